From an optimization exercise on the open Yosys and OpenROAD flow, aimed at small area, a short achievable clock period and few clock cycles per item; shortcuts taken in it are not production practice.
At most, simulation tests tie the RTL to the original design; equivalence was not proved.
The runs stand in the order in which they began. Some may have run side by side, so a run need not build on the results above it, and the first need not be the original design.
The series may have gaps, and a smaller design here may also do less where the tests do not look.
Function not checked in runs 2 to 4, 6 to 8, 10 to 15, 18, 19 and 21 to 23: the RTL went through the layout flow alone.

<file path="design/flow/design.v">
module a429pk (
    input  wire         clk,
    input  wire         rst,
    input  wire         cmd_valid,
    output wire         cmd_ready,
    input  wire [287:0] cmd,
    output reg          rsp_valid,
    output reg  [127:0] rsp_rn,
    output reg  [63:0]  rsp_rd,
    output reg          diag_valid,
    output reg  [3:0]   diag_code,
    output wire [31:0]  raw,
    output wire [7:0]   dsr
);
    localparam [7:0] OP_SETRAW  = 8'h01, OP_GETRAW  = 8'h02,
                     OP_SETID   = 8'h03, OP_GETID   = 8'h04,
                     OP_SETSDI  = 8'h05, OP_GETSDI  = 8'h06,
                     OP_SETSSM  = 8'h07, OP_GETSSM  = 8'h08,
                     OP_SETPAR  = 8'h09, OP_GETPAR  = 8'h0A,
                     OP_SETBNR  = 8'h0B, OP_GETBNR  = 8'h0C,
                     OP_SETBCDD = 8'h0D, OP_SETBCD  = 8'h0E,
                     OP_GETBCD  = 8'h0F, OP_SETDISC = 8'h10,
                     OP_GETDISC = 8'h11, OP_SETDBIT = 8'h12,
                     OP_GETDBIT = 8'h13, OP_CLR     = 8'h14,
                     OP_GETWORD = 8'h15, OP_GETDSR  = 8'h16,
                     OP_CLRDSR  = 8'h17;
    localparam [3:0] E_NONE     = 4'd0,
                     E_RANGE    = 4'd1,    
                     E_TOOWIDE  = 4'd2,    
                     E_OCCUPIED = 4'd3,    
                     E_OUTRANGE = 4'd4,    
                     E_DIGIT    = 4'd5,    
                     E_RADIX    = 4'd6,    
                     E_SIGNOVL  = 4'd7,    
                     E_ILLEGAL  = 4'd8;    
    localparam [4:0] S_IDLE     = 5'd0,
                     S_DECODE   = 5'd1,
                     S_RESP     = 5'd2,
                     S_BCD_LOOP = 5'd3,
                     S_BCD_DIV  = 5'd4,
                     S_BCD_WR   = 5'd5,
                     S_GBCD     = 5'd6,
                     S_GBNR_MAG = 5'd7,
                     S_GBNR_SGN = 5'd8,
                     S_GBNR_MUL = 5'd9,
                     S_BNR_MUL1 = 5'd10,
                     S_BNR_MUL2 = 5'd11,
                     S_BNR_DIV  = 5'd12,
                     S_BNR_CHK  = 5'd13,
                     S_BNR_MAG  = 5'd14,
                     S_BNR_SGN  = 5'd15;
    reg [4:0] state;
    reg [31:0] raw_q;
    reg [7:0]  dsr_q;
    assign raw       = raw_q;
    assign dsr       = dsr_q;
    assign cmd_ready = (state == S_IDLE);
    reg [7:0]  op;
    reg [5:0]  fb, lb, sb;
    reg [5:0]  rsv;
    reg [63:0] opa, opb, opc, opd;
    reg [127:0] mul_a;       
    reg [63:0]  mul_b;       
    reg [127:0] mul_acc;     
    reg [6:0]   mul_cnt;
    reg [127:0] div_dq;      
    reg [127:0] div_rem;     
    reg [127:0] div_dvs;     
    reg [7:0]   div_cnt;
    reg [63:0]  bcd_rem;     
    reg [6:0]   bcd_p;       
    reg [63:0]  bcd_acc;     
    reg [63:0]  bcd_pw;      
    reg [3:0]   bcd_digit;   
    reg         bnr_neg;     
    reg [31:0]  gb_mag;      
    reg         gb_sgn;      
    function [63:0] abs64(input [63:0] v);
        abs64 = v[63] ? (~v + 64'd1) : v;
    endfunction
    function bounds_ok(input [5:0] f, input [5:0] l);
        bounds_ok = (f != 6'd0) && (l <= 6'd32) && (f <= l);
    endfunction
    function [6:0] width0(input [5:0] f, input [5:0] l);
        width0 = (f > l) ? 7'd0 : ({1'b0, l} - {1'b0, f} + 7'd1);
    endfunction
    function [31:0] range_mask(input [5:0] f, input [5:0] l);
        reg [32:0] ones;
        begin
            ones       = (33'd1 << (l - f + 6'd1)) - 33'd1;
            range_mask = ones[31:0] << (f - 6'd1);
        end
    endfunction
    function fits_w(input [63:0] v, input [6:0] w);
        fits_w = (w >= 7'd64) ? 1'b1 : ((v >> w) == 64'd0);
    endfunction
    reg  [5:0]  sr_f, sr_l;
    reg         sr_neg;
    reg  [63:0] sr_mag;
    reg  [3:0]  sr_err;
    reg  [31:0] sr_new;
    always @(*) begin
        sr_err = E_NONE;
        sr_new = raw_q;
        if (!bounds_ok(sr_f, sr_l))
            sr_err = E_RANGE;
        else if (sr_neg || !fits_w(sr_mag, width0(sr_f, sr_l)))
            sr_err = E_TOOWIDE;
        else if ((raw_q & range_mask(sr_f, sr_l)) != 32'd0)
            sr_err = E_OCCUPIED;
        else
            sr_new = raw_q | (sr_mag[31:0] << (sr_f - 6'd1));
    end
    reg  [5:0]  gr_f, gr_l;
    reg         gr_ok;
    reg  [31:0] gr_val;
    always @(*) begin
        gr_ok  = bounds_ok(gr_f, gr_l);
        gr_val = 32'd0;
        if (gr_ok)
            gr_val = (raw_q & range_mask(gr_f, gr_l)) >> (gr_f - 6'd1);
    end
    wire op_known = (op >= OP_SETRAW) && (op <= OP_CLRDSR);
    wire illegal  = (rsv != 6'd0) || !op_known ||
                    (op == OP_SETBNR && (opb == 64'd0 || opd == 64'd0)) ||
                    (op == OP_GETBNR && opd == 64'd0) ||
                    (op == OP_SETPAR && opa != 64'd0 && opa != 64'd1);
    wire [6:0] grp_hi7 = ((bcd_p + 7'd3) < {1'b0, lb}) ? (bcd_p + 7'd3) : {1'b0, lb};
    wire [5:0] grp_lo  = bcd_p[5:0];
    wire [5:0] grp_hi  = grp_hi7[5:0];
    wire       grp_end = (bcd_p > {1'b0, lb});
    wire [6:0]   bnr_w     = width0(fb, lb);
    wire [127:0] bnr_q     = div_dq;
    wire         bnr_toobig = (bnr_q >> bnr_w) != 128'd0;
    wire [127:0] div_shift = {div_rem[126:0], div_dq[127]};
    wire         div_ge    = (div_shift >= div_dvs);
    always @(*) begin
        sr_f   = fb;
        sr_l   = lb;
        sr_neg = opa[63];
        sr_mag = opa;
        gr_f   = fb;
        gr_l   = lb;
        case (state)
            S_DECODE: begin
                case (op)
                    OP_SETID:   begin sr_f = 6'd1;  sr_l = 6'd8;  end
                    OP_SETSDI:  begin sr_f = 6'd9;  sr_l = 6'd10; end
                    OP_SETSSM:  begin sr_f = 6'd30; sr_l = 6'd31; end
                    OP_SETDBIT: begin sr_l = fb; end
                    OP_SETPAR:  begin
                        sr_f   = 6'd32;
                        sr_l   = 6'd32;
                        sr_neg = 1'b0;
                        sr_mag = {63'd0, opa[0] ^ (^raw_q)};
                    end
                    OP_GETID:   begin gr_f = 6'd1;  gr_l = 6'd8;  end
                    OP_GETSDI:  begin gr_f = 6'd9;  gr_l = 6'd10; end
                    OP_GETSSM:  begin gr_f = 6'd30; gr_l = 6'd31; end
                    OP_GETPAR:  begin gr_f = 6'd32; gr_l = 6'd32; end
                    OP_GETDBIT: begin gr_l = fb; end
                    default: ;
                endcase
            end
            S_BCD_WR: begin
                sr_f   = grp_lo;
                sr_l   = grp_hi;
                sr_neg = 1'b0;
                sr_mag = {60'd0, bcd_digit};
            end
            S_GBCD: begin
                gr_f = grp_lo;
                gr_l = grp_hi;
            end
            S_GBNR_SGN: begin
                gr_f = sb;
                gr_l = sb;
            end
            S_BNR_MAG: begin
                sr_neg = 1'b0;
                sr_mag = bnr_q[63:0];
            end
            S_BNR_SGN: begin
                sr_f   = sb;
                sr_l   = sb;
                sr_neg = 1'b0;
                sr_mag = {63'd0, bnr_neg && (bnr_q != 128'd0)};
            end
            default: ;
        endcase
    end
    task report(input [3:0] code);
        begin
            diag_valid <= 1'b1;
            diag_code  <= code;
            dsr_q[code - 4'd1] <= 1'b1;
        end
    endtask
    task start_mul(input [63:0] a, input [63:0] b);
        begin
            mul_a   <= {64'd0, a};
            mul_b   <= b;
            mul_acc <= 128'd0;
            mul_cnt <= 7'd64;
        end
    endtask
    always @(posedge clk) begin
        if (rst) begin
            state      <= S_IDLE;
            raw_q      <= 32'd0;
            dsr_q      <= 8'd0;
            rsp_valid  <= 1'b0;
            diag_valid <= 1'b0;
            diag_code  <= 4'd0;
            rsp_rn     <= 128'd0;
            rsp_rd     <= 64'd1;
            mul_cnt    <= 7'd0;
            div_cnt    <= 8'd0;
        end else begin
            rsp_valid  <= 1'b0;
            diag_valid <= 1'b0;
            if (mul_cnt != 7'd0) begin
                if (mul_b[0])
                    mul_acc <= mul_acc + mul_a;
                mul_a   <= mul_a << 1;
                mul_b   <= mul_b >> 1;
                mul_cnt <= mul_cnt - 7'd1;
            end
            if (div_cnt != 8'd0) begin
                div_rem <= div_ge ? (div_shift - div_dvs) : div_shift;
                div_dq  <= {div_dq[126:0], div_ge};
                div_cnt <= div_cnt - 8'd1;
            end
            case (state)
                S_IDLE: begin
                    if (cmd_valid) begin
                        op    <= cmd[7:0];
                        fb    <= cmd[13:8];
                        lb    <= cmd[19:14];
                        sb    <= cmd[25:20];
                        rsv   <= cmd[31:26];
                        opa   <= cmd[95:32];
                        opb   <= cmd[159:96];
                        opc   <= cmd[223:160];
                        opd   <= cmd[287:224];
                        state <= S_DECODE;
                    end
                end
                S_DECODE: begin
                    rsp_rn <= 128'd0;
                    rsp_rd <= 64'd1;
                    state  <= S_RESP;
                    if (illegal) begin
                        report(E_ILLEGAL);
                    end else begin
                        case (op)
                            OP_SETRAW, OP_SETDISC, OP_SETDBIT,
                            OP_SETID, OP_SETSDI, OP_SETSSM, OP_SETPAR: begin
                                if (sr_err != E_NONE)
                                    report(sr_err);
                                raw_q <= sr_new;
                            end
                            OP_GETRAW, OP_GETDISC, OP_GETDBIT,
                            OP_GETID, OP_GETSDI, OP_GETSSM, OP_GETPAR: begin
                                if (!gr_ok)
                                    report(E_RANGE);
                                rsp_rn <= {96'd0, gr_val};
                            end
                            OP_SETBCDD: begin
                                if (opa[63] || !fits_w(opa, width0(fb, lb)))
                                    report(E_DIGIT);
                                else begin
                                    if (sr_err != E_NONE)
                                        report(sr_err);
                                    raw_q <= sr_new;
                                end
                            end
                            OP_SETBCD: begin
                                if (opb != 64'd10)
                                    report(E_RADIX);
                                else if (opa[63])
                                    report(E_OUTRANGE);
                                else begin
                                    bcd_rem <= opa;
                                    bcd_p   <= {1'b0, fb};
                                    state   <= S_BCD_LOOP;
                                end
                            end
                            OP_GETBCD: begin
                                if (opb != 64'd10)
                                    report(E_RADIX);
                                else begin
                                    bcd_acc <= 64'd0;
                                    bcd_pw  <= 64'd1;
                                    bcd_p   <= {1'b0, fb};
                                    state   <= S_GBCD;
                                end
                            end
                            OP_SETBNR: begin
                                if (opc == 64'd0)
                                    report(E_ILLEGAL);
                                else begin
                                    if (fb <= sb && sb <= lb)
                                        report(E_SIGNOVL);
                                    bnr_neg <= opa[63] ^ opb[63] ^ opc[63] ^ opd[63];
                                    start_mul(abs64(opa), abs64(opd));
                                    state <= S_BNR_MUL1;
                                end
                            end
                            OP_GETBNR: begin
                                rsp_rd <= opd;
                                state  <= S_GBNR_MAG;
                            end
                            OP_CLR:     raw_q  <= 32'd0;
                            OP_CLRDSR:  dsr_q  <= 8'd0;
                            OP_GETWORD: rsp_rn <= {96'd0, raw_q};
                            OP_GETDSR:  rsp_rn <= {120'd0, dsr_q};
                            default: ;
                        endcase
                    end
                end
                S_BCD_LOOP: begin
                    if (grp_end) begin
                        if (bcd_rem != 64'd0)
                            report(E_OUTRANGE);
                        state <= S_RESP;
                    end else begin
                        div_dq  <= {bcd_rem, 64'd0};
                        div_rem <= 128'd0;
                        div_dvs <= 128'd10;
                        div_cnt <= 8'd64;
                        state   <= S_BCD_DIV;
                    end
                end
                S_BCD_DIV: begin
                    if (div_cnt == 8'd0) begin
                        bcd_digit <= div_rem[3:0];
                        bcd_rem   <= div_dq[63:0];
                        state     <= S_BCD_WR;
                    end
                end
                S_BCD_WR: begin
                    if (!fits_w({60'd0, bcd_digit}, width0(grp_lo, grp_hi)))
                        report(E_DIGIT);
                    else begin
                        if (sr_err != E_NONE)
                            report(sr_err);
                        raw_q <= sr_new;
                    end
                    bcd_p <= bcd_p + 7'd4;
                    state <= S_BCD_LOOP;
                end
                S_GBCD: begin
                    if (grp_end) begin
                        rsp_rn <= {64'd0, bcd_acc};
                        state  <= S_RESP;
                    end else begin
                        if (!gr_ok)
                            report(E_RANGE);
                        bcd_acc <= bcd_acc + gr_val[3:0] * bcd_pw;
                        bcd_pw  <= (bcd_pw << 3) + (bcd_pw << 1);
                        bcd_p   <= bcd_p + 7'd4;
                    end
                end
                S_GBNR_MAG: begin
                    if (!gr_ok)
                        report(E_RANGE);
                    gb_mag <= gr_val;
                    state  <= S_GBNR_SGN;
                end
                S_GBNR_SGN: begin
                    if (!gr_ok)
                        report(E_RANGE);
                    gb_sgn <= (gr_val != 32'd0);
                    start_mul({32'd0, gb_mag}, abs64(opc));
                    state  <= S_GBNR_MUL;
                end
                S_GBNR_MUL: begin
                    if (mul_cnt == 7'd0) begin
                        rsp_rn <= (gb_sgn ^ opc[63]) ? (~mul_acc + 128'd1) : mul_acc;
                        state  <= S_RESP;
                    end
                end
                S_BNR_MUL1: begin
                    if (mul_cnt == 7'd0) begin
                        div_dq <= mul_acc;                   
                        start_mul(abs64(opb), abs64(opc));
                        state  <= S_BNR_MUL2;
                    end
                end
                S_BNR_MUL2: begin
                    if (mul_cnt == 7'd0) begin
                        div_dvs <= mul_acc;                  
                        div_rem <= 128'd0;
                        div_cnt <= 8'd128;
                        state   <= S_BNR_DIV;
                    end
                end
                S_BNR_DIV: begin
                    if (div_cnt == 8'd0)
                        state <= S_BNR_CHK;
                end
                S_BNR_CHK: begin
                    if (bnr_toobig) begin
                        report(E_OUTRANGE);
                        state <= S_RESP;
                    end else
                        state <= S_BNR_MAG;
                end
                S_BNR_MAG: begin
                    if (sr_err != E_NONE)
                        report(sr_err);
                    raw_q <= sr_new;
                    state <= S_BNR_SGN;
                end
                S_BNR_SGN: begin
                    if (sr_err != E_NONE)
                        report(sr_err);
                    raw_q <= sr_new;
                    state <= S_RESP;
                end
                S_RESP: begin
                    rsp_valid <= 1'b1;
                    state     <= S_IDLE;
                end
                default: state <= S_IDLE;
            endcase
        end
    end
endmodule
</file>
<file path="design/flow/run.sh">
#!/bin/bash
# synth_recipe.tcl (not shown) runs the flow's synth.tcl, then flattens the netlist and writes it again
# the make line also repeats each setting of config.mk as NAME=value (left out here)
make -C /OpenROAD-flow-scripts/flow DESIGN_CONFIG=/design/flow/config.mk WORK_HOME=/design/flow/orfs CLKGATE_MAP_FILE= SYNTH_SCRIPT=/design/flow/synth_recipe.tcl finish
</file>
<file path="design/flow/config.mk">
export PLATFORM = sky130hd
export DESIGN_NAME = a429pk
export DESIGN_NICKNAME = a429pk
export VERILOG_FILES = /design/flow/design.v
export SDC_FILE = /design/flow/constraint.sdc
export NUM_CORES = 8
export LEC_CHECK = 0
export CAP_MARGIN = 20
export CORE_MARGIN = 2
export CORE_UTILIZATION = 40
export SLEW_MARGIN = 20
</file>
<file path="design/flow/constraint.sdc">
create_clock -name core_clock -period 15.0 [get_ports {clk}]
set_input_delay 3.0000 -clock core_clock [delete_from_list [all_inputs] [get_ports {clk}]]
set_output_delay 3.0000 -clock core_clock [all_outputs]
set_load 0.01 [all_outputs]
</file>
==> reports/metrics.cfg, run 1 <==
[status]
status=finished clean

[global_routing]
gr-usage-all-layers_pct=33.0
antenna_found_initial=44
grt_pass1_wl_microns=766000
grt_max_degree=178
first_global_vias=109000
grt_overflow=0

[hold_path]
whs_path_depth=2
hold_start=div_cnt[3]$_SDFF_PP0_
min_to=div_cnt[3]$_SDFF_PP0_
holdCritPathClass=reg2reg

[finish]
stdcell_area_sq_mm=0.139
fill_cells=29600
multi_input_area_sq_mm=0.0751
final_common_cell=nor2_1
finalNetCount=15100
seqCellArea_sq_mm=0.0420
final_cell_mix=1381 x nor2_1, 1228 x edfxtp_1, 1131 x a21oi_1
synthToLayoutAreaGrowth_pct=13.5
layout-drive-gt1-share_pct=7.94

[clock_tree]
hold_buffers=0
cts_buffers=184
cts_tree=done
cts_root_buffer=clkbuf_16
h-tree-depth=4
cts_max_path_buffers=4
cts.sinks=1485
path_clk_slew_ns=0.07
clk_latency_ns=0.93

[floorplanning]
die-area_sq_mm=0.311
start_util_pct=40.2
rows=203
core_sq_mm=0.306
boundaryPins=530
fp.dieH_microns=558
die_w_microns=558

[setup_path]
crit_path_end_kind=flop
reg2reg_depth=54
critPathBufInv=9
cp_data_required_time_ns=15.75
cp_top_family=compound AO/OA/AOI/OAI gates
worst_path_max_delay_cell=or3b_2
slowest_delay_ns=0.52
r2r_slack_ns=0.63
r2r-start=op[2]$_DFFE_PP_
path_max_fanout=41
cpMostUsedCell=buf_4
startpoint_type=flop
timing.rr.end=bcd_acc[63]$_SDFFCE_PN0P_
arrival_ns=15.12
crit_type=reg2reg

[synthesis]
seq_area_frac_synth_pct=34.2
synth_edf_count=1228
ys_ff_latch=1485
synthArstFlopShare_pct=0
synth-warning-count=1
synthesis.area_sq_mm=0.123
syn_avg_cell_area_sq_um=8.73
synthCells=14100
yosys_most_used_dff=edfxtp_1
ys_types=104

[routing]
drt_iter0_drc=17200
vias=119000
drtPass1Iterations=9
wl_per_cell_microns=29.0
via_per_inst=6.45
drtAntennaViolNets=0
drc=0
drt_wl_total_microns=535000

[placed_design]
gp_congestion=1.05
placed_cell_area_sq_mm=0.133
port_buffers=529
hpwl_microns=397000

[timing]
rsz0062_at_grt=no
hold_ws_ns=0.489
post-route-min-period_ns=14.37
hold_viol_final=0
finalCritPeriodShare_pct=95.8
drv_slew=0
max_freq_ghz=0.0696
skew_ns=0.0999
setup_tns_ns=0
relSlewSlack_pct=19.7
worst_pin_slew_ns=1.19
setup_viol=0

[job]
max_cap_viol_count=0

[routing by layer]
metal,vias up,routed length (microns),GRT usage (%)
met1,57300,219000,45.6
met3,1461,66000,8.94
met5,-,222,0
li1,52700,-,-
met2,7318,218000,46.9
met4,32,31500,16.4
[flip-flops by register name, indices dropped and copies added, names as in the netlist, 8 cells and up, named ones only]
name	count
div_dvs	128
opc	64
div_rem	127
mul_b	64
rsp_rd	64
div_cnt	8
opb	64
bcd_acc	64
mul_acc	128
opd	64
bcd_rem	64
rsp_rn	128
mul_a	128
gb_mag	32
raw_q	32
op	8
div_dq	128
bcd_pw	64
opa	64
[layout make-up]
cell class | count | share of cell area (%)
timing repair buffer | 925 | 6.01
clock inverter | 97 | 0.807
multi-input combinational | 10900 | 53.9
clock buffer | 243 | 3.64
sequential | 1485 | 30.2
tap | 4100 | 3.68
antenna | 22 | 0.0395
inverter | 642 | 1.74
[timing repair]
action / CTS / global route
endpoints found under the setup margin: 0 / 19
setup buffers: 0 / 2
resized for setup: 0 / 36
[per-stage QoR]
step | std cells | setup WS [ns] | util (%)
after floorplan | 14100 | 0.00990 | -
after global placement | 18100 | 0.255 | 43.5
after detailed placement | 18100 | 0.0737 | 43.5
after CTS | 18400 | 0.0675 | 45.5
after global routing | 18400 | 0.0252 | 45.6
final | 18400 | 0.634 | 45.6
[logic make-up after synthesis]
kind of cell	share of synthesized area, %
AND/OR/NAND/NOR	17.5
flip-flops	34.2
AO/OA/AOI/OAI	24.3
buffers and inverters	5.13
adder cells (fa/ha/maj)	8.16
multiplexers	4.96
XOR/XNOR	5.76
[how the worst max path moves through the flow]
stage                          start                        end  depth (start not counted)  slack, ns
2_1_floorplan  state[3]$_SDFFE_PP0P_  bcd_acc[63]$_SDFFCE_PN0P_                         58       0.01
3_3_place_gp      bcd_p[0]$_DFFE_PP_  bcd_acc[62]$_SDFFCE_PN0P_                         57       0.25
3_5_place_dp      bcd_p[0]$_DFFE_PP_  bcd_acc[62]$_SDFFCE_PN0P_                         57       0.07
4_1_cts           bcd_p[0]$_DFFE_PP_  bcd_acc[62]$_SDFFCE_PN0P_                         57       0.07
5_1_grt              op[2]$_DFFE_PP_  bcd_acc[63]$_SDFFCE_PN0P_                         55       0.03
6_report             op[2]$_DFFE_PP_  bcd_acc[63]$_SDFFCE_PN0P_                         54       0.63
[Yosys cell counts (all sizes together), types with 127 or more instances]
master | instances | share of area [%]
and2 | 406 | 2.1
o21ai | 777 | 3.2
a22oi | 237 | 1.4
nor4 | 133 | 0.68
fa | 191 | 3.1
buf | 127 | 0.42
o211ai | 139 | 0.85
o31ai | 200 | 1.2
nor3 | 408 | 1.7
inv | 635 | 1.9
a221oi | 174 | 1.2
nand3 | 265 | 1.1
xnor2 | 435 | 3.1
xor2 | 368 | 2.6
nand4 | 151 | 0.77
a21o | 320 | 2.0
nor2 | 1407 | 4.3
a211oi | 230 | 1.4
nand2 | 1098 | 3.4
mux2i | 292 | 2.4
a31oi | 138 | 0.70
edfxtp | 1228 | 30
dfxtp | 257 | 4.2
a21oi | 1138 | 4.6
clkbuf | 899 | 2.8
ha | 495 | 5.0
[worst min-delay path: cells and delay by family, from the launching register on]
family         cells  cell delay (ns)
flip-flops         1             0.31
AO/OA/AOI/OAI      2             0.13
Testbench counts, summed over its fixed seeds: cycles 68,886, commands 3,486.
Power of run 1 is not shown: the default activity estimate is doubtful for this run.
==> run 2, diff against run 1 <==
==> design/flow/design.v (replaced) <==
module a429pk_add #(parameter W = 8) (
    input  wire [W-1:0] a,
    input  wire [W-1:0] b,
    input  wire         ci,
    output wire [W:0]   s
);
    localparam N = W + 1;
    localparam L = $clog2(N);
    wire [N-1:0] g0 = {a & b, ci};
    wire [N-1:0] p0 = {a ^ b, 1'b0};
    wire [N-1:0] G [0:2*L];
    wire [N-1:0] P [0:2*L];
    assign G[0] = g0;
    assign P[0] = p0;
    genvar l, i;
    generate
        for (l = 0; l < L; l = l + 1) begin : up
            for (i = 0; i < N; i = i + 1) begin : b_
                if (((i + 1) % (1 << (l + 1))) == 0) begin : n
                    assign G[l+1][i] = G[l][i] | (P[l][i] & G[l][i - (1 << l)]);
                    assign P[l+1][i] = P[l][i] & P[l][i - (1 << l)];
                end else begin : t
                    assign G[l+1][i] = G[l][i];
                    assign P[l+1][i] = P[l][i];
                end
            end
        end
        for (l = L - 2; l >= 0; l = l - 1) begin : dn
            for (i = 0; i < N; i = i + 1) begin : b_
                if (((i + 1) % (1 << (l + 1))) == (1 << l) && i >= (1 << (l + 1))) begin : n
                    assign G[2*L-1-l][i] = G[2*L-2-l][i] | (P[2*L-2-l][i] & G[2*L-2-l][i - (1 << l)]);
                    assign P[2*L-1-l][i] = P[2*L-2-l][i] & P[2*L-2-l][i - (1 << l)];
                end else begin : t
                    assign G[2*L-1-l][i] = G[2*L-2-l][i];
                    assign P[2*L-1-l][i] = P[2*L-2-l][i];
                end
            end
        end
    endgenerate
    wire [N-1:0] c = G[2*L-1];             
    assign s = {c[N-1], p0[N-1:1] ^ c[N-2:0]};
endmodule
module a429pk (
    input  wire         clk,
    input  wire         rst,
    input  wire         cmd_valid,
    output wire         cmd_ready,
    input  wire [287:0] cmd,
    output reg          rsp_valid,
    output wire [127:0] rsp_rn,
    output wire [63:0]  rsp_rd,
    output reg          diag_valid,
    output reg  [3:0]   diag_code,
    output wire [31:0]  raw,
    output wire [7:0]   dsr
);
    localparam [7:0] OP_SETRAW  = 8'h01, OP_GETRAW  = 8'h02,
                     OP_SETID   = 8'h03, OP_GETID   = 8'h04,
                     OP_SETSDI  = 8'h05, OP_GETSDI  = 8'h06,
                     OP_SETSSM  = 8'h07, OP_GETSSM  = 8'h08,
                     OP_SETPAR  = 8'h09, OP_GETPAR  = 8'h0A,
                     OP_SETBNR  = 8'h0B, OP_GETBNR  = 8'h0C,
                     OP_SETBCDD = 8'h0D, OP_SETBCD  = 8'h0E,
                     OP_GETBCD  = 8'h0F, OP_SETDISC = 8'h10,
                     OP_GETDISC = 8'h11, OP_SETDBIT = 8'h12,
                     OP_GETDBIT = 8'h13, OP_CLR     = 8'h14,
                     OP_GETWORD = 8'h15, OP_GETDSR  = 8'h16,
                     OP_CLRDSR  = 8'h17;
    localparam [3:0] E_NONE     = 4'd0,
                     E_RANGE    = 4'd1,
                     E_TOOWIDE  = 4'd2,
                     E_OCCUPIED = 4'd3,
                     E_OUTRANGE = 4'd4,
                     E_DIGIT    = 4'd5,
                     E_RADIX    = 4'd6,
                     E_SIGNOVL  = 4'd7,
                     E_ILLEGAL  = 4'd8;
    localparam [3:0] S_IDLE  = 4'd0,
                     S_PREP  = 4'd1,    
                     S_P2    = 4'd2,    
                     S_P1    = 4'd3,    
                     S_DIV   = 4'd4,    
                     S_FIN   = 4'd5,    
                     S_FIN2  = 4'd6,    
                     S_GMUL  = 4'd7,    
                     S_GD2   = 4'd8,    
                     S_DAB   = 4'd9,    
                     S_BW    = 4'd10,   
                     S_BREM  = 4'd11,   
                     S_BSCAN = 4'd12,   
                     S_GBCD  = 4'd13;   
    localparam DSTG = 2;                
    reg [3:0] st;
    reg [31:0]  raw_q;
    reg [7:0]   dsr_q;
    reg [130:0] acc;         
    reg [130:0] ds;          
    reg [63:0]  opx;         
    reg [63:0]  rd;          
    reg [32:0]  alq;         
    reg [5:0]   fb, lb, sb;
    reg [6:0]   wv;          
    reg [4:0]   jc;          
    reg [4:0]   jd;          
    reg [2:0]   dig;         
    reg         first;       
    reg         flip;        
    reg         flip1;       
    reg         neg;         
    reg         nz;          
    reg         hdone;       
    reg         shdone;      
    reg [4:0]   shc;         
    reg [4:0]   sht;         
    reg [6:0]   pos;         
    reg         pend;        
    reg [4:0]   np;          
    reg [3:0]   bk;          
    reg         remq;        
    reg [15:0]  gmask;       
    reg         isset;       
    assign raw       = raw_q;
    assign dsr       = dsr_q;
    assign cmd_ready = (st == S_IDLE);
    assign rsp_rn    = acc[127:0];
    assign rsp_rd    = rd;
    wire idle = (st == S_IDLE);
    wire [7:0]  c_op  = cmd[7:0];
    wire [5:0]  c_f   = cmd[13:8];
    wire [5:0]  c_l   = cmd[19:14];
    wire [5:0]  c_s   = cmd[25:20];
    wire [5:0]  c_rsv = cmd[31:26];
    wire [63:0] c_a   = cmd[95:32];
    wire [63:0] c_b   = cmd[159:96];
    wire [63:0] c_c   = cmd[223:160];
    wire [63:0] c_d   = cmd[287:224];
    function [5:0] msb64(input [63:0] x);
        reg [31:0] a;
        reg [15:0] b;
        reg [7:0]  c;
        reg [3:0]  d;
        reg [1:0]  e;
        begin
            msb64[5] = |x[63:32]; a = msb64[5] ? x[63:32] : x[31:0];
            msb64[4] = |a[31:16]; b = msb64[4] ? a[31:16] : a[15:0];
            msb64[3] = |b[15:8];  c = msb64[3] ? b[15:8]  : b[7:0];
            msb64[2] = |c[7:4];   d = msb64[2] ? c[7:4]   : c[3:0];
            msb64[1] = |d[3:2];   e = msb64[1] ? d[3:2]   : d[1:0];
            msb64[0] = e[1];
        end
    endfunction
    function [4:0] btop(input [63:0] x);
        reg [5:0] m;
        begin
            m    = msb64(x ^ {x[62:0], 1'b0});
            btop = m[5:1];
        end
    endfunction
    function [2:0] bdig(input [63:0] x, input [4:0] j);
        reg [64:0] xx;
        begin
            xx   = {x, 1'b0};
            bdig = xx[{j, 1'b0} +: 3];
        end
    endfunction
    function [6:0] width0(input [5:0] f, input [5:0] l);
        width0 = (f > l) ? 7'd0 : ({1'b0, l} - {1'b0, f} + 7'd1);
    endfunction
    wire c_known   = (c_op >= OP_SETRAW) && (c_op <= OP_CLRDSR);
    wire c_b0      = (c_b == 64'd0);
    wire c_c0      = (c_c == 64'd0);
    wire c_d0      = (c_d == 64'd0);
    wire c_illegal = (c_rsv != 6'd0) || !c_known ||
                     (c_op == OP_SETBNR && (c_b0 || c_d0)) ||
                     (c_op == OP_GETBNR && c_d0) ||
                     (c_op == OP_SETPAR && c_a[63:1] != 63'd0);
    wire op_setbnr = (c_op == OP_SETBNR);
    wire op_getbnr = (c_op == OP_GETBNR);
    wire op_setbcd = (c_op == OP_SETBCD);
    wire op_get    = (c_op == OP_GETRAW) || (c_op == OP_GETDISC) || (c_op == OP_GETDBIT) ||
                     (c_op == OP_GETID)  || (c_op == OP_GETSDI)  || (c_op == OP_GETSSM)  ||
                     (c_op == OP_GETPAR);
    reg [5:0] uf, ul;
    always @(*) begin
        uf = c_f;
        ul = c_l;
        case (c_op)
            OP_SETID,  OP_GETID:  begin uf = 6'd1;  ul = 6'd8;  end
            OP_SETSDI, OP_GETSDI: begin uf = 6'd9;  ul = 6'd10; end
            OP_SETSSM, OP_GETSSM: begin uf = 6'd30; ul = 6'd31; end
            OP_SETPAR, OP_GETPAR: begin uf = 6'd32; ul = 6'd32; end
            OP_SETDBIT, OP_GETDBIT: ul = c_f;
            default: ;
        endcase
    end
    reg  [32:0] u_ge, u_le;
    integer n;
    always @(*) begin
        for (n = 0; n < 33; n = n + 1) begin
            u_ge[n] = (n >= uf);
            u_le[n] = (n <= ul);
        end
    end
    wire [32:0] ext    = {raw_q, 1'b0};                  
    wire        u_bok  = (uf != 6'd0) && (ul <= 6'd32) && (uf <= ul);
    wire [32:0] al     = (ext & u_le) >> uf;             
    wire [31:0] u_get  = al[31:0];                       
    wire [31:0] u_mask = u_ge[32:1] & u_le[32:1];        
    wire        u_occ  = (raw_q & u_mask) != 32'd0;
    wire [5:0]  u_wm1  = ul - uf;                        
    wire [5:0] c_amsb = msb64(c_a);
    wire       c_anz  = (c_a != 64'd0);
    wire [6:0] c_w0   = width0(c_f, c_l);
    wire       c_afit = !c_a[63] && (!c_anz || c_amsb <= u_wm1);
    wire       c_dfit = !c_a[63] && (!c_anz || {1'b0, c_amsb} < c_w0);
    wire       c_par  = c_a[0] ^ (^raw_q);
    wire       c_sok  = (c_s != 6'd0) && (c_s <= 6'd32);    
    wire       c_sbit = ext[c_s[5:0]];
    reg  [31:0] wval;
    reg  [5:0]  wsh;
    wire [31:0] u_wr = wval << wsh;
    wire        in_p1   = (st == S_P1);
    wire [63:0] m_cand  = in_p1 ? rd : ds[127:64];
    wire        d_one   = dig[1] ^ dig[0];
    wire        d_two   = (dig == 3'b011) || (dig == 3'b100);
    wire        d_neg0  = dig[2] && !(dig[1] && dig[0]);
    wire        d_neg   = (d_one || d_two) && (d_neg0 ^ flip);
    wire [65:0] m_c66   = {{2{m_cand[63]}}, m_cand};
    wire [65:0] pp_mag  = d_one ? m_c66 : (d_two ? {m_c66[64:0], 1'b0} : 66'd0);
    wire [65:0] pp_x    = pp_mag ^ {66{d_neg}};
    wire [131:0] pp_y   = {{66{pp_x[65]}}, pp_x};
    wire        nd_opx  = in_p1 || (st == S_P2 && jc == 5'd0);
    wire [63:0] nd_src  = nd_opx ? opx : ds[63:0];
    wire [4:0]  nd_idx  = (st == S_PREP) ? jc : ((st == S_P2 && jc == 5'd0) ? jd : jc - 5'd1);
    wire [2:0]  nd_dig  = bdig(nd_src, nd_idx);
    wire        in_div  = (st == S_DIV);
    wire [131:0] x_d    = {acc, 1'b0};
    wire [131:0] ad_x   = in_div ? x_d : (first ? 132'd0 : {acc[129:0], 2'b00});
    wire [131:0] ad_y   = in_div ? ~{1'b0, ds} : pp_y;
    wire         ad_ci  = in_div ? 1'b1 : d_neg;
    wire [132:0] ad_s;
    a429pk_add #(.W(132)) u_add (.a(ad_x), .b(ad_y), .ci(ad_ci), .s(ad_s));
    wire         q_ge   = ad_s[132];
    wire [130:0] div_r  = q_ge ? ad_s[130:0] : x_d[130:0];
    reg  [32:0] f_ge, f_le;
    integer n2;
    always @(*) begin
        for (n2 = 0; n2 < 33; n2 = n2 + 1) begin
            f_ge[n2] = (n2 >= fb);
            f_le[n2] = (n2 <= lb);
        end
    end
    wire        f_bok   = (fb != 6'd0) && (lb <= 6'd32) && (fb <= lb);
    wire        f_occ   = (raw_q & f_ge[32:1] & f_le[32:1]) != 32'd0;
    wire        f_sgn   = neg && nz;
    wire [31:0] f_raw1  = raw_q | ((f_bok && !f_occ) ? u_wr : 32'd0);
    wire        f_b2    = (sb != 6'd0) && (sb <= 6'd32);
    wire        f_occ2  = f_raw1[sb[4:0] - 5'd1];
    wire [3:0]  f_e1    = !f_bok ? E_RANGE : (f_occ ? E_OCCUPIED : E_NONE);
    wire [3:0]  f_e2    = !f_b2 ? E_RANGE : (f_occ2 ? E_OCCUPIED : E_NONE);
    wire [31:0] f_wr2   = (f_b2 && !f_occ2 && f_sgn) ? (32'd1 << (sb[4:0] - 5'd1)) : 32'd0;
    wire [6:0]  c_span = {1'b0, c_l} - {1'b0, c_f};
    wire [4:0]  c_gcnt = (c_f <= c_l) ? ({1'b0, c_span[5:2]} + 5'd1) : 5'd0;
    wire [1:0]  c_glw  = c_span[1:0];                   
    wire [3:0]  c_glm  = (c_glw == 2'd0) ? 4'b0001 : (c_glw == 2'd1) ? 4'b0011 :
                         (c_glw == 2'd2) ? 4'b0111 : 4'b1111;
    wire [5:0]  c_gt   = 6'd29 - c_f;
    reg  [15:0] c_ginb;
    integer kk;
    always @(*) begin
        for (kk = 0; kk < 16; kk = kk + 1)
            c_ginb[kk] = (kk != 0 || c_f != 6'd0) &&
                         ((kk + 1 == c_gcnt) ? (c_l <= 6'd32) :
                                               (c_f <= 6'd29 && kk <= c_gt[5:2]));
    end
    reg  [4:0]  g_cnt;       
    reg  [3:0]  g_lm;        
    reg  [15:0] g_inb;       
    wire [35:0] al36   = {3'b000, alq};
    reg  [15:0] g_act, g_lst, g_bad, g_occ;
    reg  [63:0] g_dig;      
    reg  [31:0] g_err;      
    integer k;
    always @(*) begin
        for (k = 0; k < 16; k = k + 1) begin : grp
            reg [3:0] d, gm, occn;
            g_act[k] = (k < g_cnt);
            g_lst[k] = (k + 1 == g_cnt);
            gm = g_lst[k] ? g_lm : 4'b1111;
            d  = ds[4*k +: 4];
            g_bad[k] = (d & ~gm) != 4'd0;
            occn = (k <= 8) ? al36[4*k +: 4] : 4'd0;
            g_occ[k] = (occn & gm) != 4'd0;
            g_err[2*k +: 2] = !g_act[k] ? 2'd0 :
                              g_bad[k] ? 2'd3 :
                              !g_inb[k] ? 2'd1 :
                              g_occ[k] ? 2'd2 : 2'd0;
            g_dig[4*k +: 4] = (g_act[k] && g_err[2*k +: 2] == 2'd0) ? d : 4'd0;
        end
    end
    reg [15:0] g_errv;
    integer k2;
    always @(*) begin
        for (k2 = 0; k2 < 16; k2 = k2 + 1)
            g_errv[k2] = g_err[2*k2 +: 2] != 2'd0;
    end
    wire g_e0 = (g_errv == 16'd0);
    wire g_e1 = !g_e0 && ((g_errv & (g_errv - 16'd1)) == 16'd0);
    function [3:0] ecode(input [1:0] e);
        ecode = (e == 2'd1) ? E_RANGE : (e == 2'd2) ? E_OCCUPIED :
                (e == 2'd3) ? E_DIGIT : E_NONE;
    endfunction
    reg [3:0] g_first;
    integer k3;
    always @(*) begin
        g_first = E_NONE;
        for (k3 = 15; k3 >= 0; k3 = k3 - 1)
            if (g_errv[k3]) g_first = ecode(g_err[2*k3 +: 2]);
    end
    wire [3:0] g_scan = ecode(g_err[2*bk +: 2]);
    wire [79:0] g_hmask = ~(80'd0) << {g_cnt, 2'b00};
    wire        g_rem   = (ds[79:0] & g_hmask) != 80'd0;
    wire [3:0]  gi     = np[3:0];
    wire        gb_inb = g_inb[gi];
    wire [3:0]  gb_dig = gb_inb ? al36[{gi, 2'b00} +: 4] : 4'd0;
    wire [31:0] gb_x   = {acc[28:0], 3'b000};
    wire [31:0] gb_y   = {acc[30:0], 1'b0};
    wire [31:0] gb_z   = {28'd0, gb_dig};
    wire [31:0] gb_s   = gb_x ^ gb_y ^ gb_z;
    wire [31:0] gb_c   = {(gb_x[30:0] & gb_y[30:0]) | (gb_x[30:0] & gb_z[30:0]) |
                          (gb_y[30:0] & gb_z[30:0]), 1'b0};
    wire [32:0] gb_acc;
    a429pk_add #(.W(32)) u_gadd (.a(gb_s), .b(gb_c), .ci(1'b0), .s(gb_acc));
    function [3:0] dadj(input [3:0] a);
        begin
            dadj[3] = a[3] | (a[2] & (a[1] | a[0]));
            dadj[2] = (a[2] & ~a[1] & ~a[0]) | (a[3] & a[0]);
            dadj[1] = (~a[2] & a[1]) | (a[1] & a[0]) | (a[3] & ~a[0]);
            dadj[0] = (~a[3] & ~a[2] & a[0]) | (a[2] & a[1] & ~a[0]) | (a[3] & ~a[0]);
        end
    endfunction
    function [75:0] dab1(input [75:0] v, input b);
        integer i;
        reg [75:0] t;
        begin
            for (i = 0; i < 19; i = i + 1)
                t[4*i +: 4] = dadj(v[4*i +: 4]);
            dab1 = {t[74:0], b};
        end
    endfunction
    wire [1:0]  dab_bits = opx[{np, 1'b0} +: 2];
    wire [75:0] dab_out  = dab1(dab1(ds[75:0], dab_bits[1]), dab_bits[0]);
    always @(*) begin
        wval = c_a[31:0];
        wsh  = uf - 6'd1;
        if (idle) begin
            if (c_op == OP_SETPAR) wval = {31'd0, c_par};
        end else if (st == S_FIN) begin
            wval = opx[31:0];
            wsh  = fb - 6'd1;
        end else begin
            if (fb == 6'd0) begin
                wval = g_dig[32:1];
                wsh  = 6'd0;
            end else begin
                wval = g_dig[31:0];
                wsh  = fb - 6'd1;
            end
        end
    end
    reg        nx_diag;
    reg [3:0]  nx_code;
    reg        p1_hd, p1_sd;
    reg [4:0]  p1_shc;
    always @(posedge clk) begin
        nx_diag = 1'b0;
        nx_code = E_NONE;
        p1_hd   = 1'b0;
        p1_sd   = 1'b0;
        p1_shc  = 5'd0;
        dig <= nd_dig;
        if (idle) begin
            fb    <= c_f;
            lb    <= c_l;
            sb    <= c_s;
            alq   <= al;
            g_cnt <= c_gcnt;
            g_lm  <= c_glm;
            g_inb <= c_ginb;
            wv    <= c_w0;
            sht   <= c_w0[6:2] + {4'd0, c_w0[1] | c_w0[0]};
            neg   <= c_a[63] ^ c_b[63] ^ c_c[63] ^ c_d[63];
            flip  <= op_getbnr ? (c_sok && c_sbit) : (c_b[63] ^ c_c[63]);
            flip1 <= c_a[63] ^ c_d[63];
            jc    <= op_setbcd ? 5'd0 : btop(c_c);
            jd    <= btop(c_d);
            first <= 1'b1;
            pend  <= op_getbnr && !u_bok && !c_sok;
            np    <= op_setbcd ? c_amsb[5:1] : {1'b0, u_wm1[5:2]};
            isset <= op_setbnr;
            opx   <= op_setbnr ? c_d : c_a;
            ds    <= {3'd0, (op_getbnr ? {32'd0, (u_bok ? u_get : 32'd0)} :
                             (op_setbcd ? 64'd0 : c_b)),
                            (op_setbcd ? 64'd0 : c_c)};
            rd    <= (!c_illegal && op_getbnr) ? c_d :
                     ((!c_illegal && op_setbnr && !c_c0) ? c_a : 64'd1);
            acc   <= c_illegal ? 131'd0 :
                     op_get ? {99'd0, (u_bok ? u_get : 32'd0)} :
                     (c_op == OP_GETWORD) ? {99'd0, raw_q} :
                     (c_op == OP_GETDSR) ? {123'd0, dsr_q} : 131'd0;
        end
        if (rst) begin
            st         <= S_IDLE;
            raw_q      <= 32'd0;
            dsr_q      <= 8'd0;
            rsp_valid  <= 1'b0;
            diag_valid <= 1'b0;
            diag_code  <= 4'd0;
        end else begin
            rsp_valid <= 1'b0;
            case (st)
            S_IDLE: if (cmd_valid) begin
                rsp_valid <= 1'b1;
                if (c_illegal) begin
                    nx_diag = 1'b1; nx_code = E_ILLEGAL;
                end else begin
                    case (c_op)
                    OP_SETRAW, OP_SETDISC, OP_SETDBIT, OP_SETID, OP_SETSDI,
                    OP_SETSSM, OP_SETPAR, OP_SETBCDD: begin
                        if (c_op == OP_SETBCDD && !c_dfit) begin
                            nx_diag = 1'b1; nx_code = E_DIGIT;
                        end else if (!u_bok) begin
                            nx_diag = 1'b1; nx_code = E_RANGE;
                        end else if (c_op != OP_SETPAR && !c_afit) begin
                            nx_diag = 1'b1; nx_code = E_TOOWIDE;
                        end else if (u_occ) begin
                            nx_diag = 1'b1; nx_code = E_OCCUPIED;
                        end else
                            raw_q <= raw_q | u_wr;
                    end
                    OP_GETRAW, OP_GETDISC, OP_GETDBIT, OP_GETID, OP_GETSDI,
                    OP_GETSSM, OP_GETPAR: begin
                        if (!u_bok) begin
                            nx_diag = 1'b1; nx_code = E_RANGE;
                        end
                    end
                    OP_CLR:     raw_q <= 32'd0;
                    OP_CLRDSR:  dsr_q <= 8'd0;
                    OP_SETBNR: begin
                        if (c_c0) begin
                            nx_diag = 1'b1; nx_code = E_ILLEGAL;
                        end else begin
                            if (c_f <= c_s && c_s <= c_l) begin
                                nx_diag = 1'b1; nx_code = E_SIGNOVL;
                            end
                            rsp_valid <= 1'b0;
                            st <= S_PREP;
                        end
                    end
                    OP_GETBNR: begin
                        if (!u_bok || !c_sok) begin
                            nx_diag = 1'b1; nx_code = E_RANGE;
                        end
                        if (c_c0 || !u_bok || u_get == 32'd0) begin
                            if (!u_bok && !c_sok) begin
                                rsp_valid <= 1'b0;
                                st <= S_GD2;
                            end
                        end else begin
                            rsp_valid <= 1'b0;
                            st <= S_PREP;
                        end
                    end
                    OP_SETBCD: begin
                        if (c_b != 64'd10) begin
                            nx_diag = 1'b1; nx_code = E_RADIX;
                        end else if (c_a[63]) begin
                            nx_diag = 1'b1; nx_code = E_OUTRANGE;
                        end else begin
                            rsp_valid <= 1'b0;
                            st <= c_anz ? S_DAB : S_BW;
                        end
                    end
                    OP_GETBCD: begin
                        if (c_b != 64'd10) begin
                            nx_diag = 1'b1; nx_code = E_RADIX;
                        end else if (c_f <= c_l) begin
                            rsp_valid <= 1'b0;
                            st <= S_GBCD;
                        end
                    end
                    default: ;
                    endcase
                end
            end
            S_PREP: begin
                if (pend) begin
                    nx_diag = 1'b1; nx_code = E_RANGE;
                end
                st <= isset ? S_P2 : S_GMUL;
            end
            S_P2: begin
                acc   <= ad_s[130:0];
                first <= 1'b0;
                jc    <= jc - 5'd1;
                if (jc == 5'd0) begin
                    st     <= S_P1;
                    jc     <= jd;
                    first  <= 1'b1;
                    flip   <= flip1;
                    hdone  <= 1'b0;
                    shdone <= 1'b0;
                    shc    <= 5'd0;
                end
            end
            S_P1: begin
                p1_hd  = hdone;
                p1_sd  = shdone;
                p1_shc = shc;
                if (first) begin
                    ds <= {acc[129:0], 1'b0};
                    p1_sd = (sht == 5'd0);
                end else if (!shdone) begin
                    if (ds[130:127] != 4'd0)
                        p1_sd = 1'b1;
                    else begin
                        ds <= {ds[126:0], 4'd0};
                        p1_shc = shc + 5'd1;
                        p1_sd  = (p1_shc == sht);
                    end
                end
                if (!hdone) begin
                    acc   <= ad_s[130:0];
                    first <= 1'b0;
                    jc    <= jc - 5'd1;
                    p1_hd = (jc == 5'd0);
                end
                hdone  <= p1_hd;
                shdone <= p1_sd;
                shc    <= p1_shc;
                if (p1_hd && p1_sd) begin
                    st  <= S_DIV;
                    opx <= 64'd0;
                    nz  <= 1'b0;
                    pos <= {p1_shc, 2'b00};
                end
            end
            S_DIV: begin
                acc <= div_r;
                opx <= {opx[62:0], q_ge};
                pos <= pos - 7'd1;
                if (q_ge) nz <= 1'b1;
                if (q_ge && pos >= wv) begin
                    nx_diag = 1'b1; nx_code = E_OUTRANGE;
                    rsp_valid <= 1'b1;
                    acc <= 131'd0;
                    rd  <= 64'd1;
                    st  <= S_IDLE;
                end else if (pos == 7'd0)
                    st <= S_FIN;
            end
            S_FIN: begin
                acc <= 131'd0;
                rd  <= 64'd1;
                if (f_e1 != E_NONE && f_e2 != E_NONE) begin
                    nx_diag = 1'b1; nx_code = f_e1;
                    st <= S_FIN2;
                end else begin
                    raw_q <= f_raw1 | f_wr2;
                    if (f_e1 != E_NONE) begin nx_diag = 1'b1; nx_code = f_e1; end
                    if (f_e2 != E_NONE) begin nx_diag = 1'b1; nx_code = f_e2; end
                    rsp_valid <= 1'b1;
                    st <= S_IDLE;
                end
            end
            S_FIN2: begin
                raw_q <= raw_q | f_wr2;
                nx_diag = 1'b1; nx_code = f_e2;
                rsp_valid <= 1'b1;
                st <= S_IDLE;
            end
            S_GMUL: begin
                acc   <= ad_s[130:0];
                first <= 1'b0;
                jc    <= jc - 5'd1;
                if (jc == 5'd0) begin
                    rsp_valid <= 1'b1;
                    st <= S_IDLE;
                end
            end
            S_GD2: begin
                nx_diag = 1'b1; nx_code = E_RANGE;
                rsp_valid <= 1'b1;
                st <= S_IDLE;
            end
            S_DAB: begin
                ds[75:0] <= dab_out;
                np <= np - 5'd1;
                if (np == 5'd0) st <= S_BW;
            end
            S_BW: begin
                raw_q <= raw_q | u_wr;
                if (g_e0) begin
                    if (g_rem) begin nx_diag = 1'b1; nx_code = E_OUTRANGE; end
                    rsp_valid <= 1'b1;
                    st <= S_IDLE;
                end else if (g_e1) begin
                    nx_diag = 1'b1; nx_code = g_first;
                    if (g_rem) st <= S_BREM;
                    else begin
                        rsp_valid <= 1'b1;
                        st <= S_IDLE;
                    end
                end else begin
                    bk    <= 4'd0;
                    remq  <= g_rem;
                    gmask <= g_errv;
                    st    <= S_BSCAN;
                end
            end
            S_BREM: begin
                nx_diag = 1'b1; nx_code = E_OUTRANGE;
                rsp_valid <= 1'b1;
                st <= S_IDLE;
            end
            S_BSCAN: begin
                if (gmask[bk]) begin nx_diag = 1'b1; nx_code = g_scan; end
                bk <= bk + 4'd1;
                if ({1'b0, bk} + 5'd1 == g_cnt) begin
                    if (remq) st <= S_BREM;
                    else begin
                        rsp_valid <= 1'b1;
                        st <= S_IDLE;
                    end
                end
            end
            S_GBCD: begin
                acc[31:0] <= gb_acc[31:0];
                if (!gb_inb) begin nx_diag = 1'b1; nx_code = E_RANGE; end
                np <= np - 5'd1;
                if (np == 5'd0) begin
                    rsp_valid <= 1'b1;
                    st <= S_IDLE;
                end
            end
            default: st <= S_IDLE;
            endcase
            diag_valid <= nx_diag;
            diag_code  <= nx_code;
            if (nx_diag)
                dsr_q[nx_code - 4'd1] <= 1'b1;
        end
    end
endmodule
==> reports/metrics.cfg, run 2 <==
[clock_tree]
cts_root_buffer=clkbuf_16  ; unchanged
post_cts_buffers=0  ; unchanged
hold_buffers=0  ; unchanged
cts_resized=0  ; unchanged
cts_tree=done  ; unchanged
cts_buffers=82  ; was 184
clk_latency_ns=0.78  ; was 0.93 ns
h-tree-depth=3  ; was 4
path_clk_slew_ns=0.06  ; was 0.07 ns
cts_max_path_buffers=3  ; was 4
cts.sinks=587  ; was 1485

[routing]
drc=0  ; unchanged
drtPass1Iterations=11  ; was 9
vias=79600  ; was 119k
drt_wl_total_microns=418000  ; was 535000 microns
via_per_inst=6.98  ; was 6.45
wl_per_cell_microns=36.7  ; was 29.0 microns
drtAntennaViolNets=0  ; unchanged
drt_iter0_drc=13600  ; was 17.2k

[floorplanning]
boundaryPins=530  ; unchanged
rows=148  ; was 203
die_w_microns=410  ; was 558 microns
start_util_pct=40.4  ; was 40.2%
core_sq_mm=0.163  ; was 0.306 sq mm
die-area_sq_mm=0.168  ; was 0.311 sq mm
fp.dieH_microns=410  ; was 558 microns

[timing]
hold_viol_final=0  ; unchanged
worst_pin_slew_ns=1.28  ; was 1.19 ns
layout_setup_ws_ns=3.52  ; was 0.634 ns
rsz0062_at_grt=no  ; unchanged
finalCritPeriodShare_pct=76.5  ; was 95.8%
setup_tns_ns=0  ; unchanged
drv_slew=0  ; unchanged
setup_viol=0  ; unchanged
relSlewSlack_pct=12.5  ; was 19.7%
max_freq_ghz=0.0871  ; was 0.0696 GHz
post-route-min-period_ns=11.48  ; was 14.37 ns
hold_ws_ns=0.487  ; was 0.489 ns
skew_ns=0.0629  ; was 0.0999 ns

[synthesis]
synth_most_common_cell=nand2_1  ; was nor2_1
yosys.area_share.simple_pct=22.2  ; was 17.5%
syn_avg_cell_area_sq_um=7.21  ; was 8.73 sq um
yosys_most_used_dff=dfxtp_1  ; was edfxtp_1
ys_ff_latch=587  ; was 1485
synthArstFlopShare_pct=0  ; unchanged
synth-warning-count=3  ; was 1
synth_top_area_cell=dfxtp_1  ; was edfxtp_1
synthCells=9139  ; was 14.1k
synth_top_area_share_pct=13.8  ; was 30.0%
synth_edf_count=132  ; was 1228
yosys-top-cells-area=dfxtp_1 14%, nand2_1 6.8%, ha_1 6.4%, edfxtp_1 6.0%, o21ai_0 5.5%  ; was edfxtp_1 30%, ha_1 5.0%, a21oi_1 4.6%, nor2_1 4.3%, dfxtp_1 4.2%
synth.mux.area_fraction_pct=4.32  ; was 4.96%
synth_common_cells=1200 x nand2_1, 719 x o21ai_0, 671 x nor2_1  ; was 1407 x nor2_1, 1228 x edfxtp_1, 1137 x a21oi_1
synth_xor_area_share_pct=3.89  ; was 5.76%
synth_comb_area_leader=compound AO/OA/AOI/OAI gates  ; unchanged
synthesis.area_sq_mm=0.0659  ; was 0.123 sq mm
synth_adder_area_share_pct=8.93  ; was 8.16%
seq_area_frac_synth_pct=19.8  ; was 34.2%
synth_compound_area_share_pct=32.1  ; was 24.3%
ys_types=122  ; was 104

[setup_path]
critPathBufInv=6  ; was 9
slowest_delay_ns=1.01  ; was 0.52 ns
r2r_slack_ns=5.29  ; was 0.63 ns
reg2reg_depth=27  ; was 54
r2r-start=st[1]$_SDFFE_PP0P_  ; was op[2]$_DFFE_PP_
crit_type=in2reg  ; was reg2reg
timing.rr.end=dsr_q[1]$_SDFF_PP0_  ; was bcd_acc[63]$_SDFFCE_PN0P_
arrival_ns=12.08  ; was 15.12 ns
cp_data_required_time_ns=15.60  ; was 15.75 ns
worst_path_max_delay_cell=or4_1  ; was or3b_2
startpoint_type=input port  ; was flop
cp_top_family=simple AND/OR/NAND/NOR gates  ; was compound AO/OA/AOI/OAI gates
path_max_fanout=47  ; was 41
crit_path_end_kind=flop  ; unchanged

[job]
max_cap_viol_count=0  ; unchanged

[global_routing]
antenna_found_initial=44  ; unchanged
grt_pass1_wl_microns=576000  ; was 766000 microns
grt_overflow=0  ; unchanged
gr-usage-all-layers_pct=47.7  ; was 33.0%
grt_max_degree=212  ; was 178
grt_util_met1_pct=60.6  ; was 45.6%
first_global_vias=72100  ; was 109k
use_met2_pct=67.0  ; was 46.9%
grt_use_met3_pct=17.8  ; was 8.94%
busiest_layer=met2  ; unchanged

[hold_path]
hold_start=acc[130]$_DFF_P_  ; was div_cnt[3]$_SDFF_PP0_
holdCritPathClass=reg2reg  ; unchanged
min_to=acc[130]$_DFF_P_  ; was div_cnt[3]$_SDFF_PP0_
whs_path_depth=1  ; was 2

[finish]
finalNetCount=9851  ; was 15.1k
synthToLayoutAreaGrowth_pct=14.2  ; was 13.5%
final_common_cell=nand2_1  ; was nor2_1
reg_top3=acc (131), ds (131)
final_cell_mix=1194 x nand2_1, 715 x o21ai_0, 661 x a21oi_1  ; was 1381 x nor2_1, 1228 x edfxtp_1, 1131 x a21oi_1
final_util_pct=46.2  ; was 45.6%
layout-drive-gt1-share_pct=7.19  ; was 7.94%

[placed_design]
dp_slack_ns=3.02  ; was 0.0737 ns
hpwl_microns=321000  ; was 397000 microns
port_buffers=529  ; unchanged
gp_congestion=1.10  ; was 1.05

[status]
status=finished clean  ; unchanged

[run 2: changes by cell type after synthesis, sizes merged, moves of 198 or more]
cell    delta
and2     -362
nor2     -731
a21oi    -474
dfxtp    +198
clkbuf   -292
xnor2    -349
edfxtp  -1096
[run 2: how the worst max path moves through the flow]
| stage | end | slack, ns | startpoint | depth (start not counted) |
|---|---|---|---|---|
| 2_1_floorplan | dsr_q[1]$_SDFF_PP0_ | 5.55 | cmd[5] | 29 |
| 3_3_place_gp | dsr_q[3]$_SDFF_PP0_ | 3.03 | cmd[4] | 27 |
| 3_5_place_dp | dsr_q[1]$_SDFF_PP0_ | 3.02 | cmd[4] | 26 |
| 4_1_cts | dsr_q[1]$_SDFF_PP0_ | 3.79 | cmd[4] | 27 |
| 5_1_grt | dsr_q[1]$_SDFF_PP0_ | 3.06 | cmd[4] | 26 |
| 6_report | dsr_q[1]$_SDFF_PP0_ | 3.52 | cmd[4] | 27 |
[run 2: cell type report]
class | count | area (sq um)
diodes | 20 | 50.0
clock buffers | 106 | 2280
clock inverters | 43 | 571
fillers | 16600 | 87800
inverters | 489 | 1850
multi-input cells | 7193 | 47500
flip-flops and latches | 587 | 13100
well taps | 2175 | 2720
repair buffers | 788 | 7270
[run 2: per-stage QoR]
| step | cell area [sq um] | instances |
|---|---|---|
| 2_1_floorplan | 65900 | 9139 |
| 3_3_place_gp | 72300 | 11200 |
| 3_5_place_dp | 72300 | 11200 |
| 4_1_cts | 75200 | 11400 |
| 5_1_grt | 75300 | 11400 |
| 6_report | 75300 | 11400 |
[run 2: logic make-up after synthesis]
kind of cell | after synthesis
and+or+nand+nor | 3096
muxes | 213
xor gates and xnor gates | 293
adders and majority gates | 422
DFF | 587
buffers and inverters | 1359
AOI/OAI and AO/OA | 3169
[run 2: per-layer routing]
metal  share of wire, %  vias to the layer above
met3                 14                     1323
met4                7.9                       30
met5              0.051                        -
li1                   -                    33600
met1                 38                    38600
met2                 40                     5992
Power of run 2 is not shown: the default activity estimate is doubtful for this run.
==> run 3, diff against run 2 <==
--- a/design/flow/config.mk
+++ b/design/flow/config.mk
@@ -5,7 +5,8 @@
 export SDC_FILE = /design/flow/constraint.sdc
 export NUM_CORES = 8
 export LEC_CHECK = 0
-export CAP_MARGIN = 20
+export CAP_MARGIN = 40
 export CORE_MARGIN = 2
 export CORE_UTILIZATION = 40
-export SLEW_MARGIN = 20
+export SETUP_SLACK_MARGIN = 5
+export SLEW_MARGIN = 40
==> reports/metrics.cfg, run 3 <==
[synthesis]
ys_types=122  ; unchanged
syn_avg_cell_area_sq_um=7.21  ; unchanged
yosys.area_share.simple_pct=22.2  ; unchanged
yosys_most_used_dff=dfxtp_1  ; unchanged
synth-warning-count=3  ; unchanged
synthesis.area_sq_mm=0.0659  ; unchanged
synth_edf_count=132  ; unchanged
seq_area_frac_synth_pct=19.8  ; unchanged
synth_adder_area_share_pct=8.93  ; unchanged
synth_xor_area_share_pct=3.89  ; unchanged
synth_compound_area_share_pct=32.1  ; unchanged
synthArstFlopShare_pct=0  ; unchanged
synthCells=9139  ; unchanged
synth_comb_area_leader=compound AO/OA/AOI/OAI gates  ; unchanged
synth_most_common_cell=nand2_1  ; unchanged
synth_common_cells=1200 x nand2_1, 719 x o21ai_0, 671 x nor2_1  ; unchanged
synth.mux.area_fraction_pct=4.32  ; unchanged
synth_top_area_cell=dfxtp_1  ; unchanged
yosys-top-cells-area=dfxtp_1 14%, nand2_1 6.8%, ha_1 6.4%, edfxtp_1 6.0%, o21ai_0 5.5%  ; unchanged
synth_top_area_share_pct=13.8  ; unchanged
ys_ff_latch=587  ; unchanged

[floorplanning]
rows=148  ; unchanged
die-area_sq_mm=0.168  ; unchanged
die_w_microns=410  ; unchanged
start_util_pct=40.4  ; unchanged
fp.dieH_microns=410  ; unchanged
core_sq_mm=0.163  ; unchanged
boundaryPins=530  ; unchanged

[timing]
finalCritPeriodShare_pct=65.0  ; was 76.5%
setup_tns_ns=0  ; unchanged
setup_viol=0  ; unchanged
skew_ns=0.0582  ; was 0.0629 ns
hold_viol_final=0  ; unchanged
drv_slew=0  ; unchanged
post-route-min-period_ns=9.76  ; was 11.48 ns
relSlewSlack_pct=28.7  ; was 12.5%
rsz0062_at_grt=yes  ; was no
max_freq_ghz=0.103  ; was 0.0871 GHz
worst_pin_slew_ns=1.06  ; was 1.28 ns

[routing]
drc=0  ; unchanged
drtPass1Iterations=10  ; was 11
vias=79700  ; was 79.6k
drtAntennaViolNets=0  ; unchanged
wl_per_cell_microns=36.7  ; about the same
drt_wl_total_microns=419000  ; was 418000 microns
via_per_inst=6.98  ; about the same
drt_iter0_drc=13600  ; about the same

[global_routing]
grt_overflow=0  ; unchanged
first_global_vias=72200  ; was 72.1k
antenna_found_initial=48  ; was 44
gr-usage-all-layers_pct=47.6  ; was 47.7%
grt_max_degree=212  ; unchanged
grt_pass1_wl_microns=575000  ; was 576000 microns

[setup_path]
cp_data_required_time_ns=15.59  ; was 15.60 ns
critPathBufInv=6  ; unchanged
crit_path_end_kind=flop  ; unchanged
crit_type=in2reg  ; unchanged
slowest_delay_ns=0.71  ; was 1.01 ns
path_max_fanout=51  ; was 47
arrival_ns=10.34  ; was 12.08 ns
worst_path_max_delay_cell=or4_4  ; was or4_1
startpoint_type=input port  ; unchanged
cpMostUsedCell=buf_4
crit_chain=clkdlybuf4s50_1, or4_4, buf_4, nor3_4, nor3_4, buf_4, inv_2, buf_4, nand3_2, nor4_2, nor3_4, buf_4, and3_1, a211oi_2, o211a_1, o32ai_1, o41ai_2, nand4_1, o21ai_4, ha_2, xor2_2, nor2_1, a22oi_1, o21ai_0
cp_top_family=simple AND/OR/NAND/NOR gates  ; unchanged

[finish]
synthToLayoutAreaGrowth_pct=15.1  ; was 14.2%
reg_top3=acc (131), ds (131)  ; unchanged
layout-drive-gt1-share_pct=7.99  ; was 7.19%
final_common_cell=nand2_1  ; unchanged
fill_cells=16600  ; about the same
finalNetCount=9870  ; was 9851
final_cell_mix=1192 x nand2_1, 712 x o21ai_0, 655 x a21oi_1  ; was 1194 x nand2_1, 715 x o21ai_0, 661 x a21oi_1

[clock_tree]
cts_buffers=80  ; was 82
cts_tree=done  ; unchanged
path_clk_slew_ns=0.06  ; about the same
cts_root_buffer=clkbuf_16  ; unchanged
cts.sinks=587  ; unchanged
cts_max_path_buffers=3  ; unchanged
clk_latency_ns=0.77  ; was 0.78 ns
h-tree-depth=3  ; unchanged

[hold_path]
holdCritPathClass=reg2reg  ; unchanged

[placed_design]
hpwl_microns=321000  ; about the same
gp_congestion=1.10  ; unchanged
port_buffers=529  ; unchanged

[status]
status=finished clean  ; unchanged

[job]
max_cap_viol_count=0  ; unchanged

==> run 3: routing by layer <==
layer | routed length [microns] | vias to the layer above | GRT usage, % | share of wire (%)
met5 | 162 | - | 0.0862 | 0.039
met4 | 34700 | 24 | 31.9 | 8.3
met3 | 59400 | 1359 | 17.5 | 14
met2 | 166000 | 6123 | 66.8 | 40
met1 | 158000 | 38500 | 60.6 | 38
li1 | - | 33700 | - | -
==> run 3: cell type report <==
cell class              instances  area, sq um  area share [%]
clock buffers                 109         2240            2.96
repair buffers                809         7560            9.97
inverters                     489         1850            2.44
well taps                    2175         2720            3.59
diodes                         20         50.0          0.0660
clock inverters                34          460           0.607
flip-flops and latches        587        13100            17.2
multi-input cells            7193        47900            63.1
==> run 3: path summary, 6_finish.rpt <==
kind                                          from                   to  slack (ns)  cells after the start
worst max register to register  st[1]$_SDFFE_PP0P_       acc[1]$_DFF_P_        5.39                     28
worst min register to register     flip1$_DFFE_PP_         flip$_DFF_P_        0.48                      1
worst max-delay path                        cmd[5]  dsr_q[1]$_SDFF_PP0_        5.24                     24
worst min-delay path               flip1$_DFFE_PP_         flip$_DFF_P_        0.48                      1
==> run 3: cell families after synthesis <==
| group | count (synthesis) |
|---|---|
| compound gates | 3169 |
| xor+xnor | 293 |
| fa+ha+maj | 422 |
| buf+inv | 1359 |
| flops | 587 |
| mux | 213 |
| simple gates | 3096 |
==> run 3: what timing repair did <==
action                                  CTS  global route
endpoints found under the setup margin   45            39
hold buffers                              0             0
gates resized for setup                  19            15
pin swaps                                 3             7
setup buffers                             1            14
==> run 3: per-stage QoR <==
step	cells	hold slack (ns)	area (sq um)	util, %	setup slack, ns
6_report	11400	0.484	75900	46.5	5.24
5_1_grt	11400	0.492	75800	46.5	4.98
4_1_cts	11400	0.481	75500	46.3	5.02
3_5_place_dp	11200	0.459	72700	44.6	2.97
3_3_place_gp	11200	0.458	72300	44.3	3.03
2_1_floorplan	9139	0.443	65900	-	5.55
==> run 3: worst reg2reg max path, delay by kind of cell (launching register included) <==
kind / cells / cell delay, ns
AND/OR/NAND/NOR: 7 / 1.81
adder cells (fa/ha/maj): 1 / 0.35
XOR/XNOR: 1 / 0.32
buffers and inverters: 4 / 1.89
multiplexers: 1 / 0.60
AO/OA/AOI/OAI: 14 / 4.18
flip-flops: 1 / 0.32
Power of run 3 is not shown: the default activity estimate is doubtful for this run.
==> run 4, diff against run 3 <==
==> design/flow/design.v (replaced) <==
module a429pk_ks #(parameter W = 8) (
    input  wire [W-1:0] a,
    input  wire [W-1:0] b,
    input  wire         ci,
    output wire [W-1:0] s
);
    localparam L = $clog2(W + 1);
    wire [W:0] G [0:L];
    wire [W:0] P [0:L];
    assign G[0] = {a & b, ci};
    assign P[0] = {a ^ b, 1'b0};
    genvar l, i;
    generate
        for (l = 0; l < L; l = l + 1) begin : lv
            for (i = 0; i <= W; i = i + 1) begin : b_
                if (i >= (1 << l)) begin : n
                    assign G[l+1][i] = G[l][i] | (P[l][i] & G[l][i - (1 << l)]);
                    assign P[l+1][i] = P[l][i] & P[l][i - (1 << l)];
                end else begin : t
                    assign G[l+1][i] = G[l][i];
                    assign P[l+1][i] = P[l][i];
                end
            end
        end
    endgenerate
    wire [W:0] c = G[L];                  
    assign s = P[0][W:1] ^ c[W-1:0];
endmodule
module a429pk_bk #(parameter W = 8) (
    input  wire [W-1:0] a,
    input  wire [W-1:0] b,
    input  wire         ci,
    output wire [W-1:0] s
);
    localparam N = W + 1;
    localparam L = $clog2(N);
    wire [N-1:0] G [0:2*L];
    wire [N-1:0] P [0:2*L];
    assign G[0] = {a & b, ci};
    assign P[0] = {a ^ b, 1'b0};
    genvar l, i;
    generate
        for (l = 0; l < L; l = l + 1) begin : up
            for (i = 0; i < N; i = i + 1) begin : b_
                if (((i + 1) % (1 << (l + 1))) == 0) begin : n
                    assign G[l+1][i] = G[l][i] | (P[l][i] & G[l][i - (1 << l)]);
                    assign P[l+1][i] = P[l][i] & P[l][i - (1 << l)];
                end else begin : t
                    assign G[l+1][i] = G[l][i];
                    assign P[l+1][i] = P[l][i];
                end
            end
        end
        for (l = L - 2; l >= 0; l = l - 1) begin : dn
            for (i = 0; i < N; i = i + 1) begin : b_
                if (((i + 1) % (1 << (l + 1))) == (1 << l) && i >= (1 << (l + 1))) begin : n
                    assign G[2*L-1-l][i] = G[2*L-2-l][i] | (P[2*L-2-l][i] & G[2*L-2-l][i - (1 << l)]);
                    assign P[2*L-1-l][i] = P[2*L-2-l][i] & P[2*L-2-l][i - (1 << l)];
                end else begin : t
                    assign G[2*L-1-l][i] = G[2*L-2-l][i];
                    assign P[2*L-1-l][i] = P[2*L-2-l][i];
                end
            end
        end
    endgenerate
    wire [N-1:0] c = G[2*L-1];
    assign s = P[0][N-1:1] ^ c[N-2:0];
endmodule
module a429pk (
    input  wire         clk,
    input  wire         rst,
    input  wire         cmd_valid,
    output wire         cmd_ready,
    input  wire [287:0] cmd,
    output reg          rsp_valid,
    output wire [127:0] rsp_rn,
    output wire [63:0]  rsp_rd,
    output reg          diag_valid,
    output reg  [3:0]   diag_code,
    output wire [31:0]  raw,
    output wire [7:0]   dsr
);
    localparam [7:0] OP_SETRAW  = 8'h01, OP_GETRAW  = 8'h02,
                     OP_SETID   = 8'h03, OP_GETID   = 8'h04,
                     OP_SETSDI  = 8'h05, OP_GETSDI  = 8'h06,
                     OP_SETSSM  = 8'h07, OP_GETSSM  = 8'h08,
                     OP_SETPAR  = 8'h09, OP_GETPAR  = 8'h0A,
                     OP_SETBNR  = 8'h0B, OP_GETBNR  = 8'h0C,
                     OP_SETBCDD = 8'h0D, OP_SETBCD  = 8'h0E,
                     OP_GETBCD  = 8'h0F, OP_SETDISC = 8'h10,
                     OP_GETDISC = 8'h11, OP_SETDBIT = 8'h12,
                     OP_GETDBIT = 8'h13, OP_CLR     = 8'h14,
                     OP_GETWORD = 8'h15, OP_GETDSR  = 8'h16,
                     OP_CLRDSR  = 8'h17;
    localparam [3:0] E_NONE     = 4'd0,
                     E_RANGE    = 4'd1,
                     E_TOOWIDE  = 4'd2,
                     E_OCCUPIED = 4'd3,
                     E_OUTRANGE = 4'd4,
                     E_DIGIT    = 4'd5,
                     E_RADIX    = 4'd6,
                     E_SIGNOVL  = 4'd7,
                     E_ILLEGAL  = 4'd8;
    localparam [4:0] S_IDLE  = 5'd0,
                     S_EXEC  = 5'd1,    
                     S_PREP  = 5'd2,    
                     S_P2    = 5'd3,    
                     S_P1    = 5'd4,    
                     S_DIV   = 5'd5,    
                     S_FIN   = 5'd6,    
                     S_FIN2  = 5'd7,    
                     S_GMUL  = 5'd8,    
                     S_GD2   = 5'd9,    
                     S_DAB   = 5'd10,   
                     S_BW    = 5'd11,   
                     S_BREM  = 5'd12,   
                     S_BSCAN = 5'd13,   
                     S_GPREP = 5'd14,   
                     S_GBCD  = 5'd15,   
                     S_TB    = 5'd16;   
    reg [4:0] st;
    reg [31:0]  raw_q;
    reg [7:0]   dsr_q;
    reg [131:0] acc;         
    reg [130:0] ds;          
    reg [63:0]  opx;         
    reg [63:0]  rd;          
    reg [32:0]  alq;         
    reg [7:0]   opq;         
    reg [5:0]   fb, lb, sb;
    reg [6:0]   wv;          
    reg [4:0]   sht;         
    reg [4:0]   jc;          
    reg [4:0]   jd;          
    reg         bone, btwo, bneg;    
    reg         first;       
    reg         flip;        
    reg         flip1;       
    reg         neg;         
    reg         nz;          
    reg         hdone;       
    reg         shdone;      
    reg [4:0]   shc;         
    reg [6:0]   pos;         
    reg         m_div;       
    reg         m_ar;        
    reg         pend;        
    reg [4:0]   np;          
    reg [3:0]   bk;          
    reg         remq;        
    reg [15:0]  gmask;       
    reg [4:0]   g_cnt;       
    reg [3:0]   g_lm;        
    reg [15:0]  g_inb;       
    assign raw       = raw_q;
    assign dsr       = dsr_q;
    assign cmd_ready = (st == S_IDLE);
    assign rsp_rn    = acc[127:0];
    assign rsp_rd    = rd;
    wire idle = (st == S_IDLE);
    function [5:0] msb64(input [63:0] x);
        reg [31:0] a;
        reg [15:0] b;
        reg [7:0]  c;
        reg [3:0]  d;
        reg [1:0]  e;
        begin
            msb64[5] = |x[63:32]; a = msb64[5] ? x[63:32] : x[31:0];
            msb64[4] = |a[31:16]; b = msb64[4] ? a[31:16] : a[15:0];
            msb64[3] = |b[15:8];  c = msb64[3] ? b[15:8]  : b[7:0];
            msb64[2] = |c[7:4];   d = msb64[2] ? c[7:4]   : c[3:0];
            msb64[1] = |d[3:2];   e = msb64[1] ? d[3:2]   : d[1:0];
            msb64[0] = e[1];
        end
    endfunction
    function [4:0] btop(input [63:0] x);
        reg [5:0] m;
        begin
            m    = msb64(x ^ {x[62:0], 1'b0});
            btop = m[5:1];
        end
    endfunction
    function [2:0] bdig(input [63:0] x, input [4:0] j);
        reg [64:0] xx;
        begin
            xx   = {x, 1'b0};
            bdig = xx[{j, 1'b0} +: 3];
        end
    endfunction
    function [6:0] width0(input [5:0] f, input [5:0] l);
        width0 = (f > l) ? 7'd0 : ({1'b0, l} - {1'b0, f} + 7'd1);
    endfunction
    wire [7:0]  c_op  = cmd[7:0];
    wire [5:0]  c_rsv = cmd[31:26];
    wire [63:0] c_a   = cmd[95:32];
    wire [63:0] c_b   = cmd[159:96];
    wire [63:0] c_d   = cmd[287:224];
    wire c_known   = (c_op >= OP_SETRAW) && (c_op <= OP_CLRDSR);
    wire c_illegal = (c_rsv != 6'd0) || !c_known ||
                     (c_op == OP_SETBNR && (c_b == 64'd0 || c_d == 64'd0)) ||
                     (c_op == OP_GETBNR && c_d == 64'd0) ||
                     (c_op == OP_SETPAR && c_a[63:1] != 63'd0);
    wire c_b10     = (c_b == 64'd10);
    wire c_hi8  = (c_a[63:8] != 56'd0);
    wire c_hi2  = c_hi8 || (c_a[7:2] != 6'd0);
    wire c_par  = c_a[0] ^ (^raw_q);
    wire occ_id  = (raw_q[7:0]   != 8'd0);
    wire occ_sdi = (raw_q[9:8]   != 2'd0);
    wire occ_ssm = (raw_q[30:29] != 2'd0);
    wire occ_par = raw_q[31];
    wire        e_dbit = (opq == OP_SETDBIT) || (opq == OP_GETDBIT);
    wire [5:0]  ef     = fb;
    wire [5:0]  el     = e_dbit ? fb : lb;
    reg  [32:0] e_ge, e_le;
    integer n;
    always @(*) begin
        for (n = 0; n < 33; n = n + 1) begin
            e_ge[n] = (n >= ef);
            e_le[n] = (n <= el);
        end
    end
    wire [32:0] ext    = {raw_q, 1'b0};                  
    wire        e_bok  = (ef != 6'd0) && (el <= 6'd32) && (ef <= el);
    wire [32:0] e_al   = (ext & e_le) >> ef;             
    wire [31:0] e_mask = e_ge[32:1] & e_le[32:1];
    wire        e_occ  = (raw_q & e_mask) != 32'd0;
    wire [5:0]  e_wm1  = el - ef;
    wire [6:0]  e_w0   = width0(ef, el);
    wire [5:0]  e_amsb = msb64(opx);
    wire        e_anz  = (opx != 64'd0);
    wire        e_fit  = !opx[63] && (!e_anz || e_amsb <= e_wm1);
    wire        e_dfit = !opx[63] && (!e_anz || {1'b0, e_amsb} < e_w0);
    reg  [31:0] wval;
    reg  [5:0]  wsh;
    wire [31:0] u_wr = wval << wsh;
    wire        in_p1   = (st == S_P1);
    wire [63:0] m_cand  = in_p1 ? rd : ds[127:64];
    wire [65:0] m_c66   = {{2{m_cand[63]}}, m_cand};
    wire [65:0] pp_mag  = bone ? m_c66 : (btwo ? {m_c66[64:0], 1'b0} : 66'd0);
    wire [65:0] pp_x    = pp_mag ^ {66{bneg}};
    wire [131:0] pp_y   = {{66{pp_x[65]}}, pp_x};
    wire         d_sub  = !acc[131];                     
    wire [131:0] ad_x   = m_div ? {acc[130:0], 1'b0} :
                          (first ? 132'd0 : {acc[129:0], 2'b00});
    wire [131:0] ad_y   = m_div ? ({1'b0, ds} ^ {132{d_sub}}) : pp_y;
    wire         ad_ci  = m_div ? d_sub : bneg;
    wire [131:0] ad_s;
    a429pk_ks #(.W(132)) u_add (.a(ad_x), .b(ad_y), .ci(ad_ci), .s(ad_s));
    wire         q_bit  = !ad_s[131];
    reg  [4:0]  nd_idx;
    reg  [63:0] nd_src;
    reg         nd_flip;
    wire [63:0] c_reg   = ds[63:0];
    always @(*) begin
        nd_src  = c_reg;
        nd_idx  = jc - 5'd1;
        nd_flip = flip;
        case (st)
            S_PREP: begin
                nd_idx = btop(c_reg);
                if (opq == OP_GETBNR) nd_flip = g_sbit;
            end
            S_P2: if (jc == 5'd0) begin
                nd_src  = opx;
                nd_idx  = jd;
                nd_flip = flip1;
            end
            S_P1: nd_src = opx;
            default: ;
        endcase
    end
    wire [2:0] nd_dig  = bdig(nd_src, nd_idx);
    wire       nd_one  = nd_dig[1] ^ nd_dig[0];
    wire       nd_two  = (nd_dig == 3'b011) || (nd_dig == 3'b100);
    wire       nd_neg  = (nd_one || nd_two) && ((nd_dig[2] && !(nd_dig[1] && nd_dig[0])) ^ nd_flip);
    wire        f_sgn   = neg && nz;
    wire        g_sbit  = f_b2 && ext[sb];
    wire [31:0] f_raw1  = raw_q | ((e_bok && !e_occ) ? u_wr : 32'd0);
    wire        f_b2    = (sb != 6'd0) && (sb <= 6'd32);
    wire        f_occ2  = f_raw1[sb[4:0] - 5'd1];
    wire [3:0]  f_e1    = !e_bok ? E_RANGE : (e_occ ? E_OCCUPIED : E_NONE);
    wire [3:0]  f_e2    = !f_b2 ? E_RANGE : (f_occ2 ? E_OCCUPIED : E_NONE);
    wire [31:0] f_wr2   = (f_b2 && !f_occ2 && f_sgn) ? (32'd1 << (sb[4:0] - 5'd1)) : 32'd0;
    wire [6:0]  r_span = {1'b0, lb} - {1'b0, fb};
    wire [4:0]  r_gcnt = (fb <= lb) ? ({1'b0, r_span[5:2]} + 5'd1) : 5'd0;
    wire [1:0]  r_glw  = r_span[1:0];
    wire [3:0]  r_glm  = (r_glw == 2'd0) ? 4'b0001 : (r_glw == 2'd1) ? 4'b0011 :
                         (r_glw == 2'd2) ? 4'b0111 : 4'b1111;
    wire [5:0]  r_gt   = 6'd29 - fb;
    reg  [15:0] r_ginb;
    integer kk;
    always @(*) begin
        for (kk = 0; kk < 16; kk = kk + 1)
            r_ginb[kk] = (kk != 0 || fb != 6'd0) &&
                         ((kk + 1 == r_gcnt) ? (lb <= 6'd32) :
                                               (fb <= 6'd29 && kk <= r_gt[5:2]));
    end
    wire [35:0] al36 = {3'b000, alq};
    reg  [15:0] g_act, g_lst, g_bad, g_occ;
    reg  [63:0] g_dig;      
    reg  [31:0] g_err;      
    integer k;
    always @(*) begin
        for (k = 0; k < 16; k = k + 1) begin : grp
            reg [3:0] d, gm, occn;
            g_act[k] = (k < g_cnt);
            g_lst[k] = (k + 1 == g_cnt);
            gm = g_lst[k] ? g_lm : 4'b1111;
            d  = ds[4*k +: 4];
            g_bad[k] = (d & ~gm) != 4'd0;
            occn = (k <= 8) ? al36[4*k +: 4] : 4'd0;
            g_occ[k] = (occn & gm) != 4'd0;
            g_err[2*k +: 2] = !g_act[k] ? 2'd0 :
                              g_bad[k] ? 2'd3 :
                              !g_inb[k] ? 2'd1 :
                              g_occ[k] ? 2'd2 : 2'd0;
            g_dig[4*k +: 4] = (g_act[k] && g_err[2*k +: 2] == 2'd0) ? d : 4'd0;
        end
    end
    reg [15:0] g_errv;
    integer k2;
    always @(*) begin
        for (k2 = 0; k2 < 16; k2 = k2 + 1)
            g_errv[k2] = g_err[2*k2 +: 2] != 2'd0;
    end
    wire g_e0 = (g_errv == 16'd0);
    wire g_e1 = !g_e0 && ((g_errv & (g_errv - 16'd1)) == 16'd0);
    function [3:0] ecode(input [1:0] e);
        ecode = (e == 2'd1) ? E_RANGE : (e == 2'd2) ? E_OCCUPIED :
                (e == 2'd3) ? E_DIGIT : E_NONE;
    endfunction
    reg [3:0] g_first;
    integer k3;
    always @(*) begin
        g_first = E_NONE;
        for (k3 = 15; k3 >= 0; k3 = k3 - 1)
            if (g_errv[k3]) g_first = ecode(g_err[2*k3 +: 2]);
    end
    wire [3:0] g_scan = ecode(g_err[2*bk +: 2]);
    wire [75:0] g_hmask = ~(76'd0) << {g_cnt, 2'b00};
    wire        g_rem   = (ds[75:0] & g_hmask) != 76'd0;
    wire [3:0]  gi     = np[3:0];
    wire        gb_inb = g_inb[gi];
    wire [3:0]  gb_dig = gb_inb ? al36[{gi, 2'b00} +: 4] : 4'd0;
    wire [31:0] gb_x   = {acc[28:0], 3'b000};
    wire [31:0] gb_y   = {acc[30:0], 1'b0};
    wire [31:0] gb_z   = {28'd0, gb_dig};
    wire [31:0] gb_s   = gb_x ^ gb_y ^ gb_z;
    wire [31:0] gb_c   = {(gb_x[30:0] & gb_y[30:0]) | (gb_x[30:0] & gb_z[30:0]) |
                          (gb_y[30:0] & gb_z[30:0]), 1'b0};
    wire [31:0] gb_acc;
    a429pk_bk #(.W(32)) u_gadd (.a(gb_s), .b(gb_c), .ci(1'b0), .s(gb_acc));
    function [3:0] dadj(input [3:0] a);
        begin
            dadj[3] = a[3] | (a[2] & (a[1] | a[0]));
            dadj[2] = (a[2] & ~a[1] & ~a[0]) | (a[3] & a[0]);
            dadj[1] = (~a[2] & a[1]) | (a[1] & a[0]) | (a[3] & ~a[0]);
            dadj[0] = (~a[3] & ~a[2] & a[0]) | (a[2] & a[1] & ~a[0]) | (a[3] & ~a[0]);
        end
    endfunction
    function [75:0] dab1(input [75:0] v, input b);
        integer i;
        reg [75:0] t;
        begin
            for (i = 0; i < 19; i = i + 1)
                t[4*i +: 4] = dadj(v[4*i +: 4]);
            dab1 = {t[74:0], b};
        end
    endfunction
    wire [4:0]  dab_i    = first ? e_amsb[5:1] : np;
    wire [1:0]  dab_bits = opx[{dab_i, 1'b0} +: 2];
    wire [75:0] dab_in   = first ? 76'd0 : ds[75:0];
    wire [75:0] dab_out  = dab1(dab1(dab_in, dab_bits[1]), dab_bits[0]);
    always @(*) begin
        wval = opx[31:0];
        wsh  = ef - 6'd1;
        if (st == S_BW) begin
            if (fb == 6'd0) begin
                wval = g_dig[32:1];
                wsh  = 6'd0;
            end else
                wval = g_dig[31:0];
        end
    end
    reg        nx_diag;
    reg [3:0]  nx_code;
    reg        p1_hd, p1_sd;
    reg [131:0] acc_m;
    reg [7:0]  dsr_set;
    reg [4:0]  p1_shc;
    always @(posedge clk) begin
        nx_diag = 1'b0;
        nx_code = E_NONE;
        p1_hd   = 1'b0;
        p1_sd   = 1'b0;
        p1_shc  = 5'd0;
        acc_m   = acc;
        bone <= nd_one;
        btwo <= nd_two;
        bneg <= nd_neg;
        if (idle) begin
            opq   <= c_op;
            fb    <= cmd[13:8];
            lb    <= cmd[19:14];
            sb    <= cmd[25:20];
            neg   <= cmd[95] ^ cmd[159] ^ cmd[223] ^ cmd[287];
            flip  <= cmd[159] ^ cmd[223];
            flip1 <= cmd[95] ^ cmd[287];
            first <= 1'b1;
            m_div <= 1'b0;
            m_ar  <= 1'b0;
            opx   <= (c_op == OP_SETBNR) ? c_d : c_a;
            ds    <= {3'd0, c_b, cmd[223:160]};
            rd    <= (c_op == OP_GETBNR) ? c_d : ((c_op == OP_SETBNR) ? c_a : 64'd1);
            acc_m  = (c_op == OP_GETID)   ? {124'd0, raw_q[7:0]} :
                     (c_op == OP_GETSDI)  ? {130'd0, raw_q[9:8]} :
                     (c_op == OP_GETSSM)  ? {130'd0, raw_q[30:29]} :
                     (c_op == OP_GETPAR)  ? {131'd0, raw_q[31]} :
                     (c_op == OP_GETWORD) ? {100'd0, raw_q} :
                     (c_op == OP_GETDSR)  ? {124'd0, dsr_q} : 132'd0;
        end
        begin
            rsp_valid <= 1'b0;
            case (st)
            S_IDLE: if (cmd_valid) begin
                rsp_valid <= 1'b1;
                if (c_illegal) begin
                    nx_diag = 1'b1; nx_code = E_ILLEGAL;
                    rd  <= 64'd1;
                    acc_m = 132'd0;
                end else begin
                    case (c_op)
                    OP_SETID:
                        if (c_hi8)        begin nx_diag = 1'b1; nx_code = E_TOOWIDE;  end
                        else if (occ_id)  begin nx_diag = 1'b1; nx_code = E_OCCUPIED; end
                        else raw_q[7:0] <= c_a[7:0];
                    OP_SETSDI:
                        if (c_hi2)        begin nx_diag = 1'b1; nx_code = E_TOOWIDE;  end
                        else if (occ_sdi) begin nx_diag = 1'b1; nx_code = E_OCCUPIED; end
                        else raw_q[9:8] <= c_a[1:0];
                    OP_SETSSM:
                        if (c_hi2)        begin nx_diag = 1'b1; nx_code = E_TOOWIDE;  end
                        else if (occ_ssm) begin nx_diag = 1'b1; nx_code = E_OCCUPIED; end
                        else raw_q[30:29] <= c_a[1:0];
                    OP_SETPAR:
                        if (occ_par)      begin nx_diag = 1'b1; nx_code = E_OCCUPIED; end
                        else raw_q[31] <= c_par;
                    OP_CLR:    raw_q <= 32'd0;
                    OP_CLRDSR: dsr_q <= 8'd0;
                    OP_SETRAW, OP_SETDISC, OP_SETDBIT, OP_SETBCDD,
                    OP_GETRAW, OP_GETDISC, OP_GETDBIT: begin
                        rsp_valid <= 1'b0;
                        st <= S_EXEC;
                    end
                    OP_SETBNR, OP_GETBNR: begin
                        rsp_valid <= 1'b0;
                        st <= S_PREP;
                    end
                    OP_SETBCD: begin
                        if (!c_b10) begin
                            nx_diag = 1'b1; nx_code = E_RADIX;
                        end else if (c_a[63]) begin
                            nx_diag = 1'b1; nx_code = E_OUTRANGE;
                        end else begin
                            rsp_valid <= 1'b0;
                            st <= S_DAB;
                        end
                    end
                    OP_GETBCD: begin
                        if (!c_b10) begin
                            nx_diag = 1'b1; nx_code = E_RADIX;
                        end else begin
                            rsp_valid <= 1'b0;
                            st <= S_GPREP;
                        end
                    end
                    default: ;
                    endcase
                end
            end
            S_EXEC: begin
                rsp_valid <= 1'b1;
                st <= S_IDLE;
                case (opq)
                OP_GETRAW, OP_GETDISC, OP_GETDBIT: begin
                    if (!e_bok) begin nx_diag = 1'b1; nx_code = E_RANGE; end
                    else acc_m = {100'd0, e_al[31:0]};
                end
                default: begin   
                    if (opq == OP_SETBCDD && !e_dfit) begin
                        nx_diag = 1'b1; nx_code = E_DIGIT;
                    end else if (!e_bok) begin
                        nx_diag = 1'b1; nx_code = E_RANGE;
                    end else if (!e_fit) begin
                        nx_diag = 1'b1; nx_code = E_TOOWIDE;
                    end else if (e_occ) begin
                        nx_diag = 1'b1; nx_code = E_OCCUPIED;
                    end else
                        raw_q <= raw_q | u_wr;
                end
                endcase
            end
            S_PREP: begin
                jc  <= btop(c_reg);
                jd  <= btop(opx);
                wv  <= e_w0;
                sht <= e_w0[6:2] + {4'd0, e_w0[1] | e_w0[0]};
                if (opq == OP_SETBNR) begin
                    if (c_reg == 64'd0) begin
                        nx_diag = 1'b1; nx_code = E_ILLEGAL;
                        rsp_valid <= 1'b1;
                        rd <= 64'd1;
                        st <= S_IDLE;
                    end else begin
                        if (fb <= sb && sb <= lb) begin
                            nx_diag = 1'b1; nx_code = E_SIGNOVL;
                        end
                        st   <= S_P2;
                        m_ar <= 1'b1;
                    end
                end else begin
                    ds[127:64] <= {32'd0, (e_bok ? e_al[31:0] : 32'd0)};
                    flip <= g_sbit;
                    pend <= !e_bok && !f_b2;
                    if (!e_bok || !f_b2) begin
                        nx_diag = 1'b1; nx_code = E_RANGE;
                    end
                    if (c_reg == 64'd0 || !e_bok || e_al[31:0] == 32'd0) begin
                        if (!e_bok && !f_b2)
                            st <= S_GD2;
                        else begin
                            rsp_valid <= 1'b1;
                            st <= S_IDLE;
                        end
                    end else begin
                        st   <= S_GMUL;
                        m_ar <= 1'b1;
                    end
                end
            end
            S_P2: begin
                first <= 1'b0;
                jc    <= jc - 5'd1;
                if (jc == 5'd0) begin
                    st     <= S_P1;
                    jc     <= jd;
                    first  <= 1'b1;
                    flip   <= flip1;
                    hdone  <= 1'b0;
                    shdone <= 1'b0;
                    shc    <= 5'd0;
                end
            end
            S_P1: begin
                p1_hd  = hdone;
                p1_sd  = shdone;
                p1_shc = shc;
                if (first) begin
                    ds <= {acc[129:0], 1'b0};
                    p1_sd = (sht == 5'd0);
                end else if (!shdone) begin
                    if (ds[130:127] != 4'd0)
                        p1_sd = 1'b1;
                    else begin
                        ds <= {ds[126:0], 4'd0};
                        p1_shc = shc + 5'd1;
                        p1_sd  = (p1_shc == sht);
                    end
                end
                if (!hdone) begin
                    first <= 1'b0;
                    jc    <= jc - 5'd1;
                    p1_hd = (jc == 5'd0);
                end
                hdone  <= p1_hd;
                shdone <= p1_sd;
                shc    <= p1_shc;
                m_ar   <= !p1_hd;
                if (p1_hd && p1_sd) begin
                    st    <= S_DIV;
                    m_div <= 1'b1;
                    m_ar  <= 1'b1;
                    opx   <= 64'd0;
                    nz    <= 1'b0;
                    pos   <= {p1_shc, 2'b00};
                end
            end
            S_DIV: begin
                opx <= {opx[62:0], q_bit};
                pos <= pos - 7'd1;
                if (q_bit) nz <= 1'b1;
                if ((q_bit && pos >= wv) || pos == 7'd0) begin
                    m_div <= 1'b0;
                    m_ar  <= 1'b0;
                    st    <= (q_bit && pos >= wv) ? S_TB : S_FIN;
                end
            end
            S_TB: begin
                nx_diag = 1'b1; nx_code = E_OUTRANGE;
                rsp_valid <= 1'b1;
                acc_m = 132'd0;
                rd    <= 64'd1;
                st    <= S_IDLE;
            end
            S_FIN: begin
                acc_m = 132'd0;
                rd  <= 64'd1;
                if (f_e1 != E_NONE && f_e2 != E_NONE) begin
                    nx_diag = 1'b1; nx_code = f_e1;
                    st <= S_FIN2;
                end else begin
                    raw_q <= f_raw1 | f_wr2;
                    if (f_e1 != E_NONE) begin nx_diag = 1'b1; nx_code = f_e1; end
                    if (f_e2 != E_NONE) begin nx_diag = 1'b1; nx_code = f_e2; end
                    rsp_valid <= 1'b1;
                    st <= S_IDLE;
                end
            end
            S_FIN2: begin
                raw_q <= raw_q | f_wr2;
                nx_diag = 1'b1; nx_code = f_e2;
                rsp_valid <= 1'b1;
                st <= S_IDLE;
            end
            S_GMUL: begin
                first <= 1'b0;
                jc    <= jc - 5'd1;
                if (pend) begin
                    nx_diag = 1'b1; nx_code = E_RANGE;
                    pend <= 1'b0;
                end
                if (jc == 5'd0) begin
                    m_ar <= 1'b0;
                    rsp_valid <= 1'b1;
                    st <= S_IDLE;
                end
            end
            S_GD2: begin
                nx_diag = 1'b1; nx_code = E_RANGE;
                rsp_valid <= 1'b1;
                st <= S_IDLE;
            end
            S_DAB: begin
                ds[75:0] <= dab_out;
                first <= 1'b0;
                np    <= dab_i - 5'd1;
                alq   <= e_al;
                g_cnt <= r_gcnt;
                g_lm  <= r_glm;
                g_inb <= r_ginb;
                if (dab_i == 5'd0) st <= S_BW;
            end
            S_BW: begin
                raw_q <= raw_q | u_wr;
                if (g_e0) begin
                    if (g_rem) begin nx_diag = 1'b1; nx_code = E_OUTRANGE; end
                    rsp_valid <= 1'b1;
                    st <= S_IDLE;
                end else if (g_e1) begin
                    nx_diag = 1'b1; nx_code = g_first;
                    if (g_rem) st <= S_BREM;
                    else begin
                        rsp_valid <= 1'b1;
                        st <= S_IDLE;
                    end
                end else begin
                    bk    <= 4'd0;
                    remq  <= g_rem;
                    gmask <= g_errv;
                    st    <= S_BSCAN;
                end
            end
            S_BREM: begin
                nx_diag = 1'b1; nx_code = E_OUTRANGE;
                rsp_valid <= 1'b1;
                st <= S_IDLE;
            end
            S_BSCAN: begin
                if (gmask[bk]) begin nx_diag = 1'b1; nx_code = g_scan; end
                bk <= bk + 4'd1;
                if ({1'b0, bk} + 5'd1 == g_cnt) begin
                    if (remq) st <= S_BREM;
                    else begin
                        rsp_valid <= 1'b1;
                        st <= S_IDLE;
                    end
                end
            end
            S_GPREP: begin
                alq   <= e_al;
                g_cnt <= r_gcnt;
                g_lm  <= r_glm;
                g_inb <= r_ginb;
                np    <= r_gcnt - 5'd1;
                if (r_gcnt == 5'd0) begin
                    rsp_valid <= 1'b1;
                    st <= S_IDLE;
                end else
                    st <= S_GBCD;
            end
            S_GBCD: begin
                acc_m[31:0] = gb_acc;
                if (!gb_inb) begin nx_diag = 1'b1; nx_code = E_RANGE; end
                np <= np - 5'd1;
                if (np == 5'd0) begin
                    rsp_valid <= 1'b1;
                    st <= S_IDLE;
                end
            end
            default: st <= S_IDLE;
            endcase
            diag_valid <= nx_diag;
            diag_code  <= nx_code;
            case (nx_code)
                4'd1: dsr_set = 8'h01;
                4'd2: dsr_set = 8'h02;
                4'd3: dsr_set = 8'h04;
                4'd4: dsr_set = 8'h08;
                4'd5: dsr_set = 8'h10;
                4'd6: dsr_set = 8'h20;
                4'd7: dsr_set = 8'h40;
                4'd8: dsr_set = 8'h80;
                default: dsr_set = 8'h00;
            endcase
            if (nx_diag)
                dsr_q <= dsr_q | dsr_set;
        end
        acc <= m_ar ? ad_s : acc_m;
        if (rst) begin
            st         <= S_IDLE;
            raw_q      <= 32'd0;
            dsr_q      <= 8'd0;
            rsp_valid  <= 1'b0;
            diag_valid <= 1'b0;
            diag_code  <= 4'd0;
        end
    end
endmodule
==> reports/metrics.cfg, run 4 <==
[clock_tree]
cts.sinks=598  ; was 587
clk_latency_ns=0.79  ; was 0.77 ns
post_cts_buffers=0  ; was 1
h-tree-depth=3  ; unchanged
hold_buffers=0  ; unchanged
cts_buffers=83  ; was 80
path_clk_slew_ns=0.07  ; was 0.06 ns
cts_max_path_buffers=3  ; unchanged
cts_resized=0  ; was 19
cts_root_buffer=clkbuf_16  ; unchanged
cts_tree=done  ; unchanged

[timing]
setup_tns_ns=0  ; unchanged
rsz0062_at_grt=no  ; was yes
relSlewSlack_pct=25.2  ; was 28.7%
finalCritPeriodShare_pct=59.0  ; was 65.0%
drv_slew=0  ; unchanged
worst_pin_slew_ns=1.12  ; was 1.06 ns
max_freq_ghz=0.113  ; was 0.103 GHz
setup_viol=0  ; unchanged
skew_ns=0.0561  ; was 0.0582 ns
post-route-min-period_ns=8.84  ; was 9.76 ns
hold_viol_final=0  ; unchanged

[routing]
vias=80300  ; was 79.7k
drt_iter0_drc=14500  ; was 13.6k
drc=0  ; unchanged
drt_wl_total_microns=439000  ; was 419000 microns
met3_length_microns=59500  ; was 59400 microns
drtAntennaViolNets=0  ; unchanged
wl_per_cell_microns=38.6  ; was 36.7 microns
highest_layer=met5  ; unchanged
drtPass1Iterations=13  ; was 10
via_per_inst=7.05  ; was 6.98
met1_length_microns=156000  ; was 158000 microns
wl_met2_microns=180000  ; was 166000 microns

[synthesis]
yosys_most_used_dff=dfxtp_1  ; unchanged
synth_edf_count=149  ; was 132
synthCells=9027  ; was 9139
synth_top_area_share_pct=13.7  ; was 13.8%
seq_area_frac_synth_pct=20.6  ; was 19.8%
synth_top_area_cell=dfxtp_1  ; unchanged
ys_types=124  ; was 122
syn_avg_cell_area_sq_um=7.26  ; was 7.21 sq um
synthesis.area_sq_mm=0.0655  ; was 0.0659 sq mm
synth-warning-count=3  ; unchanged
yosys-top-cells-area=dfxtp_1 14%, nand2_1 7.1%, edfxtp_1 6.8%, ha_1 6.4%, a21oi_1 6.2%  ; was dfxtp_1 14%, nand2_1 6.8%, ha_1 6.4%, edfxtp_1 6.0%, o21ai_0 5.5%
synth_most_common_cell=nand2_1  ; unchanged
synthArstFlopShare_pct=0  ; unchanged
ys_ff_latch=598  ; was 587
synth_common_cells=1242 x nand2_1, 817 x a21oi_1, 716 x o21ai_0  ; was 1200 x nand2_1, 719 x o21ai_0, 671 x nor2_1

[setup_path]
slowest_delay_ns=0.71  ; about the same
worst_path_max_delay_cell=dfxtp_1  ; was or4_4
startpoint_type=flop  ; was input port
crit_path_end_kind=flop  ; unchanged
path_max_fanout=67  ; was 51
arrival_ns=9.49  ; was 10.34 ns
cp_data_required_time_ns=15.64  ; was 15.59 ns
crit_type=reg2reg  ; was in2reg

[finish]
finalNetCount=9737  ; was 9870
largest_register_ff_count=132
reg_top3=acc (132), ds (131)  ; was acc (131), ds (131)
stdcell_area_sq_mm=0.0759  ; about the same
final_common_cell=nand2_1  ; unchanged
final_cell_mix=1238 x nand2_1, 798 x a21oi_1, 708 x o21ai_0  ; was 1192 x nand2_1, 712 x o21ai_0, 655 x a21oi_1
layout-drive-gt1-share_pct=8.51  ; was 7.99%
regMostFlops=acc
synthToLayoutAreaGrowth_pct=15.8  ; was 15.1%
fill_cells=16500  ; was 16.6k
final_cells=11400  ; about the same

[global_routing]
grt_overflow=0  ; unchanged
antenna_found_initial=74  ; was 48
gr-usage-all-layers_pct=50.2  ; was 47.6%
first_global_vias=73300  ; was 72.2k
grt_max_degree=136  ; was 212
grt_pass1_wl_microns=596000  ; was 575000 microns

[placed_design]
port_buffers=529  ; unchanged
hpwl_microns=342000  ; was 321000 microns
placed_cell_area_sq_mm=0.0726  ; was 0.0727 sq mm
dp.cells=11200  ; about the same
gp_congestion=1.11  ; was 1.10

[hold_path]
holdCritPathClass=reg2reg  ; unchanged

[floorplanning]
fp.dieH_microns=409  ; was 410 microns
start_util_pct=40.2  ; was 40.4%
die_w_microns=409  ; was 410 microns
die-area_sq_mm=0.167  ; was 0.168 sq mm
rows=148  ; unchanged
boundaryPins=530  ; unchanged
core_sq_mm=0.163  ; about the same

[job]
max_cap_viol_count=0  ; unchanged

[status]
status=finished clean  ; unchanged

[run 4: cell count changes after synthesis, sizes merged, moves of 43 or more]
cell / change
xnor2: +177
inv: -171
a21oi: +158
a22oi: -118
nand2b: -98
a22o: +94
a21o: +77
nand3b: -77
a221oi: -72
mux2i: +64
fa: -61
nand2: +44
o22ai: -43
[run 4: path summary, 6_finish.rpt]
kind                      startpoint                to  slack [ns]  cells after the start
setup reg to reg  st[2]$_SDFFE_PP0P_      m_ar$_DFF_P_        6.16                     27
hold reg to reg     acc[130]$_DFF_P_  acc[130]$_DFF_P_        0.48                      2
hold / removal      acc[130]$_DFF_P_  acc[130]$_DFF_P_        0.48                      2
setup / recovery  st[2]$_SDFFE_PP0P_      m_ar$_DFF_P_        6.16                     27
[run 4: per-layer routing]
| layer | GRT usage (%) | up-vias |
|---|---|---|
| met1 | 58.2 | 38500 |
| met5 | 0.833 | - |
| met3 | 19.8 | 1745 |
| met2 | 72.4 | 6489 |
| met4 | 41.5 | 62 |
| li1 | - | 33500 |
[run 4: area by class of cell]
class / count / area, sq um / area share (%)
antenna: 52 / 130 / 0.171
clock buffer: 101 / 2260 / 2.98
clock inverter: 54 / 669 / 0.882
inverter: 332 / 1260 / 1.66
multi-input combinational: 7242 / 47700 / 62.8
sequential: 598 / 13500 / 17.8
tap: 2175 / 2720 / 3.59
timing repair buffer: 835 / 7680 / 10.1
[run 4: critical path, delay by kind of cell, from the launching register on]
kind                       cells  cell delay, ns
DFF                            1            0.71
and+or+nand+nor                7            1.97
adders and majority gates      1            0.50
AOI/OAI and AO/OA             16            4.62
buffers and inverters          2            0.65
xor gates and xnor gates       1            0.17
[run 4: stage by stage]
stage / setup slack (ns) / util (%) / hold slack, ns
floorplan: 8.76 / - / 0.446
global placement: 6.22 / 44.4 / 0.465
detailed placement: 6.44 / 44.6 / 0.478
CTS: 6.41 / 46.4 / 0.488
global route: 5.82 / 46.6 / 0.508
finish: 6.16 / 46.6 / 0.481
[run 4: logic make-up (layout without fill, tap and decap cells)]
| kind of cell | Yosys count | count (layout) | share of synthesized area, % |
|---|---|---|---|
| AOI/OAI and AO/OA | 3226 | 3226 | 32.6 |
| adders and majority gates | 360 | 360 | 7.09 |
| muxes | 280 | 280 | 5.43 |
| and+or+nand+nor | 2893 | 2893 | 20.1 |
| xor gates and xnor gates | 483 | 483 | 6.46 |
| DFF | 598 | 598 | 20.6 |
| other | 0 | 52 | 0 |
| buffers and inverters | 1187 | 1322 | 7.75 |
Power of run 4 is not shown: the default activity estimate is doubtful for this run.
==> run 5, diff against run 4 <==
==> design/flow/design.v (replaced) <==
module a429pk_add #(parameter W = 8) (
    input  wire [W-1:0] a,
    input  wire [W-1:0] b,
    input  wire         ci,
    output wire [W:0]   s
);
    function integer clg(input integer v);
        integer t;
        begin
            clg = 0;
            for (t = v - 1; t > 0; t = t >> 1)
                clg = clg + 1;
        end
    endfunction
    localparam N = W + 1;
    localparam L = clg(N);
    wire [N-1:0] g0 = {a & b, ci};
    wire [N-1:0] p0 = {a ^ b, 1'b0};
    wire [N-1:0] G [0:2*L];
    wire [N-1:0] P [0:2*L];
    assign G[0] = g0;
    assign P[0] = p0;
    genvar l, i;
    generate
        for (l = 0; l < L; l = l + 1) begin : up
            for (i = 0; i < N; i = i + 1) begin : b_
                if (((i + 1) % (1 << (l + 1))) == 0) begin : n
                    assign G[l+1][i] = G[l][i] | (P[l][i] & G[l][i - (1 << l)]);
                    assign P[l+1][i] = P[l][i] & P[l][i - (1 << l)];
                end else begin : t
                    assign G[l+1][i] = G[l][i];
                    assign P[l+1][i] = P[l][i];
                end
            end
        end
        for (l = L - 2; l >= 0; l = l - 1) begin : dn
            for (i = 0; i < N; i = i + 1) begin : b_
                if (((i + 1) % (1 << (l + 1))) == (1 << l) && i >= (1 << (l + 1))) begin : n
                    assign G[2*L-1-l][i] = G[2*L-2-l][i] | (P[2*L-2-l][i] & G[2*L-2-l][i - (1 << l)]);
                    assign P[2*L-1-l][i] = P[2*L-2-l][i] & P[2*L-2-l][i - (1 << l)];
                end else begin : t
                    assign G[2*L-1-l][i] = G[2*L-2-l][i];
                    assign P[2*L-1-l][i] = P[2*L-2-l][i];
                end
            end
        end
    endgenerate
    wire [N-1:0] c = G[2*L-1];             
    assign s = {c[N-1], p0[N-1:1] ^ c[N-2:0]};
endmodule
module a429pk (
    input  wire         clk,
    input  wire         rst,
    input  wire         cmd_valid,
    output wire         cmd_ready,
    input  wire [287:0] cmd,
    output reg          rsp_valid,
    output wire [127:0] rsp_rn,
    output wire [63:0]  rsp_rd,
    output reg          diag_valid,
    output reg  [3:0]   diag_code,
    output wire [31:0]  raw,
    output wire [7:0]   dsr
);
    localparam [7:0] OP_SETRAW  = 8'h01, OP_GETRAW  = 8'h02,
                     OP_SETID   = 8'h03, OP_GETID   = 8'h04,
                     OP_SETSDI  = 8'h05, OP_GETSDI  = 8'h06,
                     OP_SETSSM  = 8'h07, OP_GETSSM  = 8'h08,
                     OP_SETPAR  = 8'h09, OP_GETPAR  = 8'h0A,
                     OP_SETBNR  = 8'h0B, OP_GETBNR  = 8'h0C,
                     OP_SETBCDD = 8'h0D, OP_SETBCD  = 8'h0E,
                     OP_GETBCD  = 8'h0F, OP_SETDISC = 8'h10,
                     OP_GETDISC = 8'h11, OP_SETDBIT = 8'h12,
                     OP_GETDBIT = 8'h13, OP_CLR     = 8'h14,
                     OP_GETWORD = 8'h15, OP_GETDSR  = 8'h16,
                     OP_CLRDSR  = 8'h17;
    localparam [3:0] E_NONE     = 4'd0,
                     E_RANGE    = 4'd1,
                     E_TOOWIDE  = 4'd2,
                     E_OCCUPIED = 4'd3,
                     E_OUTRANGE = 4'd4,
                     E_DIGIT    = 4'd5,
                     E_RADIX    = 4'd6,
                     E_SIGNOVL  = 4'd7,
                     E_ILLEGAL  = 4'd8;
    localparam [3:0] S_IDLE  = 4'd0,
                     S_PREP  = 4'd1,    
                     S_P2    = 4'd2,    
                     S_P1    = 4'd3,    
                     S_DIV   = 4'd4,    
                     S_FIN   = 4'd5,    
                     S_FIN2  = 4'd6,    
                     S_GMUL  = 4'd7,    
                     S_GD2   = 4'd8,    
                     S_DAB   = 4'd9,    
                     S_BW    = 4'd10,   
                     S_BREM  = 4'd11,   
                     S_BSCAN = 4'd12,   
                     S_GBCD  = 4'd13;   
    localparam DSTG = 2;                
    reg [3:0] st;
    reg [31:0]  raw_q;
    reg [7:0]   dsr_q;
    reg [130:0] acc;         
    reg [130:0] ds;          
    reg [63:0]  opx;         
    reg [63:0]  rd;          
    reg [32:0]  alq;         
    reg [5:0]   fb, lb, sb;
    reg [6:0]   wv;          
    reg [4:0]   jc;          
    reg [4:0]   jd;          
    reg [2:0]   dig;         
    reg         first;       
    reg         flip;        
    reg         flip1;       
    reg         neg;         
    reg         nz;          
    reg         hdone;       
    reg         shdone;      
    reg [4:0]   shc;         
    reg [4:0]   sht;         
    reg [6:0]   pos;         
    reg         pend;        
    reg [4:0]   np;          
    reg [3:0]   bk;          
    reg         remq;        
    reg [15:0]  gmask;       
    reg         isset;       
    assign raw       = raw_q;
    assign dsr       = dsr_q;
    assign cmd_ready = (st == S_IDLE);
    assign rsp_rn    = acc[127:0];
    assign rsp_rd    = rd;
    wire idle = (st == S_IDLE);
    wire [7:0]  c_op  = cmd[7:0];
    wire [5:0]  c_f   = cmd[13:8];
    wire [5:0]  c_l   = cmd[19:14];
    wire [5:0]  c_s   = cmd[25:20];
    wire [5:0]  c_rsv = cmd[31:26];
    wire [63:0] c_a   = cmd[95:32];
    wire [63:0] c_b   = cmd[159:96];
    wire [63:0] c_c   = cmd[223:160];
    wire [63:0] c_d   = cmd[287:224];
    function [5:0] msb64(input [63:0] x);
        reg [31:0] a;
        reg [15:0] b;
        reg [7:0]  c;
        reg [3:0]  d;
        reg [1:0]  e;
        begin
            msb64[5] = |x[63:32]; a = msb64[5] ? x[63:32] : x[31:0];
            msb64[4] = |a[31:16]; b = msb64[4] ? a[31:16] : a[15:0];
            msb64[3] = |b[15:8];  c = msb64[3] ? b[15:8]  : b[7:0];
            msb64[2] = |c[7:4];   d = msb64[2] ? c[7:4]   : c[3:0];
            msb64[1] = |d[3:2];   e = msb64[1] ? d[3:2]   : d[1:0];
            msb64[0] = e[1];
        end
    endfunction
    function [4:0] btop(input [63:0] x);
        reg [5:0] m;
        begin
            m    = msb64(x ^ {x[62:0], 1'b0});
            btop = m[5:1];
        end
    endfunction
    function [2:0] bdig(input [63:0] x, input [4:0] j);
        reg [64:0] xx;
        begin
            xx   = {x, 1'b0};
            bdig = xx[{j, 1'b0} +: 3];
        end
    endfunction
    function [6:0] width0(input [5:0] f, input [5:0] l);
        width0 = (f > l) ? 7'd0 : ({1'b0, l} - {1'b0, f} + 7'd1);
    endfunction
    wire c_known   = (c_op >= OP_SETRAW) && (c_op <= OP_CLRDSR);
    wire c_b0      = (c_b == 64'd0);
    wire c_c0      = (c_c == 64'd0);
    wire c_d0      = (c_d == 64'd0);
    wire c_illegal = (c_rsv != 6'd0) || !c_known ||
                     (c_op == OP_SETBNR && (c_b0 || c_d0)) ||
                     (c_op == OP_GETBNR && c_d0) ||
                     (c_op == OP_SETPAR && c_a[63:1] != 63'd0);
    wire op_setbnr = (c_op == OP_SETBNR);
    wire op_getbnr = (c_op == OP_GETBNR);
    wire op_setbcd = (c_op == OP_SETBCD);
    wire op_get    = (c_op == OP_GETRAW) || (c_op == OP_GETDISC) || (c_op == OP_GETDBIT) ||
                     (c_op == OP_GETID)  || (c_op == OP_GETSDI)  || (c_op == OP_GETSSM)  ||
                     (c_op == OP_GETPAR);
    reg [5:0] uf, ul;
    always @(*) begin
        uf = c_f;
        ul = c_l;
        case (c_op)
            OP_SETID,  OP_GETID:  begin uf = 6'd1;  ul = 6'd8;  end
            OP_SETSDI, OP_GETSDI: begin uf = 6'd9;  ul = 6'd10; end
            OP_SETSSM, OP_GETSSM: begin uf = 6'd30; ul = 6'd31; end
            OP_SETPAR, OP_GETPAR: begin uf = 6'd32; ul = 6'd32; end
            OP_SETDBIT, OP_GETDBIT: ul = c_f;
            default: ;
        endcase
    end
    reg  [32:0] u_ge, u_le;
    integer n;
    always @(*) begin
        for (n = 0; n < 33; n = n + 1) begin
            u_ge[n] = (n >= uf);
            u_le[n] = (n <= ul);
        end
    end
    wire [32:0] ext    = {raw_q, 1'b0};                  
    wire        u_bok  = (uf != 6'd0) && (ul <= 6'd32) && (uf <= ul);
    wire [32:0] al     = (ext & u_le) >> uf;             
    wire [31:0] u_get  = al[31:0];                       
    wire [31:0] u_mask = u_ge[32:1] & u_le[32:1];        
    wire        u_occ  = (raw_q & u_mask) != 32'd0;
    wire [5:0]  u_wm1  = ul - uf;                        
    wire [5:0] c_amsb = msb64(c_a);
    wire       c_anz  = (c_a != 64'd0);
    wire [6:0] c_w0   = width0(c_f, c_l);
    wire       c_afit = !c_a[63] && (!c_anz || c_amsb <= u_wm1);
    wire       c_dfit = !c_a[63] && (!c_anz || {1'b0, c_amsb} < c_w0);
    wire       c_par  = c_a[0] ^ (^raw_q);
    wire       c_sok  = (c_s != 6'd0) && (c_s <= 6'd32);    
    wire       c_sbit = ext[c_s[5:0]];
    reg  [31:0] wval;
    reg  [5:0]  wsh;
    wire [31:0] u_wr = wval << wsh;
    wire        in_p1   = (st == S_P1);
    wire [63:0] m_cand  = in_p1 ? rd : ds[127:64];
    wire        d_one   = dig[1] ^ dig[0];
    wire        d_two   = (dig == 3'b011) || (dig == 3'b100);
    wire        d_neg0  = dig[2] && !(dig[1] && dig[0]);
    wire        d_neg   = (d_one || d_two) && (d_neg0 ^ flip);
    wire [65:0] m_c66   = {{2{m_cand[63]}}, m_cand};
    wire [65:0] pp_mag  = d_one ? m_c66 : (d_two ? {m_c66[64:0], 1'b0} : 66'd0);
    wire [65:0] pp_x    = pp_mag ^ {66{d_neg}};
    wire [131:0] pp_y   = {{66{pp_x[65]}}, pp_x};
    wire        nd_opx  = in_p1 || (st == S_P2 && jc == 5'd0);
    wire [63:0] nd_src  = nd_opx ? opx : ds[63:0];
    wire [4:0]  nd_idx  = (st == S_PREP) ? jc : ((st == S_P2 && jc == 5'd0) ? jd : jc - 5'd1);
    wire [2:0]  nd_dig  = bdig(nd_src, nd_idx);
    wire        in_div  = (st == S_DIV);
    wire [131:0] x_d    = {acc, 1'b0};
    wire [131:0] ad_x   = in_div ? x_d : (first ? 132'd0 : {acc[129:0], 2'b00});
    wire [131:0] ad_y   = in_div ? ~{1'b0, ds} : pp_y;
    wire         ad_ci  = in_div ? 1'b1 : d_neg;
    wire [132:0] ad_s;
    a429pk_add #(.W(132)) u_add (.a(ad_x), .b(ad_y), .ci(ad_ci), .s(ad_s));
    wire         q_ge   = ad_s[132];
    wire [130:0] div_r  = q_ge ? ad_s[130:0] : x_d[130:0];
    reg  [32:0] f_ge, f_le;
    integer n2;
    always @(*) begin
        for (n2 = 0; n2 < 33; n2 = n2 + 1) begin
            f_ge[n2] = (n2 >= fb);
            f_le[n2] = (n2 <= lb);
        end
    end
    wire        f_bok   = (fb != 6'd0) && (lb <= 6'd32) && (fb <= lb);
    wire        f_occ   = (raw_q & f_ge[32:1] & f_le[32:1]) != 32'd0;
    wire        f_sgn   = neg && nz;
    wire [31:0] f_raw1  = raw_q | ((f_bok && !f_occ) ? u_wr : 32'd0);
    wire        f_b2    = (sb != 6'd0) && (sb <= 6'd32);
    wire        f_occ2  = f_raw1[sb[4:0] - 5'd1];
    wire [3:0]  f_e1    = !f_bok ? E_RANGE : (f_occ ? E_OCCUPIED : E_NONE);
    wire [3:0]  f_e2    = !f_b2 ? E_RANGE : (f_occ2 ? E_OCCUPIED : E_NONE);
    wire [31:0] f_wr2   = (f_b2 && !f_occ2 && f_sgn) ? (32'd1 << (sb[4:0] - 5'd1)) : 32'd0;
    wire [6:0]  c_span = {1'b0, c_l} - {1'b0, c_f};
    wire [4:0]  c_gcnt = (c_f <= c_l) ? ({1'b0, c_span[5:2]} + 5'd1) : 5'd0;
    wire [1:0]  c_glw  = c_span[1:0];                   
    wire [3:0]  c_glm  = (c_glw == 2'd0) ? 4'b0001 : (c_glw == 2'd1) ? 4'b0011 :
                         (c_glw == 2'd2) ? 4'b0111 : 4'b1111;
    wire [5:0]  c_gt   = 6'd29 - c_f;
    reg  [15:0] c_ginb;
    integer kk;
    always @(*) begin
        for (kk = 0; kk < 16; kk = kk + 1)
            c_ginb[kk] = (kk != 0 || c_f != 6'd0) &&
                         ((kk + 1 == c_gcnt) ? (c_l <= 6'd32) :
                                               (c_f <= 6'd29 && kk <= c_gt[5:2]));
    end
    reg  [4:0]  g_cnt;       
    reg  [3:0]  g_lm;        
    reg  [15:0] g_inb;       
    wire [35:0] al36   = {3'b000, alq};
    reg  [15:0] g_act, g_lst, g_bad, g_occ;
    reg  [63:0] g_dig;      
    reg  [31:0] g_err;      
    integer k;
    always @(*) begin
        for (k = 0; k < 16; k = k + 1) begin : grp
            reg [3:0] d, gm, occn;
            g_act[k] = (k < g_cnt);
            g_lst[k] = (k + 1 == g_cnt);
            gm = g_lst[k] ? g_lm : 4'b1111;
            d  = ds[4*k +: 4];
            g_bad[k] = (d & ~gm) != 4'd0;
            occn = (k <= 8) ? al36[4*k +: 4] : 4'd0;
            g_occ[k] = (occn & gm) != 4'd0;
            g_err[2*k +: 2] = !g_act[k] ? 2'd0 :
                              g_bad[k] ? 2'd3 :
                              !g_inb[k] ? 2'd1 :
                              g_occ[k] ? 2'd2 : 2'd0;
            g_dig[4*k +: 4] = (g_act[k] && g_err[2*k +: 2] == 2'd0) ? d : 4'd0;
        end
    end
    reg [15:0] g_errv;
    integer k2;
    always @(*) begin
        for (k2 = 0; k2 < 16; k2 = k2 + 1)
            g_errv[k2] = g_err[2*k2 +: 2] != 2'd0;
    end
    wire g_e0 = (g_errv == 16'd0);
    wire g_e1 = !g_e0 && ((g_errv & (g_errv - 16'd1)) == 16'd0);
    function [3:0] ecode(input [1:0] e);
        ecode = (e == 2'd1) ? E_RANGE : (e == 2'd2) ? E_OCCUPIED :
                (e == 2'd3) ? E_DIGIT : E_NONE;
    endfunction
    reg [3:0] g_first;
    integer k3;
    always @(*) begin
        g_first = E_NONE;
        for (k3 = 15; k3 >= 0; k3 = k3 - 1)
            if (g_errv[k3]) g_first = ecode(g_err[2*k3 +: 2]);
    end
    wire [3:0] g_scan = ecode(g_err[2*bk +: 2]);
    wire [79:0] g_hmask = ~(80'd0) << {g_cnt, 2'b00};
    wire        g_rem   = (ds[79:0] & g_hmask) != 80'd0;
    wire [3:0]  gi     = np[3:0];
    wire        gb_inb = g_inb[gi];
    wire [3:0]  gb_dig = gb_inb ? al36[{gi, 2'b00} +: 4] : 4'd0;
    wire [31:0] gb_x   = {acc[28:0], 3'b000};
    wire [31:0] gb_y   = {acc[30:0], 1'b0};
    wire [31:0] gb_z   = {28'd0, gb_dig};
    wire [31:0] gb_s   = gb_x ^ gb_y ^ gb_z;
    wire [31:0] gb_c   = {(gb_x[30:0] & gb_y[30:0]) | (gb_x[30:0] & gb_z[30:0]) |
                          (gb_y[30:0] & gb_z[30:0]), 1'b0};
    wire [32:0] gb_acc;
    a429pk_add #(.W(32)) u_gadd (.a(gb_s), .b(gb_c), .ci(1'b0), .s(gb_acc));
    function [3:0] dadj(input [3:0] a);
        begin
            dadj[3] = a[3] | (a[2] & (a[1] | a[0]));
            dadj[2] = (a[2] & ~a[1] & ~a[0]) | (a[3] & a[0]);
            dadj[1] = (~a[2] & a[1]) | (a[1] & a[0]) | (a[3] & ~a[0]);
            dadj[0] = (~a[3] & ~a[2] & a[0]) | (a[2] & a[1] & ~a[0]) | (a[3] & ~a[0]);
        end
    endfunction
    function [75:0] dab1(input [75:0] v, input b);
        integer i;
        reg [75:0] t;
        begin
            for (i = 0; i < 19; i = i + 1)
                t[4*i +: 4] = dadj(v[4*i +: 4]);
            dab1 = {t[74:0], b};
        end
    endfunction
    wire [1:0]  dab_bits = opx[{np, 1'b0} +: 2];
    wire [75:0] dab_out  = dab1(dab1(ds[75:0], dab_bits[1]), dab_bits[0]);
    always @(*) begin
        wval = c_a[31:0];
        wsh  = uf - 6'd1;
        if (idle) begin
            if (c_op == OP_SETPAR) wval = {31'd0, c_par};
        end else if (st == S_FIN) begin
            wval = opx[31:0];
            wsh  = fb - 6'd1;
        end else begin
            if (fb == 6'd0) begin
                wval = g_dig[32:1];
                wsh  = 6'd0;
            end else begin
                wval = g_dig[31:0];
                wsh  = fb - 6'd1;
            end
        end
    end
    reg        nx_diag;
    reg [3:0]  nx_code;
    reg        p1_hd, p1_sd;
    reg [4:0]  p1_shc;
    always @(posedge clk) begin
        nx_diag = 1'b0;
        nx_code = E_NONE;
        p1_hd   = 1'b0;
        p1_sd   = 1'b0;
        p1_shc  = 5'd0;
        dig <= nd_dig;
        if (idle) begin
            fb    <= c_f;
            lb    <= c_l;
            sb    <= c_s;
            alq   <= al;
            g_cnt <= c_gcnt;
            g_lm  <= c_glm;
            g_inb <= c_ginb;
            wv    <= c_w0;
            sht   <= c_w0[6:2] + {4'd0, c_w0[1] | c_w0[0]};
            neg   <= c_a[63] ^ c_b[63] ^ c_c[63] ^ c_d[63];
            flip  <= op_getbnr ? (c_sok && c_sbit) : (c_b[63] ^ c_c[63]);
            flip1 <= c_a[63] ^ c_d[63];
            jc    <= op_setbcd ? 5'd0 : btop(c_c);
            jd    <= btop(c_d);
            first <= 1'b1;
            pend  <= op_getbnr && !u_bok && !c_sok;
            np    <= op_setbcd ? c_amsb[5:1] : {1'b0, u_wm1[5:2]};
            isset <= op_setbnr;
            opx   <= op_setbnr ? c_d : c_a;
            ds    <= {3'd0, (op_getbnr ? {32'd0, (u_bok ? u_get : 32'd0)} :
                             (op_setbcd ? 64'd0 : c_b)),
                            (op_setbcd ? 64'd0 : c_c)};
            rd    <= (!c_illegal && op_getbnr) ? c_d :
                     ((!c_illegal && op_setbnr && !c_c0) ? c_a : 64'd1);
            acc   <= c_illegal ? 131'd0 :
                     op_get ? {99'd0, (u_bok ? u_get : 32'd0)} :
                     (c_op == OP_GETWORD) ? {99'd0, raw_q} :
                     (c_op == OP_GETDSR) ? {123'd0, dsr_q} : 131'd0;
        end
        if (rst) begin
            st         <= S_IDLE;
            raw_q      <= 32'd0;
            dsr_q      <= 8'd0;
            rsp_valid  <= 1'b0;
            diag_valid <= 1'b0;
            diag_code  <= 4'd0;
        end else begin
            rsp_valid <= 1'b0;
            case (st)
            S_IDLE: if (cmd_valid) begin
                rsp_valid <= 1'b1;
                if (c_illegal) begin
                    nx_diag = 1'b1; nx_code = E_ILLEGAL;
                end else begin
                    case (c_op)
                    OP_SETRAW, OP_SETDISC, OP_SETDBIT, OP_SETID, OP_SETSDI,
                    OP_SETSSM, OP_SETPAR, OP_SETBCDD: begin
                        if (c_op == OP_SETBCDD && !c_dfit) begin
                            nx_diag = 1'b1; nx_code = E_DIGIT;
                        end else if (!u_bok) begin
                            nx_diag = 1'b1; nx_code = E_RANGE;
                        end else if (c_op != OP_SETPAR && !c_afit) begin
                            nx_diag = 1'b1; nx_code = E_TOOWIDE;
                        end else if (u_occ) begin
                            nx_diag = 1'b1; nx_code = E_OCCUPIED;
                        end else
                            raw_q <= raw_q | u_wr;
                    end
                    OP_GETRAW, OP_GETDISC, OP_GETDBIT, OP_GETID, OP_GETSDI,
                    OP_GETSSM, OP_GETPAR: begin
                        if (!u_bok) begin
                            nx_diag = 1'b1; nx_code = E_RANGE;
                        end
                    end
                    OP_CLR:     raw_q <= 32'd0;
                    OP_CLRDSR:  dsr_q <= 8'd0;
                    OP_SETBNR: begin
                        if (c_c0) begin
                            nx_diag = 1'b1; nx_code = E_ILLEGAL;
                        end else begin
                            if (c_f <= c_s && c_s <= c_l) begin
                                nx_diag = 1'b1; nx_code = E_SIGNOVL;
                            end
                            rsp_valid <= 1'b0;
                            st <= S_PREP;
                        end
                    end
                    OP_GETBNR: begin
                        if (!u_bok || !c_sok) begin
                            nx_diag = 1'b1; nx_code = E_RANGE;
                        end
                        if (c_c0 || !u_bok || u_get == 32'd0) begin
                            if (!u_bok && !c_sok) begin
                                rsp_valid <= 1'b0;
                                st <= S_GD2;
                            end
                        end else begin
                            rsp_valid <= 1'b0;
                            st <= S_PREP;
                        end
                    end
                    OP_SETBCD: begin
                        if (c_b != 64'd10) begin
                            nx_diag = 1'b1; nx_code = E_RADIX;
                        end else if (c_a[63]) begin
                            nx_diag = 1'b1; nx_code = E_OUTRANGE;
                        end else begin
                            rsp_valid <= 1'b0;
                            st <= c_anz ? S_DAB : S_BW;
                        end
                    end
                    OP_GETBCD: begin
                        if (c_b != 64'd10) begin
                            nx_diag = 1'b1; nx_code = E_RADIX;
                        end else if (c_f <= c_l) begin
                            rsp_valid <= 1'b0;
                            st <= S_GBCD;
                        end
                    end
                    default: ;
                    endcase
                end
            end
            S_PREP: begin
                if (pend) begin
                    nx_diag = 1'b1; nx_code = E_RANGE;
                end
                st <= isset ? S_P2 : S_GMUL;
            end
            S_P2: begin
                acc   <= ad_s[130:0];
                first <= 1'b0;
                jc    <= jc - 5'd1;
                if (jc == 5'd0) begin
                    st     <= S_P1;
                    jc     <= jd;
                    first  <= 1'b1;
                    flip   <= flip1;
                    hdone  <= 1'b0;
                    shdone <= 1'b0;
                    shc    <= 5'd0;
                end
            end
            S_P1: begin
                p1_hd  = hdone;
                p1_sd  = shdone;
                p1_shc = shc;
                if (first) begin
                    ds <= {acc[129:0], 1'b0};
                    p1_sd = (sht == 5'd0);
                end else if (!shdone) begin
                    if (ds[130:127] != 4'd0)
                        p1_sd = 1'b1;
                    else begin
                        ds <= {ds[126:0], 4'd0};
                        p1_shc = shc + 5'd1;
                        p1_sd  = (p1_shc == sht);
                    end
                end
                if (!hdone) begin
                    acc   <= ad_s[130:0];
                    first <= 1'b0;
                    jc    <= jc - 5'd1;
                    p1_hd = (jc == 5'd0);
                end
                hdone  <= p1_hd;
                shdone <= p1_sd;
                shc    <= p1_shc;
                if (p1_hd && p1_sd) begin
                    st  <= S_DIV;
                    opx <= 64'd0;
                    nz  <= 1'b0;
                    pos <= {p1_shc, 2'b00};
                end
            end
            S_DIV: begin
                acc <= div_r;
                opx <= {opx[62:0], q_ge};
                pos <= pos - 7'd1;
                if (q_ge) nz <= 1'b1;
                if (q_ge && pos >= wv) begin
                    nx_diag = 1'b1; nx_code = E_OUTRANGE;
                    rsp_valid <= 1'b1;
                    acc <= 131'd0;
                    rd  <= 64'd1;
                    st  <= S_IDLE;
                end else if (pos == 7'd0)
                    st <= S_FIN;
            end
            S_FIN: begin
                acc <= 131'd0;
                rd  <= 64'd1;
                if (f_e1 != E_NONE && f_e2 != E_NONE) begin
                    nx_diag = 1'b1; nx_code = f_e1;
                    st <= S_FIN2;
                end else begin
                    raw_q <= f_raw1 | f_wr2;
                    if (f_e1 != E_NONE) begin nx_diag = 1'b1; nx_code = f_e1; end
                    if (f_e2 != E_NONE) begin nx_diag = 1'b1; nx_code = f_e2; end
                    rsp_valid <= 1'b1;
                    st <= S_IDLE;
                end
            end
            S_FIN2: begin
                raw_q <= raw_q | f_wr2;
                nx_diag = 1'b1; nx_code = f_e2;
                rsp_valid <= 1'b1;
                st <= S_IDLE;
            end
            S_GMUL: begin
                acc   <= ad_s[130:0];
                first <= 1'b0;
                jc    <= jc - 5'd1;
                if (jc == 5'd0) begin
                    rsp_valid <= 1'b1;
                    st <= S_IDLE;
                end
            end
            S_GD2: begin
                nx_diag = 1'b1; nx_code = E_RANGE;
                rsp_valid <= 1'b1;
                st <= S_IDLE;
            end
            S_DAB: begin
                ds[75:0] <= dab_out;
                np <= np - 5'd1;
                if (np == 5'd0) st <= S_BW;
            end
            S_BW: begin
                raw_q <= raw_q | u_wr;
                if (g_e0) begin
                    if (g_rem) begin nx_diag = 1'b1; nx_code = E_OUTRANGE; end
                    rsp_valid <= 1'b1;
                    st <= S_IDLE;
                end else if (g_e1) begin
                    nx_diag = 1'b1; nx_code = g_first;
                    if (g_rem) st <= S_BREM;
                    else begin
                        rsp_valid <= 1'b1;
                        st <= S_IDLE;
                    end
                end else begin
                    bk    <= 4'd0;
                    remq  <= g_rem;
                    gmask <= g_errv;
                    st    <= S_BSCAN;
                end
            end
            S_BREM: begin
                nx_diag = 1'b1; nx_code = E_OUTRANGE;
                rsp_valid <= 1'b1;
                st <= S_IDLE;
            end
            S_BSCAN: begin
                if (gmask[bk]) begin nx_diag = 1'b1; nx_code = g_scan; end
                bk <= bk + 4'd1;
                if ({1'b0, bk} + 5'd1 == g_cnt) begin
                    if (remq) st <= S_BREM;
                    else begin
                        rsp_valid <= 1'b1;
                        st <= S_IDLE;
                    end
                end
            end
            S_GBCD: begin
                acc[31:0] <= gb_acc[31:0];
                if (!gb_inb) begin nx_diag = 1'b1; nx_code = E_RANGE; end
                np <= np - 5'd1;
                if (np == 5'd0) begin
                    rsp_valid <= 1'b1;
                    st <= S_IDLE;
                end
            end
            default: st <= S_IDLE;
            endcase
            diag_valid <= nx_diag;
            diag_code  <= nx_code;
            if (nx_diag)
                dsr_q[nx_code - 4'd1] <= 1'b1;
        end
    end
endmodule
==> reports/metrics.cfg, run 5 <==
[timing]
skew_ns=0.0582  ; was 0.0561 ns
finalCritPeriodShare_pct=65.0  ; was 59.0%
worst_pin_slew_ns=1.06  ; was 1.12 ns
relSlewSlack_pct=28.7  ; was 25.2%
post-route-min-period_ns=9.76  ; was 8.84 ns
hold_ws_ns=0.484  ; was 0.481 ns
hold_viol_final=0  ; unchanged
max_freq_ghz=0.103  ; was 0.113 GHz
rsz0062_at_grt=yes  ; was no
setup_tns_ns=0  ; unchanged
setup_viol=0  ; unchanged
drv_slew=0  ; unchanged
layout_setup_ws_ns=5.24  ; was 6.16 ns

[synthesis]
synth_most_common_cell=nand2_1  ; unchanged
synthesis.area_sq_mm=0.0659  ; was 0.0655 sq mm
synth-warning-count=3  ; unchanged
yosys-top-cells-area=dfxtp_1 14%, nand2_1 6.8%, ha_1 6.4%, edfxtp_1 6.0%, o21ai_0 5.5%  ; was dfxtp_1 14%, nand2_1 7.1%, edfxtp_1 6.8%, ha_1 6.4%, a21oi_1 6.2%
synth_top_area_share_pct=13.8  ; was 13.7%
synth_edf_count=132  ; was 149
seq_area_frac_synth_pct=19.8  ; was 20.6%
synthCells=9139  ; was 9027
syn_avg_cell_area_sq_um=7.21  ; was 7.26 sq um
ys_types=122  ; was 124
yosys_most_used_dff=dfxtp_1  ; unchanged
synth_common_cells=1200 x nand2_1, 719 x o21ai_0, 671 x nor2_1  ; was 1242 x nand2_1, 817 x a21oi_1, 716 x o21ai_0
ys_ff_latch=587  ; was 598
synthArstFlopShare_pct=0  ; unchanged
synth_top_area_cell=dfxtp_1  ; unchanged

[floorplanning]
fp.dieH_microns=410  ; was 409 microns
start_util_pct=40.4  ; was 40.2%
die_w_microns=410  ; was 409 microns
rows=148  ; unchanged
core_sq_mm=0.163  ; about the same
die-area_sq_mm=0.168  ; was 0.167 sq mm
boundaryPins=530  ; unchanged

[clock_tree]
cts.sinks=587  ; was 598
path_clk_slew_ns=0.06  ; was 0.07 ns
hold_buffers=0  ; unchanged
cts_tree=done  ; unchanged
clk_latency_ns=0.77  ; was 0.79 ns
h-tree-depth=3  ; unchanged
cts_max_path_buffers=3  ; unchanged
cts_root_buffer=clkbuf_16  ; unchanged
cts_buffers=80  ; was 83

[routing]
wl_met2_microns=166000  ; was 180000 microns
via_per_inst=6.98  ; was 7.05
drt_iter0_drc=13600  ; was 14.5k
drc=0  ; unchanged
drtAntennaViolNets=0  ; unchanged
met3_length_microns=59400  ; was 59500 microns
met1_length_microns=158000  ; was 156000 microns
highest_layer=met5  ; unchanged
wl_per_cell_microns=36.7  ; was 38.6 microns
vias=79700  ; was 80.3k
drtPass1Iterations=10  ; was 13
drt_wl_total_microns=419000  ; was 439000 microns

[hold_path]
whs_path_depth=1  ; was 2
holdCritPathClass=reg2reg  ; unchanged
min_to=flip$_DFF_P_  ; was acc[130]$_DFF_P_
hold_start=flip1$_DFFE_PP_  ; was acc[130]$_DFF_P_

[setup_path]
crit_path_end_kind=flop  ; unchanged
arrival_ns=10.34  ; was 9.49 ns
crit_type=in2reg  ; was reg2reg
reg2reg_depth=28  ; was 27
r2r-start=st[1]$_SDFFE_PP0P_  ; was st[2]$_SDFFE_PP0P_
timing.rr.end=acc[1]$_DFF_P_  ; was m_ar$_DFF_P_
r2r_slack_ns=5.39  ; was 6.16 ns
path_max_fanout=51  ; was 67
cp_data_required_time_ns=15.59  ; was 15.64 ns
startpoint_type=input port  ; was flop

[finish]
layout-drive-gt1-share_pct=7.99  ; was 8.51%
reg_top3=acc (131), ds (131)  ; was acc (132), ds (131)
final_cell_mix=1192 x nand2_1, 712 x o21ai_0, 655 x a21oi_1  ; was 1238 x nand2_1, 798 x a21oi_1, 708 x o21ai_0
finalNetCount=9870  ; was 9737
final_common_cell=nand2_1  ; unchanged
synthToLayoutAreaGrowth_pct=15.1  ; was 15.8%
final_util_pct=46.5  ; was 46.6%

[placed_design]
hpwl_microns=321000  ; was 342000 microns
port_buffers=529  ; unchanged
gp_congestion=1.10  ; was 1.11
dp_slack_ns=2.97  ; was 6.44 ns

[global_routing]
grt_pass1_wl_microns=575000  ; was 596000 microns
antenna_found_initial=48  ; was 74
grt_overflow=0  ; unchanged
grt_max_degree=212  ; was 136
gr-usage-all-layers_pct=47.6  ; was 50.2%
first_global_vias=72200  ; was 73.3k

[status]
status=finished clean  ; unchanged

[job]
max_cap_viol_count=0  ; unchanged

[run 5: layout make-up]
cell class | count | area [sq um]
Antenna cell | 20 | 50.0
Fill cell | 16600 | 87300
Clock inverter | 34 | 460
Inverter | 489 | 1850
Timing Repair Buffer | 809 | 7560
Tap cell | 2175 | 2720
Multi-Input combinational cell | 7193 | 47900
Clock buffer | 109 | 2240
Sequential cell | 587 | 13100
[run 5: timing repair]
item                       CTS  global route
resized for setup           19            15
setup endpoints to repair   45            39
setup buffers                1            14
pin swaps                    3             7
[run 5: metal layers]
metal  track usage [%]  vias to the layer above
met1              60.6                    38500
met2              66.8                     6123
met3              17.5                     1359
met5            0.0862                        -
met4              31.9                       24
li1                  -                    33700
[run 5: stage by stage]
stage	cell area, sq um	instances
2_1_floorplan	65900	9139
3_5_place_dp	72700	11200
3_3_place_gp	72300	11200
6_report	75900	11400
4_1_cts	75500	11400
5_1_grt	75800	11400
[run 5: worst max path at each step]
| stage | cells after the start | to | startpoint |
|---|---|---|---|
| after floorplan | 29 | dsr_q[1]$_SDFF_PP0_ | cmd[5] |
| after global placement | 27 | dsr_q[3]$_SDFF_PP0_ | cmd[4] |
| after detailed placement | 27 | dsr_q[1]$_SDFF_PP0_ | cmd[4] |
| after CTS | 29 | dsr_q[1]$_SDFF_PP0_ | cmd[4] |
| after global routing | 26 | dsr_q[1]$_SDFF_PP0_ | cmd[5] |
| final | 24 | dsr_q[1]$_SDFF_PP0_ | cmd[5] |
[run 5: cells by family after synthesis]
group | after synthesis | synth area share, %
and+or+nand+nor | 3096 | 22.2
buffers and inverters | 1359 | 8.69
adders and majority gates | 422 | 8.93
muxes | 213 | 4.32
xor gates and xnor gates | 293 | 3.89
AOI/OAI and AO/OA | 3169 | 32.1
DFF | 587 | 19.8
[run 5: critical path, stage by stage]
cell             delay, ns
clkdlybuf4s50_1       0.51
or4_4                 0.71
buf_4                 0.21
nor3_4                0.36
nor3_4                0.07
buf_4                 0.32
inv_2                 0.13
buf_4                 0.49
nand3_2               0.33
nor4_2                0.63
nor3_4                0.07
buf_4                 0.30
and3_1                0.23
a211oi_2              0.50
o211a_1               0.20
o32ai_1               0.13
o41ai_2               0.44
nand4_1               0.23
o21ai_4               0.36
ha_2                  0.32
xor2_2                0.30
nor2_1                0.09
a22oi_1               0.15
o21ai_0               0.10
Testbench counts for the RTL of run 5, summed over its fixed seeds: cycles 8,110, commands 3,486.
Power of run 5 is not shown: the default activity estimate is doubtful for this run.
==> run 6, diff against run 5 <==
==> design/flow/design.v (replaced) <==
module a429pk_bk #(parameter W = 8) (
    input  wire [W-1:0] a,
    input  wire [W-1:0] b,
    input  wire         ci,
    output wire [W-1:0] s
);
    function integer clg(input integer v);
        integer t;
        begin
            clg = 0;
            for (t = v - 1; t > 0; t = t >> 1)
                clg = clg + 1;
        end
    endfunction
    localparam N = W + 1;
    localparam L = clg(N);
    wire [N-1:0] G [0:2*L];
    wire [N-1:0] P [0:2*L];
    assign G[0] = {a & b, ci};
    assign P[0] = {a ^ b, 1'b0};
    genvar l, i;
    generate
        for (l = 0; l < L; l = l + 1) begin : up
            for (i = 0; i < N; i = i + 1) begin : b_
                if (((i + 1) % (1 << (l + 1))) == 0) begin : n
                    assign G[l+1][i] = G[l][i] | (P[l][i] & G[l][i - (1 << l)]);
                    assign P[l+1][i] = P[l][i] & P[l][i - (1 << l)];
                end else begin : t
                    assign G[l+1][i] = G[l][i];
                    assign P[l+1][i] = P[l][i];
                end
            end
        end
        for (l = L - 2; l >= 0; l = l - 1) begin : dn
            for (i = 0; i < N; i = i + 1) begin : b_
                if (((i + 1) % (1 << (l + 1))) == (1 << l) && i >= (1 << (l + 1))) begin : n
                    assign G[2*L-1-l][i] = G[2*L-2-l][i] | (P[2*L-2-l][i] & G[2*L-2-l][i - (1 << l)]);
                    assign P[2*L-1-l][i] = P[2*L-2-l][i] & P[2*L-2-l][i - (1 << l)];
                end else begin : t
                    assign G[2*L-1-l][i] = G[2*L-2-l][i];
                    assign P[2*L-1-l][i] = P[2*L-2-l][i];
                end
            end
        end
    endgenerate
    wire [N-1:0] c = G[2*L-1];
    assign s = P[0][N-1:1] ^ c[N-2:0];
endmodule
module a429pk (
    input  wire         clk,
    input  wire         rst,
    input  wire         cmd_valid,
    output wire         cmd_ready,
    input  wire [287:0] cmd,
    output reg          rsp_valid,
    output wire [127:0] rsp_rn,
    output wire [63:0]  rsp_rd,
    output reg          diag_valid,
    output reg  [3:0]   diag_code,
    output wire [31:0]  raw,
    output wire [7:0]   dsr
);
    localparam [7:0] OP_SETRAW  = 8'h01, OP_GETRAW  = 8'h02,
                     OP_SETID   = 8'h03, OP_GETID   = 8'h04,
                     OP_SETSDI  = 8'h05, OP_GETSDI  = 8'h06,
                     OP_SETSSM  = 8'h07, OP_GETSSM  = 8'h08,
                     OP_SETPAR  = 8'h09, OP_GETPAR  = 8'h0A,
                     OP_SETBNR  = 8'h0B, OP_GETBNR  = 8'h0C,
                     OP_SETBCDD = 8'h0D, OP_SETBCD  = 8'h0E,
                     OP_GETBCD  = 8'h0F, OP_SETDISC = 8'h10,
                     OP_GETDISC = 8'h11, OP_SETDBIT = 8'h12,
                     OP_GETDBIT = 8'h13, OP_CLR     = 8'h14,
                     OP_GETWORD = 8'h15, OP_GETDSR  = 8'h16,
                     OP_CLRDSR  = 8'h17;
    localparam [3:0] E_NONE     = 4'd0,
                     E_RANGE    = 4'd1,
                     E_TOOWIDE  = 4'd2,
                     E_OCCUPIED = 4'd3,
                     E_OUTRANGE = 4'd4,
                     E_DIGIT    = 4'd5,
                     E_RADIX    = 4'd6,
                     E_SIGNOVL  = 4'd7,
                     E_ILLEGAL  = 4'd8;
    localparam [4:0] S_IDLE  = 5'd0,
                     S_EXEC  = 5'd1,    
                     S_PREP  = 5'd2,    
                     S_P2    = 5'd3,    
                     S_P1    = 5'd4,    
                     S_DIV   = 5'd5,    
                     S_FIN   = 5'd6,    
                     S_FIN2  = 5'd7,    
                     S_GMUL  = 5'd8,    
                     S_GD2   = 5'd9,    
                     S_DAB   = 5'd10,   
                     S_BW    = 5'd11,   
                     S_BREM  = 5'd12,   
                     S_BSCAN = 5'd13,   
                     S_GPREP = 5'd14,   
                     S_GBCD  = 5'd15,   
                     S_TB    = 5'd16;   
    reg [4:0] st;
    reg [31:0]  raw_q;
    reg [7:0]   dsr_q;
    reg [131:0] acc;         
    reg [130:0] ds;          
    reg [63:0]  opx;         
    reg [63:0]  rd;          
    reg [32:0]  alq;         
    reg [7:0]   opq;         
    reg [5:0]   fb, lb, sb;
    reg [6:0]   wv;          
    reg [4:0]   sht;         
    reg [4:0]   jc;          
    reg [4:0]   jd;          
    reg         bneg;        
    reg [65:0]  ppq;         
    reg         first;       
    reg         flip;        
    reg         flip1;       
    reg         neg;         
    reg         nz;          
    reg         tbq;         
    reg         hdone;       
    reg         shdone;      
    reg [4:0]   shc;         
    reg [6:0]   pos;         
    reg         m_div;       
    reg         m_ar;        
    reg         m_p1;        
    reg         pend;        
    reg [4:0]   np;          
    reg [3:0]   bk;          
    reg         remq;        
    reg [15:0]  gmask;       
    reg [4:0]   g_cnt;       
    reg [3:0]   g_lm;        
    reg [15:0]  g_inb;       
    assign raw       = raw_q;
    assign dsr       = dsr_q;
    assign cmd_ready = (st == S_IDLE);
    assign rsp_rn    = acc[127:0];
    assign rsp_rd    = rd;
    wire idle = (st == S_IDLE);
    function [5:0] msb64(input [63:0] x);
        reg [31:0] a;
        reg [15:0] b;
        reg [7:0]  c;
        reg [3:0]  d;
        reg [1:0]  e;
        begin
            msb64[5] = |x[63:32]; a = msb64[5] ? x[63:32] : x[31:0];
            msb64[4] = |a[31:16]; b = msb64[4] ? a[31:16] : a[15:0];
            msb64[3] = |b[15:8];  c = msb64[3] ? b[15:8]  : b[7:0];
            msb64[2] = |c[7:4];   d = msb64[2] ? c[7:4]   : c[3:0];
            msb64[1] = |d[3:2];   e = msb64[1] ? d[3:2]   : d[1:0];
            msb64[0] = e[1];
        end
    endfunction
    function [4:0] btop(input [63:0] x);
        reg [5:0] m;
        begin
            m    = msb64(x ^ {x[62:0], 1'b0});
            btop = m[5:1];
        end
    endfunction
    function [2:0] bdig(input [63:0] x, input [4:0] j);
        reg [64:0] xx;
        begin
            xx   = {x, 1'b0};
            bdig = xx[{j, 1'b0} +: 3];
        end
    endfunction
    function [6:0] width0(input [5:0] f, input [5:0] l);
        width0 = (f > l) ? 7'd0 : ({1'b0, l} - {1'b0, f} + 7'd1);
    endfunction
    wire [7:0]  c_op  = cmd[7:0];
    wire [5:0]  c_rsv = cmd[31:26];
    wire [63:0] c_a   = cmd[95:32];
    wire [63:0] c_b   = cmd[159:96];
    wire [63:0] c_d   = cmd[287:224];
    wire c_known   = (c_op >= OP_SETRAW) && (c_op <= OP_CLRDSR);
    wire c_illegal = (c_rsv != 6'd0) || !c_known ||
                     (c_op == OP_SETBNR && (c_b == 64'd0 || c_d == 64'd0)) ||
                     (c_op == OP_GETBNR && c_d == 64'd0) ||
                     (c_op == OP_SETPAR && c_a[63:1] != 63'd0);
    wire c_b10     = (c_b == 64'd10);
    wire c_hi8  = (c_a[63:8] != 56'd0);
    wire c_hi2  = c_hi8 || (c_a[7:2] != 6'd0);
    wire c_par  = c_a[0] ^ (^raw_q);
    wire occ_id  = (raw_q[7:0]   != 8'd0);
    wire occ_sdi = (raw_q[9:8]   != 2'd0);
    wire occ_ssm = (raw_q[30:29] != 2'd0);
    wire occ_par = raw_q[31];
    wire o_setid  = (c_op == OP_SETID);
    wire o_setsdi = (c_op == OP_SETSDI);
    wire o_setssm = (c_op == OP_SETSSM);
    wire o_setpar = (c_op == OP_SETPAR);
    wire o_setbcd = (c_op == OP_SETBCD);
    wire o_getbcd = (c_op == OP_GETBCD);
    wire o_exec   = (c_op == OP_SETRAW) || (c_op == OP_SETDISC) || (c_op == OP_SETDBIT) ||
                    (c_op == OP_SETBCDD) || (c_op == OP_GETRAW) || (c_op == OP_GETDISC) ||
                    (c_op == OP_GETDBIT);
    wire o_bnr    = (c_op == OP_SETBNR) || (c_op == OP_GETBNR);
    wire i_e2   = !c_illegal && ((o_setid && c_hi8) || ((o_setsdi || o_setssm) && c_hi2));
    wire i_e3   = !c_illegal && ((o_setid && !c_hi8 && occ_id) || (o_setsdi && !c_hi2 && occ_sdi) ||
                                 (o_setssm && !c_hi2 && occ_ssm) || (o_setpar && occ_par));
    wire i_e6   = !c_illegal && (o_setbcd || o_getbcd) && !c_b10;
    wire i_e4   = !c_illegal && o_setbcd && c_b10 && c_a[63];
    wire i_diag = c_illegal || i_e2 || i_e3 || i_e6 || i_e4;
    wire [3:0] i_code = {c_illegal, i_e6 || i_e4, i_e6 || i_e3 || i_e2, i_e3};
    wire i_wid  = !c_illegal && o_setid && !c_hi8 && !occ_id;
    wire i_wsdi = !c_illegal && o_setsdi && !c_hi2 && !occ_sdi;
    wire i_wssm = !c_illegal && o_setssm && !c_hi2 && !occ_ssm;
    wire i_wpar = !c_illegal && o_setpar && !occ_par;
    wire i_clr  = !c_illegal && (c_op == OP_CLR);
    wire i_clrd = !c_illegal && (c_op == OP_CLRDSR);
    wire i_multi = !c_illegal && (o_exec || o_bnr || (o_setbcd && c_b10 && !c_a[63]) ||
                                  (o_getbcd && c_b10));
    wire [4:0] i_next = c_illegal ? S_IDLE :
                        o_exec ? S_EXEC :
                        o_bnr ? S_PREP :
                        (o_setbcd && c_b10 && !c_a[63]) ? S_DAB :
                        (o_getbcd && c_b10) ? S_GPREP : S_IDLE;
    wire        e_dbit = (opq == OP_SETDBIT) || (opq == OP_GETDBIT);
    wire [5:0]  ef     = fb;
    wire [5:0]  el     = e_dbit ? fb : lb;
    reg  [32:0] e_ge, e_le;
    integer n;
    always @(*) begin
        for (n = 0; n < 33; n = n + 1) begin
            e_ge[n] = (n >= ef);
            e_le[n] = (n <= el);
        end
    end
    wire [32:0] ext    = {raw_q, 1'b0};                  
    wire        e_bok  = (ef != 6'd0) && (el <= 6'd32) && (ef <= el);
    wire [32:0] e_al   = (ext & e_le) >> ef;             
    wire [31:0] e_mask = e_ge[32:1] & e_le[32:1];
    wire        e_occ  = (raw_q & e_mask) != 32'd0;
    wire [5:0]  e_wm1  = el - ef;
    wire [6:0]  e_w0   = width0(ef, el);
    wire [5:0]  e_amsb = msb64(opx);
    wire        e_anz  = (opx != 64'd0);
    wire        e_fit  = !opx[63] && (!e_anz || e_amsb <= e_wm1);
    wire        e_dfit = !opx[63] && (!e_anz || {1'b0, e_amsb} < e_w0);
    reg  [31:0] wval;
    reg  [5:0]  wsh;
    wire [31:0] u_wr = wval << wsh;
    wire        in_p1   = (st == S_P1);
    reg  [4:0]  nd_idx;
    reg  [63:0] nd_src;
    reg         nd_flip;
    wire [63:0] c_reg   = ds[63:0];
    always @(*) begin
        nd_src  = c_reg;
        nd_idx  = jc - 5'd1;
        nd_flip = flip;
        case (st)
            S_PREP: begin
                nd_idx = btop(c_reg);
                if (opq == OP_GETBNR) nd_flip = g_sbit;
            end
            S_P2: if (jc == 5'd0) begin
                nd_src  = opx;
                nd_idx  = jd;
                nd_flip = flip1;
            end
            S_P1: nd_src = opx;
            default: ;
        endcase
    end
    wire [2:0] nd_dig  = bdig(nd_src, nd_idx);
    wire       nd_one  = nd_dig[1] ^ nd_dig[0];
    wire       nd_two  = (nd_dig == 3'b011) || (nd_dig == 3'b100);
    wire       nd_neg  = (nd_one || nd_two) && ((nd_dig[2] && !(nd_dig[1] && nd_dig[0])) ^ nd_flip);
    wire        nd_p1   = m_p1 || (st == S_P2 && jc == 5'd0);
    wire        nd_gm   = (st == S_PREP) && (opq == OP_GETBNR);
    wire [63:0] m_cand  = nd_p1 ? rd : (nd_gm ? {32'd0, e_bok ? e_al[31:0] : 32'd0} : ds[127:64]);
    wire [65:0] m_c66   = {{2{m_cand[63]}}, m_cand};
    wire [65:0] pp_mag  = nd_one ? m_c66 : (nd_two ? {m_c66[64:0], 1'b0} : 66'd0);
    wire [65:0] pp_nx   = pp_mag ^ {66{nd_neg}};
    wire [131:0] pp_y   = {{66{ppq[65]}}, ppq};
    wire         d_sub  = !acc[131];                     
    wire [131:0] ad_x   = m_div ? {acc[130:0], 1'b0} :
                          (first ? 132'd0 : {acc[129:0], 2'b00});
    wire [131:0] ad_y   = m_div ? ({1'b0, ds} ^ {132{d_sub}}) : pp_y;
    wire         ad_ci  = m_div ? d_sub : bneg;
    wire [131:0] ad_s;
    a429pk_bk #(.W(132)) u_add (.a(ad_x), .b(ad_y), .ci(ad_ci), .s(ad_s));
    wire         q_bit  = !ad_s[131];
    wire        f_sgn   = neg && nz;
    wire        g_sbit  = f_b2 && ext[sb];
    wire [31:0] f_raw1  = raw_q | ((e_bok && !e_occ) ? u_wr : 32'd0);
    wire        f_b2    = (sb != 6'd0) && (sb <= 6'd32);
    wire        f_occ2  = f_raw1[sb[4:0] - 5'd1];
    wire [3:0]  f_e1    = !e_bok ? E_RANGE : (e_occ ? E_OCCUPIED : E_NONE);
    wire [3:0]  f_e2    = !f_b2 ? E_RANGE : (f_occ2 ? E_OCCUPIED : E_NONE);
    wire [31:0] f_wr2   = (f_b2 && !f_occ2 && f_sgn) ? (32'd1 << (sb[4:0] - 5'd1)) : 32'd0;
    wire [6:0]  r_span = {1'b0, lb} - {1'b0, fb};
    wire [4:0]  r_gcnt = (fb <= lb) ? ({1'b0, r_span[5:2]} + 5'd1) : 5'd0;
    wire [1:0]  r_glw  = r_span[1:0];
    wire [3:0]  r_glm  = (r_glw == 2'd0) ? 4'b0001 : (r_glw == 2'd1) ? 4'b0011 :
                         (r_glw == 2'd2) ? 4'b0111 : 4'b1111;
    wire [5:0]  r_gt   = 6'd29 - fb;
    reg  [15:0] r_ginb;
    integer kk;
    always @(*) begin
        for (kk = 0; kk < 16; kk = kk + 1)
            r_ginb[kk] = (kk != 0 || fb != 6'd0) &&
                         ((kk + 1 == r_gcnt) ? (lb <= 6'd32) :
                                               (fb <= 6'd29 && kk <= r_gt[5:2]));
    end
    wire [35:0] al36 = {3'b000, alq};
    reg  [15:0] g_act, g_lst, g_bad, g_occ;
    reg  [63:0] g_dig;      
    reg  [31:0] g_err;      
    integer k;
    always @(*) begin
        for (k = 0; k < 16; k = k + 1) begin : grp
            reg [3:0] d, gm, occn;
            reg g_inbk;
            g_act[k] = (k < g_cnt);
            g_lst[k] = (k + 1 == g_cnt);
            gm = g_lst[k] ? g_lm : 4'b1111;
            d  = ds[4*k +: 4];
            g_bad[k] = (d & ~gm) != 4'd0;
            occn = (k <= 8) ? al36[4*k +: 4] : 4'd0;
            if (k > 8) g_inbk = 1'b0; else g_inbk = g_inb[k];
            g_occ[k] = (occn & gm) != 4'd0;
            g_err[2*k +: 2] = !g_act[k] ? 2'd0 :
                              g_bad[k] ? 2'd3 :
                              !g_inbk ? 2'd1 :
                              g_occ[k] ? 2'd2 : 2'd0;
            g_dig[4*k +: 4] = (g_act[k] && g_err[2*k +: 2] == 2'd0) ? d : 4'd0;
        end
    end
    reg [15:0] g_errv;
    integer k2;
    always @(*) begin
        for (k2 = 0; k2 < 16; k2 = k2 + 1)
            g_errv[k2] = g_err[2*k2 +: 2] != 2'd0;
    end
    wire g_e0 = (g_errv == 16'd0);
    wire g_e1 = !g_e0 && ((g_errv & (g_errv - 16'd1)) == 16'd0);
    function [3:0] ecode(input [1:0] e);
        ecode = (e == 2'd1) ? E_RANGE : (e == 2'd2) ? E_OCCUPIED :
                (e == 2'd3) ? E_DIGIT : E_NONE;
    endfunction
    reg [3:0] g_first;
    integer k3;
    always @(*) begin
        g_first = E_NONE;
        for (k3 = 15; k3 >= 0; k3 = k3 - 1)
            if (g_errv[k3]) g_first = ecode(g_err[2*k3 +: 2]);
    end
    wire [3:0] g_scan = ecode(g_err[2*bk +: 2]);
    wire [75:0] g_hmask = ~(76'd0) << {g_cnt, 2'b00};
    wire        g_rem   = (ds[75:0] & g_hmask) != 76'd0;
    wire [3:0]  gi     = np[3:0];
    wire        gb_inb = (gi <= 4'd8) && g_inb[gi];
    wire [3:0]  gb_dig = gb_inb ? al36[{gi, 2'b00} +: 4] : 4'd0;
    wire [31:0] gb_x   = {acc[28:0], 3'b000};
    wire [31:0] gb_y   = {acc[30:0], 1'b0};
    wire [31:0] gb_z   = {28'd0, gb_dig};
    wire [31:0] gb_s   = gb_x ^ gb_y ^ gb_z;
    wire [31:0] gb_c   = {(gb_x[30:0] & gb_y[30:0]) | (gb_x[30:0] & gb_z[30:0]) |
                          (gb_y[30:0] & gb_z[30:0]), 1'b0};
    wire [31:0] gb_acc;
    a429pk_bk #(.W(32)) u_gadd (.a(gb_s), .b(gb_c), .ci(1'b0), .s(gb_acc));
    function [3:0] dadj(input [3:0] a);
        begin
            dadj[3] = a[3] | (a[2] & (a[1] | a[0]));
            dadj[2] = (a[2] & ~a[1] & ~a[0]) | (a[3] & a[0]);
            dadj[1] = (~a[2] & a[1]) | (a[1] & a[0]) | (a[3] & ~a[0]);
            dadj[0] = (~a[3] & ~a[2] & a[0]) | (a[2] & a[1] & ~a[0]) | (a[3] & ~a[0]);
        end
    endfunction
    function [75:0] dab1(input [75:0] v, input b);
        integer i;
        reg [75:0] t;
        begin
            for (i = 0; i < 19; i = i + 1)
                t[4*i +: 4] = dadj(v[4*i +: 4]);
            dab1 = {t[74:0], b};
        end
    endfunction
    wire [4:0]  dab_i    = first ? e_amsb[5:1] : np;
    wire [1:0]  dab_bits = opx[{dab_i, 1'b0} +: 2];
    wire [75:0] dab_in   = first ? 76'd0 : ds[75:0];
    wire [75:0] dab_out  = dab1(dab1(dab_in, dab_bits[1]), dab_bits[0]);
    always @(*) begin
        wval = opx[31:0];
        wsh  = ef - 6'd1;
        if (st == S_BW) begin
            if (fb == 6'd0) begin
                wval = g_dig[32:1];
                wsh  = 6'd0;
            end else
                wval = g_dig[31:0];
        end
    end
    reg        nx_diag;
    reg [3:0]  nx_code;
    reg        p1_hd, p1_sd;
    reg [131:0] acc_m;
    reg [7:0]  dsr_set;
    reg [4:0]  p1_shc;
    always @(posedge clk) begin
        nx_diag = 1'b0;
        nx_code = E_NONE;
        p1_hd   = 1'b0;
        p1_sd   = 1'b0;
        p1_shc  = 5'd0;
        acc_m   = acc;
        bneg <= nd_neg;
        ppq  <= pp_nx;
        if (idle) begin
            opq   <= c_op;
            fb    <= cmd[13:8];
            lb    <= cmd[19:14];
            sb    <= cmd[25:20];
            neg   <= cmd[95] ^ cmd[159] ^ cmd[223] ^ cmd[287];
            flip  <= cmd[159] ^ cmd[223];
            flip1 <= cmd[95] ^ cmd[287];
            first <= 1'b1;
            m_div <= 1'b0;
            m_ar  <= 1'b0;
            m_p1  <= 1'b0;
            opx   <= (c_op == OP_SETBNR) ? c_d : c_a;
            ds    <= {3'd0, c_b, cmd[223:160]};
            rd    <= (c_op == OP_GETBNR) ? c_d : ((c_op == OP_SETBNR) ? c_a : 64'd1);
            acc_m  = (c_op == OP_GETID)   ? {124'd0, raw_q[7:0]} :
                     (c_op == OP_GETSDI)  ? {130'd0, raw_q[9:8]} :
                     (c_op == OP_GETSSM)  ? {130'd0, raw_q[30:29]} :
                     (c_op == OP_GETPAR)  ? {131'd0, raw_q[31]} :
                     (c_op == OP_GETWORD) ? {100'd0, raw_q} :
                     (c_op == OP_GETDSR)  ? {124'd0, dsr_q} : 132'd0;
        end
        begin
            rsp_valid <= 1'b0;
            case (st)
            S_IDLE: if (cmd_valid) begin
                rsp_valid <= !i_multi;
                if (i_diag) begin
                    nx_diag = 1'b1; nx_code = i_code;
                end
                if (c_illegal) begin
                    rd    <= 64'd1;
                    acc_m = 132'd0;
                end
                if (i_wid)  raw_q[7:0]   <= c_a[7:0];
                if (i_wsdi) raw_q[9:8]   <= c_a[1:0];
                if (i_wssm) raw_q[30:29] <= c_a[1:0];
                if (i_wpar) raw_q[31]    <= c_par;
                if (i_clr)  raw_q        <= 32'd0;
                if (i_clrd) dsr_q        <= 8'd0;
                st <= i_next;
            end
            S_EXEC: begin
                rsp_valid <= 1'b1;
                st <= S_IDLE;
                case (opq)
                OP_GETRAW, OP_GETDISC, OP_GETDBIT: begin
                    if (!e_bok) begin nx_diag = 1'b1; nx_code = E_RANGE; end
                    else acc_m = {100'd0, e_al[31:0]};
                end
                default: begin   
                    if (opq == OP_SETBCDD && !e_dfit) begin
                        nx_diag = 1'b1; nx_code = E_DIGIT;
                    end else if (!e_bok) begin
                        nx_diag = 1'b1; nx_code = E_RANGE;
                    end else if (!e_fit) begin
                        nx_diag = 1'b1; nx_code = E_TOOWIDE;
                    end else if (e_occ) begin
                        nx_diag = 1'b1; nx_code = E_OCCUPIED;
                    end else
                        raw_q <= raw_q | u_wr;
                end
                endcase
            end
            S_PREP: begin
                jc  <= btop(c_reg);
                jd  <= btop(opx);
                wv  <= e_w0;
                sht <= e_w0[6:2] + {4'd0, e_w0[1] | e_w0[0]};
                if (opq == OP_SETBNR) begin
                    if (c_reg == 64'd0) begin
                        nx_diag = 1'b1; nx_code = E_ILLEGAL;
                        rsp_valid <= 1'b1;
                        rd <= 64'd1;
                        st <= S_IDLE;
                    end else begin
                        if (fb <= sb && sb <= lb) begin
                            nx_diag = 1'b1; nx_code = E_SIGNOVL;
                        end
                        st   <= S_P2;
                        m_ar <= 1'b1;
                    end
                end else begin
                    ds[127:64] <= {32'd0, (e_bok ? e_al[31:0] : 32'd0)};
                    flip <= g_sbit;
                    pend <= !e_bok && !f_b2;
                    if (!e_bok || !f_b2) begin
                        nx_diag = 1'b1; nx_code = E_RANGE;
                    end
                    if (c_reg == 64'd0 || !e_bok || e_al[31:0] == 32'd0) begin
                        if (!e_bok && !f_b2)
                            st <= S_GD2;
                        else begin
                            rsp_valid <= 1'b1;
                            st <= S_IDLE;
                        end
                    end else begin
                        st   <= S_GMUL;
                        m_ar <= 1'b1;
                    end
                end
            end
            S_P2: begin
                first <= 1'b0;
                jc    <= jc - 5'd1;
                if (jc == 5'd0) begin
                    st     <= S_P1;
                    m_p1   <= 1'b1;
                    jc     <= jd;
                    first  <= 1'b1;
                    flip   <= flip1;
                    hdone  <= 1'b0;
                    shdone <= 1'b0;
                    shc    <= 5'd0;
                end
            end
            S_P1: begin
                p1_hd  = hdone;
                p1_sd  = shdone;
                p1_shc = shc;
                if (first) begin
                    ds <= {acc[129:0], 1'b0};
                    p1_sd = (sht == 5'd0);
                end else if (!shdone) begin
                    if (ds[130:127] != 4'd0)
                        p1_sd = 1'b1;
                    else begin
                        ds <= {ds[126:0], 4'd0};
                        p1_shc = shc + 5'd1;
                        p1_sd  = (p1_shc == sht);
                    end
                end
                if (!hdone) begin
                    first <= 1'b0;
                    jc    <= jc - 5'd1;
                    p1_hd = (jc == 5'd0);
                end
                hdone  <= p1_hd;
                shdone <= p1_sd;
                shc    <= p1_shc;
                m_ar   <= !p1_hd;
                if (p1_hd && p1_sd) begin
                    tbq   <= 1'b0;
                    st    <= S_DIV;
                    m_div <= 1'b1;
                    m_ar  <= 1'b1;
                    opx   <= 64'd0;
                    nz    <= 1'b0;
                    pos   <= {p1_shc, 2'b00};
                end
            end
            S_DIV: begin
                opx <= {opx[62:0], q_bit};
                pos <= pos - 7'd1;
                if (q_bit) nz <= 1'b1;
                tbq <= q_bit && (pos >= wv);
                if (tbq) begin
                    m_div <= 1'b0;
                    m_ar  <= 1'b0;
                    st    <= S_TB;
                end else if (pos == 7'd0) begin
                    m_div <= 1'b0;
                    m_ar  <= 1'b0;
                    st    <= S_FIN;
                end
            end
            S_TB: begin
                nx_diag = 1'b1; nx_code = E_OUTRANGE;
                rsp_valid <= 1'b1;
                acc_m = 132'd0;
                rd    <= 64'd1;
                st    <= S_IDLE;
            end
            S_FIN: begin
                acc_m = 132'd0;
                rd  <= 64'd1;
                if (tbq) begin
                    nx_diag = 1'b1; nx_code = E_OUTRANGE;
                    rsp_valid <= 1'b1;
                    st <= S_IDLE;
                end else if (f_e1 != E_NONE && f_e2 != E_NONE) begin
                    nx_diag = 1'b1; nx_code = f_e1;
                    st <= S_FIN2;
                end else begin
                    raw_q <= f_raw1 | f_wr2;
                    if (f_e1 != E_NONE) begin nx_diag = 1'b1; nx_code = f_e1; end
                    if (f_e2 != E_NONE) begin nx_diag = 1'b1; nx_code = f_e2; end
                    rsp_valid <= 1'b1;
                    st <= S_IDLE;
                end
            end
            S_FIN2: begin
                raw_q <= raw_q | f_wr2;
                nx_diag = 1'b1; nx_code = f_e2;
                rsp_valid <= 1'b1;
                st <= S_IDLE;
            end
            S_GMUL: begin
                first <= 1'b0;
                jc    <= jc - 5'd1;
                if (pend) begin
                    nx_diag = 1'b1; nx_code = E_RANGE;
                    pend <= 1'b0;
                end
                if (jc == 5'd0) begin
                    m_ar <= 1'b0;
                    rsp_valid <= 1'b1;
                    st <= S_IDLE;
                end
            end
            S_GD2: begin
                nx_diag = 1'b1; nx_code = E_RANGE;
                rsp_valid <= 1'b1;
                st <= S_IDLE;
            end
            S_DAB: begin
                ds[75:0] <= dab_out;
                first <= 1'b0;
                np    <= dab_i - 5'd1;
                alq   <= e_al;
                g_cnt <= r_gcnt;
                g_lm  <= r_glm;
                g_inb <= r_ginb;
                if (dab_i == 5'd0) st <= S_BW;
            end
            S_BW: begin
                raw_q <= raw_q | u_wr;
                if (g_e0) begin
                    if (g_rem) begin nx_diag = 1'b1; nx_code = E_OUTRANGE; end
                    rsp_valid <= 1'b1;
                    st <= S_IDLE;
                end else if (g_e1) begin
                    nx_diag = 1'b1; nx_code = g_first;
                    if (g_rem) st <= S_BREM;
                    else begin
                        rsp_valid <= 1'b1;
                        st <= S_IDLE;
                    end
                end else begin
                    bk    <= 4'd0;
                    remq  <= g_rem;
                    gmask <= g_errv;
                    st    <= S_BSCAN;
                end
            end
            S_BREM: begin
                nx_diag = 1'b1; nx_code = E_OUTRANGE;
                rsp_valid <= 1'b1;
                st <= S_IDLE;
            end
            S_BSCAN: begin
                if (gmask[bk]) begin nx_diag = 1'b1; nx_code = g_scan; end
                bk <= bk + 4'd1;
                if ({1'b0, bk} + 5'd1 == g_cnt) begin
                    if (remq) st <= S_BREM;
                    else begin
                        rsp_valid <= 1'b1;
                        st <= S_IDLE;
                    end
                end
            end
            S_GPREP: begin
                alq   <= e_al;
                g_cnt <= r_gcnt;
                g_lm  <= r_glm;
                g_inb <= r_ginb;
                np    <= r_gcnt - 5'd1;
                if (r_gcnt == 5'd0) begin
                    rsp_valid <= 1'b1;
                    st <= S_IDLE;
                end else
                    st <= S_GBCD;
            end
            S_GBCD: begin
                acc_m[31:0] = gb_acc;
                if (!gb_inb) begin nx_diag = 1'b1; nx_code = E_RANGE; end
                np <= np - 5'd1;
                if (np == 5'd0) begin
                    rsp_valid <= 1'b1;
                    st <= S_IDLE;
                end
            end
            default: st <= S_IDLE;
            endcase
            diag_valid <= nx_diag;
            diag_code  <= nx_code;
            case (nx_code)
                4'd1: dsr_set = 8'h01;
                4'd2: dsr_set = 8'h02;
                4'd3: dsr_set = 8'h04;
                4'd4: dsr_set = 8'h08;
                4'd5: dsr_set = 8'h10;
                4'd6: dsr_set = 8'h20;
                4'd7: dsr_set = 8'h40;
                4'd8: dsr_set = 8'h80;
                default: dsr_set = 8'h00;
            endcase
            if (nx_diag && !(st == S_IDLE && i_clrd))
                dsr_q <= dsr_q | dsr_set;
        end
        acc <= m_ar ? ad_s : acc_m;
        if (rst) begin
            st         <= S_IDLE;
            raw_q      <= 32'd0;
            dsr_q      <= 8'd0;
            rsp_valid  <= 1'b0;
            diag_valid <= 1'b0;
            diag_code  <= 4'd0;
        end
    end
endmodule
==> design/flow/flow/run.sh (new file) <==
#!/bin/bash
# The standard layout (standard.sh), with ORFS's setup repair asked to
# leave a larger setup-slack margin on the design's own clock period.
set -euo pipefail
export SETUP_SLACK_MARGIN=8
bash standard.sh > standard.log 2>&1
==> design/flow/standard.sh (new file) <==
#!/bin/bash
# synth_recipe.tcl (not shown) runs the flow's synth.tcl, then flattens the netlist and writes it again
# the make line also repeats each setting of config.mk as NAME=value (left out here)
make -C /OpenROAD-flow-scripts/flow DESIGN_CONFIG=/design/flow/config.mk WORK_HOME=/design/flow/orfs CLKGATE_MAP_FILE= SYNTH_SCRIPT=/design/flow/synth_recipe.tcl "${@:-finish}"
--- a/design/flow/config.mk
+++ b/design/flow/config.mk
@@ -8,5 +8,4 @@
 export CAP_MARGIN = 40
 export CORE_MARGIN = 2
 export CORE_UTILIZATION = 40
-export SETUP_SLACK_MARGIN = 5
 export SLEW_MARGIN = 40
removed: design/flow/run.sh
==> reports/metrics.cfg, run 6 <==
[synthesis]
synth_common_cells=1133 x nand2_1, 687 x nor2_1, 657 x a21oi_1  ; was 1200 x nand2_1, 719 x o21ai_0, 671 x nor2_1
synth_most_common_cell=nand2_1  ; unchanged
yosys-top-cells-area=dfxtp_1 15%, edfxtp_1 6.1%, nand2_1 6.1%, ha_1 6.0%, a21oi_1 4.7%  ; was dfxtp_1 14%, nand2_1 6.8%, ha_1 6.4%, edfxtp_1 6.0%, o21ai_0 5.5%
synth_top_area_cell=dfxtp_1  ; unchanged
syn_avg_cell_area_sq_um=7.50  ; was 7.21 sq um
synth_top_area_share_pct=14.7  ; was 13.8%
synth-warning-count=3  ; unchanged
synthCells=9322  ; was 9139
synth_edf_count=143  ; was 132
seq_area_frac_synth_pct=20.8  ; was 19.8%
synthArstFlopShare_pct=0  ; unchanged
yosys_most_used_dff=dfxtp_1  ; unchanged
ys_ff_latch=656  ; was 587
ys_types=121  ; was 122
synthesis.area_sq_mm=0.0699  ; was 0.0659 sq mm

[timing]
hold_viol_final=0  ; unchanged
relSlewSlack_pct=30.1  ; was 28.7%
setup_viol=0  ; unchanged
setup_tns_ns=0  ; unchanged
post-route-min-period_ns=7.07  ; was 9.76 ns
rsz0062_at_grt=yes  ; unchanged
max_freq_ghz=0.141  ; was 0.103 GHz
drv_slew=0  ; unchanged
skew_ns=0.0582  ; about the same
worst_pin_slew_ns=1.02  ; was 1.06 ns
finalCritPeriodShare_pct=47.2  ; was 65.0%

[job]
max_cap_viol_count=0  ; unchanged

[hold_path]
holdCritPathClass=reg2reg  ; unchanged

[setup_path]
crit_type=reg2reg  ; was in2reg
startpoint_type=flop  ; was input port
crit_path_end_kind=flop  ; unchanged
cp_data_required_time_ns=15.67  ; was 15.59 ns
arrival_ns=7.74  ; was 10.34 ns
r2r_slack_ns=7.93  ; was 5.39 ns
path_max_fanout=39  ; was 51

[finish]
final_common_cell=nand2_1  ; unchanged
regMostFlops=acc
final_cell_mix=1125 x nand2_1, 655 x nor2_1, 650 x a21oi_1  ; was 1192 x nand2_1, 712 x o21ai_0, 655 x a21oi_1
finalNetCount=10100  ; was 9870
seqCellArea_sq_mm=0.0147  ; was 0.0131 sq mm
multi_input_area_sq_mm=0.0506  ; was 0.0479 sq mm
largest_register_ff_count=132
layout-drive-gt1-share_pct=10.5  ; was 7.99%
synthToLayoutAreaGrowth_pct=16.4  ; was 15.1%
reg_top3=acc (132), ds (131), ppq (65)  ; was acc (131), ds (131)
fill_cells=17400  ; was 16.6k

[floorplanning]
start_util_pct=40.2  ; was 40.4%
rows=153  ; was 148
boundaryPins=530  ; unchanged
core_sq_mm=0.174  ; was 0.163 sq mm
fp.dieH_microns=422  ; was 410 microns
die_w_microns=422  ; was 410 microns
die-area_sq_mm=0.178  ; was 0.168 sq mm

[clock_tree]
cts.sinks=656  ; was 587
cts_max_path_buffers=3  ; unchanged
cts_buffers=88  ; was 80
cts_tree=done  ; unchanged
cts_root_buffer=clkbuf_16  ; unchanged
h-tree-depth=3  ; unchanged
clk_latency_ns=0.79  ; was 0.77 ns
path_clk_slew_ns=0.07  ; was 0.06 ns

[routing]
drc=0  ; unchanged
drt_iter0_drc=14200  ; was 13.6k
vias=83800  ; was 79.7k
via_per_inst=7.10  ; was 6.98
drtPass1Iterations=14  ; was 10
wl_per_cell_microns=38.6  ; was 36.7 microns
drt_wl_total_microns=455000  ; was 419000 microns
drtAntennaViolNets=0  ; unchanged

[placed_design]
gp_congestion=1.17  ; was 1.10
port_buffers=529  ; unchanged
hpwl_microns=348000  ; was 321000 microns

[global_routing]
gr-usage-all-layers_pct=48.4  ; was 47.6%
antenna_found_initial=57  ; was 48
grt_pass1_wl_microns=618000  ; was 575000 microns
grt_overflow=0  ; unchanged
first_global_vias=76000  ; was 72.2k
grt_max_degree=143  ; was 212

[status]
status=finished clean  ; unchanged

run 6: path summary, 6_finish.rpt:
kind                                  startpoint                     end  depth (start not counted)
worst min register to register  acc[130]$_DFF_P_        acc[130]$_DFF_P_                          2
worst max-delay path             fb[4]$_DFFE_PP_  raw_q[11]$_SDFFE_PP0P_                         20
worst max register to register   fb[4]$_DFFE_PP_  raw_q[11]$_SDFFE_PP0P_                         20
worst min-delay path            acc[130]$_DFF_P_        acc[130]$_DFF_P_                          2
run 6: routing by layer:
layer / part of all wire [%] / global-route usage [%]
met5: 0.081 / 0.430
met3: 15 / 19.9
met2: 39 / 66.3
met4: 8.1 / 30.9
met1: 38 / 62.0
run 6: final cells by class:
| type | instances | share of cell area, % |
|---|---|---|
| inverter | 478 | 2.23 |
| timing repair buffer | 900 | 10.4 |
| clock buffer | 124 | 3.17 |
| multi-input combinational | 7265 | 62.1 |
| antenna | 18 | 0.0554 |
| tap | 2325 | 3.58 |
| clock inverter | 37 | 0.417 |
| sequential | 656 | 18.0 |
run 6: kinds of logic after synthesis:
kind of cell	share of synthesized area [%]
adders and majority gates	8.53
and+or+nand+nor	19.6
muxes	6.99
AOI/OAI and AO/OA	29.2
DFF	20.8
xor gates and xnor gates	6.40
buffers and inverters	8.40
run 6: timing repair:
| action | 4_1_cts | 5_1_grt |
|---|---|---|
| cloned | 0 | 4 |
| setup endpoints to repair | 192 | 186 |
| setup buffers | 12 | 30 |
| hold buffers | 0 | 0 |
| gates resized for setup | 79 | 77 |
| pin swaps | 3 | 14 |
run 6: metrics by stage:
step	utilization (%)	setup WS [ns]	instances	hold WS (ns)	cell area (sq um)
floorplan	-	8.24	9322	0.446	69900
finish	46.9	7.93	11800	0.483	81400
global route	46.8	7.93	11800	0.505	81300
global placement	44.2	6.21	11600	0.460	76800
CTS	46.4	8.02	11700	0.482	80500
detailed placement	44.4	6.75	11600	0.470	77200
run 6: worst max-delay path: stages (launching register included):
cell and delay, ns:
edfxtp_1 0.36, buf_4 0.29, nor2_2 0.18, buf_4 0.49, nand2_1 0.40, o211ai_1 0.52
o21ai_1 0.14, a2111oi_1 0.75, o2111ai_1 0.33, a211o_1 0.42, buf_4 0.27, or4_1 0.65
a311oi_1 0.37, nor4_1 0.10, buf_4 0.20, a211o_1 0.27, a32oi_4 0.35, o211ai_4 0.19
buf_4 0.19, a31oi_4 0.26, o2bb2ai_1 0.16
Power of run 6 is not shown: the default activity estimate is doubtful for this run.
==> run 7, diff against run 6 <==
==> design/flow/run.sh (new file) <==
#!/bin/bash
# synth_recipe.tcl (not shown) runs the flow's synth.tcl, then flattens the netlist and writes it again
# the make line also repeats each setting of config.mk as NAME=value (left out here)
make -C /OpenROAD-flow-scripts/flow DESIGN_CONFIG=/design/flow/config.mk WORK_HOME=/design/flow/orfs CLKGATE_MAP_FILE= SYNTH_SCRIPT=/design/flow/synth_recipe.tcl finish
--- a/design/flow/config.mk
+++ b/design/flow/config.mk
@@ -8,4 +8,5 @@
 export CAP_MARGIN = 40
 export CORE_MARGIN = 2
 export CORE_UTILIZATION = 40
+export SETUP_SLACK_MARGIN = 5
 export SLEW_MARGIN = 40
removed: design/flow/flow/run.sh
removed: design/flow/standard.sh
==> reports/metrics.cfg, run 7 <==
[clock_tree]
cts_tree=done  ; unchanged
cts.sinks=656  ; unchanged
cts_root_buffer=clkbuf_16  ; unchanged
post_cts_buffers=0  ; was 12
cts_resized=0  ; was 79
h-tree-depth=3  ; unchanged
clk_latency_ns=0.79  ; about the same
cts_buffers=88  ; unchanged
path_clk_slew_ns=0.07  ; about the same
cts_max_path_buffers=3  ; unchanged
hold_buffers=0  ; unchanged

[synthesis]
syn_avg_cell_area_sq_um=7.50  ; unchanged
synth_comb_area_leader=compound AO/OA/AOI/OAI gates  ; unchanged
synth-warning-count=3  ; unchanged
synthArstFlopShare_pct=0  ; unchanged
synth_adder_area_share_pct=8.53  ; unchanged
seq_area_frac_synth_pct=20.8  ; unchanged
synth_edf_count=143  ; unchanged
yosys-top-cells-area=dfxtp_1 15%, edfxtp_1 6.1%, nand2_1 6.1%, ha_1 6.0%, a21oi_1 4.7%  ; unchanged
synth_most_common_cell=nand2_1  ; unchanged
synth_common_cells=1133 x nand2_1, 687 x nor2_1, 657 x a21oi_1  ; unchanged
synth.mux.area_fraction_pct=6.99  ; unchanged
synth_top_area_share_pct=14.7  ; unchanged
yosys_most_used_dff=dfxtp_1  ; unchanged
synthesis.area_sq_mm=0.0699  ; unchanged
synth_top_area_cell=dfxtp_1  ; unchanged
synth_xor_area_share_pct=6.40  ; unchanged
ys_types=121  ; unchanged
synthCells=9322  ; unchanged
synth_compound_area_share_pct=29.2  ; unchanged
ys_ff_latch=656  ; unchanged
yosys.area_share.simple_pct=19.6  ; unchanged

[timing]
setup_viol=0  ; unchanged
max_freq_ghz=0.119  ; was 0.141 GHz
rsz0062_at_grt=no  ; was yes
setup_tns_ns=0  ; unchanged
hold_viol_final=0  ; unchanged
drv_slew=0  ; unchanged
relSlewSlack_pct=29.2  ; was 30.1%
post-route-min-period_ns=8.37  ; was 7.07 ns
finalCritPeriodShare_pct=55.8  ; was 47.2%
skew_ns=0.0585  ; was 0.0582 ns
worst_pin_slew_ns=1.06  ; was 1.02 ns

[floorplanning]
boundaryPins=530  ; unchanged
fp.dieH_microns=422  ; unchanged
start_util_pct=40.2  ; unchanged
die_w_microns=422  ; unchanged
rows=153  ; unchanged
die-area_sq_mm=0.178  ; unchanged
core_sq_mm=0.174  ; unchanged

[finish]
layout-drive-gt1-share_pct=9.32  ; was 10.5%
final_cell_mix=1128 x nand2_1, 660 x nor2_1, 653 x a21oi_1  ; was 1125 x nand2_1, 655 x nor2_1, 650 x a21oi_1
fill_cells=17500  ; was 17.4k
finalNetCount=10100  ; about the same
synthToLayoutAreaGrowth_pct=14.9  ; was 16.4%
reg_top3=acc (132), ds (131), ppq (65)  ; unchanged
largest_register_ff_count=132  ; unchanged
regMostFlops=acc  ; unchanged
final_common_cell=nand2_1  ; unchanged

[placed_design]
port_buffers=529  ; unchanged
hpwl_microns=348000  ; unchanged
gp_congestion=1.17  ; unchanged

[routing]
drtPass1Iterations=9  ; was 14
vias=83100  ; was 83.8k
drtAntennaViolNets=0  ; unchanged
wl_per_cell_microns=38.4  ; was 38.6 microns
drt_iter0_drc=14400  ; was 14.2k
drt_wl_total_microns=452000  ; was 455000 microns
drc=0  ; unchanged
via_per_inst=7.06  ; was 7.10

[setup_path]
r2r_slack_ns=6.63  ; was 7.93 ns
critPathBufInv=5  ; unchanged
slowest_delay_ns=0.78  ; was 0.75 ns
worst_path_max_delay_cell=a2111oi_0  ; was a2111oi_1
cp_top_family=compound AO/OA/AOI/OAI gates  ; unchanged
arrival_ns=8.96  ; was 7.74 ns
crit_path_end_kind=flop  ; unchanged
crit_type=reg2reg  ; unchanged
path_max_fanout=38  ; was 39
startpoint_type=flop  ; unchanged
cpMostUsedCell=buf_4  ; unchanged
crit_chain=buf_4, clkinv_1, ha_1, or3b_2, nor4_4, buf_4, nor2_1, buf_4, a211oi_1, buf_4, nand2_1, a2111oi_0, a311o_1, a311oi_1, a311oi_1, a311o_1, nand4_1, a32oi_4, o211ai_4, nand3_1, o21ai_0  ; was buf_4, nor2_2, buf_4, nand2_1, o211ai_1, o21ai_1, a2111oi_1, o2111ai_1, a211o_1, buf_4, or4_1, a311oi_1, nor4_1, buf_4, a211o_1, a32oi_4, o211ai_4, buf_4, a31oi_4, o2bb2ai_1
cp_data_required_time_ns=15.59  ; was 15.67 ns

[status]
status=finished clean  ; unchanged

[global_routing]
antenna_found_initial=57  ; unchanged
gr-usage-all-layers_pct=48.3  ; was 48.4%
grt_overflow=0  ; unchanged
grt_max_degree=143  ; unchanged
first_global_vias=75800  ; was 76.0k
grt_pass1_wl_microns=616000  ; was 618000 microns

[job]
max_cap_viol_count=0  ; unchanged

[hold_path]
holdCritPathClass=reg2reg  ; unchanged

[run 7: cell counts after synthesis]
Identical to the previous run, type by type.
[run 7: layer usage]
metal / up-vias / GRT usage, % / routed length, microns
li1: 34400 / - / -
met1: 40500 / 62.2 / 174000
met2: 6573 / 66.3 / 177000
met3: 1473 / 19.4 / 65000
met4: 42 / 30.7 / 35400
met5: - / 0.0806 / 296
[run 7: final cells by class]
type                       count  area (sq um)  share of cell area, %
sequential                   656         14600                   18.2
antenna                       23          57.6                 0.0717
timing repair buffer         853          7850                   9.77
clock inverter                37           339                  0.422
clock buffer                 124          2580                   3.21
multi-input combinational   7265         50200                   62.5
inverter                     478          1800                   2.25
tap                         2325          2910                   3.62
[run 7: cell families after synthesis]
kind of cell             count (synthesis)
AND/OR/NAND/NOR                       2969
XOR/XNOR                               478
flip-flops                             656
AO/OA/AOI/OAI                         2978
adder cells (fa/ha/maj)                426
multiplexers                           414
buffers and inverters                 1401
[run 7: metrics by stage]
| stage | setup WS (ns) | area, sq um | cells | utilization (%) | hold WS (ns) |
|---|---|---|---|---|---|
| detailed placement | 6.75 | 77200 | 11600 | 44.4 | 0.470 |
| finish | 6.63 | 80300 | 11800 | 46.3 | 0.481 |
| global placement | 6.21 | 76800 | 11600 | 44.2 | 0.460 |
| CTS | 6.79 | 80100 | 11700 | 46.1 | 0.482 |
| global route | 6.39 | 80300 | 11700 | 46.2 | 0.505 |
| floorplan | 8.24 | 69900 | 9322 | - | 0.446 |
[run 7: tightest hold or removal path: stages (launching register included)]
cell and delay, ns:
dfxtp_1 0.32, nand2_1 0.05, o21ai_0 0.06
[run 7: worst paths after layout]
| path | to | cells past startpoint | from |
|---|---|---|---|
| worst min-delay path | acc[130]$_DFF_P_ | 2 | acc[130]$_DFF_P_ |
| worst min register to register | acc[130]$_DFF_P_ | 2 | acc[130]$_DFF_P_ |
| worst max-delay path | raw_q[10]$_SDFFE_PP0P_ | 21 | fb[1]$_DFFE_PP_ |
| worst max register to register | raw_q[10]$_SDFFE_PP0P_ | 21 | fb[1]$_DFFE_PP_ |
Power of run 7 is not shown: the default activity estimate is doubtful for this run.
==> run 8, diff against run 7 <==
--- a/design/flow/design.v
+++ b/design/flow/design.v
@@ -97,7 +97,8 @@
                      S_BSCAN = 5'd13,   
                      S_GPREP = 5'd14,   
                      S_GBCD  = 5'd15,   
-                     S_TB    = 5'd16;   
+                     S_TB    = 5'd16,   
+                     S_PREP2 = 5'd17;   
     reg [4:0] st;
     reg [31:0]  raw_q;
     reg [7:0]   dsr_q;
@@ -141,19 +142,27 @@
     assign rsp_rn    = acc[127:0];
     assign rsp_rd    = rd;
     wire idle = (st == S_IDLE);
+    function [2:0] msb8(input [7:0] f);
+        reg hi;
+        begin
+            hi = |f[7:4];
+            msb8[2] = hi;
+            msb8[1] = hi ? (f[7] | f[6]) : (f[3] | f[2]);
+            msb8[0] = hi ? (f[7] | (~f[6] & f[5])) : (f[3] | (~f[2] & f[1]));
+        end
+    endfunction
     function [5:0] msb64(input [63:0] x);
-        reg [31:0] a;
-        reg [15:0] b;
-        reg [7:0]  c;
-        reg [3:0]  d;
-        reg [1:0]  e;
+        reg [7:0]  nzb;
+        reg [23:0] lo;
+        reg [2:0]  g;
+        integer i;
         begin
-            msb64[5] = |x[63:32]; a = msb64[5] ? x[63:32] : x[31:0];
-            msb64[4] = |a[31:16]; b = msb64[4] ? a[31:16] : a[15:0];
-            msb64[3] = |b[15:8];  c = msb64[3] ? b[15:8]  : b[7:0];
-            msb64[2] = |c[7:4];   d = msb64[2] ? c[7:4]   : c[3:0];
-            msb64[1] = |d[3:2];   e = msb64[1] ? d[3:2]   : d[1:0];
-            msb64[0] = e[1];
+            for (i = 0; i < 8; i = i + 1) begin
+                nzb[i]       = |x[8*i +: 8];
+                lo[3*i +: 3] = msb8(x[8*i +: 8]);
+            end
+            g     = msb8(nzb);
+            msb64 = {g, lo[3*g +: 3]};
         end
     endfunction
     function [4:0] btop(input [63:0] x);
@@ -179,9 +188,8 @@
     wire [63:0] c_b   = cmd[159:96];
     wire [63:0] c_d   = cmd[287:224];
     wire c_known   = (c_op >= OP_SETRAW) && (c_op <= OP_CLRDSR);
+    wire [63:0] c_c   = cmd[223:160];
     wire c_illegal = (c_rsv != 6'd0) || !c_known ||
-                     (c_op == OP_SETBNR && (c_b == 64'd0 || c_d == 64'd0)) ||
-                     (c_op == OP_GETBNR && c_d == 64'd0) ||
                      (c_op == OP_SETPAR && c_a[63:1] != 63'd0);
     wire c_b10     = (c_b == 64'd10);
     wire c_hi8  = (c_a[63:8] != 56'd0);
@@ -256,10 +264,7 @@
         nd_idx  = jc - 5'd1;
         nd_flip = flip;
         case (st)
-            S_PREP: begin
-                nd_idx = btop(c_reg);
-                if (opq == OP_GETBNR) nd_flip = g_sbit;
-            end
+            S_PREP, S_PREP2: nd_idx = jc;
             S_P2: if (jc == 5'd0) begin
                 nd_src  = opx;
                 nd_idx  = jd;
@@ -274,8 +279,7 @@
     wire       nd_two  = (nd_dig == 3'b011) || (nd_dig == 3'b100);
     wire       nd_neg  = (nd_one || nd_two) && ((nd_dig[2] && !(nd_dig[1] && nd_dig[0])) ^ nd_flip);
     wire        nd_p1   = m_p1 || (st == S_P2 && jc == 5'd0);
-    wire        nd_gm   = (st == S_PREP) && (opq == OP_GETBNR);
-    wire [63:0] m_cand  = nd_p1 ? rd : (nd_gm ? {32'd0, e_bok ? e_al[31:0] : 32'd0} : ds[127:64]);
+    wire [63:0] m_cand  = nd_p1 ? rd : ds[127:64];
     wire [65:0] m_c66   = {{2{m_cand[63]}}, m_cand};
     wire [65:0] pp_mag  = nd_one ? m_c66 : (nd_two ? {m_c66[64:0], 1'b0} : 66'd0);
     wire [65:0] pp_nx   = pp_mag ^ {66{nd_neg}};
@@ -423,6 +427,8 @@
             flip  <= cmd[159] ^ cmd[223];
             flip1 <= cmd[95] ^ cmd[287];
             first <= 1'b1;
+            jc    <= btop(c_c);
+            jd    <= btop(c_d);
             m_div <= 1'b0;
             m_ar  <= 1'b0;
             m_p1  <= 1'b0;
@@ -479,12 +485,10 @@
                 endcase
             end
             S_PREP: begin
-                jc  <= btop(c_reg);
-                jd  <= btop(opx);
                 wv  <= e_w0;
                 sht <= e_w0[6:2] + {4'd0, e_w0[1] | e_w0[0]};
                 if (opq == OP_SETBNR) begin
-                    if (c_reg == 64'd0) begin
+                    if (c_reg == 64'd0 || ds[127:64] == 64'd0 || opx == 64'd0) begin
                         nx_diag = 1'b1; nx_code = E_ILLEGAL;
                         rsp_valid <= 1'b1;
                         rd <= 64'd1;
@@ -496,6 +500,11 @@
                         st   <= S_P2;
                         m_ar <= 1'b1;
                     end
+                end else if (rd == 64'd0) begin
+                    nx_diag = 1'b1; nx_code = E_ILLEGAL;
+                    rsp_valid <= 1'b1;
+                    rd <= 64'd1;
+                    st <= S_IDLE;
                 end else begin
                     ds[127:64] <= {32'd0, (e_bok ? e_al[31:0] : 32'd0)};
                     flip <= g_sbit;
@@ -510,12 +519,14 @@
                             rsp_valid <= 1'b1;
                             st <= S_IDLE;
                         end
-                    end else begin
-                        st   <= S_GMUL;
-                        m_ar <= 1'b1;
-                    end
+                    end else
+                        st <= S_PREP2;
                 end
             end
+            S_PREP2: begin
+                st   <= S_GMUL;
+                m_ar <= 1'b1;
+            end
             S_P2: begin
                 first <= 1'b0;
                 jc    <= jc - 5'd1;
==> design/flow/flow/run.sh (new file) <==
#!/bin/bash
# The standard layout (standard.sh), with ORFS's setup repair asked to
# leave a larger setup-slack margin on the design's own clock period.
set -euo pipefail
export SETUP_SLACK_MARGIN=8
bash standard.sh > standard.log 2>&1
==> design/flow/standard.sh (new file) <==
#!/bin/bash
# synth_recipe.tcl (not shown) runs the flow's synth.tcl, then flattens the netlist and writes it again
# the make line also repeats each setting of config.mk as NAME=value (left out here)
make -C /OpenROAD-flow-scripts/flow DESIGN_CONFIG=/design/flow/config.mk WORK_HOME=/design/flow/orfs CLKGATE_MAP_FILE= SYNTH_SCRIPT=/design/flow/synth_recipe.tcl "${@:-finish}"
--- a/design/flow/config.mk
+++ b/design/flow/config.mk
@@ -8,5 +8,4 @@
 export CAP_MARGIN = 40
 export CORE_MARGIN = 2
 export CORE_UTILIZATION = 40
-export SETUP_SLACK_MARGIN = 5
 export SLEW_MARGIN = 40
removed: design/flow/run.sh
==> reports/metrics.cfg, run 8 <==
[setup_path]
timing.rr.end=raw_q[14]$_SDFFE_PP0P_  ; was raw_q[10]$_SDFFE_PP0P_
crit_path_end_kind=flop  ; unchanged
cp_top_family=compound AO/OA/AOI/OAI gates  ; unchanged
reg2reg_depth=19  ; was 21
crit_type=reg2reg  ; unchanged
startpoint_type=flop  ; unchanged
r2r-start=fb[1]$_DFFE_PP_  ; unchanged
cp_data_required_time_ns=15.62  ; was 15.59 ns
path_max_fanout=38  ; unchanged
arrival_ns=7.59  ; was 8.96 ns
critPathBufInv=5  ; unchanged
cpMostUsedCell=buf_4  ; unchanged
slowest_delay_ns=0.61  ; was 0.78 ns
worst_path_max_delay_cell=a211o_1  ; was a2111oi_0
r2r_slack_ns=8.03  ; was 6.63 ns
crit_chain=buf_4, inv_2, ha_1, buf_4, inv_1, o41ai_4, buf_4, o21ai_1, a311oi_1, or4_1, nand2_1, a31o_1, a2111oi_0, a41oi_1, o311ai_0, o2111ai_2, a211o_1, or4_1, a221oi_2  ; was buf_4, clkinv_1, ha_1, or3b_2, nor4_4, buf_4, nor2_1, buf_4, a211oi_1, buf_4, nand2_1, a2111oi_0, a311o_1, a311oi_1, a311oi_1, a311o_1, nand4_1, a32oi_4, o211ai_4, nand3_1, o21ai_0

[routing]
drt_wl_total_microns=382000  ; was 452000 microns
drtPass1Iterations=8  ; was 9
via_per_inst=6.81  ; was 7.06
wl_per_cell_microns=34.5  ; was 38.4 microns
drc=0  ; unchanged
vias=75400  ; was 83.1k
drtAntennaViolNets=0  ; unchanged
drt_iter0_drc=12400  ; was 14.4k

[timing]
max_freq_ghz=0.144  ; was 0.119 GHz
setup_tns_ns=0  ; unchanged
worst_pin_slew_ns=1.06  ; about the same
post-route-min-period_ns=6.97  ; was 8.37 ns
layout_setup_ws_ns=8.03  ; was 6.63 ns
drv_slew=0  ; unchanged
setup_viol=0  ; unchanged
relSlewSlack_pct=29.0  ; was 29.2%
hold_ws_ns=0.495  ; was 0.481 ns
finalCritPeriodShare_pct=46.5  ; was 55.8%
rsz0062_at_grt=yes  ; was no
hold_viol_final=0  ; unchanged
skew_ns=0.0515  ; was 0.0585 ns

[finish]
regMostFlops=acc  ; unchanged
reg_top3=acc (132), ds (131), ppq (65)  ; unchanged
finalNetCount=9475  ; was 10.1k
fill_cells=16400  ; was 17.5k
final_common_cell=nand2_1  ; unchanged
synthToLayoutAreaGrowth_pct=16.3  ; was 14.9%
layout-drive-gt1-share_pct=9.13  ; was 9.32%
stdcell_area_sq_mm=0.0754  ; was 0.0803 sq mm
final_cell_mix=1223 x nand2_1, 722 x nor2_1, 699 x a21oi_1  ; was 1128 x nand2_1, 660 x nor2_1, 653 x a21oi_1
largest_register_ff_count=132  ; unchanged

[synthesis]
synthArstFlopShare_pct=0  ; unchanged
seq_area_frac_synth_pct=22.4  ; was 20.8%
ys_ff_latch=656  ; unchanged
yosys_most_used_dff=dfxtp_1  ; unchanged
ys_types=120  ; was 121
synth-warning-count=3  ; unchanged
yosys-top-cells-area=dfxtp_1 16%, nand2_1 7.1%, edfxtp_1 6.4%, a21oi_1 5.5%, ha_1 5.2%  ; was dfxtp_1 15%, edfxtp_1 6.1%, nand2_1 6.1%, ha_1 6.0%, a21oi_1 4.7%
synth_top_area_share_pct=16.0  ; was 14.7%
synthCells=8736  ; was 9322
synthesis.area_sq_mm=0.0648  ; was 0.0699 sq mm
synth_common_cells=1229 x nand2_1, 745 x nor2_1, 710 x a21oi_1  ; was 1133 x nand2_1, 687 x nor2_1, 657 x a21oi_1
synth_top_area_cell=dfxtp_1  ; unchanged
synth_most_common_cell=nand2_1  ; unchanged
synth_edf_count=138  ; was 143
syn_avg_cell_area_sq_um=7.42  ; was 7.50 sq um

[placed_design]
hpwl_microns=296000  ; was 348000 microns
port_buffers=529  ; unchanged
placed_cell_area_sq_mm=0.0719  ; was 0.0772 sq mm
dp_slack_ns=7.40  ; was 6.75 ns
gp_congestion=1.14  ; was 1.17

[hold_path]
hold_start=acc[130]$_DFF_P_  ; unchanged
whs_path_depth=2  ; unchanged
min_to=acc[130]$_DFF_P_  ; unchanged
holdCritPathClass=reg2reg  ; unchanged

[clock_tree]
cts_buffers=87  ; was 88
cts_tree=done  ; unchanged
cts_root_buffer=clkbuf_16  ; unchanged
clk_latency_ns=0.76  ; was 0.79 ns
path_clk_slew_ns=0.07  ; about the same
h-tree-depth=3  ; unchanged
cts_max_path_buffers=3  ; unchanged
cts.sinks=656  ; unchanged

[floorplanning]
fp.dieH_microns=407  ; was 422 microns
boundaryPins=530  ; unchanged
core_sq_mm=0.161  ; was 0.174 sq mm
die_w_microns=407  ; was 422 microns
die-area_sq_mm=0.165  ; was 0.178 sq mm
rows=147  ; was 153
start_util_pct=40.3  ; was 40.2%

[global_routing]
grt_max_degree=97  ; was 143
grt_overflow=0  ; unchanged
first_global_vias=68100  ; was 75.8k
antenna_found_initial=33  ; was 57
gr-usage-all-layers_pct=44.3  ; was 48.3%
grt_pass1_wl_microns=528000  ; was 616000 microns

[job]
max_cap_viol_count=0  ; unchanged

[status]
status=finished clean  ; unchanged

## run 8: cell types whose count changed after synthesis, moves of 64 or more
cell      change
nand3_1     -163
xnor2_1      -98
nand2_1      +96
o211ai_1     -74
clkbuf_1     -71
inv_1        -71
o221ai_1     -64
## run 8: how the worst max path moves through the flow
stage / start / endpoint / slack (ns) / cells after the start
floorplan: first$_DFF_P_ / acc[118]$_DFF_P_ / 8.69 / 27
global placement: m_div$_DFF_P_ / nz$_DFFE_PP_ / 7.34 / 20
detailed placement: m_div$_DFF_P_ / acc[125]$_DFF_P_ / 7.40 / 22
CTS: m_div$_DFF_P_ / acc[125]$_DFF_P_ / 8.00 / 22
global route: m_div$_DFF_P_ / acc[126]$_DFF_P_ / 7.99 / 26
finish: fb[1]$_DFFE_PP_ / raw_q[14]$_SDFFE_PP0P_ / 8.03 / 19
## run 8: final cells by class
type | instances | area, sq um | share of cell area [%]
antenna | 23 | 57.6 | 0.0763
multi-input combinational | 6870 | 46000 | 60.9
clock buffer | 121 | 2540 | 3.37
timing repair buffer | 807 | 7580 | 10.0
tap | 2160 | 2700 | 3.58
clock inverter | 43 | 518 | 0.687
sequential | 656 | 14500 | 19.3
inverter | 404 | 1530 | 2.03
## run 8: kinds of logic (layout without fill, tap and decap cells)
kind of cell / count (synthesis) / count (layout) / synth area share (%)
and+or+nand+nor: 2976 / 2976 / 20.9
AOI/OAI and AO/OA: 2759 / 2759 / 28.2
other: 0 / 23 / 0
adders and majority gates: 363 / 363 / 7.98
DFF: 656 / 656 / 22.4
muxes: 403 / 403 / 7.68
xor gates and xnor gates: 369 / 369 / 4.98
buffers and inverters: 1210 / 1375 / 7.87
## run 8: repair_timing
item | in CTS | in global routing
hold buffers | 0 | 0
pin swaps | 1 | 4
resized for setup | 10 | 25
setup endpoints to repair | 55 | 110
cloned | 0 | 1
setup buffers | 1 | 15
## run 8: metal layers
layer | vias up | track usage, % | wire (microns)
met5 | - | 0 | 157
met4 | 24 | 26.6 | 26900
met3 | 1023 | 14.9 | 53000
met2 | 5662 | 61.9 | 153000
met1 | 36600 | 58.6 | 149000
li1 | 32100 | - | -
## run 8: per-stage QoR
step / utilization, % / instances
global placement: 44.5 / 10900
floorplan: - / 8736
CTS: 46.6 / 11000
global route: 46.9 / 11100
finish: 46.9 / 11100
detailed placement: 44.7 / 10900
## run 8: worst reg2reg max path, stage by stage (launching register included)
cell and delay [ns]:
edfxtp_1 0.32, buf_4 0.40, inv_2 0.26, ha_1 0.33
buf_4 0.45, inv_1 0.47, o41ai_4 0.21, buf_4 0.40
o21ai_1 0.15, a311oi_1 0.27, or4_1 0.53, nand2_1 0.14
a31o_1 0.28, a2111oi_0 0.42, a41oi_1 0.09, o311ai_0 0.27
o2111ai_2 0.36, a211o_1 0.61, or4_1 0.61, a221oi_2 0.30
Power of run 8 is not shown: the default activity estimate is doubtful for this run.
==> run 9, diff against run 8 <==
--- a/design/flow/design.v
+++ b/design/flow/design.v
@@ -205,33 +205,54 @@
     wire o_setpar = (c_op == OP_SETPAR);
     wire o_setbcd = (c_op == OP_SETBCD);
     wire o_getbcd = (c_op == OP_GETBCD);
-    wire o_exec   = (c_op == OP_SETRAW) || (c_op == OP_SETDISC) || (c_op == OP_SETDBIT) ||
-                    (c_op == OP_SETBCDD) || (c_op == OP_GETRAW) || (c_op == OP_GETDISC) ||
-                    (c_op == OP_GETDBIT);
-    wire o_bnr    = (c_op == OP_SETBNR) || (c_op == OP_GETBNR);
-    wire i_e2   = !c_illegal && ((o_setid && c_hi8) || ((o_setsdi || o_setssm) && c_hi2));
+    wire x_set    = (c_op == OP_SETRAW) || (c_op == OP_SETDISC) || (c_op == OP_SETDBIT) ||
+                    (c_op == OP_SETBCDD);
+    wire x_get    = (c_op == OP_GETRAW) || (c_op == OP_GETDISC) || (c_op == OP_GETDBIT);
+    wire o_sbnr   = (c_op == OP_SETBNR);
+    wire o_gbnr   = (c_op == OP_GETBNR);
+    wire x_e5     = (c_op == OP_SETBCDD) && !e_dfit;
+    wire x_e1     = x_get ? !e_bok : (x_set && !x_e5 && !e_bok);
+    wire x_e2     = x_set && !x_e5 && e_bok && !e_fit;
+    wire x_e3     = x_set && !x_e5 && e_bok && e_fit && e_occ;
+    wire x_w      = x_set && !x_e5 && e_bok && e_fit && !e_occ;
+    wire c_d0     = (c_d == 64'd0);
+    wire c_c0     = (c_c == 64'd0);
+    wire g_e8     = o_gbnr && c_d0;
+    wire gx_e1     = o_gbnr && !c_d0 && (!e_bok || !c_sok);
+    wire g_two    = o_gbnr && !c_d0 && !e_bok && !c_sok;
+    wire g_zero   = c_c0 || !e_bok || (e_al[31:0] == 32'd0);
+    wire i_e1   = !c_illegal && (x_e1 || gx_e1);
+    wire i_e5   = !c_illegal && x_e5;
+    wire i_e8   = c_illegal || g_e8;
+    wire i_e2   = !c_illegal && ((o_setid && c_hi8) || ((o_setsdi || o_setssm) && c_hi2) || x_e2);
     wire i_e3   = !c_illegal && ((o_setid && !c_hi8 && occ_id) || (o_setsdi && !c_hi2 && occ_sdi) ||
-                                 (o_setssm && !c_hi2 && occ_ssm) || (o_setpar && occ_par));
+                                 (o_setssm && !c_hi2 && occ_ssm) || (o_setpar && occ_par) || x_e3);
     wire i_e6   = !c_illegal && (o_setbcd || o_getbcd) && !c_b10;
     wire i_e4   = !c_illegal && o_setbcd && c_b10 && c_a[63];
-    wire i_diag = c_illegal || i_e2 || i_e3 || i_e6 || i_e4;
-    wire [3:0] i_code = {c_illegal, i_e6 || i_e4, i_e6 || i_e3 || i_e2, i_e3};
+    wire i_diag = i_e8 || i_e1 || i_e2 || i_e3 || i_e4 || i_e5 || i_e6;
+    wire [3:0] i_code = {i_e8, i_e6 || i_e4 || i_e5, i_e6 || i_e3 || i_e2, i_e3 || i_e1 || i_e5};
+    wire i_wx   = !c_illegal && x_w;
     wire i_wid  = !c_illegal && o_setid && !c_hi8 && !occ_id;
     wire i_wsdi = !c_illegal && o_setsdi && !c_hi2 && !occ_sdi;
     wire i_wssm = !c_illegal && o_setssm && !c_hi2 && !occ_ssm;
     wire i_wpar = !c_illegal && o_setpar && !occ_par;
     wire i_clr  = !c_illegal && (c_op == OP_CLR);
     wire i_clrd = !c_illegal && (c_op == OP_CLRDSR);
-    wire i_multi = !c_illegal && (o_exec || o_bnr || (o_setbcd && c_b10 && !c_a[63]) ||
-                                  (o_getbcd && c_b10));
+    wire i_gmul  = o_gbnr && !c_d0 && !g_zero;
+    wire i_multi = !c_illegal && (o_sbnr || i_gmul || g_two || (o_setbcd && c_b10 && !c_a[63]) ||
+                                  (o_getbcd && c_b10 && c_f <= c_l));
     wire [4:0] i_next = c_illegal ? S_IDLE :
-                        o_exec ? S_EXEC :
-                        o_bnr ? S_PREP :
+                        o_sbnr ? S_PREP :
+                        i_gmul ? S_PREP :
+                        g_two ? S_GD2 :
                         (o_setbcd && c_b10 && !c_a[63]) ? S_DAB :
-                        (o_getbcd && c_b10) ? S_GPREP : S_IDLE;
-    wire        e_dbit = (opq == OP_SETDBIT) || (opq == OP_GETDBIT);
-    wire [5:0]  ef     = fb;
-    wire [5:0]  el     = e_dbit ? fb : lb;
+                        (o_getbcd && c_b10 && c_f <= c_l) ? S_GBCD : S_IDLE;
+    wire [5:0]  c_f    = cmd[13:8];
+    wire [5:0]  c_l    = cmd[19:14];
+    wire [5:0]  c_s    = cmd[25:20];
+    wire        c_dbit = (c_op == OP_SETDBIT) || (c_op == OP_GETDBIT);
+    wire [5:0]  ef     = idle ? c_f : fb;
+    wire [5:0]  el     = idle ? (c_dbit ? c_f : c_l) : lb;
     reg  [32:0] e_ge, e_le;
     integer n;
     always @(*) begin
@@ -241,16 +262,24 @@
         end
     end
     wire [32:0] ext    = {raw_q, 1'b0};                  
-    wire        e_bok  = (ef != 6'd0) && (el <= 6'd32) && (ef <= el);
+    wire [6:0]  e_d;
+    a429pk_bk #(.W(7)) u_sub (.a({1'b0, el}), .b({1'b1, ~ef}), .ci(1'b1), .s(e_d));
+    wire        e_le0  = !e_d[6];                           
+    wire        e_bok  = (ef != 6'd0) && (el <= 6'd32) && e_le0;
     wire [32:0] e_al   = (ext & e_le) >> ef;             
     wire [31:0] e_mask = e_ge[32:1] & e_le[32:1];
     wire        e_occ  = (raw_q & e_mask) != 32'd0;
-    wire [5:0]  e_wm1  = el - ef;
-    wire [6:0]  e_w0   = width0(ef, el);
-    wire [5:0]  e_amsb = msb64(opx);
-    wire        e_anz  = (opx != 64'd0);
-    wire        e_fit  = !opx[63] && (!e_anz || e_amsb <= e_wm1);
-    wire        e_dfit = !opx[63] && (!e_anz || {1'b0, e_amsb} < e_w0);
+    wire [6:0]  e_w0   = e_le0 ? (e_d + 7'd1) : 7'd0;    
+    wire [5:0]  c_amsb = msb64(c_a);
+    wire        c_anz  = (c_a != 64'd0);
+    wire [6:0]  e_dm;
+    a429pk_bk #(.W(7)) u_cmp (.a(e_d), .b({1'b1, ~c_amsb}), .ci(1'b1), .s(e_dm));
+    wire        e_mle  = e_le0 && !e_dm[6];
+    wire        e_fit  = !c_a[63] && (!c_anz || e_mle);
+    wire        e_dfit = e_fit;
+    wire [5:0]  o_amsb = msb64(opx);
+    wire        c_sok  = (c_s != 6'd0) && (c_s <= 6'd32);    
+    wire        c_sbit = c_sok && ext[c_s];
     reg  [31:0] wval;
     reg  [5:0]  wsh;
     wire [31:0] u_wr = wval << wsh;
@@ -264,7 +293,7 @@
         nd_idx  = jc - 5'd1;
         nd_flip = flip;
         case (st)
-            S_PREP, S_PREP2: nd_idx = jc;
+            S_PREP: nd_idx = jc;
             S_P2: if (jc == 5'd0) begin
                 nd_src  = opx;
                 nd_idx  = jd;
@@ -292,27 +321,39 @@
     wire [131:0] ad_s;
     a429pk_bk #(.W(132)) u_add (.a(ad_x), .b(ad_y), .ci(ad_ci), .s(ad_s));
     wire         q_bit  = !ad_s[131];
+    reg  [32:0] f_ge, f_le;
+    integer n2;
+    always @(*) begin
+        for (n2 = 0; n2 < 33; n2 = n2 + 1) begin
+            f_ge[n2] = (n2 >= fb);
+            f_le[n2] = (n2 <= lb);
+        end
+    end
+    wire        f_bok   = (fb != 6'd0) && (lb <= 6'd32) && (fb <= lb);
+    wire        f_occ   = (raw_q & f_ge[32:1] & f_le[32:1]) != 32'd0;
+    wire        f_mok   = f_bok && !f_occ;                  
     wire        f_sgn   = neg && nz;
-    wire        g_sbit  = f_b2 && ext[sb];
-    wire [31:0] f_raw1  = raw_q | ((e_bok && !e_occ) ? u_wr : 32'd0);
     wire        f_b2    = (sb != 6'd0) && (sb <= 6'd32);
-    wire        f_occ2  = f_raw1[sb[4:0] - 5'd1];
-    wire [3:0]  f_e1    = !e_bok ? E_RANGE : (e_occ ? E_OCCUPIED : E_NONE);
+    wire [5:0]  f_qi    = sb - fb;                          
+    wire        f_inm   = f_mok && (fb <= sb) && (sb <= lb) && opx[f_qi[4:0]];
+    wire        f_occ2  = raw_q[sb[4:0] - 5'd1] || f_inm;
+    wire [31:0] f_raw1  = raw_q | (f_mok ? u_wr : 32'd0);
+    wire [3:0]  f_e1    = !f_bok ? E_RANGE : (f_occ ? E_OCCUPIED : E_NONE);
     wire [3:0]  f_e2    = !f_b2 ? E_RANGE : (f_occ2 ? E_OCCUPIED : E_NONE);
     wire [31:0] f_wr2   = (f_b2 && !f_occ2 && f_sgn) ? (32'd1 << (sb[4:0] - 5'd1)) : 32'd0;
-    wire [6:0]  r_span = {1'b0, lb} - {1'b0, fb};
-    wire [4:0]  r_gcnt = (fb <= lb) ? ({1'b0, r_span[5:2]} + 5'd1) : 5'd0;
-    wire [1:0]  r_glw  = r_span[1:0];
-    wire [3:0]  r_glm  = (r_glw == 2'd0) ? 4'b0001 : (r_glw == 2'd1) ? 4'b0011 :
-                         (r_glw == 2'd2) ? 4'b0111 : 4'b1111;
-    wire [5:0]  r_gt   = 6'd29 - fb;
-    reg  [15:0] r_ginb;
+    wire [6:0]  c_span = e_d;
+    wire [4:0]  c_gcnt = e_le0 ? ({1'b0, c_span[5:2]} + 5'd1) : 5'd0;
+    wire [1:0]  c_glw  = c_span[1:0];
+    wire [3:0]  c_glm  = (c_glw == 2'd0) ? 4'b0001 : (c_glw == 2'd1) ? 4'b0011 :
+                         (c_glw == 2'd2) ? 4'b0111 : 4'b1111;
+    wire [5:0]  c_gt   = 6'd29 - c_f;
+    reg  [15:0] c_ginb;
     integer kk;
     always @(*) begin
         for (kk = 0; kk < 16; kk = kk + 1)
-            r_ginb[kk] = (kk != 0 || fb != 6'd0) &&
-                         ((kk + 1 == r_gcnt) ? (lb <= 6'd32) :
-                                               (fb <= 6'd29 && kk <= r_gt[5:2]));
+            c_ginb[kk] = (kk != 0 || c_f != 6'd0) &&
+                         ((kk + 1 == c_gcnt) ? (c_l <= 6'd32) :
+                                               (c_f <= 6'd29 && kk <= c_gt[5:2]));
     end
     wire [35:0] al36 = {3'b000, alq};
     reg  [15:0] g_act, g_lst, g_bad, g_occ;
@@ -345,7 +386,7 @@
             g_errv[k2] = g_err[2*k2 +: 2] != 2'd0;
     end
     wire g_e0 = (g_errv == 16'd0);
-    wire g_e1 = !g_e0 && ((g_errv & (g_errv - 16'd1)) == 16'd0);
+    wire g_one = !g_e0 && ((g_errv & (g_errv - 16'd1)) == 16'd0);
     function [3:0] ecode(input [1:0] e);
         ecode = (e == 2'd1) ? E_RANGE : (e == 2'd2) ? E_OCCUPIED :
                 (e == 2'd3) ? E_DIGIT : E_NONE;
@@ -388,14 +429,16 @@
             dab1 = {t[74:0], b};
         end
     endfunction
-    wire [4:0]  dab_i    = first ? e_amsb[5:1] : np;
+    wire [4:0]  dab_i    = first ? o_amsb[5:1] : np;
     wire [1:0]  dab_bits = opx[{dab_i, 1'b0} +: 2];
     wire [75:0] dab_in   = first ? 76'd0 : ds[75:0];
     wire [75:0] dab_out  = dab1(dab1(dab_in, dab_bits[1]), dab_bits[0]);
     always @(*) begin
         wval = opx[31:0];
         wsh  = ef - 6'd1;
-        if (st == S_BW) begin
+        if (idle)
+            wval = c_a[31:0];
+        else if (st == S_BW) begin
             if (fb == 6'd0) begin
                 wval = g_dig[32:1];
                 wsh  = 6'd0;
@@ -424,7 +467,7 @@
             lb    <= cmd[19:14];
             sb    <= cmd[25:20];
             neg   <= cmd[95] ^ cmd[159] ^ cmd[223] ^ cmd[287];
-            flip  <= cmd[159] ^ cmd[223];
+            flip  <= o_gbnr ? c_sbit : (cmd[159] ^ cmd[223]);
             flip1 <= cmd[95] ^ cmd[287];
             first <= 1'b1;
             jc    <= btop(c_c);
@@ -433,14 +476,20 @@
             m_ar  <= 1'b0;
             m_p1  <= 1'b0;
             opx   <= (c_op == OP_SETBNR) ? c_d : c_a;
-            ds    <= {3'd0, c_b, cmd[223:160]};
+            ds    <= {3'd0, (o_gbnr ? {32'd0, e_al[31:0]} : c_b), c_c};
+            alq   <= e_al;
+            np    <= c_gcnt - 5'd1;
+            g_cnt <= c_gcnt;
+            g_lm  <= c_glm;
+            g_inb <= c_ginb;
             rd    <= (c_op == OP_GETBNR) ? c_d : ((c_op == OP_SETBNR) ? c_a : 64'd1);
             acc_m  = (c_op == OP_GETID)   ? {124'd0, raw_q[7:0]} :
                      (c_op == OP_GETSDI)  ? {130'd0, raw_q[9:8]} :
                      (c_op == OP_GETSSM)  ? {130'd0, raw_q[30:29]} :
                      (c_op == OP_GETPAR)  ? {131'd0, raw_q[31]} :
                      (c_op == OP_GETWORD) ? {100'd0, raw_q} :
-                     (c_op == OP_GETDSR)  ? {124'd0, dsr_q} : 132'd0;
+                     (c_op == OP_GETDSR)  ? {124'd0, dsr_q} :
+                     (x_get && e_bok)     ? {100'd0, e_al[31:0]} : 132'd0;
         end
         begin
             rsp_valid <= 1'b0;
@@ -458,32 +507,12 @@
                 if (i_wsdi) raw_q[9:8]   <= c_a[1:0];
                 if (i_wssm) raw_q[30:29] <= c_a[1:0];
                 if (i_wpar) raw_q[31]    <= c_par;
+                if (i_wx)   raw_q        <= raw_q | u_wr;
+                if (g_e8)   rd           <= 64'd1;
                 if (i_clr)  raw_q        <= 32'd0;
                 if (i_clrd) dsr_q        <= 8'd0;
                 st <= i_next;
             end
-            S_EXEC: begin
-                rsp_valid <= 1'b1;
-                st <= S_IDLE;
-                case (opq)
-                OP_GETRAW, OP_GETDISC, OP_GETDBIT: begin
-                    if (!e_bok) begin nx_diag = 1'b1; nx_code = E_RANGE; end
-                    else acc_m = {100'd0, e_al[31:0]};
-                end
-                default: begin   
-                    if (opq == OP_SETBCDD && !e_dfit) begin
-                        nx_diag = 1'b1; nx_code = E_DIGIT;
-                    end else if (!e_bok) begin
-                        nx_diag = 1'b1; nx_code = E_RANGE;
-                    end else if (!e_fit) begin
-                        nx_diag = 1'b1; nx_code = E_TOOWIDE;
-                    end else if (e_occ) begin
-                        nx_diag = 1'b1; nx_code = E_OCCUPIED;
-                    end else
-                        raw_q <= raw_q | u_wr;
-                end
-                endcase
-            end
             S_PREP: begin
                 wv  <= e_w0;
                 sht <= e_w0[6:2] + {4'd0, e_w0[1] | e_w0[0]};
@@ -500,33 +529,11 @@
                         st   <= S_P2;
                         m_ar <= 1'b1;
                     end
-                end else if (rd == 64'd0) begin
-                    nx_diag = 1'b1; nx_code = E_ILLEGAL;
-                    rsp_valid <= 1'b1;
-                    rd <= 64'd1;
-                    st <= S_IDLE;
                 end else begin
-                    ds[127:64] <= {32'd0, (e_bok ? e_al[31:0] : 32'd0)};
-                    flip <= g_sbit;
-                    pend <= !e_bok && !f_b2;
-                    if (!e_bok || !f_b2) begin
-                        nx_diag = 1'b1; nx_code = E_RANGE;
-                    end
-                    if (c_reg == 64'd0 || !e_bok || e_al[31:0] == 32'd0) begin
-                        if (!e_bok && !f_b2)
-                            st <= S_GD2;
-                        else begin
-                            rsp_valid <= 1'b1;
-                            st <= S_IDLE;
-                        end
-                    end else
-                        st <= S_PREP2;
+                    st   <= S_GMUL;
+                    m_ar <= 1'b1;
                 end
             end
-            S_PREP2: begin
-                st   <= S_GMUL;
-                m_ar <= 1'b1;
-            end
             S_P2: begin
                 first <= 1'b0;
                 jc    <= jc - 5'd1;
@@ -625,10 +632,6 @@
             S_GMUL: begin
                 first <= 1'b0;
                 jc    <= jc - 5'd1;
-                if (pend) begin
-                    nx_diag = 1'b1; nx_code = E_RANGE;
-                    pend <= 1'b0;
-                end
                 if (jc == 5'd0) begin
                     m_ar <= 1'b0;
                     rsp_valid <= 1'b1;
@@ -644,10 +647,6 @@
                 ds[75:0] <= dab_out;
                 first <= 1'b0;
                 np    <= dab_i - 5'd1;
-                alq   <= e_al;
-                g_cnt <= r_gcnt;
-                g_lm  <= r_glm;
-                g_inb <= r_ginb;
                 if (dab_i == 5'd0) st <= S_BW;
             end
             S_BW: begin
@@ -656,7 +655,7 @@
                     if (g_rem) begin nx_diag = 1'b1; nx_code = E_OUTRANGE; end
                     rsp_valid <= 1'b1;
                     st <= S_IDLE;
-                end else if (g_e1) begin
+                end else if (g_one) begin
                     nx_diag = 1'b1; nx_code = g_first;
                     if (g_rem) st <= S_BREM;
                     else begin
@@ -686,18 +685,6 @@
                     end
                 end
             end
-            S_GPREP: begin
-                alq   <= e_al;
-                g_cnt <= r_gcnt;
-                g_lm  <= r_glm;
-                g_inb <= r_ginb;
-                np    <= r_gcnt - 5'd1;
-                if (r_gcnt == 5'd0) begin
-                    rsp_valid <= 1'b1;
-                    st <= S_IDLE;
-                end else
-                    st <= S_GBCD;
-            end
             S_GBCD: begin
                 acc_m[31:0] = gb_acc;
                 if (!gb_inb) begin nx_diag = 1'b1; nx_code = E_RANGE; end
==> reports/metrics.cfg, run 9 <==
[setup_path]
r2r_slack_ns=7.98  ; was 8.03 ns
slowest_delay_ns=0.52  ; was 0.61 ns
crit_cells=25  ; was 19
arrival_ns=7.87  ; was 7.59 ns
startpoint=cmd[45]  ; was fb[1]$_DFFE_PP_
r2r-start=m_div$_DFF_P_  ; was fb[1]$_DFFE_PP_
crit_path_end_kind=flop  ; unchanged
setup.worst_path.end=raw_q[1]$_SDFFE_PP0P_  ; was raw_q[14]$_SDFFE_PP0P_
startpoint_type=input port  ; was flop
critPathBufInv=6  ; was 5
cpMostUsedCell=buf_4  ; unchanged
cp_data_required_time_ns=15.60  ; was 15.62 ns
crit_type=in2reg  ; was reg2reg
cp_top_family=compound AO/OA/AOI/OAI gates  ; unchanged
timing.rr.end=acc[129]$_DFF_P_  ; was raw_q[14]$_SDFFE_PP0P_
path_max_fanout=6  ; was 38
worst_path_max_delay_cell=or4_4  ; was a211o_1
reg2reg_depth=19  ; unchanged

[global_routing]
grt_pass1_wl_microns=548000  ; was 528000 microns
first_global_vias=69600  ; was 68.1k
antenna_found_initial=55  ; was 33
grt_max_degree=165  ; was 97
grt_overflow=0  ; unchanged
gr-usage-all-layers_pct=45.5  ; was 44.3%

[clock_tree]
cts_root_buffer=clkbuf_16  ; unchanged
cts.sinks=655  ; was 656
h-tree-depth=3  ; unchanged
path_clk_slew_ns=0.06  ; was 0.07 ns
cts_max_path_buffers=3  ; unchanged
cts_tree=done  ; unchanged
cts_buffers=88  ; was 87
clk_latency_ns=0.77  ; was 0.76 ns

[finish]
reg_top3=acc (132), ds (131), ppq (65)  ; unchanged
regMostFlops=acc  ; unchanged
synthToLayoutAreaGrowth_pct=19.5  ; was 16.3%
finalNetCount=9698  ; was 9475
largest_register_ff_count=132  ; unchanged
layout-drive-gt1-share_pct=11.4  ; was 9.13%
final_common_cell=nand2_1  ; unchanged
final_cell_mix=997 x nand2_1, 791 x nor2_1, 738 x a21oi_1  ; was 1223 x nand2_1, 722 x nor2_1, 699 x a21oi_1
fill_cells=16500  ; was 16.4k

[timing]
rsz0062_at_grt=yes  ; unchanged
hold_viol_final=0  ; unchanged
hold_ws_ns=0.478  ; was 0.495 ns
relSlewSlack_pct=31.2  ; was 29.0%
worst_pin_slew_ns=1.02  ; was 1.06 ns
skew_ns=0.0569  ; was 0.0515 ns
drv_slew=0  ; unchanged
max_freq_ghz=0.138  ; was 0.144 GHz
finalCritPeriodShare_pct=48.5  ; was 46.5%
setup_viol=0  ; unchanged
post-route-min-period_ns=7.27  ; was 6.97 ns
setup_tns_ns=0  ; unchanged

[floorplanning]
boundaryPins=530  ; unchanged
start_util_pct=40.2  ; was 40.3%
fp.dieH_microns=408  ; was 407 microns
die_w_microns=408  ; was 407 microns
die-area_sq_mm=0.167  ; was 0.165 sq mm
core_sq_mm=0.163  ; was 0.161 sq mm
rows=148  ; was 147

[placed_design]
hpwl_microns=309000  ; was 296000 microns
gp_congestion=1.08  ; was 1.14
port_buffers=529  ; unchanged

[synthesis]
synthCells=8815  ; was 8736
yosys-top-cells-area=dfxtp_1 16%, ha_1 6.2%, edfxtp_1 6.0%, a21oi_1 5.8%, nand2_1 5.8%  ; was dfxtp_1 16%, nand2_1 7.1%, edfxtp_1 6.4%, a21oi_1 5.5%, ha_1 5.2%
ys_types=106  ; was 120
synth_top_area_cell=dfxtp_1  ; unchanged
synth_edf_count=131  ; was 138
synthArstFlopShare_pct=0  ; unchanged
synth-warning-count=4  ; was 3
syn_avg_cell_area_sq_um=7.42  ; about the same
synth_most_common_cell=nand2_1  ; unchanged
seq_area_frac_synth_pct=22.0  ; was 22.4%
synth_top_area_share_pct=16.0  ; about the same
synthesis.area_sq_mm=0.0654  ; was 0.0648 sq mm
yosys_most_used_dff=dfxtp_1  ; unchanged
synth_common_cells=1010 x nand2_1, 814 x nor2_1, 760 x a21oi_1  ; was 1229 x nand2_1, 745 x nor2_1, 710 x a21oi_1
ys_ff_latch=655  ; was 656

[job]
max_cap_viol_count=0  ; unchanged

[routing]
drtPass1Iterations=10  ; was 8
drt_iter0_drc=12100  ; was 12.4k
via_per_inst=6.78  ; was 6.81
drt_wl_total_microns=400000  ; was 382000 microns
vias=76500  ; was 75.4k
wl_per_cell_microns=35.5  ; was 34.5 microns
drtAntennaViolNets=0  ; unchanged
drc=0  ; unchanged

[hold_path]
holdCritPathClass=reg2reg  ; unchanged
whs_path_depth=2  ; unchanged

[status]
status=finished clean  ; unchanged

## run 9: cell types whose count changed in the layout (fill, tap and decap cells not counted), moves of 51 or more
cell | before | now
inv_1 | 389 | 491
mux2i_1 | 247 | 190
a22o_1 | 75 | 140
nor2_1 | 722 | 791
nand2_1 | 1223 | 997
xor2_1 | 158 | 221
a221oi_1 | 119 | 44
buf_4 | 249 | 300
## run 9: worst min path at each step
| stage | end | start | slack, ns |
|---|---|---|---|
| finish | acc[130]$_DFF_P_ | acc[130]$_DFF_P_ | 0.48 |
| global route | acc[130]$_DFF_P_ | acc[130]$_DFF_P_ | 0.52 |
| CTS | acc[130]$_DFF_P_ | acc[130]$_DFF_P_ | 0.48 |
| detailed placement | acc[130]$_DFF_P_ | acc[130]$_DFF_P_ | 0.47 |
| global placement | acc[130]$_DFF_P_ | acc[130]$_DFF_P_ | 0.47 |
| floorplan | acc[130]$_DFF_P_ | acc[130]$_DFF_P_ | 0.44 |
## run 9: kinds of logic after synthesis
| kind of cell | synth area share (%) |
|---|---|
| xor+xnor | 5.70 |
| flops | 22.0 |
| fa+ha+maj | 8.82 |
| compound gates | 28.5 |
| mux | 6.75 |
| buf+inv | 8.46 |
| simple gates | 19.7 |
## run 9: cell type report
type / count / area [sq um] / share of cell area (%)
clock buffer: 115 / 2480 / 3.17
clock inverter: 43 / 598 / 0.765
multi-input combinational: 6839 / 47400 / 60.6
inverter: 515 / 1990 / 2.54
sequential: 655 / 14400 / 18.5
timing repair buffer: 899 / 8510 / 10.9
antenna: 31 / 77.6 / 0.0992
tap: 2175 / 2720 / 3.48
## run 9: what timing repair did
| action | 4_1_cts | 5_1_grt |
|---|---|---|
| hold buffers | 0 | 0 |
| setup buffers | 69 | 30 |
| setup endpoints to repair | 208 | 110 |
| gates cloned | 8 | 2 |
| pin swaps | 66 | 62 |
| gates resized for setup | 257 | 124 |
## run 9: worst reg2reg max path: stages (launching register included)
cell and delay (ns):
dfxtp_4 0.71, buf_16 0.41, and2_1 0.27, ha_1 0.26, a21o_1 0.19, a21o_1 0.21, a2111oi_1 0.74, nor4_1 0.19
o2111ai_1 0.56, a31oi_1 0.36, nor4b_4 0.69, o311a_1 0.39, o31ai_2 0.11, buf_4 0.20, a21o_1 0.24, a31o_2 0.33
a2111oi_0 0.40, or3_1 0.19, fa_1 0.40, o21ai_0 0.15
## run 9: metal layers
| layer | global-route usage (%) | vias up | share of wire, % |
|---|---|---|---|
| met4 | 25.1 | 32 | 6.7 |
| met2 | 62.1 | 5714 | 39 |
| met1 | 60.9 | 37100 | 40 |
| met5 | 0 | - | 0.053 |
| li1 | - | 32500 | - |
| met3 | 17.3 | 1089 | 15 |
## run 9: stage by stage
step	setup WS [ns]	cells	utilization (%)	cell area (sq um)
after floorplan	7.45	8815	-	65800
after global placement	4.99	11000	44.5	72300
after detailed placement	4.82	11000	44.8	72800
after CTS	7.90	11200	47.5	77300
after global routing	7.55	11300	48.1	78200
final	7.73	11300	48.1	78200
Testbench counts for the RTL of run 9, summed over its fixed seeds: cycles 8,134, commands 3,486.
Power of run 9 is not shown: the default activity estimate is doubtful for this run.
==> run 10, diff against run 9 <==
--- a/design/flow/design.v
+++ b/design/flow/design.v
@@ -100,6 +100,7 @@
                      S_TB    = 5'd16,   
                      S_PREP2 = 5'd17;   
     reg [4:0] st;
+    reg       busy;          
     reg [31:0]  raw_q;
     reg [7:0]   dsr_q;
     reg [131:0] acc;         
@@ -138,7 +139,7 @@
     reg [15:0]  g_inb;       
     assign raw       = raw_q;
     assign dsr       = dsr_q;
-    assign cmd_ready = (st == S_IDLE);
+    assign cmd_ready = !busy;
     assign rsp_rn    = acc[127:0];
     assign rsp_rd    = rd;
     wire idle = (st == S_IDLE);
@@ -185,6 +186,7 @@
     wire [7:0]  c_op  = cmd[7:0];
     wire [5:0]  c_rsv = cmd[31:26];
     wire [63:0] c_a   = cmd[95:32];
+    wire [32:0] ext   = {raw_q, 1'b0};                   
     wire [63:0] c_b   = cmd[159:96];
     wire [63:0] c_d   = cmd[287:224];
     wire c_known   = (c_op >= OP_SETRAW) && (c_op <= OP_CLRDSR);
@@ -205,15 +207,23 @@
     wire o_setpar = (c_op == OP_SETPAR);
     wire o_setbcd = (c_op == OP_SETBCD);
     wire o_getbcd = (c_op == OP_GETBCD);
-    wire x_set    = (c_op == OP_SETRAW) || (c_op == OP_SETDISC) || (c_op == OP_SETDBIT) ||
-                    (c_op == OP_SETBCDD);
-    wire x_get    = (c_op == OP_GETRAW) || (c_op == OP_GETDISC) || (c_op == OP_GETDBIT);
+    wire x_set    = (c_op == OP_SETRAW) || (c_op == OP_SETDISC) || (c_op == OP_SETBCDD);
+    wire x_get    = (c_op == OP_GETRAW) || (c_op == OP_GETDISC);
+    wire b_set    = (c_op == OP_SETDBIT);
+    wire b_get    = (c_op == OP_GETDBIT);
+    wire b_ok     = (c_f != 6'd0) && (c_f <= 6'd32);
+    wire b_bit    = ext[c_f];
+    wire b_e1     = (b_set || b_get) && !b_ok;
+    wire b_e2     = b_set && b_ok && (c_a[63:1] != 63'd0);
+    wire b_e3     = b_set && b_ok && (c_a[63:1] == 63'd0) && b_bit;
+    wire b_w      = b_set && b_ok && (c_a[63:1] == 63'd0) && !b_bit && c_a[0];
+    wire [31:0] b_dec = 32'd1 << (c_f[4:0] - 5'd1);
     wire o_sbnr   = (c_op == OP_SETBNR);
     wire o_gbnr   = (c_op == OP_GETBNR);
     wire x_e5     = (c_op == OP_SETBCDD) && !e_dfit;
-    wire x_e1     = x_get ? !e_bok : (x_set && !x_e5 && !e_bok);
-    wire x_e2     = x_set && !x_e5 && e_bok && !e_fit;
-    wire x_e3     = x_set && !x_e5 && e_bok && e_fit && e_occ;
+    wire x_e1     = (x_get ? !e_bok : (x_set && !x_e5 && !e_bok)) || b_e1;
+    wire x_e2     = (x_set && !x_e5 && e_bok && !e_fit) || b_e2;
+    wire x_e3     = (x_set && !x_e5 && e_bok && e_fit && e_occ) || b_e3;
     wire x_w      = x_set && !x_e5 && e_bok && e_fit && !e_occ;
     wire c_d0     = (c_d == 64'd0);
     wire c_c0     = (c_c == 64'd0);
@@ -251,8 +261,8 @@
     wire [5:0]  c_l    = cmd[19:14];
     wire [5:0]  c_s    = cmd[25:20];
     wire        c_dbit = (c_op == OP_SETDBIT) || (c_op == OP_GETDBIT);
-    wire [5:0]  ef     = idle ? c_f : fb;
-    wire [5:0]  el     = idle ? (c_dbit ? c_f : c_l) : lb;
+    wire [5:0]  ef     = busy ? fb : c_f;
+    wire [5:0]  el     = busy ? lb : c_l;
     reg  [32:0] e_ge, e_le;
     integer n;
     always @(*) begin
@@ -261,7 +271,6 @@
             e_le[n] = (n <= el);
         end
     end
-    wire [32:0] ext    = {raw_q, 1'b0};                  
     wire [6:0]  e_d;
     a429pk_bk #(.W(7)) u_sub (.a({1'b0, el}), .b({1'b1, ~ef}), .ci(1'b1), .s(e_d));
     wire        e_le0  = !e_d[6];                           
@@ -272,9 +281,14 @@
     wire [6:0]  e_w0   = e_le0 ? (e_d + 7'd1) : 7'd0;    
     wire [5:0]  c_amsb = msb64(c_a);
     wire        c_anz  = (c_a != 64'd0);
-    wire [6:0]  e_dm;
-    a429pk_bk #(.W(7)) u_cmp (.a(e_d), .b({1'b1, ~c_amsb}), .ci(1'b1), .s(e_dm));
-    wire        e_mle  = e_le0 && !e_dm[6];
+    wire [7:0]  e_t1   = {2'b00, el};
+    wire [7:0]  e_t2   = ~{2'b00, ef};
+    wire [7:0]  e_t3   = ~{2'b00, c_amsb};
+    wire [7:0]  e_cs   = e_t1 ^ e_t2 ^ e_t3;
+    wire [7:0]  e_cc   = {(e_t1[6:0] & e_t2[6:0]) | (e_t1[6:0] & e_t3[6:0]) | (e_t2[6:0] & e_t3[6:0]), 1'b1};
+    wire [7:0]  e_dm;
+    a429pk_bk #(.W(8)) u_cmp (.a(e_cs), .b(e_cc), .ci(1'b1), .s(e_dm));
+    wire        e_mle  = e_le0 && !e_dm[7];
     wire        e_fit  = !c_a[63] && (!c_anz || e_mle);
     wire        e_dfit = e_fit;
     wire [5:0]  o_amsb = msb64(opx);
@@ -436,7 +450,7 @@
     always @(*) begin
         wval = opx[31:0];
         wsh  = ef - 6'd1;
-        if (idle)
+        if (!busy)
             wval = c_a[31:0];
         else if (st == S_BW) begin
             if (fb == 6'd0) begin
@@ -447,6 +461,7 @@
         end
     end
     reg        nx_diag;
+    reg [4:0]  st_n;
     reg [3:0]  nx_code;
     reg        p1_hd, p1_sd;
     reg [131:0] acc_m;
@@ -454,6 +469,7 @@
     reg [4:0]  p1_shc;
     always @(posedge clk) begin
         nx_diag = 1'b0;
+        st_n    = st;
         nx_code = E_NONE;
         p1_hd   = 1'b0;
         p1_sd   = 1'b0;
@@ -489,7 +505,8 @@
                      (c_op == OP_GETPAR)  ? {131'd0, raw_q[31]} :
                      (c_op == OP_GETWORD) ? {100'd0, raw_q} :
                      (c_op == OP_GETDSR)  ? {124'd0, dsr_q} :
-                     (x_get && e_bok)     ? {100'd0, e_al[31:0]} : 132'd0;
+                     (x_get && e_bok)     ? {100'd0, e_al[31:0]} :
+                     (b_get && b_ok)      ? {131'd0, b_bit} : 132'd0;
         end
         begin
             rsp_valid <= 1'b0;
@@ -508,10 +525,11 @@
                 if (i_wssm) raw_q[30:29] <= c_a[1:0];
                 if (i_wpar) raw_q[31]    <= c_par;
                 if (i_wx)   raw_q        <= raw_q | u_wr;
+                if (!c_illegal && b_w) raw_q <= raw_q | b_dec;
                 if (g_e8)   rd           <= 64'd1;
                 if (i_clr)  raw_q        <= 32'd0;
                 if (i_clrd) dsr_q        <= 8'd0;
-                st <= i_next;
+                st_n = i_next;
             end
             S_PREP: begin
                 wv  <= e_w0;
@@ -521,16 +539,16 @@
                         nx_diag = 1'b1; nx_code = E_ILLEGAL;
                         rsp_valid <= 1'b1;
                         rd <= 64'd1;
-                        st <= S_IDLE;
+                        st_n = S_IDLE;
                     end else begin
                         if (fb <= sb && sb <= lb) begin
                             nx_diag = 1'b1; nx_code = E_SIGNOVL;
                         end
-                        st   <= S_P2;
+                        st_n = S_P2;
                         m_ar <= 1'b1;
                     end
                 end else begin
-                    st   <= S_GMUL;
+                    st_n = S_GMUL;
                     m_ar <= 1'b1;
                 end
             end
@@ -538,7 +556,7 @@
                 first <= 1'b0;
                 jc    <= jc - 5'd1;
                 if (jc == 5'd0) begin
-                    st     <= S_P1;
+                    st_n = S_P1;
                     m_p1   <= 1'b1;
                     jc     <= jd;
                     first  <= 1'b1;
@@ -575,7 +593,7 @@
                 m_ar   <= !p1_hd;
                 if (p1_hd && p1_sd) begin
                     tbq   <= 1'b0;
-                    st    <= S_DIV;
+                    st_n = S_DIV;
                     m_div <= 1'b1;
                     m_ar  <= 1'b1;
                     opx   <= 64'd0;
@@ -591,11 +609,11 @@
                 if (tbq) begin
                     m_div <= 1'b0;
                     m_ar  <= 1'b0;
-                    st    <= S_TB;
+                    st_n = S_TB;
                 end else if (pos == 7'd0) begin
                     m_div <= 1'b0;
                     m_ar  <= 1'b0;
-                    st    <= S_FIN;
+                    st_n = S_FIN;
                 end
             end
             S_TB: begin
@@ -603,7 +621,7 @@
                 rsp_valid <= 1'b1;
                 acc_m = 132'd0;
                 rd    <= 64'd1;
-                st    <= S_IDLE;
+                st_n = S_IDLE;
             end
             S_FIN: begin
                 acc_m = 132'd0;
@@ -611,23 +629,23 @@
                 if (tbq) begin
                     nx_diag = 1'b1; nx_code = E_OUTRANGE;
                     rsp_valid <= 1'b1;
-                    st <= S_IDLE;
+                    st_n = S_IDLE;
                 end else if (f_e1 != E_NONE && f_e2 != E_NONE) begin
                     nx_diag = 1'b1; nx_code = f_e1;
-                    st <= S_FIN2;
+                    st_n = S_FIN2;
                 end else begin
                     raw_q <= f_raw1 | f_wr2;
                     if (f_e1 != E_NONE) begin nx_diag = 1'b1; nx_code = f_e1; end
                     if (f_e2 != E_NONE) begin nx_diag = 1'b1; nx_code = f_e2; end
                     rsp_valid <= 1'b1;
-                    st <= S_IDLE;
+                    st_n = S_IDLE;
                 end
             end
             S_FIN2: begin
                 raw_q <= raw_q | f_wr2;
                 nx_diag = 1'b1; nx_code = f_e2;
                 rsp_valid <= 1'b1;
-                st <= S_IDLE;
+                st_n = S_IDLE;
             end
             S_GMUL: begin
                 first <= 1'b0;
@@ -635,53 +653,53 @@
                 if (jc == 5'd0) begin
                     m_ar <= 1'b0;
                     rsp_valid <= 1'b1;
-                    st <= S_IDLE;
+                    st_n = S_IDLE;
                 end
             end
             S_GD2: begin
                 nx_diag = 1'b1; nx_code = E_RANGE;
                 rsp_valid <= 1'b1;
-                st <= S_IDLE;
+                st_n = S_IDLE;
             end
             S_DAB: begin
                 ds[75:0] <= dab_out;
                 first <= 1'b0;
                 np    <= dab_i - 5'd1;
-                if (dab_i == 5'd0) st <= S_BW;
+                if (dab_i == 5'd0) st_n = S_BW;
             end
             S_BW: begin
                 raw_q <= raw_q | u_wr;
                 if (g_e0) begin
                     if (g_rem) begin nx_diag = 1'b1; nx_code = E_OUTRANGE; end
                     rsp_valid <= 1'b1;
-                    st <= S_IDLE;
+                    st_n = S_IDLE;
                 end else if (g_one) begin
                     nx_diag = 1'b1; nx_code = g_first;
-                    if (g_rem) st <= S_BREM;
+                    if (g_rem) st_n = S_BREM;
                     else begin
                         rsp_valid <= 1'b1;
-                        st <= S_IDLE;
+                        st_n = S_IDLE;
                     end
                 end else begin
                     bk    <= 4'd0;
                     remq  <= g_rem;
                     gmask <= g_errv;
-                    st    <= S_BSCAN;
+                    st_n = S_BSCAN;
                 end
             end
             S_BREM: begin
                 nx_diag = 1'b1; nx_code = E_OUTRANGE;
                 rsp_valid <= 1'b1;
-                st <= S_IDLE;
+                st_n = S_IDLE;
             end
             S_BSCAN: begin
                 if (gmask[bk]) begin nx_diag = 1'b1; nx_code = g_scan; end
                 bk <= bk + 4'd1;
                 if ({1'b0, bk} + 5'd1 == g_cnt) begin
-                    if (remq) st <= S_BREM;
+                    if (remq) st_n = S_BREM;
                     else begin
                         rsp_valid <= 1'b1;
-                        st <= S_IDLE;
+                        st_n = S_IDLE;
                     end
                 end
             end
@@ -691,10 +709,10 @@
                 np <= np - 5'd1;
                 if (np == 5'd0) begin
                     rsp_valid <= 1'b1;
-                    st <= S_IDLE;
+                    st_n = S_IDLE;
                 end
             end
-            default: st <= S_IDLE;
+            default: st_n = S_IDLE;
             endcase
             diag_valid <= nx_diag;
             diag_code  <= nx_code;
@@ -713,8 +731,11 @@
                 dsr_q <= dsr_q | dsr_set;
         end
         acc <= m_ar ? ad_s : acc_m;
+        st   <= st_n;
+        busy <= (st_n != S_IDLE);
         if (rst) begin
             st         <= S_IDLE;
+            busy       <= 1'b0;
             raw_q      <= 32'd0;
             dsr_q      <= 8'd0;
             rsp_valid  <= 1'b0;
==> reports/metrics.cfg, run 10 <==
[timing]
setup_viol=0  ; unchanged
skew_ns=0.0510  ; was 0.0569 ns
post-route-min-period_ns=7.73  ; was 7.27 ns
setup_tns_ns=0  ; unchanged
finalCritPeriodShare_pct=51.5  ; was 48.5%
rsz0062_at_grt=yes  ; unchanged
max_freq_ghz=0.129  ; was 0.138 GHz
drv_slew=0  ; unchanged
worst_pin_slew_ns=0.998  ; was 1.02 ns
hold_viol_final=0  ; unchanged
relSlewSlack_pct=31.6  ; was 31.2%

[routing]
drtAntennaViolNets=0  ; unchanged
drtPass1Iterations=10  ; unchanged
drc=0  ; unchanged
wl_per_cell_microns=36.8  ; was 35.5 microns
drt_wl_total_microns=431000  ; was 400000 microns
drt_iter0_drc=13500  ; was 12.1k
via_per_inst=6.87  ; was 6.78
vias=80600  ; was 76.5k

[synthesis]
yosys-top-cells-area=dfxtp_1 15%, nand2_1 6.6%, ha_1 6.1%, edfxtp_1 6.0%, a21oi_1 5.1%  ; was dfxtp_1 16%, ha_1 6.2%, edfxtp_1 6.0%, a21oi_1 5.8%, nand2_1 5.8%
synth_common_cells=1203 x nand2_1, 769 x nor2_1, 691 x a21oi_1  ; was 1010 x nand2_1, 814 x nor2_1, 760 x a21oi_1
synth-warning-count=5  ; was 4
synthArstFlopShare_pct=0  ; unchanged
seq_area_frac_synth_pct=21.3  ; was 22.0%
synthCells=9240  ; was 8815
synthesis.area_sq_mm=0.0682  ; was 0.0654 sq mm
synth_most_common_cell=nand2_1  ; unchanged
synth_edf_count=137  ; was 131
ys_types=103  ; was 106
yosys_most_used_dff=dfxtp_1  ; unchanged
ys_ff_latch=656  ; was 655
synth_top_area_cell=dfxtp_1  ; unchanged
syn_avg_cell_area_sq_um=7.38  ; was 7.42 sq um
synth_top_area_share_pct=15.2  ; was 16.0%

[floorplanning]
boundaryPins=530  ; unchanged
start_util_pct=40.3  ; was 40.2%
die_w_microns=417  ; was 408 microns
rows=151  ; was 148
core_sq_mm=0.169  ; was 0.163 sq mm
fp.dieH_microns=417  ; was 408 microns
die-area_sq_mm=0.174  ; was 0.167 sq mm

[setup_path]
r2r-start=st[1]$_SDFF_PP0_  ; was m_div$_DFF_P_
cp_data_required_time_ns=15.70  ; was 15.60 ns
r2r_slack_ns=8.15  ; was 7.98 ns
crit_type=in2reg  ; unchanged
reg2reg_depth=20  ; was 19
timing.rr.end=ppq[53]$_DFF_P_  ; was acc[129]$_DFF_P_
arrival_ns=8.43  ; was 7.87 ns
crit_path_end_kind=flop  ; unchanged
path_max_fanout=7  ; was 6
startpoint_type=input port  ; unchanged

[clock_tree]
clk_latency_ns=0.79  ; was 0.77 ns
path_clk_slew_ns=0.06  ; about the same
cts_buffers=85  ; was 88
h-tree-depth=3  ; unchanged
cts.sinks=656  ; was 655
cts_max_path_buffers=3  ; unchanged
hold_buffers=0  ; unchanged
cts_tree=done  ; unchanged
cts_root_buffer=clkbuf_16  ; unchanged

[status]
status=finished clean  ; unchanged

[finish]
layout-drive-gt1-share_pct=10.9  ; was 11.4%
regMostFlops=acc  ; unchanged
final_cell_mix=1189 x nand2_1, 747 x nor2_1, 676 x a21oi_1  ; was 997 x nand2_1, 791 x nor2_1, 738 x a21oi_1
fill_cells=16900  ; was 16.5k
finalNetCount=10100  ; was 9698
synthToLayoutAreaGrowth_pct=17.9  ; was 19.5%
reg_top3=acc (132), ds (131), ppq (65)  ; unchanged
final_util_pct=47.5  ; was 48.1%
final_common_cell=nand2_1  ; unchanged
largest_register_ff_count=132  ; unchanged

[global_routing]
grt_pass1_wl_microns=589000  ; was 548000 microns
gr-usage-all-layers_pct=47.6  ; was 45.5%
antenna_found_initial=38  ; was 55
first_global_vias=73500  ; was 69.6k
grt_max_degree=114  ; was 165
grt_overflow=0  ; unchanged

[hold_path]
whs_path_depth=2  ; unchanged
min_to=acc[130]$_DFF_P_  ; unchanged
holdCritPathClass=reg2reg  ; unchanged
hold_start=acc[130]$_DFF_P_  ; unchanged

[placed_design]
gp_congestion=1.09  ; was 1.08
hpwl_microns=336000  ; was 309000 microns
port_buffers=529  ; unchanged

[job]
max_cap_viol_count=0  ; unchanged

==> run 10: cell count changes after synthesis, moves of 27 or more <==
cell      previous run  this run
nand2_1           1010      1203
o21ai_0            541       690
xnor2_1            203       320
mux2i_1            192       285
a21oi_1            760       691
nand3_1            191       254
xor2_1             223       170
nor2_1             814       769
clkbuf_1           552       591
a22oi_1            192       155
a211oi_1            99        72
==> run 10: what timing repair did <==
action,4_1_cts,5_1_grt
cloned,2,0
resized for setup,241,69
setup buffers,46,17
endpoints found under the setup margin,119,108
pin swaps,72,41
==> run 10: worst max-delay path: stages <==
cell and delay, ns:
buf_6 0.10, buf_12 0.14, or4_4 0.55, nand4b_4 0.21
a21oi_4 0.21, inv_4 0.08, nor4_4 0.26, o21ai_1 0.13
a31oi_2 0.27, fa_1 0.46, ha_1 0.29, o21a_1 0.11
o21a_1 0.17, o2111ai_4 0.20, a21oi_2 0.24, o31ai_2 0.07
a221o_1 0.33, or4_4 0.52, buf_12 0.17, a211oi_4 0.17
buf_4 0.15, buf_4 0.11, nor3_4 0.05, o221a_1 0.25
a211oi_1 0.16
==> run 10: area by class of cell <==
type | instances | area [sq um] | share of cell area, %
multi-input combinational | 7211 | 49500 | 61.6
clock buffer | 121 | 2520 | 3.14
antenna | 32 | 80.1 | 0.0996
sequential | 656 | 14500 | 18.1
tap | 2218 | 2780 | 3.45
clock inverter | 39 | 492 | 0.612
timing repair buffer | 923 | 8450 | 10.5
inverter | 523 | 1980 | 2.47
==> run 10: through the flow <==
stage                     hold WS, ns  std cells  area (sq um)  setup slack [ns]
after floorplan                 0.442       9240         68400              7.33
after global placement          0.465      11500         75400              4.35
after detailed placement        0.470      11500         75900              4.78
after CTS                       0.497      11700         79800              7.29
after global routing            0.528      11700         80300              7.15
final                           0.495      11700         80400              7.27
==> run 10: cell families after synthesis <==
kind of cell    count (synthesis)  share of synthesized area, %
simple gates                 2991                          19.8
compound gates               2862                          27.6
buf+inv                      1374                          8.35
flops                         656                          21.3
xor+xnor                      491                          6.32
mux                           442                          7.85
fa+ha+maj                     424                          8.75
==> run 10: worst max-delay path by stage <==
stage          slack, ns  startpoint                      to
3_5_place_dp        4.78     cmd[44]  raw_q[27]$_SDFFE_PP0P_
3_3_place_gp        4.35     cmd[44]  raw_q[27]$_SDFFE_PP0P_
4_1_cts             7.29     cmd[47]  raw_q[30]$_SDFFE_PP0P_
2_1_floorplan       7.33     cmd[44]   raw_q[4]$_SDFFE_PP0P_
6_report            7.27     cmd[95]   raw_q[7]$_SDFFE_PP0P_
5_1_grt             7.15     cmd[71]   raw_q[3]$_SDFFE_PP0P_
==> run 10: routing by layer <==
layer | wire, microns | part of all wire, % | GRT usage (%) | vias up
met5 | 228 | 0.053 | 0.361 | -
li1 | - | - | - | 33900
met1 | 164000 | 38 | 61.1 | 39100
met4 | 38200 | 8.9 | 34.3 | 12
met2 | 174000 | 40 | 67.7 | 6171
met3 | 54800 | 13 | 13.8 | 1363
Power of run 10 is not shown: the default activity estimate is doubtful for this run.
==> run 11, diff against run 10 <==
--- a/design/flow/design.v
+++ b/design/flow/design.v
@@ -128,7 +128,9 @@
     reg [6:0]   pos;         
     reg         m_div;       
     reg         m_ar;        
-    reg         m_p1;        
+    reg         nsrc;        
+    reg [4:0]   nidx;        
+    reg         issb;        
     reg         pend;        
     reg [4:0]   np;          
     reg [3:0]   bk;          
@@ -291,38 +293,20 @@
     wire        e_mle  = e_le0 && !e_dm[7];
     wire        e_fit  = !c_a[63] && (!c_anz || e_mle);
     wire        e_dfit = e_fit;
-    wire [5:0]  o_amsb = msb64(opx);
     wire        c_sok  = (c_s != 6'd0) && (c_s <= 6'd32);    
     wire        c_sbit = c_sok && ext[c_s];
     reg  [31:0] wval;
     reg  [5:0]  wsh;
     wire [31:0] u_wr = wval << wsh;
     wire        in_p1   = (st == S_P1);
-    reg  [4:0]  nd_idx;
-    reg  [63:0] nd_src;
-    reg         nd_flip;
     wire [63:0] c_reg   = ds[63:0];
-    always @(*) begin
-        nd_src  = c_reg;
-        nd_idx  = jc - 5'd1;
-        nd_flip = flip;
-        case (st)
-            S_PREP: nd_idx = jc;
-            S_P2: if (jc == 5'd0) begin
-                nd_src  = opx;
-                nd_idx  = jd;
-                nd_flip = flip1;
-            end
-            S_P1: nd_src = opx;
-            default: ;
-        endcase
-    end
-    wire [2:0] nd_dig  = bdig(nd_src, nd_idx);
+    wire [63:0] nd_src  = nsrc ? opx : c_reg;
+    wire        nd_flip = nsrc ? flip1 : flip;
+    wire [2:0] nd_dig  = bdig(nd_src, nidx);
     wire       nd_one  = nd_dig[1] ^ nd_dig[0];
     wire       nd_two  = (nd_dig == 3'b011) || (nd_dig == 3'b100);
     wire       nd_neg  = (nd_one || nd_two) && ((nd_dig[2] && !(nd_dig[1] && nd_dig[0])) ^ nd_flip);
-    wire        nd_p1   = m_p1 || (st == S_P2 && jc == 5'd0);
-    wire [63:0] m_cand  = nd_p1 ? rd : ds[127:64];
+    wire [63:0] m_cand  = nsrc ? rd : ds[127:64];
     wire [65:0] m_c66   = {{2{m_cand[63]}}, m_cand};
     wire [65:0] pp_mag  = nd_one ? m_c66 : (nd_two ? {m_c66[64:0], 1'b0} : 66'd0);
     wire [65:0] pp_nx   = pp_mag ^ {66{nd_neg}};
@@ -346,12 +330,17 @@
     wire        f_bok   = (fb != 6'd0) && (lb <= 6'd32) && (fb <= lb);
     wire        f_occ   = (raw_q & f_ge[32:1] & f_le[32:1]) != 32'd0;
     wire        f_mok   = f_bok && !f_occ;                  
-    wire        f_sgn   = neg && nz;
+    wire        f_indiv = (st == S_DIV);
+    wire        q_lsb   = f_indiv ? q_bit : opx[0];
+    wire [31:0] q_up    = f_indiv ? {opx[30:0], 1'b0} : {opx[31:1], 1'b0};
+    wire        f_sgn   = neg && (nz || (f_indiv && q_bit));
     wire        f_b2    = (sb != 6'd0) && (sb <= 6'd32);
     wire [5:0]  f_qi    = sb - fb;                          
-    wire        f_inm   = f_mok && (fb <= sb) && (sb <= lb) && opx[f_qi[4:0]];
+    wire        f_qb    = (f_qi[4:0] == 5'd0) ? q_lsb : q_up[f_qi[4:0]];
+    wire        f_inm   = f_mok && (fb <= sb) && (sb <= lb) && f_qb;
     wire        f_occ2  = raw_q[sb[4:0] - 5'd1] || f_inm;
-    wire [31:0] f_raw1  = raw_q | (f_mok ? u_wr : 32'd0);
+    wire [31:0] f_dec1  = 32'd1 << (fb[4:0] - 5'd1);
+    wire [31:0] f_raw1  = raw_q | (f_mok ? (u_wr | (q_lsb ? f_dec1 : 32'd0)) : 32'd0);
     wire [3:0]  f_e1    = !f_bok ? E_RANGE : (f_occ ? E_OCCUPIED : E_NONE);
     wire [3:0]  f_e2    = !f_b2 ? E_RANGE : (f_occ2 ? E_OCCUPIED : E_NONE);
     wire [31:0] f_wr2   = (f_b2 && !f_occ2 && f_sgn) ? (32'd1 << (sb[4:0] - 5'd1)) : 32'd0;
@@ -443,12 +432,12 @@
             dab1 = {t[74:0], b};
         end
     endfunction
-    wire [4:0]  dab_i    = first ? o_amsb[5:1] : np;
+    wire [4:0]  dab_i    = np;
     wire [1:0]  dab_bits = opx[{dab_i, 1'b0} +: 2];
-    wire [75:0] dab_in   = first ? 76'd0 : ds[75:0];
+    wire [75:0] dab_in   = ds[75:0];
     wire [75:0] dab_out  = dab1(dab1(dab_in, dab_bits[1]), dab_bits[0]);
     always @(*) begin
-        wval = opx[31:0];
+        wval = q_up;
         wsh  = ef - 6'd1;
         if (!busy)
             wval = c_a[31:0];
@@ -477,6 +466,11 @@
         acc_m   = acc;
         bneg <= nd_neg;
         ppq  <= pp_nx;
+        if (!nsrc && nidx == 5'd0 && issb) begin
+            nsrc <= 1'b1;
+            nidx <= (st == S_PREP) ? btop(opx) : jd;
+        end else
+            nidx <= nidx - 5'd1;
         if (idle) begin
             opq   <= c_op;
             fb    <= cmd[13:8];
@@ -487,14 +481,15 @@
             flip1 <= cmd[95] ^ cmd[287];
             first <= 1'b1;
             jc    <= btop(c_c);
-            jd    <= btop(c_d);
+            nidx  <= btop(c_c);
+            nsrc  <= 1'b0;
+            issb  <= o_sbnr;
             m_div <= 1'b0;
             m_ar  <= 1'b0;
-            m_p1  <= 1'b0;
             opx   <= (c_op == OP_SETBNR) ? c_d : c_a;
-            ds    <= {3'd0, (o_gbnr ? {32'd0, e_al[31:0]} : c_b), c_c};
+            ds    <= o_setbcd ? 131'd0 : {3'd0, (o_gbnr ? {32'd0, e_al[31:0]} : c_b), c_c};
             alq   <= e_al;
-            np    <= c_gcnt - 5'd1;
+            np    <= o_setbcd ? c_amsb[5:1] : (c_gcnt - 5'd1);
             g_cnt <= c_gcnt;
             g_lm  <= c_glm;
             g_inb <= c_ginb;
@@ -532,6 +527,7 @@
                 st_n = i_next;
             end
             S_PREP: begin
+                jd  <= btop(opx);
                 wv  <= e_w0;
                 sht <= e_w0[6:2] + {4'd0, e_w0[1] | e_w0[0]};
                 if (opq == OP_SETBNR) begin
@@ -557,7 +553,6 @@
                 jc    <= jc - 5'd1;
                 if (jc == 5'd0) begin
                     st_n = S_P1;
-                    m_p1   <= 1'b1;
                     jc     <= jd;
                     first  <= 1'b1;
                     flip   <= flip1;
@@ -595,7 +590,7 @@
                     tbq   <= 1'b0;
                     st_n = S_DIV;
                     m_div <= 1'b1;
-                    m_ar  <= 1'b1;
+                    m_ar  <= (p1_shc != 5'd0);   
                     opx   <= 64'd0;
                     nz    <= 1'b0;
                     pos   <= {p1_shc, 2'b00};
@@ -606,6 +601,8 @@
                 pos <= pos - 7'd1;
                 if (q_bit) nz <= 1'b1;
                 tbq <= q_bit && (pos >= wv);
+                if (pos == 7'd1)
+                    m_ar <= 1'b0;            
                 if (tbq) begin
                     m_div <= 1'b0;
                     m_ar  <= 1'b0;
@@ -613,7 +610,22 @@
                 end else if (pos == 7'd0) begin
                     m_div <= 1'b0;
                     m_ar  <= 1'b0;
-                    st_n = S_FIN;
+                    if (wv == 7'd0)
+                        st_n = S_FIN;
+                    else begin
+                        acc_m = 132'd0;
+                        rd  <= 64'd1;
+                        if (f_e1 != E_NONE && f_e2 != E_NONE) begin
+                            nx_diag = 1'b1; nx_code = f_e1;
+                            st_n = S_FIN2;
+                        end else begin
+                            raw_q <= f_raw1 | f_wr2;
+                            if (f_e1 != E_NONE) begin nx_diag = 1'b1; nx_code = f_e1; end
+                            if (f_e2 != E_NONE) begin nx_diag = 1'b1; nx_code = f_e2; end
+                            rsp_valid <= 1'b1;
+                            st_n = S_IDLE;
+                        end
+                    end
                 end
             end
             S_TB: begin
==> reports/metrics.cfg, run 11 <==
[status]
status=finished clean  ; unchanged

[timing]
setup_tns_ns=0  ; unchanged
rsz0062_at_grt=yes  ; unchanged
skew_ns=0.0428  ; was 0.0510 ns
finalCritPeriodShare_pct=52.4  ; was 51.5%
relSlewSlack_pct=27.1  ; was 31.6%
max_freq_ghz=0.127  ; was 0.129 GHz
layout_setup_ws_ns=7.14  ; was 7.27 ns
drv_slew=0  ; unchanged
setup_viol=0  ; unchanged
post-route-min-period_ns=7.86  ; was 7.73 ns
hold_viol_final=0  ; unchanged
worst_pin_slew_ns=1.08  ; was 0.998 ns

[finish]
largest_register_ff_count=132  ; unchanged
reg_top3=acc (132), ds (131), ppq (65)  ; unchanged
seqCellArea_sq_mm=0.0147  ; was 0.0145 sq mm
layout-drive-gt1-share_pct=12.6  ; was 10.9%
fill_cells=16900  ; about the same
synthToLayoutAreaGrowth_pct=18.2  ; was 17.9%
regMostFlops=acc  ; unchanged
final_util_pct=47.5  ; about the same
multi_input_area_sq_mm=0.0493  ; was 0.0495 sq mm
final_cells=11300  ; was 11.7k
final_cell_mix=875 x nand2_1, 655 x o21ai_0, 629 x a21oi_1  ; was 1189 x nand2_1, 747 x nor2_1, 676 x a21oi_1
finalNetCount=9716  ; was 10.1k
final_common_cell=nand2_1  ; unchanged

[routing]
drt_wl_total_microns=419000  ; was 431000 microns
drtPass1Iterations=9  ; was 10
drtAntennaViolNets=0  ; unchanged
drt_iter0_drc=14100  ; was 13.5k
vias=79700  ; was 80.6k
via_per_inst=7.04  ; was 6.87
drc=0  ; unchanged
wl_per_cell_microns=37.0  ; was 36.8 microns

[setup_path]
timing.rr.end=raw_q[4]$_SDFFE_PP0P_  ; was ppq[53]$_DFF_P_
startpoint_type=input port  ; unchanged
r2r-start=acc[131]$_DFF_P_  ; was st[1]$_SDFF_PP0_
worst_path_max_delay_cell=fa_1  ; was or4_4
reg2reg_depth=21  ; was 20
cp_data_required_time_ns=15.59  ; was 15.70 ns
path_max_fanout=6  ; was 7
slowest_delay_ns=0.55  ; about the same
crit_cells=32  ; was 25
crit_type=in2reg  ; unchanged
cpMostUsedCell=buf_12
critPathBufInv=10  ; was 6
cp_top_family=simple AND/OR/NAND/NOR gates  ; was compound AO/OA/AOI/OAI gates
arrival_ns=8.45  ; was 8.43 ns
crit_path_end_kind=flop  ; unchanged
r2r_slack_ns=7.66  ; was 8.15 ns

[global_routing]
grt_pass1_wl_microns=576000  ; was 589000 microns
first_global_vias=72500  ; was 73.5k
grt_max_degree=184  ; was 114
grt_overflow=0  ; unchanged
antenna_found_initial=36  ; was 38
gr-usage-all-layers_pct=46.4  ; was 47.6%

[floorplanning]
boundaryPins=530  ; unchanged
die_w_microns=416  ; was 417 microns
core_sq_mm=0.169  ; about the same
die-area_sq_mm=0.173  ; was 0.174 sq mm
fp.dieH_microns=416  ; was 417 microns
start_util_pct=40.1  ; was 40.3%
rows=151  ; unchanged

[clock_tree]
path_clk_slew_ns=0.06  ; about the same
cts_buffers=90  ; was 85
cts.sinks=665  ; was 656
clk_latency_ns=0.76  ; was 0.79 ns
cts_root_buffer=clkbuf_16  ; unchanged
cts_tree=done  ; unchanged
cts_max_path_buffers=3  ; unchanged
h-tree-depth=3  ; unchanged

[synthesis]
synth_common_cells=886 x nand2_1, 687 x o21ai_0, 647 x a21oi_1  ; was 1203 x nand2_1, 769 x nor2_1, 691 x a21oi_1
synthArstFlopShare_pct=0  ; unchanged
synthCells=8852  ; was 9240
synth-warning-count=5  ; unchanged
seq_area_frac_synth_pct=21.6  ; was 21.3%
synth_top_area_cell=dfxtp_1  ; unchanged
ys_types=111  ; was 103
syn_avg_cell_area_sq_um=7.66  ; was 7.38 sq um
synthesis.area_sq_mm=0.0678  ; was 0.0682 sq mm
yosys-top-cells-area=dfxtp_1 16%, ha_1 6.1%, edfxtp_1 6.0%, o21ai_0 5.1%, nand2_1 4.9%  ; was dfxtp_1 15%, nand2_1 6.6%, ha_1 6.1%, edfxtp_1 6.0%, a21oi_1 5.1%
synth_edf_count=136  ; was 137
ys_ff_latch=665  ; was 656
yosys_most_used_dff=dfxtp_1  ; unchanged
synth_top_area_share_pct=15.6  ; was 15.2%
synth_most_common_cell=nand2_1  ; unchanged

[placed_design]
dp.cells=11000  ; was 11.5k
hpwl_microns=321000  ; was 336000 microns
gp_congestion=1.19  ; was 1.09
dp_slack_ns=4.32  ; was 4.78 ns
port_buffers=529  ; unchanged

[hold_path]
min_to=rd[39]$_DFF_P_  ; was acc[130]$_DFF_P_
holdCritPathClass=reg2reg  ; unchanged
whs_path_depth=2  ; unchanged
hold_start=rd[39]$_DFF_P_  ; was acc[130]$_DFF_P_

[job]
max_cap_viol_count=0  ; unchanged

## run 11: logic make-up (layout without fill, tap and decap cells)
family          after synthesis  in the layout  share of synthesized area [%]
flops                       665            665                           21.6
fa+ha+maj                   420            420                           8.73
other cells                   0             21                              0
simple gates               2611           2613                           18.2
xor+xnor                    422            422                           5.45
buf+inv                    1328           1556                           8.25
compound gates             2975           2976                           29.3
mux                         431            431                           8.45
## run 11: how the worst max path moves through the flow
stage | startpoint | to | slack (ns)
after global routing | cmd[41] | raw_q[20]$_SDFFE_PP0P_ | 7.09
after floorplan | cmd[43] | dsr_q[1]$_SDFFE_PP0P_ | 7.71
after CTS | cmd[47] | raw_q[21]$_SDFFE_PP0P_ | 7.35
after detailed placement | cmd[62] | raw_q[20]$_SDFFE_PP0P_ | 4.32
after global placement | cmd[62] | raw_q[20]$_SDFFE_PP0P_ | 3.98
final | cmd[41] | raw_q[15]$_SDFFE_PP0P_ | 7.14
## run 11: repair_timing
action,4_1_cts,5_1_grt
cloned,3,1
gates resized for setup,336,136
pin swaps,84,50
endpoints found under the setup margin,107,89
setup buffers,73,32
hold buffers,0,0
## run 11: per-layer routing
layer	vias to the layer above	GRT usage, %	part of all wire [%]
met5	-	0	0.085
met1	38500	56.7	36
met3	1592	17.0	13
met2	6395	64.0	39
met4	28	39.7	11
li1	33200	-	-
## run 11: per-stage QoR
stage	area [sq um]	hold WS, ns
after floorplan	68000	0.444
after global placement	74200	0.464
after detailed placement	74700	0.469
after CTS	79300	0.480
after global routing	80100	0.506
final	80100	0.478
## run 11: final cells by class
class                      instances  share of cell area, %
multi-input combinational       6862                   61.5
sequential                       665                   18.3
timing repair buffer             905                   10.4
tap                             2218                   3.46
clock buffer                     118                   3.12
inverter                         482                   2.28
clock inverter                    51                  0.838
antenna                           21                 0.0656
## run 11: tightest hold or removal path: cells and delay by family (launching register included)
| kind | cells | cell delay [ns] |
|---|---|---|
| compound gates | 1 | 0.06 |
| flops | 1 | 0.32 |
| simple gates | 1 | 0.05 |
Power of run 11 is not shown: the default activity estimate is doubtful for this run.
==> run 12, diff against run 11 <==
--- a/design/flow/design.v
+++ b/design/flow/design.v
@@ -312,8 +312,7 @@
     wire [65:0] pp_nx   = pp_mag ^ {66{nd_neg}};
     wire [131:0] pp_y   = {{66{ppq[65]}}, ppq};
     wire         d_sub  = !acc[131];                     
-    wire [131:0] ad_x   = m_div ? {acc[130:0], 1'b0} :
-                          (first ? 132'd0 : {acc[129:0], 2'b00});
+    wire [131:0] ad_x   = m_div ? {acc[130:0], 1'b0} : {acc[129:0], 2'b00};
     wire [131:0] ad_y   = m_div ? ({1'b0, ds} ^ {132{d_sub}}) : pp_y;
     wire         ad_ci  = m_div ? d_sub : bneg;
     wire [131:0] ad_s;
@@ -472,7 +471,6 @@
         end else
             nidx <= nidx - 5'd1;
         if (idle) begin
-            opq   <= c_op;
             fb    <= cmd[13:8];
             lb    <= cmd[19:14];
             sb    <= cmd[25:20];
@@ -530,7 +528,7 @@
                 jd  <= btop(opx);
                 wv  <= e_w0;
                 sht <= e_w0[6:2] + {4'd0, e_w0[1] | e_w0[0]};
-                if (opq == OP_SETBNR) begin
+                if (issb) begin
                     if (c_reg == 64'd0 || ds[127:64] == 64'd0 || opx == 64'd0) begin
                         nx_diag = 1'b1; nx_code = E_ILLEGAL;
                         rsp_valid <= 1'b1;
@@ -549,15 +547,15 @@
                 end
             end
             S_P2: begin
-                first <= 1'b0;
                 jc    <= jc - 5'd1;
                 if (jc == 5'd0) begin
+                    ds     <= {ad_s[129:0], 1'b0};
+                    acc_m  = 132'd0;
                     st_n = S_P1;
                     jc     <= jd;
-                    first  <= 1'b1;
                     flip   <= flip1;
                     hdone  <= 1'b0;
-                    shdone <= 1'b0;
+                    shdone <= (sht == 5'd0);
                     shc    <= 5'd0;
                 end
             end
@@ -565,10 +563,7 @@
                 p1_hd  = hdone;
                 p1_sd  = shdone;
                 p1_shc = shc;
-                if (first) begin
-                    ds <= {acc[129:0], 1'b0};
-                    p1_sd = (sht == 5'd0);
-                end else if (!shdone) begin
+                if (!shdone) begin
                     if (ds[130:127] != 4'd0)
                         p1_sd = 1'b1;
                     else begin
@@ -578,7 +573,6 @@
                     end
                 end
                 if (!hdone) begin
-                    first <= 1'b0;
                     jc    <= jc - 5'd1;
                     p1_hd = (jc == 5'd0);
                 end
@@ -742,7 +736,7 @@
             if (nx_diag && !(st == S_IDLE && i_clrd))
                 dsr_q <= dsr_q | dsr_set;
         end
-        acc <= m_ar ? ad_s : acc_m;
+        acc <= (m_ar && !(st == S_P2 && jc == 5'd0)) ? ad_s : acc_m;
         st   <= st_n;
         busy <= (st_n != S_IDLE);
         if (rst) begin
==> design/flow/flow/run.sh (replaced) <==
#!/bin/bash
# The standard layout (standard.sh), with ORFS's setup repair asked to
# leave a larger setup-slack margin on the design's own clock period, and
# allowed to resize cells to other footprints.
set -euo pipefail
export SETUP_SLACK_MARGIN=8
bash standard.sh MATCH_CELL_FOOTPRINT=0 finish > standard.log 2>&1
==> reports/metrics.cfg, run 12 <==
[placed_design]
placed_cell_area_sq_mm=0.0758  ; was 0.0747 sq mm
hpwl_microns=335000  ; was 321000 microns
gp_congestion=1.07  ; was 1.19
dp.cells=11200  ; was 11.0k
port_buffers=529  ; unchanged

[routing]
drtAntennaViolNets=0  ; unchanged
wl_met2_microns=173000  ; was 165000 microns
drc=0  ; unchanged
via_per_inst=6.96  ; was 7.04
drt_wl_total_microns=433000  ; was 419000 microns
met1_length_microns=162000  ; was 153000 microns
highest_layer=met5  ; unchanged
wl_per_cell_microns=37.6  ; was 37.0 microns
met3_length_microns=57800  ; was 55700 microns
drt_iter0_drc=13000  ; was 14.1k
vias=80000  ; was 79.7k
drtPass1Iterations=16  ; was 9

[synthesis]
synth_edf_count=128  ; was 136
synth_top_area_cell=dfxtp_1  ; unchanged
yosys-top-cells-area=dfxtp_1 16%, ha_1 6.1%, edfxtp_1 5.6%, nand2_1 5.5%, a21oi_1 4.8%  ; was dfxtp_1 16%, ha_1 6.1%, edfxtp_1 6.0%, o21ai_0 5.1%, nand2_1 4.9%
synth_top_area_share_pct=15.5  ; was 15.6%
synth_common_cells=1005 x nand2_1, 691 x nor2_1, 656 x a21oi_1  ; was 886 x nand2_1, 687 x o21ai_0, 647 x a21oi_1
ys_ff_latch=656  ; was 665
syn_avg_cell_area_sq_um=7.59  ; was 7.66 sq um
seq_area_frac_synth_pct=21.1  ; was 21.6%
yosys_most_used_dff=dfxtp_1  ; unchanged
synth-warning-count=5  ; unchanged
ys_types=100  ; was 111
synth_most_common_cell=nand2_1  ; unchanged
synthArstFlopShare_pct=0  ; unchanged
synthesis.area_sq_mm=0.0682  ; was 0.0678 sq mm
synthCells=8984  ; was 8852

[setup_path]
slowest_delay_ns=0.52  ; was 0.55 ns
startpoint_type=input port  ; unchanged
arrival_ns=8.25  ; was 8.45 ns
cp_data_required_time_ns=15.64  ; was 15.59 ns
path_max_fanout=4  ; was 6
crit_path_end_kind=flop  ; unchanged
cp_top_family=compound AO/OA/AOI/OAI gates  ; was simple AND/OR/NAND/NOR gates
crit_type=in2reg  ; unchanged
critPathBufInv=4  ; was 10
worst_path_max_delay_cell=or4_4  ; was fa_1

[floorplanning]
boundaryPins=530  ; unchanged
start_util_pct=40.3  ; was 40.1%
fp.dieH_microns=417  ; was 416 microns
rows=151  ; unchanged
die_w_microns=417  ; was 416 microns
die-area_sq_mm=0.174  ; was 0.173 sq mm
core_sq_mm=0.169  ; about the same

[timing]
drv_slew=0  ; unchanged
setup_viol=0  ; unchanged
post-route-min-period_ns=7.61  ; was 7.86 ns
max_freq_ghz=0.131  ; was 0.127 GHz
hold_viol_final=0  ; unchanged
skew_ns=0.0392  ; was 0.0428 ns
hold_ws_ns=0.474  ; was 0.478 ns
relSlewSlack_pct=31.5  ; was 27.1%
rsz0062_at_grt=yes  ; unchanged
finalCritPeriodShare_pct=50.8  ; was 52.4%
worst_pin_slew_ns=1.02  ; was 1.08 ns
setup_tns_ns=0  ; unchanged

[finish]
regMostFlops=acc  ; unchanged
final_common_cell=nand2_1  ; unchanged
reg_top3=acc (132), ds (131), ppq (65)  ; unchanged
stdcell_area_sq_mm=0.0811  ; was 0.0801 sq mm
multi_input_area_sq_mm=0.0503  ; was 0.0493 sq mm
seqCellArea_sq_mm=0.0144  ; was 0.0147 sq mm
layout-drive-gt1-share_pct=13.9  ; was 12.6%
final_cells=11500  ; was 11.3k
final_cell_mix=993 x nand2_1, 665 x nor2_1, 637 x a21oi_1  ; was 875 x nand2_1, 655 x o21ai_0, 629 x a21oi_1
synthToLayoutAreaGrowth_pct=19.0  ; was 18.2%
fill_cells=16900  ; about the same
finalNetCount=9891  ; was 9716
largest_register_ff_count=132  ; unchanged

[status]
status=finished clean  ; unchanged

[clock_tree]
cts_max_path_buffers=3  ; unchanged
cts_tree=done  ; unchanged
hold_buffers=0  ; unchanged
path_clk_slew_ns=0.06  ; about the same
clk_latency_ns=0.76  ; about the same
cts_root_buffer=clkbuf_16  ; unchanged
cts_buffers=88  ; was 90
cts.sinks=656  ; was 665
h-tree-depth=3  ; unchanged

[global_routing]
grt_overflow=0  ; unchanged
antenna_found_initial=54  ; was 36
grt_pass1_wl_microns=588000  ; was 576000 microns
grt_max_degree=109  ; was 184
first_global_vias=72800  ; was 72.5k
gr-usage-all-layers_pct=47.5  ; was 46.4%

[hold_path]
holdCritPathClass=reg2reg  ; unchanged

[job]
max_cap_viol_count=0  ; unchanged

-- run 12: cell types whose count changed in the layout (fill, tap and decap cells not counted), moves of 27 or more --
cell and delta:
mux2i_1 -43, nor2_1 +61, o211ai_1 +77, nand3_1 +49
buf_2 -27, o221ai_1 +36, o21ai_0 -75, a22o_1 -108
a22oi_1 -90, buf_4 +47, nand2_1 +118, mux2_2 +127
dlymetal6s2s_1 +35, inv_1 -45
-- run 12: worst min-delay path: cells and delay by family, from the launching register on --
kind            cells  cell delay, ns
flops               1            0.34
compound gates      1            0.06
simple gates        1            0.05
-- run 12: what timing repair did --
action,CTS,global route
setup buffers,49,31
pin swaps,65,49
setup endpoints to repair,155,109
resized for setup,245,153
cloned,4,1
-- run 12: cell type report --
cell class	instances	share of cell area [%]
clock buffers	122	3.13
multi-input cells	7043	62.0
well taps	2218	3.42
repair buffers	940	10.9
clock inverters	42	0.581
diodes	32	0.0987
inverters	447	2.12
flip-flops and latches	656	17.8
-- run 12: kinds of logic after synthesis --
| logic type | synth area share (%) |
|---|---|
| and+or+nand+nor | 20.1 |
| AOI/OAI and AO/OA | 26.7 |
| buffers and inverters | 7.86 |
| DFF | 21.1 |
| muxes | 9.82 |
| xor gates and xnor gates | 5.59 |
| adders and majority gates | 8.82 |
-- run 12: path summary, 6_finish.rpt --
| kind | startpoint | to | slack [ns] | cells after the start |
|---|---|---|---|---|
| hold reg to reg | acc[130]$_DFF_P_ | acc[130]$_DFF_P_ | 0.47 | 2 |
| hold / removal | acc[130]$_DFF_P_ | acc[130]$_DFF_P_ | 0.47 | 2 |
| setup / recovery | cmd[46] | dsr_q[0]$_SDFFE_PP0P_ | 7.39 | 26 |
| setup reg to reg | m_div$_DFF_P_ | raw_q[1]$_SDFFE_PP0P_ | 7.92 | 16 |
-- run 12: per-layer routing --
metal	GRT usage (%)	up-vias
li1	-	33500
met1	59.7	38900
met2	66.9	6176
met3	17.0	1466
met4	34.1	28
met5	0	-
-- run 12: through the flow --
stage / util (%) / worst slack, ns
after floorplan: - / 7.22
after global placement: 44.5 / 4.46
after detailed placement: 44.8 / 4.67
after CTS: 47.4 / 7.42
after global routing: 47.9 / 7.24
final: 47.9 / 7.39
Power of run 12 is not shown: the default activity estimate is doubtful for this run.
==> run 13, diff against run 12 <==
--- a/design/flow/design.v
+++ b/design/flow/design.v
@@ -209,23 +209,15 @@
     wire o_setpar = (c_op == OP_SETPAR);
     wire o_setbcd = (c_op == OP_SETBCD);
     wire o_getbcd = (c_op == OP_GETBCD);
-    wire x_set    = (c_op == OP_SETRAW) || (c_op == OP_SETDISC) || (c_op == OP_SETBCDD);
-    wire x_get    = (c_op == OP_GETRAW) || (c_op == OP_GETDISC);
-    wire b_set    = (c_op == OP_SETDBIT);
-    wire b_get    = (c_op == OP_GETDBIT);
-    wire b_ok     = (c_f != 6'd0) && (c_f <= 6'd32);
-    wire b_bit    = ext[c_f];
-    wire b_e1     = (b_set || b_get) && !b_ok;
-    wire b_e2     = b_set && b_ok && (c_a[63:1] != 63'd0);
-    wire b_e3     = b_set && b_ok && (c_a[63:1] == 63'd0) && b_bit;
-    wire b_w      = b_set && b_ok && (c_a[63:1] == 63'd0) && !b_bit && c_a[0];
-    wire [31:0] b_dec = 32'd1 << (c_f[4:0] - 5'd1);
+    wire x_set    = (c_op == OP_SETRAW) || (c_op == OP_SETDISC) || (c_op == OP_SETDBIT) ||
+                    (c_op == OP_SETBCDD);
+    wire x_get    = (c_op == OP_GETRAW) || (c_op == OP_GETDISC) || (c_op == OP_GETDBIT);
     wire o_sbnr   = (c_op == OP_SETBNR);
     wire o_gbnr   = (c_op == OP_GETBNR);
     wire x_e5     = (c_op == OP_SETBCDD) && !e_dfit;
-    wire x_e1     = (x_get ? !e_bok : (x_set && !x_e5 && !e_bok)) || b_e1;
-    wire x_e2     = (x_set && !x_e5 && e_bok && !e_fit) || b_e2;
-    wire x_e3     = (x_set && !x_e5 && e_bok && e_fit && e_occ) || b_e3;
+    wire x_e1     = x_get ? !e_bok : (x_set && !x_e5 && !e_bok);
+    wire x_e2     = x_set && !x_e5 && e_bok && !e_fit;
+    wire x_e3     = x_set && !x_e5 && e_bok && e_fit && e_occ;
     wire x_w      = x_set && !x_e5 && e_bok && e_fit && !e_occ;
     wire c_d0     = (c_d == 64'd0);
     wire c_c0     = (c_c == 64'd0);
@@ -250,6 +242,11 @@
     wire i_wpar = !c_illegal && o_setpar && !occ_par;
     wire i_clr  = !c_illegal && (c_op == OP_CLR);
     wire i_clrd = !c_illegal && (c_op == OP_CLRDSR);
+    wire [31:0] i_wval = (i_wid  ? {24'd0, c_a[7:0]}        : 32'd0) |
+                         (i_wsdi ? {22'd0, c_a[1:0], 8'd0}  : 32'd0) |
+                         (i_wssm ? {1'b0, c_a[1:0], 29'd0}  : 32'd0) |
+                         (i_wpar ? {c_par, 31'd0}           : 32'd0) |
+                         (i_wx   ? u_wr                     : 32'd0);
     wire i_gmul  = o_gbnr && !c_d0 && !g_zero;
     wire i_multi = !c_illegal && (o_sbnr || i_gmul || g_two || (o_setbcd && c_b10 && !c_a[63]) ||
                                   (o_getbcd && c_b10 && c_f <= c_l));
@@ -264,7 +261,7 @@
     wire [5:0]  c_s    = cmd[25:20];
     wire        c_dbit = (c_op == OP_SETDBIT) || (c_op == OP_GETDBIT);
     wire [5:0]  ef     = busy ? fb : c_f;
-    wire [5:0]  el     = busy ? lb : c_l;
+    wire [5:0]  el     = busy ? lb : (c_dbit ? c_f : c_l);
     reg  [32:0] e_ge, e_le;
     integer n;
     always @(*) begin
@@ -498,8 +495,7 @@
                      (c_op == OP_GETPAR)  ? {131'd0, raw_q[31]} :
                      (c_op == OP_GETWORD) ? {100'd0, raw_q} :
                      (c_op == OP_GETDSR)  ? {124'd0, dsr_q} :
-                     (x_get && e_bok)     ? {100'd0, e_al[31:0]} :
-                     (b_get && b_ok)      ? {131'd0, b_bit} : 132'd0;
+                     (x_get && e_bok)     ? {100'd0, e_al[31:0]} : 132'd0;
         end
         begin
             rsp_valid <= 1'b0;
@@ -513,14 +509,8 @@
                     rd    <= 64'd1;
                     acc_m = 132'd0;
                 end
-                if (i_wid)  raw_q[7:0]   <= c_a[7:0];
-                if (i_wsdi) raw_q[9:8]   <= c_a[1:0];
-                if (i_wssm) raw_q[30:29] <= c_a[1:0];
-                if (i_wpar) raw_q[31]    <= c_par;
-                if (i_wx)   raw_q        <= raw_q | u_wr;
-                if (!c_illegal && b_w) raw_q <= raw_q | b_dec;
+                raw_q <= i_clr ? 32'd0 : (raw_q | i_wval);
                 if (g_e8)   rd           <= 64'd1;
-                if (i_clr)  raw_q        <= 32'd0;
                 if (i_clrd) dsr_q        <= 8'd0;
                 st_n = i_next;
             end
==> design/flow/flow/run.sh (replaced) <==
#!/bin/bash
# The standard layout (standard.sh), with ORFS's setup repair asked to
# leave a larger setup-slack margin on the design's own clock period.
set -euo pipefail
export SETUP_SLACK_MARGIN=8
bash standard.sh > standard.log 2>&1
==> reports/metrics.cfg, run 13 <==
[routing]
via_per_inst=6.69  ; was 6.96
drtPass1Iterations=10  ; was 16
drtAntennaViolNets=0  ; unchanged
drc=0  ; unchanged
drt_iter0_drc=11600  ; was 13.0k
wl_per_cell_microns=33.7  ; was 37.6 microns
drt_wl_total_microns=365000  ; was 433000 microns
vias=72400  ; was 80.0k

[setup_path]
slowest_delay_ns=0.50  ; was 0.52 ns
critPathBufInv=12  ; was 4
startpoint_type=input port  ; unchanged
worst_path_max_delay_cell=fa_1  ; was or4_4
cp_top_family=compound AO/OA/AOI/OAI gates  ; unchanged
path_max_fanout=6  ; was 4
crit_type=in2reg  ; unchanged
cp_data_required_time_ns=15.66  ; was 15.64 ns
arrival_ns=8.49  ; was 8.25 ns
crit_path_end_kind=flop  ; unchanged
cpMostUsedCell=buf_4

[timing]
post-route-min-period_ns=7.83  ; was 7.61 ns
setup_viol=0  ; unchanged
rsz0062_at_grt=yes  ; unchanged
layout_setup_ws_ns=7.17  ; was 7.39 ns
drv_slew=0  ; unchanged
worst_pin_slew_ns=1.07  ; was 1.02 ns
finalCritPeriodShare_pct=52.2  ; was 50.8%
relSlewSlack_pct=28.4  ; was 31.5%
setup_tns_ns=0  ; unchanged
max_freq_ghz=0.128  ; was 0.131 GHz
skew_ns=0.0560  ; was 0.0392 ns
hold_viol_final=0  ; unchanged

[finish]
multi_input_area_sq_mm=0.0470  ; was 0.0503 sq mm
layout-drive-gt1-share_pct=14.2  ; was 13.9%
regMostFlops=acc  ; unchanged
final_util_pct=48.0  ; was 47.9%
finalNetCount=9295  ; was 9891
largest_register_ff_count=132  ; unchanged
reg_top3=acc (132), ds (131), ppq (65)  ; unchanged
seqCellArea_sq_mm=0.0144  ; about the same
fill_cells=15900  ; was 16.9k
final_cell_mix=913 x nand2_1, 703 x nor2_1, 621 x a21oi_1  ; was 993 x nand2_1, 665 x nor2_1, 637 x a21oi_1
final_common_cell=nand2_1  ; unchanged
synthToLayoutAreaGrowth_pct=19.1  ; was 19.0%

[global_routing]
first_global_vias=66300  ; was 72.8k
antenna_found_initial=39  ; was 54
gr-usage-all-layers_pct=42.0  ; was 47.5%
grt_pass1_wl_microns=502000  ; was 588000 microns
grt_max_degree=142  ; was 109
grt_use_met3_pct=14.3  ; was 17.0%
use_met2_pct=59.5  ; was 66.9%
grt_util_met1_pct=53.8  ; was 59.7%
busiest_layer=met2  ; unchanged
grt_overflow=0  ; unchanged

[synthesis]
synthCells=8370  ; was 8984
yosys-top-cells-area=dfxtp_1 16%, ha_1 6.4%, edfxtp_1 5.9%, nand2_1 5.4%, a21oi_1 5.0%  ; was dfxtp_1 16%, ha_1 6.1%, edfxtp_1 5.6%, nand2_1 5.5%, a21oi_1 4.8%
syn_avg_cell_area_sq_um=7.74  ; was 7.59 sq um
synth_top_area_share_pct=16.3  ; was 15.5%
synth_edf_count=128  ; unchanged
ys_types=106  ; was 100
synthArstFlopShare_pct=0  ; unchanged
seq_area_frac_synth_pct=22.2  ; was 21.1%
ys_ff_latch=656  ; unchanged
synth_most_common_cell=nand2_1  ; unchanged
synth-warning-count=5  ; unchanged
synth_common_cells=928 x nand2_1, 729 x nor2_1, 647 x a21oi_1  ; was 1005 x nand2_1, 691 x nor2_1, 656 x a21oi_1
synth_top_area_cell=dfxtp_1  ; unchanged
yosys_most_used_dff=dfxtp_1  ; unchanged
synthesis.area_sq_mm=0.0648  ; was 0.0682 sq mm

[floorplanning]
core_sq_mm=0.161  ; was 0.169 sq mm
boundaryPins=530  ; unchanged
fp.dieH_microns=407  ; was 417 microns
start_util_pct=40.3  ; about the same
die-area_sq_mm=0.165  ; was 0.174 sq mm
rows=147  ; was 151
die_w_microns=407  ; was 417 microns

[hold_path]
holdCritPathClass=reg2reg  ; unchanged

[clock_tree]
cts_tree=done  ; unchanged
hold_buffers=0  ; unchanged
cts.sinks=656  ; unchanged
path_clk_slew_ns=0.06  ; about the same
cts_root_buffer=clkbuf_16  ; unchanged
clk_latency_ns=0.73  ; was 0.76 ns
cts_buffers=86  ; was 88
cts_max_path_buffers=3  ; unchanged
h-tree-depth=3  ; unchanged

[placed_design]
hpwl_microns=278000  ; was 335000 microns
gp_congestion=1.07  ; about the same
dp_slack_ns=4.84  ; was 4.67 ns
port_buffers=529  ; unchanged

[job]
max_cap_viol_count=0  ; unchanged

[status]
status=finished clean  ; unchanged

==> run 13: timing repair <==
item	4_1_cts	5_1_grt
setup endpoints to repair	268	132
resized for setup	392	121
gates cloned	2	1
setup buffers	102	31
pin swaps	97	64
==> run 13: through the flow <==
step	cells	hold slack (ns)	area, sq um
2_1_floorplan	8370	0.436	65000
3_3_place_gp	10500	0.457	71300
3_5_place_dp	10500	0.473	71700
4_1_cts	10800	0.482	76400
5_1_grt	10800	0.513	77200
6_report	10800	0.483	77200
==> run 13: worst paths after layout <==
kind | slack [ns] | start | cells past startpoint | endpoint
setup / recovery | 7.17 | cmd[53] | 33 | dsr_q[2]$_SDFFE_PP0P_
hold / removal | 0.48 | jd[2]$_DFF_P_ | 2 | jd[2]$_DFF_P_
setup reg to reg | 7.95 | acc[131]$_DFF_P_ | 22 | raw_q[31]$_SDFFE_PP0P_
hold reg to reg | 0.48 | jd[2]$_DFF_P_ | 2 | jd[2]$_DFF_P_
==> run 13: layout make-up <==
cell class              instances  area share (%)
diodes                         18          0.0583
clock buffers                 117            3.20
clock inverters                42           0.643
inverters                     417            2.07
multi-input cells            6519            60.9
flip-flops and latches        656            18.7
well taps                    2160            3.50
repair buffers                901            10.9
==> run 13: per-layer routing <==
layer | vias to the layer above | part of all wire, %
li1 | 30900 | -
met1 | 35000 | 38
met2 | 5261 | 40
met3 | 1161 | 14
met4 | 42 | 8.3
met5 | - | 0.070
==> run 13: worst register-to-register path, cell delays in order (launching register included) <==
cell and delay (ns):
dfxtp_4 0.55, buf_12 0.34, buf_8 0.53, xnor2_1 0.20
nand2_1 0.08, nand2_1 0.06, ha_1 0.37, a21o_1 0.18
a21o_1 0.18, a21oi_1 0.27, nor2_1 0.08, a211oi_1 0.34
o21a_1 0.28, o21ai_0 0.34, a2111oi_1 0.70, inv_1 0.12
a2bb2oi_1 0.30, o21ai_1 0.13, buf_4 0.20, or4b_1 0.61
a31oi_1 0.64, nand4_1 0.16, a311oi_1 0.28
==> run 13: cell families after synthesis <==
group / after synthesis / share of synthesized area, %
compound gates: 2487 / 25.0
xor+xnor: 424 / 5.73
fa+ha+maj: 427 / 9.26
buf+inv: 1196 / 7.76
flops: 656 / 22.2
mux: 595 / 12.0
simple gates: 2585 / 18.1
Power of run 13 is not shown: the default activity estimate is doubtful for this run.
==> run 14, diff against run 13 <==
--- a/design/flow/design.v
+++ b/design/flow/design.v
@@ -280,14 +280,20 @@
     wire [6:0]  e_w0   = e_le0 ? (e_d + 7'd1) : 7'd0;    
     wire [5:0]  c_amsb = msb64(c_a);
     wire        c_anz  = (c_a != 64'd0);
-    wire [7:0]  e_t1   = {2'b00, el};
-    wire [7:0]  e_t2   = ~{2'b00, ef};
-    wire [7:0]  e_t3   = ~{2'b00, c_amsb};
-    wire [7:0]  e_cs   = e_t1 ^ e_t2 ^ e_t3;
-    wire [7:0]  e_cc   = {(e_t1[6:0] & e_t2[6:0]) | (e_t1[6:0] & e_t3[6:0]) | (e_t2[6:0] & e_t3[6:0]), 1'b1};
-    wire [7:0]  e_dm;
-    a429pk_bk #(.W(8)) u_cmp (.a(e_cs), .b(e_cc), .ci(1'b1), .s(e_dm));
-    wire        e_mle  = e_le0 && !e_dm[7];
+    function le6(input [5:0] a, input [5:0] b);      
+        reg [5:0] eq, lt;
+        reg       ghi, ehi, glo, elo;
+        begin
+            eq  = ~(a ^ b);
+            lt  = ~a & b;
+            ghi = lt[5] | (eq[5] & lt[4]) | (eq[5] & eq[4] & lt[3]);
+            ehi = eq[5] & eq[4] & eq[3];
+            glo = lt[2] | (eq[2] & lt[1]) | (eq[2] & eq[1] & lt[0]);
+            elo = eq[2] & eq[1] & eq[0];
+            le6 = ghi | (ehi & (glo | elo));
+        end
+    endfunction
+    wire        e_mle  = e_le0 && le6(c_amsb, e_d[5:0]);
     wire        e_fit  = !c_a[63] && (!c_anz || e_mle);
     wire        e_dfit = e_fit;
     wire        c_sok  = (c_s != 6'd0) && (c_s <= 6'd32);    
@@ -489,13 +495,13 @@
             g_lm  <= c_glm;
             g_inb <= c_ginb;
             rd    <= (c_op == OP_GETBNR) ? c_d : ((c_op == OP_SETBNR) ? c_a : 64'd1);
-            acc_m  = (c_op == OP_GETID)   ? {124'd0, raw_q[7:0]} :
-                     (c_op == OP_GETSDI)  ? {130'd0, raw_q[9:8]} :
-                     (c_op == OP_GETSSM)  ? {130'd0, raw_q[30:29]} :
-                     (c_op == OP_GETPAR)  ? {131'd0, raw_q[31]} :
-                     (c_op == OP_GETWORD) ? {100'd0, raw_q} :
-                     (c_op == OP_GETDSR)  ? {124'd0, dsr_q} :
-                     (x_get && e_bok)     ? {100'd0, e_al[31:0]} : 132'd0;
+            acc_m  = {100'd0, ({32{c_op == OP_GETID}}   & {24'd0, raw_q[7:0]})   |
+                              ({32{c_op == OP_GETSDI}}  & {30'd0, raw_q[9:8]})   |
+                              ({32{c_op == OP_GETSSM}}  & {30'd0, raw_q[30:29]}) |
+                              ({32{c_op == OP_GETPAR}}  & {31'd0, raw_q[31]})    |
+                              ({32{c_op == OP_GETWORD}} & raw_q)                 |
+                              ({32{c_op == OP_GETDSR}}  & {24'd0, dsr_q})        |
+                              ({32{x_get && e_bok}}     & e_al[31:0])};
         end
         begin
             rsp_valid <= 1'b0;
@@ -505,10 +511,10 @@
                 if (i_diag) begin
                     nx_diag = 1'b1; nx_code = i_code;
                 end
-                if (c_illegal) begin
+                if (c_illegal)
                     rd    <= 64'd1;
+                if (c_rsv != 6'd0)
                     acc_m = 132'd0;
-                end
                 raw_q <= i_clr ? 32'd0 : (raw_q | i_wval);
                 if (g_e8)   rd           <= 64'd1;
                 if (i_clrd) dsr_q        <= 8'd0;
==> reports/metrics.cfg, run 14 <==
[floorplanning]
die-area_sq_mm=0.169  ; was 0.165 sq mm
die_w_microns=411  ; was 407 microns
rows=149  ; was 147
start_util_pct=40.2  ; was 40.3%
core_sq_mm=0.165  ; was 0.161 sq mm
boundaryPins=530  ; unchanged
fp.dieH_microns=411  ; was 407 microns

[setup_path]
cp_data_required_time_ns=15.60  ; was 15.66 ns
reg2reg_depth=20  ; was 22
critPathBufInv=2  ; was 12
slowest_delay_ns=0.64  ; was 0.50 ns
crit_chain=clkdlybuf4s50_1, mux2i_4, buf_4, nand2_1, nor2_1, nand3_1, xnor2_2, or2_2, nand2_1, nor2_1, a221oi_1, o21a_1, nor2_1, a221o_1
crit_path_end_kind=flop  ; unchanged
r2r_slack_ns=7.66  ; was 7.95 ns
r2r-start=acc[131]$_DFF_P_  ; unchanged
crit_type=in2reg  ; unchanged
arrival_ns=8.29  ; was 8.49 ns
worst_path_max_delay_cell=nand2_1  ; was fa_1
cpMostUsedCell=nor2_1  ; was buf_4
startpoint_type=input port  ; unchanged
cp_top_family=simple AND/OR/NAND/NOR gates  ; was compound AO/OA/AOI/OAI gates
timing.rr.end=raw_q[27]$_SDFFE_PP0P_  ; was raw_q[31]$_SDFFE_PP0P_
path_max_fanout=37  ; was 6

[clock_tree]
cts_root_buffer=clkbuf_16  ; unchanged
cts_buffers=87  ; was 86
cts.sinks=656  ; unchanged
h-tree-depth=3  ; unchanged
cts_tree=done  ; unchanged
clk_latency_ns=0.74  ; was 0.73 ns
path_clk_slew_ns=0.06  ; about the same
cts_max_path_buffers=3  ; unchanged

[synthesis]
synth.mux.area_fraction_pct=10.1  ; was 12.0%
yosys.area_share.simple_pct=19.2  ; was 18.1%
synth_adder_area_share_pct=8.89  ; was 9.26%
synthCells=8553  ; was 8370
ys_types=110  ; was 106
yosys-top-cells-area=dfxtp_1 16%, ha_1 6.3%, nand2_1 5.8%, edfxtp_1 5.8%, a21oi_1 5.0%  ; was dfxtp_1 16%, ha_1 6.4%, edfxtp_1 5.9%, nand2_1 5.4%, a21oi_1 5.0%
yosys_most_used_dff=dfxtp_1  ; unchanged
synthArstFlopShare_pct=0  ; unchanged
synth_common_cells=1026 x nand2_1, 662 x a21oi_1, 574 x o21ai_0  ; was 928 x nand2_1, 729 x nor2_1, 647 x a21oi_1
synth-warning-count=4  ; was 5
ys_ff_latch=656  ; unchanged
synth_comb_area_leader=compound AO/OA/AOI/OAI gates  ; unchanged
synth_edf_count=128  ; unchanged
synth_compound_area_share_pct=26.7  ; was 25.0%
synth_top_area_cell=dfxtp_1  ; unchanged
synth_xor_area_share_pct=5.64  ; was 5.73%
synth_most_common_cell=nand2_1  ; unchanged
seq_area_frac_synth_pct=21.8  ; was 22.2%
syn_avg_cell_area_sq_um=7.73  ; was 7.74 sq um
synthesis.area_sq_mm=0.0662  ; was 0.0648 sq mm
synth_top_area_share_pct=16.0  ; was 16.3%

[hold_path]
holdCritPathClass=reg2reg  ; unchanged
hold_start=acc[128]$_DFF_P_  ; was jd[2]$_DFF_P_
whs_path_depth=2  ; unchanged
min_to=acc[128]$_DFF_P_  ; was jd[2]$_DFF_P_

[timing]
layout_setup_ws_ns=7.31  ; was 7.17 ns
worst_pin_slew_ns=1.00  ; was 1.07 ns
setup_viol=0  ; unchanged
hold_ws_ns=0.488  ; was 0.483 ns
setup_tns_ns=0  ; unchanged
skew_ns=0.0553  ; was 0.0560 ns
post-route-min-period_ns=7.69  ; was 7.83 ns
finalCritPeriodShare_pct=51.2  ; was 52.2%
drv_slew=0  ; unchanged
hold_viol_final=0  ; unchanged
rsz0062_at_grt=yes  ; unchanged
relSlewSlack_pct=32.5  ; was 28.4%
max_freq_ghz=0.130  ; was 0.128 GHz

[global_routing]
gr-usage-all-layers_pct=41.5  ; was 42.0%
grt_pass1_wl_microns=511000  ; was 502000 microns
grt_max_degree=161  ; was 142
first_global_vias=68700  ; was 66.3k
grt_overflow=0  ; unchanged
antenna_found_initial=33  ; was 39

[placed_design]
hpwl_microns=281000  ; was 278000 microns
dp.cells=10700  ; was 10.5k
dp_slack_ns=5.06  ; was 4.84 ns
port_buffers=529  ; unchanged
gp_congestion=1.06  ; was 1.07

[finish]
largest_register_ff_count=132  ; unchanged
synthToLayoutAreaGrowth_pct=17.9  ; was 19.1%
finalNetCount=9362  ; was 9295
seqCellArea_sq_mm=0.0144  ; about the same
regMostFlops=acc  ; unchanged
multi_input_area_sq_mm=0.0483  ; was 0.0470 sq mm
final_cell_mix=1017 x nand2_1, 639 x a21oi_1, 547 x o21ai_0  ; was 913 x nand2_1, 703 x nor2_1, 621 x a21oi_1
final_common_cell=nand2_1  ; unchanged
final_cells=10900  ; was 10.8k
fill_cells=16300  ; was 15.9k
layout-drive-gt1-share_pct=13.2  ; was 14.2%
reg_top3=acc (132), ds (131), ppq (65)  ; unchanged

[job]
max_cap_viol_count=0  ; unchanged

[status]
status=finished clean  ; unchanged

[routing]
drt_iter0_drc=11400  ; was 11.6k
drt_wl_total_microns=368000  ; was 365000 microns
drtPass1Iterations=8  ; was 10
drtAntennaViolNets=0  ; unchanged
via_per_inst=6.83  ; was 6.69
drc=0  ; unchanged
vias=74600  ; was 72.4k
wl_per_cell_microns=33.7  ; about the same

run 14: area by class of cell:
class	instances	area share (%)
Multi-Input combinational cell	6694	62.0
Sequential cell	656	18.5
Timing Repair Buffer	824	10.1
Tap cell	2189	3.51
Clock buffer	120	3.17
Inverter	392	1.94
Clock inverter	41	0.813
Antenna cell	7	0.0225
run 14: worst max path at each step:
stage | depth (start not counted) | endpoint | slack (ns) | start
floorplan | 24 | raw_q[23]$_SDFFE_PP0P_ | 7.34 | cmd[5]
global placement | 25 | raw_q[8]$_SDFFE_PP0P_ | 5.02 | cmd[44]
detailed placement | 24 | raw_q[24]$_SDFFE_PP0P_ | 5.06 | cmd[44]
CTS | 27 | raw_q[23]$_SDFFE_PP0P_ | 7.51 | cmd[45]
global route | 14 | raw_q[21]$_SDFFE_PP0P_ | 7.22 | cmd[10]
finish | 14 | raw_q[21]$_SDFFE_PP0P_ | 7.31 | cmd[10]
run 14: logic make-up after synthesis:
kind of cell,Yosys count
buffers and inverters,1206
AOI/OAI and AO/OA,2667
and+or+nand+nor,2679
adders and majority gates,421
muxes,498
DFF,656
xor gates and xnor gates,426
run 14: repair_timing:
action,CTS,global route
hold buffers,0,0
setup buffers,38,29
setup endpoints to repair,222,123
gates cloned,4,2
endpoints found under the hold margin,0,0
pin swaps,53,30
resized for setup,196,108
run 14: metrics by stage:
stage / util, % / cell area, sq um
after floorplan: - / 66300
after global placement: 44.1 / 72600
after detailed placement: 44.3 / 72900
after CTS: 46.8 / 77000
after global routing: 47.4 / 78000
final: 47.4 / 78000
run 14: worst reg2reg max path, stage by stage (launching register included):
cell and delay, ns:
dfxtp_4 0.63, buf_12 0.35, buf_8 0.44, xnor2_1 0.21
nand2_1 0.09, nand2_1 0.06, ha_1 0.38, a21o_1 0.19
a21o_1 0.18, a221oi_1 0.54, o22ai_1 0.36, nor3_2 0.43
a31oi_1 0.32, o31ai_2 0.53, or4b_1 0.61, a211o_1 0.40
nor3b_2 0.22, buf_4 0.28, or4b_1 0.54, nor3_2 0.30
a221o_1 0.20
run 14: per-layer routing:
metal / vias to the layer above / track usage (%) / wire (microns)
li1: 31700 / - / -
met1: 36400 / 55.0 / 144000
met2: 5366 / 59.3 / 150000
met3: 1033 / 12.7 / 48900
met4: 14 / 24.1 / 25200
met5: - / 0 / 138
Power of run 14 is not shown: the default activity estimate is doubtful for this run.
==> run 15, diff against run 14 <==
--- a/design/flow/design.v
+++ b/design/flow/design.v
@@ -98,7 +98,8 @@
                      S_GPREP = 5'd14,   
                      S_GBCD  = 5'd15,   
                      S_TB    = 5'd16,   
-                     S_PREP2 = 5'd17;   
+                     S_PREP2 = 5'd17,   
+                     S_BCDD  = 5'd18;   
     reg [4:0] st;
     reg       busy;          
     reg [31:0]  raw_q;
@@ -214,11 +215,13 @@
     wire x_get    = (c_op == OP_GETRAW) || (c_op == OP_GETDISC) || (c_op == OP_GETDBIT);
     wire o_sbnr   = (c_op == OP_SETBNR);
     wire o_gbnr   = (c_op == OP_GETBNR);
-    wire x_e5     = (c_op == OP_SETBCDD) && !e_dfit;
-    wire x_e1     = x_get ? !e_bok : (x_set && !x_e5 && !e_bok);
-    wire x_e2     = x_set && !x_e5 && e_bok && !e_fit;
-    wire x_e3     = x_set && !x_e5 && e_bok && e_fit && e_occ;
-    wire x_w      = x_set && !x_e5 && e_bok && e_fit && !e_occ;
+    wire o_bcdd   = (c_op == OP_SETBCDD);
+    wire x_bcdd2  = o_bcdd && !e_bok;
+    wire x_e5     = o_bcdd && e_bok && !e_fit;
+    wire x_e1     = x_get ? !e_bok : (x_set && !o_bcdd && !e_bok);
+    wire x_e2     = x_set && !o_bcdd && e_bok && !e_fit;
+    wire x_e3     = x_set && e_bok && e_fit && e_occ;
+    wire x_w      = x_set && e_bok && e_fit && !e_occ;
     wire c_d0     = (c_d == 64'd0);
     wire c_c0     = (c_c == 64'd0);
     wire g_e8     = o_gbnr && c_d0;
@@ -248,12 +251,13 @@
                          (i_wpar ? {c_par, 31'd0}           : 32'd0) |
                          (i_wx   ? u_wr                     : 32'd0);
     wire i_gmul  = o_gbnr && !c_d0 && !g_zero;
-    wire i_multi = !c_illegal && (o_sbnr || i_gmul || g_two || (o_setbcd && c_b10 && !c_a[63]) ||
+    wire i_multi = !c_illegal && (o_sbnr || i_gmul || g_two || x_bcdd2 || (o_setbcd && c_b10 && !c_a[63]) ||
                                   (o_getbcd && c_b10 && c_f <= c_l));
     wire [4:0] i_next = c_illegal ? S_IDLE :
                         o_sbnr ? S_PREP :
                         i_gmul ? S_PREP :
                         g_two ? S_GD2 :
+                        x_bcdd2 ? S_BCDD :
                         (o_setbcd && c_b10 && !c_a[63]) ? S_DAB :
                         (o_getbcd && c_b10 && c_f <= c_l) ? S_GBCD : S_IDLE;
     wire [5:0]  c_f    = cmd[13:8];
@@ -293,14 +297,21 @@
             le6 = ghi | (ehi & (glo | elo));
         end
     endfunction
-    wire        e_mle  = e_le0 && le6(c_amsb, e_d[5:0]);
-    wire        e_fit  = !c_a[63] && (!c_anz || e_mle);
-    wire        e_dfit = e_fit;
+    wire [5:0]  o_pe   = msb64(st == S_PREP ? (opx ^ {opx[62:0], 1'b0}) : opx);
+    wire        e_dfit = !opx[63] && ((opx == 64'd0) || (e_le0 && le6(o_pe, e_d[5:0])));
     wire        c_sok  = (c_s != 6'd0) && (c_s <= 6'd32);    
     wire        c_sbit = c_sok && ext[c_s];
     reg  [31:0] wval;
     reg  [5:0]  wsh;
-    wire [31:0] u_wr = wval << wsh;
+    wire [62:0] u_wr63 = {31'd0, wval} << wsh;
+    wire [31:0] u_wr   = u_wr63[31:0];
+    reg  [62:0] e_hi;
+    integer n3;
+    always @(*) begin
+        for (n3 = 0; n3 < 63; n3 = n3 + 1)
+            e_hi[n3] = (n3 >= el);             
+    end
+    wire        e_fit  = (c_a[63:32] == 32'd0) && ((u_wr63 & e_hi) == 63'd0);
     wire        in_p1   = (st == S_P1);
     wire [63:0] c_reg   = ds[63:0];
     wire [63:0] nd_src  = nsrc ? opx : c_reg;
@@ -470,7 +481,7 @@
         ppq  <= pp_nx;
         if (!nsrc && nidx == 5'd0 && issb) begin
             nsrc <= 1'b1;
-            nidx <= (st == S_PREP) ? btop(opx) : jd;
+            nidx <= (st == S_PREP) ? o_pe[5:1] : jd;
         end else
             nidx <= nidx - 5'd1;
         if (idle) begin
@@ -520,8 +531,14 @@
                 if (i_clrd) dsr_q        <= 8'd0;
                 st_n = i_next;
             end
+            S_BCDD: begin
+                nx_diag = 1'b1;
+                nx_code = e_dfit ? E_RANGE : E_DIGIT;
+                rsp_valid <= 1'b1;
+                st_n = S_IDLE;
+            end
             S_PREP: begin
-                jd  <= btop(opx);
+                jd  <= o_pe[5:1];
                 wv  <= e_w0;
                 sht <= e_w0[6:2] + {4'd0, e_w0[1] | e_w0[0]};
                 if (issb) begin
==> reports/metrics.cfg, run 15 <==
[setup_path]
crit_type=in2reg  ; unchanged
cp_data_required_time_ns=15.70  ; was 15.60 ns
arrival_ns=8.29  ; about the same
path_max_fanout=5  ; was 37
crit_path_end_kind=flop  ; unchanged
startpoint_type=input port  ; unchanged

[timing]
finalCritPeriodShare_pct=50.6  ; was 51.2%
hold_viol_final=0  ; unchanged
drv_slew=0  ; unchanged
post-route-min-period_ns=7.60  ; was 7.69 ns
max_freq_ghz=0.132  ; was 0.130 GHz
relSlewSlack_pct=27.5  ; was 32.5%
worst_pin_slew_ns=1.09  ; was 1.00 ns
skew_ns=0.0742  ; was 0.0553 ns
setup_tns_ns=0  ; unchanged
setup_viol=0  ; unchanged
rsz0062_at_grt=yes  ; unchanged

[floorplanning]
die-area_sq_mm=0.177  ; was 0.169 sq mm
fp.dieH_microns=420  ; was 411 microns
die_w_microns=420  ; was 411 microns
boundaryPins=530  ; unchanged
rows=152  ; was 149
core_sq_mm=0.172  ; was 0.165 sq mm
start_util_pct=40.3  ; was 40.2%

[routing]
wl_per_cell_microns=37.1  ; was 33.7 microns
drc=0  ; unchanged
drt_iter0_drc=13800  ; was 11.4k
via_per_inst=6.98  ; was 6.83
drtAntennaViolNets=0  ; unchanged
drtPass1Iterations=9  ; was 8
drt_wl_total_microns=440000  ; was 368000 microns
vias=82900  ; was 74.6k

[synthesis]
yosys.area_share.simple_pct=19.2  ; about the same
synth_comb_area_leader=compound AO/OA/AOI/OAI gates  ; unchanged
synth_xor_area_share_pct=5.23  ; was 5.64%
synthesis.area_sq_mm=0.0693  ; was 0.0662 sq mm
synthArstFlopShare_pct=0  ; unchanged
ys_ff_latch=656  ; unchanged
synth_most_common_cell=nand2_1  ; unchanged
syn_avg_cell_area_sq_um=7.56  ; was 7.73 sq um
synth_adder_area_share_pct=8.46  ; was 8.89%
synth_top_area_cell=dfxtp_1  ; unchanged
synth-warning-count=4  ; unchanged
synth_top_area_share_pct=15.3  ; was 16.0%
synthCells=9169  ; was 8553
yosys_most_used_dff=dfxtp_1  ; unchanged
synth_common_cells=999 x nand2_1, 777 x nor2_1, 698 x o21ai_0  ; was 1026 x nand2_1, 662 x a21oi_1, 574 x o21ai_0
yosys-top-cells-area=dfxtp_1 15%, ha_1 6.0%, edfxtp_1 5.5%, nand2_1 5.4%, o21ai_0 5.0%  ; was dfxtp_1 16%, ha_1 6.3%, nand2_1 5.8%, edfxtp_1 5.8%, a21oi_1 5.0%
synth_edf_count=128  ; unchanged
synth.mux.area_fraction_pct=10.8  ; was 10.1%
ys_types=104  ; was 110
seq_area_frac_synth_pct=20.8  ; was 21.8%
synth_compound_area_share_pct=27.4  ; was 26.7%

[placed_design]
placed_cell_area_sq_mm=0.0769  ; was 0.0729 sq mm
port_buffers=529  ; unchanged
gp_congestion=1.09  ; was 1.06
hpwl_microns=338000  ; was 281000 microns

[job]
max_cap_viol_count=0  ; unchanged

[finish]
layout-drive-gt1-share_pct=17.4  ; was 13.2%
stdcell_area_sq_mm=0.0857  ; was 0.0780 sq mm
final_common_cell=nand2_1  ; unchanged
finalNetCount=10200  ; was 9362
fill_cells=16800  ; was 16.3k
regMostFlops=acc  ; unchanged
reg_top3=acc (132), ds (131), ppq (65)  ; unchanged
largest_register_ff_count=132  ; unchanged
synthToLayoutAreaGrowth_pct=23.7  ; was 17.9%
final_cell_mix=965 x nand2_1, 722 x nor2_1, 612 x o21ai_0  ; was 1017 x nand2_1, 639 x a21oi_1, 547 x o21ai_0

[clock_tree]
hold_buffers=0  ; unchanged
cts_buffers=86  ; was 87
cts_tree=done  ; unchanged
path_clk_slew_ns=0.06  ; about the same
h-tree-depth=3  ; unchanged
cts_root_buffer=clkbuf_16  ; unchanged
clk_latency_ns=0.77  ; was 0.74 ns
cts.sinks=656  ; unchanged
cts_max_path_buffers=3  ; unchanged

[global_routing]
antenna_found_initial=43  ; was 33
gr-usage-all-layers_pct=47.7  ; was 41.5%
grt_pass1_wl_microns=599000  ; was 511000 microns
grt_max_degree=90  ; was 161
first_global_vias=75800  ; was 68.7k
grt_overflow=0  ; unchanged

[hold_path]
holdCritPathClass=reg2reg  ; unchanged

[status]
status=finished clean  ; unchanged

[run 15: changes by cell type in the layout (fill, tap and decap cells not counted), moves of 51 or more]
cell / previous run / this run
buf_4: 251 / 436
inv_1: 378 / 440
nand2_1: 1017 / 965
nor2_1: 536 / 722
nor3_1: 155 / 237
o21ai_0: 547 / 612
xnor2_1: 296 / 226
xor2_1: 124 / 175
[run 15: cell families after synthesis]
kind of cell / Yosys count
buf+inv: 1348
simple gates: 2889
flops: 656
fa+ha+maj: 419
compound gates: 2875
mux: 568
xor+xnor: 414
[run 15: final cells by class]
| class | count | area (sq um) | share of cell area, % |
|---|---|---|---|
| multi-input cells | 7167 | 52800 | 61.6 |
| well taps | 2310 | 2890 | 3.37 |
| flip-flops and latches | 656 | 14400 | 16.8 |
| diodes | 24 | 60.1 | 0.0701 |
| repair inverters | 2 | 16.3 | 0.0190 |
| repair buffers | 1083 | 10600 | 12.4 |
| clock buffers | 118 | 2530 | 2.95 |
| clock inverters | 41 | 495 | 0.578 |
| inverters | 468 | 1820 | 2.13 |
[run 15: worst max-delay path, stage by stage]
cell and delay [ns]:
clkdlybuf4s50_1 0.72, nor2_1 0.30, a21oi_1 0.07, a21oi_1 0.47, o22ai_1 0.25, a21oi_1 0.39, o221ai_2 0.40, o21ai_0 0.34
o211ai_1 0.19, o21ba_2 0.29, nand4_1 0.15, nor3_4 0.19, buf_12 0.15, nand4_4 0.17, o211a_4 0.30, or3_1 0.31
and3_4 0.18, a31oi_1 0.22, o21a_1 0.16
[run 15: metrics by stage]
stage	utilization [%]	setup WS, ns	hold WS, ns	instances
finish	49.9	7.40	0.493	11900
detailed placement	44.7	3.48	0.485	11400
global placement	44.4	3.60	0.460	11400
global route	49.8	7.25	0.516	11900
CTS	49.4	7.61	0.494	11800
floorplan	-	7.48	0.440	9169
[run 15: repair_timing]
item                                    CTS  global route
setup buffers                           235            20
pin swaps                               162            58
endpoints found under the setup margin  313            81
gates resized for setup                 646            88
gates cloned                             19             0
endpoints found under the hold margin     0             0
[run 15: path summary, 6_finish.rpt]
check | startpoint | end | slack (ns) | depth (start not counted)
worst max-delay path | cmd[41] | raw_q[1]$_SDFFE_PP0P_ | 7.40 | 19
worst min register to register | acc[50]$_DFF_P_ | acc[50]$_DFF_P_ | 0.49 | 2
worst min-delay path | acc[50]$_DFF_P_ | acc[50]$_DFF_P_ | 0.49 | 2
worst max register to register | busy$_SDFF_PP0_ | raw_q[1]$_SDFFE_PP0P_ | 7.51 | 26
[run 15: layer usage]
metal | up-vias | track usage (%) | part of all wire (%)
li1 | 34500 | - | -
met1 | 40400 | 61.2 | 38
met2 | 6547 | 66.0 | 40
met3 | 1494 | 18.1 | 14
met4 | 25 | 31.3 | 8.2
met5 | - | 0 | 0.060
Power of run 15 is not shown: the default activity estimate is doubtful for this run.
==> run 16, diff against run 15 <==
--- a/design/flow/design.v
+++ b/design/flow/design.v
@@ -98,10 +98,8 @@
                      S_GPREP = 5'd14,   
                      S_GBCD  = 5'd15,   
                      S_TB    = 5'd16,   
-                     S_PREP2 = 5'd17,   
-                     S_BCDD  = 5'd18;   
+                     S_PREP2 = 5'd17;   
     reg [4:0] st;
-    reg       busy;          
     reg [31:0]  raw_q;
     reg [7:0]   dsr_q;
     reg [131:0] acc;         
@@ -129,9 +127,7 @@
     reg [6:0]   pos;         
     reg         m_div;       
     reg         m_ar;        
-    reg         nsrc;        
-    reg [4:0]   nidx;        
-    reg         issb;        
+    reg         m_p1;        
     reg         pend;        
     reg [4:0]   np;          
     reg [3:0]   bk;          
@@ -142,7 +138,7 @@
     reg [15:0]  g_inb;       
     assign raw       = raw_q;
     assign dsr       = dsr_q;
-    assign cmd_ready = !busy;
+    assign cmd_ready = (st == S_IDLE);
     assign rsp_rn    = acc[127:0];
     assign rsp_rd    = rd;
     wire idle = (st == S_IDLE);
@@ -189,7 +185,6 @@
     wire [7:0]  c_op  = cmd[7:0];
     wire [5:0]  c_rsv = cmd[31:26];
     wire [63:0] c_a   = cmd[95:32];
-    wire [32:0] ext   = {raw_q, 1'b0};                   
     wire [63:0] c_b   = cmd[159:96];
     wire [63:0] c_d   = cmd[287:224];
     wire c_known   = (c_op >= OP_SETRAW) && (c_op <= OP_CLRDSR);
@@ -215,13 +210,11 @@
     wire x_get    = (c_op == OP_GETRAW) || (c_op == OP_GETDISC) || (c_op == OP_GETDBIT);
     wire o_sbnr   = (c_op == OP_SETBNR);
     wire o_gbnr   = (c_op == OP_GETBNR);
-    wire o_bcdd   = (c_op == OP_SETBCDD);
-    wire x_bcdd2  = o_bcdd && !e_bok;
-    wire x_e5     = o_bcdd && e_bok && !e_fit;
-    wire x_e1     = x_get ? !e_bok : (x_set && !o_bcdd && !e_bok);
-    wire x_e2     = x_set && !o_bcdd && e_bok && !e_fit;
-    wire x_e3     = x_set && e_bok && e_fit && e_occ;
-    wire x_w      = x_set && e_bok && e_fit && !e_occ;
+    wire x_e5     = (c_op == OP_SETBCDD) && !e_dfit;
+    wire x_e1     = x_get ? !e_bok : (x_set && !x_e5 && !e_bok);
+    wire x_e2     = x_set && !x_e5 && e_bok && !e_fit;
+    wire x_e3     = x_set && !x_e5 && e_bok && e_fit && e_occ;
+    wire x_w      = x_set && !x_e5 && e_bok && e_fit && !e_occ;
     wire c_d0     = (c_d == 64'd0);
     wire c_c0     = (c_c == 64'd0);
     wire g_e8     = o_gbnr && c_d0;
@@ -245,27 +238,21 @@
     wire i_wpar = !c_illegal && o_setpar && !occ_par;
     wire i_clr  = !c_illegal && (c_op == OP_CLR);
     wire i_clrd = !c_illegal && (c_op == OP_CLRDSR);
-    wire [31:0] i_wval = (i_wid  ? {24'd0, c_a[7:0]}        : 32'd0) |
-                         (i_wsdi ? {22'd0, c_a[1:0], 8'd0}  : 32'd0) |
-                         (i_wssm ? {1'b0, c_a[1:0], 29'd0}  : 32'd0) |
-                         (i_wpar ? {c_par, 31'd0}           : 32'd0) |
-                         (i_wx   ? u_wr                     : 32'd0);
     wire i_gmul  = o_gbnr && !c_d0 && !g_zero;
-    wire i_multi = !c_illegal && (o_sbnr || i_gmul || g_two || x_bcdd2 || (o_setbcd && c_b10 && !c_a[63]) ||
+    wire i_multi = !c_illegal && (o_sbnr || i_gmul || g_two || (o_setbcd && c_b10 && !c_a[63]) ||
                                   (o_getbcd && c_b10 && c_f <= c_l));
     wire [4:0] i_next = c_illegal ? S_IDLE :
                         o_sbnr ? S_PREP :
                         i_gmul ? S_PREP :
                         g_two ? S_GD2 :
-                        x_bcdd2 ? S_BCDD :
                         (o_setbcd && c_b10 && !c_a[63]) ? S_DAB :
                         (o_getbcd && c_b10 && c_f <= c_l) ? S_GBCD : S_IDLE;
     wire [5:0]  c_f    = cmd[13:8];
     wire [5:0]  c_l    = cmd[19:14];
     wire [5:0]  c_s    = cmd[25:20];
     wire        c_dbit = (c_op == OP_SETDBIT) || (c_op == OP_GETDBIT);
-    wire [5:0]  ef     = busy ? fb : c_f;
-    wire [5:0]  el     = busy ? lb : (c_dbit ? c_f : c_l);
+    wire [5:0]  ef     = idle ? c_f : fb;
+    wire [5:0]  el     = idle ? (c_dbit ? c_f : c_l) : lb;
     reg  [32:0] e_ge, e_le;
     integer n;
     always @(*) begin
@@ -274,6 +261,7 @@
             e_le[n] = (n <= el);
         end
     end
+    wire [32:0] ext    = {raw_q, 1'b0};                  
     wire [6:0]  e_d;
     a429pk_bk #(.W(7)) u_sub (.a({1'b0, el}), .b({1'b1, ~ef}), .ci(1'b1), .s(e_d));
     wire        e_le0  = !e_d[6];                           
@@ -284,43 +272,43 @@
     wire [6:0]  e_w0   = e_le0 ? (e_d + 7'd1) : 7'd0;    
     wire [5:0]  c_amsb = msb64(c_a);
     wire        c_anz  = (c_a != 64'd0);
-    function le6(input [5:0] a, input [5:0] b);      
-        reg [5:0] eq, lt;
-        reg       ghi, ehi, glo, elo;
-        begin
-            eq  = ~(a ^ b);
-            lt  = ~a & b;
-            ghi = lt[5] | (eq[5] & lt[4]) | (eq[5] & eq[4] & lt[3]);
-            ehi = eq[5] & eq[4] & eq[3];
-            glo = lt[2] | (eq[2] & lt[1]) | (eq[2] & eq[1] & lt[0]);
-            elo = eq[2] & eq[1] & eq[0];
-            le6 = ghi | (ehi & (glo | elo));
-        end
-    endfunction
-    wire [5:0]  o_pe   = msb64(st == S_PREP ? (opx ^ {opx[62:0], 1'b0}) : opx);
-    wire        e_dfit = !opx[63] && ((opx == 64'd0) || (e_le0 && le6(o_pe, e_d[5:0])));
+    wire [6:0]  e_dm;
+    a429pk_bk #(.W(7)) u_cmp (.a(e_d), .b({1'b1, ~c_amsb}), .ci(1'b1), .s(e_dm));
+    wire        e_mle  = e_le0 && !e_dm[6];
+    wire        e_fit  = !c_a[63] && (!c_anz || e_mle);
+    wire        e_dfit = e_fit;
+    wire [5:0]  o_amsb = msb64(opx);
     wire        c_sok  = (c_s != 6'd0) && (c_s <= 6'd32);    
     wire        c_sbit = c_sok && ext[c_s];
     reg  [31:0] wval;
     reg  [5:0]  wsh;
-    wire [62:0] u_wr63 = {31'd0, wval} << wsh;
-    wire [31:0] u_wr   = u_wr63[31:0];
-    reg  [62:0] e_hi;
-    integer n3;
-    always @(*) begin
-        for (n3 = 0; n3 < 63; n3 = n3 + 1)
-            e_hi[n3] = (n3 >= el);             
-    end
-    wire        e_fit  = (c_a[63:32] == 32'd0) && ((u_wr63 & e_hi) == 63'd0);
+    wire [31:0] u_wr = wval << wsh;
     wire        in_p1   = (st == S_P1);
+    reg  [4:0]  nd_idx;
+    reg  [63:0] nd_src;
+    reg         nd_flip;
     wire [63:0] c_reg   = ds[63:0];
-    wire [63:0] nd_src  = nsrc ? opx : c_reg;
-    wire        nd_flip = nsrc ? flip1 : flip;
-    wire [2:0] nd_dig  = bdig(nd_src, nidx);
+    always @(*) begin
+        nd_src  = c_reg;
+        nd_idx  = jc - 5'd1;
+        nd_flip = flip;
+        case (st)
+            S_PREP: nd_idx = jc;
+            S_P2: if (jc == 5'd0) begin
+                nd_src  = opx;
+                nd_idx  = jd;
+                nd_flip = flip1;
+            end
+            S_P1: nd_src = opx;
+            default: ;
+        endcase
+    end
+    wire [2:0] nd_dig  = bdig(nd_src, nd_idx);
     wire       nd_one  = nd_dig[1] ^ nd_dig[0];
     wire       nd_two  = (nd_dig == 3'b011) || (nd_dig == 3'b100);
     wire       nd_neg  = (nd_one || nd_two) && ((nd_dig[2] && !(nd_dig[1] && nd_dig[0])) ^ nd_flip);
-    wire [63:0] m_cand  = nsrc ? rd : ds[127:64];
+    wire        nd_p1   = m_p1 || (st == S_P2 && jc == 5'd0);
+    wire [63:0] m_cand  = nd_p1 ? rd : ds[127:64];
     wire [65:0] m_c66   = {{2{m_cand[63]}}, m_cand};
     wire [65:0] pp_mag  = nd_one ? m_c66 : (nd_two ? {m_c66[64:0], 1'b0} : 66'd0);
     wire [65:0] pp_nx   = pp_mag ^ {66{nd_neg}};
@@ -445,14 +433,14 @@
             dab1 = {t[74:0], b};
         end
     endfunction
-    wire [4:0]  dab_i    = np;
+    wire [4:0]  dab_i    = first ? o_amsb[5:1] : np;
     wire [1:0]  dab_bits = opx[{dab_i, 1'b0} +: 2];
-    wire [75:0] dab_in   = ds[75:0];
+    wire [75:0] dab_in   = first ? 76'd0 : ds[75:0];
     wire [75:0] dab_out  = dab1(dab1(dab_in, dab_bits[1]), dab_bits[0]);
     always @(*) begin
         wval = q_up;
         wsh  = ef - 6'd1;
-        if (!busy)
+        if (idle)
             wval = c_a[31:0];
         else if (st == S_BW) begin
             if (fb == 6'd0) begin
@@ -463,7 +451,6 @@
         end
     end
     reg        nx_diag;
-    reg [4:0]  st_n;
     reg [3:0]  nx_code;
     reg        p1_hd, p1_sd;
     reg [131:0] acc_m;
@@ -471,7 +458,6 @@
     reg [4:0]  p1_shc;
     always @(posedge clk) begin
         nx_diag = 1'b0;
-        st_n    = st;
         nx_code = E_NONE;
         p1_hd   = 1'b0;
         p1_sd   = 1'b0;
@@ -479,12 +465,8 @@
         acc_m   = acc;
         bneg <= nd_neg;
         ppq  <= pp_nx;
-        if (!nsrc && nidx == 5'd0 && issb) begin
-            nsrc <= 1'b1;
-            nidx <= (st == S_PREP) ? o_pe[5:1] : jd;
-        end else
-            nidx <= nidx - 5'd1;
         if (idle) begin
+            opq   <= c_op;
             fb    <= cmd[13:8];
             lb    <= cmd[19:14];
             sb    <= cmd[25:20];
@@ -493,26 +475,25 @@
             flip1 <= cmd[95] ^ cmd[287];
             first <= 1'b1;
             jc    <= btop(c_c);
-            nidx  <= btop(c_c);
-            nsrc  <= 1'b0;
-            issb  <= o_sbnr;
+            jd    <= btop(c_d);
             m_div <= 1'b0;
             m_ar  <= 1'b0;
+            m_p1  <= 1'b0;
             opx   <= (c_op == OP_SETBNR) ? c_d : c_a;
-            ds    <= o_setbcd ? 131'd0 : {3'd0, (o_gbnr ? {32'd0, e_al[31:0]} : c_b), c_c};
+            ds    <= {3'd0, (o_gbnr ? {32'd0, e_al[31:0]} : c_b), c_c};
             alq   <= e_al;
-            np    <= o_setbcd ? c_amsb[5:1] : (c_gcnt - 5'd1);
+            np    <= c_gcnt - 5'd1;
             g_cnt <= c_gcnt;
             g_lm  <= c_glm;
             g_inb <= c_ginb;
             rd    <= (c_op == OP_GETBNR) ? c_d : ((c_op == OP_SETBNR) ? c_a : 64'd1);
-            acc_m  = {100'd0, ({32{c_op == OP_GETID}}   & {24'd0, raw_q[7:0]})   |
-                              ({32{c_op == OP_GETSDI}}  & {30'd0, raw_q[9:8]})   |
-                              ({32{c_op == OP_GETSSM}}  & {30'd0, raw_q[30:29]}) |
-                              ({32{c_op == OP_GETPAR}}  & {31'd0, raw_q[31]})    |
-                              ({32{c_op == OP_GETWORD}} & raw_q)                 |
-                              ({32{c_op == OP_GETDSR}}  & {24'd0, dsr_q})        |
-                              ({32{x_get && e_bok}}     & e_al[31:0])};
+            acc_m  = (c_op == OP_GETID)   ? {124'd0, raw_q[7:0]} :
+                     (c_op == OP_GETSDI)  ? {130'd0, raw_q[9:8]} :
+                     (c_op == OP_GETSSM)  ? {130'd0, raw_q[30:29]} :
+                     (c_op == OP_GETPAR)  ? {131'd0, raw_q[31]} :
+                     (c_op == OP_GETWORD) ? {100'd0, raw_q} :
+                     (c_op == OP_GETDSR)  ? {124'd0, dsr_q} :
+                     (x_get && e_bok)     ? {100'd0, e_al[31:0]} : 132'd0;
         end
         begin
             rsp_valid <= 1'b0;
@@ -522,40 +503,38 @@
                 if (i_diag) begin
                     nx_diag = 1'b1; nx_code = i_code;
                 end
-                if (c_illegal)
+                if (c_illegal) begin
                     rd    <= 64'd1;
-                if (c_rsv != 6'd0)
                     acc_m = 132'd0;
-                raw_q <= i_clr ? 32'd0 : (raw_q | i_wval);
+                end
+                if (i_wid)  raw_q[7:0]   <= c_a[7:0];
+                if (i_wsdi) raw_q[9:8]   <= c_a[1:0];
+                if (i_wssm) raw_q[30:29] <= c_a[1:0];
+                if (i_wpar) raw_q[31]    <= c_par;
+                if (i_wx)   raw_q        <= raw_q | u_wr;
                 if (g_e8)   rd           <= 64'd1;
+                if (i_clr)  raw_q        <= 32'd0;
                 if (i_clrd) dsr_q        <= 8'd0;
-                st_n = i_next;
-            end
-            S_BCDD: begin
-                nx_diag = 1'b1;
-                nx_code = e_dfit ? E_RANGE : E_DIGIT;
-                rsp_valid <= 1'b1;
-                st_n = S_IDLE;
+                st <= i_next;
             end
             S_PREP: begin
-                jd  <= o_pe[5:1];
                 wv  <= e_w0;
                 sht <= e_w0[6:2] + {4'd0, e_w0[1] | e_w0[0]};
-                if (issb) begin
+                if (opq == OP_SETBNR) begin
                     if (c_reg == 64'd0 || ds[127:64] == 64'd0 || opx == 64'd0) begin
                         nx_diag = 1'b1; nx_code = E_ILLEGAL;
                         rsp_valid <= 1'b1;
                         rd <= 64'd1;
-                        st_n = S_IDLE;
+                        st <= S_IDLE;
                     end else begin
                         if (fb <= sb && sb <= lb) begin
                             nx_diag = 1'b1; nx_code = E_SIGNOVL;
                         end
-                        st_n = S_P2;
+                        st   <= S_P2;
                         m_ar <= 1'b1;
                     end
                 end else begin
-                    st_n = S_GMUL;
+                    st   <= S_GMUL;
                     m_ar <= 1'b1;
                 end
             end
@@ -564,7 +543,8 @@
                 if (jc == 5'd0) begin
                     ds     <= {ad_s[129:0], 1'b0};
                     acc_m  = 132'd0;
-                    st_n = S_P1;
+                    st     <= S_P1;
+                    m_p1   <= 1'b1;
                     jc     <= jd;
                     flip   <= flip1;
                     hdone  <= 1'b0;
@@ -595,7 +575,7 @@
                 m_ar   <= !p1_hd;
                 if (p1_hd && p1_sd) begin
                     tbq   <= 1'b0;
-                    st_n = S_DIV;
+                    st    <= S_DIV;
                     m_div <= 1'b1;
                     m_ar  <= (p1_shc != 5'd0);   
                     opx   <= 64'd0;
@@ -613,24 +593,24 @@
                 if (tbq) begin
                     m_div <= 1'b0;
                     m_ar  <= 1'b0;
-                    st_n = S_TB;
+                    st    <= S_TB;
                 end else if (pos == 7'd0) begin
                     m_div <= 1'b0;
                     m_ar  <= 1'b0;
                     if (wv == 7'd0)
-                        st_n = S_FIN;
+                        st <= S_FIN;
                     else begin
                         acc_m = 132'd0;
                         rd  <= 64'd1;
                         if (f_e1 != E_NONE && f_e2 != E_NONE) begin
                             nx_diag = 1'b1; nx_code = f_e1;
-                            st_n = S_FIN2;
+                            st <= S_FIN2;
                         end else begin
                             raw_q <= f_raw1 | f_wr2;
                             if (f_e1 != E_NONE) begin nx_diag = 1'b1; nx_code = f_e1; end
                             if (f_e2 != E_NONE) begin nx_diag = 1'b1; nx_code = f_e2; end
                             rsp_valid <= 1'b1;
-                            st_n = S_IDLE;
+                            st <= S_IDLE;
                         end
                     end
                 end
@@ -640,7 +620,7 @@
                 rsp_valid <= 1'b1;
                 acc_m = 132'd0;
                 rd    <= 64'd1;
-                st_n = S_IDLE;
+                st    <= S_IDLE;
             end
             S_FIN: begin
                 acc_m = 132'd0;
@@ -648,23 +628,23 @@
                 if (tbq) begin
                     nx_diag = 1'b1; nx_code = E_OUTRANGE;
                     rsp_valid <= 1'b1;
-                    st_n = S_IDLE;
+                    st <= S_IDLE;
                 end else if (f_e1 != E_NONE && f_e2 != E_NONE) begin
                     nx_diag = 1'b1; nx_code = f_e1;
-                    st_n = S_FIN2;
+                    st <= S_FIN2;
                 end else begin
                     raw_q <= f_raw1 | f_wr2;
                     if (f_e1 != E_NONE) begin nx_diag = 1'b1; nx_code = f_e1; end
                     if (f_e2 != E_NONE) begin nx_diag = 1'b1; nx_code = f_e2; end
                     rsp_valid <= 1'b1;
-                    st_n = S_IDLE;
+                    st <= S_IDLE;
                 end
             end
             S_FIN2: begin
                 raw_q <= raw_q | f_wr2;
                 nx_diag = 1'b1; nx_code = f_e2;
                 rsp_valid <= 1'b1;
-                st_n = S_IDLE;
+                st <= S_IDLE;
             end
             S_GMUL: begin
                 first <= 1'b0;
@@ -672,53 +652,53 @@
                 if (jc == 5'd0) begin
                     m_ar <= 1'b0;
                     rsp_valid <= 1'b1;
-                    st_n = S_IDLE;
+                    st <= S_IDLE;
                 end
             end
             S_GD2: begin
                 nx_diag = 1'b1; nx_code = E_RANGE;
                 rsp_valid <= 1'b1;
-                st_n = S_IDLE;
+                st <= S_IDLE;
             end
             S_DAB: begin
                 ds[75:0] <= dab_out;
                 first <= 1'b0;
                 np    <= dab_i - 5'd1;
-                if (dab_i == 5'd0) st_n = S_BW;
+                if (dab_i == 5'd0) st <= S_BW;
             end
             S_BW: begin
                 raw_q <= raw_q | u_wr;
                 if (g_e0) begin
                     if (g_rem) begin nx_diag = 1'b1; nx_code = E_OUTRANGE; end
                     rsp_valid <= 1'b1;
-                    st_n = S_IDLE;
+                    st <= S_IDLE;
                 end else if (g_one) begin
                     nx_diag = 1'b1; nx_code = g_first;
-                    if (g_rem) st_n = S_BREM;
+                    if (g_rem) st <= S_BREM;
                     else begin
                         rsp_valid <= 1'b1;
-                        st_n = S_IDLE;
+                        st <= S_IDLE;
                     end
                 end else begin
                     bk    <= 4'd0;
                     remq  <= g_rem;
                     gmask <= g_errv;
-                    st_n = S_BSCAN;
+                    st    <= S_BSCAN;
                 end
             end
             S_BREM: begin
                 nx_diag = 1'b1; nx_code = E_OUTRANGE;
                 rsp_valid <= 1'b1;
-                st_n = S_IDLE;
+                st <= S_IDLE;
             end
             S_BSCAN: begin
                 if (gmask[bk]) begin nx_diag = 1'b1; nx_code = g_scan; end
                 bk <= bk + 4'd1;
                 if ({1'b0, bk} + 5'd1 == g_cnt) begin
-                    if (remq) st_n = S_BREM;
+                    if (remq) st <= S_BREM;
                     else begin
                         rsp_valid <= 1'b1;
-                        st_n = S_IDLE;
+                        st <= S_IDLE;
                     end
                 end
             end
@@ -728,10 +708,10 @@
                 np <= np - 5'd1;
                 if (np == 5'd0) begin
                     rsp_valid <= 1'b1;
-                    st_n = S_IDLE;
+                    st <= S_IDLE;
                 end
             end
-            default: st_n = S_IDLE;
+            default: st <= S_IDLE;
             endcase
             diag_valid <= nx_diag;
             diag_code  <= nx_code;
@@ -750,11 +730,8 @@
                 dsr_q <= dsr_q | dsr_set;
         end
         acc <= (m_ar && !(st == S_P2 && jc == 5'd0)) ? ad_s : acc_m;
-        st   <= st_n;
-        busy <= (st_n != S_IDLE);
         if (rst) begin
             st         <= S_IDLE;
-            busy       <= 1'b0;
             raw_q      <= 32'd0;
             dsr_q      <= 8'd0;
             rsp_valid  <= 1'b0;
==> reports/metrics.cfg, run 16 <==
[status]
status=finished clean  ; unchanged

[setup_path]
startpoint=cmd[6]  ; was cmd[41]
r2r_slack_ns=7.44  ; was 7.51 ns
crit_path_end_kind=flop  ; unchanged
path_max_fanout=6  ; was 5
r2r-start=st[1]$_SDFFE_PP0P_  ; was busy$_SDFF_PP0_
setup.worst_path.end=raw_q[2]$_SDFFE_PP0P_  ; was raw_q[1]$_SDFFE_PP0P_
cp_data_required_time_ns=15.66  ; was 15.70 ns
timing.rr.end=raw_q[2]$_SDFFE_PP0P_  ; was raw_q[1]$_SDFFE_PP0P_
reg2reg_depth=22  ; was 26
crit_type=in2reg  ; unchanged
startpoint_type=input port  ; unchanged
arrival_ns=8.53  ; was 8.29 ns

[synthesis]
ys_ff_latch=655  ; was 656
yosys-top-cells-area=dfxtp_1 16%, ha_1 6.2%, a21oi_1 6.0%, edfxtp_1 5.9%, nand2_1 5.7%  ; was dfxtp_1 15%, ha_1 6.0%, edfxtp_1 5.5%, nand2_1 5.4%, o21ai_0 5.0%
syn_avg_cell_area_sq_um=7.44  ; was 7.56 sq um
synthArstFlopShare_pct=0  ; unchanged
synthCells=8911  ; was 9169
synth_common_cells=1016 x nand2_1, 859 x nor2_1, 791 x a21oi_1  ; was 999 x nand2_1, 777 x nor2_1, 698 x o21ai_0
synth_top_area_cell=dfxtp_1  ; unchanged
synth_most_common_cell=nand2_1  ; unchanged
synth_top_area_share_pct=15.8  ; was 15.3%
yosys_most_used_dff=dfxtp_1  ; unchanged
ys_types=114  ; was 104
synth_edf_count=131  ; was 128
seq_area_frac_synth_pct=21.7  ; was 20.8%
synth-warning-count=4  ; unchanged
synthesis.area_sq_mm=0.0663  ; was 0.0693 sq mm

[timing]
rsz0062_at_grt=yes  ; unchanged
worst_pin_slew_ns=1.06  ; was 1.09 ns
relSlewSlack_pct=27.4  ; was 27.5%
drv_slew=0  ; unchanged
post-route-min-period_ns=7.87  ; was 7.60 ns
max_freq_ghz=0.127  ; was 0.132 GHz
setup_viol=0  ; unchanged
setup_tns_ns=0  ; unchanged
hold_viol_final=0  ; unchanged
hold_ws_ns=0.480  ; was 0.493 ns
finalCritPeriodShare_pct=52.5  ; was 50.6%
skew_ns=0.0649  ; was 0.0742 ns
layout_setup_ws_ns=7.13  ; was 7.40 ns

[routing]
drt_iter0_drc=13300  ; was 13.8k
wl_per_cell_microns=37.0  ; was 37.1 microns
via_per_inst=6.84  ; was 6.98
drtAntennaViolNets=0  ; unchanged
drtPass1Iterations=11  ; was 9
drc=0  ; unchanged
vias=78000  ; was 82.9k
drt_wl_total_microns=422000  ; was 440000 microns

[finish]
final_cell_mix=1003 x nand2_1, 838 x nor2_1, 758 x a21oi_1  ; was 965 x nand2_1, 722 x nor2_1, 612 x o21ai_0
fill_cells=16600  ; was 16.8k
layout-drive-gt1-share_pct=13.3  ; was 17.4%
finalNetCount=9822  ; was 10.2k
regMostFlops=acc  ; unchanged
stdcell_area_sq_mm=0.0787  ; was 0.0857 sq mm
final_common_cell=nand2_1  ; unchanged
reg_top3=acc (132), ds (131), ppq (65)  ; unchanged
largest_register_ff_count=132  ; unchanged
synthToLayoutAreaGrowth_pct=18.7  ; was 23.7%

[floorplanning]
die-area_sq_mm=0.169  ; was 0.177 sq mm
boundaryPins=530  ; unchanged
rows=149  ; was 152
die_w_microns=411  ; was 420 microns
fp.dieH_microns=411  ; was 420 microns
core_sq_mm=0.165  ; was 0.172 sq mm
start_util_pct=40.3  ; about the same

[clock_tree]
cts_max_path_buffers=3  ; unchanged
cts_buffers=84  ; was 86
clk_latency_ns=0.78  ; was 0.77 ns
cts.sinks=655  ; was 656
path_clk_slew_ns=0.06  ; about the same
h-tree-depth=3  ; unchanged
cts_tree=done  ; unchanged
cts_root_buffer=clkbuf_16  ; unchanged

[hold_path]
holdCritPathClass=reg2reg  ; unchanged

[placed_design]
port_buffers=529  ; unchanged
dp_slack_ns=4.77  ; was 3.48 ns
hpwl_microns=329000  ; was 338000 microns
placed_cell_area_sq_mm=0.0735  ; was 0.0769 sq mm
gp_congestion=1.15  ; was 1.09

[global_routing]
grt_pass1_wl_microns=569000  ; was 599000 microns
grt_overflow=0  ; unchanged
grt_max_degree=84  ; was 90
antenna_found_initial=51  ; was 43
first_global_vias=70400  ; was 75.8k
gr-usage-all-layers_pct=47.6  ; was 47.7%

[job]
max_cap_viol_count=0  ; unchanged

-- run 16: final cells by class --
class | count | area [sq um] | area share [%]
tap | 2189 | 2740 | 3.48
clock inverter | 38 | 438 | 0.556
multi-input combinational | 7027 | 48600 | 61.7
clock buffer | 107 | 2300 | 2.92
sequential | 655 | 14400 | 18.3
antenna | 36 | 90.1 | 0.114
inverter | 438 | 1670 | 2.12
timing repair buffer | 914 | 8480 | 10.8
-- run 16: cell families (layout without fill, tap and decap cells) --
group,after synthesis,in the layout,synth area share (%)
buffers and inverters,1229,1497,7.86
other,0,36,0
adder cells (fa/ha/maj),422,422,8.87
flip-flops,655,655,21.7
multiplexers,493,493,8.81
AO/OA/AOI/OAI,2694,2694,26.1
AND/OR/NAND/NOR,2998,2998,21.0
XOR/XNOR,420,420,5.55
-- run 16: how the worst min path moves through the flow --
stage / endpoint / slack (ns) / from / cells past startpoint
floorplan: acc[128]$_DFF_P_ / 0.44 / acc[128]$_DFF_P_ / 2
global placement: acc[130]$_DFF_P_ / 0.46 / acc[130]$_DFF_P_ / 2
finish: acc[130]$_DFF_P_ / 0.48 / acc[130]$_DFF_P_ / 2
CTS: acc[130]$_DFF_P_ / 0.48 / acc[130]$_DFF_P_ / 2
detailed placement: acc[130]$_DFF_P_ / 0.46 / acc[130]$_DFF_P_ / 2
global route: acc[128]$_DFF_P_ / 0.51 / acc[128]$_DFF_P_ / 2
-- run 16: layer usage --
| metal | global-route usage (%) | wire length (microns) | share of wire, % | vias to the layer above |
|---|---|---|---|---|
| li1 | - | - | - | 32800 |
| met3 | 19.9 | 62700 | 15 | 1204 |
| met2 | 64.9 | 165000 | 39 | 6074 |
| met1 | 61.8 | 163000 | 39 | 37900 |
| met4 | 28.0 | 30500 | 7.2 | 30 |
| met5 | 0 | 420 | 0.10 | - |
-- run 16: worst max-delay path, cell delays in order --
cell and delay (ns):
buf_6 0.09, or3_4 0.50, o21ai_4 0.22, a21oi_4 0.09
nor2_4 0.17, ha_2 0.20, inv_2 0.05, a21o_1 0.17
a21o_1 0.18, a21o_1 0.16, a21o_1 0.17, fa_2 0.46
ha_4 0.28, a21o_1 0.14, buf_4 0.12, o21ai_2 0.05
o32a_1 0.43, buf_4 0.17, buf_6 0.10, or3b_4 0.39
nor3_1 0.51, a211oi_1 0.15, o221a_2 0.27, and3_1 0.18
nor4_1 0.23
-- run 16: timing repair --
action / CTS / global route
hold buffers: 0 / 0
endpoints found under the hold margin: 0 / 0
resized for setup: 376 / 116
endpoints found under the setup margin: 228 / 141
setup buffers: 90 / 37
pin swaps: 95 / 55
gates cloned: 3 / 1
-- run 16: stage by stage --
stage	util (%)	cells
2_1_floorplan	-	8911
3_3_place_gp	44.3	11100
3_5_place_dp	44.6	11100
4_1_cts	47.3	11300
5_1_grt	47.7	11400
6_report	47.8	11400
Testbench counts for the RTL of run 16, summed over its fixed seeds: cycles 8,017, commands 3,486.
Power of run 16 is not shown: the default activity estimate is doubtful for this run.
==> run 17, diff against run 16 <==
==> design/flow/run.sh (new file) <==
#!/bin/bash
# synth_recipe.tcl (not shown) runs the flow's synth.tcl, then flattens the netlist and writes it again
# the make line also repeats each setting of config.mk as NAME=value (left out here)
make -C /OpenROAD-flow-scripts/flow DESIGN_CONFIG=/design/flow/config.mk WORK_HOME=/design/flow/orfs CLKGATE_MAP_FILE= SYNTH_SCRIPT=/design/flow/synth_recipe.tcl finish
--- a/design/flow/config.mk
+++ b/design/flow/config.mk
@@ -8,4 +8,5 @@
 export CAP_MARGIN = 40
 export CORE_MARGIN = 2
 export CORE_UTILIZATION = 40
+export SETUP_SLACK_MARGIN = 5
 export SLEW_MARGIN = 40
removed: design/flow/flow/run.sh
removed: design/flow/standard.sh
==> reports/metrics.cfg, run 17 <==
[status]
status=finished clean  ; unchanged

[setup_path]
startpoint_type=input port  ; unchanged
path_max_fanout=13  ; was 6
arrival_ns=10.22  ; was 8.53 ns
critPathBufInv=2  ; was 5
reg2reg_depth=25  ; was 22
startpoint=cmd[4]  ; was cmd[6]
crit_cells=23  ; was 25
r2r-start=st[2]$_SDFFE_PP0P_  ; was st[1]$_SDFFE_PP0P_
slowest_delay_ns=0.78  ; was 0.51 ns
cpMostUsedCell=a21o_1  ; unchanged
worst_path_max_delay_cell=clkdlybuf4s50_1  ; was nor3_1
cp_data_required_time_ns=15.62  ; was 15.66 ns
crit_path_end_kind=flop  ; unchanged
cp_top_family=simple AND/OR/NAND/NOR gates  ; was compound AO/OA/AOI/OAI gates
crit_chain=clkdlybuf4s50_1, nand4bb_1, o21ai_1, a21oi_1, nor2_2, inv_1, ha_1, a21o_1, a21o_1, a21o_1, fa_1, ha_1, a21o_1, a41oi_1, o2111a_1, o32a_1, or4_4, nor3_4, nor3_4, nor2_1, nor2_1, o21ai_0, a21oi_1
crit_type=in2reg  ; unchanged

[floorplanning]
start_util_pct=40.3  ; unchanged
rows=149  ; unchanged
fp.dieH_microns=411  ; unchanged
die_w_microns=411  ; unchanged
boundaryPins=530  ; unchanged
core_sq_mm=0.165  ; unchanged
die-area_sq_mm=0.169  ; unchanged

[timing]
worst_pin_slew_ns=1.07  ; was 1.06 ns
setup_viol=0  ; unchanged
post-route-min-period_ns=9.60  ; was 7.87 ns
drv_slew=0  ; unchanged
rsz0062_at_grt=no  ; was yes
finalCritPeriodShare_pct=64.0  ; was 52.5%
skew_ns=0.0484  ; was 0.0649 ns
relSlewSlack_pct=28.9  ; was 27.4%
hold_viol_final=0  ; unchanged
max_freq_ghz=0.104  ; was 0.127 GHz
setup_tns_ns=0  ; unchanged

[finish]
largest_register_ff_count=132  ; unchanged
reg_top3=acc (132), ds (131), ppq (65)  ; unchanged
synthToLayoutAreaGrowth_pct=15.3  ; was 18.7%
layout-drive-gt1-share_pct=9.83  ; was 13.3%
final_common_cell=nand2_1  ; unchanged
final_cell_mix=1010 x nand2_1, 848 x nor2_1, 783 x a21oi_1  ; was 1003 x nand2_1, 838 x nor2_1, 758 x a21oi_1
regMostFlops=acc  ; unchanged
finalNetCount=9698  ; was 9822
fill_cells=16800  ; was 16.6k

[clock_tree]
post_cts_buffers=0  ; was 90
h-tree-depth=3  ; unchanged
cts_root_buffer=clkbuf_16  ; unchanged
cts_max_path_buffers=3  ; unchanged
cts_tree=done  ; unchanged
path_clk_slew_ns=0.06  ; about the same
cts.sinks=655  ; unchanged
cts_resized=0  ; was 376
clk_latency_ns=0.75  ; was 0.78 ns
hold_buffers=0  ; unchanged
cts_buffers=86  ; was 84

[routing]
drt_wl_total_microns=417000  ; was 422000 microns
drc=0  ; unchanged
drtAntennaViolNets=0  ; unchanged
via_per_inst=6.81  ; was 6.84
drtPass1Iterations=9  ; was 11
wl_per_cell_microns=36.9  ; was 37.0 microns
drt_iter0_drc=13500  ; was 13.3k
vias=76900  ; was 78.0k

[placed_design]
gp_congestion=1.12  ; was 1.15
port_buffers=529  ; unchanged
hpwl_microns=328000  ; was 329000 microns

[synthesis]
ys_types=114  ; unchanged
synth-warning-count=4  ; unchanged
ys_ff_latch=655  ; unchanged
synthArstFlopShare_pct=0  ; unchanged
synth_most_common_cell=nand2_1  ; unchanged
seq_area_frac_synth_pct=21.7  ; unchanged
syn_avg_cell_area_sq_um=7.44  ; unchanged
synth_common_cells=1016 x nand2_1, 859 x nor2_1, 791 x a21oi_1  ; unchanged
synth_top_area_share_pct=15.8  ; unchanged
synth_edf_count=131  ; unchanged
synthCells=8911  ; unchanged
synth_top_area_cell=dfxtp_1  ; unchanged
yosys-top-cells-area=dfxtp_1 16%, ha_1 6.2%, a21oi_1 6.0%, edfxtp_1 5.9%, nand2_1 5.7%  ; unchanged
synthesis.area_sq_mm=0.0663  ; unchanged
yosys_most_used_dff=dfxtp_1  ; unchanged

[hold_path]
whs_path_depth=2  ; unchanged
holdCritPathClass=reg2reg  ; unchanged
hold_start=acc[47]$_DFF_P_  ; was acc[130]$_DFF_P_

[global_routing]
grt_pass1_wl_microns=563000  ; was 569000 microns
grt_max_degree=150  ; was 84
gr-usage-all-layers_pct=47.0  ; was 47.6%
antenna_found_initial=54  ; was 51
first_global_vias=69200  ; was 70.4k
grt_overflow=0  ; unchanged

[job]
max_cap_viol_count=0  ; unchanged

-- run 17: final timing paths --
check	end	slack, ns
worst min register to register	acc[47]$_DFF_P_	0.49
worst max register to register	raw_q[16]$_SDFFE_PP0P_	6.71
worst max-delay path	raw_q[16]$_SDFFE_PP0P_	5.40
worst min-delay path	acc[47]$_DFF_P_	0.49
-- run 17: layer usage --
layer | GRT usage [%] | wire, microns | up-vias | part of all wire (%)
met5 | 0 | 246 | - | 0.059
met4 | 26.9 | 28600 | 28 | 6.9
met3 | 17.4 | 59300 | 1024 | 14
met2 | 63.2 | 161000 | 5841 | 39
met1 | 63.7 | 168000 | 37500 | 40
li1 | - | - | 32500 | -
-- run 17: layout make-up --
type	instances	area [sq um]	share of cell area, %
repair buffers	788	7330	9.59
diodes	32	80.1	0.105
well taps	2189	2740	3.58
clock inverters	39	430	0.563
flip-flops and latches	655	14400	18.9
inverters	438	1650	2.16
clock buffers	119	2400	3.13
multi-input cells	7027	47400	62.0
-- run 17: worst reg2reg max path: stages (launching register included) --
cell      delay [ns]
dfxtp_1         0.58
nor3_4          0.52
buf_4           0.38
nand2_8         0.40
a21o_1          0.34
buf_4           0.29
inv_2           0.12
buf_4           0.49
ha_1            0.35
a21o_1          0.18
a21o_1          0.21
a21o_1          0.19
a21o_1          0.20
fa_1            0.62
ha_1            0.36
a21o_1          0.12
a41oi_1         0.04
o2111a_1        0.19
o32a_1          0.42
or4_4           0.52
nor3_4          0.37
nor3_4          0.18
nor2_1          0.50
nor2_1          0.25
o21ai_0         0.25
a21oi_1         0.10
-- run 17: through the flow --
step	hold slack (ns)	util [%]	setup WS, ns	instance area (sq um)	instances
floorplan	0.437	-	6.22	66300	8911
global placement	0.460	44.3	4.23	73000	11100
detailed placement	0.481	44.5	4.39	73400	11100
CTS	0.492	46.2	5.10	76200	11200
global route	0.516	46.4	5.11	76400	11300
finish	0.493	46.4	5.40	76500	11300
-- run 17: kinds of logic after synthesis --
family | Yosys count | share of synthesized area [%]
compound gates | 2694 | 26.1
mux | 493 | 8.81
fa+ha+maj | 422 | 8.87
xor+xnor | 420 | 5.55
buf+inv | 1229 | 7.86
flops | 655 | 21.7
simple gates | 2998 | 21.0
Power of run 17 is not shown: the default activity estimate is doubtful for this run.
==> run 18, diff against run 17 <==
--- a/design/flow/design.v
+++ b/design/flow/design.v
@@ -98,7 +98,8 @@
                      S_GPREP = 5'd14,   
                      S_GBCD  = 5'd15,   
                      S_TB    = 5'd16,   
-                     S_PREP2 = 5'd17;   
+                     S_PREP2 = 5'd17,   
+                     S_BCDD  = 5'd18;   
     reg [4:0] st;
     reg [31:0]  raw_q;
     reg [7:0]   dsr_q;
@@ -133,6 +134,7 @@
     reg [3:0]   bk;          
     reg         remq;        
     reg [15:0]  gmask;       
+    reg         dovf;        
     reg [4:0]   g_cnt;       
     reg [3:0]   g_lm;        
     reg [15:0]  g_inb;       
@@ -210,11 +212,13 @@
     wire x_get    = (c_op == OP_GETRAW) || (c_op == OP_GETDISC) || (c_op == OP_GETDBIT);
     wire o_sbnr   = (c_op == OP_SETBNR);
     wire o_gbnr   = (c_op == OP_GETBNR);
-    wire x_e5     = (c_op == OP_SETBCDD) && !e_dfit;
-    wire x_e1     = x_get ? !e_bok : (x_set && !x_e5 && !e_bok);
-    wire x_e2     = x_set && !x_e5 && e_bok && !e_fit;
-    wire x_e3     = x_set && !x_e5 && e_bok && e_fit && e_occ;
-    wire x_w      = x_set && !x_e5 && e_bok && e_fit && !e_occ;
+    wire o_bcdd   = (c_op == OP_SETBCDD);
+    wire x_bcdd2  = o_bcdd && !e_bok;
+    wire x_e5     = o_bcdd && e_bok && !e_fit;
+    wire x_e1     = x_get ? !e_bok : (x_set && !o_bcdd && !e_bok);
+    wire x_e2     = x_set && !o_bcdd && e_bok && !e_fit;
+    wire x_e3     = x_set && e_bok && e_fit && e_occ;
+    wire x_w      = x_set && e_bok && e_fit && !e_occ;
     wire c_d0     = (c_d == 64'd0);
     wire c_c0     = (c_c == 64'd0);
     wire g_e8     = o_gbnr && c_d0;
@@ -238,13 +242,23 @@
     wire i_wpar = !c_illegal && o_setpar && !occ_par;
     wire i_clr  = !c_illegal && (c_op == OP_CLR);
     wire i_clrd = !c_illegal && (c_op == OP_CLRDSR);
+    wire [31:0] i_wfix = (i_wid  ? {24'd0, c_a[7:0]}        : 32'd0) |
+                         (i_wsdi ? {22'd0, c_a[1:0], 8'd0}  : 32'd0) |
+                         (i_wssm ? {1'b0, c_a[1:0], 29'd0}  : 32'd0) |
+                         (i_wpar ? {c_par, 31'd0}           : 32'd0);
+    wire [31:0] i_rawb = i_clr ? 32'd0 : (raw_q | i_wfix);
+    wire [31:0] i_rawx = raw_q | u_wr;
+    wire [31:0] i_raw  = i_wx ? i_rawx : i_rawb;
+    wire [7:0]  i_dsr  = i_clrd ? 8'd0 :
+                         (dsr_q | {i_e8, 1'b0, i_e6, i_e5, i_e4, i_e3, i_e2, i_e1});
     wire i_gmul  = o_gbnr && !c_d0 && !g_zero;
-    wire i_multi = !c_illegal && (o_sbnr || i_gmul || g_two || (o_setbcd && c_b10 && !c_a[63]) ||
+    wire i_multi = !c_illegal && (o_sbnr || i_gmul || g_two || x_bcdd2 || (o_setbcd && c_b10 && !c_a[63]) ||
                                   (o_getbcd && c_b10 && c_f <= c_l));
     wire [4:0] i_next = c_illegal ? S_IDLE :
                         o_sbnr ? S_PREP :
                         i_gmul ? S_PREP :
                         g_two ? S_GD2 :
+                        x_bcdd2 ? S_BCDD :
                         (o_setbcd && c_b10 && !c_a[63]) ? S_DAB :
                         (o_getbcd && c_b10 && c_f <= c_l) ? S_GBCD : S_IDLE;
     wire [5:0]  c_f    = cmd[13:8];
@@ -252,32 +266,41 @@
     wire [5:0]  c_s    = cmd[25:20];
     wire        c_dbit = (c_op == OP_SETDBIT) || (c_op == OP_GETDBIT);
     wire [5:0]  ef     = idle ? c_f : fb;
-    wire [5:0]  el     = idle ? (c_dbit ? c_f : c_l) : lb;
-    reg  [32:0] e_ge, e_le;
+    wire [5:0]  el     = idle ? c_l : lb;
+    wire        dsel   = idle && c_dbit;
+    reg  [32:0] e_ge, e_lel, e_lef;
     integer n;
     always @(*) begin
         for (n = 0; n < 33; n = n + 1) begin
-            e_ge[n] = (n >= ef);
-            e_le[n] = (n <= el);
+            e_ge[n]  = (n >= ef);
+            e_lel[n] = (n <= el);
+            e_lef[n] = (n <= ef);
         end
     end
+    wire [32:0] e_le   = dsel ? e_lef : e_lel;
     wire [32:0] ext    = {raw_q, 1'b0};                  
-    wire [6:0]  e_d;
-    a429pk_bk #(.W(7)) u_sub (.a({1'b0, el}), .b({1'b1, ~ef}), .ci(1'b1), .s(e_d));
-    wire        e_le0  = !e_d[6];                           
-    wire        e_bok  = (ef != 6'd0) && (el <= 6'd32) && e_le0;
+    wire [5:0]  o_amsb = msb64(opx);
+    wire [6:0]  e_dg;
+    a429pk_bk #(.W(7)) u_sub (.a({1'b0, el}), .b({1'b1, ~ef}), .ci(1'b1), .s(e_dg));
+    wire [6:0]  e_d    = dsel ? 7'd0 : e_dg;
+    wire        e_le0  = dsel || !e_dg[6];                  
+    wire        e_bok  = (ef != 6'd0) && (dsel ? (ef <= 6'd32) : ((el <= 6'd32) && !e_dg[6]));
     wire [32:0] e_al   = (ext & e_le) >> ef;             
     wire [31:0] e_mask = e_ge[32:1] & e_le[32:1];
     wire        e_occ  = (raw_q & e_mask) != 32'd0;
     wire [6:0]  e_w0   = e_le0 ? (e_d + 7'd1) : 7'd0;    
     wire [5:0]  c_amsb = msb64(c_a);
     wire        c_anz  = (c_a != 64'd0);
+    reg  [31:0] e_th;
+    integer n4;
+    always @(*) begin
+        for (n4 = 0; n4 < 32; n4 = n4 + 1)
+            e_th[n4] = (n4 <= e_d[5:0]);
+    end
+    wire        e_fit  = (c_a[63:32] == 32'd0) && ((c_a[31:0] & ~e_th) == 32'd0);
     wire [6:0]  e_dm;
-    a429pk_bk #(.W(7)) u_cmp (.a(e_d), .b({1'b1, ~c_amsb}), .ci(1'b1), .s(e_dm));
-    wire        e_mle  = e_le0 && !e_dm[6];
-    wire        e_fit  = !c_a[63] && (!c_anz || e_mle);
-    wire        e_dfit = e_fit;
-    wire [5:0]  o_amsb = msb64(opx);
+    a429pk_bk #(.W(7)) u_cmp (.a(e_d), .b({1'b1, ~o_amsb}), .ci(1'b1), .s(e_dm));
+    wire        e_dfit = !opx[63] && ((opx == 64'd0) || (e_le0 && !e_dm[6]));
     wire        c_sok  = (c_s != 6'd0) && (c_s <= 6'd32);    
     wire        c_sbit = c_sok && ext[c_s];
     reg  [31:0] wval;
@@ -403,8 +426,8 @@
             if (g_errv[k3]) g_first = ecode(g_err[2*k3 +: 2]);
     end
     wire [3:0] g_scan = ecode(g_err[2*bk +: 2]);
-    wire [75:0] g_hmask = ~(76'd0) << {g_cnt, 2'b00};
-    wire        g_rem   = (ds[75:0] & g_hmask) != 76'd0;
+    wire [63:0] g_hmask = ~(64'd0) << {g_cnt, 2'b00};
+    wire        g_rem   = ((ds[63:0] & g_hmask) != 64'd0) || dovf;
     wire [3:0]  gi     = np[3:0];
     wire        gb_inb = (gi <= 4'd8) && g_inb[gi];
     wire [3:0]  gb_dig = gb_inb ? al36[{gi, 2'b00} +: 4] : 4'd0;
@@ -424,19 +447,22 @@
             dadj[0] = (~a[3] & ~a[2] & a[0]) | (a[2] & a[1] & ~a[0]) | (a[3] & ~a[0]);
         end
     endfunction
-    function [75:0] dab1(input [75:0] v, input b);
+    function [64:0] dab1(input [63:0] v, input b);
         integer i;
-        reg [75:0] t;
+        reg [63:0] t;
         begin
-            for (i = 0; i < 19; i = i + 1)
+            for (i = 0; i < 16; i = i + 1)
                 t[4*i +: 4] = dadj(v[4*i +: 4]);
-            dab1 = {t[74:0], b};
+            dab1 = {t[63:0], b};
         end
     endfunction
     wire [4:0]  dab_i    = first ? o_amsb[5:1] : np;
     wire [1:0]  dab_bits = opx[{dab_i, 1'b0} +: 2];
-    wire [75:0] dab_in   = first ? 76'd0 : ds[75:0];
-    wire [75:0] dab_out  = dab1(dab1(dab_in, dab_bits[1]), dab_bits[0]);
+    wire [63:0] dab_in   = first ? 64'd0 : ds[63:0];
+    wire [64:0] dab_s1   = dab1(dab_in, dab_bits[1]);
+    wire [64:0] dab_s2   = dab1(dab_s1[63:0], dab_bits[0]);
+    wire [63:0] dab_out  = dab_s2[63:0];
+    wire        dab_ovf  = dab_s1[64] || dab_s2[64];
     always @(*) begin
         wval = q_up;
         wsh  = ef - 6'd1;
@@ -482,18 +508,19 @@
             opx   <= (c_op == OP_SETBNR) ? c_d : c_a;
             ds    <= {3'd0, (o_gbnr ? {32'd0, e_al[31:0]} : c_b), c_c};
             alq   <= e_al;
+            dovf  <= 1'b0;
             np    <= c_gcnt - 5'd1;
             g_cnt <= c_gcnt;
             g_lm  <= c_glm;
             g_inb <= c_ginb;
             rd    <= (c_op == OP_GETBNR) ? c_d : ((c_op == OP_SETBNR) ? c_a : 64'd1);
-            acc_m  = (c_op == OP_GETID)   ? {124'd0, raw_q[7:0]} :
-                     (c_op == OP_GETSDI)  ? {130'd0, raw_q[9:8]} :
-                     (c_op == OP_GETSSM)  ? {130'd0, raw_q[30:29]} :
-                     (c_op == OP_GETPAR)  ? {131'd0, raw_q[31]} :
-                     (c_op == OP_GETWORD) ? {100'd0, raw_q} :
-                     (c_op == OP_GETDSR)  ? {124'd0, dsr_q} :
-                     (x_get && e_bok)     ? {100'd0, e_al[31:0]} : 132'd0;
+            acc_m  = {100'd0, ({32{c_op == OP_GETID}}   & {24'd0, raw_q[7:0]})   |
+                              ({32{c_op == OP_GETSDI}}  & {30'd0, raw_q[9:8]})   |
+                              ({32{c_op == OP_GETSSM}}  & {30'd0, raw_q[30:29]}) |
+                              ({32{c_op == OP_GETPAR}}  & {31'd0, raw_q[31]})    |
+                              ({32{c_op == OP_GETWORD}} & raw_q)                 |
+                              ({32{c_op == OP_GETDSR}}  & {24'd0, dsr_q})        |
+                              ({32{x_get && e_bok}}     & e_al[31:0])};
         end
         begin
             rsp_valid <= 1'b0;
@@ -503,20 +530,21 @@
                 if (i_diag) begin
                     nx_diag = 1'b1; nx_code = i_code;
                 end
-                if (c_illegal) begin
+                if (c_illegal)
                     rd    <= 64'd1;
+                if (c_rsv != 6'd0)
                     acc_m = 132'd0;
-                end
-                if (i_wid)  raw_q[7:0]   <= c_a[7:0];
-                if (i_wsdi) raw_q[9:8]   <= c_a[1:0];
-                if (i_wssm) raw_q[30:29] <= c_a[1:0];
-                if (i_wpar) raw_q[31]    <= c_par;
-                if (i_wx)   raw_q        <= raw_q | u_wr;
+                raw_q <= i_raw;
+                dsr_q <= i_dsr;
                 if (g_e8)   rd           <= 64'd1;
-                if (i_clr)  raw_q        <= 32'd0;
-                if (i_clrd) dsr_q        <= 8'd0;
                 st <= i_next;
             end
+            S_BCDD: begin
+                nx_diag = 1'b1;
+                nx_code = e_dfit ? E_RANGE : E_DIGIT;
+                rsp_valid <= 1'b1;
+                st <= S_IDLE;
+            end
             S_PREP: begin
                 wv  <= e_w0;
                 sht <= e_w0[6:2] + {4'd0, e_w0[1] | e_w0[0]};
@@ -661,7 +689,8 @@
                 st <= S_IDLE;
             end
             S_DAB: begin
-                ds[75:0] <= dab_out;
+                ds[63:0] <= dab_out;
+                if (dab_ovf) dovf <= 1'b1;
                 first <= 1'b0;
                 np    <= dab_i - 5'd1;
                 if (dab_i == 5'd0) st <= S_BW;
@@ -726,7 +755,7 @@
                 4'd8: dsr_set = 8'h80;
                 default: dsr_set = 8'h00;
             endcase
-            if (nx_diag && !(st == S_IDLE && i_clrd))
+            if (nx_diag && st != S_IDLE)
                 dsr_q <= dsr_q | dsr_set;
         end
         acc <= (m_ar && !(st == S_P2 && jc == 5'd0)) ? ad_s : acc_m;
==> design/flow/flow/run.sh (new file) <==
#!/bin/bash
# The standard layout (standard.sh), with ORFS's setup repair asked to
# leave a larger setup-slack margin on the design's own clock period.
set -euo pipefail
export SETUP_SLACK_MARGIN=8
bash standard.sh > standard.log 2>&1
==> design/flow/standard.sh (new file) <==
#!/bin/bash
# synth_recipe.tcl (not shown) runs the flow's synth.tcl, then flattens the netlist and writes it again
# the make line also repeats each setting of config.mk as NAME=value (left out here)
make -C /OpenROAD-flow-scripts/flow DESIGN_CONFIG=/design/flow/config.mk WORK_HOME=/design/flow/orfs CLKGATE_MAP_FILE= SYNTH_SCRIPT=/design/flow/synth_recipe.tcl "${@:-finish}"
--- a/design/flow/config.mk
+++ b/design/flow/config.mk
@@ -8,5 +8,4 @@
 export CAP_MARGIN = 40
 export CORE_MARGIN = 2
 export CORE_UTILIZATION = 40
-export SETUP_SLACK_MARGIN = 5
 export SLEW_MARGIN = 40
removed: design/flow/run.sh
==> reports/metrics.cfg, run 18 <==
[routing]
wl_per_cell_microns=36.3  ; was 36.9 microns
vias=77000  ; was 76.9k
via_per_inst=6.75  ; was 6.81
drtAntennaViolNets=0  ; unchanged
drt_wl_total_microns=414000  ; was 417000 microns
drc=0  ; unchanged
drt_iter0_drc=11900  ; was 13.5k
drtPass1Iterations=9  ; unchanged

[hold_path]
whs_path_depth=2  ; unchanged
holdCritPathClass=reg2reg  ; unchanged

[synthesis]
yosys_most_used_dff=dfxtp_1  ; unchanged
synth_compound_area_share_pct=26.3  ; was 26.1%
synth_most_common_cell=nand2_1  ; unchanged
yosys-top-cells-area=dfxtp_1 16%, ha_1 6.2%, a21oi_1 5.7%, edfxtp_1 5.6%, nand2_1 5.6%  ; was dfxtp_1 16%, ha_1 6.2%, a21oi_1 6.0%, edfxtp_1 5.9%, nand2_1 5.7%
yosys.area_share.simple_pct=20.6  ; was 21.0%
synth_top_area_cell=dfxtp_1  ; unchanged
seq_area_frac_synth_pct=21.4  ; was 21.7%
synth_top_area_share_pct=15.8  ; about the same
synthArstFlopShare_pct=0  ; unchanged
syn_avg_cell_area_sq_um=7.49  ; was 7.44 sq um
synth-warning-count=4  ; unchanged
ys_ff_latch=656  ; was 655
synthesis.area_sq_mm=0.0671  ; was 0.0663 sq mm
synth_comb_area_leader=compound AO/OA/AOI/OAI gates  ; unchanged
synth_common_cells=998 x nand2_1, 823 x nor2_1, 769 x a21oi_1  ; was 1016 x nand2_1, 859 x nor2_1, 791 x a21oi_1
synthCells=8958  ; was 8911
synth.mux.area_fraction_pct=9.33  ; was 8.81%
synth_adder_area_share_pct=8.88  ; was 8.87%
synth_xor_area_share_pct=5.60  ; was 5.55%
ys_types=114  ; unchanged
synth_edf_count=125  ; was 131

[floorplanning]
start_util_pct=40.2  ; was 40.3%
core_sq_mm=0.167  ; was 0.165 sq mm
die_w_microns=414  ; was 411 microns
rows=150  ; was 149
fp.dieH_microns=414  ; was 411 microns
die-area_sq_mm=0.171  ; was 0.169 sq mm
boundaryPins=530  ; unchanged

[timing]
setup_tns_ns=0  ; unchanged
hold_viol_final=0  ; unchanged
post-route-min-period_ns=7.64  ; was 9.60 ns
finalCritPeriodShare_pct=51.0  ; was 64.0%
max_freq_ghz=0.131  ; was 0.104 GHz
relSlewSlack_pct=25.0  ; was 28.9%
drv_slew=0  ; unchanged
worst_pin_slew_ns=1.12  ; was 1.07 ns
rsz0062_at_grt=yes  ; was no
setup_viol=0  ; unchanged
skew_ns=0.0629  ; was 0.0484 ns

[setup_path]
worst_path_max_delay_cell=fa_2  ; was clkdlybuf4s50_1
reg2reg_depth=21  ; was 25
crit_path_end_kind=flop  ; unchanged
path_max_fanout=14  ; was 13
startpoint_type=input port  ; unchanged
crit_type=in2reg  ; unchanged
slowest_delay_ns=0.71  ; was 0.78 ns
cp_data_required_time_ns=15.62  ; about the same
arrival_ns=8.26  ; was 10.22 ns

[clock_tree]
cts_max_path_buffers=3  ; unchanged
path_clk_slew_ns=0.06  ; about the same
clk_latency_ns=0.76  ; was 0.75 ns
cts_tree=done  ; unchanged
h-tree-depth=3  ; unchanged
cts_root_buffer=clkbuf_16  ; unchanged
cts.sinks=656  ; was 655
cts_buffers=89  ; was 86

[global_routing]
grt_pass1_wl_microns=562000  ; was 563000 microns
grt_use_met3_pct=11.2  ; was 17.4%
grt_util_met1_pct=59.8  ; was 63.7%
first_global_vias=70400  ; was 69.2k
antenna_found_initial=39  ; was 54
use_met2_pct=65.3  ; was 63.2%
grt_max_degree=128  ; was 150
gr-usage-all-layers_pct=46.2  ; was 47.0%
busiest_layer=met2  ; was met1
grt_overflow=0  ; unchanged

[finish]
final_common_cell=nand2_1  ; unchanged
layout-drive-gt1-share_pct=11.9  ; was 9.83%
reg_top3=acc (132), ds (131), ppq (65)  ; unchanged
final_cell_mix=986 x nand2_1, 803 x nor2_1, 746 x a21oi_1  ; was 1010 x nand2_1, 848 x nor2_1, 783 x a21oi_1
fill_cells=16700  ; was 16.8k
synthToLayoutAreaGrowth_pct=18.6  ; was 15.3%
largest_register_ff_count=132  ; unchanged
regMostFlops=acc  ; unchanged
finalNetCount=9819  ; was 9698

[placed_design]
port_buffers=529  ; unchanged
hpwl_microns=318000  ; was 328000 microns
gp_congestion=1.09  ; was 1.12

[status]
status=finished clean  ; unchanged

[job]
max_cap_viol_count=0  ; unchanged

run 18: cell types whose count changed after synthesis, moves of 25 or more:
| cell | before | now |
|---|---|---|
| mux2i_1 | 226 | 253 |
| a22o_1 | 41 | 93 |
| nor2_1 | 859 | 823 |
| o21ai_0 | 649 | 601 |
| o211ai_1 | 77 | 115 |
| nor4_1 | 116 | 141 |
| nand2b_1 | 90 | 62 |
run 18: final cells by class:
class / count / area [sq um] / share of cell area (%)
antenna: 29 / 72.6 / 0.0912
sequential: 656 / 14400 / 18.1
timing repair buffer: 876 / 8480 / 10.7
multi-input combinational: 7059 / 49000 / 61.6
tap: 2204 / 2760 / 3.47
inverter: 428 / 1660 / 2.09
clock inverter: 59 / 862 / 1.08
clock buffer: 106 / 2350 / 2.96
run 18: per-layer routing:
layer  part of all wire (%)  vias up
li1                       -    32900
met1                     39    37600
met2                     40     5482
met3                     11     1063
met4                    9.3       16
met5                  0.033        -
run 18: kinds of logic after synthesis:
family,after synthesis
flops,656
buf+inv,1246
xor+xnor,427
mux,534
compound gates,2703
simple gates,2964
fa+ha+maj,428
run 18: worst paths after layout:
kind | from | to | slack (ns)
worst max-delay path | cmd[17] | raw_q[24]$_SDFFE_PP0P_ | 7.36
worst min-delay path | acc[112]$_DFF_P_ | acc[112]$_DFF_P_ | 0.49
worst max register to register | m_div$_DFF_P_ | raw_q[28]$_SDFFE_PP0P_ | 7.50
worst min register to register | acc[112]$_DFF_P_ | acc[112]$_DFF_P_ | 0.49
run 18: metrics by stage:
stage	util (%)	setup slack (ns)	instances	hold slack, ns	instance area, sq um
floorplan	-	6.80	8958	0.427	67300
global placement	44.2	4.13	11100	0.461	73700
detailed placement	44.4	4.71	11100	0.478	74100
CTS	47.3	7.56	11400	0.487	78900
global route	47.7	7.16	11400	0.514	79500
finish	47.7	7.36	11400	0.492	79600
run 18: timing repair:
item | in CTS | in global routing
pin swaps | 49 | 36
resized for setup | 213 | 70
hold endpoints to repair | 0 | 0
cloned | 7 | 2
setup buffers | 72 | 18
endpoints found under the setup margin | 232 | 128
hold buffers | 0 | 0
run 18: critical path: cells and delay by family:
kind	cells	cell delay (ns)
simple gates	9	1.65
fa+ha+maj	2	1.03
buf+inv	7	1.40
compound gates	7	1.16
Power of run 18 is not shown: the default activity estimate is doubtful for this run.
==> run 19, diff against run 18 <==
==> design/flow/flow/run.sh (replaced) <==
#!/bin/bash
# The standard layout (standard.sh), with ORFS's setup repair asked to
# leave a larger setup-slack margin on the design's own clock period, and
# allowed to resize cells to other footprints.
set -euo pipefail
export SETUP_SLACK_MARGIN=8
bash standard.sh MATCH_CELL_FOOTPRINT=0 finish > standard.log 2>&1
==> reports/metrics.cfg, run 19 <==
[status]
status=finished clean  ; unchanged

[finish]
layout-drive-gt1-share_pct=12.8  ; was 11.9%
final_common_cell=nand2_1  ; unchanged
finalNetCount=9832  ; was 9819
largest_register_ff_count=132  ; unchanged
regMostFlops=acc  ; unchanged
final_cell_mix=984 x nand2_1, 795 x nor2_1, 736 x a21oi_1  ; was 986 x nand2_1, 803 x nor2_1, 746 x a21oi_1
multi_input_area_sq_mm=0.0492  ; was 0.0490 sq mm
synthToLayoutAreaGrowth_pct=18.9  ; was 18.6%
fill_cells=16600  ; was 16.7k
final_cells=11400  ; about the same
seqCellArea_sq_mm=0.0144  ; about the same
final_util_pct=47.8  ; was 47.7%
reg_top3=acc (132), ds (131), ppq (65)  ; unchanged

[global_routing]
grt_overflow=0  ; unchanged
gr-usage-all-layers_pct=45.1  ; was 46.2%
grt_max_degree=151  ; was 128
antenna_found_initial=37  ; was 39
grt_pass1_wl_microns=551000  ; was 562000 microns
first_global_vias=70300  ; was 70.4k

[synthesis]
ys_ff_latch=656  ; unchanged
synthArstFlopShare_pct=0  ; unchanged
synth_top_area_share_pct=15.8  ; unchanged
yosys_most_used_dff=dfxtp_1  ; unchanged
synth-warning-count=4  ; unchanged
seq_area_frac_synth_pct=21.4  ; unchanged
synth_top_area_cell=dfxtp_1  ; unchanged
synthesis.area_sq_mm=0.0671  ; unchanged
ys_types=114  ; unchanged
synth_most_common_cell=nand2_1  ; unchanged
synthCells=8958  ; unchanged
synth_edf_count=125  ; unchanged
synth_common_cells=998 x nand2_1, 823 x nor2_1, 769 x a21oi_1  ; unchanged
syn_avg_cell_area_sq_um=7.49  ; unchanged
yosys-top-cells-area=dfxtp_1 16%, ha_1 6.2%, a21oi_1 5.7%, edfxtp_1 5.6%, nand2_1 5.6%  ; unchanged

[setup_path]
crit_type=in2reg  ; unchanged
reg2reg_depth=20  ; was 21
arrival_ns=8.15  ; was 8.26 ns
cp_data_required_time_ns=15.66  ; was 15.62 ns
startpoint_type=input port  ; unchanged
crit_path_end_kind=flop  ; unchanged
path_max_fanout=11  ; was 14

[clock_tree]
clk_latency_ns=0.77  ; was 0.76 ns
path_clk_slew_ns=0.06  ; about the same
cts_max_path_buffers=3  ; unchanged
h-tree-depth=3  ; unchanged
cts_buffers=90  ; was 89
cts.sinks=656  ; unchanged
hold_buffers=0  ; unchanged
cts_root_buffer=clkbuf_16  ; unchanged
cts_tree=done  ; unchanged

[routing]
drc=0  ; unchanged
drtPass1Iterations=7  ; was 9
wl_per_cell_microns=35.1  ; was 36.3 microns
via_per_inst=6.68  ; was 6.75
drt_iter0_drc=11200  ; was 11.9k
drt_wl_total_microns=402000  ; was 414000 microns
drtAntennaViolNets=0  ; unchanged
vias=76400  ; was 77.0k

[placed_design]
port_buffers=529  ; unchanged
dp.cells=11100  ; about the same
hpwl_microns=311000  ; was 318000 microns
gp_congestion=1.06  ; was 1.09

[timing]
worst_pin_slew_ns=1.13  ; was 1.12 ns
max_freq_ghz=0.134  ; was 0.131 GHz
relSlewSlack_pct=23.8  ; was 25.0%
finalCritPeriodShare_pct=49.9  ; was 51.0%
drv_slew=0  ; unchanged
hold_viol_final=0  ; unchanged
skew_ns=0.0856  ; was 0.0629 ns
setup_tns_ns=0  ; unchanged
rsz0062_at_grt=yes  ; unchanged
setup_viol=0  ; unchanged
post-route-min-period_ns=7.49  ; was 7.64 ns

[floorplanning]
core_sq_mm=0.167  ; unchanged
rows=150  ; unchanged
die_w_microns=414  ; unchanged
start_util_pct=40.2  ; unchanged
fp.dieH_microns=414  ; unchanged
die-area_sq_mm=0.171  ; unchanged
boundaryPins=530  ; unchanged

[job]
max_cap_viol_count=0  ; unchanged

[hold_path]
holdCritPathClass=reg2reg  ; unchanged
whs_path_depth=2  ; unchanged

[run 19: cell counts after synthesis]
No cell type changed its count.
[run 19: repair_timing]
item | CTS | global route
pin swaps | 51 | 58
setup buffers | 74 | 42
endpoints found under the setup margin | 211 | 119
resized for setup | 201 | 164
cloned | 8 | 0
hold endpoints to repair | 0 | 0
[run 19: routing by layer]
metal  share of wire [%]  GRT usage (%)  routed length, microns
met5               0.041          0.226                     163
met4                 9.2           34.6                   37200
met3                  11           11.8                   44000
met2                  41           64.7                  165000
met1                  39           57.3                  156000
[run 19: layout make-up]
type	count	share of cell area, %
inverter	428	2.08
timing repair buffer	887	10.6
antenna	31	0.0972
multi-input combinational	7060	61.7
tap	2204	3.46
sequential	656	18.1
clock buffer	126	3.33
clock inverter	41	0.646
[run 19: cell families after synthesis]
logic type,count (synthesis),synth area share (%)
mux,534,9.33
simple gates,2964,20.6
compound gates,2703,26.3
buf+inv,1246,7.88
flops,656,21.4
xor+xnor,427,5.60
fa+ha+maj,428,8.88
[run 19: worst max-delay path, cell delays in order]
cell	delay, ns
dlymetal6s2s_1	0.39
nand3_1	0.24
nand2_4	0.28
ha_1	0.36
a21oi_2	0.20
fa_2	0.55
buf_4	0.20
nand2_1	0.25
nand2_1	0.19
a32oi_1	0.23
o2111ai_2	0.15
nor4bb_1	0.26
and4_2	0.32
nand4b_1	0.16
nor3_4	0.18
buf_12	0.15
or2b_4	0.19
nand2_8	0.10
or4_4	0.57
nand3_2	0.07
o21ai_1	0.06
[run 19: worst paths after layout]
path / start / endpoint / slack (ns)
min reg2reg: acc[128]$_DFF_P_ / acc[128]$_DFF_P_ / 0.48
max: cmd[18] / raw_q[26]$_SDFFE_PP0P_ / 7.51
min: acc[128]$_DFF_P_ / acc[128]$_DFF_P_ / 0.48
max reg2reg: m_div$_DFF_P_ / raw_q[0]$_SDFFE_PP0P_ / 7.73
[run 19: through the flow]
step           instance area (sq um)  setup WS, ns  hold slack [ns]
2_1_floorplan                  67300          6.90            0.427
3_3_place_gp                   73700          4.37            0.459
3_5_place_dp                   74000          4.67            0.477
4_1_cts                        78600          7.69            0.484
5_1_grt                        79800          7.44            0.511
6_report                       79800          7.51            0.485
Power of run 19 is not shown: the default activity estimate is doubtful for this run.
==> run 20, diff against run 19 <==
==> design/flow/design.v: back to that of run 9 <==
==> design/flow/flow/run.sh (replaced) <==
#!/bin/bash
# The standard layout (standard.sh), with ORFS's setup repair asked to
# leave a larger setup-slack margin on the design's own clock period.
set -euo pipefail
export SETUP_SLACK_MARGIN=8
bash standard.sh > standard.log 2>&1
--- a/design/flow/config.mk
+++ b/design/flow/config.mk
@@ -9,3 +9,5 @@
 export CORE_MARGIN = 2
 export CORE_UTILIZATION = 40
 export SLEW_MARGIN = 40
+export SYNTH_HIERARCHICAL = 1
+export SYNTH_MINIMUM_KEEP_SIZE = 0
==> reports/metrics.cfg, run 20 <==
[finish]
finalNetCount=9640  ; was 9832
final_common_cell=nand2_1  ; unchanged
regMostFlops=acc  ; unchanged
final_cell_mix=955 x nand2_1, 693 x a21oi_1, 665 x nor2_1  ; was 984 x nand2_1, 795 x nor2_1, 736 x a21oi_1
largest_register_ff_count=132  ; unchanged
synthToLayoutAreaGrowth_pct=20.0  ; was 18.9%
layout-drive-gt1-share_pct=12.6  ; was 12.8%
reg_top3=acc (132), ds (131), ppq (65)  ; unchanged
stdcell_area_sq_mm=0.0793  ; was 0.0798 sq mm
fill_cells=16500  ; was 16.6k

[global_routing]
first_global_vias=70200  ; was 70.3k
grt_max_degree=104  ; was 151
grt_overflow=0  ; unchanged
grt_pass1_wl_microns=554000  ; was 551000 microns
gr-usage-all-layers_pct=45.7  ; was 45.1%
antenna_found_initial=40  ; was 37

[setup_path]
cp_top_family=buffers and inverters  ; was simple AND/OR/NAND/NOR gates
critPathBufInv=7  ; was 3
setup.worst_path.end=raw_q[3]$_SDFFE_PP0P_  ; was raw_q[26]$_SDFFE_PP0P_
r2r_slack_ns=8.16  ; was 7.73 ns
worst_path_max_delay_cell=mux2i_1  ; was or4_4
reg2reg_depth=19  ; was 20
r2r-start=jc[1]$_DFF_P_  ; was m_div$_DFF_P_
crit_type=in2reg  ; unchanged
startpoint_type=input port  ; unchanged
cpMostUsedCell=buf_6  ; was nand2_1
path_max_fanout=7  ; was 11
crit_cells=27  ; was 21
slowest_delay_ns=0.64  ; was 0.57 ns
cp_data_required_time_ns=15.62  ; was 15.66 ns
arrival_ns=8.59  ; was 8.15 ns
crit_path_end_kind=flop  ; unchanged
timing.rr.end=ppq[48]$_DFF_P_  ; was raw_q[0]$_SDFFE_PP0P_
startpoint=cmd[95]  ; was cmd[18]

[timing]
setup_tns_ns=0  ; unchanged
finalCritPeriodShare_pct=53.1  ; was 49.9%
skew_ns=0.0691  ; was 0.0856 ns
post-route-min-period_ns=7.97  ; was 7.49 ns
setup_viol=0  ; unchanged
rsz0062_at_grt=yes  ; unchanged
relSlewSlack_pct=30.6  ; was 23.8%
worst_pin_slew_ns=1.01  ; was 1.13 ns
layout_setup_ws_ns=7.03  ; was 7.51 ns
max_freq_ghz=0.125  ; was 0.134 GHz
hold_viol_final=0  ; unchanged
drv_slew=0  ; unchanged

[hold_path]
holdCritPathClass=reg2reg  ; unchanged
whs_path_depth=1  ; was 2

[placed_design]
hpwl_microns=311000  ; about the same
dp_slack_ns=5.08  ; was 4.67 ns
placed_cell_area_sq_mm=0.0735  ; was 0.0740 sq mm
gp_congestion=1.05  ; was 1.06
port_buffers=529  ; unchanged

[synthesis]
synthesis.area_sq_mm=0.0661  ; was 0.0671 sq mm
synth-warning-count=10  ; was 4
synthCells=8701  ; was 8958
syn_avg_cell_area_sq_um=7.59  ; was 7.49 sq um

[routing]
via_per_inst=6.86  ; was 6.68
drc=0  ; unchanged
vias=76900  ; was 76.4k
drt_iter0_drc=13200  ; was 11.2k
drt_wl_total_microns=404000  ; was 402000 microns
wl_per_cell_microns=36.1  ; was 35.1 microns
drtAntennaViolNets=0  ; unchanged
drtPass1Iterations=7  ; unchanged

[floorplanning]
die-area_sq_mm=0.168  ; was 0.171 sq mm
core_sq_mm=0.164  ; was 0.167 sq mm
start_util_pct=40.2  ; about the same
boundaryPins=530  ; unchanged
die_w_microns=410  ; was 414 microns
fp.dieH_microns=410  ; was 414 microns
rows=149  ; was 150

[clock_tree]
cts_buffers=86  ; was 90
h-tree-depth=3  ; unchanged
path_clk_slew_ns=0.06  ; about the same
cts.sinks=655  ; was 656
cts_max_path_buffers=3  ; unchanged
clk_latency_ns=0.76  ; was 0.77 ns
cts_tree=done  ; unchanged
cts_root_buffer=clkbuf_16  ; unchanged

[status]
status=finished clean  ; unchanged

[job]
max_cap_viol_count=0  ; unchanged

-- run 20: cell count changes in the layout (fill, tap and decap cells not counted), moves of 62 or more --
cell	before	now
a22o_1	93	245
mux2_2	230	84
nor2_1	795	665
mux2i_1	248	126
a22oi_1	47	141
o21ai_0	570	476
inv_1	402	487
buf_4	300	363
a222oi_1	14	76
-- run 20: how the worst min path moves through the flow --
stage / startpoint / end / slack, ns
2_1_floorplan: acc[130]$_DFF_P_ / acc[130]$_DFF_P_ / 0.44
3_3_place_gp: acc[130]$_DFF_P_ / acc[130]$_DFF_P_ / 0.49
3_5_place_dp: acc[130]$_DFF_P_ / acc[130]$_DFF_P_ / 0.48
4_1_cts: acc[130]$_DFF_P_ / acc[130]$_DFF_P_ / 0.50
5_1_grt: acc[130]$_DFF_P_ / acc[130]$_DFF_P_ / 0.51
6_report: acc[130]$_DFF_P_ / acc[130]$_DFF_P_ / 0.50
-- run 20: timing repair --
action | 4_1_cts | 5_1_grt
endpoints found under the setup margin | 218 | 216
cloned | 6 | 6
gates resized for setup | 178 | 186
hold buffers | 0 | 0
setup buffers | 62 | 71
pin swaps | 37 | 82
-- run 20: final cells by class --
class / instances / area, sq um / share of cell area, %
clock inverter: 44 / 648 / 0.818
antenna: 17 / 42.5 / 0.0537
tap: 2189 / 2740 / 3.46
clock buffer: 116 / 2440 / 3.08
multi-input combinational: 6733 / 48000 / 60.6
timing repair inverter: 1 / 8.76 / 0.0111
inverter: 502 / 1940 / 2.45
timing repair buffer: 956 / 8940 / 11.3
sequential: 655 / 14400 / 18.2
-- run 20: routing by layer --
layer	routed length, microns	global-route usage [%]
met5	356	0.833
met4	26100	24.7
met3	55200	14.7
met2	164000	65.2
met1	158000	60.8
-- run 20: per-stage QoR --
stage	instances	util (%)	hold WS, ns
4_1_cts	11100	47.3	0.498
3_3_place_gp	10900	44.3	0.486
6_report	11200	48.2	0.503
5_1_grt	11200	48.2	0.514
3_5_place_dp	10900	44.7	0.476
2_1_floorplan	8709	-	0.443
Testbench counts for the RTL of run 20, summed over its fixed seeds: cycles 8,134, commands 3,486.
Power of run 20 is not shown: the default activity estimate is doubtful for this run.
==> run 21, diff against run 20 <==
==> design/flow/design.v: back to that of run 18 <==
==> reports/metrics.cfg, run 21 <==
[status]
status=finished clean  ; unchanged

[finish]
seqCellArea_sq_mm=0.0144  ; about the same
layout-drive-gt1-share_pct=13.6  ; was 12.6%
final_common_cell=nor2_1  ; was nand2_1
finalNetCount=10100  ; was 9640
multi_input_area_sq_mm=0.0513  ; was 0.0480 sq mm
final_cell_mix=865 x nor2_1, 846 x nand2_1, 748 x a21oi_1  ; was 955 x nand2_1, 693 x a21oi_1, 665 x nor2_1
synthToLayoutAreaGrowth_pct=19.8  ; was 20.0%
fill_cells=17000  ; was 16.5k
largest_register_ff_count=132  ; unchanged
regMostFlops=acc  ; unchanged
reg_top3=acc (132), ds (131), ppq (65)  ; unchanged

[global_routing]
grt_use_met3_pct=17.0  ; was 14.7%
first_global_vias=74500  ; was 70.2k
grt_util_met1_pct=60.2  ; was 60.8%
antenna_found_initial=48  ; was 40
grt_max_degree=140  ; was 104
use_met2_pct=66.4  ; was 65.2%
grt_pass1_wl_microns=591000  ; was 554000 microns
gr-usage-all-layers_pct=47.1  ; was 45.7%
busiest_layer=met2  ; unchanged
grt_overflow=0  ; unchanged

[clock_tree]
cts.sinks=656  ; was 655
cts_tree=done  ; unchanged
cts_max_path_buffers=3  ; unchanged
h-tree-depth=3  ; unchanged
clk_latency_ns=0.77  ; was 0.76 ns
cts_root_buffer=clkbuf_16  ; unchanged
cts_buffers=87  ; was 86
path_clk_slew_ns=0.06  ; about the same

[routing]
drtPass1Iterations=7  ; unchanged
drc=0  ; unchanged
wl_per_cell_microns=36.9  ; was 36.1 microns
vias=81400  ; was 76.9k
drtAntennaViolNets=0  ; unchanged
drt_wl_total_microns=435000  ; was 404000 microns
via_per_inst=6.91  ; was 6.86
drt_iter0_drc=13000  ; was 13.2k

[timing]
worst_pin_slew_ns=1.03  ; was 1.01 ns
relSlewSlack_pct=31.4  ; was 30.6%
drv_slew=0  ; unchanged
post-route-min-period_ns=7.11  ; was 7.97 ns
setup_tns_ns=0  ; unchanged
hold_viol_final=0  ; unchanged
finalCritPeriodShare_pct=47.4  ; was 53.1%
rsz0062_at_grt=yes  ; unchanged
setup_viol=0  ; unchanged
skew_ns=0.0380  ; was 0.0691 ns
max_freq_ghz=0.141  ; was 0.125 GHz

[placed_design]
gp_congestion=1.07  ; was 1.05
port_buffers=529  ; unchanged
hpwl_microns=333000  ; was 311000 microns

[job]
max_cap_viol_count=0  ; unchanged

[setup_path]
timing.rr.end=raw_q[25]$_SDFFE_PP0P_  ; was ppq[48]$_DFF_P_
arrival_ns=7.74  ; was 8.59 ns
startpoint_type=flop  ; was input port
worst_path_max_delay_cell=or4_4  ; was mux2i_1
startpoint=m_div$_DFF_P_  ; was cmd[95]
path_max_fanout=7  ; unchanged
crit_path_end_kind=flop  ; unchanged
slowest_delay_ns=0.59  ; was 0.64 ns
r2r_slack_ns=7.89  ; was 8.16 ns
crit_type=reg2reg  ; was in2reg
r2r-start=m_div$_DFF_P_  ; was jc[1]$_DFF_P_
reg2reg_depth=31  ; was 19
cp_data_required_time_ns=15.63  ; was 15.62 ns
cpMostUsedCell=buf_6  ; unchanged

[hold_path]
holdCritPathClass=reg2reg  ; unchanged
whs_path_depth=1  ; unchanged
hold_start=acc[130]$_DFF_P_  ; unchanged
min_to=acc[130]$_DFF_P_  ; unchanged

[floorplanning]
fp.dieH_microns=420  ; was 410 microns
rows=152  ; was 149
die-area_sq_mm=0.176  ; was 0.168 sq mm
die_w_microns=420  ; was 410 microns
core_sq_mm=0.172  ; was 0.164 sq mm
start_util_pct=40.3  ; was 40.2%
boundaryPins=530  ; unchanged

[synthesis]
synthesis.area_sq_mm=0.0692  ; was 0.0661 sq mm
synth-warning-count=10  ; unchanged
synthCells=9203  ; was 8701
syn_avg_cell_area_sq_um=7.52  ; was 7.59 sq um

[run 21: area by class of cell]
cell class	count	area share (%)
multi-input combinational	7205	61.8
sequential	656	17.4
timing repair buffer	935	11.2
tap	2310	3.48
clock buffer	121	3.12
inverter	486	2.25
clock inverter	38	0.603
antenna	25	0.0754
timing repair inverter	2	0.0181
[run 21: worst max path at each step]
stage                              to  cells past startpoint
2_1_floorplan   raw_q[4]$_SDFFE_PP0P_                     29
3_3_place_gp   raw_q[20]$_SDFFE_PP0P_                     19
3_5_place_dp   raw_q[20]$_SDFFE_PP0P_                     23
4_1_cts        raw_q[20]$_SDFFE_PP0P_                     27
5_1_grt        raw_q[20]$_SDFFE_PP0P_                     29
6_report       raw_q[25]$_SDFFE_PP0P_                     31
[run 21: repair_timing]
action,CTS,global route
setup buffers,77,28
endpoints found under the setup margin,133,138
cloned,19,4
hold buffers,0,0
resized for setup,210,213
pin swaps,43,71
[run 21: through the flow]
step	setup WS, ns	area (sq um)	hold slack [ns]	util (%)	std cells
CTS	7.91	81500	0.481	47.4	11700
global route	7.80	82900	0.520	48.3	11800
detailed placement	5.10	76500	0.457	44.5	11500
floorplan	7.26	69600	0.437	-	9211
global placement	4.96	76000	0.452	44.2	11400
finish	7.89	82900	0.482	48.3	11800
[run 21: critical path, delay by kind of cell, from the launching register on]
family | cells | cell delay, ns
compound gates | 11 | 2.08
xor+xnor | 1 | 0.15
fa+ha+maj | 1 | 0.28
buf+inv | 9 | 1.57
flops | 1 | 0.47
mux | 1 | 0.32
simple gates | 8 | 2.08
[run 21: layer usage]
metal	wire length, microns	vias to the layer above
li1	-	34200
met1	168000	39900
met2	175000	5978
met3	57100	1330
met4	34200	42
met5	552	-
Power of run 21 is left out: the tool's default activity adds up to more than one toggle a clock period on the data nets, which glitch-free logic cannot reach.
==> run 22, diff against run 21 <==
--- a/design/flow/design.v
+++ b/design/flow/design.v
@@ -181,6 +181,28 @@
             bdig = xx[{j, 1'b0} +: 3];
         end
     endfunction
+    function [31:0] pfx_add(input [31:0] a, input [31:0] b, input ci);
+        reg [32:0] g, p, gn, pn;
+        integer lv, i;
+        begin
+            g = {a & b, ci};
+            p = {a ^ b, 1'b0};
+            for (lv = 1; lv < 33; lv = lv * 2) begin
+                for (i = 0; i < 33; i = i + 1) begin
+                    if (i >= lv) begin
+                        gn[i] = g[i] | (p[i] & g[i - lv]);
+                        pn[i] = p[i] & p[i - lv];
+                    end else begin
+                        gn[i] = g[i];
+                        pn[i] = p[i];
+                    end
+                end
+                g = gn;
+                p = pn;
+            end
+            pfx_add = (a ^ b) ^ g[31:0];
+        end
+    endfunction
     function [6:0] width0(input [5:0] f, input [5:0] l);
         width0 = (f > l) ? 7'd0 : ({1'b0, l} - {1'b0, f} + 7'd1);
     endfunction
@@ -281,7 +303,8 @@
     wire [32:0] ext    = {raw_q, 1'b0};                  
     wire [5:0]  o_amsb = msb64(opx);
     wire [6:0]  e_dg;
-    a429pk_bk #(.W(7)) u_sub (.a({1'b0, el}), .b({1'b1, ~ef}), .ci(1'b1), .s(e_dg));
+    wire [31:0] e_dg32 = pfx_add({26'd0, el}, {26'h3FFFFFF, ~ef}, 1'b1);
+    assign e_dg = e_dg32[6:0];
     wire [6:0]  e_d    = dsel ? 7'd0 : e_dg;
     wire        e_le0  = dsel || !e_dg[6];                  
     wire        e_bok  = (ef != 6'd0) && (dsel ? (ef <= 6'd32) : ((el <= 6'd32) && !e_dg[6]));
@@ -299,7 +322,8 @@
     end
     wire        e_fit  = (c_a[63:32] == 32'd0) && ((c_a[31:0] & ~e_th) == 32'd0);
     wire [6:0]  e_dm;
-    a429pk_bk #(.W(7)) u_cmp (.a(e_d), .b({1'b1, ~o_amsb}), .ci(1'b1), .s(e_dm));
+    wire [31:0] e_dm32 = pfx_add({{25{e_d[6]}}, e_d}, {26'h3FFFFFF, ~o_amsb}, 1'b1);
+    assign e_dm = e_dm32[6:0];
     wire        e_dfit = !opx[63] && ((opx == 64'd0) || (e_le0 && !e_dm[6]));
     wire        c_sok  = (c_s != 6'd0) && (c_s <= 6'd32);    
     wire        c_sbit = c_sok && ext[c_s];
@@ -438,7 +462,7 @@
     wire [31:0] gb_c   = {(gb_x[30:0] & gb_y[30:0]) | (gb_x[30:0] & gb_z[30:0]) |
                           (gb_y[30:0] & gb_z[30:0]), 1'b0};
     wire [31:0] gb_acc;
-    a429pk_bk #(.W(32)) u_gadd (.a(gb_s), .b(gb_c), .ci(1'b0), .s(gb_acc));
+    assign gb_acc = pfx_add(gb_s, gb_c, 1'b0);
     function [3:0] dadj(input [3:0] a);
         begin
             dadj[3] = a[3] | (a[2] & (a[1] | a[0]));
==> reports/metrics.cfg, run 22 <==
[synthesis]
ys_ff_latch=656
seq_area_frac_synth_pct=20.7
yosys_most_used_dff=dfxtp_1
synth-warning-count=8  ; was 10
synth_most_common_cell=nand2_1
synth_edf_count=125
syn_avg_cell_area_sq_um=7.54  ; was 7.52 sq um
synthArstFlopShare_pct=0
yosys-top-cells-area=dfxtp_1 15%, ha_1 6.0%, nand2_1 5.4%, edfxtp_1 5.4%, a21oi_1 5.4%
synth_top_area_share_pct=15.3
synth_top_area_cell=dfxtp_1
synthesis.area_sq_mm=0.0696  ; was 0.0692 sq mm
synthCells=9237  ; was 9203
ys_types=120
synth_common_cells=1006 x nand2_1, 745 x a21oi_1, 702 x nor2_1

[finish]
seqCellArea_sq_mm=0.0144  ; about the same
final_common_cell=nand2_1  ; was nor2_1
synthToLayoutAreaGrowth_pct=20.0  ; was 19.8%
multi_input_area_sq_mm=0.0517  ; was 0.0513 sq mm
fill_cells=17400  ; was 17.0k
layout-drive-gt1-share_pct=13.9  ; was 13.6%
reg_top3=acc (132), ds (131), ppq (65)  ; unchanged
largest_register_ff_count=132  ; unchanged
final_util_pct=48.2  ; was 48.3%
regMostFlops=acc  ; unchanged
finalNetCount=10100  ; about the same
final_cell_mix=997 x nand2_1, 729 x a21oi_1, 674 x nor2_1  ; was 865 x nor2_1, 846 x nand2_1, 748 x a21oi_1

[timing]
post-route-min-period_ns=7.12  ; was 7.11 ns
max_freq_ghz=0.140  ; was 0.141 GHz
setup_viol=0  ; unchanged
rsz0062_at_grt=yes  ; unchanged
drv_slew=0  ; unchanged
hold_viol_final=0  ; unchanged
skew_ns=0.0420  ; was 0.0380 ns
setup_tns_ns=0  ; unchanged
worst_pin_slew_ns=1.06  ; was 1.03 ns
finalCritPeriodShare_pct=47.5  ; was 47.4%
relSlewSlack_pct=29.2  ; was 31.4%

[routing]
drtPass1Iterations=9  ; was 7
drt_iter0_drc=12800  ; was 13.0k
vias=82400  ; was 81.4k
met1_length_microns=171000  ; was 168000 microns
drt_wl_total_microns=432000  ; was 435000 microns
via_per_inst=6.94  ; was 6.91
wl_met2_microns=171000  ; was 175000 microns
highest_layer=met5  ; unchanged
drtAntennaViolNets=0  ; unchanged
wl_per_cell_microns=36.4  ; was 36.9 microns
drc=0  ; unchanged
met3_length_microns=60700  ; was 57100 microns

[placed_design]
port_buffers=529  ; unchanged
gp_congestion=1.09  ; was 1.07
hpwl_microns=329000  ; was 333000 microns

[setup_path]
reg2reg_depth=27  ; was 31
crit_path_end_kind=flop  ; unchanged
startpoint_type=input port  ; was flop
critPathBufInv=8  ; was 9
cpMostUsedCell=buf_4  ; was buf_6
crit_type=in2reg  ; was reg2reg
timing.rr.end=raw_q[2]$_SDFFE_PP0P_  ; was raw_q[25]$_SDFFE_PP0P_
crit_chain=dlygate4sd2_1, nor4b_4, buf_4, buf_4, nand4_1, buf_4, o31ai_2, a31oi_4, buf_12, nor2_1, o21bai_1, a2111oi_4, buf_4, nand3_2, or4_4, o21ai_4, buf_12, nor2_4, buf_12, a311oi_1
arrival_ns=7.77  ; was 7.74 ns
path_max_fanout=20  ; was 7
cp_data_required_time_ns=15.65  ; was 15.63 ns
r2r-start=m_div$_DFF_P_  ; unchanged
startpoint=cmd[6]  ; was m_div$_DFF_P_
slowest_delay_ns=0.65  ; was 0.59 ns
r2r_slack_ns=8.00  ; was 7.89 ns
worst_path_max_delay_cell=or4_4  ; unchanged
cp_top_family=buffers and inverters  ; was simple AND/OR/NAND/NOR gates

[clock_tree]
cts_root_buffer=clkbuf_16  ; unchanged
cts_max_path_buffers=3  ; unchanged
clk_latency_ns=0.78  ; was 0.77 ns
hold_buffers=0  ; unchanged
path_clk_slew_ns=0.06  ; about the same
cts_tree=done  ; unchanged
cts_buffers=89  ; was 87
cts.sinks=656  ; unchanged
h-tree-depth=3  ; unchanged

[hold_path]
hold_start=rd[53]$_DFF_P_  ; was acc[130]$_DFF_P_
min_to=rd[53]$_DFF_P_  ; was acc[130]$_DFF_P_
holdCritPathClass=reg2reg  ; unchanged
whs_path_depth=2  ; was 1

[floorplanning]
boundaryPins=530  ; unchanged
fp.dieH_microns=421  ; was 420 microns
die_w_microns=421  ; was 420 microns
core_sq_mm=0.173  ; was 0.172 sq mm
start_util_pct=40.1  ; was 40.3%
rows=153  ; was 152
die-area_sq_mm=0.177  ; was 0.176 sq mm

[global_routing]
grt_max_degree=179  ; was 140
antenna_found_initial=52  ; was 48
gr-usage-all-layers_pct=46.1  ; was 47.1%
first_global_vias=75700  ; was 74.5k
grt_overflow=0  ; unchanged
grt_pass1_wl_microns=593000  ; was 591000 microns

[job]
max_cap_viol_count=0  ; unchanged

[status]
status=finished clean  ; unchanged

==> run 22: repair_timing <==
item,in CTS,in global routing
pin swaps,70,62
gates resized for setup,255,115
cloned,9,4
endpoints found under the setup margin,189,107
setup buffers,90,27
==> run 22: logic make-up (layout without fill, tap and decap cells) <==
group           count (synthesis)  after routing  share of synthesized area, %
xor+xnor                      511            511                          6.46
compound gates               3050           3050                          29.8
buf+inv                      1304           1588                          7.95
simple gates                 2855           2856                          19.3
fa+ha+maj                     404            404                          8.00
flops                         656            656                          20.7
other cells                     1             29                       0.00539
mux                           456            456                          7.81
==> run 22: metrics by stage <==
stage	setup slack (ns)	hold WS, ns	cells	area (sq um)
after floorplan	7.22	0.437	9237	70000
after global placement	4.70	0.453	11500	76800
after global routing	7.77	0.501	11800	83500
after detailed placement	4.98	0.465	11500	77300
final	7.88	0.476	11900	83500
after CTS	8.01	0.479	11800	82500
==> run 22: worst min-delay path: cells and delay by family (launching register included) <==
family           cells  cell delay (ns)
flip-flops           1             0.34
AO/OA/AOI/OAI        1             0.06
AND/OR/NAND/NOR      1             0.05
==> run 22: area by class of cell <==
cell class                      count  share of cell area [%]
Tap cell                         2325                    3.48
Inverter                          449                    2.12
Multi-Input combinational cell   7278                    62.0
Sequential cell                   656                    17.3
Clock inverter                     48                   0.692
Clock buffer                      119                    3.08
Timing Repair Buffer              970                    11.3
Antenna cell                       28                  0.0839
Timing Repair inverter              2                  0.0270
==> run 22: worst max path at each step <==
| stage | end | slack (ns) | cells past startpoint |
|---|---|---|---|
| floorplan | raw_q[5]$_SDFFE_PP0P_ | 7.22 | 29 |
| global placement | raw_q[24]$_SDFFE_PP0P_ | 4.70 | 18 |
| detailed placement | raw_q[24]$_SDFFE_PP0P_ | 4.98 | 18 |
| CTS | raw_q[27]$_SDFFE_PP0P_ | 8.01 | 28 |
| global route | raw_q[2]$_SDFFE_PP0P_ | 7.77 | 26 |
| finish | raw_q[24]$_SDFFE_PP0P_ | 7.88 | 20 |
==> run 22: metal layers <==
| metal | GRT usage, % | up-vias |
|---|---|---|
| met5 | 0 | - |
| met4 | 25.5 | 44 |
| met3 | 17.0 | 1312 |
| met2 | 64.4 | 6080 |
| met1 | 60.9 | 40400 |
| li1 | - | 34600 |
Power of run 22 is not shown: the default activity estimate is doubtful for this run.
==> run 23, diff against run 22 <==
==> design/flow/design.v: back to that of run 18 <==
==> design/flow/flow/run.sh (replaced) <==
#!/bin/bash
# The standard layout (standard.sh), with ORFS's setup repair asked to
# leave a larger setup-slack margin on the design's own clock period, and
# plain buffers (buf_2) for the port buffers.
set -euo pipefail
export SETUP_SLACK_MARGIN=8
export BUFFER_PORTS_ARGS="-buffer_cell sky130_fd_sc_hd__buf_2"
bash standard.sh > standard.log 2>&1
--- a/design/flow/config.mk
+++ b/design/flow/config.mk
@@ -9,5 +9,3 @@
 export CORE_MARGIN = 2
 export CORE_UTILIZATION = 40
 export SLEW_MARGIN = 40
-export SYNTH_HIERARCHICAL = 1
-export SYNTH_MINIMUM_KEEP_SIZE = 0
==> reports/metrics.cfg, run 23 <==
[status]
status=finished clean  ; unchanged

[setup_path]
worst_path_max_delay_cell=or4_1  ; was or4_4
path_max_fanout=21  ; was 20
startpoint_type=input port  ; unchanged
arrival_ns=8.22  ; was 7.77 ns
crit_type=in2reg  ; unchanged
slowest_delay_ns=0.69  ; was 0.65 ns
cp_data_required_time_ns=15.54  ; was 15.65 ns
crit_chain=buf_2, or4b_1, buf_4, nor4_4, buf_6, nand2_4, a2111oi_1, nor3_1, a21oi_1, a21oi_1, a222oi_1, o221ai_1, or4_1, nor4_4, buf_4, or4_1, a221oi_1  ; was dlygate4sd2_1, nor4b_4, buf_4, buf_4, nand4_1, buf_4, o31ai_2, a31oi_4, buf_12, nor2_1, o21bai_1, a2111oi_4, buf_4, nand3_2, or4_4, o21ai_4, buf_12, nor2_4, buf_12, a311oi_1
critPathBufInv=4  ; was 8
cp_top_family=simple AND/OR/NAND/NOR gates  ; was buffers and inverters
crit_path_end_kind=flop  ; unchanged

[timing]
post-route-min-period_ns=7.68  ; was 7.12 ns
setup_viol=0  ; unchanged
hold_ws_ns=0.491  ; was 0.476 ns
worst_pin_slew_ns=1.02  ; was 1.06 ns
setup_tns_ns=0  ; unchanged
relSlewSlack_pct=32.1  ; was 29.2%
skew_ns=0.104  ; was 0.0420 ns
rsz0062_at_grt=yes  ; unchanged
drv_slew=0  ; unchanged
finalCritPeriodShare_pct=51.2  ; was 47.5%
hold_viol_final=0  ; unchanged
max_freq_ghz=0.130  ; was 0.140 GHz

[finish]
regMostFlops=acc  ; unchanged
seqCellArea_sq_mm=0.0144  ; about the same
final_util_pct=45.6  ; was 48.2%
finalNetCount=9785  ; was 10.1k
reg_top3=acc (132), ds (131), ppq (65)  ; unchanged
fill_cells=16900  ; was 17.4k
multi_input_area_sq_mm=0.0487  ; was 0.0517 sq mm
layout-drive-gt1-share_pct=16.9  ; was 13.9%
final_cell_mix=992 x nand2_1, 800 x nor2_1, 752 x a21oi_1  ; was 997 x nand2_1, 729 x a21oi_1, 674 x nor2_1
synthToLayoutAreaGrowth_pct=13.3  ; was 20.0%
largest_register_ff_count=132  ; unchanged
final_common_cell=nand2_1  ; unchanged

[routing]
drt_iter0_drc=11200  ; was 12.8k
drtPass1Iterations=12  ; was 9
drc=0  ; unchanged
drtAntennaViolNets=0  ; unchanged
drt_wl_total_microns=398000  ; was 432000 microns
wl_per_cell_microns=35.0  ; was 36.4 microns
vias=76300  ; was 82.4k
via_per_inst=6.70  ; was 6.94

[synthesis]
ys_ff_latch=656  ; unchanged
synth-warning-count=4  ; was 8
synth_most_common_cell=nand2_1  ; unchanged
seq_area_frac_synth_pct=21.4  ; was 20.7%
synth_top_area_cell=dfxtp_1  ; unchanged
syn_avg_cell_area_sq_um=7.49  ; was 7.54 sq um
synth_edf_count=125  ; unchanged
synthArstFlopShare_pct=0  ; unchanged
yosys-top-cells-area=dfxtp_1 16%, ha_1 6.2%, a21oi_1 5.7%, edfxtp_1 5.6%, nand2_1 5.6%  ; was dfxtp_1 15%, ha_1 6.0%, nand2_1 5.4%, edfxtp_1 5.4%, a21oi_1 5.4%
synthCells=8958  ; was 9237
yosys_most_used_dff=dfxtp_1  ; unchanged
synthesis.area_sq_mm=0.0671  ; was 0.0696 sq mm
ys_types=114  ; was 120
synth_top_area_share_pct=15.8  ; was 15.3%
synth_common_cells=998 x nand2_1, 823 x nor2_1, 769 x a21oi_1  ; was 1006 x nand2_1, 745 x a21oi_1, 702 x nor2_1

[global_routing]
first_global_vias=69800  ; was 75.7k
grt_pass1_wl_microns=547000  ; was 593000 microns
grt_max_degree=129  ; was 179
antenna_found_initial=41  ; was 52
gr-usage-all-layers_pct=44.6  ; was 46.1%
grt_overflow=0  ; unchanged

[floorplanning]
die-area_sq_mm=0.171  ; was 0.177 sq mm
boundaryPins=530  ; unchanged
die_w_microns=414  ; was 421 microns
start_util_pct=40.2  ; was 40.1%
core_sq_mm=0.167  ; was 0.173 sq mm
fp.dieH_microns=414  ; was 421 microns
rows=150  ; was 153

[clock_tree]
cts_root_buffer=clkbuf_16  ; unchanged
clk_latency_ns=0.80  ; was 0.78 ns
cts_buffers=89  ; unchanged
path_clk_slew_ns=0.06  ; about the same
cts_max_path_buffers=3  ; unchanged
cts_tree=done  ; unchanged
cts.sinks=656  ; unchanged
h-tree-depth=3  ; unchanged
hold_buffers=0  ; unchanged

[job]
max_cap_viol_count=0  ; unchanged

[placed_design]
port_buffers=529  ; unchanged
hpwl_microns=306000  ; was 329000 microns
gp_congestion=1.07  ; was 1.09

[hold_path]
holdCritPathClass=reg2reg  ; unchanged

run 23: stage by stage:
step                instance area, sq um  std cells  worst slack, ns
global placement                   71000      11100             4.52
detailed placement                 71300      11100             4.90
global route                       76000      11400             7.21
CTS                                75400      11300             7.51
floorplan                          67300       8958             6.80
finish                             76000      11400             7.32
run 23: cells by family after synthesis:
kind of cell	Yosys count	synth area share, %
flip-flops	656	21.4
AND/OR/NAND/NOR	2964	20.6
AO/OA/AOI/OAI	2703	26.3
multiplexers	534	9.33
buffers and inverters	1246	7.88
adder cells (fa/ha/maj)	428	8.88
XOR/XNOR	427	5.60
run 23: layout make-up:
class / instances / share of cell area, %
timing repair buffer: 840 / 7.10
antenna: 28 / 0.0922
tap: 2204 / 3.63
clock buffer: 124 / 3.39
sequential: 656 / 18.9
multi-input combinational: 7059 / 64.0
inverter: 428 / 2.18
clock inverter: 39 / 0.609
timing repair inverter: 2 / 0.0230
run 23: what timing repair did:
action                                  4_1_cts  5_1_grt
endpoints found under the setup margin      172      135
resized for setup                           126       69
pin swaps                                    45       25
gates cloned                                  8        0
setup buffers                                48       16
run 23: worst reg2reg max path: cells and delay by family, from the launching register on:
family          cells  cell delay, ns
compound gates      7            1.24
buf+inv             9            2.09
simple gates       11            2.70
mux                 1            0.38
flops               1            0.30
fa+ha+maj           3            0.79
run 23: layer usage:
metal  track usage [%]  vias up  wire (microns)
met3              10.0     1082           41700
met5                 0        -              67
met2              63.8     5087          162000
li1                  -    32800               -
met1              57.8    37200          158000
met4              34.3       10           36600
run 23: final timing paths:
kind,start,to,slack [ns],cells after the start
worst max-delay path,cmd[4],st[1]$_SDFFE_PP0P_,7.32,17
worst min-delay path,acc[112]$_DFF_P_,acc[112]$_DFF_P_,0.49,2
worst max register to register,st[0]$_SDFFE_PP0P_,raw_q[26]$_SDFFE_PP0P_,7.45,31
worst min register to register,acc[112]$_DFF_P_,acc[112]$_DFF_P_,0.49,2
Power of run 23 is not shown: the default activity estimate is doubtful for this run.
==> run 24, diff against run 23 <==
==> design/flow/design.v: back to that of run 9 <==
==> reports/metrics.cfg, run 24 <==
[routing]
drc=0  ; unchanged
vias=76200  ; was 76.3k
drtPass1Iterations=10  ; was 12
drt_iter0_drc=12400  ; was 11.2k
drtAntennaViolNets=0  ; unchanged
wl_per_cell_microns=35.2  ; was 35.0 microns
drt_wl_total_microns=394000  ; was 398000 microns
via_per_inst=6.80  ; was 6.70

[synthesis]
synthesis.area_sq_mm=0.0654  ; was 0.0671 sq mm
syn_avg_cell_area_sq_um=7.42  ; was 7.49 sq um
synth_top_area_share_pct=16.0  ; was 15.8%
synth_common_cells=1010 x nand2_1, 814 x nor2_1, 760 x a21oi_1  ; was 998 x nand2_1, 823 x nor2_1, 769 x a21oi_1
synth_xor_area_share_pct=5.70  ; was 5.60%
yosys-top-cells-area=dfxtp_1 16%, ha_1 6.2%, edfxtp_1 6.0%, a21oi_1 5.8%, nand2_1 5.8%  ; was dfxtp_1 16%, ha_1 6.2%, a21oi_1 5.7%, edfxtp_1 5.6%, nand2_1 5.6%
synth_top_area_cell=dfxtp_1  ; unchanged
synth_adder_area_share_pct=8.82  ; was 8.88%
synth-warning-count=4  ; unchanged
ys_types=106  ; was 114
synth_edf_count=131  ; was 125
synth.mux.area_fraction_pct=6.75  ; was 9.33%
seq_area_frac_synth_pct=22.0  ; was 21.4%
synth_compound_area_share_pct=28.5  ; was 26.3%
synth_most_common_cell=nand2_1  ; unchanged
synthCells=8815  ; was 8958
yosys_most_used_dff=dfxtp_1  ; unchanged
ys_ff_latch=655  ; was 656
synth_comb_area_leader=compound AO/OA/AOI/OAI gates  ; unchanged
yosys.area_share.simple_pct=19.7  ; was 20.6%
synthArstFlopShare_pct=0  ; unchanged

[floorplanning]
core_sq_mm=0.163  ; was 0.167 sq mm
boundaryPins=530  ; unchanged
fp.dieH_microns=408  ; was 414 microns
start_util_pct=40.2  ; about the same
die-area_sq_mm=0.167  ; was 0.171 sq mm
rows=148  ; was 150
die_w_microns=408  ; was 414 microns

[placed_design]
placed_cell_area_sq_mm=0.0700  ; was 0.0713 sq mm
port_buffers=529  ; unchanged
hpwl_microns=304000  ; was 306000 microns
dp_slack_ns=5.41  ; was 4.90 ns
gp_congestion=1.08  ; was 1.07

[timing]
skew_ns=0.0402  ; was 0.104 ns
max_freq_ghz=0.139  ; was 0.130 GHz
worst_pin_slew_ns=1.10  ; was 1.02 ns
post-route-min-period_ns=7.19  ; was 7.68 ns
finalCritPeriodShare_pct=47.9  ; was 51.2%
drv_slew=0  ; unchanged
layout_setup_ws_ns=7.81  ; was 7.32 ns
relSlewSlack_pct=26.4  ; was 32.1%
hold_viol_final=0  ; unchanged
hold_ws_ns=0.489  ; was 0.491 ns
rsz0062_at_grt=yes  ; unchanged
setup_tns_ns=0  ; unchanged
setup_viol=0  ; unchanged

[setup_path]
crit_type=in2reg  ; unchanged
cp_top_family=compound AO/OA/AOI/OAI gates  ; was simple AND/OR/NAND/NOR gates
crit_chain=buf_4, or4_4, o211ai_1, a31oi_1, o211a_1, nor2_4, buf_4, mux2i_1, a221oi_2, ha_1, a21o_1, a211oi_2, a21oi_2, nand4b_1, o31ai_4, o31ai_4, buf_6, nor3_4, o21ba_4, buf_6, nand3_4, a22oi_2, nor2_1  ; was buf_2, or4b_1, buf_4, nor4_4, buf_6, nand2_4, a2111oi_1, nor3_1, a21oi_1, a21oi_1, a222oi_1, o221ai_1, or4_1, nor4_4, buf_4, or4_1, a221oi_1
startpoint_type=input port  ; unchanged
slowest_delay_ns=0.58  ; was 0.69 ns
critPathBufInv=4  ; unchanged
cp_data_required_time_ns=15.58  ; was 15.54 ns
arrival_ns=7.77  ; was 8.22 ns
crit_path_end_kind=flop  ; unchanged
path_max_fanout=6  ; was 21
worst_path_max_delay_cell=a221oi_2  ; was or4_1

[global_routing]
gr-usage-all-layers_pct=44.9  ; was 44.6%
first_global_vias=68500  ; was 69.8k
grt_overflow=0  ; unchanged
grt_max_degree=140  ; was 129
antenna_found_initial=57  ; was 41
grt_pass1_wl_microns=540000  ; was 547000 microns

[finish]
layout-drive-gt1-share_pct=16.4  ; was 16.9%
finalNetCount=9632  ; was 9785
regMostFlops=acc  ; unchanged
final_common_cell=nand2_1  ; unchanged
largest_register_ff_count=132  ; unchanged
stdcell_area_sq_mm=0.0751  ; was 0.0760 sq mm
final_cell_mix=1001 x nand2_1, 788 x nor2_1, 734 x a21oi_1  ; was 992 x nand2_1, 800 x nor2_1, 752 x a21oi_1
reg_top3=acc (132), ds (131), ppq (65)  ; unchanged
synthToLayoutAreaGrowth_pct=14.8  ; was 13.3%

[clock_tree]
cts_max_path_buffers=3  ; unchanged
clk_latency_ns=0.75  ; was 0.80 ns
cts_root_buffer=clkbuf_16  ; unchanged
cts.sinks=655  ; was 656
cts_buffers=88  ; was 89
hold_buffers=0  ; unchanged
cts_tree=done  ; unchanged
path_clk_slew_ns=0.06  ; about the same
h-tree-depth=3  ; unchanged

[status]
status=finished clean  ; unchanged

[hold_path]
holdCritPathClass=reg2reg  ; unchanged

[job]
max_cap_viol_count=0  ; unchanged

## run 24: cells by family after synthesis
family	after synthesis
AO/OA/AOI/OAI	2826
multiplexers	347
XOR/XNOR	426
adder cells (fa/ha/maj)	412
buffers and inverters	1324
AND/OR/NAND/NOR	2825
flip-flops	655
## run 24: area by class of cell
cell class	count	area (sq um)
antenna	27	67.6
clock buffer	115	2550
clock inverter	48	678
fill	16600	87500
inverter	515	1960
multi-input combinational	6841	47200
sequential	655	14400
tap	2175	2720
timing repair buffer	831	5470
## run 24: per-layer routing
metal  GRT usage, %  share of wire, %
met2           61.5                39
met3           15.3                14
met5              0             0.089
met4           24.5               6.5
met1           61.0                40
## run 24: repair_timing
item / in CTS / in global routing
pin swaps: 52 / 58
resized for setup: 113 / 114
setup buffers: 45 / 17
hold endpoints to repair: 0 / 0
gates cloned: 5 / 3
setup endpoints to repair: 104 / 132
## run 24: worst min-delay path, cell delays in order (launching register included)
cell and delay [ns]:
dfxtp_1 0.32, nand2_1 0.05, o21ai_0 0.07
## run 24: final timing paths
kind | slack [ns] | startpoint | cells past startpoint | end
worst min register to register | 0.49 | acc[130]$_DFF_P_ | 2 | acc[130]$_DFF_P_
worst min-delay path | 0.49 | acc[130]$_DFF_P_ | 2 | acc[130]$_DFF_P_
worst max-delay path | 7.81 | cmd[46] | 23 | raw_q[25]$_SDFFE_PP0P_
worst max register to register | 8.04 | st[3]$_SDFFE_PP0P_ | 18 | ppq[41]$_DFF_P_
## run 24: stage by stage
step           std cells  util [%]
2_1_floorplan       8815         -
3_3_place_gp       10900      42.7
3_5_place_dp       10900      43.1
4_1_cts            11200      45.7
5_1_grt            11200      46.2
6_report           11200      46.2
Testbench counts for the RTL of run 24, summed over its fixed seeds: cycles 8,134, commands 3,486.
Power of run 24 is not shown: the default activity estimate is doubtful for this run.
==> run 25, diff against run 24 <==
--- a/design/flow/config.mk
+++ b/design/flow/config.mk
@@ -8,4 +8,5 @@
 export CAP_MARGIN = 40
 export CORE_MARGIN = 2
 export CORE_UTILIZATION = 40
+export CTS_BUF_LIST = sky130_fd_sc_hd__clkbuf_8 sky130_fd_sc_hd__clkbuf_4
 export SLEW_MARGIN = 40
==> reports/metrics.cfg, run 25 <==
[status]
status=finished clean  ; unchanged

[timing]
relSlewSlack_pct=14.9  ; was 26.4%
layout_setup_ws_ns=7.96  ; was 7.81 ns
max_freq_ghz=0.142  ; was 0.139 GHz
drv_slew=0  ; unchanged
rsz0062_at_grt=yes  ; unchanged
hold_viol_final=0  ; unchanged
setup_viol=0  ; unchanged
skew_ns=0.0496  ; was 0.0402 ns
setup_tns_ns=0  ; unchanged
worst_pin_slew_ns=1.26  ; was 1.10 ns
finalCritPeriodShare_pct=46.9  ; was 47.9%
post-route-min-period_ns=7.04  ; was 7.19 ns

[setup_path]
crit_type=in2reg  ; unchanged
r2r_slack_ns=8.03  ; was 8.04 ns
cp_data_required_time_ns=15.80  ; was 15.58 ns
arrival_ns=7.84  ; was 7.77 ns
startpoint_type=input port  ; unchanged
worst_path_max_delay_cell=or4_4  ; was a221oi_2
cp_top_family=compound AO/OA/AOI/OAI gates  ; unchanged
path_max_fanout=7  ; was 6
crit_path_end_kind=flop  ; unchanged
slowest_delay_ns=0.50  ; was 0.58 ns
critPathBufInv=6  ; was 4

[finish]
reg_top3=acc (132), ds (131), ppq (65)  ; unchanged
final_util_pct=46.0  ; was 46.2%
final_cell_mix=1003 x nand2_1, 794 x nor2_1, 736 x a21oi_1  ; was 1001 x nand2_1, 788 x nor2_1, 734 x a21oi_1
seqCellArea_sq_mm=0.0144  ; unchanged
finalNetCount=9678  ; was 9632
fill_cells=16700  ; was 16.6k
largest_register_ff_count=132  ; unchanged
stdcell_area_sq_mm=0.0748  ; was 0.0751 sq mm
synthToLayoutAreaGrowth_pct=14.4  ; was 14.8%
multi_input_area_sq_mm=0.0471  ; was 0.0472 sq mm
regMostFlops=acc  ; unchanged
final_common_cell=nand2_1  ; unchanged
layout-drive-gt1-share_pct=17.0  ; was 16.4%

[global_routing]
gr-usage-all-layers_pct=45.0  ; was 44.9%
first_global_vias=68700  ; was 68.5k
antenna_found_initial=62  ; was 57
grt_max_degree=140  ; unchanged
grt_pass1_wl_microns=541000  ; was 540000 microns
grt_overflow=0  ; unchanged

[clock_tree]
h-tree-depth=4  ; was 3
cts_buffers=136  ; was 88
clk_latency_ns=0.98  ; was 0.75 ns
path_clk_slew_ns=0.06  ; about the same
cts.sinks=655  ; unchanged
cts_tree=done  ; unchanged
cts_root_buffer=clkbuf_8  ; was clkbuf_16
hold_buffers=0  ; unchanged
cts_max_path_buffers=3  ; unchanged

[synthesis]
ys_types=106  ; unchanged
yosys_most_used_dff=dfxtp_1  ; unchanged
synth_most_common_cell=nand2_1  ; unchanged
synth-warning-count=4  ; unchanged
synthArstFlopShare_pct=0  ; unchanged
syn_avg_cell_area_sq_um=7.42  ; unchanged
synth_edf_count=131  ; unchanged
synthesis.area_sq_mm=0.0654  ; unchanged
ys_ff_latch=655  ; unchanged
synthCells=8815  ; unchanged
synth_top_area_cell=dfxtp_1  ; unchanged
seq_area_frac_synth_pct=22.0  ; unchanged
yosys-top-cells-area=dfxtp_1 16%, ha_1 6.2%, edfxtp_1 6.0%, a21oi_1 5.8%, nand2_1 5.8%  ; unchanged
synth_common_cells=1010 x nand2_1, 814 x nor2_1, 760 x a21oi_1  ; unchanged
synth_top_area_share_pct=16.0  ; unchanged

[routing]
drt_wl_total_microns=395000  ; was 394000 microns
wl_per_cell_microns=35.0  ; was 35.2 microns
drtPass1Iterations=9  ; was 10
met1_length_microns=157000  ; was 158000 microns
drtAntennaViolNets=0  ; unchanged
met3_length_microns=56300  ; was 54900 microns
vias=76500  ; was 76.2k
drt_iter0_drc=12900  ; was 12.4k
via_per_inst=6.77  ; was 6.80
drc=0  ; unchanged
highest_layer=met5  ; unchanged
wl_met2_microns=157000  ; was 155000 microns

[job]
max_cap_viol_count=0  ; unchanged

[floorplanning]
boundaryPins=530  ; unchanged
die_w_microns=408  ; unchanged
start_util_pct=40.2  ; unchanged
core_sq_mm=0.163  ; unchanged
die-area_sq_mm=0.167  ; unchanged
rows=148  ; unchanged
fp.dieH_microns=408  ; unchanged

[placed_design]
hpwl_microns=304000  ; unchanged
placed_cell_area_sq_mm=0.0700  ; unchanged
gp_congestion=1.08  ; unchanged
dp_slack_ns=5.41  ; unchanged
port_buffers=529  ; unchanged

[hold_path]
holdCritPathClass=reg2reg  ; unchanged

run 25: cell counts after synthesis:
No cell type changed its count.
run 25: cell families after synthesis:
kind of cell,Yosys count,synth area share [%]
compound gates,2826,28.5
fa+ha+maj,412,8.82
buf+inv,1324,8.46
flops,655,22.0
xor+xnor,426,5.70
simple gates,2825,19.7
mux,347,6.75
run 25: tightest hold or removal path, delay by kind of cell, from the launching register on:
family / cells / cell delay, ns
AND/OR/NAND/NOR: 1 / 0.05
AO/OA/AOI/OAI: 1 / 0.07
flip-flops: 1 / 0.32
run 25: final cells by class:
cell class | count | share of cell area, %
Antenna cell | 35 | 0.117
Clock buffer | 203 | 3.42
Clock inverter | 45 | 0.671
Inverter | 515 | 2.62
Multi-Input combinational cell | 6839 | 63.0
Sequential cell | 655 | 19.3
Tap cell | 2175 | 3.64
Timing Repair Buffer | 831 | 7.22
run 25: worst paths after layout:
kind | to | depth (start not counted) | from
worst max-delay path | raw_q[29]$_SDFFE_PP0P_ | 26 | cmd[47]
worst min-delay path | acc[130]$_DFF_P_ | 2 | acc[130]$_DFF_P_
worst max register to register | ppq[41]$_DFF_P_ | 18 | st[3]$_SDFFE_PP0P_
worst min register to register | acc[130]$_DFF_P_ | 2 | acc[130]$_DFF_P_
run 25: repair_timing:
item / CTS / global route
setup buffers: 27 / 34
endpoints found under the setup margin: 81 / 80
pin swaps: 25 / 80
gates cloned: 3 / 3
gates resized for setup: 53 / 151
run 25: through the flow:
| stage | std cells | hold slack, ns |
|---|---|---|
| global route | 11300 | 0.511 |
| detailed placement | 10900 | 0.472 |
| global placement | 10900 | 0.459 |
| floorplan | 8815 | 0.445 |
| CTS | 11200 | 0.485 |
| finish | 11300 | 0.488 |
run 25: layer usage:
layer	GRT usage, %	vias up
met5	0	-
met4	23.7	40
met3	16.7	1039
met2	61.8	5773
met1	60.6	37100
li1	-	32500
Power of run 25 is not shown: the default activity estimate is doubtful for this run.
==> run 26, diff against run 25 <==
--- a/design/flow/config.mk
+++ b/design/flow/config.mk
@@ -7,6 +7,6 @@
 export LEC_CHECK = 0
 export CAP_MARGIN = 40
 export CORE_MARGIN = 2
-export CORE_UTILIZATION = 40
+export CORE_UTILIZATION = 50
 export CTS_BUF_LIST = sky130_fd_sc_hd__clkbuf_8 sky130_fd_sc_hd__clkbuf_4
 export SLEW_MARGIN = 40
==> reports/metrics.cfg, run 26 <==
[timing]
skew_ns=0.0592  ; was 0.0496 ns
post-route-min-period_ns=7.11  ; was 7.04 ns
setup_tns_ns=0  ; unchanged
max_freq_ghz=0.141  ; was 0.142 GHz
relSlewSlack_pct=28.4  ; was 14.9%
drv_slew=0  ; unchanged
finalCritPeriodShare_pct=47.4  ; was 46.9%
hold_viol_final=0  ; unchanged
layout_setup_ws_ns=7.89  ; was 7.96 ns
setup_viol=0  ; unchanged
worst_pin_slew_ns=1.07  ; was 1.26 ns
rsz0062_at_grt=yes  ; unchanged

[clock_tree]
hold_buffers=0  ; unchanged
path_clk_slew_ns=0.07  ; was 0.06 ns
cts.sinks=655  ; unchanged
clk_latency_ns=0.90  ; was 0.98 ns
cts_tree=done  ; unchanged
h-tree-depth=4  ; unchanged
cts_max_path_buffers=3  ; unchanged
cts_buffers=130  ; was 136
cts_root_buffer=clkbuf_8  ; unchanged

[routing]
via_per_inst=7.30  ; was 6.77
wl_per_cell_microns=36.0  ; was 35.0 microns
drt_wl_total_microns=393000  ; was 395000 microns
vias=79500  ; was 76.5k
drtPass1Iterations=11  ; was 9
drtAntennaViolNets=0  ; unchanged
drt_iter0_drc=15500  ; was 12.9k
drc=0  ; unchanged

[synthesis]
syn_avg_cell_area_sq_um=7.42  ; unchanged
seq_area_frac_synth_pct=22.0  ; unchanged
synthesis.area_sq_mm=0.0654  ; unchanged
ys_ff_latch=655  ; unchanged
ys_types=106  ; unchanged
synth-warning-count=4  ; unchanged
yosys-top-cells-area=dfxtp_1 16%, ha_1 6.2%, edfxtp_1 6.0%, a21oi_1 5.8%, nand2_1 5.8%  ; unchanged
synthArstFlopShare_pct=0  ; unchanged
synth_most_common_cell=nand2_1  ; unchanged
synth_edf_count=131  ; unchanged
synthCells=8815  ; unchanged
synth_top_area_cell=dfxtp_1  ; unchanged
synth_top_area_share_pct=16.0  ; unchanged
synth_common_cells=1010 x nand2_1, 814 x nor2_1, 760 x a21oi_1  ; unchanged
yosys_most_used_dff=dfxtp_1  ; unchanged

[setup_path]
path_max_fanout=7  ; unchanged
cp_data_required_time_ns=15.78  ; was 15.80 ns
arrival_ns=7.89  ; was 7.84 ns
crit_path_end_kind=flop  ; unchanged
crit_chain=buf_2, nor4_2, nand3_1, o211a_1, nor2_4, buf_6, nor4b_4, o21ai_1, a311oi_1, ha_2, o2111ai_2, a21oi_2, nand4b_1, o31ai_4, buf_4, buf_4, nor4_2, a21oi_2, buf_4, a21oi_2, and4b_2, nor3b_2, o21a_1
crit_type=in2reg  ; unchanged
startpoint_type=input port  ; unchanged
slowest_delay_ns=0.50  ; about the same
worst_path_max_delay_cell=nor4_2  ; was or4_4

[floorplanning]
core_sq_mm=0.130  ; was 0.163 sq mm
die-area_sq_mm=0.134  ; was 0.167 sq mm
start_util_pct=50.5  ; was 40.2%
boundaryPins=530  ; unchanged
rows=132  ; was 148
die_w_microns=366  ; was 408 microns
fp.dieH_microns=366  ; was 408 microns

[finish]
multi_input_area_sq_mm=0.0469  ; was 0.0471 sq mm
stdcell_area_sq_mm=0.0739  ; was 0.0748 sq mm
final_cells=10900  ; was 11.3k
fill_cells=12200  ; was 16.7k
final_cell_mix=1003 x nand2_1, 790 x nor2_1, 739 x a21oi_1  ; was 1003 x nand2_1, 794 x nor2_1, 736 x a21oi_1
finalNetCount=9690  ; was 9678
final_common_cell=nand2_1  ; unchanged
regMostFlops=acc  ; unchanged
largest_register_ff_count=132  ; unchanged
reg_top3=acc (132), ds (131), ppq (65)  ; unchanged
synthToLayoutAreaGrowth_pct=12.9  ; was 14.4%
seqCellArea_sq_mm=0.0144  ; about the same
layout-drive-gt1-share_pct=16.8  ; was 17.0%

[global_routing]
grt_max_degree=131  ; was 140
antenna_found_initial=54  ; was 62
grt_pass1_wl_microns=539000  ; was 541000 microns
gr-usage-all-layers_pct=55.7  ; was 45.0%
grt_overflow=0  ; unchanged
first_global_vias=70900  ; was 68.7k

[placed_design]
hpwl_microns=298000  ; was 304000 microns
dp.cells=10500  ; was 10.9k
port_buffers=529  ; unchanged
dp_slack_ns=5.99  ; was 5.41 ns
gp_congestion=1.13  ; was 1.08
placed_cell_area_sq_mm=0.0695  ; was 0.0700 sq mm

[status]
status=finished clean  ; unchanged

[hold_path]
holdCritPathClass=reg2reg  ; unchanged

[job]
max_cap_viol_count=0  ; unchanged

run 26: cell counts after synthesis:
Identical to the previous run, type by type.
run 26: kinds of logic (layout without fill, tap and decap cells):
family | Yosys count | after routing | synth area share (%)
buf+inv | 1324 | 1595 | 8.46
flops | 655 | 655 | 22.0
compound gates | 2826 | 2829 | 28.5
fa+ha+maj | 412 | 412 | 8.82
xor+xnor | 426 | 426 | 5.70
simple gates | 2825 | 2826 | 19.7
other cells | 0 | 58 | 0
mux | 347 | 347 | 6.75
run 26: metal layers:
metal / vias to the layer above / global-route usage [%] / wire length [microns]
met2: 7534 / 73.9 / 146000
met4: 40 / 41.6 / 38700
met5: - / 1.46 / 678
met3: 1955 / 29.9 / 72100
met1: 37400 / 66.7 / 135000
li1: 32600 / - / -
run 26: final cells by class:
| class | count | area share [%] |
|---|---|---|
| Antenna cell | 58 | 0.197 |
| Clock buffer | 195 | 3.28 |
| Clock inverter | 37 | 0.520 |
| Inverter | 515 | 2.65 |
| Multi-Input combinational cell | 6840 | 63.5 |
| Sequential cell | 655 | 19.6 |
| Tap cell | 1742 | 2.95 |
| Timing Repair Buffer | 847 | 7.30 |
| Timing Repair inverter | 1 | 0.0119 |
run 26: what timing repair did:
action / 4_1_cts / 5_1_grt
setup buffers: 26 / 33
gates resized for setup: 51 / 107
gates cloned: 3 / 4
pin swaps: 21 / 45
setup endpoints to repair: 75 / 52
run 26: path summary, 6_finish.rpt:
path	start	end	slack (ns)	cells past startpoint
min reg2reg	acc[130]$_DFF_P_	acc[130]$_DFF_P_	0.49	2
min	acc[130]$_DFF_P_	acc[130]$_DFF_P_	0.49	2
max	cmd[76]	dsr_q[3]$_SDFFE_PP0P_	7.89	23
max reg2reg	st[4]$_SDFFE_PP0P_	dsr_q[3]$_SDFFE_PP0P_	7.94	26
run 26: worst max-delay path, delay by kind of cell:
| family | cells | cell delay [ns] |
|---|---|---|
| AOI/OAI and AO/OA | 9 | 1.68 |
| adders and majority gates | 1 | 0.35 |
| buffers and inverters | 5 | 0.78 |
| and+or+nand+nor | 8 | 2.06 |
run 26: stage by stage:
stage,hold slack [ns],util (%)
2_1_floorplan,0.445,-
3_3_place_gp,0.456,53.3
3_5_place_dp,0.474,53.6
4_1_cts,0.489,56.2
5_1_grt,0.511,56.9
6_report,0.489,57.0
Power of run 26 is not shown: the default activity estimate is doubtful for this run.

[port drivers added, routing unchanged]
How much do the figures lean on ideal ports? The routed layouts below were timed once more, with nothing changed but the port constraints.
Step 1 sets driving cells, clkbuf_16 on the clock port and buf_2 on the other inputs (assumed; they add their load-dependent delay and slew).
Step 2 times the ports against the registers' clock, not the clock port: input delays grow and output delays shrink by t, the midpoint of the rising clock arrivals with the driver on.
Slacks: ideal / step 1 / step 2; pairs: ideal / step 1.
run | t, ns | setup WS [ns] | latest minus earliest clock arrival (ns)
run 1 | 0.982 | 0.634 / 0.634 / 0.634 | 0.101 / 0.101
run 2 | 0.844 | 3.518 / 3.588 / 2.745 | 0.063 / 0.063
run 3 | 0.836 | 5.245 / 5.323 / 4.487 | 0.058 / 0.058
run 4 | 0.857 | 6.155 / 6.155 / 6.155 | 0.062 / 0.063
run 5 | 0.836 | 5.245 / 5.323 / 4.487 | 0.058 / 0.058
run 6 | 0.851 | 7.927 / 7.927 / 7.245 | 0.058 / 0.059
run 7 | 0.856 | 6.627 / 6.627 / 6.627 | 0.059 / 0.058
run 8 | 0.830 | 8.032 / 8.032 / 7.619 | 0.052 / 0.052
run 9 | 0.841 | 7.731 / 7.646 / 6.805 | 0.057 / 0.058
run 10 | 0.853 | 7.271 / 7.241 / 6.388 | 0.051 / 0.052
run 11 | 0.828 | 7.140 / 7.116 / 6.288 | 0.044 / 0.044
run 12 | 0.839 | 7.387 / 7.422 / 6.582 | 0.042 / 0.041
run 13 | 0.786 | 7.171 / 7.227 / 6.441 | 0.056 / 0.056
run 14 | 0.809 | 7.315 / 7.357 / 6.547 | 0.057 / 0.057
run 15 | 0.832 | 7.403 / 7.438 / 6.606 | 0.074 / 0.074
run 16 | 0.831 | 7.129 / 7.135 / 6.304 | 0.066 / 0.066
run 17 | 0.824 | 5.400 / 5.474 / 4.650 | 0.049 / 0.050
run 18 | 0.822 | 7.357 / 7.408 / 6.586 | 0.068 / 0.068
run 19 | 0.813 | 7.510 / 7.543 / 6.730 | 0.085 / 0.086
run 20 | 0.826 | 7.030 / 7.096 / 6.270 | 0.070 / 0.069
run 21 | 0.841 | 7.892 / 7.892 / 7.152 | 0.038 / 0.039
run 22 | 0.835 | 7.880 / 7.935 / 7.100 | 0.045 / 0.045
run 23 | 0.842 | 7.324 / 7.395 / 6.553 | 0.104 / 0.104
run 24 | 0.823 | 7.812 / 7.703 / 6.880 | 0.044 / 0.044
run 25 | 1.039 | 7.961 / 7.860 / 6.820 | 0.051 / 0.051
run 26 | 0.959 | 7.894 / 7.937 / 6.983 | 0.076 / 0.076
After both steps setup and hold are still met in every run listed. The setup slack of run 25, which loses most, moves by -0.101 ns with the drivers and by -1.141 ns with both steps.
